What follows belongs to an exercise in optimizing a design on an open flow for small area, a short achievable clock period and few clock cycles per item; a production flow would make more cautious choices. RTL that was checked went through simulation tests only; none was proved equivalent to the original. Runs are listed by start time; runs that overlapped did not see each other's results, and the first one shown may already differ from the original design. Not every run is shown, and edits may drop behaviour that the tests do not exercise. For runs 2 to 8, 10 to 13, 23 to 28, 30, 31, 33, 34 and 36 to 38, only the layout was checked, not whether the RTL still works. Power figures rest on the tool's default switching activity, not on a simulated workload.

<file path="design/flow/constraint.sdc">
create_clock -name core_clock -period 10.0 [get_ports {clk}]
set_input_delay 2.0000 -clock core_clock [delete_from_list [all_inputs] [get_ports {clk}]]
set_output_delay 2.0000 -clock core_clock [all_outputs]
set_load 0.01 [all_outputs]
</file>
<file path="design/flow/config.mk">
export PLATFORM = sky130hd
export DESIGN_NAME = fp_encode_1750a
export DESIGN_NICKNAME = fp_encode_1750a
export VERILOG_FILES = /design/flow/design.v
export SDC_FILE = /design/flow/constraint.sdc
export NUM_CORES = 4
export LEC_CHECK = 0
export CAP_MARGIN = 20
export CORE_MARGIN = 2
export CORE_UTILIZATION = 40
export SLEW_MARGIN = 20
</file>
<file path="design/flow/run.sh">
#!/bin/bash
# synth_recipe.tcl (not shown) runs the flow's synth.tcl, then flattens the netlist and writes it again
# the make line also repeats each setting of config.mk as NAME=value (left out here)
make -C /OpenROAD-flow-scripts/flow DESIGN_CONFIG=/design/flow/config.mk WORK_HOME=/design/flow/orfs CLKGATE_MAP_FILE= SYNTH_SCRIPT=/design/flow/synth_recipe.tcl finish
</file>
<file path="design/flow/design.v">
module enc1750_fmt #(
    parameter integer N    = 24,
    parameter integer X    = 8,
    parameter integer EMIN = -128,
    parameter integer EMAX = 127
) (
    input  wire               sign,   
    input  wire        [52:0] sig,    
    input  wire signed [11:0] e,      
    output wire       [N-1:0] m,      
    output wire       [X-1:0] xf      
);
    localparam [N-1:0] HALF = {2'b01, {(N - 2) {1'b0}}};
    wire [N-1:0] raw = sig[52:53-N];
    wire [N-1:0] m0 = {1'b0, raw[N-1:1]} + {{(N - 1) {1'b0}}, raw[0]};
    wire               ovf = m0[N-1];
    wire [N-1:0]       m1  = ovf ? HALF : m0;
    wire signed [11:0] e1  = ovf ? e + 12'sd1 : e;
    wire [N-1:0] mneg = sign ? (~m1 + {{(N - 1) {1'b0}}, 1'b1}) : m1;
    wire               norm = mneg[N-1] & mneg[N-2];
    wire [N-1:0]       mn   = norm ? {mneg[N-2:0], 1'b0} : mneg;
    wire signed [11:0] e2   = norm ? e1 - 12'sd1 : e1;
    wire signed [11:0] emin_c = EMIN;
    wire signed [11:0] emax_c = EMAX;
    wire signed [11:0] ec = (e2 > emax_c) ? emax_c : (e2 < emin_c) ? emin_c : e2;
    assign m  = mn;
    assign xf = ec[X-1:0];
endmodule
module enc1750_core (
    input  wire [63:0] value,
    input  wire  [7:0] width,
    output reg   [1:0] status,
    output reg   [2:0] nbytes,
    output reg  [47:0] data
);
    localparam [1:0] ST_OK = 2'd0, ST_INVALID_WIDTH = 2'd1, ST_NONFINITE = 2'd2;
    function [5:0] lzc52(input [51:0] x);
        integer i;
        begin
            lzc52 = 6'd52;
            for (i = 0; i < 52; i = i + 1)
                if (x[i]) lzc52 = 51 - i;
        end
    endfunction
    wire        s  = value[63];
    wire [10:0] be = value[62:52];
    wire [51:0] fr = value[51:0];
    wire nonfinite = (be == 11'h7ff);
    wire is_sub    = (be == 11'd0);       
    wire is_zero   = is_sub && (fr == 52'd0);
    wire [5:0]  lz      = lzc52(fr);
    wire [52:0] sig_sub = {1'b0, fr} << (lz + 6'd1);
    wire [52:0] sig     = is_sub ? sig_sub : {1'b1, fr};
    wire signed [11:0] e_norm = $signed({1'b0, be}) - 12'sd1022;
    wire signed [11:0] e_sub  = -12'sd1022 - $signed({6'd0, lz});
    wire signed [11:0] e      = is_zero ? 12'sd0 : (is_sub ? e_sub : e_norm);
    wire [9:0]  m16;
    wire [5:0]  x16;
    wire [23:0] m32;
    wire [7:0]  x32;
    wire [39:0] m48;
    wire [7:0]  x48;
    enc1750_fmt #(.N(10), .X(6), .EMIN(-32),  .EMAX(31))  u_f16 (.sign(s), .sig(sig), .e(e), .m(m16), .xf(x16));
    enc1750_fmt #(.N(24), .X(8), .EMIN(-128), .EMAX(127)) u_f32 (.sign(s), .sig(sig), .e(e), .m(m32), .xf(x32));
    enc1750_fmt #(.N(40), .X(8), .EMIN(-128), .EMAX(127)) u_f48 (.sign(s), .sig(sig), .e(e), .m(m48), .xf(x48));
    always @(*) begin
        status = ST_OK;
        nbytes = 3'd0;
        data   = 48'd0;
        case (width)
            8'd16: begin nbytes = 3'd2; data = {m16, x16, 32'd0}; end
            8'd32: begin nbytes = 3'd4; data = {m32, x32, 16'd0}; end
            8'd48: begin nbytes = 3'd6; data = {m48[39:16], x48, m48[15:0]}; end
            default: status = ST_INVALID_WIDTH;
        endcase
        if (status == ST_OK && nonfinite) begin
            status = ST_NONFINITE;
            nbytes = 3'd0;
            data   = 48'd0;
        end
    end
endmodule
module fp_encode_1750a (
    input  wire        clk,
    input  wire        rst,
    input  wire        in_valid,
    output wire        in_ready,
    input  wire [63:0] in_value,
    input  wire  [7:0] in_width,
    output wire        out_valid,
    input  wire        out_ready,
    output wire [47:0] out_data,
    output wire  [2:0] out_nbytes,
    output wire  [1:0] out_status
);
    localparam integer DEPTH = 3;
    reg        req_valid;
    reg [63:0] req_value;
    reg  [7:0] req_width;
    reg [52:0] fifo_mem [0:1];
    reg        rd_ptr;
    reg        wr_ptr;
    reg  [1:0] fifo_cnt;
    wire [1:0] rsp_status;
    wire [2:0] rsp_nbytes;
    wire [47:0] rsp_data;
    enc1750_core u_core (
        .value (req_value),
        .width (req_width),
        .status(rsp_status),
        .nbytes(rsp_nbytes),
        .data  (rsp_data)
    );
    wire [2:0] in_flight = {2'b00, req_valid} + {1'b0, fifo_cnt};
    assign in_ready  = !rst && (in_flight < DEPTH);
    assign out_valid = !rst && (fifo_cnt != 2'd0);
    wire pop    = out_valid && out_ready;
    wire push   = req_valid && ((fifo_cnt != 2'd2) || pop);
    wire accept = in_valid && in_ready;
    always @(posedge clk) begin
        if (rst) begin
            req_valid <= 1'b0;
        end else if (accept) begin
            req_valid <= 1'b1;
            req_value <= in_value;
            req_width <= in_width;
        end else if (push) begin
            req_valid <= 1'b0;
        end
    end
    always @(posedge clk) begin
        if (rst) begin
            rd_ptr   <= 1'b0;
            wr_ptr   <= 1'b0;
            fifo_cnt <= 2'd0;
        end else begin
            if (push) begin
                fifo_mem[wr_ptr] <= {rsp_status, rsp_nbytes, rsp_data};
                wr_ptr <= ~wr_ptr;
            end
            if (pop) rd_ptr <= ~rd_ptr;
            fifo_cnt <= fifo_cnt + {1'b0, push} - {1'b0, pop};
        end
    end
    assign {out_status, out_nbytes, out_data} = fifo_mem[rd_ptr];
endmodule
</file>
==> results of run 1 <==
[cell usage after synthesis, types with 39 or more instances]
library cell and instances:
mux2i_1 103, mux2_2 70, clkbuf_1 85, and3_1 39, xor2_1 77, xnor2_1 111, nand2_1 255, buf_2 65
a21oi_1 123, nor4_1 39, edfxtp_1 176, a211oi_1 40, nand3_1 98, nor3_1 92, o21ai_0 100, nor2_1 185
nand4_1 41
[state kept, by name (all words and copies together) (netlist names), named ones only]
| signal | cells |
|---|---|
| wr_ptr | 1 |
| fifo_mem | 104 |
| fifo_cnt | 2 |
| rd_ptr | 1 |
| req_valid | 1 |
| req_width | 8 |
| req_value | 64 |
[layout make-up]
type | count | area share
Multi-Input combinational cell | 2027 | 0.5868
Sequential cell | 182 | 0.2282
Timing Repair Buffer | 326 | 0.1185
Tap cell | 672 | 0.03549
Clock buffer | 17 | 0.01796
Clock inverter | 15 | 0.006443
Inverter | 40 | 0.006443
Antenna cell | 1 | 0.0001056
[where the power goes]
group          internal [mW]  switching, mW
combinational          0.229          0.383
sequential             0.849         0.0275
clock                  0.332          0.360
total                   1.41          0.770
[cells by family after synthesis]
logic type,count (synthesis)
other,1
adder cells (fa/ha/maj),19
multiplexers,186
AND/OR/NAND/NOR,969
buffers and inverters,225
AO/OA/AOI/OAI,663
XOR/XNOR,189
flip-flops,182
[worst reg2reg max path: cells and delay by family, from the launching register on]
kind,cells,cell delay (ns)
AO/OA/AOI/OAI,12,3.33
buffers and inverters,2,0.70
XOR/XNOR,1,0.23
flip-flops,1,0.58
adder cells (fa/ha/maj),2,0.57
AND/OR/NAND/NOR,9,4.11
[stage by stage]
stage	hold slack, ns	setup WS [ns]	cell area [µm²]	util	total power [mW]
final	0.5081	0.3321	23690	0.4722	2.180
after global routing	0.5819	0.01800	23690	0.4722	2.256
after CTS	0.5199	0.5085	23680	0.4719	2.178
after detailed placement	0.4961	0.5654	23100	0.4604	1.484
after global placement	0.4882	0.6481	23100	0.4604	1.486
after floorplan	0.4725	1.163	20300	-	1.250
[what timing repair did]
action                     CTS  global route
setup buffers                0             0
gates resized for setup      0             1
setup endpoints to repair    0             8
hold buffers                 0             0
[per-layer routing]
metal	track usage	vias up	wire length, µm
met3	0.04345	235	5700
met1	0.4253	10420	36940
met4	0.2188	0	6192
li1	-	9642	-
met5	0	-	0
met2	0.5493	1105	41970
[worst max-delay path by stage]
stage / end / slack, ns / depth (start not counted)
after floorplan: fifo_mem[0][18]$_DFFE_PP_ / 1.16 / 37
after global placement: fifo_mem[0][17]$_DFFE_PP_ / 0.65 / 33
after detailed placement: fifo_mem[0][17]$_DFFE_PP_ / 0.57 / 33
after CTS: fifo_mem[0][17]$_DFFE_PP_ / 0.51 / 33
after global routing: fifo_mem[1][22]$_DFFE_PP_ / 0.02 / 34
final: fifo_mem[0][16]$_DFFE_PP_ / 0.33 / 26
==> qor.yml, run 1 <==
run_status: "no timing/DRC/antenna violations"
drt-total-wl_um: 90810
yosys.area_share.simple: 0.2495
place_hpwl_um: 71520
portBuffers: 129
cts_buffers: 17
n_fill_cell: 4979
yosysUniqueCellTypes: 127
area_delta_synth_final_pct: 16.72
powerDensity_mw_per_mm2: 92.01
cp_top_family: "simple AND/OR/NAND/NOR gates"
cp_max_fo: 27
slowest_delay_ns: 0.73
slew_viol_final: 0
cts_root_buf: "clkbuf_16"
grt_overflow_total: 0
ios: 131
min_path_type: "reg2reg"
synth_compound_area_frac: 0.2367
synth_comb_area_leader: "simple AND/OR/NAND/NOR gates"
gr-usage-all-layers: 0.3388
regArea_mm2: 0.005406
whs_path_depth: 2
cp_data_required_time_ns: 10.33
critical_path_class: "reg2reg"
maxCapViolCount: 0
worst_slew_pin_slew_ns: 1.070
reg2reg_depth: 26
hold_viol_final: 0
synth-async-reset-ratio: 0
htree_levels: 4
syn-instance-count: 2434
hp-start: "rd_ptr$_SDFFE_PP0P_"
die_h_um: 229.3
arrival_ns: 10.00
initial_core_util: 0.4046
synthTopCellsByArea: "edfxtp_1 (26%), mux2i_1 (5.1%), xnor2_1 (4.8%), nand2_1 (4.7%), mux2_2 (3.9%)"
rsz0062_at_grt: "no"
r2r_end: "fifo_mem[0][16]$_DFFE_PP_"
cts_tree: "done"
slew_headroom: 0.2683
worst-path-buf-inv: 2
multiInputGateArea_mm2: 0.01390
syn_area_mm2: 0.02030
placed_cells: 3247
first_iter_violations: 2401
grt_pass1_wl_um: 133700
layout_common_cells: "nand2_1 (255), buf_4 (194), nor2_1 (185)"
die_x_um: 229.3
setup.worst_path.start: "req_value[24]$_DFFE_PP_"
row_count: 82
clock_path_buffers: 2
grt_pass1_vias: 20350
synth_top_area_share: 0.2604
power_leakage_nw: 8.538
clk_latency_ns: 0.52
globalplace.congestion: 1.008
ant_nets: 0
synth.area.mux_share: 0.1028
synth_edf_count: 176
vias: 21410
final_cells: 3280
r2r_setup_slack_ns: 0.33
syn-num-nets: 2528
fin_crit_sh: 0.9668
drc: 0
firstDrtPassIters: 8
synth_top_area_cell: "edfxtp_1"
max_freq_ghz: 0.1034
avgSynthCellArea_um2: 8.339
timing.rr.start: "req_value[24]$_DFFE_PP_"
synth-warning-count: 2
clk_pin_slew_worst_paths_ns: 0.08
final_layout_size_suffix_gt1_frac: 0.1596
finalClockSkew_ns: 0.01552
coreArea_mm2: 0.05017
die_area_mm2: 0.05256
viasPerCell: 6.526
cts.sinks: 182
wl_per_cell_um: 27.69
ys.flop_type: "edfxtp_1"
slowest_stage: "nor2_4"
ys_seq_elements: 182
setup_viol: 0
mostFrequentLayoutCell: "nand2_1"
ir_drop_mv: 0.09757
synth_fa_ha_area_frac: 0.01165
grt_max_degree: 65
crit_path_start_kind: "flop"
min_period_ns: 9.668
synthXorXnorAreaFrac: 0.08193
antenna_found_initial: 0
fin_setup_tns_ns: 0
cp-end-kind: "flop"
ys_seq_area_frac: 0.2663
nets: 2688
Testbench counts, summed over its fixed seeds: cycles 24,016, items 24,000.
==> inputs of run 2 (changes only) <==
==> design/flow/design.v (replaced) <==
module enc1750_fmt (
    input  wire [51:0] fr,
    output wire [38:0] frac
);
    wire [51:0] a0 = fr;
    wire        z5 = ~|a0[51:20];
    wire [51:0] a1 = z5 ? {a0[19:0], 32'd0} : a0;
    wire        z4 = ~|a1[51:36];
    wire [51:0] a2 = z4 ? {a1[35:0], 16'd0} : a1;
    wire        z3 = ~|a2[51:44];
    wire [51:0] a3 = z3 ? {a2[43:0], 8'd0} : a2;
    wire        z2 = ~|a3[51:48];
    wire [51:0] a4 = z2 ? {a3[47:0], 4'd0} : a3;
    wire        z1 = ~|a4[51:50];
    wire [51:0] a5 = z1 ? {a4[49:0], 2'd0} : a4;
    wire        z0 = ~a5[51];
    wire [51:0] a6 = z0 ? {a5[50:0], 1'd0} : a5;
    assign frac = a6[50:12];
endmodule
module enc1750_core (
    input  wire [63:0] value,
    input  wire  [7:0] width,
    output wire  [3:0] code,    
    output wire [47:0] data     
);
    wire        s  = value[63];
    wire [10:0] be = value[62:52];
    wire [51:0] fr = value[51:0];
    wire w16 = (width == 8'd16);
    wire w32 = (width == 8'd32);
    wire w48 = (width == 8'd48);
    wire wok = w16 | w32 | w48;
    wire nonfinite = &be;
    wire is_sub    = ~|be;
    wire is_zero   = is_sub & ~|fr;
    wire [38:0] frac_sub;
    enc1750_fmt u_norm (.fr(fr), .frac(frac_sub));
    wire [38:0] sg = is_sub ? frac_sub : fr[51:13];
    wire r = w16 ? sg[30] : w32 ? sg[16] : sg[0];
    wire c = r ^ s;
    wire [39:0] x;
    assign x[39] = s;
    assign x[38] = ~is_zero ^ s;
    genvar k;
    generate
        for (k = 1; k <= 38; k = k + 1) begin : g_x
            if (k <= 8)
                assign x[38-k] = sg[39-k] ^ s;
            else if (k <= 22)
                assign x[38-k] = w16 ? c : (sg[39-k] ^ s);
            else
                assign x[38-k] = w48 ? (sg[39-k] ^ s) : c;
        end
    endgenerate
    wire [39:0] w = x + {39'd0, c};
    wire [39:0] m;
    assign m[39]   = s & ~is_zero;
    assign m[38]   = ~s & ~is_zero;
    assign m[37:0] = w[37:0];
    wire ones16 = &fr[51:43], ones32 = &fr[42:29], ones48 = &fr[28:13];
    wire zer16  = ~|fr[51:43], zer32 = ~|fr[42:29], zer48 = ~|fr[28:13];
    wire all1 = ones16 & (w16 | (ones32 & (w32 | ones48)));
    wire all0 = zer16  & (w16 | (zer32  & (w32 | zer48)));
    wire inc  = ~s & all1;
    wire dec  = s & all0;
    wire [11:0] bea = {1'b0, be} + {{11{dec}}, inc | dec};
    reg [7:0] xf8;
    reg [5:0] xf6;
    always @(*) begin
        if (is_zero) begin
            xf8 = 8'h00; xf6 = 6'h00;
        end else if (is_sub) begin
            xf8 = 8'h80; xf6 = 6'h20;
        end else begin
            if (bea <= 12'd894)       xf8 = 8'h80;
            else if (bea >= 12'd1149) xf8 = 8'h7f;
            else                      xf8 = bea[7:0] + 8'd2;
            if (bea <= 12'd990)       xf6 = 6'h20;
            else if (bea >= 12'd1053) xf6 = 6'h1f;
            else                      xf6 = bea[5:0] + 6'd2;
        end
    end
    assign data = {m[39:30], w16 ? xf6 : m[29:24], m[23:16],
                   w16 ? 8'd0 : xf8, m[15:0]};
    wire st0 = ~wok;
    wire st1 = wok & nonfinite;
    wire ok  = wok & ~nonfinite;
    assign code = {ok & (w32 | w48), ok & (w16 | w48), st1, st0};
endmodule
module fp_encode_1750a (
    input  wire        clk,
    input  wire        rst,
    input  wire        in_valid,
    output wire        in_ready,
    input  wire [63:0] in_value,
    input  wire  [7:0] in_width,
    output wire        out_valid,
    input  wire        out_ready,
    output wire [47:0] out_data,
    output wire  [2:0] out_nbytes,
    output wire  [1:0] out_status
);
    wire  [3:0] rsp_code;
    wire [47:0] rsp_data;
    enc1750_core u_core (
        .value(in_value),
        .width(in_width),
        .code (rsp_code),
        .data (rsp_data)
    );
    reg        ov;
    reg  [3:0] code_q;
    reg [47:0] data_q;
    wire load = ~ov | out_ready;
    assign in_ready  = ~rst & load;
    assign out_valid = ~rst & ov;
    always @(posedge clk) begin
        if (rst) ov <= 1'b0;
        else if (load) ov <= in_valid;
    end
    always @(posedge clk) begin
        if (load) begin
            code_q <= rsp_code;
            data_q <= rsp_data;
        end
    end
    wire err = code_q[0] | code_q[1];
    assign out_data   = data_q & {48{~err}};
    assign out_status = code_q[1:0];
    assign out_nbytes = {code_q[3], code_q[2], 1'b0};
endmodule
==> run 2 against run 1 <==
  * Area after synthesis down 56%
  * Final area down 55%
  * Critical endpoint is now data_q[28]$_DFFE_PN_
  * Largest power group is now combinational cells
  * Highest routed layer unchanged
  * Global-route usage down 3.4 points
  * Still clean
==> qor.yml, run 2 <==
run_status: "no timing/DRC/antenna violations"
die_area_mm2: 0.02354
syn-num-nets: 1235
worst-path-buf-inv: 1
cts_tree: "done"
ios: 131
yosysMostFrequentCell: "nand2_1"
initial_core_util: 0.4080
maxCapViolCount: 0
rsz0062_at_grt: "no"
vias: 9941
ys_seq_area_frac: 0.1771
globalplace.congestion: 1.026
layout_common_cells: "clkdlybuf4s50_1 (128), nand2_1 (112), nor2_1 (104)"
hold_viol_final: 0
final_layout_size_suffix_gt1_frac: 0.1201
clock_path_buffers: 2
fin_setup_tns_ns: 0
syn-instance-count: 1143
min_period_ns: 9.252
critical_path_class: "in2reg"
cts.sinks: 53
first_iter_violations: 1102
area_delta_synth_final_pct: 19.87
die_h_um: 153.4
viasPerCell: 6.468
min_path_type: "reg2reg"
r2r_setup_slack_ns: 8.41
htree_levels: 2
arrival_ns: 9.30
coreArea_mm2: 0.02189
ir_drop_mv: 0.05866
cp-end-kind: "flop"
synth_edf_count: 52
antenna_found_initial: 0
powerDensity_mw_per_mm2: 72.70
synth_top_area_share: 0.1748
nets: 1348
synthTopCellsByArea: "edfxtp_1 (17%), mux2i_1 (7.3%), xnor2_1 (4.8%), nand2_1 (4.7%), and2_1 (4.5%)"
synth_common_cells: "nand2_1 (112), nor2_1 (105), a21oi_1 (66)"
final_core_util: 0.4890
top_regs: "data_q (48), code_q (4), ov (1)"
critical_path.endpoint: "data_q[28]$_DFFE_PN_"
largest_reg_flops: 48
ys_seq_elements: 53
cp_max_fo: 24
n_antenna_cell: 0
gr-usage-all-layers: 0.3048
drc: 0
crit_path_start_kind: "input port"
synth-async-reset-ratio: 0
worst_slew_pin_slew_ns: 1.011
grt_pass1_wl_um: 56070
grt_max_degree: 53
reg2reg_depth: 2
cts_buffers: 5
slowest_delay_ns: 0.74
place_hpwl_um: 29630
placed_area_mm2: 0.01055
synth_top_area_cell: "edfxtp_1"
power_leakage_nw: 3.916
setup.worst_path.start: "in_value[30]"
avgSynthCellArea_um2: 7.814
cp_top_family: "simple AND/OR/NAND/NOR gates"
syn_area_mm2: 0.008931
hold_buffers: 0
slowest_stage: "o21ai_4"
slew_viol_final: 0
post_cts_buffers: 0
grt_pass1_vias: 9137
ant_nets: 0
finalClockSkew_ns: 0.004325
max_freq_ghz: 0.1081
path_cells: "clkdlybuf4s50_1 -> nor4_2 -> and4b_1 -> nand2_2 -> o2111a_1 -> o21ai_4 -> mux2i_1 -> mux2i_1 -> a221oi_1 -> mux2_4 -> mux2_4 -> o22ai_2 -> xnor2_1 -> nor2_1 -> nor4bb_1 -> ha_1 -> and4_1 -> o211ai_1 -> or3_1 -> nor3b_1 -> mux2_2"
cts_root_buf: "clkbuf_16"
ctsResizeCount: 0
largest-register: "data_q"
cp_data_required_time_ns: 10.05
timing.rr.start: "ov$_SDFFE_PP0N_"
clk_pin_slew_worst_paths_ns: 0.07
setup_viol: 0
yosysUniqueCellTypes: 115
synth-warning-count: 2
path_depth: 21
ys.flop_type: "edfxtp_1"
slew_headroom: 0.3250
grt_overflow_total: 0
r2r_end: "data_q[5]$_DFFE_PN_"
portBuffers: 129
row_count: 54
drt-total-wl_um: 37390
mostFrequentLayoutCell: "clkdlybuf4s50_1"
fin_crit_sh: 0.9252
wl_per_cell_um: 24.33
final_area_mm2: 0.01071
firstDrtPassIters: 5
die_x_um: 153.4
clk_latency_ns: 0.30
[run 2: how the worst min path moves through the flow]
stage	startpoint	slack, ns	cells past startpoint	endpoint
2_1_floorplan	ov$_SDFFE_PP0N_	0.58	3	ov$_SDFFE_PP0N_
3_3_place_gp	ov$_SDFFE_PP0N_	0.61	3	ov$_SDFFE_PP0N_
3_5_place_dp	ov$_SDFFE_PP0N_	0.62	3	ov$_SDFFE_PP0N_
4_1_cts	ov$_SDFFE_PP0N_	0.62	3	ov$_SDFFE_PP0N_
5_1_grt	ov$_SDFFE_PP0N_	0.70	3	ov$_SDFFE_PP0N_
6_report	ov$_SDFFE_PP0N_	0.62	3	ov$_SDFFE_PP0N_
[run 2: cell type report]
cell class              instances  area, µm²
fillers                      2213      11190
inverters                      16      60.06
flip-flops and latches         53       1582
repair buffers                179       1674
well taps                     280      350.3
clock buffers                   5      125.1
clock inverters                 3      26.28
multi-input cells            1001       6888
[run 2: worst min-delay path: stages (launching register included)]
cell and delay (ns):
dfxtp_1 0.30, nor2b_1 0.15, nor2_1 0.09, nor2_1 0.04
[run 2: cells by family (layout without fill, tap and decap cells)]
group	Yosys count	count (layout)	synth area share
mux	89	89	0.1045
compound gates	342	342	0.2915
flops	53	53	0.1771
fa+ha+maj	16	16	0.02326
xor+xnor	65	65	0.06458
other cells	1	1	0.0004199
buf+inv	89	203	0.05197
simple gates	488	488	0.2866
[run 2: metal layers]
| metal | global-route usage | part of all wire | wire length (µm) | up-vias |
|---|---|---|---|---|
| met5 | 0 | 0 | 0 | - |
| met4 | 0.1402 | 0.053 | 1984 | 0 |
| met3 | 0.03657 | 0.082 | 3057 | 104 |
| met2 | 0.4796 | 0.44 | 16410 | 559 |
| met1 | 0.4179 | 0.43 | 15940 | 4692 |
| li1 | - | - | - | 4586 |
[run 2: per-stage QoR]
stage / worst slack (ns) / hold slack, ns / std cells / total power [mW]
finish: 0.7482 / 0.6191 / 1537 / 0.7783
global route: 0.3774 / 0.7038 / 1537 / 0.8140
CTS: 0.8657 / 0.6246 / 1537 / 0.7726
detailed placement: 0.5618 / 0.6151 / 1529 / 0.5984
global placement: 0.7879 / 0.6135 / 1529 / 0.5990
floorplan: 2.305 / 0.5756 / 1143 / 0.4740
[run 2: report_power, final]
group	internal, mW	total, mW	switching, mW
Sequential	0.274	0.278	0.00438
Clock	0.0945	0.175	0.0807
Combinational	0.126	0.325	0.199
Total	0.495	0.778	0.284
==> inputs of run 3 (changes only) <==
--- a/design/flow/config.mk
+++ b/design/flow/config.mk
@@ -9,3 +9,4 @@
 export CORE_MARGIN = 2
 export CORE_UTILIZATION = 40
+export SETUP_SLACK_MARGIN = 3
 export SLEW_MARGIN = 20
==> run 3 against run 2 <==
  * Utilization is 8.9 points higher
  * Register-to-register slack hardly changed
  * Area after synthesis did not move
  * Clock skew grew 0.0010 ns
  * Critical path type unchanged
  * Critical endpoint unchanged
==> qor.yml, run 3 <==
run_status: "no timing/DRC/antenna violations"
vias: 10630
gr-usage-all-layers: 0.3162
drc: 0
worst_slew_pin_slew_ns: 1.029
regArea_mm2: 0.001582
rsz0062_at_grt: "yes"
syn_area_mm2: 0.008931
ant_nets: 0
power_leakage_nw: 4.791
grt_max_degree: 53
arrival_ns: 7.49
slowest_stage: "dlygate4sd2_1"
final_layout_size_suffix_gt1_frac: 0.2949
worst-path-buf-inv: 4
die_x_um: 153.4
antenna_found_initial: 0
cts_tree: "done"
globalplace.congestion: 1.028
ys_seq_elements: 53
hold_ws_ns: 0.6215
largest-register: "data_q"
grt_pass1_wl_um: 58310
max_freq_ghz: 0.1344
cp_top_family: "simple AND/OR/NAND/NOR gates"
ios: 131
top_regs: "data_q (48), code_q (4), ov (1)"
clk_latency_ns: 0.30
cts_buffers: 5
crit_top_cell: "mux2_4"
fin_crit_sh: 0.7440
synthTopCellsByArea: "edfxtp_1 (17%), mux2i_1 (7.3%), xnor2_1 (4.8%), nand2_1 (4.7%), and2_1 (4.5%)"
finalPower_mw: 0.8346
viasPerCell: 6.442
slew_headroom: 0.3132
final_area_mm2: 0.01266
place_hpwl_um: 28660
firstDrtPassIters: 6
critical_path_class: "in2reg"
r2r_setup_slack_ns: 8.40
syn-instance-count: 1143
n_fill_cell: 1998
avgSynthCellArea_um2: 7.814
yosysUniqueCellTypes: 115
hp-start: "ov$_SDFFE_PP0N_"
grt_pass1_vias: 9784
hold_end: "ov$_SDFFE_PP0N_"
synth_top_area_share: 0.1748
wl_met1_um: 16010
whs_path_depth: 3
coreArea_mm2: 0.02189
reg2reg_depth: 2
highest_layer: "met4"
final_cells: 1650
finalClockSkew_ns: 0.005372
synth_top_area_cell: "edfxtp_1"
grt_overflow_total: 0
fin_setup_tns_ns: 0
initial_core_util: 0.4080
r2r_end: "data_q[5]$_DFFE_PN_"
clk_pin_slew_worst_paths_ns: 0.06
path_depth: 23
die_area_mm2: 0.02354
slew_viol_final: 0
min_period_ns: 7.440
hold_viol_final: 0
mostFrequentLayoutCell: "buf_4"
placed_cells: 1517
clock_path_buffers: 2
layout_common_cells: "buf_4 (131), nand2_1 (106), nor2_1 (90)"
yosysMostFrequentCell: "nand2_1"
synth-warning-count: 2
setup_viol: 0
area_delta_synth_final_pct: 41.75
wl_met3_um: 4064
min_path_type: "reg2reg"
cts.sinks: 53
multiInputGateArea_mm2: 0.007918
synth_common_cells: "nand2_1 (112), nor2_1 (105), a21oi_1 (66)"
cp_data_required_time_ns: 10.05
first_iter_violations: 1018
largest_reg_flops: 48
placed_area_mm2: 0.01057
cp-end-kind: "flop"
wl_per_cell_um: 24.06
htree_levels: 2
drt-total-wl_um: 39700
route.met2.wl_um: 16870
nets: 1461
crit_path_start_kind: "input port"
n_antenna_cell: 0
timing.rr.start: "ov$_SDFFE_PP0N_"
synth-async-reset-ratio: 0
path_cells: "dlygate4sd2_1 -> nor2_1 -> and3_4 -> buf_4 -> and3_4 -> buf_6 -> a221o_1 -> a21oi_2 -> o211ai_2 -> o21a_4 -> mux2_4 -> mux2_4 -> o22ai_4 -> buf_6 -> xnor2_4 -> nor2_4 -> nor4bb_4 -> ha_4 -> and4_4 -> o211ai_1 -> or3_4 -> nor3b_2 -> mux2_4"
powerDensity_mw_per_mm2: 65.93
ys_seq_area_frac: 0.1771
slowest_delay_ns: 0.53
ir_drop_mv: 0.06958
cts_root_buf: "clkbuf_16"
maxCapViolCount: 0
synth_edf_count: 52
portBuffers: 129
die_h_um: 153.4
ys.flop_type: "edfxtp_1"
row_count: 54
syn-num-nets: 1235
cp_max_fo: 17
run 3: cell counts after synthesis:
No cell type changed its count.
run 3: through the flow:
step                      worst slack (ns)  utilization
after floorplan                      2.541            -
after global placement              0.6466       0.4830
after detailed placement            0.5774       0.4830
after CTS                            2.615       0.5555
after global routing                 2.431       0.5783
final                                2.560       0.5783
run 3: kinds of logic after synthesis:
group / Yosys count / synth area share
flip-flops: 53 / 0.1771
multiplexers: 89 / 0.1045
adder cells (fa/ha/maj): 16 / 0.02326
buffers and inverters: 89 / 0.05197
AND/OR/NAND/NOR: 488 / 0.2866
XOR/XNOR: 65 / 0.06458
other: 1 / 0.0004199
AO/OA/AOI/OAI: 342 / 0.2915
run 3: layout make-up:
type | count | area share
Multi-Input combinational cell | 1004 | 0.6254
Timing Repair Buffer | 289 | 0.2055
Clock inverter | 3 | 0.001680
Tap cell | 280 | 0.02767
Inverter | 16 | 0.004942
Sequential cell | 53 | 0.1249
Clock buffer | 5 | 0.009883
run 3: power breakdown:
part	internal (mW)	total, mW	switching [mW]	leakage [nW]
Sequential	0.274	0.278	0.00400	0.547
Clock	0.0932	0.172	0.0792	0.0702
Combinational	0.155	0.384	0.230	4.17
Total	0.522	0.835	0.313	4.79
run 3: how the worst max path moves through the flow:
stage,from,end
2_1_floorplan,in_value[37],data_q[28]$_DFFE_PN_
3_5_place_dp,in_value[13],data_q[28]$_DFFE_PN_
5_1_grt,in_value[37],data_q[28]$_DFFE_PN_
6_report,in_value[49],data_q[28]$_DFFE_PN_
3_3_place_gp,in_value[13],data_q[28]$_DFFE_PN_
4_1_cts,in_value[36],data_q[28]$_DFFE_PN_
run 3: layer usage:
layer / track usage / vias to the layer above
met5: 0 / -
met4: 0.1809 / 0
met3: 0.06266 / 187
met2: 0.4756 / 691
met1: 0.4227 / 4934
li1: - / 4818
run 3: timing repair:
item | in CTS | in global routing
cloned | 3 | 0
resized for setup | 234 | 71
pin swaps | 60 | 49
endpoints found under the setup margin | 46 | 40
hold buffers | 0 | 0
setup buffers | 94 | 28
run 3: worst min-delay path, delay by kind of cell (launching register included):
| kind | cells | cell delay, ns |
|---|---|---|
| simple gates | 3 | 0.28 |
| flops | 1 | 0.30 |
==> inputs of run 4 (changes only) <==
--- a/design/flow/config.mk
+++ b/design/flow/config.mk
@@ -6,7 +6,7 @@
 export NUM_CORES = 4
 export LEC_CHECK = 0
+export ABC_AREA = 1
 export CAP_MARGIN = 20
 export CORE_MARGIN = 2
 export CORE_UTILIZATION = 40
-export SETUP_SLACK_MARGIN = 3
 export SLEW_MARGIN = 20
==> run 4 against run 3 <==
  * Critical path type unchanged
  * Highest routed layer unchanged
  * Critical path depth up 21
  * Via count down 7.8%
  * Sequential share of layout area up 3.1 points
  * Global-route usage down 4.6 points
  * Register-to-register slack better by 0.31 ns
  * Area after synthesis down 3.8%
  * Routed wire length down 22%
  * Still clean
  * Sequential cell count unchanged
==> qor.yml, run 4 <==
run_status: "no timing/DRC/antenna violations"
yosysMostFrequentCell: "nand2_1"
synth-async-reset-ratio: 0
vias: 9796
arrival_ns: 8.55
ctsResizeCount: 0
largest_reg_flops: 48
avgSynthCellArea_um2: 5.625
crit_top_cell: "nand2_1"
worst-path-buf-inv: 6
ys_seq_elements: 53
fin_crit_sh: 0.8492
cp-end-kind: "flop"
hold_buffers: 0
gr-usage-all-layers: 0.2706
syn_area_mm2: 0.008594
firstDrtPassIters: 5
critical_path_class: "in2reg"
initial_core_util: 0.4076
ys_seq_area_frac: 0.1840
cp_top_family: "simple AND/OR/NAND/NOR gates"
cts_buffers: 5
cts_root_buf: "clkbuf_16"
synth_top_area_share: 0.1978
max_freq_ghz: 0.1178
syn-num-nets: 1620
slowest_stage: "nor2_2"
yosysUniqueCellTypes: 49
grt_pass1_wl_um: 47580
syn-instance-count: 1528
place_hpwl_um: 25920
die_x_um: 150.6
final_layout_size_suffix_gt1_frac: 0.06010
clk_latency_ns: 0.30
final_core_util: 0.4795
hold_ws_ns: 0.9756
place_ws_ns: 1.319
synthTopCellsByArea: "nand2_1 (20%), edfxtp_1 (18%), inv_1 (9.7%), nand3_1 (8.0%), nor2_1 (7.3%)"
placed_area_mm2: 0.009962
final_area_mm2: 0.01011
clock_path_buffers: 2
hold_viol_final: 0
htree_levels: 2
powerDensity_mw_per_mm2: 72.95
globalplace.congestion: 1.004
fin_ws_ns: 1.508
ant_nets: 0
maxCapViolCount: 0
synth_common_cells: "nand2_1 (453), inv_1 (222), nor2_1 (167)"
cp_data_required_time_ns: 10.06
cts.sinks: 53
slowest_delay_ns: 0.65
first_iter_violations: 792
synth-warning-count: 2
wl_per_cell_um: 16.47
nets: 1705
largest-register: "data_q"
post_cts_buffers: 0
coreArea_mm2: 0.02109
cts_tree: "done"
portBuffers: 129
ir_drop_mv: 0.06329
ios: 131
top_regs: "data_q (48), code_q (4), ov (1)"
row_count: 53
finalClockSkew_ns: 0.004424
die_area_mm2: 0.02267
slew_viol_final: 0
min_period_ns: 8.492
drt-total-wl_um: 31110
clk_pin_slew_worst_paths_ns: 0.07
worst_slew_pin_slew_ns: 0.8549
mostFrequentLayoutCell: "nand2_1"
grt_pass1_vias: 8799
synth_edf_count: 52
crit_path_start_kind: "input port"
layout_common_cells: "nand2_1 (452), inv_1 (222), nor2_1 (167)"
die_h_um: 150.6
ys.flop_type: "edfxtp_1"
area_delta_synth_final_pct: 17.66
synth_top_area_cell: "nand2_1"
grt_max_degree: 69
rsz0062_at_grt: "no"
n_fill_cell: 2307
drc: 0
power_leakage_nw: 4.833
antenna_found_initial: 0
fin_setup_tns_ns: 0
grt_overflow_total: 0
viasPerCell: 5.186
slew_headroom: 0.4295
min_path_type: "reg2reg"
n_antenna_cell: 0
setup_viol: 0
cp_max_fo: 36
-- run 4: cell types whose count changed in the layout (fill, tap and decap cells not counted), sizes merged, moves of 23 or more --
| cell | change |
|---|---|
| nand3 | +95 |
| or2 | +26 |
| nand2 | +355 |
| clkdlybuf4s50 | +46 |
| buf | -148 |
| nor3 | -23 |
| a21oi | -33 |
| inv | +212 |
| dlygate4sd2 | -30 |
| o21ai | +113 |
| mux2i | -67 |
| xnor2 | -34 |
| nor2 | +77 |
| and2 | -64 |
-- run 4: worst min-delay path, stage by stage, from the launching register on --
cell and delay (ns):
dfxtp_1 0.36, nand2_2 0.06, buf_4 0.31, a21oi_1 0.20
-- run 4: path summary, 6_finish.rpt --
kind / startpoint / end / slack (ns) / cells past startpoint
worst max-delay path: in_value[25] / data_q[44]$_DFFE_PN_ / 1.51 / 44
worst min-delay path: ov$_SDFFE_PP0N_ / ov$_SDFFE_PP0N_ / 0.98 / 3
worst max register to register: ov$_SDFFE_PP0N_ / data_q[7]$_DFFE_PN_ / 8.71 / 2
worst min register to register: ov$_SDFFE_PP0N_ / ov$_SDFFE_PP0N_ / 0.98 / 3
-- run 4: report_power, final --
group / switching [mW] / leakage, nW / internal [mW] / total, mW
Combinational: 0.187 / 4.21 / 0.101 / 0.288
Clock: 0.0799 / 0.0704 / 0.0941 / 0.174
Sequential: 0.00525 / 0.556 / 0.270 / 0.275
-- run 4: logic make-up (layout without fill, tap and decap cells) --
| logic type | after synthesis | in the layout | synth area share |
|---|---|---|---|
| buffers and inverters | 297 | 383 | 0.1472 |
| adder cells (fa/ha/maj) | 16 | 16 | 0.02417 |
| other | 1 | 1 | 0.0004363 |
| XOR/XNOR | 43 | 43 | 0.04382 |
| flip-flops | 53 | 53 | 0.1840 |
| AND/OR/NAND/NOR | 886 | 886 | 0.4574 |
| AO/OA/AOI/OAI | 232 | 232 | 0.1430 |
-- run 4: metal layers --
layer	track usage	part of all wire	up-vias
li1	-	-	5028
met1	0.3629	0.44	4296
met2	0.4393	0.45	398
met3	0.03152	0.067	74
met4	0.1164	0.043	0
met5	0	0	-
-- run 4: cell type report --
cell class / count / area (µm²) / share of cell area
flip-flops and latches: 53 / 1582 / 0.1564
repair buffers: 147 / 1421 / 0.1406
well taps: 275 / 344.1 / 0.03403
clock buffers: 5 / 125.1 / 0.01237
multi-input cells: 1178 / 5757 / 0.5693
clock inverters: 3 / 25.02 / 0.002475
inverters: 228 / 858.3 / 0.08488
-- run 4: metrics by stage --
| step | instances | power (mW) |
|---|---|---|
| finish | 1889 | 0.7376 |
| global route | 1889 | 0.7817 |
| CTS | 1889 | 0.7384 |
| detailed placement | 1881 | 0.5643 |
| global placement | 1881 | 0.5648 |
| floorplan | 1528 | 0.4629 |
==> inputs of run 5 (changes only) <==
==> design/flow/design.v (replaced) <==
module enc1750_fmt (
    input  wire        hid,
    input  wire [51:0] fr,
    output wire [38:0] frac
);
    wire [52:0] a0 = {hid, fr};
    wire        z5 = ~|a0[52:21];
    wire [52:0] a1 = z5 ? {a0[20:0], 32'd0} : a0;
    wire        z4 = ~|a1[52:37];
    wire [52:0] a2 = z4 ? {a1[36:0], 16'd0} : a1;
    wire        z3 = ~|a2[52:45];
    wire [52:0] a3 = z3 ? {a2[44:0], 8'd0} : a2;
    wire        z2 = ~|a3[52:49];
    wire [52:0] a4 = z2 ? {a3[48:0], 4'd0} : a3;
    wire        z1 = ~|a4[52:51];
    wire [52:0] a5 = z1 ? {a4[50:0], 2'd0} : a4;
    wire        z0 = ~a5[52];
    wire [52:0] a6 = z0 ? {a5[51:0], 1'd0} : a5;
    assign frac = a6[51:13];
endmodule
module enc1750_core (
    input  wire [63:0] value,
    input  wire  [7:0] width,
    output wire [38:0] frac,    
    output wire  [2:0] fsel,    
    output wire        sgn,     
    output wire        nz,      
    output wire  [7:0] xe,      
    output wire  [1:0] status
);
    wire        s  = value[63];
    wire [10:0] be = value[62:52];
    wire [51:0] fr = value[51:0];
    wire w16 = (width == 8'd16);
    wire w32 = (width == 8'd32);
    wire w48 = (width == 8'd48);
    wire wok = w16 | w32 | w48;
    wire nonfinite = &be;
    wire is_sub    = ~|be;
    wire is_zero   = is_sub & ~|fr;
    wire ok        = wok & ~nonfinite;
    enc1750_fmt u_norm (.hid(~is_sub), .fr(fr), .frac(frac));
    assign fsel   = {w48, w32, w16} & {3{ok}};
    assign sgn    = s & ok;
    assign nz     = ~is_zero & ok;
    assign status = {wok & nonfinite, ~wok};
    wire ones16 = &fr[51:43], ones32 = &fr[42:29], ones48 = &fr[28:13];
    wire zer16  = ~|fr[51:43], zer32 = ~|fr[42:29], zer48 = ~|fr[28:13];
    wire all1 = ones16 & (w16 | (ones32 & (w32 | ones48)));
    wire all0 = zer16  & (w16 | (zer32  & (w32 | zer48)));
    wire inc  = ~s & all1;
    wire dec  = s & all0;
    wire [11:0] bea = {1'b0, be} + {{11{dec}}, inc | dec};
    reg [7:0] xf8;
    reg [5:0] xf6;
    always @(*) begin
        if (is_zero) begin
            xf8 = 8'h00; xf6 = 6'h00;
        end else if (is_sub) begin
            xf8 = 8'h80; xf6 = 6'h20;
        end else begin
            if (bea <= 12'd894)       xf8 = 8'h80;
            else if (bea >= 12'd1149) xf8 = 8'h7f;
            else                      xf8 = bea[7:0] + 8'd2;
            if (bea <= 12'd990)       xf6 = 6'h20;
            else if (bea >= 12'd1053) xf6 = 6'h1f;
            else                      xf6 = bea[5:0] + 6'd2;
        end
    end
    assign xe = ok ? (w16 ? {{2{xf6[5]}}, xf6} : xf8) : 8'd0;
endmodule
module enc1750_round (
    input  wire [38:0] frac,
    input  wire  [2:0] fsel,
    input  wire        sgn,
    input  wire        nz,
    input  wire  [7:0] xe,
    output wire [47:0] data
);
    wire s = sgn;
    wire r = (fsel[0] & frac[30]) | (fsel[1] & frac[16]) | (fsel[2] & frac[0]);
    wire c = r ^ s;
    wire in_a = fsel[0] | fsel[1] | fsel[2];
    wire in_b = fsel[1] | fsel[2];
    wire in_c = fsel[2];
    wire [39:0] x;
    assign x[39] = s;
    assign x[38] = nz ^ s;
    genvar k;
    generate
        for (k = 1; k <= 38; k = k + 1) begin : g_x
            if (k <= 8)
                assign x[38-k] = in_a ? (frac[39-k] ^ s) : c;
            else if (k <= 22)
                assign x[38-k] = in_b ? (frac[39-k] ^ s) : c;
            else
                assign x[38-k] = in_c ? (frac[39-k] ^ s) : c;
        end
    endgenerate
    wire [39:0] w = x + {39'd0, c};
    wire [39:0] m;
    assign m[39]   = s & nz;
    assign m[38]   = ~s & nz;
    assign m[37:0] = w[37:0];
    assign data = {m[39:30], fsel[0] ? xe[5:0] : m[29:24], m[23:16],
                   fsel[0] ? 8'd0 : xe, m[15:0]};
endmodule
module fp_encode_1750a (
    input  wire        clk,
    input  wire        rst,
    input  wire        in_valid,
    output wire        in_ready,
    input  wire [63:0] in_value,
    input  wire  [7:0] in_width,
    output wire        out_valid,
    input  wire        out_ready,
    output wire [47:0] out_data,
    output wire  [2:0] out_nbytes,
    output wire  [1:0] out_status
);
    wire [38:0] c_frac;
    wire  [2:0] c_fsel;
    wire        c_sgn, c_nz;
    wire  [7:0] c_xe;
    wire  [1:0] c_status;
    enc1750_core u_core (
        .value (in_value),
        .width (in_width),
        .frac  (c_frac),
        .fsel  (c_fsel),
        .sgn   (c_sgn),
        .nz    (c_nz),
        .xe    (c_xe),
        .status(c_status)
    );
    reg        ov;
    reg [38:0] frac_q;
    reg  [2:0] fsel_q;
    reg        sgn_q, nz_q;
    reg  [7:0] xe_q;
    reg  [1:0] status_q;
    wire load = ~ov | out_ready;
    assign in_ready  = ~rst & load;
    assign out_valid = ~rst & ov;
    always @(posedge clk) begin
        if (rst) ov <= 1'b0;
        else if (load) ov <= in_valid;
    end
    always @(posedge clk) begin
        if (load) begin
            frac_q   <= c_frac;
            fsel_q   <= c_fsel;
            sgn_q    <= c_sgn;
            nz_q     <= c_nz;
            xe_q     <= c_xe;
            status_q <= c_status;
        end
    end
    enc1750_round u_round (
        .frac(frac_q),
        .fsel(fsel_q),
        .sgn (sgn_q),
        .nz  (nz_q),
        .xe  (xe_q),
        .data(out_data)
    );
    assign out_status = status_q;
    assign out_nbytes = {fsel_q[1] | fsel_q[2], fsel_q[0] | fsel_q[2], 1'b0};
endmodule
--- a/design/flow/config.mk
+++ b/design/flow/config.mk
@@ -6,5 +6,4 @@
 export NUM_CORES = 4
 export LEC_CHECK = 0
-export ABC_AREA = 1
 export CAP_MARGIN = 20
 export CORE_MARGIN = 2
==> run 5 against run 4 <==
  * Global-route usage up 0.34 points
  * Die area down 4.1%
  * Utilization up 0.64 points
  * First-iteration DRC count up 7.8%
  * Clock power up 16%
  * Final area down 2.8%
  * Sequential share of layout area up 1.1 points
  * Setup slack better by 1.0 ns
  * Area after synthesis down 4.2%
  * Total power up 6.7%
  * Maximum frequency up 14%
  * Critical path type unchanged
  * Highest routed layer unchanged
==> qor.yml, run 5 <==
critical_path_class: "in2reg"
cts_root_buf: "clkbuf_16"
initial_core_util: 0.4069
path_cells: "clkdlybuf4s50_1 -> or4_1 -> or4_4 -> nor3_4 -> buf_4 -> o21a_1 -> buf_4 -> a21oi_2 -> a21oi_4 -> nand2_2 -> o311a_4 -> and2_4 -> mux2_4 -> a211oi_2"
layout_common_cells: "clkdlybuf4s50_1 (129), nand2_1 (118), o21ai_0 (116)"
cts.sinks: 55
final_layout_size_suffix_gt1_frac: 0.05955
yosysMostFrequentCell: "nand2_1"
grt_pass1_vias: 8319
htree_levels: 2
slowest_delay_ns: 0.59
finalClockSkew_ns: 0.005639
grt_pass1_wl_um: 47460
crit_path_start_kind: "input port"
run_status: "no timing/DRC/antenna violations"
antenna_found_initial: 0
clk_pin_slew_worst_paths_ns: 0.07
fin_crit_sh: 0.7469
firstDrtPassIters: 6
fin_setup_tns_ns: 0
drc: 0
viasPerCell: 6.204
post_cts_buffers: 0
n_fill_cell: 2068
drt-total-wl_um: 30440
row_count: 52
synth_top_area_share: 0.1969
place_hpwl_um: 23720
ant_nets: 0
cp_data_required_time_ns: 10.14
syn-instance-count: 1132
die_h_um: 147.5
maxCapViolCount: 0
slew_viol_final: 0
synth_top_area_cell: "edfxtp_1"
synth_common_cells: "nand2_1 (118), o21ai_0 (116), nor2_1 (114)"
clk_latency_ns: 0.30
cts_buffers: 5
largest-register: "frac_q"
coreArea_mm2: 0.02023
synthTopCellsByArea: "edfxtp_1 (20%), mux2i_1 (7.2%), o21ai_0 (7.1%), xnor2_1 (6.3%), nand2_1 (5.4%)"
slew_headroom: 0.3331
ys_seq_area_frac: 0.1994
grt_max_degree: 55
cts_tree: "done"
regArea_mm2: 0.001642
rsz0062_at_grt: "no"
powerDensity_mw_per_mm2: 80.03
die_x_um: 147.5
min_path_type: "reg2reg"
hold_ws_ns: 0.6479
mostFrequentLayoutCell: "clkdlybuf4s50_1"
cp-end-kind: "flop"
slowest_stage: "or4_1"
worst_slew_pin_slew_ns: 0.9932
clock_path_buffers: 2
arrival_ns: 7.61
cp_top_family: "simple AND/OR/NAND/NOR gates"
ys.flop_type: "edfxtp_1"
setup_viol: 0
area_delta_synth_final_pct: 19.42
hold_viol_final: 0
die_area_mm2: 0.02175
yosysUniqueCellTypes: 82
wl_per_cell_um: 20.58
synth_edf_count: 54
ios: 131
avgSynthCellArea_um2: 7.274
syn_area_mm2: 0.008234
top_regs: "frac_q (39), xe_q (8), fsel_q (3)"
grt_overflow_total: 0
vias: 9175
worst-path-buf-inv: 3
synth-warning-count: 2
ir_drop_mv: 0.08647
synth-async-reset-ratio: 0
ys_seq_elements: 55
crit_top_cell: "buf_4"
hold_buffers: 0
globalplace.congestion: 1.069
max_freq_ghz: 0.1339
syn-num-nets: 1214
nets: 1290
n_antenna_cell: 0
first_iter_violations: 854
multiInputGateArea_mm2: 0.006148
largest_reg_flops: 39
gr-usage-all-layers: 0.2740
power_leakage_nw: 3.319
cp_max_fo: 40
ctsResizeCount: 0
min_period_ns: 7.469
portBuffers: 129
## run 5: cell count changes in the layout (fill, tap and decap cells not counted), moves of 14 or more
cell / delta
nand3_1: -96
nand2_1: -334
xnor2_1: +43
nor3_1: +14
mux2i_1: +59
nor2_1: -53
o21ai_1: -58
inv_1: -204
and3_1: +24
a21oi_1: +36
and2_1: +14
o211ai_1: +16
a31oi_1: +15
## run 5: final cells by class
type                    instances  share of cell area
repair buffers                151              0.1481
flip-flops and latches         55              0.1669
inverters                      20            0.007762
clock inverters                 3            0.004835
multi-input cells             975              0.6253
clock buffers                   5             0.01272
well taps                     270             0.03436
## run 5: cell families (layout without fill, tap and decap cells)
logic type               Yosys count  in the layout  synth area share
flip-flops                        55             55            0.1994
multiplexers                      69             69           0.08585
other                              1              1         0.0004554
buffers and inverters            102            179           0.05546
AO/OA/AOI/OAI                    369            369            0.2933
XOR/XNOR                          78             78           0.08297
AND/OR/NAND/NOR                  452            452            0.2735
adder cells (fa/ha/maj)            6              6          0.009117
## run 5: path summary, 6_finish.rpt
| check | cells after the start | from | slack (ns) | to |
|---|---|---|---|---|
| worst max-delay path | 14 | in_value[46] | 2.53 | frac_q[6]$_DFFE_PN_ |
| worst min register to register | 3 | ov$_SDFFE_PP0N_ | 0.65 | ov$_SDFFE_PP0N_ |
| worst max register to register | 2 | ov$_SDFFE_PP0N_ | 8.13 | frac_q[23]$_DFFE_PN_ |
| worst min-delay path | 3 | ov$_SDFFE_PP0N_ | 0.65 | ov$_SDFFE_PP0N_ |
## run 5: report_power, final
group	leakage [nW]	switching (mW)	total [mW]	internal (mW)
Sequential	0.582	0.0176	0.287	0.269
Clock	0.0844	0.0821	0.202	0.120
Combinational	2.65	0.160	0.298	0.138
## run 5: worst register-to-register path: stages, from the launching register on
cell and delay, ns:
dfxtp_1 0.32, nor2b_1 0.25, clkinv_2 0.73
## run 5: through the flow
stage	instances	worst slack (ns)	total power [mW]	utilization	area, µm²
6_report	1479	2.531	0.7870	0.4860	9833
3_5_place_dp	1471	2.282	0.5868	0.4774	9659
4_1_cts	1479	2.617	0.7902	0.4859	9832
5_1_grt	1479	2.146	0.8282	0.4860	9833
3_3_place_gp	1471	2.411	0.5880	0.4774	9659
2_1_floorplan	1132	3.361	0.4456	-	8234
## run 5: layer usage
metal  up-vias  global-route usage  wire [µm]
met5         -                   0          0
met4         0              0.1361       1440
met3        72             0.03858       2400
met2       449              0.4098      13110
met1      4238              0.3866      13490
li1       4416                   -          -
==> inputs of run 6 (changes only) <==
==> design/flow/design.v (replaced) <==
module enc1750_fmt (
    input  wire [38:0] frac,    
    input  wire  [2:0] fsel,    
    input  wire        m39,     
    input  wire        m38,     
    input  wire  [7:0] xe,      
    output wire [47:0] data
);
    wire s = m39;
    wire r = (fsel[0] & frac[30]) | (fsel[1] & frac[16]) | (fsel[2] & frac[0]);
    wire c = r ^ s;
    wire in_a = fsel[0] | fsel[1] | fsel[2];
    wire in_b = fsel[1] | fsel[2];
    wire in_c = fsel[2];
    wire [37:0] x;
    genvar k;
    generate
        for (k = 1; k <= 38; k = k + 1) begin : g_x
            if (k <= 8)
                assign x[38-k] = in_a ? (frac[39-k] ^ s) : c;
            else if (k <= 22)
                assign x[38-k] = in_b ? (frac[39-k] ^ s) : c;
            else
                assign x[38-k] = in_c ? (frac[39-k] ^ s) : c;
        end
    endgenerate
    wire [37:0] w = x + {37'd0, c};
    assign data = {m39, m38, w[37:30], w[29:24] | (xe[5:0] & {6{fsel[0]}}), w[23:16],
                   xe & {8{~fsel[0]}}, w[15:0]};
endmodule
module enc1750_core (
    input  wire [63:0] value,
    input  wire  [7:0] width,
    output wire [52:0] sig,     
    output wire        subn,    
    output wire  [2:0] fsel,    
    output wire        m39,     
    output wire        m38,     
    output wire  [7:0] xe,      
    output wire  [1:0] status
);
    wire        s  = value[63];
    wire [10:0] be = value[62:52];
    wire [51:0] fr = value[51:0];
    wire w16 = (width == 8'd16);
    wire w32 = (width == 8'd32);
    wire w48 = (width == 8'd48);
    wire wok = w16 | w32 | w48;
    wire nonfinite = &be;
    wire is_sub    = ~|be;
    wire is_zero   = is_sub & ~|fr;
    wire ok        = wok & ~nonfinite;
    assign sig    = {~is_sub, fr};
    assign subn   = ok & is_sub & ~is_zero;
    assign fsel   = {w48, w32, w16} & {3{ok}};
    assign m39    = ok & ~is_zero & s;
    assign m38    = ok & ~is_zero & ~s;
    assign status = {wok & nonfinite, ~wok};
    wire ones16 = &fr[51:43], ones32 = &fr[42:29], ones48 = &fr[28:13];
    wire zer16  = ~|fr[51:43], zer32 = ~|fr[42:29], zer48 = ~|fr[28:13];
    wire all1 = ones16 & (w16 | (ones32 & (w32 | ones48)));
    wire all0 = zer16  & (w16 | (zer32  & (w32 | zer48)));
    wire inc  = ~s & all1;
    wire dec  = s & all0;
    wire [11:0] bea = {1'b0, be} + {{11{dec}}, inc | dec};
    reg [7:0] xf8;
    reg [5:0] xf6;
    always @(*) begin
        if (is_zero) begin
            xf8 = 8'h00; xf6 = 6'h00;
        end else if (is_sub) begin
            xf8 = 8'h80; xf6 = 6'h20;
        end else begin
            if (bea <= 12'd894)       xf8 = 8'h80;
            else if (bea >= 12'd1149) xf8 = 8'h7f;
            else                      xf8 = bea[7:0] + 8'd2;
            if (bea <= 12'd990)       xf6 = 6'h20;
            else if (bea >= 12'd1053) xf6 = 6'h1f;
            else                      xf6 = bea[5:0] + 6'd2;
        end
    end
    assign xe = ok ? (w16 ? {2'b00, xf6} : xf8) : 8'd0;
endmodule
module fp_encode_1750a (
    input  wire        clk,
    input  wire        rst,
    input  wire        in_valid,
    output wire        in_ready,
    input  wire [63:0] in_value,
    input  wire  [7:0] in_width,
    output wire        out_valid,
    input  wire        out_ready,
    output wire [47:0] out_data,
    output wire  [2:0] out_nbytes,
    output wire  [1:0] out_status
);
    wire [52:0] c_sig;
    wire        c_subn;
    wire  [2:0] c_fsel;
    wire        c_m39, c_m38;
    wire  [7:0] c_xe;
    wire  [1:0] c_status;
    enc1750_core u_core (
        .value (in_value),
        .width (in_width),
        .sig   (c_sig),
        .subn  (c_subn),
        .fsel  (c_fsel),
        .m39   (c_m39),
        .m38   (c_m38),
        .xe    (c_xe),
        .status(c_status)
    );
    reg        ov;       
    reg        pend;     
    reg [52:0] sig_q;
    reg  [2:0] fsel_q;
    reg        m39_q, m38_q;
    reg  [7:0] xe_q;
    reg  [1:0] status_q;
    wire load = ~ov | (~pend & out_ready);
    assign in_ready  = ~rst & load;
    assign out_valid = ~rst & ov & ~pend;
    wire       top8z = ~|sig_q[52:45];
    wire [2:0] lz8   = sig_q[52] ? 3'd0 : sig_q[51] ? 3'd1 : sig_q[50] ? 3'd2 :
                       sig_q[49] ? 3'd3 : sig_q[48] ? 3'd4 : sig_q[47] ? 3'd5 :
                       sig_q[46] ? 3'd6 : 3'd7;
    wire [52:0] sig_n = top8z ? {sig_q[44:0], 8'd0} : (sig_q << lz8);
    always @(posedge clk) begin
        if (rst) begin
            ov   <= 1'b0;
            pend <= 1'b0;
        end else if (load) begin
            ov   <= in_valid;
            pend <= in_valid & c_subn;
        end else if (pend) begin
            pend <= top8z;
        end
    end
    always @(posedge clk) begin
        if (load) begin
            sig_q    <= c_sig;
            fsel_q   <= c_fsel;
            m39_q    <= c_m39;
            m38_q    <= c_m38;
            xe_q     <= c_xe;
            status_q <= c_status;
        end else if (pend) begin
            sig_q    <= sig_n;
        end
    end
    enc1750_fmt u_fmt (
        .frac(sig_q[51:13]),
        .fsel(fsel_q),
        .m39 (m39_q),
        .m38 (m38_q),
        .xe  (xe_q),
        .data(out_data)
    );
    assign out_status = status_q;
    assign out_nbytes = {fsel_q[1] | fsel_q[2], fsel_q[0] | fsel_q[2], 1'b0};
endmodule
--- a/design/flow/config.mk
+++ b/design/flow/config.mk
@@ -6,4 +6,5 @@
 export NUM_CORES = 4
 export LEC_CHECK = 0
+export ABC_AREA = 1
 export CAP_MARGIN = 20
 export CORE_MARGIN = 2
==> run 6 against run 5 <==
  * Still clean on timing, DRC and antenna
  * Final area is 1.2% higher
  * Critical path type is now reg2out
  * Maximum frequency is 12% higher
  * Sequential power is 32% higher
  * Worst hold slack worse by 0.14 ns
  * Largest power group unchanged
  * Via count is 5.1% lower
  * Synthesized cell count is 14% higher
==> qor.yml, run 6 <==
clock_path_buffers: 2
slowest_delay_ns: 0.57
synth_top_area_share: 0.2485
cp_max_fo: 52
syn-instance-count: 1285
fin_crit_sh: 0.6690
powerDensity_mw_per_mm2: 107.2
vias: 8706
coreArea_mm2: 0.02017
critical_path_class: "reg2out"
ys_seq_elements: 70
clk_latency_ns: 0.35
cts_tree: "done"
highest_layer: "met4"
cts.sinks: 70
grt_pass1_vias: 8117
nets: 1461
layout_common_cells: "nand2_1 (334), inv_1 (184), o21ai_0 (137)"
grt_pass1_wl_um: 41990
synth-async-reset-ratio: 0
area_delta_synth_final_pct: 21.15
wl_met3_um: 1560
synth_common_cells: "nand2_1 (335), inv_1 (185), o21ai_0 (137)"
drt-total-wl_um: 26420
slew_headroom: 0.3715
die_x_um: 147.3
syn-num-nets: 1368
crit_path_start_kind: "flop"
row_count: 52
first_iter_violations: 752
path_cells: "buf_4 -> inv_2 -> xor2_1 -> nand2_4 -> nand2_1 -> inv_1 -> ha_1 -> ha_1 -> nand4_1 -> inv_1 -> nand3_2 -> nor3_4 -> nand3_2 -> nor2_4 -> nand2_1 -> nor2_2 -> nand2_2 -> nor2_1 -> nand2_1 -> xor2_1 -> clkdlybuf4s50_1"
hold_ws_ns: 0.5058
arrival_ns: 4.69
hold_buffers: 0
yosysMostFrequentCell: "nand2_1"
slowest_stage: "inv_2"
antenna_found_initial: 0
synth_top_area_cell: "edfxtp_1"
cts_buffers: 9
ys_seq_area_frac: 0.2534
min_path_type: "reg2reg"
largest_reg_flops: 53
cts_root_buf: "clkbuf_16"
globalplace.congestion: 0.9170
final_layout_size_suffix_gt1_frac: 0.07014
die_area_mm2: 0.02170
finalPower_mw: 1.067
cp_data_required_time_ns: 8.00
slew_viol_final: 0
min_period_ns: 6.690
rsz0062_at_grt: "no"
top_regs: "sig_q (53), xe_q (8), fsel_q (3)"
run_status: "no timing/DRC/antenna violations"
clk_pin_slew_worst_paths_ns: 0.05
post_cts_buffers: 0
largest-register: "sig_q"
viasPerCell: 5.267
worst-path-buf-inv: 5
hold_viol_final: 0
drc: 0
maxCapViolCount: 0
mostFrequentLayoutCell: "nand2_1"
ios: 131
portBuffers: 129
place_ws_ns: 3.631
setup_viol: 0
wl_met1_um: 12580
gr-usage-all-layers: 0.2413
grt_overflow_total: 0
place_hpwl_um: 20840
die_h_um: 147.3
fin_setup_tns_ns: 0
ys.flop_type: "edfxtp_1"
ctsResizeCount: 0
final_cells: 1653
avgSynthCellArea_um2: 6.394
synthTopCellsByArea: "edfxtp_1 (25%), nand2_1 (15%), inv_1 (8.5%), o21ai_0 (8.3%), nor2_1 (4.7%)"
n_antenna_cell: 0
ir_drop_mv: 0.07974
yosysUniqueCellTypes: 56
initial_core_util: 0.4074
r2r_setup_slack_ns: 6.32
n_fill_cell: 2109
finalClockSkew_ns: 0.008285
wl_per_cell_um: 15.98
syn_area_mm2: 0.008217
htree_levels: 3
fin_ws_ns: 3.310
firstDrtPassIters: 7
route.met2.wl_um: 11860
grt_max_degree: 99
crit_top_cell: "nand2_1"
cp-end-kind: "output port"
synth_edf_count: 68
cp_top_family: "simple AND/OR/NAND/NOR gates"
worst_slew_pin_slew_ns: 0.9427
placed_cells: 1637
ant_nets: 0
max_freq_ghz: 0.1495
power_leakage_nw: 4.269
synth-warning-count: 2
==> run 6: cell count changes in the layout (fill, tap and decap cells not counted), moves of 18 or more <==
cell and delta:
inv_1 +166, o2111ai_1 +31, a21oi_1 -32, a31oi_1 -20, and3_1 -25, mux2i_1 -25, o21ai_0 +21, xnor2_1 -44
nand2_1 +216, nand3_1 +18
==> run 6: kinds of logic after synthesis <==
kind of cell | count (synthesis) | share of synthesized area
compound gates | 259 | 0.1852
xor+xnor | 40 | 0.04264
fa+ha+maj | 7 | 0.01066
buf+inv | 257 | 0.1215
flops | 70 | 0.2534
mux | 34 | 0.04142
other cells | 1 | 0.0004564
simple gates | 617 | 0.3448
==> run 6: where the power goes <==
part,switching [mW],internal [mW],leakage (nW),total [mW]
clock network,0.123,0.166,0.127,0.288
logic,0.236,0.164,3.41,0.400
registers,0.0256,0.353,0.729,0.378
total,0.384,0.683,4.27,1.07
==> run 6: worst min-delay path, stage by stage, from the launching register on <==
cell	delay, ns
dfxtp_1	0.32
nand3_1	0.08
a21oi_1	0.06
==> run 6: layer usage <==
metal	vias to the layer above	track usage
li1	4483	-
met1	3891	0.3453
met2	304	0.3855
met3	28	0.03137
met4	0	0.06202
met5	-	0
==> run 6: path summary, 6_finish.rpt <==
path | startpoint | depth (start not counted) | to
worst max-delay path | m39_q$_DFFE_PN_ | 21 | out_data[44]
worst min-delay path | ov$_SDFFE_PP0N_ | 2 | pend$_SDFF_PP0_
worst max register to register | sig_q[49]$_DFFE_PP_ | 11 | sig_q[13]$_DFFE_PP_
worst min register to register | ov$_SDFFE_PP0N_ | 2 | pend$_SDFF_PP0_
==> run 6: cell type report <==
type / count / area (µm²) / area share
Clock buffer: 11 / 232.7 / 0.02338
Clock inverter: 5 / 26.28 / 0.002640
Inverter: 202 / 760.7 / 0.07642
Multi-Input combinational cell: 958 / 5164 / 0.5187
Sequential cell: 70 / 2082 / 0.2092
Tap cell: 270 / 337.8 / 0.03394
Timing Repair Buffer: 137 / 1351 / 0.1357
==> run 6: per-stage QoR <==
step	util	area, µm²
2_1_floorplan	-	8217
3_3_place_gp	0.4807	9696
3_5_place_dp	0.4807	9696
4_1_cts	0.4935	9955
5_1_grt	0.4935	9955
6_report	0.4935	9955
==> inputs of run 7 (changes only) <==
--- a/design/flow/config.mk
+++ b/design/flow/config.mk
@@ -6,5 +6,4 @@
 export NUM_CORES = 4
 export LEC_CHECK = 0
-export ABC_AREA = 1
 export CAP_MARGIN = 20
 export CORE_MARGIN = 2
==> run 7 against run 6 <==
  * Non-clock buffer count grew 4
  * Area after synthesis grew 0.65%
  * Combinational power shrank 2%
  * Sequential power grew 6.9%
  * Sequential cell count is the same
  * Total power grew 7.0%
  * Largest power group is now sequential cells
  * Largest cell class unchanged
  * Utilization is essentially flat
==> qor.yml, run 7 <==
gr-usage-all-layers: 0.2257
cp_data_required_time_ns: 8.00
synth_top_area_share: 0.2469
cts_tree: "done"
firstDrtPassIters: 5
initial_core_util: 0.4087
cp-end-kind: "output port"
syn-num-nets: 1119
maxCapViolCount: 0
cp_top_family: "compound AO/OA/AOI/OAI gates"
min_period_ns: 7.840
vias: 7962
synthTopCellsByArea: "edfxtp_1 (25%), mux2i_1 (18%), xnor2_1 (5.9%), o21ai_0 (5.8%), nand2_1 (5.1%)"
largest_reg_flops: 53
drt-total-wl_um: 24820
critical_path_class: "reg2out"
grt_pass1_vias: 7344
htree_levels: 3
final_core_util: 0.4933
syn-instance-count: 1036
layout_common_cells: "mux2i_1 (145), clkdlybuf4s50_1 (129), nand2_1 (113)"
grt_pass1_wl_um: 39760
cts.sinks: 70
area_delta_synth_final_pct: 20.68
largest-register: "sig_q"
n_antenna_cell: 0
final_area_mm2: 0.009981
finalClockSkew_ns: 0.005089
avgSynthCellArea_um2: 7.983
min_path_type: "reg2reg"
wl_per_cell_um: 18.02
antenna_found_initial: 0
synth_common_cells: "mux2i_1 (145), nand2_1 (113), o21ai_0 (96)"
max_freq_ghz: 0.1276
hold_ws_ns: 0.4816
top_regs: "sig_q (53), xe_q (8), fsel_q (3)"
die_h_um: 147.8
power_leakage_nw: 3.372
arrival_ns: 5.84
rsz0062_at_grt: "no"
ctsResizeCount: 0
first_iter_violations: 551
hold_buffers: 0
nets: 1185
drc: 0
ant_nets: 0
globalplace.congestion: 0.8880
viasPerCell: 5.782
cts_buffers: 9
setup_viol: 0
slowest_stage: "edfxtp_1"
clock_path_buffers: 2
row_count: 52
cp_max_fo: 24
post_cts_buffers: 0
ios: 131
ys_seq_elements: 70
path_cells: "a221o_1 -> o21ai_0 -> xnor2_1 -> ha_1 -> a21boi_0 -> o311ai_2 -> nor3_1 -> nor4b_2 -> and4_1 -> a21oi_1 -> o21a_1 -> o32ai_1 -> clkdlybuf4s50_1"
ys_seq_area_frac: 0.2517
coreArea_mm2: 0.02023
final_layout_size_suffix_gt1_frac: 0.05239
ir_drop_mv: 0.09042
synth-async-reset-ratio: 0
fin_crit_sh: 0.7840
synth_top_area_cell: "edfxtp_1"
worst-path-buf-inv: 1
cts_root_buf: "clkbuf_16"
synth_edf_count: 68
grt_max_degree: 88
grt_overflow_total: 0
slowest_delay_ns: 0.73
place_hpwl_um: 18550
worst_slew_pin_slew_ns: 0.9079
synth-warning-count: 2
placed_area_mm2: 0.009676
yosysUniqueCellTypes: 82
finalPower_mw: 1.142
syn_area_mm2: 0.008270
hold_viol_final: 0
ys.flop_type: "edfxtp_1"
yosysMostFrequentCell: "mux2i_1"
fin_setup_tns_ns: 0
crit_path_start_kind: "flop"
r2r_setup_slack_ns: 6.90
run_status: "no timing/DRC/antenna violations"
slew_headroom: 0.3897
die_x_um: 147.8
die_area_mm2: 0.02184
powerDensity_mw_per_mm2: 114.4
clk_pin_slew_worst_paths_ns: 0.06
slew_viol_final: 0
mostFrequentLayoutCell: "mux2i_1"
clk_latency_ns: 0.34
portBuffers: 129
-- run 7: logic make-up after synthesis --
| family | Yosys count | share of synthesized area |
|---|---|---|
| and+or+nand+nor | 362 | 0.2172 |
| AOI/OAI and AO/OA | 263 | 0.1991 |
| muxes | 149 | 0.1823 |
| buffers and inverters | 100 | 0.04871 |
| xor gates and xnor gates | 84 | 0.08986 |
| DFF | 70 | 0.2517 |
| adders and majority gates | 7 | 0.01059 |
| other | 1 | 0.0004534 |
-- run 7: report_power, final --
group / total [mW] / switching (mW) / internal [mW]
logic: 0.394 / 0.203 / 0.191
clock network: 0.344 / 0.129 / 0.216
registers: 0.404 / 0.0502 / 0.354
-- run 7: final cells by class --
type,instances,area [µm²]
Sequential cell,70,2082
Tap cell,270,337.8
Fill cell,1992,10250
Clock inverter,6,76.32
Inverter,14,52.55
Timing Repair Buffer,141,1381
Multi-Input combinational cell,866,5822
Clock buffer,10,229.0
-- run 7: metrics by stage --
stage / setup slack (ns) / cells
2_1_floorplan: 3.652 / 1036
3_3_place_gp: 2.702 / 1361
3_5_place_dp: 2.551 / 1361
4_1_cts: 2.140 / 1377
5_1_grt: 1.696 / 1377
6_report: 2.160 / 1377
-- run 7: per-layer routing --
| layer | global-route usage | up-vias | routed length (µm) |
|---|---|---|---|
| li1 | - | 3946 | - |
| met1 | 0.3495 | 3743 | 12220 |
| met2 | 0.3351 | 257 | 10850 |
| met3 | 0.02407 | 16 | 1500 |
| met4 | 0.05192 | 0 | 248 |
| met5 | 0 | - | 0 |
-- run 7: tightest hold or removal path, stage by stage (launching register included) --
cell and delay, ns:
dfxtp_1 0.32, nand4_1 0.06, a21oi_1 0.06
-- run 7: path summary, 6_finish.rpt --
kind / startpoint / to / cells after the start
worst max-delay path: fsel_q[0]$_DFFE_PN_ / out_data[45] / 13
worst min-delay path: pend$_SDFF_PP0_ / pend$_SDFF_PP0_ / 2
worst max register to register: sig_q[48]$_DFFE_PP_ / sig_q[41]$_DFFE_PP_ / 10
worst min register to register: pend$_SDFF_PP0_ / pend$_SDFF_PP0_ / 2
==> inputs of run 8 (changes only) <==
--- a/design/flow/design.v
+++ b/design/flow/design.v
@@ -7,25 +7,38 @@
     output wire [47:0] data
 );
-    wire s = m39;
-    wire r = (fsel[0] & frac[30]) | (fsel[1] & frac[16]) | (fsel[2] & frac[0]);
-    wire c = r ^ s;
-    wire in_a = fsel[0] | fsel[1] | fsel[2];
-    wire in_b = fsel[1] | fsel[2];
-    wire in_c = fsel[2];
-    wire [37:0] x;
-    genvar k;
+    wire c = (fsel[0] & frac[30]) | (fsel[1] & frac[16]) | (fsel[2] & frac[0]);
+    wire [37:0] xs = frac[38:1];
+    wire [7:0]  xa = xs[37:30];
+    wire [13:0] xb = xs[29:16];
+    wire [15:0] xc = xs[15:0];
+    wire cc = c;
+    wire cb = fsel[2] ? (c & (&xc)) : c;
+    wire ca = fsel[0] ? c : cb & (&xb);
+    wire [15:0] wc;
+    wire [13:0] wb;
+    wire [7:0]  wa;
+    genvar i;
     generate
-        for (k = 1; k <= 38; k = k + 1) begin : g_x
-            if (k <= 8)
-                assign x[38-k] = in_a ? (frac[39-k] ^ s) : c;
-            else if (k <= 22)
-                assign x[38-k] = in_b ? (frac[39-k] ^ s) : c;
-            else
-                assign x[38-k] = in_c ? (frac[39-k] ^ s) : c;
+        for (i = 0; i < 16; i = i + 1) begin : g_c
+            if (i == 0) assign wc[i] = xc[i] ^ cc;
+            else        assign wc[i] = xc[i] ^ (cc & (&xc[i-1:0]));
+        end
+        for (i = 0; i < 14; i = i + 1) begin : g_b
+            if (i == 0) assign wb[i] = xb[i] ^ cb;
+            else        assign wb[i] = xb[i] ^ (cb & (&xb[i-1:0]));
+        end
+        for (i = 0; i < 8; i = i + 1) begin : g_a
+            if (i == 0) assign wa[i] = xa[i] ^ ca;
+            else        assign wa[i] = xa[i] ^ (ca & (&xa[i-1:0]));
         end
     endgenerate
-    wire [37:0] w = x + {37'd0, c};
-    assign data = {m39, m38, w[37:30], w[29:24] | (xe[5:0] & {6{fsel[0]}}), w[23:16],
-                   xe & {8{~fsel[0]}}, w[15:0]};
+    wire ina = fsel[0] | fsel[1] | fsel[2];
+    wire inb = fsel[1] | fsel[2];
+    wire inc = fsel[2];
+    wire [7:0]  ma = wa & {8{ina}};
+    wire [13:0] mb = wb & {14{inb}};
+    wire [15:0] mc = wc & {16{inc}};
+    assign data = {m39, m38, ma, mb[13:8] | (xe[5:0] & {6{fsel[0]}}), mb[7:0],
+                   xe & {8{~fsel[0]}}, mc};
 endmodule
 module enc1750_core (
@@ -51,5 +64,5 @@
     wire is_zero   = is_sub & ~|fr;
     wire ok        = wok & ~nonfinite;
-    assign sig    = {~is_sub, fr};
+    assign sig    = {~is_sub, fr} ^ {53{s}};
     assign subn   = ok & is_sub & ~is_zero;
     assign fsel   = {w48, w32, w16} & {3{ok}};
@@ -63,5 +76,5 @@
     wire inc  = ~s & all1;
     wire dec  = s & all0;
-    wire [11:0] bea = {1'b0, be} + {{11{dec}}, inc | dec};
+    wire [11:0] bea2 = {1'b0, be} + (inc ? 12'd3 : dec ? 12'd1 : 12'd2);
     reg [7:0] xf8;
     reg [5:0] xf6;
@@ -72,10 +85,10 @@
             xf8 = 8'h80; xf6 = 6'h20;
         end else begin
-            if (bea <= 12'd894)       xf8 = 8'h80;
-            else if (bea >= 12'd1149) xf8 = 8'h7f;
-            else                      xf8 = bea[7:0] + 8'd2;
-            if (bea <= 12'd990)       xf6 = 6'h20;
-            else if (bea >= 12'd1053) xf6 = 6'h1f;
-            else                      xf6 = bea[5:0] + 6'd2;
+            if (bea2 <= 12'd896)       xf8 = 8'h80;
+            else if (bea2 >= 12'd1151) xf8 = 8'h7f;
+            else                       xf8 = bea2[7:0];
+            if (bea2 <= 12'd992)       xf6 = 6'h20;
+            else if (bea2 >= 12'd1055) xf6 = 6'h1f;
+            else                       xf6 = bea2[5:0];
         end
     end
@@ -113,5 +126,4 @@
     );
     reg        ov;       
-    reg        pend;     
     reg [52:0] sig_q;
     reg  [2:0] fsel_q;
@@ -119,22 +131,12 @@
     reg  [7:0] xe_q;
     reg  [1:0] status_q;
+    wire pend = (m39_q & sig_q[52]) | (m38_q & ~sig_q[52]);
     wire load = ~ov | (~pend & out_ready);
     assign in_ready  = ~rst & load;
     assign out_valid = ~rst & ov & ~pend;
-    wire       top8z = ~|sig_q[52:45];
-    wire [2:0] lz8   = sig_q[52] ? 3'd0 : sig_q[51] ? 3'd1 : sig_q[50] ? 3'd2 :
-                       sig_q[49] ? 3'd3 : sig_q[48] ? 3'd4 : sig_q[47] ? 3'd5 :
-                       sig_q[46] ? 3'd6 : 3'd7;
-    wire [52:0] sig_n = top8z ? {sig_q[44:0], 8'd0} : (sig_q << lz8);
+    wire top8z = m39_q ? &sig_q[52:45] : ~|sig_q[52:45];
     always @(posedge clk) begin
-        if (rst) begin
-            ov   <= 1'b0;
-            pend <= 1'b0;
-        end else if (load) begin
-            ov   <= in_valid;
-            pend <= in_valid & c_subn;
-        end else if (pend) begin
-            pend <= top8z;
-        end
+        if (rst) ov <= 1'b0;
+        else if (load) ov <= in_valid;
     end
     always @(posedge clk) begin
@@ -147,5 +149,5 @@
             status_q <= c_status;
         end else if (pend) begin
-            sig_q    <= sig_n;
+            sig_q    <= top8z ? {sig_q[44:0], {8{m39_q}}} : {sig_q[51:0], m39_q};
         end
     end
==> design/flow/flow/run.sh (new file) <==
#!/bin/bash
# The standard layout (standard.sh, the standard flow's own ORFS flow) with one change:
# the port buffers are sky130_fd_sc_hd__buf_2 cells instead of the delay
# buffers buffer_ports picks by default. Every port still gets a buffer.
set -euo pipefail
export BUFFER_PORTS_ARGS="-buffer_cell sky130_fd_sc_hd__buf_2"
bash standard.sh > standard.log 2>&1
==> design/flow/standard.sh (new file) <==
#!/bin/bash
# synth_recipe.tcl (not shown) runs the flow's synth.tcl, then flattens the netlist and writes it again
# the make line also repeats each setting of config.mk as NAME=value (left out here)
make -C /OpenROAD-flow-scripts/flow DESIGN_CONFIG=/design/flow/config.mk WORK_HOME=/design/flow/orfs CLKGATE_MAP_FILE= SYNTH_SCRIPT=/design/flow/synth_recipe.tcl "${@:-finish}"
--- a/design/flow/config.mk
+++ b/design/flow/config.mk
@@ -6,4 +6,5 @@
 export NUM_CORES = 4
 export LEC_CHECK = 0
+export ABC_AREA = 1
 export CAP_MARGIN = 20
 export CORE_MARGIN = 2
removed: design/flow/run.sh
==> run 8 against run 7 <==
  * Sequential cell count down 1
  * Register-to-register slack worse by 0.36 ns
  * Clock power up 7.0%
  * Final area down 32%
  * Die area down 30%
  * Critical path depth up 3
  * Area after synthesis down 31%
  * Sequential power up 3%
  * Final cell count down 20%
  * Largest cell class unchanged
  * Largest power group unchanged
==> qor.yml, run 8 <==
run_status: "no timing/DRC/antenna violations"
min_period_ns: 5.392
r2r_setup_slack_ns: 6.54
yosysMostFrequentCell: "nor2_1"
ios: 131
slew_viol_final: 0
ys_seq_area_frac: 0.3601
wl_per_cell_um: 16.34
syn-instance-count: 815
grt_pass1_vias: 5285
whs_path_depth: 2
globalplace.congestion: 0.8884
gr-usage-all-layers: 0.2390
viasPerCell: 5.380
ys_seq_elements: 69
finalClockSkew_ns: 0.009795
crit_top_cell: "nand3_1"
cts_buffers: 9
clk_latency_ns: 0.35
top_regs: "sig_q (53), xe_q (8), fsel_q (3)"
die_h_um: 123.7
powerDensity_mw_per_mm2: 144.7
ant_nets: 0
ys.flop_type: "edfxtp_1"
drt-total-wl_um: 18100
syn_area_mm2: 0.005727
grt_pass1_wl_um: 27760
mostFrequentLayoutCell: "nor2_1"
synth-async-reset-ratio: 0
synth_top_area_cell: "edfxtp_1"
ir_drop_mv: 0.08847
grt_max_degree: 78
cp-end-kind: "flop"
critical_path_class: "in2reg"
arrival_ns: 5.47
fin_crit_sh: 0.5392
hold_end: "sig_q[19]$_DFFE_PP_"
die_x_um: 123.7
area_delta_synth_final_pct: 18.90
slowest_delay_ns: 0.54
max_freq_ghz: 0.1855
first_iter_violations: 568
largest-register: "sig_q"
hold_buffers: 0
crit_path_start_kind: "input port"
power_leakage_nw: 3.058
post_cts_buffers: 0
yosysUniqueCellTypes: 42
synth_top_area_share: 0.3566
synthTopCellsByArea: "edfxtp_1 (36%), nor2_1 (10%), nand2_1 (8.8%), o21ai_0 (7.0%), xnor2_1 (6.3%)"
hold_viol_final: 0
clock_path_buffers: 2
ctsResizeCount: 0
layout_common_cells: "nor2_1 (153), nand2_1 (133), buf_2 (129)"
avgSynthCellArea_um2: 7.027
path_cells: "buf_2 -> inv_1 -> nor3_1 -> nand3_1 -> o21ai_0 -> ha_1 -> inv_1 -> fa_1 -> nor2_2 -> nand2_1 -> o21ai_1 -> nand3_1 -> nand2_1 -> nand3_1 -> nand3_1 -> a21oi_1"
worst_slew_pin_slew_ns: 1.022
die_area_mm2: 0.01529
initial_core_util: 0.4110
htree_levels: 3
clk_pin_slew_worst_paths_ns: 0.06
setup_viol: 0
cts.sinks: 69
reg2reg_depth: 9
slew_headroom: 0.3143
synth_edf_count: 68
fin_setup_tns_ns: 0
cts_root_buf: "clkbuf_16"
portBuffers: 129
place_hpwl_um: 13360
timing.rr.start: "m39_q$_DFFE_PN_"
maxCapViolCount: 0
vias: 5961
row_count: 43
coreArea_mm2: 0.01393
cp_max_fo: 29
drc: 0
rsz0062_at_grt: "no"
synth-warning-count: 2
min_path_type: "reg2reg"
syn-num-nets: 897
largest_reg_flops: 53
r2r_end: "sig_q[19]$_DFFE_PP_"
cts_tree: "done"
final_layout_size_suffix_gt1_frac: 0.1821
hp-start: "sig_q[11]$_DFFE_PP_"
nets: 1005
cp_data_required_time_ns: 10.08
slowest_stage: "buf_2"
hold_ws_ns: 0.6266
firstDrtPassIters: 5
antenna_found_initial: 0
n_antenna_cell: 0
grt_overflow_total: 0
synth_common_cells: "nor2_1 (154), nand2_1 (134), inv_1 (85)"
==> run 8: cell count changes after synthesis, moves of 15 or more <==
cell / delta
mux2i_1: -145
inv_1: +72
nor2_1: +64
a21oi_1: -46
o22ai_1: +40
clkbuf_1: -30
nand3_1: +28
xor2_1: -24
nand2_1: +21
buf_1: -16
o21ai_0: -16
xnor2_1: -15
==> run 8: cells by family (layout without fill, tap and decap cells) <==
| kind of cell | Yosys count | count (layout) | share of synthesized area |
|---|---|---|---|
| AOI/OAI and AO/OA | 165 | 165 | 0.1619 |
| buffers and inverters | 125 | 238 | 0.08608 |
| adders and majority gates | 6 | 6 | 0.01442 |
| DFF | 69 | 69 | 0.3601 |
| and+or+nand+nor | 405 | 405 | 0.3096 |
| xor gates and xnor gates | 44 | 44 | 0.06729 |
| other | 1 | 1 | 0.0006548 |
==> run 8: routing by layer <==
layer	vias to the layer above	share of wire	track usage
met5	-	0	0
met4	0	0.015	0.06889
met3	18	0.062	0.03526
met2	221	0.46	0.3788
met1	2721	0.46	0.3396
li1	3001	-	-
==> run 8: worst max-delay path, delay by kind of cell <==
family	cells	cell delay, ns
compound gates	3	0.39
fa+ha+maj	2	0.65
buf+inv	3	1.00
simple gates	8	1.43
==> run 8: layout make-up <==
class                           instances  area (µm²)
Sequential cell                        69        2062
Clock inverter                          5       98.84
Fill cell                            1479        7126
Timing Repair Buffer                  134       683.2
Tap cell                              180       225.2
Multi-Input combinational cell        621        3177
Inverter                               88       330.3
Clock buffer                           11       232.7
==> run 8: worst max path at each step <==
stage,startpoint,end,depth (start not counted)
6_report,in_value[63],xe_q[1]$_SDFFCE_PN0N_,16
5_1_grt,in_value[63],xe_q[1]$_SDFFCE_PN0N_,16
4_1_cts,in_value[63],xe_q[3]$_SDFFCE_PN0N_,16
3_5_place_dp,in_value[63],xe_q[5]$_SDFFCE_PN0N_,16
3_3_place_gp,in_value[63],xe_q[3]$_SDFFCE_PN0N_,16
2_1_floorplan,in_width[1],xe_q[0]$_SDFFCE_PN0N_,17
==> run 8: stage by stage <==
step	setup slack [ns]	utilization	instances	area (µm²)	power, mW
floorplan	5.093	-	815	5727	0.5330
global placement	4.439	0.4648	1092	6477	0.6201
detailed placement	4.310	0.4648	1092	6477	0.6199
CTS	4.644	0.4886	1108	6809	0.9830
global route	4.140	0.4886	1108	6809	1.029
finish	4.608	0.4886	1108	6809	0.9851
==> run 8: power by group <==
group          leakage (nW)  switching, mW  internal (mW)
clock network         0.161          0.125          0.243
registers             0.729         0.0499          0.367
logic                  2.17          0.124         0.0768
==> inputs of run 9 (changes only) <==
--- a/design/flow/design.v
+++ b/design/flow/design.v
@@ -7,6 +7,8 @@
     output wire [47:0] data
 );
-    wire c = (fsel[0] & frac[30]) | (fsel[1] & frac[16]) | (fsel[2] & frac[0]);
-    wire [37:0] xs = frac[38:1];
+    wire s = m39;
+    wire r = (fsel[0] & frac[30]) | (fsel[1] & frac[16]) | (fsel[2] & frac[0]);
+    wire c = r ^ s;
+    wire [37:0] xs = frac[38:1] ^ {38{s}};
     wire [7:0]  xa = xs[37:30];
     wire [13:0] xb = xs[29:16];
@@ -64,5 +66,5 @@
     wire is_zero   = is_sub & ~|fr;
     wire ok        = wok & ~nonfinite;
-    assign sig    = {~is_sub, fr} ^ {53{s}};
+    assign sig    = {~is_sub, fr};
     assign subn   = ok & is_sub & ~is_zero;
     assign fsel   = {w48, w32, w16} & {3{ok}};
@@ -131,9 +133,9 @@
     reg  [7:0] xe_q;
     reg  [1:0] status_q;
-    wire pend = (m39_q & sig_q[52]) | (m38_q & ~sig_q[52]);
+    wire pend = (m39_q | m38_q) & ~sig_q[52];
     wire load = ~ov | (~pend & out_ready);
     assign in_ready  = ~rst & load;
     assign out_valid = ~rst & ov & ~pend;
-    wire top8z = m39_q ? &sig_q[52:45] : ~|sig_q[52:45];
+    wire top8z = ~|sig_q[52:45];
     always @(posedge clk) begin
         if (rst) ov <= 1'b0;
@@ -149,5 +151,5 @@
             status_q <= c_status;
         end else if (pend) begin
-            sig_q    <= top8z ? {sig_q[44:0], {8{m39_q}}} : {sig_q[51:0], m39_q};
+            sig_q    <= top8z ? {sig_q[44:0], 8'd0} : {sig_q[51:0], 1'b0};
         end
     end
==> design/flow/run.sh (new file) <==
#!/bin/bash
# synth_recipe.tcl (not shown) runs the flow's synth.tcl, then flattens the netlist and writes it again
# the make line also repeats each setting of config.mk as NAME=value (left out here)
make -C /OpenROAD-flow-scripts/flow DESIGN_CONFIG=/design/flow/config.mk WORK_HOME=/design/flow/orfs CLKGATE_MAP_FILE= SYNTH_SCRIPT=/design/flow/synth_recipe.tcl finish
removed: design/flow/flow/run.sh
removed: design/flow/standard.sh
==> run 9 against run 8 <==
  * Critical path depth grew 3
  * Still clean
  * Die area up 0.32%
  * Synthesized cell count is 0.98% higher
  * Sequential power shrank about 10%
  * Register-to-register slack got worse by 0.10 ns
  * Largest cell class unchanged
  * Via count shrank 0.75%
  * Total power is 3.7% lower
==> qor.yml, run 9 <==
synth_top_area_cell: "edfxtp_1"
p_sw_frac: 0.2973
synth_edf_count: 68
wl_per_cell_um: 15.66
worst_slew_pin_slew_ns: 0.9335
yosysUniqueCellTypes: 47
viasPerCell: 5.292
drc: 0
placed_cells: 1101
clock_path_buffers: 2
die_x_um: 123.9
synthTopCellsByArea: "edfxtp_1 (36%), nand2_1 (12%), inv_1 (7.2%), nor2_1 (6.7%), o21ai_0 (6.7%)"
internal-power_mw: 0.6667
grt_overflow_total: 0
ys_seq_elements: 69
syn-instance-count: 823
slowest_delay_ns: 0.69
grt_pass1_wl_um: 27830
synth_top_area_share: 0.3554
power_leakage_nw: 3.186
regArea_mm2: 0.002062
largest-register: "sig_q"
final_cells: 1118
hold_viol_final: 0
slowest_stage: "a21oi_1"
place_ws_ns: 3.691
power.switching_mw: 0.2821
synth-async-reset-ratio: 0
cp-end-kind: "flop"
cts_buffers: 9
htree_levels: 3
hold_ws_ns: 0.5722
nets: 1015
ys.flop_type: "edfxtp_1"
fin_setup_tns_ns: 0
cts_tree: "done"
place_hpwl_um: 13360
powerDensity_mw_per_mm2: 127.5
arrival_ns: 6.11
synth_common_cells: "nand2_1 (189), inv_1 (110), nor2_1 (103)"
gr-usage-all-layers: 0.2358
setup_viol: 0
top_regs: "sig_q (53), xe_q (8), fsel_q (3)"
placed_area_mm2: 0.007092
final_layout_size_suffix_gt1_frac: 0.06183
min_path_type: "reg2reg"
final_area_mm2: 0.007441
final_core_util: 0.5340
coreArea_mm2: 0.01393
initial_core_util: 0.4123
cts.sinks: 69
syn-num-nets: 905
avgSynthCellArea_um2: 6.981
ios: 131
crit_top_cell: "nand2_1"
post_cts_buffers: 0
hold_buffers: 0
layout_common_cells: "nand2_1 (188), clkdlybuf4s50_1 (129), inv_1 (110)"
firstDrtPassIters: 6
crit_path_start_kind: "input port"
n_fill_cell: 1369
finalPower_mw: 0.9488
ys_seq_area_frac: 0.3589
cp_data_required_time_ns: 10.10
ant_nets: 0
grt_max_degree: 66
grt_pass1_vias: 5493
largest_reg_flops: 53
max_freq_ghz: 0.1663
die_h_um: 123.9
clk_pin_slew_worst_paths_ns: 0.06
critical_path_class: "in2reg"
clkPwrFrac: 0.376
first_iter_violations: 432
mostFrequentLayoutCell: "nand2_1"
globalplace.congestion: 0.9362
cts_root_buf: "clkbuf_16"
row_count: 43
slew_viol_final: 0
antenna_found_initial: 0
maxCapViolCount: 0
ir_drop_mv: 0.1003
finalClockSkew_ns: 0.01068
die_area_mm2: 0.01534
syn_area_mm2: 0.005746
yosysMostFrequentCell: "nand2_1"
fin_ws_ns: 3.988
portBuffers: 129
run_status: "no timing/DRC/antenna violations"
ctsResizeCount: 0
p_seq_frac: 0.394
p_comb_frac: 0.230
drt-total-wl_um: 17510
multiInputGateArea_mm2: 0.003045
clk_latency_ns: 0.34
n_antenna_cell: 0
fin_crit_sh: 0.6012
area_delta_synth_final_pct: 29.51
synth-warning-count: 2
vias: 5916
rsz0062_at_grt: "no"
cp_max_fo: 12
slew_headroom: 0.3768
path_cells: "clkdlybuf4s50_1 -> nor4_1 -> nand3_1 -> nor2_1 -> inv_1 -> nand2_1 -> nand2_1 -> nand2_1 -> ha_1 -> inv_1 -> fa_1 -> nor2_1 -> nand2_1 -> o21ai_0 -> nand2_1 -> a21oi_1 -> nand3_1 -> nand2_1 -> nand2_1"
min_period_ns: 6.012
==> run 9: final timing paths <==
check,startpoint,endpoint,slack (ns),depth (start not counted)
min,sig_q[3]$_DFFE_PP_,sig_q[4]$_DFFE_PP_,0.57,2
max,in_width[1],xe_q[4]$_SDFFCE_PN0N_,3.99,19
min reg2reg,sig_q[3]$_DFFE_PP_,sig_q[4]$_DFFE_PP_,0.57,2
max reg2reg,m39_q$_DFFE_PN_,sig_q[23]$_DFFE_PP_,6.44,11
==> run 9: critical path: cells and delay by family <==
| kind | cells | cell delay, ns |
|---|---|---|
| AND/OR/NAND/NOR | 12 | 2.15 |
| adder cells (fa/ha/maj) | 2 | 0.56 |
| AO/OA/AOI/OAI | 2 | 0.85 |
| buffers and inverters | 3 | 0.55 |
==> run 9: logic make-up after synthesis <==
| logic type | share of synthesized area |
|---|---|
| AND/OR/NAND/NOR | 0.3134 |
| AO/OA/AOI/OAI | 0.1463 |
| buffers and inverters | 0.1135 |
| flip-flops | 0.3589 |
| XOR/XNOR | 0.05292 |
| adder cells (fa/ha/maj) | 0.01437 |
| other | 0.0006527 |
==> run 9: final cells by class <==
class	instances	share of cell area
clock buffers	9	0.03027
clock inverters	7	0.01396
inverters	116	0.05885
multi-input cells	603	0.4093
flip-flops and latches	69	0.2771
well taps	180	0.03027
repair buffers	134	0.1803
==> run 9: power by group through the flow <==
stage / Sequential [mW] / Combinational, mW / Clock [mW]
after detailed placement: 0.379 / 0.217 / 0
final: 0.374 / 0.219 / 0.356
after floorplan: 0.368 / 0.130 / 0
after global placement: 0.379 / 0.214 / 0
after global routing: 0.377 / 0.244 / 0.371
after CTS: 0.374 / 0.218 / 0.358
==> run 9: per-layer routing <==
layer  up-vias  track usage  share of wire
met5         -            0              0
met4         0      0.08168          0.021
met3        32      0.03297          0.082
met2       249       0.3695           0.45
met1      2682       0.3337           0.44
li1       2953            -              -
Testbench counts for the RTL of run 9, summed over its fixed seeds: cycles 24,936, items 24,000.
==> inputs of run 10 (changes only) <==
--- a/design/flow/design.v
+++ b/design/flow/design.v
@@ -7,8 +7,6 @@
     output wire [47:0] data
 );
-    wire s = m39;
-    wire r = (fsel[0] & frac[30]) | (fsel[1] & frac[16]) | (fsel[2] & frac[0]);
-    wire c = r ^ s;
-    wire [37:0] xs = frac[38:1] ^ {38{s}};
+    wire c = (fsel[0] & frac[30]) | (fsel[1] & frac[16]) | (fsel[2] & frac[0]);
+    wire [37:0] xs = frac[38:1];
     wire [7:0]  xa = xs[37:30];
     wire [13:0] xb = xs[29:16];
@@ -66,5 +64,5 @@
     wire is_zero   = is_sub & ~|fr;
     wire ok        = wok & ~nonfinite;
-    assign sig    = {~is_sub, fr};
+    assign sig    = {~is_sub, fr} ^ {53{s}};
     assign subn   = ok & is_sub & ~is_zero;
     assign fsel   = {w48, w32, w16} & {3{ok}};
@@ -133,9 +131,9 @@
     reg  [7:0] xe_q;
     reg  [1:0] status_q;
-    wire pend = (m39_q | m38_q) & ~sig_q[52];
+    wire pend = (m39_q & sig_q[52]) | (m38_q & ~sig_q[52]);
     wire load = ~ov | (~pend & out_ready);
     assign in_ready  = ~rst & load;
     assign out_valid = ~rst & ov & ~pend;
-    wire top8z = ~|sig_q[52:45];
+    wire top8z = m39_q ? &sig_q[52:45] : ~|sig_q[52:45];
     always @(posedge clk) begin
         if (rst) ov <= 1'b0;
@@ -151,5 +149,5 @@
             status_q <= c_status;
         end else if (pend) begin
-            sig_q    <= top8z ? {sig_q[44:0], 8'd0} : {sig_q[51:0], 1'b0};
+            sig_q    <= top8z ? {sig_q[44:0], {8{m39_q}}} : {sig_q[51:0], m39_q};
         end
     end
==> design/flow/flow/run.sh (new file) <==
#!/bin/bash
# The standard layout (standard.sh, the standard flow's own ORFS flow) with one change:
# the port buffers are sky130_fd_sc_hd__buf_2 cells instead of the delay
# buffers buffer_ports picks by default. Every port still gets a buffer.
set -euo pipefail
export BUFFER_PORTS_ARGS="-buffer_cell sky130_fd_sc_hd__buf_2"
bash standard.sh > standard.log 2>&1
==> design/flow/standard.sh (new file) <==
#!/bin/bash
# synth_recipe.tcl (not shown) runs the flow's synth.tcl, then flattens the netlist and writes it again
# the make line also repeats each setting of config.mk as NAME=value (left out here)
make -C /OpenROAD-flow-scripts/flow DESIGN_CONFIG=/design/flow/config.mk WORK_HOME=/design/flow/orfs CLKGATE_MAP_FILE= SYNTH_SCRIPT=/design/flow/synth_recipe.tcl "${@:-finish}"
--- a/design/flow/config.mk
+++ b/design/flow/config.mk
@@ -10,3 +10,4 @@
 export CORE_MARGIN = 2
 export CORE_UTILIZATION = 40
+export SETUP_SLACK_MARGIN = 4.5
 export SLEW_MARGIN = 20
removed: design/flow/run.sh
==> run 10 against run 9 <==
  * Total power rose by 4.0%
  * Final cell count decreased by 0.54%
  * Count of clock-buffer cells in the layout up 2
  * Via count rose by 1.2%
  * Maximum frequency up 17%
  * Global-route usage rose by 0.32 points
  * Critical endpoint is now xe_q[1]$_SDFFCE_PN0N_
  * Largest cell class unchanged
==> qor.yml, run 10 <==
run_status: "no timing/DRC/antenna violations"
cts_buffers: 9
mostFrequentLayoutCell: "nor2_1"
internal-power_mw: 0.6873
reg2reg_depth: 9
ys.flop_type: "edfxtp_1"
viasPerCell: 5.386
synth_compound_area_frac: 0.1619
gr-usage-all-layers: 0.2390
slowest_delay_ns: 0.69
setup.worst_path.start: "in_value[34]"
clkPwrFrac: 0.373
synthTopCellsByArea: "edfxtp_1 (36%), nor2_1 (10%), nand2_1 (8.8%), o21ai_0 (7.0%), xnor2_1 (6.3%)"
place_hpwl_um: 13360
htree_levels: 3
synth-warning-count: 2
slowest_stage: "nor4_1"
initial_core_util: 0.4110
synth_common_cells: "nor2_1 (154), nand2_1 (134), inv_1 (85)"
first_iter_violations: 611
cts.sinks: 69
vias: 5989
synth_fa_ha_area_frac: 0.01442
fin_setup_tns_ns: 0
worst_slew_pin_slew_ns: 1.047
r2r_end: "sig_q[20]$_DFFE_PP_"
p_sw_frac: 0.3037
path_cells: "buf_2 -> nand4_1 -> nor4_1 -> a21oi_1 -> o21ai_0 -> ha_1 -> inv_1 -> fa_1 -> nor2_2 -> nand2_1 -> o21ai_1 -> nand3_1 -> inv_1 -> nand2_1 -> nand3_1 -> a21oi_1"
portBuffers: 129
path_depth: 16
syn_area_mm2: 0.005727
fin_crit_sh: 0.5125
critical_path.endpoint: "xe_q[1]$_SDFFCE_PN0N_"
n_antenna_cell: 0
powerDensity_mw_per_mm2: 144.0
largest_reg_flops: 53
finalClockSkew_ns: 0.009189
ant_nets: 0
hold_viol_final: 0
cts_tree: "done"
synthXorXnorAreaFrac: 0.06729
cts_root_buf: "clkbuf_16"
cp-end-kind: "flop"
die_x_um: 123.7
slew_viol_final: 0
synth_edf_count: 68
globalplace.congestion: 0.8884
slew_headroom: 0.2974
grt_max_degree: 78
r2r_setup_slack_ns: 6.54
crit_path_start_kind: "input port"
ys_seq_elements: 69
setup_viol: 0
hp-start: "sig_q[9]$_DFFE_PP_"
min_path_type: "reg2reg"
rsz0062_at_grt: "no"
clock_path_buffers: 2
yosys.area_share.simple: 0.3096
cp_max_fo: 7
row_count: 43
power.switching_mw: 0.2998
synth_top_area_cell: "edfxtp_1"
max_freq_ghz: 0.1951
timing.rr.start: "m39_q$_DFFE_PN_"
ir_drop_mv: 0.08852
yosysMostFrequentCell: "nor2_1"
min_period_ns: 5.125
drc: 0
die_h_um: 123.7
wl_per_cell_um: 16.32
synth-async-reset-ratio: 0
synth.area.mux_share: 0
final_cells: 1112
critical_path_class: "in2reg"
largest-register: "sig_q"
syn-instance-count: 815
yosysUniqueCellTypes: 42
cp_top_family: "simple AND/OR/NAND/NOR gates"
nets: 1009
placed_cells: 1092
drt-total-wl_um: 18150
ys_seq_area_frac: 0.3601
layout_common_cells: "nor2_1 (153), nand2_1 (132), buf_2 (128)"
top_regs: "sig_q (53), xe_q (8), fsel_q (3)"
die_area_mm2: 0.01529
synth_top_area_share: 0.3566
arrival_ns: 5.21
p_comb_frac: 0.205
grt_pass1_wl_um: 27760
clk_pin_slew_worst_paths_ns: 0.06
power_leakage_nw: 3.073
grt_pass1_vias: 5285
final_layout_size_suffix_gt1_frac: 0.1878
clk_latency_ns: 0.35
synth_comb_area_leader: "simple AND/OR/NAND/NOR gates"
avgSynthCellArea_um2: 7.027
cp_data_required_time_ns: 10.08
maxCapViolCount: 0
coreArea_mm2: 0.01393
ios: 131
area_delta_synth_final_pct: 19.73
grt_overflow_total: 0
syn-num-nets: 897
p_seq_frac: 0.422
hold_buffers: 0
antenna_found_initial: 0
firstDrtPassIters: 5
worst-path-buf-inv: 3
==> run 10: power by group through the flow <==
stage	sequential (mW)	combinational, mW	clock (mW)
2_1_floorplan	0.397	0.136	0
3_3_place_gp	0.421	0.199	0
3_5_place_dp	0.420	0.200	0
4_1_cts	0.415	0.200	0.367
5_1_grt	0.421	0.228	0.381
6_report	0.417	0.202	0.368
==> run 10: layout make-up <==
type,instances,area (µm²)
fillers,1480,7078
flip-flops and latches,69,2062
inverters,88,334.1
multi-input cells,621,3188
clock inverters,5,98.84
clock buffers,11,232.7
repair buffers,138,715.7
well taps,180,225.2
==> run 10: repair_timing <==
action / CTS / global route
endpoints found under the setup margin: 0 / 7
hold endpoints to repair: 0 / 0
gates resized for setup: 0 / 4
setup buffers: 0 / 4
==> run 10: routing by layer <==
layer	track usage	wire length, µm
met4	0.06889	295
met5	0	0
met2	0.3788	8301
met1	0.3396	8569
met3	0.03526	978
==> run 10: kinds of logic (layout without fill, tap and decap cells) <==
family	Yosys count	after routing
XOR/XNOR	44	44
flip-flops	69	69
adder cells (fa/ha/maj)	6	6
other	1	1
AND/OR/NAND/NOR	405	405
buffers and inverters	125	242
AO/OA/AOI/OAI	165	165
==> run 10: stage by stage <==
step | hold slack (ns) | instance area, µm² | utilization | total power, mW | setup slack [ns]
floorplan | 0.5817 | 5727 | - | 0.5330 | 5.093
global placement | 0.5949 | 6477 | 0.4648 | 0.6201 | 4.439
detailed placement | 0.6127 | 6477 | 0.4648 | 0.6199 | 4.310
CTS | 0.6329 | 6809 | 0.4886 | 0.9830 | 4.644
global route | 0.6522 | 6857 | 0.4921 | 1.031 | 4.503
finish | 0.6284 | 6857 | 0.4921 | 0.9871 | 4.875
==> run 10: worst min-delay path, cell delays in order (launching register included) <==
cell      delay [ns]
edfxtp_1        0.34
nor2_1          0.05
o22ai_1         0.11
==> run 10: worst min-delay path by stage <==
| stage | depth (start not counted) | to |
|---|---|---|
| after floorplan | 2 | sig_q[18]$_DFFE_PP_ |
| final | 2 | sig_q[17]$_DFFE_PP_ |
| after global placement | 2 | sig_q[19]$_DFFE_PP_ |
| after detailed placement | 2 | sig_q[17]$_DFFE_PP_ |
| after CTS | 2 | sig_q[17]$_DFFE_PP_ |
| after global routing | 2 | sig_q[8]$_DFFE_PP_ |
==> inputs of run 11 (changes only) <==
--- a/design/flow/config.mk
+++ b/design/flow/config.mk
@@ -10,4 +10,4 @@
 export CORE_MARGIN = 2
 export CORE_UTILIZATION = 40
-export SETUP_SLACK_MARGIN = 4.5
+export SETUP_SLACK_MARGIN = 5
 export SLEW_MARGIN = 20
==> run 11 against run 10 <==
  * Still clean
  * Final cell count is 0.45% higher
  * Count of clock-buffer cells in the layout stayed put
  * Worst hold slack worse by 0.0012 ns
  * Total power is 0.26% higher
  * Die area stayed put
  * Final area is 2.0% higher
  * First-iteration DRC count is 9.8% lower
  * Global-route usage is 0.059 points higher
  * Clock skew is 0.0011 ns lower
  * Maximum frequency is 4.5% higher
  * Sequential cell count stayed put
  * Via count is 1.0% higher
  * Largest cell class unchanged
  * Highest routed layer unchanged
==> qor.yml, run 11 <==
final_layout_size_suffix_gt1_frac: 0.2060
syn-num-nets: 897
r2r_setup_slack_ns: 6.71
grt_max_degree: 78
power.switching_mw: 0.2999
synth_top_area_share: 0.3566
ir_drop_mv: 0.08942
powerDensity_mw_per_mm2: 141.5
die_h_um: 123.7
slew_headroom: 0.3046
nets: 1014
first_iter_violations: 551
wl_per_cell_um: 16.33
clkPwrFrac: 0.370
maxCapViolCount: 0
htree_levels: 3
r2r_end: "sig_q[24]$_DFFE_PP_"
timing.rr.start: "sig_q[46]$_DFFE_PP_"
slew_viol_final: 0
worst_slew_pin_slew_ns: 1.037
viasPerCell: 5.415
hold_viol_final: 0
ios: 131
area_delta_synth_final_pct: 22.11
fin_crit_sh: 0.4905
ant_nets: 0
min_period_ns: 4.905
cts.sinks: 69
clk_latency_ns: 0.35
largest-register: "sig_q"
syn_area_mm2: 0.005727
die_x_um: 123.7
cp_data_required_time_ns: 8.00
synth_common_cells: "nor2_1 (154), nand2_1 (134), inv_1 (85)"
path_depth: 7
min_path_type: "reg2reg"
gr-usage-all-layers: 0.2396
cts_tree: "done"
synth-async-reset-ratio: 0
hold_buffers: 0
power_leakage_nw: 3.115
ys.flop_type: "edfxtp_1"
largest_reg_flops: 53
grt_pass1_vias: 5303
ys_seq_elements: 69
hold_end: "sig_q[17]$_DFFE_PP_"
drt-total-wl_um: 18240
hp-start: "sig_q[9]$_DFFE_PP_"
p_seq_frac: 0.420
row_count: 43
finalClockSkew_ns: 0.008054
critical_path_class: "in2out"
top_regs: "sig_q (53), xe_q (8), fsel_q (3)"
cts_buffers: 9
vias: 6049
yosysUniqueCellTypes: 42
die_area_mm2: 0.01529
initial_core_util: 0.4110
grt_pass1_wl_um: 27830
place_hpwl_um: 13360
p_comb_frac: 0.210
synth_top_area_cell: "edfxtp_1"
n_antenna_cell: 0
syn-instance-count: 815
arrival_ns: 2.90
portBuffers: 129
layout_common_cells: "nor2_1 (153), nand2_1 (130), buf_2 (128)"
synthTopCellsByArea: "edfxtp_1 (36%), nor2_1 (10%), nand2_1 (8.8%), o21ai_0 (7.0%), xnor2_1 (6.3%)"
worst-path-buf-inv: 4
antenna_found_initial: 0
cp_max_fo: 41
globalplace.congestion: 0.8884
path_cells: "buf_2 -> nand2_1 -> nand2_1 -> buf_12 -> clkinv_1 -> nor2_1 -> buf_2"
reg2reg_depth: 8
avgSynthCellArea_um2: 7.027
fin_setup_tns_ns: 0
final_area_mm2: 0.006993
mostFrequentLayoutCell: "nor2_1"
ys_seq_area_frac: 0.3601
whs_path_depth: 2
clock_path_buffers: 2
drc: 0
setup_viol: 0
rsz0062_at_grt: "yes"
synth-warning-count: 2
internal-power_mw: 0.6897
slowest_stage: "buf_12"
grt_overflow_total: 0
p_sw_frac: 0.3030
cp-end-kind: "output port"
run_status: "no timing/DRC/antenna violations"
clk_pin_slew_worst_paths_ns: 0.06
max_freq_ghz: 0.2039
placed_area_mm2: 0.006477
coreArea_mm2: 0.01393
final_core_util: 0.5018
synth_edf_count: 68
cts_root_buf: "clkbuf_16"
n_fill_cell: 1468
crit_path_start_kind: "input port"
cp_top_family: "buffers and inverters"
firstDrtPassIters: 5
slowest_delay_ns: 0.21
yosysMostFrequentCell: "nor2_1"
run 11: logic make-up (layout without fill, tap and decap cells):
logic type               after synthesis  count (layout)  synth area share
AO/OA/AOI/OAI                        165             165            0.1619
XOR/XNOR                              44              44           0.06729
adder cells (fa/ha/maj)                6               6           0.01442
buffers and inverters                125             247           0.08608
flip-flops                            69              69            0.3601
other                                  1               1         0.0006548
AND/OR/NAND/NOR                      405             405            0.3096
run 11: worst reg2reg max path: cells and delay by family (launching register included):
family	cells	cell delay, ns
and+or+nand+nor	4	0.41
DFF	1	0.49
buffers and inverters	2	1.41
AOI/OAI and AO/OA	2	0.72
run 11: metal layers:
metal	routed length (µm)	vias up	track usage
li1	-	3019	-
met1	8374	2806	0.3379
met2	8447	204	0.3795
met3	1133	20	0.03892
met4	281	0	0.07031
met5	0	-	0
run 11: how the worst max path moves through the flow:
| stage | end | startpoint | slack [ns] |
|---|---|---|---|
| finish | in_ready | out_ready | 5.10 |
| global route | xe_q[1]$_SDFFCE_PN0N_ | in_value[27] | 5.00 |
| CTS | xe_q[1]$_SDFFCE_PN0N_ | in_width[2] | 5.00 |
| detailed placement | xe_q[5]$_SDFFCE_PN0N_ | in_value[63] | 4.31 |
| global placement | xe_q[3]$_SDFFCE_PN0N_ | in_value[63] | 4.44 |
| floorplan | xe_q[0]$_SDFFCE_PN0N_ | in_width[1] | 5.09 |
run 11: area by class of cell:
type                    instances  area (µm²)  area share
well taps                     180       225.2     0.03221
flip-flops and latches         69        2062      0.2949
clock inverters                 5       98.84     0.01413
clock buffers                  11       232.7     0.03328
inverters                      88       334.1     0.04777
multi-input cells             621        3271      0.4677
repair buffers                143       769.5      0.1100
run 11: through the flow:
stage | std cells | setup WS (ns) | hold WS (ns) | power, mW
2_1_floorplan | 815 | 5.093 | 0.5817 | 0.5330
3_3_place_gp | 1092 | 4.439 | 0.5949 | 0.6201
3_5_place_dp | 1092 | 4.310 | 0.6127 | 0.6199
4_1_cts | 1111 | 5.002 | 0.6329 | 0.9848
5_1_grt | 1117 | 4.998 | 0.6522 | 1.035
6_report | 1117 | 5.095 | 0.6272 | 0.9896
run 11: power groups by stage:
stage | Clock, mW | Combinational, mW | Sequential [mW]
2_1_floorplan | 0 | 0.136 | 0.397
4_1_cts | 0.367 | 0.203 | 0.415
3_3_place_gp | 0 | 0.199 | 0.421
5_1_grt | 0.381 | 0.235 | 0.419
3_5_place_dp | 0 | 0.200 | 0.420
6_report | 0.366 | 0.208 | 0.415
run 11: timing repair:
action,in CTS,in global routing
endpoints found under the setup margin,9,17
pin swaps,2,4
resized for setup,8,20
setup buffers,3,6
==> inputs of run 12 (changes only) <==
==> design/flow/flow/run.sh (replaced) <==
#!/bin/bash
set -euo pipefail
export BUFFER_PORTS_ARGS="-buffer_cell sky130_fd_sc_hd__buf_2"
export SETUP_SLACK_MARGIN=6
bash standard.sh > standard.log 2>&1
--- a/design/flow/config.mk
+++ b/design/flow/config.mk
@@ -10,4 +10,3 @@
 export CORE_MARGIN = 2
 export CORE_UTILIZATION = 40
-export SETUP_SLACK_MARGIN = 5
 export SLEW_MARGIN = 20
==> run 12 against run 11 <==
  * Maximum frequency is 5.6% higher
  * Still clean on timing, DRC and antenna
  * Critical endpoint is now xe_q[0]$_SDFFCE_PN0N_
  * Global-route usage is 3.5 points higher
  * Largest power group unchanged
  * Sequential share of layout area is 4.6 points lower
  * Non-clock buffer count is 66 higher
  * Clock skew is 0.0010 ns lower
  * Largest cell class unchanged
==> qor.yml, run 12 <==
run_status: "no timing/DRC/antenna violations"
synth-warning-count: 2
worst-path-buf-inv: 2
grt_pass1_wl_um: 32010
powerDensity_mw_per_mm2: 121.4
ys_seq_area_frac: 0.3601
die_area_mm2: 0.01529
antenna_found_initial: 0
setup_viol: 0
largest_reg_flops: 53
cts_buffers: 9
wl_per_cell_um: 17.89
max_freq_ghz: 0.2153
area_delta_synth_final_pct: 44.70
hold_viol_final: 0
drc: 0
die_h_um: 123.7
syn_area_mm2: 0.005727
syn-num-nets: 897
final_layout_size_suffix_gt1_frac: 0.3588
synthTopCellsByArea: "edfxtp_1 (36%), nor2_1 (10%), nand2_1 (8.8%), o21ai_0 (7.0%), xnor2_1 (6.3%)"
hold_ws_ns: 0.6276
critical_path_class: "in2reg"
cts.sinks: 69
top_regs: "sig_q (53), xe_q (8), fsel_q (3)"
cts_tree: "done"
largest-register: "sig_q"
ios: 131
slew_headroom: 0.4386
die_x_um: 123.7
path_cells: "buf_2 -> nand4_1 -> nor4_2 -> a21oi_2 -> o21ai_2 -> ha_2 -> inv_2 -> fa_2 -> nor2_4 -> nand2_4 -> xor2_2 -> nand3_2 -> nand2_4 -> nand3_1 -> nand3_1 -> a21oi_2"
rsz0062_at_grt: "yes"
slew_viol_final: 0
synth_top_area_cell: "edfxtp_1"
vias: 6631
min_path_type: "reg2reg"
cp_top_family: "simple AND/OR/NAND/NOR gates"
firstDrtPassIters: 5
cp-end-kind: "flop"
clock_path_buffers: 2
cp_max_fo: 6
grt_overflow_total: 0
finalClockSkew_ns: 0.007047
drt-total-wl_um: 21270
finalPower_mw: 1.006
grt_pass1_vias: 6018
yosysUniqueCellTypes: 42
clk_pin_slew_worst_paths_ns: 0.06
synth_edf_count: 68
fin_ws_ns: 5.356
cp_data_required_time_ns: 10.08
row_count: 43
avgSynthCellArea_um2: 7.027
place_hpwl_um: 13130
slowest_stage: "nor4_2"
power_leakage_nw: 3.695
globalplace.congestion: 0.9161
layout_common_cells: "nor2_1 (138), buf_2 (114), nand2_1 (97)"
ant_nets: 0
initial_core_util: 0.4110
n_antenna_cell: 0
nets: 1086
syn-instance-count: 815
yosysMostFrequentCell: "nor2_1"
synth_common_cells: "nor2_1 (154), nand2_1 (134), inv_1 (85)"
mostFrequentLayoutCell: "nor2_1"
clk_latency_ns: 0.34
ys.flop_type: "edfxtp_1"
fin_setup_tns_ns: 0
synth_top_area_share: 0.3566
fin_crit_sh: 0.4644
viasPerCell: 5.577
arrival_ns: 4.72
crit_path_start_kind: "input port"
slowest_delay_ns: 0.54
worst_slew_pin_slew_ns: 0.8311
ys_seq_elements: 69
final_area_mm2: 0.008287
gr-usage-all-layers: 0.2744
first_iter_violations: 536
portBuffers: 129
synth-async-reset-ratio: 0
coreArea_mm2: 0.01393
place_ws_ns: 4.289
placed_area_mm2: 0.006554
ir_drop_mv: 0.06717
min_period_ns: 4.644
maxCapViolCount: 0
grt_max_degree: 54
htree_levels: 3
cts_root_buf: "clkbuf_16"
run 12: cells by family after synthesis:
family | after synthesis | share of synthesized area
flops | 69 | 0.3601
other cells | 1 | 0.0006548
simple gates | 405 | 0.3096
fa+ha+maj | 6 | 0.01442
compound gates | 165 | 0.1619
xor+xnor | 44 | 0.06729
buf+inv | 125 | 0.08608
run 12: through the flow:
stage / util / instances
floorplan: - / 815
global placement: 0.4703 / 1092
detailed placement: 0.4703 / 1092
CTS: 0.5668 / 1173
global route: 0.5947 / 1189
finish: 0.5947 / 1189
run 12: tightest hold or removal path: stages (launching register included):
cell	delay [ns]
edfxtp_1	0.34
nor2_1	0.05
o22ai_1	0.11
run 12: report_power, final:
part           internal (mW)  switching [mW]
logic                  0.122           0.170
clock network          0.169           0.134
registers              0.367          0.0435
total                  0.658           0.348
run 12: path summary, 6_finish.rpt:
path                                          start                    end  slack (ns)  cells past startpoint
worst max-delay path                   in_value[34]  xe_q[0]$_SDFFCE_PN0N_        5.36                     16
worst min-delay path            sig_q[11]$_DFFE_PP_    sig_q[19]$_DFFE_PP_        0.63                      2
worst max register to register      m39_q$_DFFE_PN_     sig_q[5]$_DFFE_PP_        7.33                      8
worst min register to register  sig_q[11]$_DFFE_PP_    sig_q[19]$_DFFE_PP_        0.63                      2
run 12: cell type report:
class	count	area, µm²
clock buffer	9	225.2
clock inverter	7	51.30
fill	1289	5648
inverter	88	360.3
multi-input combinational	624	3825
sequential	69	2062
tap	180	225.2
timing repair buffer	209	1511
timing repair inverter	3	26.28
run 12: timing repair:
action                     CTS  global route
setup endpoints to repair   43            42
gates cloned                 8             0
pin swaps                   53            47
setup buffers               57            16
gates resized for setup    128            72
hold buffers                 0             0
run 12: metal layers:
| metal | part of all wire | GRT usage |
|---|---|---|
| met1 | 0.41 | 0.3706 |
| met4 | 0.032 | 0.1115 |
| met2 | 0.47 | 0.4310 |
| met5 | 0 | 0 |
| met3 | 0.086 | 0.05540 |
==> inputs of run 13 (changes only) <==
--- a/design/flow/design.v
+++ b/design/flow/design.v
@@ -4,5 +4,7 @@
     input  wire        m39,     
     input  wire        m38,     
-    input  wire  [7:0] xe,      
+    input  wire  [7:0] xe0,     
+    input  wire        xinc,    
+    input  wire        xdec,    
     output wire [47:0] data
 );
@@ -39,4 +41,12 @@
     wire [13:0] mb = wb & {14{inb}};
     wire [15:0] mc = wc & {16{inc}};
+    wire [7:0] flip;
+    generate
+        for (i = 0; i < 8; i = i + 1) begin : g_e
+            if (i == 0) assign flip[i] = xinc | xdec;
+            else        assign flip[i] = (xinc & (&xe0[i-1:0])) | (xdec & ~(|xe0[i-1:0]));
+        end
+    endgenerate
+    wire [7:0] xe = xe0 ^ flip;
     assign data = {m39, m38, ma, mb[13:8] | (xe[5:0] & {6{fsel[0]}}), mb[7:0],
                    xe & {8{~fsel[0]}}, mc};
@@ -51,5 +61,7 @@
     output wire        m38,     
     output wire  [7:0] xe,      
-    output wire  [1:0] status
+    output wire        xinc,    
+    output wire        xdec,    
+    output wire        nf       
 );
     wire        s  = value[63];
@@ -69,5 +81,5 @@
     assign m39    = ok & ~is_zero & s;
     assign m38    = ok & ~is_zero & ~s;
-    assign status = {wok & nonfinite, ~wok};
+    assign nf     = wok & nonfinite;
     wire ones16 = &fr[51:43], ones32 = &fr[42:29], ones48 = &fr[28:13];
     wire zer16  = ~|fr[51:43], zer32 = ~|fr[42:29], zer48 = ~|fr[28:13];
@@ -76,22 +88,16 @@
     wire inc  = ~s & all1;
     wire dec  = s & all0;
-    wire [11:0] bea2 = {1'b0, be} + (inc ? 12'd3 : dec ? 12'd1 : 12'd2);
-    reg [7:0] xf8;
-    reg [5:0] xf6;
-    always @(*) begin
-        if (is_zero) begin
-            xf8 = 8'h00; xf6 = 6'h00;
-        end else if (is_sub) begin
-            xf8 = 8'h80; xf6 = 6'h20;
-        end else begin
-            if (bea2 <= 12'd896)       xf8 = 8'h80;
-            else if (bea2 >= 12'd1151) xf8 = 8'h7f;
-            else                       xf8 = bea2[7:0];
-            if (bea2 <= 12'd992)       xf6 = 6'h20;
-            else if (bea2 >= 12'd1055) xf6 = 6'h1f;
-            else                       xf6 = bea2[5:0];
-        end
-    end
-    assign xe = ok ? (w16 ? {2'b00, xf6} : xf8) : 8'd0;
+    wire lo8 = (be <= 11'd894),  hi8 = (be >= 11'd1149);
+    wire lo6 = (be <= 11'd990),  hi6 = (be >= 11'd1053);
+    wire [7:0] be2 = be[7:0] + 8'd2;
+    wire [7:0] xf8 = lo8 ? 8'h80 : hi8 ? 8'h7f : be2;
+    wire [5:0] xf6 = lo6 ? 6'h20 : hi6 ? 6'h1f : be2[5:0];
+    wire inc_ok = w16 ? ((be >= 11'd990) & ~hi6) : ((be >= 11'd894) & ~hi8);
+    wire dec_ok = w16 ? (~lo6 & (be <= 11'd1053)) : (~lo8 & (be <= 11'd1149));
+    wire [7:0] xn = w16 ? {2'b00, xf6} : xf8;
+    wire [7:0] xs = is_zero ? 8'h00 : is_sub ? (w16 ? 8'h20 : 8'h80) : xn;
+    assign xe     = ok ? xs : 8'd0;
+    assign xinc   = ok & ~is_sub & inc & inc_ok;
+    assign xdec   = ok & ~is_sub & dec & dec_ok;
 endmodule
 module fp_encode_1750a (
@@ -113,5 +119,6 @@
     wire        c_m39, c_m38;
     wire  [7:0] c_xe;
-    wire  [1:0] c_status;
+    wire        c_xinc, c_xdec;
+    wire        c_nf;
     enc1750_core u_core (
         .value (in_value),
@@ -123,5 +130,7 @@
         .m38   (c_m38),
         .xe    (c_xe),
-        .status(c_status)
+        .xinc  (c_xinc),
+        .xdec  (c_xdec),
+        .nf    (c_nf)
     );
     reg        ov;       
@@ -130,5 +139,6 @@
     reg        m39_q, m38_q;
     reg  [7:0] xe_q;
-    reg  [1:0] status_q;
+    reg        xinc_q, xdec_q;
+    reg        nf_q;
     wire pend = (m39_q & sig_q[52]) | (m38_q & ~sig_q[52]);
     wire load = ~ov | (~pend & out_ready);
@@ -147,5 +157,7 @@
             m38_q    <= c_m38;
             xe_q     <= c_xe;
-            status_q <= c_status;
+            xinc_q   <= c_xinc;
+            xdec_q   <= c_xdec;
+            nf_q     <= c_nf;
         end else if (pend) begin
             sig_q    <= top8z ? {sig_q[44:0], {8{m39_q}}} : {sig_q[51:0], m39_q};
@@ -157,8 +169,10 @@
         .m39 (m39_q),
         .m38 (m38_q),
-        .xe  (xe_q),
+        .xe0 (xe_q),
+        .xinc(xinc_q),
+        .xdec(xdec_q),
         .data(out_data)
     );
-    assign out_status = status_q;
+    assign out_status = {nf_q, ~(fsel_q[0] | fsel_q[1] | fsel_q[2] | nf_q)};
     assign out_nbytes = {fsel_q[1] | fsel_q[2], fsel_q[0] | fsel_q[2], 1'b0};
 endmodule
==> design/flow/flow/run.sh (replaced) <==
#!/bin/bash
# The standard layout (standard.sh, the standard flow's own ORFS flow) with one change:
# the port buffers are sky130_fd_sc_hd__buf_2 cells instead of the delay
# buffers buffer_ports picks by default. Every port still gets a buffer.
set -euo pipefail
export BUFFER_PORTS_ARGS="-buffer_cell sky130_fd_sc_hd__buf_2"
bash standard.sh > standard.log 2>&1
--- a/design/flow/config.mk
+++ b/design/flow/config.mk
@@ -10,3 +10,4 @@
 export CORE_MARGIN = 2
 export CORE_UTILIZATION = 40
+export SETUP_SLACK_MARGIN = 5
 export SLEW_MARGIN = 20
==> run 13 against run 12 <==
  * First-iteration DRC count is 6.9% higher
  * Combinational power is 3% higher
  * Non-clock buffer count is 72 lower
  * Routed wire length is 9.6% lower
  * Worst hold slack better by 0.018 ns
  * Critical path type is now in2out
  * Critical endpoint is now in_ready
  * Largest cell class unchanged
  * Highest routed layer unchanged
==> qor.yml, run 13 <==
clk_pin_slew_worst_paths_ns: 0.06
grt_pass1_vias: 5688
run_status: "no timing/DRC/antenna violations"
synth_top_area_cell: "edfxtp_1"
max_freq_ghz: 0.2029
cts_tree: "done"
syn_area_mm2: 0.006255
path_cells: "buf_2 -> nand2_1 -> nand2_2 -> buf_12 -> inv_2 -> buf_16 -> nor2_1 -> buf_2"
crit_path_start_kind: "input port"
min_period_ns: 4.929
cp_top_family: "buffers and inverters"
worst-path-buf-inv: 5
synthXorXnorAreaFrac: 0.03501
placed_area_mm2: 0.006938
wl_per_cell_um: 15.69
mostFrequentLayoutCell: "nand2_1"
grt_pass1_wl_um: 30220
synth.area.mux_share: 0
synth_edf_count: 69
cts_root_buf: "clkbuf_16"
grt_overflow_total: 0
finalClockSkew_ns: 0.005872
powerDensity_mw_per_mm2: 143.8
setup_viol: 0
cts_buffers: 9
vias: 6323
ys_seq_elements: 70
cp_data_required_time_ns: 8.00
synth-async-reset-ratio: 0
ir_drop_mv: 0.07782
portBuffers: 129
rsz0062_at_grt: "no"
antenna_found_initial: 0
syn-instance-count: 903
die_area_mm2: 0.01665
htree_levels: 3
drt-total-wl_um: 19230
final_area_mm2: 0.007355
power_leakage_nw: 3.574
arrival_ns: 2.93
largest-register: "sig_q"
cts.sinks: 70
avgSynthCellArea_um2: 6.927
synth_compound_area_frac: 0.1866
fin_setup_tns_ns: 0
synth_common_cells: "nand2_1 (193), nor2_1 (153), inv_1 (118)"
yosysUniqueCellTypes: 44
hold_viol_final: 0
gr-usage-all-layers: 0.2331
grt_max_degree: 84
layout_common_cells: "nand2_1 (191), nor2_1 (153), buf_2 (129)"
hold_buffers: 0
clock_path_buffers: 2
slew_viol_final: 0
firstDrtPassIters: 5
worst_slew_pin_slew_ns: 0.9531
viasPerCell: 5.162
die_h_um: 129.0
cp-end-kind: "output port"
cp_max_fo: 28
synth_comb_area_leader: "simple AND/OR/NAND/NOR gates"
crit_top_cell: "buf_2"
clk_latency_ns: 0.34
area_delta_synth_final_pct: 17.58
final_core_util: 0.4820
die_x_um: 129.0
synth-warning-count: 1
row_count: 45
ys_seq_area_frac: 0.3345
coreArea_mm2: 0.01526
syn-num-nets: 984
yosys.area_share.simple: 0.3179
fin_crit_sh: 0.4929
globalplace.congestion: 0.8498
synthTopCellsByArea: "edfxtp_1 (33%), nand2_1 (12%), nor2_1 (9.2%), inv_1 (7.1%), o21ai_0 (6.0%)"
top_regs: "sig_q (53), xe_q (8), fsel_q (3)"
final_layout_size_suffix_gt1_frac: 0.2110
ys.flop_type: "edfxtp_1"
ant_nets: 0
initial_core_util: 0.4099
synth_fa_ha_area_frac: 0.01000
maxCapViolCount: 0
place_hpwl_um: 13670
critical_path_class: "in2out"
post_cts_buffers: 0
yosysMostFrequentCell: "nand2_1"
drc: 0
slew_headroom: 0.3646
min_path_type: "reg2reg"
synth_top_area_share: 0.3313
nets: 1090
slowest_delay_ns: 0.18
slowest_stage: "buf_12"
first_iter_violations: 573
ios: 131
largest_reg_flops: 53
n_antenna_cell: 0
hold_ws_ns: 0.6460
-- run 13: layer usage --
layer | routed length (µm) | vias to the layer above | part of all wire | track usage
met2 | 8551 | 241 | 0.44 | 0.3645
li1 | - | 3207 | - | -
met3 | 1304 | 15 | 0.068 | 0.03427
met1 | 9154 | 2860 | 0.48 | 0.3427
met5 | 0 | - | 0 | 0
met4 | 216 | 0 | 0.011 | 0.05243
-- run 13: through the flow --
step,setup WS [ns],cells,power (mW)
after detailed placement,4.501,1206,0.7293
after floorplan,5.431,903,0.6230
after global placement,4.501,1206,0.7293
final,5.071,1225,1.058
after global routing,5.022,1225,1.118
after CTS,5.008,1225,1.061
-- run 13: area by class of cell --
cell class	instances	area [µm²]
multi-input combinational	671	3451
fill	1605	7904
sequential	70	2092
clock buffer	12	236.5
inverter	120	450.4
timing repair buffer	137	813.3
tap	211	264.0
clock inverter	4	47.55
-- run 13: worst paths after layout --
| kind | start | end | slack [ns] | cells after the start |
|---|---|---|---|---|
| worst max-delay path | out_ready | in_ready | 5.07 | 8 |
| worst max register to register | m39_q$_DFFE_PN_ | sig_q[31]$_DFFE_PP_ | 7.55 | 10 |
| worst min-delay path | sig_q[8]$_DFFE_PP_ | sig_q[16]$_DFFE_PP_ | 0.65 | 2 |
| worst min register to register | sig_q[8]$_DFFE_PP_ | sig_q[16]$_DFFE_PP_ | 0.65 | 2 |
-- run 13: worst min-delay path: cells and delay by family (launching register included) --
kind               cells  cell delay [ns]
AOI/OAI and AO/OA      2             0.16
DFF                    1             0.37
-- run 13: logic make-up after synthesis --
logic type | count (synthesis)
other cells | 1
buf+inv | 162
flops | 70
compound gates | 184
simple gates | 456
xor+xnor | 25
fa+ha+maj | 5
-- run 13: timing repair --
action / CTS / global route
setup endpoints to repair: 1 / 1
hold endpoints to repair: 0 / 0
resized for setup: 7 / 1
pin swaps: 0 / 0
cloned: 3 / 0
-- run 13: power by group --
group          switching [mW]  internal, mW
Combinational           0.187         0.114
Clock                   0.125         0.193
Sequential             0.0558         0.383
Total                   0.368         0.690
==> inputs of run 14 (changes only) <==
--- a/design/flow/design.v
+++ b/design/flow/design.v
@@ -141,12 +141,20 @@
     reg        xinc_q, xdec_q;
     reg        nf_q;
+    reg        pend_q;   
     wire pend = (m39_q & sig_q[52]) | (m38_q & ~sig_q[52]);
     wire load = ~ov | (~pend & out_ready);
-    assign in_ready  = ~rst & load;
-    assign out_valid = ~rst & ov & ~pend;
+    assign in_ready  = ~rst & (~ov | (~pend_q & out_ready));
+    assign out_valid = ~rst & ov & ~pend_q;
     wire top8z = m39_q ? &sig_q[52:45] : ~|sig_q[52:45];
     always @(posedge clk) begin
-        if (rst) ov <= 1'b0;
-        else if (load) ov <= in_valid;
+        if (rst) begin
+            ov     <= 1'b0;
+            pend_q <= 1'b0;
+        end else if (load) begin
+            ov     <= in_valid;
+            pend_q <= in_valid & c_subn;
+        end else if (pend) begin
+            pend_q <= (top8z ? sig_q[44] : sig_q[51]) ~^ m39_q;
+        end
     end
     always @(posedge clk) begin
==> run 14 against run 13 <==
  * Still clean
  * Utilization decreased by 0.62 points
  * Area after synthesis is 1.9% lower
  * Routed wire length is 2.9% lower
  * Setup slack improved by 0.49 ns
  * Global-route usage down 0.50 points
  * Via count is 1.2% higher
  * Combinational power shrank 25%
  * Worst hold slack lost 0.060 ns
==> qor.yml, run 14 <==
ios: 131
syn-num-nets: 975
gr-usage-all-layers: 0.2281
cp-end-kind: "output port"
portBuffers: 129
ir_drop_mv: 0.08104
final_core_util: 0.4758
top_regs: "sig_q (53), xe_q (8), fsel_q (3)"
powerDensity_mw_per_mm2: 139.4
hold_ws_ns: 0.5857
hold_viol_final: 0
multiInputGateArea_mm2: 0.003436
area_delta_synth_final_pct: 17.05
mostFrequentLayoutCell: "nor2_1"
viasPerCell: 5.364
n_fill_cell: 1600
post_cts_buffers: 0
placed_cells: 1176
setup_viol: 0
fin_setup_tns_ns: 0
initial_core_util: 0.4065
synth-warning-count: 1
rsz0062_at_grt: "no"
nets: 1080
arrival_ns: 2.44
cp_data_required_time_ns: 8.00
fin_crit_sh: 0.4440
r2r_setup_slack_ns: 6.89
first_iter_violations: 594
finalClockSkew_ns: 0.004901
wl_per_cell_um: 15.65
cp_max_fo: 4
synthTopCellsByArea: "edfxtp_1 (34%), nor2_1 (9.9%), nand2_1 (9.0%), o21ai_0 (7.8%), inv_1 (6.3%)"
ys.flop_type: "edfxtp_1"
ant_nets: 0
grt_max_degree: 64
clock_path_buffers: 2
syn_area_mm2: 0.006133
coreArea_mm2: 0.01509
grt_overflow_total: 0
die_area_mm2: 0.01634
regArea_mm2: 0.002112
critical_path_class: "in2out"
synth_top_area_share: 0.3378
yosysUniqueCellTypes: 43
crit_path_start_kind: "input port"
synth_top_area_cell: "edfxtp_1"
synth_edf_count: 69
run_status: "no timing/DRC/antenna violations"
slew_viol_final: 0
avgSynthCellArea_um2: 6.861
drc: 0
clk_pin_slew_worst_paths_ns: 0.06
cts_root_buf: "clkbuf_16"
final_cells: 1193
largest-register: "sig_q"
yosysMostFrequentCell: "nor2_1"
clk_latency_ns: 0.34
vias: 6399
layout_common_cells: "nor2_1 (162), nand2_1 (145), buf_2 (129)"
grt_pass1_vias: 5588
antenna_found_initial: 0
cts.sinks: 71
drt-total-wl_um: 18670
firstDrtPassIters: 6
fin_ws_ns: 5.560
min_path_type: "reg2reg"
ys_seq_elements: 71
largest_reg_flops: 53
worst_slew_pin_slew_ns: 0.9897
maxCapViolCount: 0
place_hpwl_um: 13960
cts_buffers: 9
synth-async-reset-ratio: 0
die_h_um: 127.8
min_period_ns: 4.440
ctsResizeCount: 0
row_count: 45
ys_seq_area_frac: 0.3443
slew_headroom: 0.3378
max_freq_ghz: 0.2252
globalplace.congestion: 0.9023
place_ws_ns: 5.566
syn-instance-count: 894
power_leakage_nw: 3.393
hold_buffers: 0
htree_levels: 3
synth_common_cells: "nor2_1 (162), nand2_1 (147), inv_1 (103)"
die_x_um: 127.8
final_layout_size_suffix_gt1_frac: 0.1853
grt_pass1_wl_um: 29460
cts_tree: "done"
==> run 14: logic make-up after synthesis <==
family / Yosys count / share of synthesized area
AO/OA/AOI/OAI: 204 / 0.1783
XOR/XNOR: 41 / 0.05855
adder cells (fa/ha/maj): 5 / 0.01020
buffers and inverters: 145 / 0.09629
flip-flops: 71 / 0.3443
multiplexers: 2 / 0.003264
other: 1 / 0.0006114
AND/OR/NAND/NOR: 425 / 0.3084
==> run 14: final cells by class <==
| class | count | share of cell area |
|---|---|---|
| Multi-Input combinational cell | 678 | 0.4786 |
| Sequential cell | 71 | 0.2942 |
| Timing Repair Buffer | 133 | 0.09411 |
| Inverter | 106 | 0.05542 |
| Tap cell | 188 | 0.03276 |
| Clock buffer | 9 | 0.03137 |
| Clock inverter | 7 | 0.01325 |
| Antenna cell | 1 | 0.0003486 |
==> run 14: routing by layer <==
layer,wire length (µm),GRT usage
met5,0,0
met4,278,0.05818
met3,1664,0.04508
met2,8011,0.3385
met1,8719,0.3396
==> run 14: worst max-delay path: stages <==
cell and delay, ns:
buf_2 0.12, nor3b_1 0.17, buf_2 0.16
==> run 14: final timing paths <==
| kind | end | cells past startpoint | start |
|---|---|---|---|
| worst max-delay path | out_valid | 3 | rst |
| worst min-delay path | pend_q$_SDFFE_PP0P_ | 4 | pend_q$_SDFFE_PP0P_ |
| worst max register to register | sig_q[51]$_DFFE_PP_ | 8 | sig_q[46]$_DFFE_PP_ |
| worst min register to register | pend_q$_SDFFE_PP0P_ | 4 | pend_q$_SDFFE_PP0P_ |
==> run 14: report_power, final <==
part           leakage, nW  switching (mW)  internal, mW
logic                 2.49           0.141        0.0844
clock network        0.156           0.129         0.219
registers            0.748          0.0519         0.376
total                 3.39           0.321         0.679
==> run 14: metrics by stage <==
step           total power [mW]  area [µm²]
2_1_floorplan            0.5606        6133
3_3_place_gp             0.6527        6857
3_5_place_dp             0.6530        6857
4_1_cts                  0.9991        7177
5_1_grt                   1.047        7177
6_report                  1.001        7179
Testbench counts for the RTL of run 14, summed over its fixed seeds: cycles 24,936, items 24,000.
==> inputs of run 15 (changes only) <==
--- a/design/flow/config.mk
+++ b/design/flow/config.mk
@@ -10,4 +10,5 @@
 export CORE_MARGIN = 2
 export CORE_UTILIZATION = 40
+export CTS_BUF_LIST = sky130_fd_sc_hd__clkbuf_8
 export SETUP_SLACK_MARGIN = 5
 export SLEW_MARGIN = 20
==> run 15 against run 14 <==
  * Largest power group unchanged
  * Sequential share of layout area rose by 0.43 points
  * Register-to-register slack improved by 0.03 ns
  * Critical path type unchanged
  * Critical endpoint unchanged
  * Routed wire length fell by 0.38%
  * Count of clock-buffer cells in the layout did not move
==> qor.yml, run 15 <==
run_status: "no timing/DRC/antenna violations"
yosysUniqueCellTypes: 43
powerDensity_mw_per_mm2: 129.0
hold_buffers: 0
fin_crit_sh: 0.4440
globalplace.congestion: 0.9023
area_delta_synth_final_pct: 15.36
clk_latency_ns: 0.36
arrival_ns: 2.44
avgSynthCellArea_um2: 6.861
cts.sinks: 71
cp-end-kind: "output port"
p_sw_frac: 0.3420
layout_common_cells: "nor2_1 (162), nand2_1 (145), buf_2 (129)"
syn-instance-count: 894
syn_area_mm2: 0.006133
clkPwrFrac: 0.286
nets: 1080
top_regs: "sig_q (53), xe_q (8), fsel_q (3)"
clk_pin_slew_worst_paths_ns: 0.08
largest_reg_flops: 53
critical_path_class: "in2out"
p_comb_frac: 0.246
cts_tree: "done"
first_iter_violations: 634
row_count: 45
cts_root_buf: "clkbuf_8"
ctsResizeCount: 0
portBuffers: 129
firstDrtPassIters: 5
grt_pass1_wl_um: 29310
p_seq_frac: 0.467
fin_setup_tns_ns: 0
synthTopCellsByArea: "edfxtp_1 (34%), nor2_1 (9.9%), nand2_1 (9.0%), o21ai_0 (7.8%), inv_1 (6.3%)"
max_freq_ghz: 0.2252
final_cells: 1192
ios: 131
crit_path_start_kind: "input port"
drc: 0
worst_slew_pin_slew_ns: 0.9424
coreArea_mm2: 0.01509
initial_core_util: 0.4065
antenna_found_initial: 0
gr-usage-all-layers: 0.2271
final_layout_size_suffix_gt1_frac: 0.1853
clock_path_buffers: 2
die_area_mm2: 0.01634
syn-num-nets: 975
ir_drop_mv: 0.07464
slew_viol_final: 0
vias: 6404
min_period_ns: 4.440
min_path_type: "reg2reg"
synth_top_area_share: 0.3378
slew_headroom: 0.3695
rsz0062_at_grt: "no"
ys_seq_elements: 71
mostFrequentLayoutCell: "nor2_1"
cp_max_fo: 4
internal-power_mw: 0.6006
synth-async-reset-ratio: 0
synth_common_cells: "nor2_1 (162), nand2_1 (147), inv_1 (103)"
htree_levels: 3
setup_viol: 0
finalClockSkew_ns: 0.006045
drt-total-wl_um: 18600
synth-warning-count: 1
power.switching_mw: 0.3122
wl_per_cell_um: 15.61
grt_max_degree: 64
ys.flop_type: "edfxtp_1"
largest-register: "sig_q"
hold_viol_final: 0
cp_data_required_time_ns: 8.00
post_cts_buffers: 0
ys_seq_area_frac: 0.3443
synth_edf_count: 69
viasPerCell: 5.372
die_x_um: 127.8
power_leakage_nw: 3.347
yosysMostFrequentCell: "nor2_1"
cts_buffers: 9
grt_overflow_total: 0
ant_nets: 0
n_antenna_cell: 0
place_hpwl_um: 13960
synth_top_area_cell: "edfxtp_1"
die_h_um: 127.8
maxCapViolCount: 0
grt_pass1_vias: 5555
placed_cells: 1176
[run 15: layer usage]
metal  vias to the layer above  part of all wire  global-route usage
li1                       3203                 -                   -
met1                      2874              0.47              0.3427
met2                       305              0.42              0.3363
met3                        22             0.092             0.04132
met4                         0             0.017             0.05365
met5                         -                 0                   0
[run 15: critical path: stages]
cell and delay [ns]:
buf_2 0.12, nor3b_1 0.17, buf_2 0.16
[run 15: logic make-up (layout without fill, tap and decap cells)]
family | after synthesis | after routing | share of synthesized area
AND/OR/NAND/NOR | 425 | 425 | 0.3084
AO/OA/AOI/OAI | 204 | 204 | 0.1783
buffers and inverters | 145 | 255 | 0.09629
adder cells (fa/ha/maj) | 5 | 5 | 0.01020
multiplexers | 2 | 2 | 0.003264
XOR/XNOR | 41 | 41 | 0.05855
other | 1 | 1 | 0.0006114
flip-flops | 71 | 71 | 0.3443
[run 15: stage by stage]
stage / util / cell area, µm² / hold slack, ns / worst slack (ns) / total power, mW
after floorplan: - / 6133 / 0.5357 / 5.691 / 0.5606
after global placement: 0.4544 / 6857 / 0.5872 / 5.572 / 0.6527
after detailed placement: 0.4544 / 6857 / 0.5847 / 5.566 / 0.6530
after CTS: 0.4689 / 7076 / 0.5982 / 5.559 / 0.9118
after global routing: 0.4689 / 7076 / 0.6558 / 5.442 / 0.9568
final: 0.4689 / 7076 / 0.5880 / 5.560 / 0.9129
[run 15: area by class of cell]
cell class                 count  area [µm²]
clock buffer                   9       123.9
clock inverter                 7       95.09
timing repair buffer         133       675.6
sequential                    71        2112
fill                        1616        8014
inverter                     106       397.9
multi-input combinational    678        3436
tap                          188       235.2
[run 15: path summary, 6_finish.rpt]
kind,startpoint,to,slack [ns],cells after the start
worst max-delay path,rst,out_valid,5.56,3
worst min-delay path,pend_q$_SDFFE_PP0P_,pend_q$_SDFFE_PP0P_,0.59,4
worst max register to register,sig_q[46]$_DFFE_PP_,sig_q[51]$_DFFE_PP_,6.92,8
worst min register to register,pend_q$_SDFFE_PP0P_,pend_q$_SDFFE_PP0P_,0.59,4
[run 15: power by group through the flow]
stage	Combinational, mW	Sequential, mW	Clock [mW]
global route	0.254	0.431	0.272
global placement	0.222	0.431	0
detailed placement	0.223	0.430	0
floorplan	0.154	0.407	0
finish	0.225	0.427	0.261
CTS	0.224	0.424	0.263
==> inputs of run 16 (changes only) <==
--- a/design/flow/flow/run.sh
+++ b/design/flow/flow/run.sh
@@ -5,3 +5,4 @@
 set -euo pipefail
 export BUFFER_PORTS_ARGS="-buffer_cell sky130_fd_sc_hd__buf_2"
+export SETUP_SLACK_MARGIN=5.7
 bash standard.sh > standard.log 2>&1
--- a/design/flow/config.mk
+++ b/design/flow/config.mk
@@ -10,5 +10,3 @@
 export CORE_MARGIN = 2
 export CORE_UTILIZATION = 40
-export CTS_BUF_LIST = sky130_fd_sc_hd__clkbuf_8
-export SETUP_SLACK_MARGIN = 5
 export SLEW_MARGIN = 20
==> run 16 against run 15 <==
  * Still clean
  * Final area increased by 3.3%
  * First-iteration DRC count down 12%
  * Routed wire length is 1.3% higher
  * Sequential cell count did not move
  * Global-route usage rose by 0.23 points
  * Total power rose by 7.3%
  * Final cell count rose by 1.4%
  * Setup slack better by 0.068 ns
  * Via count is 0.22% higher
  * Count of clock-buffer cells in the layout is 1 higher
  * Largest cell class unchanged
==> qor.yml, run 16 <==
row_count: 45
synth_common_cells: "nor2_1 (162), nand2_1 (147), inv_1 (103)"
highest_layer: "met4"
route.met2.wl_um: 8035
area_delta_synth_final_pct: 19.18
vias: 6418
mostFrequentLayoutCell: "nor2_1"
ir_drop_mv: 0.07915
crit_path_start_kind: "input port"
slew_viol_final: 0
slowest_delay_ns: 0.14
firstDrtPassIters: 6
die_area_mm2: 0.01634
run_status: "no timing/DRC/antenna violations"
antenna_found_initial: 0
htree_levels: 3
ys_seq_elements: 71
largest-register: "sig_q"
globalplace.congestion: 0.8837
worst_slew_pin_slew_ns: 0.9509
cp_data_required_time_ns: 8.00
wl_met1_um: 8871
drt-total-wl_um: 18850
avgSynthCellArea_um2: 6.861
die_h_um: 127.8
grt_pass1_vias: 5622
grt_overflow_total: 0
initial_core_util: 0.4065
ys.flop_type: "edfxtp_1"
ant_nets: 0
rsz0062_at_grt: "yes"
max_freq_ghz: 0.2287
cp-end-kind: "output port"
ios: 131
final_core_util: 0.4844
slowest_stage: "buf_2"
clk_pin_slew_worst_paths_ns: 0.06
grt_pass1_wl_um: 29500
syn-instance-count: 894
hold_buffers: 0
power_leakage_nw: 3.465
yosysUniqueCellTypes: 43
min_period_ns: 4.372
yosysMostFrequentCell: "nor2_1"
cts_buffers: 9
cts.sinks: 71
syn-num-nets: 975
synthTopCellsByArea: "edfxtp_1 (34%), nor2_1 (9.9%), nand2_1 (9.0%), o21ai_0 (7.8%), inv_1 (6.3%)"
largest_reg_flops: 53
arrival_ns: 2.37
drc: 0
synth-warning-count: 1
grt_max_degree: 64
place_hpwl_um: 13950
syn_area_mm2: 0.006133
critical_path_class: "in2out"
n_fill_cell: 1596
cp_max_fo: 3
r2r_setup_slack_ns: 6.82
first_iter_violations: 557
synth_edf_count: 69
setup_viol: 0
fin_ws_ns: 5.628
final_layout_size_suffix_gt1_frac: 0.2022
fin_setup_tns_ns: 0
powerDensity_mw_per_mm2: 134.0
wl_per_cell_um: 15.59
top_regs: "sig_q (53), xe_q (8), fsel_q (3)"
coreArea_mm2: 0.01509
layout_common_cells: "nor2_1 (160), nand2_1 (143), buf_2 (127)"
min_path_type: "reg2reg"
die_x_um: 127.8
finalClockSkew_ns: 0.006784
synth_top_area_share: 0.3378
place_ws_ns: 5.594
hold_viol_final: 0
clock_path_buffers: 2
regArea_mm2: 0.002112
clk_latency_ns: 0.33
synth-async-reset-ratio: 0
slew_headroom: 0.3638
portBuffers: 129
cts_root_buf: "clkbuf_16"
viasPerCell: 5.309
cts_tree: "done"
gr-usage-all-layers: 0.2294
fin_crit_sh: 0.4372
path_cells: "buf_8 -> nor3b_2 -> buf_2"
nets: 1095
wl_met3_um: 1741
ys_seq_area_frac: 0.3443
maxCapViolCount: 0
multiInputGateArea_mm2: 0.003465
synth_top_area_cell: "edfxtp_1"
-- run 16: worst max-delay path: cells and delay by family --
kind,cells,cell delay [ns]
buffers and inverters,2,0.24
AND/OR/NAND/NOR,1,0.13
-- run 16: final timing paths --
path / end / cells after the start / start
worst max-delay path: out_valid / 3 / rst
worst min-delay path: sig_q[11]$_DFFE_PP_ / 2 / sig_q[3]$_DFFE_PP_
worst max register to register: sig_q[49]$_DFFE_PP_ / 8 / sig_q[46]$_DFFE_PP_
worst min register to register: sig_q[11]$_DFFE_PP_ / 2 / sig_q[3]$_DFFE_PP_
-- run 16: cell type report --
class                      count  area share
clock inverter                 6    0.008388
tap                          188     0.03218
inverter                     106     0.05443
clock buffer                  10     0.03132
timing repair buffer         148      0.1101
sequential                    71      0.2889
multi-input combinational    678      0.4740
antenna                        2   0.0006847
-- run 16: per-stage QoR --
stage,std cells,power [mW],hold slack [ns],cell area [µm²]
floorplan,894,0.5607,0.5466,6138
global route,1207,1.028,0.6807,7305
global placement,1176,0.6523,0.6034,6862
finish,1209,0.9798,0.6176,7310
detailed placement,1176,0.6522,0.6044,6862
CTS,1196,0.9683,0.6222,7201
-- run 16: what timing repair did --
item,CTS,global route
cloned,0,0
gates resized for setup,5,5
hold endpoints to repair,0,0
setup endpoints to repair,11,13
pin swaps,3,3
setup buffers,4,11
-- run 16: layer usage --
metal  track usage  vias to the layer above
met4       0.05107                        0
met5             0                        -
li1              -                     3227
met3       0.04299                       14
met2        0.3397                      278
met1        0.3467                     2899
-- run 16: cell families after synthesis --
kind of cell               count (synthesis)  synth area share
AOI/OAI and AO/OA                        204            0.1783
muxes                                      2          0.003264
adders and majority gates                  5           0.01020
xor gates and xnor gates                  41           0.05855
buffers and inverters                    145           0.09629
and+or+nand+nor                          425            0.3084
other                                      1         0.0006114
DFF                                       71            0.3443
-- run 16: power breakdown --
part | total, mW | internal (mW) | switching (mW)
registers | 0.425 | 0.376 | 0.0488
logic | 0.238 | 0.0929 | 0.145
clock network | 0.317 | 0.192 | 0.125
total | 0.980 | 0.661 | 0.319
==> inputs of run 17 (changes only) <==
--- a/design/flow/flow/run.sh
+++ b/design/flow/flow/run.sh
@@ -5,4 +5,3 @@
 set -euo pipefail
 export BUFFER_PORTS_ARGS="-buffer_cell sky130_fd_sc_hd__buf_2"
-export SETUP_SLACK_MARGIN=5.7
 bash standard.sh > standard.log 2>&1
--- a/design/flow/config.mk
+++ b/design/flow/config.mk
@@ -10,3 +10,6 @@
 export CORE_MARGIN = 2
 export CORE_UTILIZATION = 40
+export CTS_CLUSTER_DIAMETER = 500
+export CTS_CLUSTER_SIZE = 80
+export SETUP_SLACK_MARGIN = 5
 export SLEW_MARGIN = 20
==> run 17 against run 16 <==
  * Still clean on timing, DRC and antenna
  * Die area unchanged
  * Worst hold slack got worse by 0.032 ns
  * Global-route usage is 0.13 points lower
  * Final cell count is 1.3% lower
  * Largest power group unchanged
  * Critical endpoint unchanged
  * Sequential cell count stayed put
  * Utilization decreased by 0.86 points
  * Largest cell class unchanged
  * Maximum frequency decreased by 1.5%
  * Routed wire length fell by 0.95%
==> qor.yml, run 17 <==
run_status: "no timing/DRC/antenna violations"
htree_levels: 3
placed_area_mm2: 0.006857
slew_headroom: 0.3378
whs_path_depth: 4
worst_slew_pin_slew_ns: 0.9897
hold_end: "pend_q$_SDFFE_PP0P_"
power_leakage_nw: 3.393
ctsResizeCount: 0
first_iter_violations: 594
cts_root_buf: "clkbuf_16"
fin_crit_sh: 0.4440
synth_top_area_cell: "edfxtp_1"
hp-start: "pend_q$_SDFFE_PP0P_"
gr-usage-all-layers: 0.2281
syn_area_mm2: 0.006133
cp_max_fo: 4
grt_max_degree: 64
p_comb_frac: 0.225
maxCapViolCount: 0
yosysMostFrequentCell: "nor2_1"
die_h_um: 127.8
hold_buffers: 0
final_area_mm2: 0.007179
place_hpwl_um: 13960
cts_tree: "done"
clk_pin_slew_worst_paths_ns: 0.06
hold_viol_final: 0
finalClockSkew_ns: 0.004901
min_period_ns: 4.440
r2r_end: "sig_q[51]$_DFFE_PP_"
nets: 1080
area_delta_synth_final_pct: 17.05
clock_path_buffers: 2
largest_reg_flops: 53
synth-warning-count: 1
reg2reg_depth: 8
portBuffers: 129
cp_top_family: "buffers and inverters"
syn-num-nets: 975
synth_top_area_share: 0.3378
synthTopCellsByArea: "edfxtp_1 (34%), nor2_1 (9.9%), nand2_1 (9.0%), o21ai_0 (7.8%), inv_1 (6.3%)"
clk_latency_ns: 0.34
post_cts_buffers: 0
ys_seq_elements: 71
syn-instance-count: 894
path_depth: 3
initial_core_util: 0.4065
synth_edf_count: 69
die_area_mm2: 0.01634
cts.sinks: 71
mostFrequentLayoutCell: "nor2_1"
internal-power_mw: 0.6792
powerDensity_mw_per_mm2: 139.4
r2r_setup_slack_ns: 6.89
p_sw_frac: 0.3212
vias: 6399
antenna_found_initial: 0
min_path_type: "reg2reg"
rsz0062_at_grt: "no"
top_regs: "sig_q (53), xe_q (8), fsel_q (3)"
grt_pass1_wl_um: 29460
ir_drop_mv: 0.08104
cp-end-kind: "output port"
fin_setup_tns_ns: 0
avgSynthCellArea_um2: 6.861
ant_nets: 0
die_x_um: 127.8
largest-register: "sig_q"
wl_per_cell_um: 15.65
firstDrtPassIters: 6
max_freq_ghz: 0.2252
crit_path_start_kind: "input port"
ios: 131
cp_data_required_time_ns: 8.00
timing.rr.start: "sig_q[46]$_DFFE_PP_"
globalplace.congestion: 0.9023
synth_common_cells: "nor2_1 (162), nand2_1 (147), inv_1 (103)"
slew_viol_final: 0
slowest_delay_ns: 0.17
n_fill_cell: 1600
coreArea_mm2: 0.01509
path_cells: "buf_2 -> nor3b_1 -> buf_2"
grt_overflow_total: 0
drc: 0
final_layout_size_suffix_gt1_frac: 0.1853
setup_viol: 0
p_seq_frac: 0.427
crit_top_cell: "buf_2"
ys_seq_area_frac: 0.3443
slowest_stage: "nor3b_1"
worst-path-buf-inv: 2
ys.flop_type: "edfxtp_1"
grt_pass1_vias: 5588
cts_buffers: 9
critical_path_class: "in2out"
row_count: 45
layout_common_cells: "nor2_1 (162), nand2_1 (145), buf_2 (129)"
viasPerCell: 5.364
yosysUniqueCellTypes: 43
power.switching_mw: 0.3213
drt-total-wl_um: 18670
synth-async-reset-ratio: 0
clkPwrFrac: 0.347
arrival_ns: 2.44
==> run 17: cell counts after synthesis <==
No cell type changed its count.
==> run 17: tightest hold or removal path, stage by stage, from the launching register on <==
cell and delay [ns]:
dfxtp_1 0.31, inv_1 0.07, a31oi_1 0.08, nand2_1 0.05, inv_1 0.03
==> run 17: metrics by stage <==
stage | cells | utilization | power [mW] | worst slack (ns) | hold WS [ns]
floorplan | 894 | - | 0.5606 | 5.691 | 0.5357
global placement | 1176 | 0.4544 | 0.6527 | 5.572 | 0.5872
detailed placement | 1176 | 0.4544 | 0.6530 | 5.566 | 0.5847
CTS | 1192 | 0.4756 | 0.9991 | 5.559 | 0.5949
global route | 1192 | 0.4756 | 1.047 | 5.475 | 0.6503
finish | 1193 | 0.4758 | 1.001 | 5.560 | 0.5857
==> run 17: cells by family (layout without fill, tap and decap cells) <==
kind of cell             after synthesis  in the layout  synth area share
AO/OA/AOI/OAI                        204            204            0.1783
XOR/XNOR                              41             41           0.05855
adder cells (fa/ha/maj)                5              5           0.01020
buffers and inverters                145            255           0.09629
flip-flops                            71             71            0.3443
multiplexers                           2              2          0.003264
other                                  1              2         0.0006114
AND/OR/NAND/NOR                      425            425            0.3084
==> run 17: how the worst max path moves through the flow <==
stage	endpoint	from
after floorplan	out_valid	rst
after global placement	out_valid	rst
after detailed placement	out_valid	rst
after CTS	out_valid	rst
after global routing	out_data[39]	fsel_q[2]$_DFFE_PN_
final	out_valid	rst
==> run 17: cell type report <==
cell class | count | area (µm²) | area share
Multi-Input combinational cell | 678 | 3436 | 0.4786
Sequential cell | 71 | 2112 | 0.2942
Timing Repair Buffer | 133 | 675.6 | 0.09411
Inverter | 106 | 397.9 | 0.05542
Tap cell | 188 | 235.2 | 0.03276
Clock buffer | 9 | 225.2 | 0.03137
Clock inverter | 7 | 95.09 | 0.01325
Antenna cell | 1 | 2.502 | 0.0003486
==> run 17: layer usage <==
metal,part of all wire,up-vias,GRT usage
li1,-,3200,-
met1,0.47,2896,0.3396
met2,0.43,284,0.3385
met3,0.089,19,0.04508
met4,0.015,0,0.05818
met5,0,-,0
==> run 17: power groups by stage <==
stage	clock (mW)	combinational [mW]	sequential (mW)
2_1_floorplan	0	0.154	0.407
3_3_place_gp	0	0.222	0.431
3_5_place_dp	0	0.223	0.430
4_1_cts	0.350	0.225	0.425
5_1_grt	0.362	0.254	0.432
6_report	0.348	0.225	0.428
==> inputs of run 18 (changes only) <==
--- a/design/flow/config.mk
+++ b/design/flow/config.mk
@@ -10,6 +10,7 @@
 export CORE_MARGIN = 2
 export CORE_UTILIZATION = 40
-export CTS_CLUSTER_DIAMETER = 500
-export CTS_CLUSTER_SIZE = 80
+export CTS_BUF_LIST = sky130_fd_sc_hd__clkbuf_8
+export CTS_CLUSTER_DIAMETER = 200
+export CTS_CLUSTER_SIZE = 30
 export SETUP_SLACK_MARGIN = 5
 export SLEW_MARGIN = 20
==> run 18 against run 17 <==
  * Clock power down 25%
  * Final cell count about the same
  * First-iteration DRC count up 6.7%
  * Die area unchanged
  * Sequential cell count unchanged
  * Critical path type unchanged
  * Largest power group unchanged
==> qor.yml, run 18 <==
row_count: 45
wl_per_cell_um: 15.61
grt_pass1_vias: 5555
fin_crit_sh: 0.4440
min_path_type: "reg2reg"
antenna_found_initial: 0
syn-instance-count: 894
ys_seq_elements: 71
whs_path_depth: 4
grt_overflow_total: 0
hp-start: "pend_q$_SDFFE_PP0P_"
synth_top_area_cell: "edfxtp_1"
cp_data_required_time_ns: 8.00
globalplace.congestion: 0.9023
slew_viol_final: 0
crit_path_start_kind: "input port"
top_regs: "sig_q (53), xe_q (8), fsel_q (3)"
final_layout_size_suffix_gt1_frac: 0.1853
r2r_end: "sig_q[51]$_DFFE_PP_"
synthTopCellsByArea: "edfxtp_1 (34%), nor2_1 (9.9%), nand2_1 (9.0%), o21ai_0 (7.8%), inv_1 (6.3%)"
arrival_ns: 2.44
first_iter_violations: 634
finalPower_mw: 0.9129
powerDensity_mw_per_mm2: 129.0
finalClockSkew_ns: 0.006045
hold_ws_ns: 0.5880
rsz0062_at_grt: "no"
ir_drop_mv: 0.07464
vias: 6404
hold_buffers: 0
synth_fa_ha_area_frac: 0.01020
cts_tree: "done"
coreArea_mm2: 0.01509
synth_top_area_share: 0.3378
hold_viol_final: 0
synthXorXnorAreaFrac: 0.05855
viasPerCell: 5.372
yosysUniqueCellTypes: 43
synth.area.mux_share: 0.003264
syn-num-nets: 975
portBuffers: 129
p_comb_frac: 0.246
final_core_util: 0.4689
reg2reg_depth: 8
max_freq_ghz: 0.2252
clkPwrFrac: 0.286
firstDrtPassIters: 5
cp_max_fo: 4
n_antenna_cell: 0
mostFrequentLayoutCell: "nor2_1"
synth_edf_count: 69
placed_cells: 1176
p_seq_frac: 0.467
yosys.area_share.simple: 0.3084
area_delta_synth_final_pct: 15.36
fin_setup_tns_ns: 0
ios: 131
cts_root_buf: "clkbuf_8"
drc: 0
p_sw_frac: 0.3420
post_cts_buffers: 0
yosysMostFrequentCell: "nor2_1"
ctsResizeCount: 0
min_period_ns: 4.440
ys_seq_area_frac: 0.3443
final_cells: 1192
avgSynthCellArea_um2: 6.861
clk_pin_slew_worst_paths_ns: 0.08
synth-async-reset-ratio: 0
worst_slew_pin_slew_ns: 0.9424
largest-register: "sig_q"
maxCapViolCount: 0
htree_levels: 3
grt_pass1_wl_um: 29310
syn_area_mm2: 0.006133
internal-power_mw: 0.6006
cp-end-kind: "output port"
power.switching_mw: 0.3122
initial_core_util: 0.4065
synth_comb_area_leader: "simple AND/OR/NAND/NOR gates"
setup_viol: 0
die_area_mm2: 0.01634
synth_common_cells: "nor2_1 (162), nand2_1 (147), inv_1 (103)"
die_h_um: 127.8
die_x_um: 127.8
synth-warning-count: 1
cts_buffers: 9
drt-total-wl_um: 18600
gr-usage-all-layers: 0.2271
r2r_setup_slack_ns: 6.92
synth_compound_area_frac: 0.1783
power_leakage_nw: 3.347
layout_common_cells: "nor2_1 (162), nand2_1 (145), buf_2 (129)"
slew_headroom: 0.3695
run_status: "no timing/DRC/antenna violations"
ys.flop_type: "edfxtp_1"
nets: 1080
largest_reg_flops: 53
hold_end: "pend_q$_SDFFE_PP0P_"
ant_nets: 0
place_hpwl_um: 13960
critical_path_class: "in2out"
grt_max_degree: 64
cts.sinks: 71
clk_latency_ns: 0.36
clock_path_buffers: 2
timing.rr.start: "sig_q[46]$_DFFE_PP_"
==> run 18: worst max-delay path: stages <==
cell     delay (ns)
buf_2          0.12
nor3b_1        0.17
buf_2          0.16
==> run 18: how the worst max path moves through the flow <==
| stage | from | slack (ns) | endpoint | cells past startpoint |
|---|---|---|---|---|
| 2_1_floorplan | rst | 5.69 | out_valid | 1 |
| 3_3_place_gp | rst | 5.57 | out_valid | 3 |
| 3_5_place_dp | rst | 5.57 | out_valid | 3 |
| 4_1_cts | rst | 5.56 | out_valid | 3 |
| 5_1_grt | fsel_q[2]$_DFFE_PN_ | 5.44 | out_data[39] | 12 |
| 6_report | rst | 5.56 | out_valid | 3 |
==> run 18: power by group through the flow <==
stage / Clock, mW / Combinational (mW) / Sequential, mW
after floorplan: 0 / 0.154 / 0.407
after global placement: 0 / 0.222 / 0.431
after detailed placement: 0 / 0.223 / 0.430
after CTS: 0.263 / 0.224 / 0.424
after global routing: 0.272 / 0.254 / 0.431
final: 0.261 / 0.225 / 0.427
==> run 18: cell type report <==
type                            count  area (µm²)
Sequential cell                    71        2112
Fill cell                        1616        8014
Inverter                          106       397.9
Timing Repair Buffer              133       675.6
Clock buffer                        9       123.9
Clock inverter                      7       95.09
Multi-Input combinational cell    678        3436
Tap cell                          188       235.2
==> run 18: per-stage QoR <==
stage	setup slack (ns)	instance area, µm²
after floorplan	5.691	6133
after global placement	5.572	6857
after detailed placement	5.566	6857
after CTS	5.559	7076
after global routing	5.442	7076
final	5.560	7076
==> run 18: kinds of logic (layout without fill, tap and decap cells) <==
kind of cell    count (synthesis)  after routing
xor+xnor                       41             41
simple gates                  425            425
compound gates                204            204
mux                             2              2
buf+inv                       145            255
other cells                     1              1
fa+ha+maj                       5              5
flops                          71             71
==> run 18: metal layers <==
layer  wire [µm]  vias up  track usage  part of all wire
li1            -     3203            -                 -
met1        8716     2874       0.3427              0.47
met2        7855      305       0.3363              0.42
met3        1715       22      0.04132             0.092
met4         316        0      0.05365             0.017
met5           0        -            0                 0
==> inputs of run 19 (changes only) <==
--- a/design/flow/design.v
+++ b/design/flow/design.v
@@ -158,7 +158,15 @@
         end
     end
+    wire sel_ld = load;
+    wire sel_s8 = ~load & pend & top8z;
+    wire sel_s1 = ~load & pend & ~top8z;
+    wire sel_h  = ~load & ~pend;
+    wire [52:0] sig_d = ({53{sel_ld}} & c_sig)
+                      | ({53{sel_s8}} & {sig_q[44:0], {8{m39_q}}})
+                      | ({53{sel_s1}} & {sig_q[51:0], m39_q})
+                      | ({53{sel_h}}  & sig_q);
+    always @(posedge clk) sig_q <= sig_d;
     always @(posedge clk) begin
         if (load) begin
-            sig_q    <= c_sig;
             fsel_q   <= c_fsel;
             m39_q    <= c_m39;
@@ -168,6 +176,4 @@
             xdec_q   <= c_xdec;
             nf_q     <= c_nf;
-        end else if (pend) begin
-            sig_q    <= top8z ? {sig_q[44:0], {8{m39_q}}} : {sig_q[51:0], m39_q};
         end
     end
--- a/design/flow/config.mk
+++ b/design/flow/config.mk
@@ -11,6 +11,4 @@
 export CORE_UTILIZATION = 40
 export CTS_BUF_LIST = sky130_fd_sc_hd__clkbuf_8
-export CTS_CLUSTER_DIAMETER = 200
-export CTS_CLUSTER_SIZE = 30
 export SETUP_SLACK_MARGIN = 5
 export SLEW_MARGIN = 20
==> run 19 against run 18 <==
  * Still clean
  * Synthesized cell count shrank 2.8%
  * Worst hold slack lost 0.11 ns
  * Non-clock buffer count is 1 lower
  * Final cell count fell by 3.0%
  * Combinational power grew 13%
  * Sequential power is 8.9% lower
  * Critical path depth is 9 higher
  * Setup slack lost 0.15 ns
  * Area after synthesis decreased by 10%
  * Via count shrank 5.8%
  * Utilization is 1.5 points higher
  * Largest power group unchanged
  * Highest routed layer unchanged
==> qor.yml, run 19 <==
ant_nets: 0
synth_common_cells: "nand2_1 (216), nor2_1 (129), inv_1 (80)"
run_status: "no timing/DRC/antenna violations"
synth_top_area_cell: "dfxtp_1"
worst_slew_pin_slew_ns: 0.8938
first_iter_violations: 384
cts_buffers: 9
cp_data_required_time_ns: 8.00
n_fill_cell: 1461
yosysUniqueCellTypes: 43
viasPerCell: 5.218
cp-end-kind: "output port"
ir_drop_mv: 0.06117
synth-async-reset-ratio: 0
final_cells: 1156
highest_layer: "met4"
place_hpwl_um: 13150
post_cts_buffers: 0
firstDrtPassIters: 5
setup_viol: 0
wl_met1_um: 8171
hold_buffers: 0
ys.flop_type: "dfxtp_1"
hold_viol_final: 0
avgSynthCellArea_um2: 6.354
die_area_mm2: 0.01476
synth-warning-count: 1
r2r_setup_slack_ns: 7.15
critical_path_class: "reg2out"
grt_overflow_total: 0
hold_end: "sig_q[8]$_DFF_P_"
clk_latency_ns: 0.36
reg2reg_depth: 10
initial_core_util: 0.4137
vias: 6032
r2r_end: "pend_q$_SDFFE_PP0P_"
row_count: 42
synthTopCellsByArea: "dfxtp_1 (20%), nand2_1 (15%), nor2_1 (8.8%), edfxtp_1 (8.7%), xnor2_1 (7.6%)"
crit_path_start_kind: "flop"
clk_pin_slew_worst_paths_ns: 0.08
slew_viol_final: 0
cp_max_fo: 17
grt_max_degree: 59
hp-start: "sig_q[8]$_DFF_P_"
placed_cells: 1140
mostFrequentLayoutCell: "nand2_1"
ios: 131
drc: 0
min_path_type: "reg2reg"
route.met2.wl_um: 7859
fin_crit_sh: 0.4591
cts_tree: "done"
rsz0062_at_grt: "no"
whs_path_depth: 2
finalPower_mw: 0.9044
largest-register: "sig_q"
portBuffers: 129
cts.sinks: 71
coreArea_mm2: 0.01335
fin_setup_tns_ns: 0
regArea_mm2: 0.001582
yosysMostFrequentCell: "nand2_1"
gr-usage-all-layers: 0.2377
globalplace.congestion: 0.8696
area_delta_synth_final_pct: 16.90
maxCapViolCount: 0
place_ws_ns: 5.527
n_antenna_cell: 0
final_area_mm2: 0.006455
ys_seq_elements: 71
syn-num-nets: 950
fin_ws_ns: 5.409
ctsResizeCount: 0
drt-total-wl_um: 17250
largest_reg_flops: 53
nets: 1056
cts_root_buf: "clkbuf_8"
wl_met3_um: 926
die_h_um: 121.5
ys_seq_area_frac: 0.2864
layout_common_cells: "nand2_1 (216), buf_2 (129), nor2_1 (128)"
multiInputGateArea_mm2: 0.003451
synth_top_area_share: 0.1994
arrival_ns: 2.59
grt_pass1_vias: 5489
die_x_um: 121.5
wl_per_cell_um: 14.92
slew_headroom: 0.4035
htree_levels: 3
min_period_ns: 4.591
grt_pass1_wl_um: 27680
top_regs: "sig_q (53), xe_q (8), fsel_q (3)"
placed_area_mm2: 0.006235
max_freq_ghz: 0.2178
timing.rr.start: "m39_q$_DFFE_PP_"
powerDensity_mw_per_mm2: 140.1
syn-instance-count: 869
syn_area_mm2: 0.005522
clock_path_buffers: 2
final_layout_size_suffix_gt1_frac: 0.1724
synth_edf_count: 16
power_leakage_nw: 2.968
antenna_found_initial: 0
finalClockSkew_ns: 0.01810
==> run 19: cell families (layout without fill, tap and decap cells) <==
family                   Yosys count  count (layout)  synth area share
AND/OR/NAND/NOR                  450             450            0.3444
buffers and inverters            120             231           0.09041
AO/OA/AOI/OAI                    165             165            0.1763
XOR/XNOR                          57              57           0.09041
adder cells (fa/ha/maj)            5               5           0.01133
other                              1               1         0.0006792
flip-flops                        71              71            0.2864
==> run 19: per-layer routing <==
layer / vias up / global-route usage
met5: - / 0
met4: 0 / 0.07040
met3: 22 / 0.02350
met2: 160 / 0.3866
met1: 2752 / 0.3338
li1: 3098 / -
==> run 19: metrics by stage <==
stage          hold slack (ns)    util
2_1_floorplan           0.4389       -
3_3_place_gp            0.4511  0.4671
3_5_place_dp            0.4582  0.4671
4_1_cts                 0.4766  0.4836
5_1_grt                 0.5033  0.4836
6_report                0.4788  0.4836
==> run 19: cell type report <==
class                      count  area share
multi-input combinational    678      0.5346
sequential                    71      0.2450
timing repair buffer         132      0.1035
inverter                      83     0.04865
tap                          176     0.03412
clock buffer                   9     0.01919
clock inverter                 7     0.01493
==> run 19: critical path: stages, from the launching register on <==
cell,delay [ns]
edfxtp_1,0.62
nand2_1,0.15
inv_1,0.05
nor2_2,0.19
inv_1,0.15
nand2_1,0.13
nand2_2,0.17
nand3_2,0.10
nand2_2,0.12
ha_1,0.22
xnor2_1,0.15
nor2_1,0.05
buf_2,0.14
==> run 19: report_power, final <==
group / internal [mW] / switching, mW
Sequential: 0.336 / 0.0525
Combinational: 0.0981 / 0.157
Clock: 0.141 / 0.119
==> run 19: how the worst max path moves through the flow <==
stage	from	to	slack (ns)	cells past startpoint
floorplan	rst	out_valid	5.71	1
global placement	rst	in_ready	5.54	5
detailed placement	rst	in_ready	5.53	5
CTS	fsel_q[2]$_DFFE_PP_	out_data[39]	5.40	12
global route	fsel_q[2]$_DFFE_PP_	out_data[38]	5.15	12
finish	fsel_q[2]$_DFFE_PP_	out_data[39]	5.41	12
Testbench counts for the RTL of run 19, summed over its fixed seeds: cycles 24,936, items 24,000.
==> inputs of run 20 (changes only) <==
--- a/design/flow/design.v
+++ b/design/flow/design.v
@@ -158,15 +158,7 @@
         end
     end
-    wire sel_ld = load;
-    wire sel_s8 = ~load & pend & top8z;
-    wire sel_s1 = ~load & pend & ~top8z;
-    wire sel_h  = ~load & ~pend;
-    wire [52:0] sig_d = ({53{sel_ld}} & c_sig)
-                      | ({53{sel_s8}} & {sig_q[44:0], {8{m39_q}}})
-                      | ({53{sel_s1}} & {sig_q[51:0], m39_q})
-                      | ({53{sel_h}}  & sig_q);
-    always @(posedge clk) sig_q <= sig_d;
     always @(posedge clk) begin
         if (load) begin
+            sig_q    <= c_sig;
             fsel_q   <= c_fsel;
             m39_q    <= c_m39;
@@ -176,4 +168,6 @@
             xdec_q   <= c_xdec;
             nf_q     <= c_nf;
+        end else if (pend) begin
+            sig_q    <= top8z ? {sig_q[44:0], {8{m39_q}}} : {sig_q[51:0], m39_q};
         end
     end
==> design/flow/flow/run.sh (replaced) <==
#!/bin/bash
set -euo pipefail
export BUFFER_PORTS_ARGS="-buffer_cell sky130_fd_sc_hd__buf_2"
export CTS_ARGS="-repair_clock_nets -buf_list sky130_fd_sc_hd__clkbuf_8 -sink_buffer_max_cap_derate 1.0 -sink_clustering_enable"
bash standard.sh > standard.log 2>&1
==> run 20 against run 19 <==
  * Final area rose by 9.6%
  * Register-to-register slack got worse by 0.23 ns
  * Area after synthesis rose by 11%
  * Combinational power fell by 12%
  * Sequential share of layout area rose by 5.3 points
  * Global-route usage fell by 1.1 points
  * Non-clock buffer count rose by 1
  * Count of clock-buffer cells in the layout did not move
  * Sequential power rose by 9.8%
  * First-iteration DRC count rose by 65%
  * Routed wire length rose by 7.8%
  * Clock skew fell by 0.012 ns
  * Critical endpoint is now out_valid
  * Largest power group unchanged
  * Highest routed layer unchanged
==> qor.yml, run 20 <==
run_status: "no timing/DRC/antenna violations"
die_h_um: 127.8
ys_seq_area_frac: 0.3443
synth_top_area_cell: "edfxtp_1"
synth_edf_count: 69
syn-instance-count: 894
hold_buffers: 0
largest_reg_flops: 53
final_layout_size_suffix_gt1_frac: 0.1853
ios: 131
synth-async-reset-ratio: 0
hold_ws_ns: 0.5880
worst_slew_pin_slew_ns: 0.9424
placed_cells: 1176
fin_crit_sh: 0.4440
ir_drop_mv: 0.07464
placed_area_mm2: 0.006857
area_delta_synth_final_pct: 15.36
portBuffers: 129
arrival_ns: 2.44
syn-num-nets: 975
r2r_setup_slack_ns: 6.92
nets: 1080
grt_pass1_vias: 5555
slew_viol_final: 0
wl_per_cell_um: 15.61
maxCapViolCount: 0
viasPerCell: 5.372
fin_setup_tns_ns: 0
yosysMostFrequentCell: "nor2_1"
firstDrtPassIters: 5
cp_data_required_time_ns: 8.00
drc: 0
antenna_found_initial: 0
synth_common_cells: "nor2_1 (162), nand2_1 (147), inv_1 (103)"
vias: 6404
drt-total-wl_um: 18600
final_area_mm2: 0.007076
layout_common_cells: "nor2_1 (162), nand2_1 (145), buf_2 (129)"
crit_path_start_kind: "input port"
rsz0062_at_grt: "no"
synthTopCellsByArea: "edfxtp_1 (34%), nor2_1 (9.9%), nand2_1 (9.0%), o21ai_0 (7.8%), inv_1 (6.3%)"
initial_core_util: 0.4065
post_cts_buffers: 0
clock_path_buffers: 2
slew_headroom: 0.3695
cts_root_buf: "clkbuf_8"
finalClockSkew_ns: 0.006045
synth-warning-count: 1
grt_overflow_total: 0
cts_buffers: 9
cp_max_fo: 4
ys_seq_elements: 71
first_iter_violations: 634
ctsResizeCount: 0
coreArea_mm2: 0.01509
n_antenna_cell: 0
clk_latency_ns: 0.36
hold_viol_final: 0
powerDensity_mw_per_mm2: 129.0
grt_pass1_wl_um: 29310
row_count: 45
power_leakage_nw: 3.347
htree_levels: 3
largest-register: "sig_q"
grt_max_degree: 64
syn_area_mm2: 0.006133
top_regs: "sig_q (53), xe_q (8), fsel_q (3)"
place_hpwl_um: 13960
min_period_ns: 4.440
place_ws_ns: 5.566
fin_ws_ns: 5.560
cp-end-kind: "output port"
mostFrequentLayoutCell: "nor2_1"
avgSynthCellArea_um2: 6.861
die_x_um: 127.8
globalplace.congestion: 0.9023
setup_viol: 0
min_path_type: "reg2reg"
ant_nets: 0
cts_tree: "done"
yosysUniqueCellTypes: 43
clk_pin_slew_worst_paths_ns: 0.08
max_freq_ghz: 0.2252
n_fill_cell: 1616
critical_path_class: "in2out"
ys.flop_type: "edfxtp_1"
synth_top_area_share: 0.3378
gr-usage-all-layers: 0.2271
die_area_mm2: 0.01634
final_cells: 1192
cts.sinks: 71
==> run 20: cell types whose count changed after synthesis, sizes merged, moves of 9 or more <==
| cell | before | now |
|---|---|---|
| o21ai | 68 | 108 |
| a21oi | 44 | 55 |
| edfxtp | 16 | 69 |
| nand2 | 222 | 160 |
| nor2 | 132 | 169 |
| inv | 83 | 106 |
| o22ai | 19 | 28 |
| o2111ai | 25 | 0 |
| dfxtp | 55 | 2 |
| xnor2 | 48 | 33 |
==> run 20: metal layers <==
layer	GRT usage	wire [µm]	vias to the layer above
met2	0.3363	7855	305
met1	0.3427	8716	2874
li1	-	-	3203
met5	0	0	-
met3	0.04132	1715	22
met4	0.05365	316	0
==> run 20: cells by family after synthesis <==
kind of cell | count (synthesis) | share of synthesized area
AND/OR/NAND/NOR | 425 | 0.3084
AO/OA/AOI/OAI | 204 | 0.1783
buffers and inverters | 145 | 0.09629
flip-flops | 71 | 0.3443
XOR/XNOR | 41 | 0.05855
adder cells (fa/ha/maj) | 5 | 0.01020
multiplexers | 2 | 0.003264
other | 1 | 0.0006114
==> run 20: cell type report <==
cell class	instances	area, µm²	share of cell area
sequential	71	2112	0.2985
inverter	106	397.9	0.05623
clock inverter	7	95.09	0.01344
multi-input combinational	678	3436	0.4856
clock buffer	9	123.9	0.01751
tap	188	235.2	0.03324
timing repair buffer	133	675.6	0.09549
==> run 20: critical path, stage by stage <==
cell and delay [ns]:
buf_2 0.12, nor3b_1 0.17, buf_2 0.16
==> run 20: worst paths after layout <==
| path | end | start | cells past startpoint |
|---|---|---|---|
| worst max register to register | sig_q[51]$_DFFE_PP_ | sig_q[46]$_DFFE_PP_ | 8 |
| worst max-delay path | out_valid | rst | 3 |
| worst min register to register | pend_q$_SDFFE_PP0P_ | pend_q$_SDFFE_PP0P_ | 4 |
| worst min-delay path | pend_q$_SDFFE_PP0P_ | pend_q$_SDFFE_PP0P_ | 4 |
==> run 20: power breakdown <==
part | internal, mW | leakage (nW) | switching (mW)
sequential | 0.375 | 0.748 | 0.0517
combinational | 0.0844 | 2.49 | 0.141
clock | 0.141 | 0.110 | 0.120
total | 0.601 | 3.35 | 0.312
==> run 20: per-stage QoR <==
step	power [mW]	utilization
after global routing	0.9568	0.4689
after global placement	0.6527	0.4544
after floorplan	0.5606	-
final	0.9129	0.4689
after CTS	0.9118	0.4689
after detailed placement	0.6530	0.4544
Testbench counts for the RTL of run 20, summed over its fixed seeds: cycles 24,936, items 24,000.
==> inputs of run 21 (changes only) <==
--- a/design/flow/design.v
+++ b/design/flow/design.v
@@ -158,7 +158,15 @@
         end
     end
+    wire sel_ld = load;
+    wire sel_s8 = ~load & pend & top8z;
+    wire sel_s1 = ~load & pend & ~top8z;
+    wire sel_h  = ~load & ~pend;
+    wire [52:0] sig_d = ({53{sel_ld}} & c_sig)
+                      | ({53{sel_s8}} & {sig_q[44:0], {8{m39_q}}})
+                      | ({53{sel_s1}} & {sig_q[51:0], m39_q})
+                      | ({53{sel_h}}  & sig_q);
+    always @(posedge clk) sig_q <= sig_d;
     always @(posedge clk) begin
         if (load) begin
-            sig_q    <= c_sig;
             fsel_q   <= c_fsel;
             m39_q    <= c_m39;
@@ -168,6 +176,4 @@
             xdec_q   <= c_xdec;
             nf_q     <= c_nf;
-        end else if (pend) begin
-            sig_q    <= top8z ? {sig_q[44:0], {8{m39_q}}} : {sig_q[51:0], m39_q};
         end
     end
==> design/flow/flow/run.sh (replaced) <==
#!/bin/bash
# The standard layout (standard.sh, the standard flow's own ORFS flow) with two changes:
# the port buffers are sky130_fd_sc_hd__buf_2 cells instead of the delay
# buffers buffer_ports picks by default (every port still gets a buffer),
# and timing repair aims for a setup slack of 5.4 ns.
set -euo pipefail
export BUFFER_PORTS_ARGS="-buffer_cell sky130_fd_sc_hd__buf_2"
export SETUP_SLACK_MARGIN=5.4
bash standard.sh > standard.log 2>&1
--- a/design/flow/config.mk
+++ b/design/flow/config.mk
@@ -11,4 +11,3 @@
 export CORE_UTILIZATION = 40
 export CTS_BUF_LIST = sky130_fd_sc_hd__clkbuf_8
-export SETUP_SLACK_MARGIN = 5
 export SLEW_MARGIN = 20
==> run 21 against run 20 <==
  * Still clean on timing, DRC and antenna
  * Largest power group unchanged
  * Sequential power down 9.1%
  * Register-to-register slack improved by 0.24 ns
  * Utilization is 1.9 points higher
  * Count of clock-buffer cells in the layout is the same
  * Maximum frequency down 0.69%
  * Highest routed layer unchanged
  * Via count down 5.5%
  * Synthesized cell count decreased by 2.8%
==> qor.yml, run 21 <==
run_status: "no timing/DRC/antenna violations"
top_regs: "sig_q (53), xe_q (8), fsel_q (3)"
cp_top_family: "buffers and inverters"
max_freq_ghz: 0.2237
min_period_ns: 4.471
cts_tree: "done"
whs_path_depth: 2
coreArea_mm2: 0.01335
yosysUniqueCellTypes: 43
avgSynthCellArea_um2: 6.354
die_x_um: 121.5
worst_slew_pin_slew_ns: 0.9057
gr-usage-all-layers: 0.2377
slew_viol_final: 0
initial_core_util: 0.4137
worst-path-buf-inv: 2
multiInputGateArea_mm2: 0.003458
yosysMostFrequentCell: "nand2_1"
row_count: 42
path_depth: 5
synth_common_cells: "nand2_1 (216), nor2_1 (129), inv_1 (80)"
slowest_delay_ns: 0.15
clk_latency_ns: 0.36
synth_top_area_share: 0.1994
final_layout_size_suffix_gt1_frac: 0.1824
wl_per_cell_um: 14.92
die_h_um: 121.5
cp-end-kind: "output port"
arrival_ns: 2.47
syn-num-nets: 950
cts_buffers: 9
drc: 0
fin_crit_sh: 0.4471
clock_path_buffers: 2
largest-register: "sig_q"
cp_max_fo: 5
mostFrequentLayoutCell: "nand2_1"
slowest_stage: "buf_2"
grt_pass1_vias: 5489
layout_common_cells: "nand2_1 (216), buf_2 (129), nor2_1 (127)"
regArea_mm2: 0.001585
htree_levels: 3
hold_viol_final: 0
grt_overflow_total: 0
n_antenna_cell: 0
min_path_type: "reg2reg"
die_area_mm2: 0.01476
viasPerCell: 5.201
rsz0062_at_grt: "no"
synth-warning-count: 1
n_fill_cell: 1455
drt-total-wl_um: 17360
ios: 131
globalplace.congestion: 0.8696
final_core_util: 0.4884
synth_edf_count: 16
synthTopCellsByArea: "dfxtp_1 (20%), nand2_1 (15%), nor2_1 (8.8%), edfxtp_1 (8.7%), xnor2_1 (7.6%)"
area_delta_synth_final_pct: 18.06
first_iter_violations: 396
ys_seq_area_frac: 0.2864
ys_seq_elements: 71
fin_setup_tns_ns: 0
path_cells: "buf_2 -> nor2_1 -> nand2_1 -> o21ai_0 -> buf_2"
ant_nets: 0
slew_headroom: 0.3955
crit_top_cell: "buf_2"
synth_top_area_cell: "dfxtp_1"
power_leakage_nw: 3.005
crit_path_start_kind: "input port"
clk_pin_slew_worst_paths_ns: 0.08
nets: 1063
syn_area_mm2: 0.005522
ys.flop_type: "dfxtp_1"
largest_reg_flops: 53
portBuffers: 129
grt_max_degree: 59
finalClockSkew_ns: 0.01836
powerDensity_mw_per_mm2: 139.5
place_hpwl_um: 13150
reg2reg_depth: 10
cts_root_buf: "clkbuf_8"
vias: 6049
maxCapViolCount: 0
firstDrtPassIters: 5
ir_drop_mv: 0.06117
syn-instance-count: 869
cts.sinks: 71
critical_path_class: "in2out"
cp_data_required_time_ns: 8.00
synth-async-reset-ratio: 0
antenna_found_initial: 0
grt_pass1_wl_um: 27680
setup_viol: 0
run 21: cell count changes after synthesis, sizes merged, moves of 7 or more:
cell,change
nand2,+62
dfxtp,+53
edfxtp,-53
o21ai,-40
nor2,-37
o2111ai,+25
inv,-23
xnor2,+15
a21oi,-11
o22ai,-9
a22oi,-7
nor3,-7
run 21: what timing repair did:
| action | in CTS | in global routing |
|---|---|---|
| hold buffers | 0 | 0 |
| endpoints found under the setup margin | 0 | 10 |
| setup buffers | 0 | 7 |
| gates resized for setup | 0 | 5 |
run 21: worst paths after layout:
| kind | from | to | slack [ns] |
|---|---|---|---|
| max | rst | in_ready | 5.53 |
| min | sig_q[8]$_DFF_P_ | sig_q[8]$_DFF_P_ | 0.48 |
| max reg2reg | m39_q$_DFFE_PP_ | pend_q$_SDFFE_PP0P_ | 7.16 |
| min reg2reg | sig_q[8]$_DFF_P_ | sig_q[8]$_DFF_P_ | 0.48 |
run 21: cell families after synthesis:
kind of cell,after synthesis,synth area share
AND/OR/NAND/NOR,450,0.3444
AO/OA/AOI/OAI,165,0.1763
buffers and inverters,120,0.09041
flip-flops,71,0.2864
XOR/XNOR,57,0.09041
adder cells (fa/ha/maj),5,0.01133
other,1,0.0006792
run 21: area by class of cell:
cell class,count,area share
Multi-Input combinational cell,678,0.5305
Tap cell,176,0.03378
Sequential cell,71,0.2432
Inverter,83,0.04818
Clock buffer,9,0.01900
Clock inverter,7,0.01478
Timing Repair Buffer,139,0.1106
run 21: metal layers:
metal	share of wire	track usage	wire length, µm
met3	0.049	0.02350	849
met1	0.48	0.3338	8248
met4	0.015	0.07040	252
met5	0	0	0
met2	0.46	0.3866	8004
run 21: worst reg2reg max path, delay by kind of cell (launching register included):
family | cells | cell delay, ns
and+or+nand+nor | 5 | 0.85
DFF | 1 | 0.49
AOI/OAI and AO/OA | 2 | 0.29
buffers and inverters | 3 | 1.10
run 21: power by group:
group / leakage (nW) / total [mW] / internal [mW] / switching [mW]
sequential: 0.646 / 0.388 / 0.337 / 0.0509
clock: 0.114 / 0.260 / 0.141 / 0.119
combinational: 2.25 / 0.261 / 0.101 / 0.160
run 21: stage by stage:
stage                     setup slack, ns  instance area (µm²)  cells  power, mW  hold slack, ns
after floorplan                     5.710                 5522    869     0.5505          0.4389
after global placement              5.543                 6235   1140     0.6469          0.4511
after detailed placement            5.527                 6235   1140     0.6480          0.4582
after CTS                           5.402                 6455   1156     0.9051          0.4766
after global routing                5.407                 6519   1163     0.9596          0.5033
final                               5.529                 6519   1163     0.9093          0.4777
Testbench counts for the RTL of run 21, summed over its fixed seeds: cycles 24,936, items 24,000.
==> inputs of run 22 (changes only) <==
==> design/flow/flow/run.sh (replaced) <==
#!/bin/bash
# The standard layout (standard.sh, the standard flow's own ORFS flow) with two changes:
# the port buffers are sky130_fd_sc_hd__buf_2 cells instead of the delay
# buffers buffer_ports picks by default (every port still gets a buffer),
# and timing repair aims for a setup slack of 5.8 ns.
set -euo pipefail
export BUFFER_PORTS_ARGS="-buffer_cell sky130_fd_sc_hd__buf_2"
export SETUP_SLACK_MARGIN=5.8
bash standard.sh > standard.log 2>&1
==> run 22 against run 21 <==
  * Final cell count up 0.77%
  * Register-to-register slack worse by 0.03 ns
  * Final area up 2.9%
  * Largest cell class unchanged
  * Global-route usage about the same
  * Sequential cell count unchanged
  * Highest routed layer unchanged
  * Utilization up 1.4 points
  * Count of clock-buffer cells in the layout unchanged
  * Routed wire length up 2.1%
==> qor.yml, run 22 <==
synth-warning-count: 1
cts.sinks: 71
clk_pin_slew_worst_paths_ns: 0.08
ir_drop_mv: 0.06794
viasPerCell: 5.241
coreArea_mm2: 0.01335
globalplace.congestion: 0.8571
cts_root_buf: "clkbuf_8"
place_hpwl_um: 13280
syn-instance-count: 869
min_path_type: "reg2reg"
r2r_setup_slack_ns: 7.13
antenna_found_initial: 0
fin_setup_tns_ns: 0
cts_tree: "done"
top_regs: "sig_q (53), xe_q (8), fsel_q (3)"
power_leakage_nw: 3.055
syn-num-nets: 950
synth_top_area_cell: "dfxtp_1"
cp_max_fo: 4
synth_common_cells: "nand2_1 (216), nor2_1 (129), inv_1 (80)"
area_delta_synth_final_pct: 21.46
die_h_um: 121.5
synth_top_area_share: 0.1994
slowest_stage: "buf_2"
vias: 6143
ys_seq_elements: 71
row_count: 42
cts_buffers: 9
critical_path_class: "in2out"
htree_levels: 3
ys_seq_area_frac: 0.2864
rsz0062_at_grt: "yes"
clock_path_buffers: 2
grt_pass1_wl_um: 27920
first_iter_violations: 480
grt_max_degree: 59
wl_per_cell_um: 15.11
drc: 0
ios: 131
largest_reg_flops: 53
die_x_um: 121.5
avgSynthCellArea_um2: 6.354
ant_nets: 0
finalClockSkew_ns: 0.01698
whs_path_depth: 2
gr-usage-all-layers: 0.2381
largest-register: "sig_q"
slew_headroom: 0.3471
mostFrequentLayoutCell: "nand2_1"
initial_core_util: 0.4137
powerDensity_mw_per_mm2: 134.4
cp-end-kind: "output port"
r2r_end: "sig_q[39]$_DFF_P_"
n_antenna_cell: 0
final_layout_size_suffix_gt1_frac: 0.2199
n_fill_cell: 1434
fin_crit_sh: 0.4406
portBuffers: 129
nets: 1072
yosysUniqueCellTypes: 43
setup_viol: 0
synthTopCellsByArea: "dfxtp_1 (20%), nand2_1 (15%), nor2_1 (8.8%), edfxtp_1 (8.7%), xnor2_1 (7.6%)"
slew_viol_final: 0
slowest_delay_ns: 0.13
max_freq_ghz: 0.2270
path_cells: "buf_8 -> nor2_2 -> nand2_1 -> o21ai_2 -> buf_2"
ys.flop_type: "dfxtp_1"
clk_latency_ns: 0.36
syn_area_mm2: 0.005522
firstDrtPassIters: 5
synth_edf_count: 16
maxCapViolCount: 0
worst_slew_pin_slew_ns: 0.9783
timing.rr.start: "m39_q$_DFFE_PP_"
crit_path_start_kind: "input port"
hold_buffers: 0
hold_end: "sig_q[8]$_DFF_P_"
min_period_ns: 4.406
hold_viol_final: 0
hp-start: "sig_q[8]$_DFF_P_"
grt_overflow_total: 0
synth-async-reset-ratio: 0
arrival_ns: 2.41
reg2reg_depth: 9
yosysMostFrequentCell: "nand2_1"
grt_pass1_vias: 5692
cp_data_required_time_ns: 8.00
final_core_util: 0.5024
run_status: "no timing/DRC/antenna violations"
drt-total-wl_um: 17710
die_area_mm2: 0.01476
layout_common_cells: "nand2_1 (210), buf_2 (128), nor2_1 (122)"
-- run 22: cell counts after synthesis --
Identical to the previous run, type by type.
-- run 22: worst max path at each step --
stage | from | to | slack [ns] | cells after the start
final | rst | in_ready | 5.59 | 5
after global routing | rst | in_ready | 5.58 | 5
after CTS | rst | in_ready | 5.57 | 5
after detailed placement | rst | in_ready | 5.54 | 5
after global placement | rst | in_ready | 5.54 | 5
after floorplan | rst | out_valid | 5.79 | 1
-- run 22: routing by layer --
layer,wire length [µm],GRT usage,up-vias
met5,0,0,-
met4,252,0.06322,0
met3,1276,0.03665,23
met2,8226,0.3915,202
met1,7957,0.3254,2785
li1,-,-,3133
-- run 22: critical path: cells and delay by family --
family,cells,cell delay (ns)
buffers and inverters,2,0.23
AO/OA/AOI/OAI,1,0.05
AND/OR/NAND/NOR,2,0.12
-- run 22: cell type report --
| class | count | area [µm²] | area share |
|---|---|---|---|
| Timing Repair Buffer | 148 | 802.0 | 0.1196 |
| Clock inverter | 7 | 70.07 | 0.01045 |
| Inverter | 83 | 320.3 | 0.04776 |
| Clock buffer | 9 | 123.9 | 0.01847 |
| Sequential cell | 71 | 1610 | 0.2401 |
| Multi-Input combinational cell | 678 | 3560 | 0.5308 |
| Tap cell | 176 | 220.2 | 0.03284 |
-- run 22: metrics by stage --
| step | total power [mW] | cells | instance area, µm² | hold slack (ns) | setup slack (ns) |
|---|---|---|---|---|---|
| finish | 0.9013 | 1172 | 6706 | 0.4760 | 5.594 |
| global route | 0.9514 | 1172 | 6706 | 0.5235 | 5.575 |
| CTS | 0.8826 | 1161 | 6509 | 0.4792 | 5.565 |
| detailed placement | 0.6480 | 1140 | 6243 | 0.4646 | 5.539 |
| global placement | 0.6473 | 1140 | 6243 | 0.4578 | 5.537 |
| floorplan | 0.5510 | 869 | 5530 | 0.4389 | 5.794 |
-- run 22: kinds of logic (layout without fill, tap and decap cells) --
family,Yosys count,in the layout,synth area share
AOI/OAI and AO/OA,165,165,0.1763
xor gates and xnor gates,57,57,0.09041
adders and majority gates,5,5,0.01133
buffers and inverters,120,247,0.09041
DFF,71,71,0.2864
other,1,1,0.0006792
and+or+nand+nor,450,450,0.3444
-- run 22: power breakdown --
part	switching, mW	internal [mW]	leakage, nW
Combinational	0.166	0.109	2.30
Sequential	0.0513	0.339	0.648
Clock	0.119	0.116	0.104
Total	0.337	0.564	3.06
-- run 22: what timing repair did --
action,4_1_cts,5_1_grt
endpoints found under the setup margin,24,12
setup buffers,5,11
pin swaps,1,14
resized for setup,14,36
==> inputs of run 23 (changes only) <==
--- a/design/flow/design.v
+++ b/design/flow/design.v
@@ -1,4 +1,5 @@
 module enc1750_fmt (
     input  wire [38:0] frac,    
+    input  wire        c,       
     input  wire  [2:0] fsel,    
     input  wire        m39,     
@@ -9,5 +10,4 @@
     output wire [47:0] data
 );
-    wire c = (fsel[0] & frac[30]) | (fsel[1] & frac[16]) | (fsel[2] & frac[0]);
     wire [37:0] xs = frac[38:1];
     wire [7:0]  xa = xs[37:30];
@@ -167,4 +167,8 @@
                       | ({53{sel_h}}  & sig_q);
     always @(posedge clk) sig_q <= sig_d;
+    wire [2:0] fsel_d = load ? c_fsel : fsel_q;
+    reg        c_q;
+    always @(posedge clk)
+        c_q <= (fsel_d[0] & sig_d[43]) | (fsel_d[1] & sig_d[29]) | (fsel_d[2] & sig_d[13]);
     always @(posedge clk) begin
         if (load) begin
@@ -180,4 +184,5 @@
     enc1750_fmt u_fmt (
         .frac(sig_q[51:13]),
+        .c   (c_q),
         .fsel(fsel_q),
         .m39 (m39_q),
==> design/flow/flow/run.sh (replaced) <==
#!/bin/bash
# The standard layout (standard.sh, the standard flow's own ORFS flow) with one change:
# the port buffers are sky130_fd_sc_hd__buf_2 cells instead of the delay
# buffers buffer_ports picks by default. Every port still gets a buffer.
set -euo pipefail
export BUFFER_PORTS_ARGS="-buffer_cell sky130_fd_sc_hd__buf_2"
bash standard.sh > standard.log 2>&1
--- a/design/flow/config.mk
+++ b/design/flow/config.mk
@@ -11,3 +11,4 @@
 export CORE_UTILIZATION = 40
 export CTS_BUF_LIST = sky130_fd_sc_hd__clkbuf_8
+export SETUP_SLACK_MARGIN = 5
 export SLEW_MARGIN = 20
==> run 23 against run 22 <==
  * Worst hold slack better by 0.0024 ns
  * Total power is 11% higher
  * Via count is 3.6% higher
  * Utilization is 3.4 points lower
  * Maximum frequency is 0.86% lower
  * Still clean
  * Global-route usage is 0.52 points lower
  * Highest routed layer unchanged
  * Final cell count is 4.0% higher
  * Area after synthesis is 6.5% higher
  * Clock skew is 0.0078 ns lower
  * Sequential power is 11% higher
  * Die area is 6.3% higher
==> qor.yml, run 23 <==
crit_path_start_kind: "input port"
final_layout_size_suffix_gt1_frac: 0.1729
yosysUniqueCellTypes: 45
max_freq_ghz: 0.2250
clk_latency_ns: 0.37
synth-async-reset-ratio: 0
ys_seq_area_frac: 0.2673
place_ws_ns: 5.551
vias: 6364
run_status: "no timing/DRC/antenna violations"
finalPower_mw: 1.001
drt-total-wl_um: 18680
coreArea_mm2: 0.01442
fin_setup_tns_ns: 0
min_period_ns: 4.444
area_delta_synth_final_pct: 14.98
avgSynthCellArea_um2: 6.363
setup_viol: 0
syn-instance-count: 924
viasPerCell: 5.221
ys.flop_type: "dfxtp_1"
placed_area_mm2: 0.006541
power_leakage_nw: 3.003
synth-warning-count: 1
cts_root_buf: "clkbuf_8"
htree_levels: 3
cts_tree: "done"
rsz0062_at_grt: "no"
mostFrequentLayoutCell: "nand2_1"
antenna_found_initial: 0
slew_viol_final: 0
final_core_util: 0.4687
maxCapViolCount: 0
highest_layer: "met4"
wl_met3_um: 1086
first_iter_violations: 499
syn-num-nets: 1005
place_hpwl_um: 14360
post_cts_buffers: 0
top_regs: "sig_q (53), xe_q (8), fsel_q (3)"
drc: 0
largest_reg_flops: 53
nets: 1111
grt_pass1_vias: 5709
clk_pin_slew_worst_paths_ns: 0.07
final_area_mm2: 0.006760
synth_top_area_cell: "dfxtp_1"
die_h_um: 125.2
yosysMostFrequentCell: "nand2_1"
globalplace.congestion: 0.8937
grt_overflow_total: 0
initial_core_util: 0.4076
cp_top_family: "buffers and inverters"
final_cells: 1219
fin_crit_sh: 0.4444
wl_per_cell_um: 15.32
die_x_um: 125.2
synth_top_area_share: 0.2009
syn_area_mm2: 0.005879
fin_ws_ns: 5.556
worst-path-buf-inv: 2
grt_pass1_wl_um: 29600
slowest_delay_ns: 0.17
hold_viol_final: 0
clock_path_buffers: 2
portBuffers: 129
synth_edf_count: 13
crit_top_cell: "buf_2"
ctsResizeCount: 0
synth_common_cells: "nand2_1 (213), nor2_1 (125), inv_1 (96)"
cp_data_required_time_ns: 8.00
hold_ws_ns: 0.4783
critical_path_class: "in2out"
row_count: 44
layout_common_cells: "nand2_1 (213), buf_2 (129), nor2_1 (125)"
hold_buffers: 0
ys_seq_elements: 72
n_antenna_cell: 0
cp_max_fo: 4
finalClockSkew_ns: 0.009147
firstDrtPassIters: 7
ir_drop_mv: 0.08759
powerDensity_mw_per_mm2: 148.1
grt_max_degree: 58
wl_met1_um: 8912
worst_slew_pin_slew_ns: 0.9246
largest-register: "sig_q"
arrival_ns: 2.44
ios: 131
route.met2.wl_um: 8488
synthTopCellsByArea: "dfxtp_1 (20%), nand2_1 (14%), nor2_1 (8.0%), xnor2_1 (7.9%), edfxtp_1 (6.6%)"
slew_headroom: 0.3836
cp-end-kind: "output port"
min_path_type: "reg2reg"
cts_buffers: 9
cts.sinks: 72
placed_cells: 1203
path_cells: "buf_2 -> nor3_1 -> buf_2"
ant_nets: 0
slowest_stage: "nor3_1"
die_area_mm2: 0.01568
gr-usage-all-layers: 0.2329
n_fill_cell: 1596
## run 23: worst paths after layout
check                    start             endpoint  slack [ns]  depth (start not counted)
max                        rst            out_valid        5.56                          3
min          sig_q[32]$_DFF_P_    sig_q[33]$_DFF_P_        0.48                          2
min reg2reg  sig_q[32]$_DFF_P_    sig_q[33]$_DFF_P_        0.48                          2
max reg2reg    m39_q$_DFFE_PP_  pend_q$_SDFFE_PP0P_        7.37                         10
## run 23: worst reg2reg max path, cell delays in order, from the launching register on
cell      delay (ns)
edfxtp_1        0.54
inv_2           0.12
nand2_2         0.07
o21ai_4         0.16
nor2_8          0.08
nor2_4          0.51
nor2_4          0.26
inv_2           0.52
nand2_1         0.11
nor2_1          0.11
nor2_1          0.04
## run 23: cell type report
type,instances,area (µm²),share of cell area
Tap cell,184,230.2,0.03406
Clock inverter,6,81.33,0.01203
Timing Repair Buffer,131,660.6,0.09772
Clock buffer,10,137.6,0.02036
Inverter,100,377.9,0.05589
Sequential cell,72,1572,0.2325
Multi-Input combinational cell,716,3701,0.5475
## run 23: logic make-up after synthesis
| logic type | Yosys count | share of synthesized area |
|---|---|---|
| AO/OA/AOI/OAI | 182 | 0.1739 |
| XOR/XNOR | 63 | 0.09385 |
| adder cells (fa/ha/maj) | 5 | 0.01064 |
| buffers and inverters | 136 | 0.1045 |
| flip-flops | 72 | 0.2673 |
| other | 1 | 0.0006378 |
| AND/OR/NAND/NOR | 465 | 0.3492 |
## run 23: per-layer routing
layer  track usage  up-vias
met3       0.04065       16
met2        0.3696      200
met5             0        -
met1        0.3332     2888
li1              -     3260
met4       0.04837        0
## run 23: power breakdown
group / switching [mW] / internal, mW / total, mW
Combinational: 0.193 / 0.110 / 0.303
Sequential: 0.0742 / 0.358 / 0.433
Clock: 0.119 / 0.146 / 0.266
Total: 0.387 / 0.614 / 1.00
==> inputs of run 24 (changes only) <==
--- a/design/flow/design.v
+++ b/design/flow/design.v
@@ -88,12 +88,14 @@
     wire inc  = ~s & all1;
     wire dec  = s & all0;
-    wire lo8 = (be <= 11'd894),  hi8 = (be >= 11'd1149);
-    wire lo6 = (be <= 11'd990),  hi6 = (be >= 11'd1053);
+    wire [10:0] lo = w16 ? 11'd990 : 11'd894;
+    wire [10:0] hi = w16 ? 11'd1053 : 11'd1149;
+    wire le_lo = (be <= lo), ge_hi = (be >= hi);
+    wire eq_lo = (be == lo), eq_hi = (be == hi);
     wire [7:0] be2 = be[7:0] + 8'd2;
-    wire [7:0] xf8 = lo8 ? 8'h80 : hi8 ? 8'h7f : be2;
-    wire [5:0] xf6 = lo6 ? 6'h20 : hi6 ? 6'h1f : be2[5:0];
-    wire inc_ok = w16 ? ((be >= 11'd990) & ~hi6) : ((be >= 11'd894) & ~hi8);
-    wire dec_ok = w16 ? (~lo6 & (be <= 11'd1053)) : (~lo8 & (be <= 11'd1149));
-    wire [7:0] xn = w16 ? {2'b00, xf6} : xf8;
+    wire [7:0] sat = w16 ? (le_lo ? 8'h20 : 8'h1f) : (le_lo ? 8'h80 : 8'h7f);
+    wire [7:0] xv  = w16 ? {2'b00, be2[5:0]} : be2;
+    wire [7:0] xn  = (le_lo | ge_hi) ? sat : xv;
+    wire inc_ok = (~le_lo | eq_lo) & ~ge_hi;
+    wire dec_ok = ~le_lo & (~ge_hi | eq_hi);
     wire [7:0] xs = is_zero ? 8'h00 : is_sub ? (w16 ? 8'h20 : 8'h80) : xn;
     assign xe     = ok ? xs : 8'd0;
==> design/flow/flow/run.sh (replaced) <==
#!/bin/bash
# The standard layout (standard.sh, the standard flow's own ORFS flow) with two changes:
# the port buffers are sky130_fd_sc_hd__buf_2 cells instead of the delay
# buffers buffer_ports picks by default (every port still gets a buffer),
# and timing repair aims for a setup slack of 5.4 ns.
set -euo pipefail
export BUFFER_PORTS_ARGS="-buffer_cell sky130_fd_sc_hd__buf_2"
export SETUP_SLACK_MARGIN=5.4
bash standard.sh > standard.log 2>&1
--- a/design/flow/config.mk
+++ b/design/flow/config.mk
@@ -11,4 +11,3 @@
 export CORE_UTILIZATION = 40
 export CTS_BUF_LIST = sky130_fd_sc_hd__clkbuf_8
-export SETUP_SLACK_MARGIN = 5
 export SLEW_MARGIN = 20
==> run 24 against run 23 <==
  * Final cell count fell by 2.9%
  * Synthesized cell count is 3.4% lower
  * Highest routed layer unchanged
  * Sequential share of layout area grew 0.41 points
  * Largest cell class unchanged
==> qor.yml, run 24 <==
run_status: "no timing/DRC/antenna violations"
synth_top_area_share: 0.2057
grt_max_degree: 57
largest-register: "sig_q"
grt_use_met2: 0.3729
crit_path_start_kind: "input port"
ios: 131
htree_levels: 3
rsz0062_at_grt: "no"
ys_seq_area_frac: 0.2736
cp-end-kind: "output port"
wl_per_cell_um: 15.02
powerDensity_mw_per_mm2: 128.6
synth-async-reset-ratio: 0
syn-instance-count: 893
grt_overflow_total: 0
synthTopCellsByArea: "dfxtp_1 (21%), nand2_1 (15%), xnor2_1 (8.2%), edfxtp_1 (6.8%), nor2_1 (6.1%)"
cts_buffers: 9
viasPerCell: 5.113
drt-total-wl_um: 17790
final_cells: 1184
grt_util_met1: 0.3411
place_hpwl_um: 13500
coreArea_mm2: 0.01393
hold_ws_ns: 0.4833
cts.sinks: 72
setup_viol: 0
synth_edf_count: 13
nets: 1085
fin_setup_tns_ns: 0
placed_cells: 1169
ant_nets: 0
yosysUniqueCellTypes: 43
slowest_delay_ns: 0.19
die_h_um: 123.8
cts_tree: "done"
busiest_layer: "met2"
ys_seq_elements: 72
drc: 0
critical_path_class: "in2out"
gr-usage-all-layers: 0.2396
hold_buffers: 0
finalClockSkew_ns: 0.01088
path_cells: "buf_2 -> nor2_1 -> nand2_1 -> o21ai_0 -> buf_2"
worst_slew_pin_slew_ns: 0.9783
first_iter_violations: 462
grt_use_met3: 0.04075
ys.flop_type: "dfxtp_1"
slew_viol_final: 0
clk_pin_slew_worst_paths_ns: 0.07
yosysMostFrequentCell: "nand2_1"
firstDrtPassIters: 5
min_path_type: "reg2reg"
maxCapViolCount: 0
slew_headroom: 0.3460
vias: 6054
hold_viol_final: 0
grt_pass1_wl_um: 28540
cp_data_required_time_ns: 8.00
syn_area_mm2: 0.005743
cp_max_fo: 5
mostFrequentLayoutCell: "nand2_1"
arrival_ns: 2.56
antenna_found_initial: 0
globalplace.congestion: 0.8802
grt_pass1_vias: 5618
final_layout_size_suffix_gt1_frac: 0.1873
max_freq_ghz: 0.2191
synth_common_cells: "nand2_1 (228), nor2_1 (94), inv_1 (92)"
initial_core_util: 0.4121
largest_reg_flops: 53
clock_path_buffers: 2
top_regs: "sig_q (53), xe_q (8), fsel_q (3)"
min_period_ns: 4.564
crit_top_cell: "buf_2"
power_leakage_nw: 3.056
area_delta_synth_final_pct: 15.77
clk_latency_ns: 0.37
r2r_setup_slack_ns: 6.76
synth-warning-count: 1
cts_root_buf: "clkbuf_8"
n_antenna_cell: 0
layout_common_cells: "nand2_1 (228), buf_2 (129), nor2_1 (94), inv_1 (94), dfxtp_1 (58)"
ir_drop_mv: 0.07616
fin_crit_sh: 0.4564
avgSynthCellArea_um2: 6.431
die_x_um: 123.8
synth_top_area_cell: "dfxtp_1"
row_count: 43
die_area_mm2: 0.01533
portBuffers: 129
slowest_stage: "buf_2"
syn-num-nets: 978
run 24: layer usage:
layer	up-vias	wire length, µm
met5	-	0
met4	0	235
met3	17	929
met2	160	7895
met1	2708	8725
li1	3169	-
run 24: per-stage QoR:
stage	area, µm²	setup WS [ns]	total power [mW]	util
after floorplan	5743	5.710	0.5336	-
after global routing	6649	5.420	0.9090	0.4771
final	6649	5.436	0.8550	0.4771
after global placement	6446	5.440	0.6091	0.4626
after detailed placement	6446	5.446	0.6096	0.4626
after CTS	6648	5.442	0.8581	0.4771
run 24: path summary, 6_finish.rpt:
check	from	to	cells after the start
max	rst	in_ready	5
min	sig_q[48]$_DFF_P_	sig_q[48]$_DFF_P_	2
max reg2reg	m39_q$_DFFE_PP_	sig_q[10]$_DFF_P_	9
min reg2reg	sig_q[48]$_DFF_P_	sig_q[48]$_DFF_P_	2
run 24: cell families after synthesis:
logic type	after synthesis	share of synthesized area
adder cells (fa/ha/maj)	9	0.01961
XOR/XNOR	63	0.09608
AO/OA/AOI/OAI	168	0.1675
AND/OR/NAND/NOR	442	0.3394
other	1	0.0006530
flip-flops	72	0.2736
buffers and inverters	138	0.1031
run 24: where the power goes:
group	switching, mW	leakage (nW)	internal (mW)
sequential	0.0501	0.646	0.339
clock	0.113	0.111	0.137
combinational	0.133	2.30	0.0838
run 24: timing repair:
item,4_1_cts,5_1_grt
setup buffers,0,0
gates resized for setup,0,1
hold endpoints to repair,0,0
endpoints found under the setup margin,0,4
run 24: critical path, delay by kind of cell:
kind	cells	cell delay, ns
buf+inv	2	0.32
simple gates	2	0.14
compound gates	1	0.11
run 24: final cells by class:
class                   count  area (µm²)
fillers                  1509        7286
multi-input cells         683        3592
flip-flops and latches     72        1573
repair buffers            133       675.6
inverters                 101       381.6
well taps                 180       225.2
clock buffers               9       123.9
clock inverters             6       77.57
==> inputs of run 25 (changes only) <==
==> design/flow/flow/run.sh (replaced) <==
#!/bin/bash
# The standard layout (standard.sh, the standard flow's own ORFS flow) with three changes:
# the port buffers are sky130_fd_sc_hd__buf_2 cells instead of the delay
# buffers buffer_ports picks by default (every port still gets a buffer),
# timing repair aims for a setup slack of 5.4 ns, and clock tree synthesis
# adds no dummy loads.
set -euo pipefail
export BUFFER_PORTS_ARGS="-buffer_cell sky130_fd_sc_hd__buf_2"
export SETUP_SLACK_MARGIN=5.4
export CTS_ARGS="-sink_clustering_enable -repair_clock_nets -buf_list sky130_fd_sc_hd__clkbuf_8 -dont_use_dummy_load"
bash standard.sh > standard.log 2>&1
==> run 25 against run 24 <==
  * Critical path depth stayed put
  * First-iteration DRC count decreased by 6.1%
  * Sequential share of layout area is 0.28 points higher
  * Utilization shrank 0.56 points
  * Via count is 0.50% higher
  * Synthesized cell count did not move
  * Non-clock buffer count did not move
  * Highest routed layer unchanged
==> qor.yml, run 25 <==
run_status: "no timing/DRC/antenna violations"
yosys.area_share.simple: 0.3394
nets: 1085
hold_viol_final: 0
worst-path-buf-inv: 2
largest_reg_flops: 53
grt_pass1_vias: 5605
synthXorXnorAreaFrac: 0.09608
ant_nets: 0
largest-register: "sig_q"
n_antenna_cell: 0
crit_path_start_kind: "input port"
cp_data_required_time_ns: 8.00
final_layout_size_suffix_gt1_frac: 0.1844
ys_seq_area_frac: 0.2736
powerDensity_mw_per_mm2: 120.1
setup.worst_path.start: "rst"
final_cells: 1178
slew_viol_final: 0
synth_common_cells: "nand2_1 (228), nor2_1 (94), inv_1 (92)"
gr-usage-all-layers: 0.2397
cp_max_fo: 5
synthTopCellsByArea: "dfxtp_1 (21%), nand2_1 (15%), xnor2_1 (8.2%), edfxtp_1 (6.8%), nor2_1 (6.1%)"
initial_core_util: 0.4121
timing.rr.start: "m39_q$_DFFE_PP_"
cp-end-kind: "output port"
ir_drop_mv: 0.07636
hp-start: "sig_q[48]$_DFF_P_"
clk_latency_ns: 0.37
synth_comb_area_leader: "simple AND/OR/NAND/NOR gates"
power_leakage_nw: 3.009
slowest_delay_ns: 0.18
cts.sinks: 72
firstDrtPassIters: 5
first_iter_violations: 434
worst_slew_pin_slew_ns: 0.9839
synth_compound_area_frac: 0.1675
ys.flop_type: "dfxtp_1"
antenna_found_initial: 0
coreArea_mm2: 0.01393
syn-instance-count: 893
synth-async-reset-ratio: 0
synth_top_area_cell: "dfxtp_1"
hold_buffers: 0
synth_fa_ha_area_frac: 0.01961
place_hpwl_um: 13500
syn-num-nets: 978
fin_setup_tns_ns: 0
yosysUniqueCellTypes: 43
synth_edf_count: 13
clk_pin_slew_worst_paths_ns: 0.06
synth-warning-count: 1
critical_path_class: "in2out"
avgSynthCellArea_um2: 6.431
row_count: 43
cts_tree: "done"
drt-total-wl_um: 17800
die_x_um: 123.8
maxCapViolCount: 0
viasPerCell: 5.165
area_delta_synth_final_pct: 14.42
ys_seq_elements: 72
finalClockSkew_ns: 0.02167
die_h_um: 123.8
globalplace.congestion: 0.8802
top_regs: "sig_q (53), xe_q (8), fsel_q (3)"
grt_pass1_wl_um: 28480
rsz0062_at_grt: "no"
min_path_type: "reg2reg"
synth.area.mux_share: 0
synth_top_area_share: 0.2057
arrival_ns: 2.55
placed_cells: 1169
clock_path_buffers: 2
slew_headroom: 0.3422
cts_root_buf: "clkbuf_8"
portBuffers: 129
htree_levels: 3
setup_viol: 0
cts_buffers: 9
yosysMostFrequentCell: "nand2_1"
grt_max_degree: 57
drc: 0
die_area_mm2: 0.01533
mostFrequentLayoutCell: "nand2_1"
min_period_ns: 4.554
path_cells: "buf_2 -> nor2_1 -> nand2_1 -> o21ai_0 -> buf_2"
max_freq_ghz: 0.2196
crit_top_cell: "buf_2"
vias: 6084
ios: 131
slowest_stage: "buf_2"
wl_per_cell_um: 15.11
layout_common_cells: "nand2_1 (228), buf_2 (129), nor2_1 (94)"
fin_crit_sh: 0.4554
grt_overflow_total: 0
cp_top_family: "buffers and inverters"
syn_area_mm2: 0.005743
-- run 25: changes by cell type in the layout (fill, tap and decap cells not counted) --
cell       before  now
bufinv_16       2    0
clkinv_2        2    0
inv_1          94   92
-- run 25: stage by stage --
| stage | instance area (µm²) | utilization | worst slack [ns] | power (mW) | hold WS, ns |
|---|---|---|---|---|---|
| 3_3_place_gp | 6446 | 0.4626 | 5.440 | 0.6091 | 0.4499 |
| 4_1_cts | 6570 | 0.4715 | 5.442 | 0.7912 | 0.4795 |
| 6_report | 6571 | 0.4716 | 5.446 | 0.7894 | 0.4814 |
| 2_1_floorplan | 5743 | - | 5.710 | 0.5336 | 0.4297 |
| 5_1_grt | 6571 | 0.4716 | 5.420 | 0.8397 | 0.5162 |
| 3_5_place_dp | 6446 | 0.4626 | 5.446 | 0.6096 | 0.4670 |
-- run 25: worst paths after layout --
path	to	slack, ns	depth (start not counted)
setup / recovery	in_ready	5.45	5
hold / removal	sig_q[48]$_DFF_P_	0.48	2
hold reg to reg	sig_q[48]$_DFF_P_	0.48	2
setup reg to reg	sig_q[10]$_DFF_P_	6.77	9
-- run 25: logic make-up after synthesis --
group | count (synthesis)
and+or+nand+nor | 442
AOI/OAI and AO/OA | 168
buffers and inverters | 138
DFF | 72
xor gates and xnor gates | 63
adders and majority gates | 9
other | 1
-- run 25: layout make-up --
type / count / area [µm²]
Clock buffer: 9 / 123.9
Multi-Input combinational cell: 683 / 3592
Fill cell: 1515 / 7363
Sequential cell: 72 / 1573
Inverter: 101 / 381.6
Timing Repair Buffer: 133 / 675.6
Tap cell: 180 / 225.2
-- run 25: layer usage --
metal / wire [µm] / track usage / vias up
li1: - / - / 3154
met1: 8600 / 0.3402 / 2716
met2: 7914 / 0.3723 / 192
met3: 998 / 0.03526 / 22
met4: 286 / 0.07955 / 0
met5: 0 / 0 / -
-- run 25: repair_timing --
item	4_1_cts	5_1_grt
endpoints found under the setup margin	0	4
resized for setup	0	1
setup buffers	0	0
endpoints found under the hold margin	0	0
-- run 25: power breakdown --
group | leakage (nW) | switching, mW | total [mW] | internal, mW
logic | 2.30 | 0.133 | 0.217 | 0.0838
registers | 0.646 | 0.0505 | 0.390 | 0.339
clock network | 0.0647 | 0.103 | 0.183 | 0.0804
total | 3.01 | 0.286 | 0.789 | 0.503
-- run 25: worst register-to-register path, cell delays in order, from the launching register on --
cell       delay, ns
edfxtp_1        0.47
nand2_1         0.19
nand2_1         0.14
nand2_2         0.16
o21ai_4         0.09
buf_4           0.53
nand3_2         0.58
inv_2           0.72
nand2_1         0.13
o2111ai_1       0.14
==> inputs of run 26 (changes only) <==
--- a/design/flow/design.v
+++ b/design/flow/design.v
@@ -1,5 +1,4 @@
 module enc1750_fmt (
     input  wire [38:0] frac,    
-    input  wire        c,       
     input  wire  [2:0] fsel,    
     input  wire        m39,     
@@ -10,4 +9,5 @@
     output wire [47:0] data
 );
+    wire c = (fsel[0] & frac[30]) | (fsel[1] & frac[16]) | (fsel[2] & frac[0]);
     wire [37:0] xs = frac[38:1];
     wire [7:0]  xa = xs[37:30];
@@ -169,8 +169,4 @@
                       | ({53{sel_h}}  & sig_q);
     always @(posedge clk) sig_q <= sig_d;
-    wire [2:0] fsel_d = load ? c_fsel : fsel_q;
-    reg        c_q;
-    always @(posedge clk)
-        c_q <= (fsel_d[0] & sig_d[43]) | (fsel_d[1] & sig_d[29]) | (fsel_d[2] & sig_d[13]);
     always @(posedge clk) begin
         if (load) begin
@@ -186,5 +182,4 @@
     enc1750_fmt u_fmt (
         .frac(sig_q[51:13]),
-        .c   (c_q),
         .fsel(fsel_q),
         .m39 (m39_q),
==> run 26 against run 25 <==
  * Sequential share of layout area rose by 0.23 points
  * Critical endpoint unchanged
  * Area after synthesis fell by 1.2%
  * Critical path depth grew 1
  * Sequential power is 5% lower
  * Die area shrank 1.2%
  * Setup slack better by 0.098 ns
  * Final area decreased by 0.38%
  * Clock power about the same
  * Combinational power increased by 7%
  * Sequential cell count down 1
  * Largest cell class unchanged
  * Routed wire length rose by 2.4%
==> qor.yml, run 26 <==
slew_viol_final: 0
first_iter_violations: 464
die_h_um: 123.1
die_x_um: 123.1
avgSynthCellArea_um2: 6.288
htree_levels: 3
cts_tree: "done"
arrival_ns: 2.46
viasPerCell: 5.162
reg2reg_depth: 10
portBuffers: 129
finalClockSkew_ns: 0.02486
maxCapViolCount: 0
globalplace.congestion: 0.9243
run_status: "no timing/DRC/antenna violations"
synth_common_cells: "nand2_1 (206), nor2_1 (129), inv_1 (106)"
crit_path_start_kind: "input port"
min_period_ns: 4.456
coreArea_mm2: 0.01388
synth_top_area_share: 0.1941
ys_seq_area_frac: 0.2788
fin_setup_tns_ns: 0
drc: 0
layout_common_cells: "nand2_1 (206), buf_2 (129), nor2_1 (128)"
final_layout_size_suffix_gt1_frac: 0.1711
largest-register: "sig_q"
row_count: 43
synthTopCellsByArea: "dfxtp_1 (19%), nand2_1 (14%), nor2_1 (8.5%), edfxtp_1 (8.5%), xnor2_1 (7.6%)"
final_cells: 1191
synth_edf_count: 16
die_area_mm2: 0.01515
max_freq_ghz: 0.2244
firstDrtPassIters: 5
synth_top_area_cell: "dfxtp_1"
fin_ws_ns: 5.544
power_leakage_nw: 3.039
min_path_type: "reg2reg"
final_core_util: 0.4716
synth-async-reset-ratio: 0
rsz0062_at_grt: "no"
grt_pass1_wl_um: 28790
ys.flop_type: "dfxtp_1"
cts.sinks: 71
setup_viol: 0
cp_max_fo: 2
mostFrequentLayoutCell: "nand2_1"
place_ws_ns: 5.290
finalPower_mw: 0.7901
whs_path_depth: 2
initial_core_util: 0.4086
synth-warning-count: 1
top_regs: "sig_q (53), xe_q (8), fsel_q (3)"
syn-num-nets: 987
wl_per_cell_um: 15.30
clk_latency_ns: 0.36
antenna_found_initial: 0
place_hpwl_um: 13850
cp-end-kind: "output port"
area_delta_synth_final_pct: 15.42
syn-instance-count: 902
ir_drop_mv: 0.05555
vias: 6148
largest_reg_flops: 53
placed_cells: 1179
ant_nets: 0
clk_pin_slew_worst_paths_ns: 0.07
grt_overflow_total: 0
grt_max_degree: 58
drt-total-wl_um: 18220
grt_pass1_vias: 5491
powerDensity_mw_per_mm2: 120.7
ios: 131
cts_root_buf: "clkbuf_8"
n_antenna_cell: 0
clock_path_buffers: 2
nets: 1098
cts_buffers: 9
fin_crit_sh: 0.4456
yosysUniqueCellTypes: 40
gr-usage-all-layers: 0.2425
ys_seq_elements: 71
syn_area_mm2: 0.005672
worst_slew_pin_slew_ns: 1.023
slew_headroom: 0.3170
cp_data_required_time_ns: 8.00
critical_path_class: "in2out"
hold_viol_final: 0
yosysMostFrequentCell: "nand2_1"
run 26: area by class of cell:
class / instances / area (µm²)
Sequential cell: 71 / 1582
Timing Repair Buffer: 136 / 698.2
Fill cell: 1545 / 7335
Tap cell: 180 / 225.2
Clock buffer: 9 / 123.9
Inverter: 113 / 424.2
Multi-Input combinational cell: 682 / 3493
run 26: metrics by stage:
stage               cell area (µm²)  hold WS, ns
floorplan                      5672       0.4446
global placement               6392       0.4626
detailed placement             6392       0.4683
CTS                            6519       0.4808
global route                   6546       0.4848
finish                         6546       0.4853
run 26: worst max-delay path, cell delays in order:
cell and delay, ns:
buf_2 0.09, inv_1 0.07, nor2_1 0.04, nor2_1 0.08, nor2_1 0.04, buf_2 0.13
run 26: power breakdown:
group | total [mW] | switching, mW | internal (mW) | leakage, nW
registers | 0.371 | 0.0407 | 0.330 | 0.647
logic | 0.233 | 0.144 | 0.0896 | 2.33
clock network | 0.186 | 0.106 | 0.0805 | 0.0647
total | 0.790 | 0.290 | 0.500 | 3.04
run 26: final timing paths:
kind / start / to / slack, ns
max: out_ready / in_ready / 5.54
max reg2reg: m39_q$_DFFE_PP_ / pend_q$_SDFFE_PP0P_ / 7.14
min reg2reg: sig_q[8]$_DFF_P_ / sig_q[8]$_DFF_P_ / 0.49
min: sig_q[8]$_DFF_P_ / sig_q[8]$_DFF_P_ / 0.49
run 26: routing by layer:
metal | up-vias | share of wire | GRT usage | wire (µm)
li1 | 3171 | - | - | -
met1 | 2795 | 0.50 | 0.3561 | 9064
met2 | 170 | 0.45 | 0.3795 | 8116
met3 | 12 | 0.047 | 0.02306 | 862
met4 | 0 | 0.0097 | 0.06605 | 177
met5 | - | 0 | 0 | 0
run 26: cell families (layout without fill, tap and decap cells):
logic type / after synthesis / in the layout / share of synthesized area
AOI/OAI and AO/OA: 162 / 162 / 0.1628
xor gates and xnor gates: 56 / 56 / 0.08648
adders and majority gates: 9 / 9 / 0.01985
buffers and inverters: 149 / 258 / 0.1072
DFF: 71 / 71 / 0.2788
other: 1 / 1 / 0.0006612
and+or+nand+nor: 454 / 454 / 0.3441
run 26: timing repair:
| action | CTS | global route |
|---|---|---|
| hold buffers | 0 | 0 |
| gates resized for setup | 1 | 1 |
| endpoints found under the hold margin | 0 | 0 |
| setup buffers | 0 | 3 |
| endpoints found under the setup margin | 5 | 15 |
==> inputs of run 27 (changes only) <==
--- a/design/flow/design.v
+++ b/design/flow/design.v
@@ -148,5 +148,5 @@
     assign in_ready  = ~rst & (~ov | (~pend_q & out_ready));
     assign out_valid = ~rst & ov & ~pend_q;
-    wire top8z = m39_q ? &sig_q[52:45] : ~|sig_q[52:45];
+    wire top5z = m39_q ? &sig_q[52:48] : ~|sig_q[52:48];
     always @(posedge clk) begin
         if (rst) begin
@@ -157,13 +157,13 @@
             pend_q <= in_valid & c_subn;
         end else if (pend) begin
-            pend_q <= (top8z ? sig_q[44] : sig_q[51]) ~^ m39_q;
+            pend_q <= (top5z ? sig_q[47] : sig_q[51]) ~^ m39_q;
         end
     end
     wire sel_ld = load;
-    wire sel_s8 = ~load & pend & top8z;
-    wire sel_s1 = ~load & pend & ~top8z;
+    wire sel_s5 = ~load & pend & top5z;
+    wire sel_s1 = ~load & pend & ~top5z;
     wire sel_h  = ~load & ~pend;
     wire [52:0] sig_d = ({53{sel_ld}} & c_sig)
-                      | ({53{sel_s8}} & {sig_q[44:0], {8{m39_q}}})
+                      | ({53{sel_s5}} & {sig_q[47:0], {5{m39_q}}})
                       | ({53{sel_s1}} & {sig_q[51:0], m39_q})
                       | ({53{sel_h}}  & sig_q);
==> run 27 against run 26 <==
  * Still clean
  * Worst hold slack gained 0.011 ns
  * Synthesized cell count shrank 3.8%
  * Routed wire length shrank 2.2%
  * Critical path type unchanged
  * Clock power is essentially flat
==> qor.yml, run 27 <==
synth_top_area_share: 0.1927
layout_common_cells: "nand2_1 (186), buf_2 (129), inv_1 (107)"
area_delta_synth_final_pct: 14.83
slowest_stage: "nor3b_1"
path_depth: 3
synth_common_cells: "nand2_1 (186), inv_1 (107), nor2_1 (89)"
r2r_setup_slack_ns: 7.27
ant_nets: 0
hp-start: "sig_q[10]$_DFF_P_"
run_status: "no timing/DRC/antenna violations"
yosysUniqueCellTypes: 46
placed_cells: 1143
portBuffers: 129
ys_seq_elements: 71
top_regs: "sig_q (53), xe_q (8), fsel_q (3)"
fin_crit_sh: 0.4450
yosysMostFrequentCell: "nand2_1"
reg2reg_depth: 7
first_iter_violations: 463
largest_reg_flops: 53
cts_tree: "done"
final_cells: 1156
min_period_ns: 4.450
cp_top_family: "buffers and inverters"
place_hpwl_um: 13530
ir_drop_mv: 0.04909
nets: 1063
die_h_um: 123.5
whs_path_depth: 2
synth-async-reset-ratio: 0
r2r_end: "sig_q[0]$_DFF_P_"
min_path_type: "reg2reg"
arrival_ns: 2.45
vias: 6076
clk_pin_slew_worst_paths_ns: 0.07
firstDrtPassIters: 5
avgSynthCellArea_um2: 6.582
finalClockSkew_ns: 0.02120
syn-num-nets: 953
cp_data_required_time_ns: 8.00
cp_max_fo: 4
die_x_um: 123.5
clk_latency_ns: 0.36
rsz0062_at_grt: "no"
setup_viol: 0
gr-usage-all-layers: 0.2403
synth_top_area_cell: "dfxtp_1"
grt_pass1_vias: 5631
hold_viol_final: 0
clock_path_buffers: 2
cts.sinks: 71
viasPerCell: 5.256
die_area_mm2: 0.01525
antenna_found_initial: 0
htree_levels: 3
ios: 131
fin_setup_tns_ns: 0
n_fill_cell: 1495
synth_edf_count: 16
crit_path_start_kind: "input port"
grt_overflow_total: 0
cts_buffers: 9
hold_end: "sig_q[15]$_DFF_P_"
power_leakage_nw: 3.013
path_cells: "buf_2 -> nor3b_1 -> buf_2"
cts_root_buf: "clkbuf_8"
largest-register: "sig_q"
final_layout_size_suffix_gt1_frac: 0.1947
crit_top_cell: "buf_2"
critical_path_class: "in2out"
powerDensity_mw_per_mm2: 121.5
slowest_delay_ns: 0.17
hold_buffers: 0
worst-path-buf-inv: 2
n_antenna_cell: 0
mostFrequentLayoutCell: "nand2_1"
ys_seq_area_frac: 0.2768
wl_per_cell_um: 15.42
drc: 0
worst_slew_pin_slew_ns: 0.9575
syn-instance-count: 868
syn_area_mm2: 0.005713
globalplace.congestion: 0.9023
slew_headroom: 0.3602
max_freq_ghz: 0.2247
synth-warning-count: 1
cp-end-kind: "output port"
drt-total-wl_um: 17820
grt_pass1_wl_um: 28390
timing.rr.start: "m39_q$_DFFE_PP_"
coreArea_mm2: 0.01393
maxCapViolCount: 0
slew_viol_final: 0
row_count: 43
ys.flop_type: "dfxtp_1"
synthTopCellsByArea: "dfxtp_1 (19%), nand2_1 (12%), edfxtp_1 (8.4%), xnor2_1 (8.0%), inv_1 (7.0%)"
initial_core_util: 0.4100
grt_max_degree: 57
run 27: cell count changes in the layout (fill, tap and decap cells not counted), sizes merged, moves of 6 or more:
cell / change
nor2: -33
nand2: -14
nor3: -14
o21ai: +11
nand3: -10
a21oi: +8
nand4: +8
nor4: +6
run 27: logic make-up (layout without fill, tap and decap cells):
logic type                 after synthesis  in the layout  synth area share
AOI/OAI and AO/OA                      178            178            0.1787
muxes                                    1              1          0.001752
other                                    1              1         0.0006564
and+or+nand+nor                        398            398            0.3165
xor gates and xnor gates                62             62           0.09505
adders and majority gates                9              9           0.01971
buffers and inverters                  148            256            0.1108
DFF                                     71             71            0.2768
run 27: final cells by class:
type | instances | area [µm²] | area share
Tap cell | 180 | 225.2 | 0.03433
Clock buffer | 9 | 123.9 | 0.01888
Multi-Input combinational cell | 649 | 3511 | 0.5352
Inverter | 111 | 419.2 | 0.06389
Sequential cell | 71 | 1585 | 0.2417
Timing Repair Buffer | 136 | 695.7 | 0.1060
run 27: layer usage:
layer	part of all wire	global-route usage	vias to the layer above
li1	-	-	3087
met1	0.47	0.3301	2766
met2	0.46	0.3856	210
met3	0.062	0.03828	13
met5	0	0	-
met4	0.011	0.07528	0
run 27: how the worst max path moves through the flow:
stage	to	slack, ns	start
2_1_floorplan	out_valid	5.69	rst
3_3_place_gp	out_valid	5.58	rst
3_5_place_dp	out_valid	5.55	rst
4_1_cts	out_data[39]	5.44	fsel_q[2]$_DFFE_PP_
5_1_grt	out_data[39]	5.46	sig_q[15]$_DFF_P_
6_report	out_valid	5.55	rst
run 27: per-stage QoR:
stage               setup slack, ns  hold WS, ns  instance area [µm²]  power, mW    util
global placement              5.578       0.4680                 6400     0.6154  0.4593
detailed placement            5.553       0.4803                 6400     0.6154  0.4593
finish                        5.550       0.4961                 6560     0.7970  0.4708
floorplan                     5.691       0.4389                 5713     0.5297       -
global route                  5.461       0.5281                 6560     0.8457  0.4708
CTS                           5.440       0.4986                 6526     0.7964  0.4683
run 27: worst register-to-register path, cell delays in order, from the launching register on:
cell       delay, ns
edfxtp_1        0.47
nand2_1         0.12
o21ai_2         0.13
nand2_1         0.18
nor2_2          0.76
buf_4           0.39
inv_1           0.33
o2111ai_1       0.29
run 27: timing repair:
action | CTS | global route
setup endpoints to repair | 6 | 7
setup buffers | 0 | 4
resized for setup | 1 | 4
run 27: report_power, final:
group / switching (mW) / internal (mW) / total [mW]
combinational: 0.144 / 0.0913 / 0.236
clock: 0.103 / 0.0804 / 0.183
sequential: 0.0464 / 0.332 / 0.378
==> inputs of run 28 (changes only) <==
--- a/design/flow/design.v
+++ b/design/flow/design.v
@@ -88,14 +88,12 @@
     wire inc  = ~s & all1;
     wire dec  = s & all0;
-    wire [10:0] lo = w16 ? 11'd990 : 11'd894;
-    wire [10:0] hi = w16 ? 11'd1053 : 11'd1149;
-    wire le_lo = (be <= lo), ge_hi = (be >= hi);
-    wire eq_lo = (be == lo), eq_hi = (be == hi);
+    wire lo8 = (be <= 11'd894),  hi8 = (be >= 11'd1149);
+    wire lo6 = (be <= 11'd990),  hi6 = (be >= 11'd1053);
     wire [7:0] be2 = be[7:0] + 8'd2;
-    wire [7:0] sat = w16 ? (le_lo ? 8'h20 : 8'h1f) : (le_lo ? 8'h80 : 8'h7f);
-    wire [7:0] xv  = w16 ? {2'b00, be2[5:0]} : be2;
-    wire [7:0] xn  = (le_lo | ge_hi) ? sat : xv;
-    wire inc_ok = (~le_lo | eq_lo) & ~ge_hi;
-    wire dec_ok = ~le_lo & (~ge_hi | eq_hi);
+    wire [7:0] xf8 = lo8 ? 8'h80 : hi8 ? 8'h7f : be2;
+    wire [5:0] xf6 = lo6 ? 6'h20 : hi6 ? 6'h1f : be2[5:0];
+    wire inc_ok = w16 ? ((be >= 11'd990) & ~hi6) : ((be >= 11'd894) & ~hi8);
+    wire dec_ok = w16 ? (~lo6 & (be <= 11'd1053)) : (~lo8 & (be <= 11'd1149));
+    wire [7:0] xn = w16 ? {2'b00, xf6} : xf8;
     wire [7:0] xs = is_zero ? 8'h00 : is_sub ? (w16 ? 8'h20 : 8'h80) : xn;
     assign xe     = ok ? xs : 8'd0;
==> run 28 against run 27 <==
  * Still clean
  * Sequential power increased by 3%
  * Setup slack improved by 0.0033 ns
  * First-iteration DRC count up 9.1%
  * Critical endpoint unchanged
  * Highest routed layer unchanged
==> qor.yml, run 28 <==
ios: 131
layout_common_cells: "nand2_1 (222), buf_2 (129), nor2_1 (112)"
yosysUniqueCellTypes: 43
slowest_stage: "nor3_1"
hold_buffers: 0
synth_compound_area_frac: 0.1775
clkPwrFrac: 0.216
final_layout_size_suffix_gt1_frac: 0.1817
gr-usage-all-layers: 0.2299
slowest_delay_ns: 0.16
crit_path_start_kind: "input port"
fin_ws_ns: 5.554
max_freq_ghz: 0.2249
fin_crit_sh: 0.4446
clk_pin_slew_worst_paths_ns: 0.07
grt_pass1_vias: 5474
place_hpwl_um: 12980
critical_path_class: "in2out"
p_sw_frac: 0.3760
synthXorXnorAreaFrac: 0.09196
worst-path-buf-inv: 2
ant_nets: 0
cp_max_fo: 4
synth_fa_ha_area_frac: 0.01113
hold_viol_final: 0
fin_setup_tns_ns: 0
portBuffers: 129
worst_slew_pin_slew_ns: 0.9570
whs_path_depth: 2
synth-warning-count: 1
nets: 1057
setup_viol: 0
die_area_mm2: 0.01501
area_delta_synth_final_pct: 15.07
synthTopCellsByArea: "dfxtp_1 (20%), nand2_1 (15%), edfxtp_1 (8.6%), xnor2_1 (8.4%), nor2_1 (7.5%)"
power.switching_mw: 0.3148
globalplace.congestion: 0.8943
ys.flop_type: "dfxtp_1"
first_iter_violations: 505
n_antenna_cell: 0
internal-power_mw: 0.5224
slew_headroom: 0.3613
coreArea_mm2: 0.01383
vias: 6026
synth.area.mux_share: 0
min_path_type: "reg2reg"
p_seq_frac: 0.464
syn-instance-count: 870
largest-register: "sig_q"
initial_core_util: 0.4064
yosys.area_share.simple: 0.3456
synth-async-reset-ratio: 0
r2r_setup_slack_ns: 6.60
arrival_ns: 2.45
synth_top_area_share: 0.1959
cp_data_required_time_ns: 8.00
path_depth: 3
cts.sinks: 71
grt_pass1_wl_um: 27410
p_comb_frac: 0.321
row_count: 43
drt-total-wl_um: 17220
cts_root_buf: "clkbuf_8"
powerDensity_mw_per_mm2: 129.5
avgSynthCellArea_um2: 6.459
die_x_um: 122.5
power_leakage_nw: 2.910
cts_tree: "done"
reg2reg_depth: 9
yosysMostFrequentCell: "nand2_1"
top_regs: "sig_q (53), xe_q (8), fsel_q (3)"
drc: 0
firstDrtPassIters: 5
ys_seq_area_frac: 0.2815
rsz0062_at_grt: "no"
grt_max_degree: 59
cts_buffers: 9
ys_seq_elements: 71
clock_path_buffers: 2
htree_levels: 3
cp-end-kind: "output port"
die_h_um: 122.5
antenna_found_initial: 0
clk_latency_ns: 0.35
wl_per_cell_um: 14.92
largest_reg_flops: 53
path_cells: "buf_2 -> nor3_1 -> buf_2"
ir_drop_mv: 0.05423
place_ws_ns: 5.424
crit_top_cell: "buf_2"
syn-num-nets: 951
maxCapViolCount: 0
viasPerCell: 5.222
finalClockSkew_ns: 0.02295
synth_top_area_cell: "dfxtp_1"
synth_edf_count: 16
slew_viol_final: 0
syn_area_mm2: 0.005619
run_status: "no timing/DRC/antenna violations"
grt_overflow_total: 0
cp_top_family: "buffers and inverters"
min_period_ns: 4.446
synth_common_cells: "nand2_1 (222), nor2_1 (112), inv_1 (75)"
synth_comb_area_leader: "simple AND/OR/NAND/NOR gates"
mostFrequentLayoutCell: "nand2_1"
run 28: timing repair:
action / 4_1_cts / 5_1_grt
setup buffers: 3 / 0
endpoints found under the setup margin: 2 / 1
gates resized for setup: 0 / 1
run 28: worst paths after layout:
path / endpoint / startpoint
max: out_valid / rst
min: sig_q[38]$_DFF_P_ / sig_q[37]$_DFF_P_
max reg2reg: sig_q[28]$_DFF_P_ / m39_q$_DFFE_PP_
min reg2reg: sig_q[38]$_DFF_P_ / sig_q[37]$_DFF_P_
run 28: logic make-up after synthesis:
family | Yosys count
and+or+nand+nor | 446
AOI/OAI and AO/OA | 170
buffers and inverters | 118
DFF | 71
xor gates and xnor gates | 59
adders and majority gates | 5
other | 1
run 28: per-layer routing:
metal / vias to the layer above / GRT usage / part of all wire
met5: - / 0 / 0
met4: 0 / 0.08261 / 0.017
met3: 19 / 0.02509 / 0.063
met2: 218 / 0.3465 / 0.43
met1: 2694 / 0.3377 / 0.49
li1: 3095 / - / -
run 28: layout make-up:
| type | count | area, µm² |
|---|---|---|
| fillers | 1491 | 7361 |
| multi-input cells | 681 | 3532 |
| flip-flops and latches | 71 | 1582 |
| repair buffers | 135 | 710.7 |
| inverters | 78 | 292.8 |
| well taps | 180 | 225.2 |
| clock buffers | 9 | 123.9 |
run 28: through the flow:
step	instances	power (mW)	cell area [µm²]	hold slack (ns)	utilization
after floorplan	870	0.5637	5619	0.4450	-
after global placement	1141	0.6569	6287	0.4732	0.4547
after detailed placement	1142	0.6578	6315	0.4701	0.4567
after CTS	1154	0.8379	6461	0.4911	0.4673
after global routing	1154	0.8883	6466	0.5305	0.4677
final	1154	0.8372	6466	0.4989	0.4677
run 28: power by group through the flow:
stage	clock (mW)	combinational, mW	sequential (mW)
floorplan	0	0.188	0.376
global placement	0	0.262	0.395
detailed placement	0	0.264	0.394
CTS	0.184	0.268	0.386
global route	0.192	0.302	0.394
finish	0.180	0.269	0.388
run 28: worst min-delay path: cells and delay by family (launching register included):
family | cells | cell delay (ns)
flip-flops | 1 | 0.34
AO/OA/AOI/OAI | 2 | 0.12
==> inputs of run 29 (changes only) <==
--- a/design/flow/design.v
+++ b/design/flow/design.v
@@ -146,5 +146,5 @@
     assign in_ready  = ~rst & (~ov | (~pend_q & out_ready));
     assign out_valid = ~rst & ov & ~pend_q;
-    wire top5z = m39_q ? &sig_q[52:48] : ~|sig_q[52:48];
+    wire top8z = m39_q ? &sig_q[52:45] : ~|sig_q[52:45];
     always @(posedge clk) begin
         if (rst) begin
@@ -155,13 +155,13 @@
             pend_q <= in_valid & c_subn;
         end else if (pend) begin
-            pend_q <= (top5z ? sig_q[47] : sig_q[51]) ~^ m39_q;
+            pend_q <= (top8z ? sig_q[44] : sig_q[51]) ~^ m39_q;
         end
     end
     wire sel_ld = load;
-    wire sel_s5 = ~load & pend & top5z;
-    wire sel_s1 = ~load & pend & ~top5z;
+    wire sel_s8 = ~load & pend & top8z;
+    wire sel_s1 = ~load & pend & ~top8z;
     wire sel_h  = ~load & ~pend;
     wire [52:0] sig_d = ({53{sel_ld}} & c_sig)
-                      | ({53{sel_s5}} & {sig_q[47:0], {5{m39_q}}})
+                      | ({53{sel_s8}} & {sig_q[44:0], {8{m39_q}}})
                       | ({53{sel_s1}} & {sig_q[51:0], m39_q})
                       | ({53{sel_h}}  & sig_q);
==> run 29 against run 28 <==
  * Maximum frequency shrank 0.56%
  * Routed wire length grew 0.51%
  * Still clean on timing, DRC and antenna
  * Largest cell class unchanged
  * Clock power about the same
  * Final cell count up 0.17%
  * Register-to-register slack better by 0.54 ns
  * Area after synthesis fell by 1.7%
  * Die area down 1.7%
  * Combinational power shrank 3%
  * Worst hold slack lost 0.024 ns
  * Count of clock-buffer cells in the layout is the same
  * Utilization grew 1.4 points
  * Final area fell by 0.68%
==> qor.yml, run 29 <==
run_status: "no timing/DRC/antenna violations"
final_layout_size_suffix_gt1_frac: 0.1765
coreArea_mm2: 0.01335
avgSynthCellArea_um2: 6.354
hold_ws_ns: 0.4749
cts_buffers: 9
synth-warning-count: 1
yosysMostFrequentCell: "nand2_1"
synth_compound_area_frac: 0.1763
wl_per_cell_um: 14.97
finalPower_mw: 0.8266
mostFrequentLayoutCell: "nand2_1"
synth_common_cells: "nand2_1 (216), nor2_1 (129), inv_1 (80)"
gr-usage-all-layers: 0.2365
ir_drop_mv: 0.05450
clk_latency_ns: 0.36
cp_max_fo: 5
cp-end-kind: "output port"
slowest_delay_ns: 0.15
fin_crit_sh: 0.4471
synthTopCellsByArea: "dfxtp_1 (20%), nand2_1 (15%), nor2_1 (8.8%), edfxtp_1 (8.7%), xnor2_1 (7.6%)"
worst_slew_pin_slew_ns: 0.9039
drt-total-wl_um: 17300
hold_end: "sig_q[8]$_DFF_P_"
place_hpwl_um: 13150
initial_core_util: 0.4137
portBuffers: 129
fin_setup_tns_ns: 0
powerDensity_mw_per_mm2: 128.7
critical_path_class: "in2out"
hold_viol_final: 0
cp_top_family: "buffers and inverters"
max_freq_ghz: 0.2237
vias: 6044
top_regs: "sig_q (53), xe_q (8), fsel_q (3)"
synth_comb_area_leader: "simple AND/OR/NAND/NOR gates"
drc: 0
viasPerCell: 5.228
row_count: 42
grt_overflow_total: 0
finalClockSkew_ns: 0.03294
final_cells: 1156
r2r_end: "pend_q$_SDFFE_PP0P_"
crit_top_cell: "buf_2"
ant_nets: 0
first_iter_violations: 375
power_leakage_nw: 2.957
cts.sinks: 71
largest_reg_flops: 53
reg2reg_depth: 10
placed_cells: 1140
clock_path_buffers: 2
min_path_type: "reg2reg"
n_fill_cell: 1467
hp-start: "sig_q[8]$_DFF_P_"
yosys.area_share.simple: 0.3444
grt_pass1_vias: 5462
syn-instance-count: 869
synth-async-reset-ratio: 0
ys.flop_type: "dfxtp_1"
setup_viol: 0
synth.area.mux_share: 0
syn_area_mm2: 0.005522
ios: 131
n_antenna_cell: 0
grt_pass1_wl_um: 27560
synth_edf_count: 16
nets: 1063
syn-num-nets: 950
synth_top_area_share: 0.1994
slew_viol_final: 0
crit_path_start_kind: "input port"
ys_seq_area_frac: 0.2864
slew_headroom: 0.3968
min_period_ns: 4.471
synth_fa_ha_area_frac: 0.01133
die_area_mm2: 0.01476
maxCapViolCount: 0
whs_path_depth: 2
globalplace.congestion: 0.8696
worst-path-buf-inv: 2
ys_seq_elements: 71
clk_pin_slew_worst_paths_ns: 0.07
synth_top_area_cell: "dfxtp_1"
rsz0062_at_grt: "no"
arrival_ns: 2.47
grt_max_degree: 59
area_delta_synth_final_pct: 16.32
r2r_setup_slack_ns: 7.14
antenna_found_initial: 0
cp_data_required_time_ns: 8.00
path_cells: "buf_2 -> nor2_1 -> nand2_1 -> o21ai_0 -> buf_2"
die_h_um: 121.5
htree_levels: 3
die_x_um: 121.5
yosysUniqueCellTypes: 43
largest-register: "sig_q"
cts_tree: "done"
slowest_stage: "buf_2"
layout_common_cells: "nand2_1 (216), buf_2 (129), nor2_1 (127)"
cts_root_buf: "clkbuf_8"
timing.rr.start: "m39_q$_DFFE_PP_"
synthXorXnorAreaFrac: 0.09041
path_depth: 5
firstDrtPassIters: 5
==> run 29: logic make-up after synthesis <==
| logic type | after synthesis |
|---|---|
| buffers and inverters | 120 |
| xor gates and xnor gates | 57 |
| AOI/OAI and AO/OA | 165 |
| DFF | 71 |
| and+or+nand+nor | 450 |
| other | 1 |
| adders and majority gates | 5 |
==> run 29: per-stage QoR <==
step | area, µm² | utilization | worst slack (ns)
after floorplan | 5522 | - | 5.710
after global placement | 6235 | 0.4671 | 5.543
after detailed placement | 6235 | 0.4671 | 5.527
after CTS | 6359 | 0.4764 | 5.417
after global routing | 6422 | 0.4812 | 5.418
final | 6422 | 0.4812 | 5.529
==> run 29: worst reg2reg max path, cell delays in order (launching register included) <==
cell and delay (ns):
edfxtp_1 0.49, nand2_2 0.13, nand2_4 0.13, nand2_2 0.12, o21ai_4 0.07, buf_4 0.47, inv_4 0.28, nor2_8 0.42
inv_2 0.36, o21bai_1 0.22, nor2_1 0.06
==> run 29: layout make-up <==
class,instances,area (µm²),share of cell area
inverter,83,314.1,0.04890
sequential,71,1585,0.2468
timing repair buffer,139,720.7,0.1122
tap,176,220.2,0.03429
clock buffer,9,123.9,0.01929
multi-input combinational,678,3458,0.5385
==> run 29: worst max path at each step <==
stage | from | end | slack [ns]
final | rst | in_ready | 5.53
after global routing | fsel_q[1]$_DFFE_PP_ | out_data[38] | 5.42
after CTS | fsel_q[2]$_DFFE_PP_ | out_data[39] | 5.42
after detailed placement | rst | in_ready | 5.53
after global placement | rst | in_ready | 5.54
after floorplan | rst | out_valid | 5.71
==> run 29: power by group <==
part | switching (mW) | internal [mW]
Sequential | 0.0504 | 0.337
Combinational | 0.160 | 0.101
Clock | 0.0980 | 0.0804
==> run 29: metal layers <==
| layer | wire (µm) | vias up | GRT usage | share of wire |
|---|---|---|---|---|
| li1 | - | 3110 | - | - |
| met1 | 8086 | 2761 | 0.3314 | 0.47 |
| met2 | 8041 | 162 | 0.3876 | 0.46 |
| met3 | 1000 | 11 | 0.03055 | 0.058 |
| met4 | 174 | 0 | 0.05460 | 0.010 |
| met5 | 0 | - | 0 | 0 |
==> run 29: timing repair <==
action                     4_1_cts  5_1_grt
setup buffers                    0        7
gates resized for setup          0        5
hold buffers                     0        0
setup endpoints to repair        0        9
Testbench counts for the RTL of run 29, summed over its fixed seeds: cycles 24,936, items 24,000.
==> inputs of run 30 (changes only) <==
--- a/design/flow/design.v
+++ b/design/flow/design.v
@@ -146,5 +146,5 @@
     assign in_ready  = ~rst & (~ov | (~pend_q & out_ready));
     assign out_valid = ~rst & ov & ~pend_q;
-    wire top8z = m39_q ? &sig_q[52:45] : ~|sig_q[52:45];
+    wire top5z = m39_q ? &sig_q[52:48] : ~|sig_q[52:48];
     always @(posedge clk) begin
         if (rst) begin
@@ -155,13 +155,13 @@
             pend_q <= in_valid & c_subn;
         end else if (pend) begin
-            pend_q <= (top8z ? sig_q[44] : sig_q[51]) ~^ m39_q;
+            pend_q <= (top5z ? sig_q[47] : sig_q[51]) ~^ m39_q;
         end
     end
     wire sel_ld = load;
-    wire sel_s8 = ~load & pend & top8z;
-    wire sel_s1 = ~load & pend & ~top8z;
+    wire sel_s5 = ~load & pend & top5z;
+    wire sel_s1 = ~load & pend & ~top5z;
     wire sel_h  = ~load & ~pend;
     wire [52:0] sig_d = ({53{sel_ld}} & c_sig)
-                      | ({53{sel_s8}} & {sig_q[44:0], {8{m39_q}}})
+                      | ({53{sel_s5}} & {sig_q[47:0], {5{m39_q}}})
                       | ({53{sel_s1}} & {sig_q[51:0], m39_q})
                       | ({53{sel_h}}  & sig_q);
--- a/design/flow/config.mk
+++ b/design/flow/config.mk
@@ -9,5 +9,5 @@
 export CAP_MARGIN = 20
 export CORE_MARGIN = 2
-export CORE_UTILIZATION = 40
+export CORE_UTILIZATION = 65
 export CTS_BUF_LIST = sky130_fd_sc_hd__clkbuf_8
 export SLEW_MARGIN = 20
==> run 30 against run 29 <==
  * Total power increased by 2.0%
  * Area after synthesis is 1.8% higher
  * Still clean
  * Non-clock buffer count shrank 4
  * Setup slack improved by 0.037 ns
  * Combinational power up 4%
  * Highest routed layer unchanged
  * Critical path type unchanged
  * Final area decreased by 1.2%
==> qor.yml, run 30 <==
grt_max_degree: 59
powerDensity_mw_per_mm2: 132.9
syn_area_mm2: 0.005619
slew_headroom: 0.3032
synth_common_cells: "nand2_1 (222), nor2_1 (112), inv_1 (75)"
place_hpwl_um: 12610
ys_seq_area_frac: 0.2815
area_delta_synth_final_pct: 12.87
mostFrequentLayoutCell: "nand2_1"
yosysMostFrequentCell: "nand2_1"
rsz0062_at_grt: "no"
ios: 131
drc: 0
yosysUniqueCellTypes: 43
n_antenna_cell: 0
first_iter_violations: 640
final_layout_size_suffix_gt1_frac: 0.1817
crit_path_start_kind: "input port"
drt-total-wl_um: 16950
wl_per_cell_um: 15.71
synth_edf_count: 16
gr-usage-all-layers: 0.3541
cts_tree: "done"
initial_core_util: 0.6771
synth_top_area_cell: "dfxtp_1"
worst_slew_pin_slew_ns: 1.044
cp_data_required_time_ns: 8.00
ir_drop_mv: 0.07845
max_freq_ghz: 0.2255
p_sw_frac: 0.3812
grt_pass1_vias: 5959
avgSynthCellArea_um2: 6.459
syn-instance-count: 870
fin_ws_ns: 5.565
viasPerCell: 5.986
top_regs: "sig_q (53), xe_q (8), fsel_q (3)"
clk_pin_slew_worst_paths_ns: 0.07
synth-warning-count: 1
ant_nets: 0
min_period_ns: 4.435
synth_top_area_share: 0.1959
finalClockSkew_ns: 0.02915
globalplace.congestion: 1.001
hold_ws_ns: 0.5094
cts.sinks: 71
final_area_mm2: 0.006342
place_ws_ns: 5.533
layout_common_cells: "nand2_1 (222), buf_2 (129), nor2_1 (112)"
p_comb_frac: 0.322
grt_overflow_total: 0
synthTopCellsByArea: "dfxtp_1 (20%), nand2_1 (15%), edfxtp_1 (8.6%), xnor2_1 (8.4%), nor2_1 (7.5%)"
synth-async-reset-ratio: 0
largest-register: "sig_q"
grt_pass1_wl_um: 28080
row_count: 33
htree_levels: 3
power.switching_mw: 0.3212
internal-power_mw: 0.5215
die_area_mm2: 0.009404
fin_crit_sh: 0.4435
vias: 6459
run_status: "no timing/DRC/antenna violations"
critical_path_class: "in2out"
power_leakage_nw: 2.903
firstDrtPassIters: 5
placed_area_mm2: 0.006196
clock_path_buffers: 2
cts_root_buf: "clkbuf_8"
ys.flop_type: "dfxtp_1"
p_seq_frac: 0.462
clkPwrFrac: 0.216
nets: 1057
cts_buffers: 9
n_fill_cell: 682
syn-num-nets: 951
setup_viol: 0
die_h_um: 96.98
arrival_ns: 2.43
die_x_um: 96.98
cp-end-kind: "output port"
ctsResizeCount: 0
largest_reg_flops: 53
ys_seq_elements: 71
clk_latency_ns: 0.36
min_path_type: "reg2reg"
fin_setup_tns_ns: 0
portBuffers: 129
maxCapViolCount: 0
hold_viol_final: 0
cp_max_fo: 4
antenna_found_initial: 0
coreArea_mm2: 0.008299
slew_viol_final: 0
[run 30: cell types whose count changed after synthesis, sizes merged, moves of 5 or more]
cell / delta
buf: +10
nand2: +9
nand3: -8
a21oi: +10
nor2: -12
inv: -5
clkbuf: -7
nand4: +5
xnor2: +6
[run 30: critical path: stages]
cell and delay (ns):
buf_2 0.12, nor3_1 0.16, buf_2 0.15
[run 30: timing repair]
action / CTS / global route
hold buffers: 0 / 0
setup buffers: 2 / 1
setup endpoints to repair: 1 / 1
hold endpoints to repair: 0 / 0
[run 30: stage by stage]
step	power, mW	instances	util
global route	0.8846	1079	0.7642
finish	0.8427	1079	0.7642
CTS	0.8308	1078	0.7633
detailed placement	0.6554	1067	0.7466
floorplan	0.5637	870	-
global placement	0.6445	1067	0.7466
[run 30: power by group through the flow]
stage	registers [mW]	clock network, mW	logic [mW]
after CTS	0.387	0.179	0.266
final	0.389	0.182	0.271
after detailed placement	0.393	0	0.262
after floorplan	0.376	0	0.188
after global routing	0.395	0.191	0.299
after global placement	0.391	0	0.253
[run 30: layout make-up]
| type | instances | area (µm²) | area share |
|---|---|---|---|
| Multi-Input combinational cell | 681 | 3522 | 0.5553 |
| Sequential cell | 71 | 1582 | 0.2494 |
| Timing Repair Buffer | 135 | 690.7 | 0.1089 |
| Inverter | 78 | 292.8 | 0.04616 |
| Tap cell | 105 | 131.4 | 0.02071 |
| Clock buffer | 9 | 123.9 | 0.01953 |
[run 30: cells by family (layout without fill, tap and decap cells)]
group	Yosys count	in the layout	share of synthesized area
compound gates	170	170	0.1775
simple gates	446	446	0.3456
other cells	1	1	0.0006674
xor+xnor	59	59	0.09196
fa+ha+maj	5	5	0.01113
flops	71	71	0.2815
buf+inv	118	222	0.09174
[run 30: worst paths after layout]
| check | startpoint | endpoint | slack (ns) | depth (start not counted) |
|---|---|---|---|---|
| setup / recovery | rst | out_valid | 5.57 | 3 |
| hold reg to reg | sig_q[37]$_DFF_P_ | sig_q[38]$_DFF_P_ | 0.51 | 2 |
| setup reg to reg | m39_q$_DFFE_PP_ | pend_q$_SDFFE_PP0P_ | 6.75 | 11 |
| hold / removal | sig_q[37]$_DFF_P_ | sig_q[38]$_DFF_P_ | 0.51 | 2 |
[run 30: routing by layer]
| layer | GRT usage | vias up | part of all wire |
|---|---|---|---|
| li1 | - | 3103 | - |
| met1 | 0.4691 | 2883 | 0.40 |
| met2 | 0.5807 | 410 | 0.46 |
| met3 | 0.05925 | 63 | 0.10 |
| met4 | 0.1322 | 0 | 0.032 |
| met5 | 0 | - | 0 |
==> inputs of run 31 (changes only) <==
==> design/flow/flow/run.sh (replaced) <==
#!/bin/bash
# The standard layout (standard.sh, the standard flow's own ORFS flow) with four changes:
# the port buffers are sky130_fd_sc_hd__buf_2 cells instead of the delay
# buffers buffer_ports picks by default (every port still gets a buffer),
# timing repair aims for a setup slack of 5.4 ns, clock tree synthesis adds
# no dummy loads, and the request data ports' buffers are made buf_1 after
# global placement (flow/ports.tcl).
set -euo pipefail
export BUFFER_PORTS_ARGS="-buffer_cell sky130_fd_sc_hd__buf_2"
export SETUP_SLACK_MARGIN=5.4
export CTS_ARGS="-sink_clustering_enable -repair_clock_nets -buf_list sky130_fd_sc_hd__clkbuf_8 -dont_use_dummy_load"
export POST_GLOBAL_PLACE_TCL="$PWD/flow/ports.tcl"
bash standard.sh > standard.log 2>&1
==> design/flow/flow/ports.tcl (new file) <==
# After global placement: the buffers of the request data ports (in_value,
# in_width) become sky130_fd_sc_hd__buf_1. Every port keeps its buffer; the
# handshake and reset ports keep buf_2. Timing repair may resize them again.
set block [ord::get_db_block]
set n 0
foreach bterm [$block getBTerms] {
  set name [$bterm getName]
  if {[$bterm getIoType] ne "INPUT"} { continue }
  if {![string match "in_value*" $name] && ![string match "in_width*" $name]} { continue }
  set net [$bterm getNet]
  foreach iterm [$net getITerms] {
    set inst [$iterm getInst]
    if {[[$inst getMaster] getName] eq "sky130_fd_sc_hd__buf_2"} {
      replace_cell [get_cells [$inst getName]] sky130_fd_sc_hd__buf_1
      incr n
    }
  }
}
puts "ports.tcl: $n input buffers resized to buf_1"
--- a/design/flow/config.mk
+++ b/design/flow/config.mk
@@ -9,5 +9,5 @@
 export CAP_MARGIN = 20
 export CORE_MARGIN = 2
-export CORE_UTILIZATION = 65
+export CORE_UTILIZATION = 40
 export CTS_BUF_LIST = sky130_fd_sc_hd__clkbuf_8
 export SLEW_MARGIN = 20
==> run 31 against run 30 <==
  * Still clean on timing, DRC and antenna
  * Total power down 1.8%
  * Setup slack worse by 0.010 ns
  * Clock power down 4%
  * Combinational power down 3%
  * Worst hold slack worse by 0.018 ns
  * Clock skew down 0.010 ns
  * Final area up 0.53%
  * Synthesized cell count unchanged
  * Maximum frequency down 0.23%
  * Routed wire length up 0.55%
  * Critical path type unchanged
==> qor.yml, run 31 <==
fin_setup_tns_ns: 0
synth_edf_count: 16
grt_max_degree: 59
synth-async-reset-ratio: 0
slowest_delay_ns: 0.16
first_iter_violations: 511
cts_tree: "done"
setup_viol: 0
powerDensity_mw_per_mm2: 129.7
timing.rr.start: "m39_q$_DFFE_PP_"
top_regs: "sig_q (53), xe_q (8), fsel_q (3)"
wl_per_cell_um: 14.77
gr-usage-all-layers: 0.2243
finalClockSkew_ns: 0.01912
slew_viol_final: 0
synth_top_area_share: 0.1959
die_x_um: 122.5
cts_root_buf: "clkbuf_8"
power_leakage_nw: 2.712
ios: 131
hold_viol_final: 0
cts_buffers: 9
cp_max_fo: 4
n_antenna_cell: 0
clock_path_buffers: 2
layout_common_cells: "nand2_1 (222), nor2_1 (112), inv_1 (75)"
antenna_found_initial: 0
area_delta_synth_final_pct: 13.47
fin_crit_sh: 0.4445
reg2reg_depth: 9
hold_buffers: 0
die_h_um: 122.5
nets: 1057
syn-instance-count: 870
synth_top_area_cell: "dfxtp_1"
syn-num-nets: 951
cts.sinks: 71
critical_path_class: "in2out"
max_freq_ghz: 0.2250
ys_seq_area_frac: 0.2815
r2r_setup_slack_ns: 6.63
grt_pass1_wl_um: 26850
p_comb_frac: 0.319
worst_slew_pin_slew_ns: 0.9830
final_core_util: 0.4611
worst-path-buf-inv: 2
avgSynthCellArea_um2: 6.459
initial_core_util: 0.4064
min_period_ns: 4.445
clkPwrFrac: 0.212
min_path_type: "reg2reg"
whs_path_depth: 2
htree_levels: 3
synth-warning-count: 1
slowest_stage: "nor3_1"
firstDrtPassIters: 5
run_status: "no timing/DRC/antenna violations"
die_area_mm2: 0.01501
r2r_end: "sig_q[28]$_DFF_P_"
yosysUniqueCellTypes: 43
vias: 6013
finalPower_mw: 0.8273
ys.flop_type: "dfxtp_1"
grt_overflow_total: 0
clk_latency_ns: 0.34
slew_headroom: 0.3440
ys_seq_elements: 71
portBuffers: 129
syn_area_mm2: 0.005619
hold_end: "sig_q[38]$_DFF_P_"
rsz0062_at_grt: "no"
largest_reg_flops: 53
crit_path_start_kind: "input port"
drc: 0
place_hpwl_um: 12960
synth_common_cells: "nand2_1 (222), nor2_1 (112), inv_1 (75)"
row_count: 43
yosysMostFrequentCell: "nand2_1"
cp-end-kind: "output port"
arrival_ns: 2.44
cp_data_required_time_ns: 8.00
ir_drop_mv: 0.06869
viasPerCell: 5.211
p_sw_frac: 0.3737
power.switching_mw: 0.3092
cp_top_family: "buffers and inverters"
path_cells: "buf_2 -> nor3_1 -> buf_2"
hp-start: "sig_q[37]$_DFF_P_"
coreArea_mm2: 0.01383
final_layout_size_suffix_gt1_frac: 0.1078
internal-power_mw: 0.5181
hold_ws_ns: 0.4919
clk_pin_slew_worst_paths_ns: 0.06
mostFrequentLayoutCell: "nand2_1"
crit_top_cell: "buf_2"
ant_nets: 0
synthTopCellsByArea: "dfxtp_1 (20%), nand2_1 (15%), edfxtp_1 (8.6%), xnor2_1 (8.4%), nor2_1 (7.5%)"
maxCapViolCount: 0
largest-register: "sig_q"
p_seq_frac: 0.469
grt_pass1_vias: 5253
drt-total-wl_um: 17040
==> run 31: cells by family after synthesis <==
group	Yosys count	synth area share
other	1	0.0006674
AOI/OAI and AO/OA	170	0.1775
DFF	71	0.2815
adders and majority gates	5	0.01113
and+or+nand+nor	446	0.3456
xor gates and xnor gates	59	0.09196
buffers and inverters	118	0.09174
==> run 31: metrics by stage <==
stage | cell area, µm² | std cells | setup slack [ns]
final | 6376 | 1154 | 5.555
after floorplan | 5619 | 870 | 5.710
after global placement | 6287 | 1141 | 5.436
after CTS | 6364 | 1153 | 5.405
after global routing | 6376 | 1154 | 5.445
after detailed placement | 6225 | 1142 | 5.441
==> run 31: worst max-delay path by stage <==
stage	startpoint	slack, ns	cells past startpoint	to
finish	rst	5.56	3	out_valid
global route	sig_q[16]$_DFF_P_	5.45	12	out_data[39]
CTS	fsel_q[0]$_DFFE_PP_	5.40	12	out_data[39]
detailed placement	out_ready	5.44	9	pend_q$_SDFFE_PP0P_
global placement	out_ready	5.44	9	pend_q$_SDFFE_PP0P_
floorplan	rst	5.71	1	out_valid
==> run 31: tightest hold or removal path, delay by kind of cell (launching register included) <==
kind,cells,cell delay [ns]
AO/OA/AOI/OAI,2,0.12
flip-flops,1,0.33
==> run 31: final cells by class <==
cell class                      count  area [µm²]
Fill cell                        1525        7451
Sequential cell                    71        1582
Tap cell                          180       225.2
Clock buffer                        9       123.9
Multi-Input combinational cell    681        3532
Timing Repair Buffer              135       620.6
Inverter                           78       292.8
==> run 31: layer usage <==
metal  vias up  part of all wire  routed length [µm]  track usage
li1       3100                 -                   -            -
met1      2708              0.50                8560       0.3377
met2       191              0.43                7382       0.3417
met3        14             0.053                 910      0.02045
met4         0             0.011                 190      0.05891
met5         -                 0                   0            0
==> run 31: power by group through the flow <==
stage | Clock [mW] | Sequential [mW] | Combinational [mW]
global placement | 0 | 0.395 | 0.262
CTS | 0.180 | 0.387 | 0.263
finish | 0.175 | 0.388 | 0.264
floorplan | 0 | 0.376 | 0.188
global route | 0.189 | 0.394 | 0.296
detailed placement | 0 | 0.394 | 0.260
==> run 31: timing repair <==
action                     in CTS  in global routing
resized for setup               0                  1
pin swaps                       0                  0
setup endpoints to repair       2                  2
setup buffers                   2                  1
==> inputs of run 32 (changes only) <==
--- a/design/flow/design.v
+++ b/design/flow/design.v
@@ -165,5 +165,5 @@
                       | ({53{sel_s5}} & {sig_q[47:0], {5{m39_q}}})
                       | ({53{sel_s1}} & {sig_q[51:0], m39_q})
-                      | ({53{sel_h}}  & sig_q);
+                      | ({{40{sel_h}}, 13'd0} & sig_q);
     always @(posedge clk) sig_q <= sig_d;
     always @(posedge clk) begin
==> design/flow/flow/run.sh (replaced) <==
#!/bin/bash
# The standard layout (standard.sh, the standard flow's own ORFS flow) with three changes:
# the port buffers are sky130_fd_sc_hd__buf_2 cells instead of the delay
# buffers buffer_ports picks by default (every port still gets a buffer),
# timing repair aims for a setup slack of 5.4 ns, and clock tree synthesis
# adds no dummy loads.
set -euo pipefail
export BUFFER_PORTS_ARGS="-buffer_cell sky130_fd_sc_hd__buf_2"
export SETUP_SLACK_MARGIN=5.4
export CTS_ARGS="-sink_clustering_enable -repair_clock_nets -buf_list sky130_fd_sc_hd__clkbuf_8 -dont_use_dummy_load"
bash standard.sh > standard.log 2>&1
removed: design/flow/flow/ports.tcl
==> run 32 against run 31 <==
  * Routed wire length fell by 1.5%
  * Area after synthesis fell by 0.56%
  * Utilization rose by 0.69 points
  * Synthesized cell count fell by 0.34%
  * Sequential cell count did not move
  * Largest cell class unchanged
  * Die area fell by 0.54%
  * Register-to-register slack improved by 0.43 ns
  * Via count fell by 2.0%
==> qor.yml, run 32 <==
top_regs: "sig_q (53), xe_q (8), fsel_q (3)"
whs_path_depth: 2
final_layout_size_suffix_gt1_frac: 0.1885
ant_nets: 0
syn_area_mm2: 0.005588
cp_data_required_time_ns: 8.00
ys_seq_elements: 71
synth_top_area_cell: "dfxtp_1"
wl_per_cell_um: 14.52
portBuffers: 129
crit_path_start_kind: "input port"
antenna_found_initial: 0
row_count: 43
coreArea_mm2: 0.01377
die_x_um: 122.2
ys_seq_area_frac: 0.2830
route.met2.wl_um: 7695
die_h_um: 122.2
drc: 0
fin_crit_sh: 0.4423
finalClockSkew_ns: 0.02863
min_period_ns: 4.423
syn-num-nets: 948
min_path_type: "reg2reg"
cts_tree: "done"
yosysUniqueCellTypes: 45
run_status: "no timing/DRC/antenna violations"
layout_common_cells: "nand2_1 (203), buf_2 (129), nor2_1 (108)"
synth_top_area_share: 0.1970
yosysMostFrequentCell: "nand2_1"
cts.sinks: 71
setup_viol: 0
slew_headroom: 0.4351
die_area_mm2: 0.01493
synth-warning-count: 1
mostFrequentLayoutCell: "nand2_1"
drt-total-wl_um: 16790
synth_common_cells: "nand2_1 (203), nor2_1 (108), inv_1 (92)"
synth-async-reset-ratio: 0
finalPower_mw: 0.8248
initial_core_util: 0.4057
highest_layer: "met4"
cts_buffers: 9
synth_edf_count: 16
clk_latency_ns: 0.36
htree_levels: 3
first_iter_violations: 475
critical_path_class: "in2out"
reg2reg_depth: 9
grt_overflow_total: 0
area_delta_synth_final_pct: 15.36
power_leakage_nw: 2.979
n_antenna_cell: 0
largest-register: "sig_q"
arrival_ns: 2.42
syn-instance-count: 867
grt_pass1_wl_um: 27040
grt_pass1_vias: 5340
globalplace.congestion: 0.8493
grt_max_degree: 59
vias: 5890
gr-usage-all-layers: 0.2289
cts_root_buf: "clkbuf_8"
wl_met3_um: 907
powerDensity_mw_per_mm2: 128.0
ios: 131
worst_slew_pin_slew_ns: 0.8474
slew_viol_final: 0
place_hpwl_um: 12980
maxCapViolCount: 0
cp_max_fo: 4
max_freq_ghz: 0.2261
nets: 1059
clk_pin_slew_worst_paths_ns: 0.09
synthTopCellsByArea: "dfxtp_1 (20%), nand2_1 (14%), edfxtp_1 (8.6%), xnor2_1 (7.8%), nor2_1 (7.3%)"
rsz0062_at_grt: "no"
avgSynthCellArea_um2: 6.445
firstDrtPassIters: 5
clock_path_buffers: 2
hold_viol_final: 0
cp-end-kind: "output port"
wl_met1_um: 8058
ir_drop_mv: 0.06919
fin_setup_tns_ns: 0
ys.flop_type: "dfxtp_1"
largest_reg_flops: 53
viasPerCell: 5.095
[run 32: cells by family (layout without fill, tap and decap cells)]
logic type               after synthesis  in the layout  share of synthesized area
other                                  1              1                  0.0006711
buffers and inverters                133            242                     0.1001
AND/OR/NAND/NOR                      436            436                     0.3482
AO/OA/AOI/OAI                        164            164                     0.1675
adder cells (fa/ha/maj)                5              5                    0.01120
XOR/XNOR                              57             57                    0.08934
flip-flops                            71             71                     0.2830
[run 32: timing repair]
item                                   4_1_cts  5_1_grt
endpoints found under the hold margin        0        0
setup buffers                                0        3
resized for setup                            0        1
setup endpoints to repair                    0       13
hold buffers                                 0        0
[run 32: cell type report]
cell class	count	area, µm²
clock buffers	9	123.9
repair buffers	135	690.7
multi-input cells	663	3452
inverters	98	372.9
well taps	180	225.2
flip-flops and latches	71	1582
fillers	1526	7327
[run 32: worst max-delay path: stages]
cell and delay (ns):
buf_2 0.12, nor3_1 0.15, buf_2 0.15
[run 32: worst paths after layout]
path | from | end | slack (ns)
worst min-delay path | sig_q[6]$_DFF_P_ | sig_q[7]$_DFF_P_ | 0.47
worst max-delay path | rst | out_valid | 5.58
worst max register to register | m39_q$_DFFE_PP_ | sig_q[47]$_DFF_P_ | 7.06
worst min register to register | sig_q[6]$_DFF_P_ | sig_q[7]$_DFF_P_ | 0.47
[run 32: per-stage QoR]
stage	instances	util	cell area, µm²	setup slack [ns]	hold slack (ns)
6_report	1156	0.4680	6446	5.577	0.4697
5_1_grt	1156	0.4680	6446	5.477	0.4937
4_1_cts	1153	0.4660	6419	5.410	0.4733
3_5_place_dp	1144	0.4570	6295	5.582	0.4518
3_3_place_gp	1144	0.4570	6295	5.583	0.4489
2_1_floorplan	867	-	5588	5.710	0.4292
[run 32: per-layer routing]
layer / vias up / global-route usage
met1: 2640 / 0.3262
met2: 166 / 0.3743
met4: 0 / 0.04239
met3: 11 / 0.02856
met5: - / 0
li1: 3073 / -
[run 32: power breakdown]
part	total (mW)	switching, mW	leakage [nW]	internal, mW
Sequential	0.378	0.0426	0.646	0.335
Clock	0.181	0.101	0.0647	0.0805
Combinational	0.266	0.165	2.27	0.101
Testbench counts for the RTL of run 32, summed over its fixed seeds: cycles 24,809, items 24,000.
==> inputs of run 33 (changes only) <==
--- a/design/flow/design.v
+++ b/design/flow/design.v
@@ -35,8 +35,7 @@
         end
     endgenerate
-    wire ina = fsel[0] | fsel[1] | fsel[2];
     wire inb = fsel[1] | fsel[2];
     wire inc = fsel[2];
-    wire [7:0]  ma = wa & {8{ina}};
+    wire [7:0]  ma = wa;
     wire [13:0] mb = wb & {14{inb}};
     wire [15:0] mc = wc & {16{inc}};
@@ -158,5 +157,5 @@
         end
     end
-    wire sel_ld = load;
+    wire sel_ld = load & (c_fsel[0] | c_fsel[1] | c_fsel[2]);
     wire sel_s5 = ~load & pend & top5z;
     wire sel_s1 = ~load & pend & ~top5z;
==> design/flow/flow/run.sh (replaced) <==
#!/bin/bash
# The standard layout (standard.sh, the standard flow's own ORFS flow) with four changes:
# the port buffers are sky130_fd_sc_hd__buf_2 cells instead of the delay
# buffers buffer_ports picks by default (every port still gets a buffer),
# timing repair aims for a setup slack of 5.4 ns, clock tree synthesis adds
# no dummy loads, and the request data ports' buffers are made buf_1 after
# global placement (flow/ports.tcl).
set -euo pipefail
export BUFFER_PORTS_ARGS="-buffer_cell sky130_fd_sc_hd__buf_2"
export SETUP_SLACK_MARGIN=5.4
export CTS_ARGS="-sink_clustering_enable -repair_clock_nets -buf_list sky130_fd_sc_hd__clkbuf_8 -dont_use_dummy_load"
export POST_GLOBAL_PLACE_TCL="$PWD/flow/ports.tcl"
bash standard.sh > standard.log 2>&1
==> design/flow/flow/ports.tcl (new file) <==
# After global placement: the buffers of the request data ports (in_value,
# in_width) become sky130_fd_sc_hd__buf_1. Every port keeps its buffer; the
# handshake and reset ports keep buf_2. Timing repair may resize them again.
set block [ord::get_db_block]
set n 0
foreach bterm [$block getBTerms] {
  set name [$bterm getName]
  if {[$bterm getIoType] ne "INPUT"} { continue }
  if {![string match "in_value*" $name] && ![string match "in_width*" $name]} { continue }
  set net [$bterm getNet]
  foreach iterm [$net getITerms] {
    set inst [$iterm getInst]
    if {[[$inst getMaster] getName] eq "sky130_fd_sc_hd__buf_2"} {
      replace_cell [get_cells [$inst getName]] sky130_fd_sc_hd__buf_1
      incr n
    }
  }
}
puts "ports.tcl: $n input buffers resized to buf_1"
==> run 33 against run 32 <==
  * Maximum frequency fell by 0.18%
  * Total power fell by 28%
  * First-iteration DRC count fell by 0.84%
  * Final area rose by 0.60%
  * Sequential power fell by 19%
  * Largest power group unchanged
==> qor.yml, run 33 <==
die_area_mm2: 0.01532
place_hpwl_um: 13630
largest_reg_flops: 53
place_ws_ns: 5.572
rsz0062_at_grt: "no"
regArea_mm2: 0.001582
syn-num-nets: 1009
worst-path-buf-inv: 1
yosysUniqueCellTypes: 41
synth-warning-count: 1
power.switching_mw: 0.1804
gr-usage-all-layers: 0.2456
cp_max_fo: 18
n_antenna_cell: 0
cts_tree: "done"
die_x_um: 123.8
synth_common_cells: "nand2_1 (287), nor2_1 (145), inv_1 (91)"
synth_edf_count: 16
wl_per_cell_um: 15.06
mostFrequentLayoutCell: "nand2_1"
clkPwrFrac: 0.310
maxCapViolCount: 0
path_cells: "nand2_1 -> nand2_1 -> nor2_4 -> nor2_4 -> nand2_2 -> nand2_4 -> nand3_2 -> nand2_4 -> ha_1 -> xor2_1 -> buf_2"
grt_pass1_wl_um: 29310
htree_levels: 3
synth-async-reset-ratio: 0
drt-total-wl_um: 18310
row_count: 43
portBuffers: 129
area_delta_synth_final_pct: 13.02
fin_setup_tns_ns: 0
p_comb_frac: 0.180
coreArea_mm2: 0.01393
antenna_found_initial: 0
clk_latency_ns: 0.36
finalClockSkew_ns: 0.02952
first_iter_violations: 471
crit_path_start_kind: "flop"
layout_common_cells: "nand2_1 (287), nor2_1 (145), inv_1 (91)"
slowest_delay_ns: 0.52
worst_slew_pin_slew_ns: 0.8223
cp_data_required_time_ns: 8.00
largest-register: "sig_q"
synth_top_area_cell: "dfxtp_1"
synthTopCellsByArea: "dfxtp_1 (19%), nand2_1 (19%), nor2_1 (9.5%), edfxtp_1 (8.4%), inv_1 (6.0%)"
slowest_stage: "edfxtp_1"
cp-end-kind: "output port"
grt_pass1_vias: 5670
multiInputGateArea_mm2: 0.003582
fin_ws_ns: 5.570
p_sw_frac: 0.3022
run_status: "no timing/DRC/antenna violations"
nets: 1119
power_leakage_nw: 2.762
final_layout_size_suffix_gt1_frac: 0.1004
hold_ws_ns: 0.4696
hold_viol_final: 0
avgSynthCellArea_um2: 6.183
setup_viol: 0
max_freq_ghz: 0.2257
clock_path_buffers: 2
cts.sinks: 71
cts_root_buf: "clkbuf_8"
ys_seq_area_frac: 0.2756
min_period_ns: 4.430
top_regs: "sig_q (53), xe_q (8), fsel_q (3)"
ys_seq_elements: 71
firstDrtPassIters: 5
powerDensity_mw_per_mm2: 92.05
syn_area_mm2: 0.005738
p_seq_frac: 0.510
drc: 0
grt_overflow_total: 0
cp_top_family: "simple AND/OR/NAND/NOR gates"
ios: 131
syn-instance-count: 928
min_path_type: "reg2reg"
slew_viol_final: 0
critical_path_class: "reg2out"
slew_headroom: 0.4518
clk_pin_slew_worst_paths_ns: 0.09
n_fill_cell: 1536
vias: 6327
ant_nets: 0
die_h_um: 123.8
fin_crit_sh: 0.4430
synth_top_area_share: 0.1919
arrival_ns: 2.43
grt_max_degree: 58
cts_buffers: 9
hold_buffers: 0
viasPerCell: 5.203
initial_core_util: 0.4118
ir_drop_mv: 0.05152
internal-power_mw: 0.4165
ys.flop_type: "dfxtp_1"
yosysMostFrequentCell: "nand2_1"
run 33: metal layers:
| metal | GRT usage | part of all wire | vias up |
|---|---|---|---|
| li1 | - | - | 3232 |
| met1 | 0.3546 | 0.48 | 2887 |
| met2 | 0.3929 | 0.46 | 191 |
| met3 | 0.02701 | 0.055 | 17 |
| met4 | 0.05682 | 0.010 | 0 |
| met5 | 0 | 0 | - |
run 33: what timing repair did:
| item | 4_1_cts | 5_1_grt |
|---|---|---|
| endpoints found under the setup margin | 1 | 1 |
| setup buffers | 2 | 1 |
| gates cloned | 0 | 0 |
| gates resized for setup | 0 | 1 |
run 33: power by group through the flow:
stage | logic (mW) | registers (mW) | clock network (mW)
final | 0.107 | 0.305 | 0.185
after global routing | 0.121 | 0.305 | 0.196
after CTS | 0.107 | 0.305 | 0.185
after detailed placement | 0.105 | 0.312 | 0
after global placement | 0.109 | 0.312 | 0
after floorplan | 0.0675 | 0.309 | 0
run 33: kinds of logic after synthesis:
group	share of synthesized area
compound gates	0.1343
xor+xnor	0.07327
fa+ha+maj	0.01090
buf+inv	0.1010
flops	0.2756
other cells	0.0006535
simple gates	0.4043
run 33: worst register-to-register path, cell delays in order (launching register included):
cell and delay (ns):
edfxtp_1 0.49, nand2_1 0.17, nand2_1 0.09, o21ai_1 0.21
nand3_2 0.62, inv_2 0.63, o21ai_0 0.18, o2111ai_1 0.12
run 33: final timing paths:
kind	slack, ns	endpoint	depth (start not counted)	startpoint
setup / recovery	5.57	out_data[39]	11	fsel_q[1]$_DFFE_PP_
hold / removal	0.47	sig_q[7]$_DFF_P_	2	sig_q[2]$_DFF_P_
setup reg to reg	7.38	sig_q[23]$_DFF_P_	7	m39_q$_DFFE_PP_
hold reg to reg	0.47	sig_q[7]$_DFF_P_	2	sig_q[2]$_DFF_P_
run 33: area by class of cell:
| type | count | share of cell area |
|---|---|---|
| inverter | 101 | 0.05846 |
| timing repair buffer | 134 | 0.09145 |
| tap | 180 | 0.03473 |
| clock buffer | 9 | 0.01910 |
| sequential | 71 | 0.2439 |
| multi-input combinational | 721 | 0.5524 |
run 33: stage by stage:
stage,cells,util,power [mW],cell area [µm²]
6_report,1216,0.4654,0.5970,6485
5_1_grt,1216,0.4654,0.6219,6485
4_1_cts,1215,0.4645,0.5970,6472
3_5_place_dp,1204,0.4545,0.4169,6334
3_3_place_gp,1204,0.4610,0.4212,6424
2_1_floorplan,928,-,0.3761,5738
==> inputs of run 34 (changes only) <==
--- a/design/flow/config.mk
+++ b/design/flow/config.mk
@@ -6,5 +6,5 @@
 export NUM_CORES = 4
 export LEC_CHECK = 0
-export ABC_AREA = 1
+export ABC_AREA = 0
 export CAP_MARGIN = 20
 export CORE_MARGIN = 2
==> run 34 against run 33 <==
  * Still clean
  * Routed wire length shrank 15%
  * Die area shrank 4.9%
  * Clock skew shrank 0.0028 ns
  * Worst hold slack gained 0.017 ns
  * Utilization grew 1.1 points
  * Critical path type is now in2out
  * Largest power group unchanged
==> qor.yml, run 34 <==
critical_path_class: "in2out"
area_delta_synth_final_pct: 15.79
layout_common_cells: "buf_1 (72), buf_2 (57), xor2_1 (56)"
timing.rr.start: "m39_q$_DFFE_PP_"
hold_end: "sig_q[2]$_DFF_P_"
yosysMostFrequentCell: "xor2_1"
clk_pin_slew_worst_paths_ns: 0.08
drc: 0
grt_max_degree: 56
final_layout_size_suffix_gt1_frac: 0.1466
ys_seq_area_frac: 0.2904
synth-async-reset-ratio: 0
finalClockSkew_ns: 0.02675
grt_pass1_wl_um: 25010
synth_common_cells: "xor2_1 (56), dfxtp_1 (55), o21ai_0 (52)"
regArea_mm2: 0.001594
grt_pass1_vias: 5003
wl_per_cell_um: 16.53
setup.worst_path.start: "rst"
drt-total-wl_um: 15540
die_x_um: 120.7
synth_edf_count: 16
ios: 131
mostFrequentLayoutCell: "buf_1"
cp-end-kind: "output port"
synth_top_area_share: 0.2022
multiInputGateArea_mm2: 0.003627
cp_data_required_time_ns: 8.00
cp_max_fo: 4
powerDensity_mw_per_mm2: 94.02
min_period_ns: 4.438
die_h_um: 120.7
htree_levels: 3
synthTopCellsByArea: "dfxtp_1 (20%), mux2i_1 (9.0%), xor2_1 (9.0%), edfxtp_1 (8.8%), xnor2_1 (6.9%)"
place_hpwl_um: 11520
hold_viol_final: 0
hold_buffers: 0
portBuffers: 129
die_area_mm2: 0.01456
run_status: "no timing/DRC/antenna violations"
antenna_found_initial: 0
cts.sinks: 71
power_leakage_nw: 2.558
r2r_setup_slack_ns: 7.40
syn-num-nets: 738
cts_root_buf: "clkbuf_8"
ir_drop_mv: 0.05227
cts_tree: "done"
ys_seq_elements: 71
synth_top_area_cell: "dfxtp_1"
r2r_end: "sig_q[4]$_DFF_P_"
min_path_type: "reg2reg"
clock_path_buffers: 2
firstDrtPassIters: 5
largest-register: "sig_q"
cts_buffers: 9
yosysUniqueCellTypes: 56
syn-instance-count: 657
largest_reg_flops: 53
syn_area_mm2: 0.005445
n_fill_cell: 1389
grt_overflow_total: 0
gr-usage-all-layers: 0.2130
viasPerCell: 5.574
max_freq_ghz: 0.2253
vias: 5240
coreArea_mm2: 0.01324
n_antenna_cell: 0
fin_setup_tns_ns: 0
crit_path_start_kind: "input port"
arrival_ns: 2.44
synth-warning-count: 1
ant_nets: 0
rsz0062_at_grt: "no"
avgSynthCellArea_um2: 8.288
slew_viol_final: 0
initial_core_util: 0.4112
hp-start: "sig_q[1]$_DFF_P_"
row_count: 42
fin_crit_sh: 0.4438
top_regs: "sig_q (53), xe_q (8), fsel_q (3)"
worst_slew_pin_slew_ns: 0.9407
clk_latency_ns: 0.36
slew_headroom: 0.3706
ys.flop_type: "dfxtp_1"
nets: 847
whs_path_depth: 2
first_iter_violations: 292
reg2reg_depth: 6
finalPower_mw: 0.5928
setup_viol: 0
maxCapViolCount: 0
==> run 34: worst max path at each step <==
stage | endpoint | slack [ns] | cells after the start
6_report | out_valid | 5.56 | 3
5_1_grt | out_data[37] | 5.41 | 8
4_1_cts | out_data[39] | 5.40 | 8
3_5_place_dp | out_data[39] | 5.03 | 7
3_3_place_gp | out_data[39] | 5.13 | 7
2_1_floorplan | out_valid | 5.69 | 1
==> run 34: cells by family (layout without fill, tap and decap cells) <==
kind of cell / count (synthesis) / after routing / synth area share
AOI/OAI and AO/OA: 147 / 147 / 0.1703
buffers and inverters: 62 / 169 / 0.04894
and+or+nand+nor: 222 / 222 / 0.2268
xor gates and xnor gates: 99 / 99 / 0.1592
muxes: 50 / 50 / 0.09214
DFF: 71 / 71 / 0.2904
other: 1 / 1 / 0.0006887
adders and majority gates: 5 / 5 / 0.01149
==> run 34: layer usage <==
layer / vias to the layer above / global-route usage / wire (µm)
met3: 11 / 0.03538 / 846
met4: 0 / 0.05015 / 120
met5: - / 0 / 0
met2: 164 / 0.3556 / 7275
met1: 2461 / 0.2874 / 7298
li1: 2604 / - / -
==> run 34: area by class of cell <==
cell class	count	share of cell area
well taps	176	0.03493
multi-input cells	524	0.5753
clock buffers	9	0.01965
flip-flops and latches	71	0.2528
inverters	13	0.007740
repair buffers	147	0.1095
==> run 34: critical path, stage by stage <==
cell and delay, ns:
buf_2 0.12, nor3b_1 0.16, buf_2 0.16
==> run 34: metrics by stage <==
stage	hold slack, ns	instance area (µm²)	std cells	util	worst slack, ns
final	0.4863	6305	940	0.4761	5.562
after global routing	0.5137	6305	940	0.4761	5.415
after CTS	0.4928	6221	932	0.4698	5.401
after detailed placement	0.4752	6052	918	0.4570	5.026
after global placement	0.4584	6142	918	0.4638	5.129
after floorplan	0.4387	5445	657	-	5.691
==> run 34: where the power goes <==
part | internal, mW | switching, mW | leakage, nW | total, mW
combinational | 0.0437 | 0.0682 | 1.86 | 0.112
sequential | 0.298 | 0.00618 | 0.632 | 0.305
clock | 0.0802 | 0.0961 | 0.0647 | 0.176
==> run 34: repair_timing <==
action                     in CTS  in global routing
hold endpoints to repair        0                  0
setup buffers                   5                  8
pin swaps                       2                  1
gates resized for setup         2                 13
setup endpoints to repair      31                 25
cloned                          0                  0
==> inputs of run 35 (changes only) <==
--- a/design/flow/design.v
+++ b/design/flow/design.v
@@ -35,7 +35,8 @@
         end
     endgenerate
+    wire ina = fsel[0] | fsel[1] | fsel[2];
     wire inb = fsel[1] | fsel[2];
     wire inc = fsel[2];
-    wire [7:0]  ma = wa;
+    wire [7:0]  ma = wa & {8{ina}};
     wire [13:0] mb = wb & {14{inb}};
     wire [15:0] mc = wc & {16{inc}};
@@ -157,5 +158,5 @@
         end
     end
-    wire sel_ld = load & (c_fsel[0] | c_fsel[1] | c_fsel[2]);
+    wire sel_ld = load;
     wire sel_s5 = ~load & pend & top5z;
     wire sel_s1 = ~load & pend & ~top5z;
--- a/design/flow/config.mk
+++ b/design/flow/config.mk
@@ -6,5 +6,5 @@
 export NUM_CORES = 4
 export LEC_CHECK = 0
-export ABC_AREA = 0
+export ABC_AREA = 1
 export CAP_MARGIN = 20
 export CORE_MARGIN = 2
==> run 35 against run 34 <==
  * Still clean on timing, DRC and antenna
  * Combinational power is 130% higher
  * Count of clock-buffer cells in the layout stayed put
  * Sequential share of layout area is 0.37 points lower
  * Area after synthesis is 2.6% higher
  * Worst hold slack worse by 0.018 ns
  * Critical path type unchanged
==> qor.yml, run 35 <==
run_status: "no timing/DRC/antenna violations"
synth_edf_count: 16
fin_crit_sh: 0.4427
die_x_um: 122.2
vias: 5925
cts_root_buf: "clkbuf_8"
power.switching_mw: 0.3086
die_h_um: 122.2
ys_seq_area_frac: 0.2830
cts_buffers: 9
synth_top_area_share: 0.1970
n_antenna_cell: 0
ys.flop_type: "dfxtp_1"
p_seq_frac: 0.460
clk_latency_ns: 0.36
grt_pass1_vias: 5293
wl_per_cell_um: 14.54
timing.rr.start: "m39_q$_DFFE_PP_"
powerDensity_mw_per_mm2: 129.2
first_iter_violations: 455
top_regs: "sig_q (53), xe_q (8), fsel_q (3)"
syn-num-nets: 948
setup_viol: 0
yosysMostFrequentCell: "nand2_1"
ant_nets: 0
viasPerCell: 5.125
clkPwrFrac: 0.220
yosysUniqueCellTypes: 45
drt-total-wl_um: 16810
syn-instance-count: 867
cp-end-kind: "output port"
firstDrtPassIters: 5
gr-usage-all-layers: 0.2331
min_path_type: "reg2reg"
coreArea_mm2: 0.01377
clk_pin_slew_worst_paths_ns: 0.08
internal-power_mw: 0.5129
arrival_ns: 2.43
whs_path_depth: 2
finalClockSkew_ns: 0.02166
ios: 131
ir_drop_mv: 0.04490
largest-register: "sig_q"
drc: 0
fin_setup_tns_ns: 0
synth_common_cells: "nand2_1 (203), nor2_1 (108), inv_1 (92)"
final_layout_size_suffix_gt1_frac: 0.1168
synth-warning-count: 1
cp_data_required_time_ns: 8.00
cp_max_fo: 4
largest_reg_flops: 53
grt_pass1_wl_um: 27100
max_freq_ghz: 0.2259
worst_slew_pin_slew_ns: 0.8446
antenna_found_initial: 0
ys_seq_elements: 71
hold_viol_final: 0
setup.worst_path.start: "rst"
hp-start: "sig_q[6]$_DFF_P_"
mostFrequentLayoutCell: "nand2_1"
avgSynthCellArea_um2: 6.445
cts_tree: "done"
rsz0062_at_grt: "no"
place_hpwl_um: 12980
reg2reg_depth: 9
row_count: 43
grt_overflow_total: 0
die_area_mm2: 0.01493
p_sw_frac: 0.3756
synthTopCellsByArea: "dfxtp_1 (20%), nand2_1 (14%), edfxtp_1 (8.6%), xnor2_1 (7.8%), nor2_1 (7.3%)"
slew_viol_final: 0
crit_path_start_kind: "input port"
synth_top_area_cell: "dfxtp_1"
nets: 1059
area_delta_synth_final_pct: 13.79
critical_path_class: "in2out"
layout_common_cells: "nand2_1 (203), nor2_1 (108), inv_1 (92)"
htree_levels: 3
min_period_ns: 4.427
slew_headroom: 0.4369
p_comb_frac: 0.319
hold_buffers: 0
portBuffers: 129
grt_max_degree: 59
cts.sinks: 71
clock_path_buffers: 2
final_cells: 1156
hold_ws_ns: 0.4680
power_leakage_nw: 2.781
synth-async-reset-ratio: 0
maxCapViolCount: 0
placed_cells: 1144
syn_area_mm2: 0.005588
initial_core_util: 0.4057
run 35: cell families (layout without fill, tap and decap cells):
| kind of cell | count (synthesis) | after routing | synth area share |
|---|---|---|---|
| xor+xnor | 57 | 57 | 0.08934 |
| flops | 71 | 71 | 0.2830 |
| simple gates | 436 | 436 | 0.3482 |
| fa+ha+maj | 5 | 5 | 0.01120 |
| compound gates | 164 | 164 | 0.1675 |
| buf+inv | 133 | 242 | 0.1001 |
| other cells | 1 | 1 | 0.0006711 |
run 35: per-stage QoR:
step	utilization	cell area (µm²)	setup slack, ns	power [mW]
global route	0.4617	6359	5.436	0.8811
global placement	0.4570	6295	5.583	0.6472
detailed placement	0.4505	6205	5.576	0.6431
CTS	0.4606	6344	5.436	0.8233
floorplan	-	5588	5.710	0.5542
finish	0.4617	6359	5.573	0.8214
run 35: path summary, 6_finish.rpt:
path / slack [ns] / end
setup / recovery: 5.57 / out_valid
hold / removal: 0.47 / sig_q[7]$_DFF_P_
setup reg to reg: 7.09 / sig_q[52]$_DFF_P_
hold reg to reg: 0.47 / sig_q[7]$_DFF_P_
run 35: layout make-up:
type / count / area (µm²)
Clock buffer: 9 / 123.9
Sequential cell: 71 / 1584
Tap cell: 180 / 225.2
Multi-Input combinational cell: 663 / 3452
Timing Repair Buffer: 135 / 600.6
Fill cell: 1545 / 7415
Inverter: 98 / 372.9
run 35: layer usage:
| layer | part of all wire | GRT usage |
|---|---|---|
| met1 | 0.48 | 0.3309 |
| met2 | 0.45 | 0.3666 |
| met3 | 0.051 | 0.04635 |
| met4 | 0.014 | 0.04957 |
| met5 | 0 | 0 |
run 35: worst max-delay path, stage by stage:
cell    delay (ns)
buf_2         0.12
nor3_1        0.15
buf_2         0.15
run 35: timing repair:
| action | in CTS | in global routing |
|---|---|---|
| resized for setup | 0 | 3 |
| setup endpoints to repair | 2 | 6 |
| setup buffers | 2 | 1 |
run 35: power groups by stage:
stage               Combinational [mW]  Clock, mW  Sequential (mW)
global placement                 0.262          0            0.385
detailed placement               0.259          0            0.385
CTS                              0.261      0.184            0.378
floorplan                        0.185          0            0.369
finish                           0.262      0.181            0.378
global route                     0.298      0.198            0.385
Testbench counts for the RTL of run 35, summed over its fixed seeds: cycles 24,809, items 24,000.
==> inputs of run 36 (changes only) <==
--- a/design/flow/design.v
+++ b/design/flow/design.v
@@ -17,4 +17,10 @@
     wire cb = fsel[2] ? (c & (&xc)) : c;
     wire ca = fsel[0] ? c : cb & (&xb);
+    wire [15:0] pc; wire [13:0] pb; wire [7:0] pa;
+    assign pc[0] = cc; assign pb[0] = cb; assign pa[0] = ca;
+    genvar j;
+    generate for (j = 1; j < 16; j = j + 1) begin : g_pc assign pc[j] = pc[j-1] & xc[j-1]; end endgenerate
+    generate for (j = 1; j < 14; j = j + 1) begin : g_pb assign pb[j] = pb[j-1] & xb[j-1]; end endgenerate
+    generate for (j = 1; j < 8; j = j + 1) begin : g_pa assign pa[j] = pa[j-1] & xa[j-1]; end endgenerate
     wire [15:0] wc;
     wire [13:0] wb;
@@ -24,13 +30,13 @@
         for (i = 0; i < 16; i = i + 1) begin : g_c
             if (i == 0) assign wc[i] = xc[i] ^ cc;
-            else        assign wc[i] = xc[i] ^ (cc & (&xc[i-1:0]));
+            else        assign wc[i] = xc[i] ^ pc[i];
         end
         for (i = 0; i < 14; i = i + 1) begin : g_b
             if (i == 0) assign wb[i] = xb[i] ^ cb;
-            else        assign wb[i] = xb[i] ^ (cb & (&xb[i-1:0]));
+            else        assign wb[i] = xb[i] ^ pb[i];
         end
         for (i = 0; i < 8; i = i + 1) begin : g_a
             if (i == 0) assign wa[i] = xa[i] ^ ca;
-            else        assign wa[i] = xa[i] ^ (ca & (&xa[i-1:0]));
+            else        assign wa[i] = xa[i] ^ pa[i];
         end
     endgenerate
==> run 36 against run 35 <==
  * Sequential power rose by 2%
  * Largest power group unchanged
  * Die area fell by 1.2%
  * Clock power barely moved
  * Still clean
  * Synthesized cell count fell by 6.3%
  * Sequential cell count did not move
  * Critical path type is now reg2out
  * Maximum frequency fell by 21%
==> qor.yml, run 36 <==
crit_top_cell: "ha_4"
layout_common_cells: "nand2_1 (151), nor2_1 (99), inv_1 (97)"
largest-register: "sig_q"
nets: 1051
p_seq_frac: 0.451
ys.flop_type: "dfxtp_1"
cts_buffers: 9
wl_per_cell_um: 14.92
grt_overflow_total: 0
mostFrequentLayoutCell: "nand2_1"
ys_seq_elements: 71
ios: 131
arrival_ns: 3.62
min_period_ns: 5.619
synth_top_area_share: 0.1995
run_status: "no timing/DRC/antenna violations"
clk_latency_ns: 0.37
yosysMostFrequentCell: "nand2_1"
gr-usage-all-layers: 0.2269
coreArea_mm2: 0.01335
finalClockSkew_ns: 0.02364
slew_viol_final: 0
synth_top_area_cell: "dfxtp_1"
place_hpwl_um: 12550
cp_data_required_time_ns: 8.00
power_leakage_nw: 3.049
ant_nets: 0
hold_viol_final: 0
slew_headroom: 0.4215
max_freq_ghz: 0.1780
area_delta_synth_final_pct: 25.97
grt_pass1_wl_um: 26100
die_h_um: 121.5
slowest_delay_ns: 0.41
synth-async-reset-ratio: 0
grt_pass1_vias: 5233
powerDensity_mw_per_mm2: 123.7
critical_path_class: "reg2out"
p_sw_frac: 0.3694
cp_max_fo: 3
clkPwrFrac: 0.211
syn-num-nets: 925
final_core_util: 0.5210
synthTopCellsByArea: "dfxtp_1 (20%), nand2_1 (11%), edfxtp_1 (8.7%), xnor2_1 (8.6%), ha_1 (8.4%)"
hold_buffers: 0
firstDrtPassIters: 5
fin_crit_sh: 0.5619
viasPerCell: 5.143
antenna_found_initial: 0
synth_common_cells: "nand2_1 (167), inv_1 (112), nor2_1 (102)"
worst_slew_pin_slew_ns: 0.8678
wl_met1_um: 7600
clk_pin_slew_worst_paths_ns: 0.08
syn-instance-count: 812
ys_seq_area_frac: 0.2865
maxCapViolCount: 0
min_path_type: "reg2reg"
power.switching_mw: 0.3177
drt-total-wl_um: 16590
syn_area_mm2: 0.005520
htree_levels: 3
avgSynthCellArea_um2: 6.798
ir_drop_mv: 0.04739
n_antenna_cell: 0
path_cells: "nand2_2 -> nand3_4 -> ha_4 -> ha_4 -> ha_4 -> ha_4 -> ha_4 -> ha_4 -> ha_4 -> ha_4 -> ha_4 -> ha_4 -> ha_4 -> ha_4 -> ha_4 -> ha_4 -> ha_4 -> nand2_2 -> inv_2 -> buf_6"
fin_setup_tns_ns: 0
synth-warning-count: 1
cp-end-kind: "output port"
internal-power_mw: 0.5423
p_comb_frac: 0.339
vias: 5719
route.met2.wl_um: 7675
yosysUniqueCellTypes: 43
final_layout_size_suffix_gt1_frac: 0.2051
cts_tree: "done"
setup_viol: 0
die_x_um: 121.5
initial_core_util: 0.4136
crit_path_start_kind: "flop"
drc: 0
rsz0062_at_grt: "yes"
wl_met3_um: 1050
cts.sinks: 71
synth_edf_count: 16
first_iter_violations: 321
cts_root_buf: "clkbuf_8"
clock_path_buffers: 2
grt_max_degree: 56
largest_reg_flops: 53
highest_layer: "met4"
portBuffers: 129
top_regs: "sig_q (53), xe_q (8), fsel_q (3)"
die_area_mm2: 0.01476
row_count: 42
slowest_stage: "edfxtp_1"
==> run 36: timing repair <==
| item | in CTS | in global routing |
|---|---|---|
| pin swaps | 26 | 6 |
| hold endpoints to repair | 0 | 0 |
| setup endpoints to repair | 30 | 24 |
| resized for setup | 32 | 14 |
| setup buffers | 10 | 4 |
==> run 36: final cells by class <==
type / count / area [µm²]
Clock buffer: 9 / 123.9
Fill cell: 1435 / 6394
Inverter: 114 / 432.9
Multi-Input combinational cell: 593 / 3805
Sequential cell: 71 / 1623
Tap cell: 176 / 220.2
Timing Repair Buffer: 149 / 749.5
==> run 36: kinds of logic after synthesis <==
group | count (synthesis) | share of synthesized area
AOI/OAI and AO/OA | 150 | 0.1580
xor gates and xnor gates | 60 | 0.09519
adders and majority gates | 37 | 0.08386
buffers and inverters | 148 | 0.1111
DFF | 71 | 0.2865
muxes | 1 | 0.001813
other | 1 | 0.0006793
and+or+nand+nor | 344 | 0.2629
==> run 36: metrics by stage <==
step | worst slack [ns] | hold slack, ns | power, mW | instances | cell area (µm²)
after CTS | 4.334 | 0.4704 | 0.8601 | 1108 | 6887
after global routing | 4.235 | 0.5177 | 0.9161 | 1112 | 6954
after global placement | 4.223 | 0.4539 | 0.6641 | 1089 | 6666
final | 4.381 | 0.4727 | 0.8600 | 1112 | 6954
after floorplan | 4.752 | 0.4361 | 0.5661 | 812 | 5948
after detailed placement | 4.172 | 0.4528 | 0.6607 | 1089 | 6576
==> run 36: power groups by stage <==
| stage | sequential (mW) | clock, mW | combinational [mW] |
|---|---|---|---|
| final | 0.387 | 0.181 | 0.291 |
| after global routing | 0.393 | 0.195 | 0.328 |
| after CTS | 0.387 | 0.187 | 0.286 |
| after detailed placement | 0.397 | 0 | 0.264 |
| after global placement | 0.396 | 0 | 0.268 |
| after floorplan | 0.381 | 0 | 0.185 |
==> run 36: routing by layer <==
metal	up-vias	global-route usage
met4	0	0.06753
met3	19	0.04182
met5	-	0
met2	192	0.3739
met1	2594	0.3020
li1	2914	-
==> run 36: path summary, 6_finish.rpt <==
path	startpoint	to	slack (ns)	depth (start not counted)
setup / recovery	fsel_q[1]$_DFFE_PP_	out_data[14]	4.38	20
setup reg to reg	m39_q$_DFFE_PP_	pend_q$_SDFFE_PP0P_	7.43	11
hold / removal	sig_q[8]$_DFF_P_	sig_q[9]$_DFF_P_	0.47	2
hold reg to reg	sig_q[8]$_DFF_P_	sig_q[9]$_DFF_P_	0.47	2
==> run 36: worst max-delay path: cells and delay by family (launching register included) <==
family | cells | cell delay, ns
adders and majority gates | 15 | 2.42
DFF | 1 | 0.41
and+or+nand+nor | 3 | 0.24
buffers and inverters | 2 | 0.14
==> inputs of run 37 (changes only) <==
--- a/design/flow/design.v
+++ b/design/flow/design.v
@@ -94,12 +94,14 @@
     wire inc  = ~s & all1;
     wire dec  = s & all0;
-    wire lo8 = (be <= 11'd894),  hi8 = (be >= 11'd1149);
-    wire lo6 = (be <= 11'd990),  hi6 = (be >= 11'd1053);
+    wire [10:0] lo = w16 ? 11'd990 : 11'd894;
+    wire [10:0] hi = w16 ? 11'd1053 : 11'd1149;
+    wire le_lo = (be <= lo), ge_hi = (be >= hi);
+    wire eq_lo = (be == lo), eq_hi = (be == hi);
     wire [7:0] be2 = be[7:0] + 8'd2;
-    wire [7:0] xf8 = lo8 ? 8'h80 : hi8 ? 8'h7f : be2;
-    wire [5:0] xf6 = lo6 ? 6'h20 : hi6 ? 6'h1f : be2[5:0];
-    wire inc_ok = w16 ? ((be >= 11'd990) & ~hi6) : ((be >= 11'd894) & ~hi8);
-    wire dec_ok = w16 ? (~lo6 & (be <= 11'd1053)) : (~lo8 & (be <= 11'd1149));
-    wire [7:0] xn = w16 ? {2'b00, xf6} : xf8;
+    wire [7:0] sat = w16 ? (le_lo ? 8'h20 : 8'h1f) : (le_lo ? 8'h80 : 8'h7f);
+    wire [7:0] xv  = w16 ? {2'b00, be2[5:0]} : be2;
+    wire [7:0] xn  = (le_lo | ge_hi) ? sat : xv;
+    wire inc_ok = (~le_lo | eq_lo) & ~ge_hi;
+    wire dec_ok = ~le_lo & (~ge_hi | eq_hi);
     wire [7:0] xs = is_zero ? 8'h00 : is_sub ? (w16 ? 8'h20 : 8'h80) : xn;
     assign xe     = ok ? xs : 8'd0;
--- a/design/flow/config.mk
+++ b/design/flow/config.mk
@@ -6,5 +6,5 @@
 export NUM_CORES = 4
 export LEC_CHECK = 0
-export ABC_AREA = 1
+export ABC_AREA = 0
 export CAP_MARGIN = 20
 export CORE_MARGIN = 2
==> run 37 against run 36 <==
  * Via count shrank 8.8%
  * Synthesized cell count shrank 25%
  * Count of clock-buffer cells in the layout is the same
  * Final area shrank 0.63%
  * Clock skew grew 0.0012 ns
  * Largest power group unchanged
==> qor.yml, run 37 <==
run_status: "no timing/DRC/antenna violations"
synth_common_cells: "nand2_1 (102), dfxtp_1 (55), xor2_1 (48)"
ir_drop_mv: 0.06436
clkPwrFrac: 0.227
wl_met1_um: 7296
fin_crit_sh: 0.6100
coreArea_mm2: 0.01257
crit_top_cell: "ha_4"
gr-usage-all-layers: 0.2410
yosysMostFrequentCell: "nand2_1"
cts.sinks: 71
top_regs: "sig_q (53), xe_q (8), fsel_q (3)"
ios: 131
hold_viol_final: 0
cts_root_buf: "clkbuf_8"
slew_viol_final: 0
critical_path_class: "reg2out"
die_area_mm2: 0.01374
power.switching_mw: 0.2754
path_cells: "a222oi_1 -> inv_1 -> ha_2 -> ha_4 -> ha_4 -> ha_4 -> ha_4 -> ha_4 -> ha_4 -> ha_4 -> ha_4 -> ha_4 -> ha_4 -> ha_4 -> ha_4 -> ha_4 -> ha_4 -> xor2_2 -> and2_4 -> buf_6"
powerDensity_mw_per_mm2: 115.4
route.met2.wl_um: 7632
largest-register: "sig_q"
first_iter_violations: 487
setup_viol: 0
hold_buffers: 0
ys.flop_type: "dfxtp_1"
yosysUniqueCellTypes: 55
synth_top_area_share: 0.2147
cts_buffers: 9
rsz0062_at_grt: "yes"
ys_seq_elements: 71
cp_data_required_time_ns: 8.00
ys_seq_area_frac: 0.3084
highest_layer: "met4"
power_leakage_nw: 2.733
clk_pin_slew_worst_paths_ns: 0.09
ant_nets: 0
synth_edf_count: 16
synth-async-reset-ratio: 0
grt_pass1_vias: 5028
max_freq_ghz: 0.1639
mostFrequentLayoutCell: "nand2_1"
grt_overflow_total: 0
wl_per_cell_um: 17.89
cts_tree: "done"
slowest_delay_ns: 0.42
avgSynthCellArea_um2: 8.378
place_hpwl_um: 11740
clk_latency_ns: 0.38
multiInputGateArea_mm2: 0.004025
fin_setup_tns_ns: 0
syn_area_mm2: 0.005127
htree_levels: 3
cp_max_fo: 2
initial_core_util: 0.4080
layout_common_cells: "nand2_1 (95), buf_1 (72), xor2_1 (47)"
viasPerCell: 5.749
n_fill_cell: 1151
slowest_stage: "a222oi_1"
internal-power_mw: 0.5222
setup.worst_path.start: "fsel_q[2]$_DFFE_PP_"
finalClockSkew_ns: 0.02482
firstDrtPassIters: 7
maxCapViolCount: 0
synthTopCellsByArea: "dfxtp_1 (21%), ha_1 (10%), edfxtp_1 (9.4%), xor2_1 (8.2%), a222oi_1 (7.8%)"
slew_headroom: 0.1124
drc: 0
wl_met3_um: 898
grt_pass1_wl_um: 25620
regArea_mm2: 0.001598
p_comb_frac: 0.286
final_layout_size_suffix_gt1_frac: 0.2639
arrival_ns: 4.10
syn-instance-count: 612
die_x_um: 117.2
nets: 855
p_sw_frac: 0.3453
min_period_ns: 6.100
n_antenna_cell: 0
vias: 5214
worst_slew_pin_slew_ns: 1.327
row_count: 41
hold_ws_ns: 0.4314
cp-end-kind: "output port"
portBuffers: 129
reg2reg_depth: 6
r2r_end: "sig_q[1]$_DFF_P_"
r2r_setup_slack_ns: 7.02
area_delta_synth_final_pct: 34.77
crit_path_start_kind: "flop"
largest_reg_flops: 53
die_h_um: 117.2
antenna_found_initial: 0
synth-warning-count: 1
timing.rr.start: "m39_q$_DFFE_PP_"
drt-total-wl_um: 16220
syn-num-nets: 730
grt_max_degree: 58
p_seq_frac: 0.486
min_path_type: "reg2reg"
critical_path.endpoint: "out_data[15]"
clock_path_buffers: 2
synth_top_area_cell: "dfxtp_1"
==> run 37: cell types whose count changed after synthesis, moves of 26 or more <==
cell	before	now
a21oi_1	45	16
a222oi_1	0	40
clkbuf_1	6	32
inv_1	112	11
nand2_1	167	102
nor2_1	102	29
o22ai_1	28	0
xnor2_1	54	19
xor2_1	6	48
==> run 37: critical path, delay by kind of cell, from the launching register on <==
family / cells / cell delay [ns]
xor gates and xnor gates: 1 / 0.13
AOI/OAI and AO/OA: 1 / 0.42
DFF: 1 / 0.41
adders and majority gates: 15 / 2.36
and+or+nand+nor: 1 / 0.14
buffers and inverters: 2 / 0.25
==> run 37: cells by family (layout without fill, tap and decap cells) <==
kind of cell    after synthesis  after routing  synth area share
xor+xnor                     67             67            0.1144
buf+inv                      53            176           0.04271
other cells                   1              1         0.0007314
fa+ha+maj                    42             42            0.1025
compound gates              117            117            0.1752
mux                           3              3          0.006101
simple gates                258            258            0.2499
flops                        71             71            0.3084
==> run 37: what timing repair did <==
action | in CTS | in global routing
endpoints found under the setup margin | 34 | 35
gates cloned | 0 | 0
pin swaps | 3 | 8
setup buffers | 18 | 1
gates resized for setup | 27 | 59
==> run 37: cell type report <==
type	count	area share
multi-input combinational	488	0.5825
sequential	71	0.2312
timing repair buffer	154	0.1300
tap	172	0.03114
clock buffer	9	0.01793
inverter	13	0.007242
==> run 37: routing by layer <==
layer  GRT usage  vias to the layer above
li1            -                     2524
met1      0.3244                     2470
met4     0.09176                        0
met5           0                        -
met3     0.03193                       28
met2      0.3943                      192
==> run 37: worst min path at each step <==
stage                        end              start  slack (ns)  cells after the start
6_report       sig_q[13]$_DFF_P_   sig_q[8]$_DFF_P_        0.43                      2
5_1_grt        sig_q[13]$_DFF_P_   sig_q[8]$_DFF_P_        0.46                      2
4_1_cts        sig_q[13]$_DFF_P_   sig_q[8]$_DFF_P_        0.44                      2
3_5_place_dp   sig_q[17]$_DFF_P_  sig_q[12]$_DFF_P_        0.44                      2
3_3_place_gp   sig_q[17]$_DFF_P_  sig_q[12]$_DFF_P_        0.44                      2
2_1_floorplan  sig_q[17]$_DFF_P_  sig_q[12]$_DFF_P_        0.41                      2
==> run 37: per-stage QoR <==
step / power (mW) / setup WS [ns] / utilization / area [µm²] / instances
finish: 0.7976 / 3.900 / 0.5498 / 6910 / 907
global placement: 0.5813 / 4.107 / 0.5040 / 6335 / 879
detailed placement: 0.5806 / 4.002 / 0.4969 / 6245 / 879
global route: 0.8416 / 3.737 / 0.5498 / 6910 / 907
floorplan: 0.5000 / 4.479 / - / 5599 / 612
CTS: 0.7748 / 3.924 / 0.5266 / 6619 / 906
==> run 37: power by group through the flow <==
stage,Clock [mW],Combinational (mW),Sequential (mW)
2_1_floorplan,0,0.130,0.370
3_3_place_gp,0,0.192,0.390
3_5_place_dp,0,0.190,0.390
4_1_cts,0.184,0.208,0.383
5_1_grt,0.194,0.254,0.393
6_report,0.181,0.228,0.388
==> inputs of run 38 (changes only) <==
--- a/design/flow/design.v
+++ b/design/flow/design.v
@@ -17,10 +17,4 @@
     wire cb = fsel[2] ? (c & (&xc)) : c;
     wire ca = fsel[0] ? c : cb & (&xb);
-    wire [15:0] pc; wire [13:0] pb; wire [7:0] pa;
-    assign pc[0] = cc; assign pb[0] = cb; assign pa[0] = ca;
-    genvar j;
-    generate for (j = 1; j < 16; j = j + 1) begin : g_pc assign pc[j] = pc[j-1] & xc[j-1]; end endgenerate
-    generate for (j = 1; j < 14; j = j + 1) begin : g_pb assign pb[j] = pb[j-1] & xb[j-1]; end endgenerate
-    generate for (j = 1; j < 8; j = j + 1) begin : g_pa assign pa[j] = pa[j-1] & xa[j-1]; end endgenerate
     wire [15:0] wc;
     wire [13:0] wb;
@@ -30,13 +24,13 @@
         for (i = 0; i < 16; i = i + 1) begin : g_c
             if (i == 0) assign wc[i] = xc[i] ^ cc;
-            else        assign wc[i] = xc[i] ^ pc[i];
+            else        assign wc[i] = xc[i] ^ (cc & (&xc[i-1:0]));
         end
         for (i = 0; i < 14; i = i + 1) begin : g_b
             if (i == 0) assign wb[i] = xb[i] ^ cb;
-            else        assign wb[i] = xb[i] ^ pb[i];
+            else        assign wb[i] = xb[i] ^ (cb & (&xb[i-1:0]));
         end
         for (i = 0; i < 8; i = i + 1) begin : g_a
             if (i == 0) assign wa[i] = xa[i] ^ ca;
-            else        assign wa[i] = xa[i] ^ pa[i];
+            else        assign wa[i] = xa[i] ^ (ca & (&xa[i-1:0]));
         end
     endgenerate
==> run 38 against run 37 <==
  * Combinational power increased by 6%
  * Non-clock buffer count is 7 lower
  * Area after synthesis rose by 3.5%
  * Clock power hardly changed
  * Final area is 9.1% lower
  * Critical path type unchanged
  * Routed wire length is 2.1% higher
  * Total power increased by 2.6%
  * Setup slack gained 1.5 ns
  * Maximum frequency up 34%
  * Critical path depth fell by 11
==> qor.yml, run 38 <==
yosysMostFrequentCell: "nand2_1"
clk_pin_slew_worst_paths_ns: 0.07
slew_headroom: 0.4115
ant_nets: 0
setup_viol: 0
syn-num-nets: 751
synthTopCellsByArea: "dfxtp_1 (21%), xor2_1 (11%), edfxtp_1 (9.1%), nand2_1 (8.6%), a222oi_1 (7.7%)"
maxCapViolCount: 0
htree_levels: 3
worst_slew_pin_slew_ns: 0.8828
r2r_setup_slack_ns: 6.45
drc: 0
arrival_ns: 2.56
final_layout_size_suffix_gt1_frac: 0.1568
ir_drop_mv: 0.05133
slew_viol_final: 0
fin_crit_sh: 0.4561
ios: 131
critical_path_class: "reg2out"
multiInputGateArea_mm2: 0.003583
largest_reg_flops: 53
max_freq_ghz: 0.2193
place_hpwl_um: 11710
yosysUniqueCellTypes: 54
die_h_um: 119.2
viasPerCell: 5.786
cts_buffers: 9
cts.sinks: 71
layout_common_cells: "nand2_1 (121), buf_1 (72), xor2_1 (65)"
synth-warning-count: 1
grt_max_degree: 58
min_period_ns: 4.561
firstDrtPassIters: 10
run_status: "no timing/DRC/antenna violations"
portBuffers: 129
rsz0062_at_grt: "yes"
regArea_mm2: 0.001590
ys_seq_area_frac: 0.2981
synth_common_cells: "nand2_1 (121), xor2_1 (65), dfxtp_1 (55)"
first_iter_violations: 527
die_area_mm2: 0.01420
mostFrequentLayoutCell: "nand2_1"
hold_ws_ns: 0.4661
cp-end-kind: "output port"
wl_per_cell_um: 17.36
n_antenna_cell: 0
syn_area_mm2: 0.005305
synth_top_area_cell: "dfxtp_1"
min_path_type: "reg2reg"
cp_max_fo: 5
power_leakage_nw: 2.555
powerDensity_mw_per_mm2: 130.3
coreArea_mm2: 0.01309
antenna_found_initial: 0
top_regs: "sig_q (53), xe_q (8), fsel_q (3)"
finalClockSkew_ns: 0.02034
gr-usage-all-layers: 0.2228
cp_data_required_time_ns: 8.00
hold_buffers: 0
die_x_um: 119.2
avgSynthCellArea_um2: 7.966
row_count: 42
final_area_mm2: 0.006282
synth-async-reset-ratio: 0
grt_pass1_wl_um: 25760
hold_viol_final: 0
grt_pass1_vias: 5157
largest-register: "sig_q"
cts_tree: "done"
synth_top_area_share: 0.2075
ys_seq_elements: 71
drt-total-wl_um: 16560
grt_overflow_total: 0
placed_area_mm2: 0.005944
ys.flop_type: "dfxtp_1"
fin_setup_tns_ns: 0
clock_path_buffers: 2
syn-instance-count: 666
crit_path_start_kind: "flop"
nets: 865
initial_core_util: 0.4054
vias: 5520
area_delta_synth_final_pct: 18.42
synth_edf_count: 16
cts_root_buf: "clkbuf_8"
clk_latency_ns: 0.35
n_fill_cell: 1321
==> run 38: changes by cell type after synthesis, sizes merged, moves of 8 or more <==
cell / before / now
o22ai: 0 / 17
mux2i: 2 / 13
nand2: 102 / 121
ha: 42 / 9
nor2: 29 / 50
o21ai: 24 / 6
a22oi: 12 / 4
buf: 8 / 16
xor2: 48 / 65
and2: 26 / 13
xnor2: 19 / 30
==> run 38: worst paths after layout <==
kind                       startpoint           endpoint  depth (start not counted)
setup / recovery  fsel_q[2]$_DFFE_PP_       out_data[40]                          9
hold / removal      sig_q[12]$_DFF_P_  sig_q[13]$_DFF_P_                          2
setup reg to reg      m39_q$_DFFE_PP_  sig_q[37]$_DFF_P_                          8
hold reg to reg     sig_q[12]$_DFF_P_  sig_q[13]$_DFF_P_                          2
==> run 38: kinds of logic (layout without fill, tap and decap cells) <==
kind of cell,count (synthesis),count (layout),synth area share
and+or+nand+nor,306,306,0.2833
AOI/OAI and AO/OA,107,108,0.1637
xor gates and xnor gates,95,95,0.1568
DFF,71,71,0.2981
buffers and inverters,64,175,0.05165
muxes,13,13,0.02453
adders and majority gates,9,9,0.02123
other,1,1,0.0007069
==> run 38: cell type report <==
class                   instances  share of cell area
well taps                     176             0.03505
clock buffers                   9             0.01972
repair buffers                147              0.1095
multi-input cells             532              0.5704
flip-flops and latches         71              0.2531
inverters                      19             0.01215
==> run 38: routing by layer <==
metal / track usage / wire (µm) / part of all wire
met5: 0 / 0 / 0
met2: 0.3628 / 7621 / 0.46
met4: 0.07143 / 260 / 0.016
met3: 0.03257 / 1249 / 0.075
met1: 0.3035 / 7432 / 0.45
==> run 38: power breakdown <==
group          total [mW]  switching [mW]  internal [mW]
Combinational       0.241           0.136          0.105
Sequential          0.398          0.0637          0.334
Clock               0.179          0.0988         0.0803
Total               0.818           0.299          0.519
==> run 38: stage by stage <==
stage	power [mW]	setup WS [ns]	std cells	utilization
after floorplan	0.5367	5.416	666	-
after global placement	0.6261	5.051	932	0.4612
after detailed placement	0.6267	4.931	932	0.4543
after CTS	0.8100	5.416	947	0.4687
after global routing	0.8620	5.318	954	0.4801
final	0.8183	5.439	954	0.4801
==> run 38: worst max-delay path, stage by stage (launching register included) <==
cell,delay [ns]
edfxtp_1,0.39
a222oi_1,0.37
buf_4,0.21
buf_4,0.13
inv_1,0.07
and3_2,0.28
a31oi_4,0.30
o211ai_1,0.16
o31ai_2,0.12
buf_2,0.19
==> run 38: timing repair <==
action,in CTS,in global routing
cloned,0,1
pin swaps,2,3
setup endpoints to repair,39,17
resized for setup,6,25
setup buffers,6,6
==> inputs of run 39 (changes only) <==
--- a/design/flow/design.v
+++ b/design/flow/design.v
@@ -88,14 +88,12 @@
     wire inc  = ~s & all1;
     wire dec  = s & all0;
-    wire [10:0] lo = w16 ? 11'd990 : 11'd894;
-    wire [10:0] hi = w16 ? 11'd1053 : 11'd1149;
-    wire le_lo = (be <= lo), ge_hi = (be >= hi);
-    wire eq_lo = (be == lo), eq_hi = (be == hi);
+    wire lo8 = (be <= 11'd894),  hi8 = (be >= 11'd1149);
+    wire lo6 = (be <= 11'd990),  hi6 = (be >= 11'd1053);
     wire [7:0] be2 = be[7:0] + 8'd2;
-    wire [7:0] sat = w16 ? (le_lo ? 8'h20 : 8'h1f) : (le_lo ? 8'h80 : 8'h7f);
-    wire [7:0] xv  = w16 ? {2'b00, be2[5:0]} : be2;
-    wire [7:0] xn  = (le_lo | ge_hi) ? sat : xv;
-    wire inc_ok = (~le_lo | eq_lo) & ~ge_hi;
-    wire dec_ok = ~le_lo & (~ge_hi | eq_hi);
+    wire [7:0] xf8 = lo8 ? 8'h80 : hi8 ? 8'h7f : be2;
+    wire [5:0] xf6 = lo6 ? 6'h20 : hi6 ? 6'h1f : be2[5:0];
+    wire inc_ok = w16 ? ((be >= 11'd990) & ~hi6) : ((be >= 11'd894) & ~hi8);
+    wire dec_ok = w16 ? (~lo6 & (be <= 11'd1053)) : (~lo8 & (be <= 11'd1149));
+    wire [7:0] xn = w16 ? {2'b00, xf6} : xf8;
     wire [7:0] xs = is_zero ? 8'h00 : is_sub ? (w16 ? 8'h20 : 8'h80) : xn;
     assign xe     = ok ? xs : 8'd0;
==> run 39 against run 38 <==
  * Final area down 2.2%
  * Area after synthesis grew 0.54%
  * Setup slack better by 0.097 ns
  * Total power down 5.6%
  * Via count down 0.98%
  * Critical path depth shrank 1
  * Sequential share of layout area up 0.59 points
  * Routed wire length decreased by 1.8%
==> qor.yml, run 39 <==
cp_max_fo: 7
gr-usage-all-layers: 0.2251
synth_edf_count: 16
area_delta_synth_final_pct: 15.18
setup.worst_path.start: "sig_q[22]$_DFF_P_"
ys_seq_elements: 71
place_ws_ns: 5.370
grt_max_degree: 55
wl_per_cell_um: 17.19
rsz0062_at_grt: "no"
power.switching_mw: 0.2696
fin_ws_ns: 5.536
synth-warning-count: 1
drc: 0
yosys.area_share.simple: 0.2817
clk_latency_ns: 0.35
grt_pass1_wl_um: 25700
die_x_um: 119.5
syn-instance-count: 671
cp-end-kind: "output port"
min_path_type: "reg2reg"
finalPower_mw: 0.7725
final_area_mm2: 0.006143
hold_ws_ns: 0.4688
synth_top_area_cell: "dfxtp_1"
route.met2.wl_um: 7635
critical_path_class: "reg2out"
nets: 853
top_regs: "sig_q (53), xe_q (8), fsel_q (3)"
viasPerCell: 5.778
wl_met3_um: 1312
drt-total-wl_um: 16260
cts.sinks: 71
hp-start: "sig_q[28]$_DFF_P_"
synth_fa_ha_area_frac: 0.01173
layout_common_cells: "nand2_1 (114), buf_1 (71), xor2_1 (60)"
clock_path_buffers: 2
die_area_mm2: 0.01427
slowest_stage: "dfxtp_1"
syn-num-nets: 752
slowest_delay_ns: 0.48
avgSynthCellArea_um2: 7.949
coreArea_mm2: 0.01314
crit_path_start_kind: "flop"
r2r_setup_slack_ns: 7.45
cts_root_buf: "clkbuf_8"
wl_met1_um: 7016
yosysMostFrequentCell: "nand2_1"
largest-register: "sig_q"
final_core_util: 0.4676
final_layout_size_suffix_gt1_frac: 0.1416
synthTopCellsByArea: "dfxtp_1 (21%), xor2_1 (9.9%), edfxtp_1 (9.0%), nand2_1 (8.0%), a222oi_1 (7.5%)"
synth_top_area_share: 0.2064
htree_levels: 3
highest_layer: "met4"
firstDrtPassIters: 8
placed_cells: 926
min_period_ns: 4.464
internal-power_mw: 0.5029
row_count: 42
ios: 131
power_leakage_nw: 2.437
syn_area_mm2: 0.005334
final_cells: 946
cts_tree: "done"
n_antenna_cell: 0
first_iter_violations: 581
p_seq_frac: 0.501
arrival_ns: 2.46
antenna_found_initial: 0
synth_comb_area_leader: "simple AND/OR/NAND/NOR gates"
ys.flop_type: "dfxtp_1"
portBuffers: 129
yosysUniqueCellTypes: 62
hold_viol_final: 0
vias: 5466
synth_compound_area_frac: 0.1734
synth-async-reset-ratio: 0
mostFrequentLayoutCell: "nand2_1"
worst-path-buf-inv: 2
fin_crit_sh: 0.4464
run_status: "no timing/DRC/antenna violations"
clk_pin_slew_worst_paths_ns: 0.06
synth_common_cells: "nand2_1 (114), xor2_1 (60), dfxtp_1 (55)"
slew_headroom: 0.4126
place_hpwl_um: 12040
max_freq_ghz: 0.2240
initial_core_util: 0.4060
grt_overflow_total: 0
path_cells: "nand4_1 -> o41ai_4 -> buf_4 -> and3_1 -> nand3_1 -> xor2_1 -> o21ai_1 -> buf_2"
cp_top_family: "simple AND/OR/NAND/NOR gates"
setup_viol: 0
largest_reg_flops: 53
cts_buffers: 9
maxCapViolCount: 0
p_sw_frac: 0.3490
ir_drop_mv: 0.05143
grt_pass1_vias: 5035
timing.rr.start: "sig_q[48]$_DFF_P_"
synthXorXnorAreaFrac: 0.1593
ant_nets: 0
cp_data_required_time_ns: 8.00
fin_setup_tns_ns: 0
placed_area_mm2: 0.005918
ys_seq_area_frac: 0.2965
finalClockSkew_ns: 0.02632
n_fill_cell: 1364
powerDensity_mw_per_mm2: 125.7
synth.area.mux_share: 0.02088
clkPwrFrac: 0.229
slew_viol_final: 0
worst_slew_pin_slew_ns: 0.8811
p_comb_frac: 0.270
die_h_um: 119.5
run 39: cell types whose count changed in the layout (fill, tap and decap cells not counted), sizes merged, moves of 7 or more:
cell / before / now
nand2: 121 / 114
and2: 13 / 21
nand4: 20 / 27
xnor2: 30 / 37
o22ai: 17 / 10
o21ai: 6 / 22
run 39: power by group through the flow:
stage	combinational [mW]	clock [mW]	sequential, mW
floorplan	0.152	0	0.361
global placement	0.198	0	0.391
detailed placement	0.199	0	0.393
CTS	0.206	0.179	0.385
global route	0.231	0.193	0.393
finish	0.209	0.177	0.387
run 39: path summary, 6_finish.rpt:
| kind | to | cells past startpoint |
|---|---|---|
| setup / recovery | out_data[34] | 8 |
| hold / removal | sig_q[29]$_DFF_P_ | 2 |
| setup reg to reg | sig_q[15]$_DFF_P_ | 7 |
| hold reg to reg | sig_q[29]$_DFF_P_ | 2 |
run 39: layer usage:
metal,up-vias,track usage
li1,2625,-
met1,2543,0.3037
met2,275,0.3604
met3,23,0.04693
met4,0,0.07132
met5,-,0
run 39: timing repair:
| item | in CTS | in global routing |
|---|---|---|
| endpoints found under the hold margin | 0 | 0 |
| pin swaps | 3 | 4 |
| endpoints found under the setup margin | 30 | 27 |
| resized for setup | 2 | 8 |
| setup buffers | 7 | 4 |
| hold buffers | 0 | 0 |
run 39: cell families (layout without fill, tap and decap cells):
kind of cell / Yosys count / count (layout)
AND/OR/NAND/NOR: 302 / 302
multiplexers: 11 / 11
AO/OA/AOI/OAI: 117 / 117
other: 1 / 1
buffers and inverters: 67 / 166
flip-flops: 71 / 71
XOR/XNOR: 97 / 97
adder cells (fa/ha/maj): 5 / 5
run 39: area by class of cell:
type	count	area, µm²	share of cell area
clock buffer	9	123.9	0.02016
inverter	11	41.29	0.006721
multi-input combinational	533	3472	0.5652
sequential	71	1592	0.2591
tap	176	220.2	0.03585
timing repair buffer	146	694.4	0.1130
run 39: worst reg2reg max path: stages (launching register included):
cell and delay (ns):
dfxtp_1 0.39, or3_1 0.41, nor3_1 0.20, mux2_2 0.38
nor2b_2 0.30, buf_4 0.43, a222oi_1 0.22, nand2_1 0.13
Testbench counts for the RTL of run 39, summed over its fixed seeds: cycles 24,809, items 24,000.
==> inputs of run 40 (changes only) <==
--- a/design/flow/design.v
+++ b/design/flow/design.v
@@ -1,4 +1,5 @@
 module enc1750_fmt (
     input  wire [38:0] frac,    
+    input  wire        c,       
     input  wire  [2:0] fsel,    
     input  wire        m39,     
@@ -9,5 +10,4 @@
     output wire [47:0] data
 );
-    wire c = (fsel[0] & frac[30]) | (fsel[1] & frac[16]) | (fsel[2] & frac[0]);
     wire [37:0] xs = frac[38:1];
     wire [7:0]  xa = xs[37:30];
@@ -167,4 +167,8 @@
                       | ({{40{sel_h}}, 13'd0} & sig_q);
     always @(posedge clk) sig_q <= sig_d;
+    wire [2:0] fsel_d = load ? c_fsel : fsel_q;
+    reg        c_q;
+    always @(posedge clk)
+        c_q <= (fsel_d[0] & sig_d[43]) | (fsel_d[1] & sig_d[29]) | (fsel_d[2] & sig_d[13]);
     always @(posedge clk) begin
         if (load) begin
@@ -180,4 +184,5 @@
     enc1750_fmt u_fmt (
         .frac(sig_q[51:13]),
+        .c   (c_q),
         .fsel(fsel_q),
         .m39 (m39_q),
==> design/flow/flow/run.sh (replaced) <==
#!/bin/bash
# The standard layout (standard.sh, the standard flow's own ORFS flow) with four changes:
# the port buffers are sky130_fd_sc_hd__buf_2 cells instead of the delay
# buffers buffer_ports picks by default (every port still gets a buffer),
# timing repair aims for a setup slack of 5.0 ns, clock tree synthesis adds
# no dummy loads, and the request data ports' buffers are made buf_1 after
# global placement (flow/ports.tcl).
set -euo pipefail
export BUFFER_PORTS_ARGS="-buffer_cell sky130_fd_sc_hd__buf_2"
export SETUP_SLACK_MARGIN=5.0
export CTS_ARGS="-sink_clustering_enable -repair_clock_nets -buf_list sky130_fd_sc_hd__clkbuf_8 -dont_use_dummy_load"
export POST_GLOBAL_PLACE_TCL="$PWD/flow/ports.tcl"
bash standard.sh > standard.log 2>&1
==> run 40 against run 39 <==
  * Critical endpoint is now out_data[39]
  * Via count down 1.7%
  * Maximum frequency decreased by 4.2%
  * Setup slack lost 0.19 ns
  * Clock power about the same
  * Critical path type unchanged
  * Clock skew is 0.0047 ns lower
  * Total power shrank 6.6%
  * Final cell count decreased by 1.1%
  * First-iteration DRC count up 13%
==> qor.yml, run 40 <==
crit_top_cell: "and4_1"
mostFrequentLayoutCell: "nand2_1"
hold_viol_final: 0
worst_slew_pin_slew_ns: 1.000
syn-instance-count: 663
synth-async-reset-ratio: 0
synth-warning-count: 1
avgSynthCellArea_um2: 8.002
die_h_um: 119.2
ys_seq_elements: 72
ys_seq_area_frac: 0.2962
clk_latency_ns: 0.35
ctsResizeCount: 0
grt_max_degree: 60
die_x_um: 119.2
largest_reg_flops: 53
syn-num-nets: 744
antenna_found_initial: 1
clock_path_buffers: 2
crit_path_start_kind: "flop"
slew_headroom: 0.3319
n_antenna_cell: 0
slowest_stage: "and4_1"
drt-total-wl_um: 16030
ant_nets: 0
cts_buffers: 9
grt_overflow_total: 0
cp_max_fo: 7
finalClockSkew_ns: 0.02160
min_period_ns: 4.659
htree_levels: 3
cp_data_required_time_ns: 8.00
fin_crit_sh: 0.4659
wl_per_cell_um: 17.13
powerDensity_mw_per_mm2: 119.6
synth_common_cells: "nand2_1 (119), dfxtp_1 (59), xor2_1 (58)"
yosysMostFrequentCell: "nand2_1"
slowest_delay_ns: 0.45
arrival_ns: 2.66
cp_top_family: "simple AND/OR/NAND/NOR gates"
portBuffers: 129
cts_tree: "done"
path_cells: "and4_1 -> and4_1 -> a21oi_2 -> o41ai_2 -> ha_1 -> xnor2_1 -> nor2_1 -> buf_2"
synth_top_area_cell: "dfxtp_1"
power_leakage_nw: 2.459
cts_root_buf: "clkbuf_8"
synthTopCellsByArea: "dfxtp_1 (22%), xor2_1 (9.6%), nand2_1 (8.4%), edfxtp_1 (7.4%), a222oi_1 (7.0%)"
fin_setup_tns_ns: 0
hold_buffers: 0
ir_drop_mv: 0.05825
gr-usage-all-layers: 0.2241
nets: 843
largest-register: "sig_q"
die_area_mm2: 0.01420
row_count: 42
final_layout_size_suffix_gt1_frac: 0.1224
place_hpwl_um: 11920
grt_pass1_wl_um: 25510
ys.flop_type: "dfxtp_1"
setup_viol: 0
yosysUniqueCellTypes: 67
area_delta_synth_final_pct: 13.68
maxCapViolCount: 0
run_status: "no timing/DRC/antenna violations"
viasPerCell: 5.739
top_regs: "sig_q (53), xe_q (8), fsel_q (3)"
synth_edf_count: 13
min_path_type: "reg2reg"
max_freq_ghz: 0.2147
first_iter_violations: 654
syn_area_mm2: 0.005305
final_core_util: 0.4609
grt_pass1_vias: 4975
slew_viol_final: 0
synth_top_area_share: 0.2226
cp-end-kind: "output port"
worst-path-buf-inv: 1
cts.sinks: 72
drc: 0
rsz0062_at_grt: "no"
layout_common_cells: "nand2_1 (119), buf_1 (72), dfxtp_1 (59)"
initial_core_util: 0.4054
post_cts_buffers: 0
firstDrtPassIters: 8
critical_path_class: "reg2out"
finalPower_mw: 0.7211
ios: 131
vias: 5372
clk_pin_slew_worst_paths_ns: 0.08
coreArea_mm2: 0.01309
-- run 40: cell count changes after synthesis, moves of 4 or more --
cell / change
nand4_1: -9
or2_2: +5
o21ai_1: -9
nor2_1: -12
clkbuf_1: -10
nor2b_1: -5
o21ai_0: +8
inv_1: +5
nand2_1: +5
and4_1: +8
dfxtp_1: +4
-- run 40: per-stage QoR --
step / instance area [µm²] / instances / hold WS [ns] / setup WS, ns
2_1_floorplan: 5305 / 663 / 0.4311 / 5.691
3_3_place_gp: 5997 / 927 / 0.4652 / 5.574
3_5_place_dp: 5907 / 927 / 0.4622 / 5.576
4_1_cts: 6031 / 936 / 0.4913 / 5.348
5_1_grt: 6031 / 936 / 0.5230 / 5.106
6_report: 6031 / 936 / 0.4813 / 5.341
-- run 40: final timing paths --
kind                                        start               end  slack [ns]  cells past startpoint
worst min register to register   sig_q[3]$_DFF_P_  sig_q[4]$_DFF_P_        0.48                      2
worst min-delay path             sig_q[3]$_DFF_P_  sig_q[4]$_DFF_P_        0.48                      2
worst max-delay path            sig_q[15]$_DFF_P_      out_data[39]        5.34                      8
worst max register to register  sig_q[49]$_DFF_P_       c_q$_DFF_P_        7.19                      6
-- run 40: kinds of logic (layout without fill, tap and decap cells) --
group	Yosys count	count (layout)	share of synthesized area
fa+ha+maj	5	5	0.01179
mux	9	9	0.01722
simple gates	291	291	0.2774
other cells	1	1	0.0007069
compound gates	127	127	0.1870
flops	72	72	0.2962
xor+xnor	95	95	0.1568
buf+inv	63	160	0.05283
-- run 40: final cells by class --
type / instances / area [µm²]
fill: 1332 / 7054
tap: 176 / 220.2
inverter: 17 / 63.81
timing repair buffer: 134 / 593.1
sequential: 72 / 1572
clock buffer: 9 / 123.9
multi-input combinational: 528 / 3458
-- run 40: report_power, final --
part | total [mW] | switching (mW) | internal, mW
registers | 0.385 | 0.0543 | 0.331
logic | 0.160 | 0.0880 | 0.0719
clock network | 0.176 | 0.0960 | 0.0803
total | 0.721 | 0.238 | 0.483
-- run 40: per-layer routing --
| layer | share of wire | up-vias | global-route usage |
|---|---|---|---|
| li1 | - | 2609 | - |
| met5 | 0.00081 | - | 0 |
| met3 | 0.074 | 27 | 0.05029 |
| met1 | 0.43 | 2494 | 0.3018 |
| met2 | 0.47 | 240 | 0.3578 |
| met4 | 0.019 | 2 | 0.06845 |
-- run 40: worst reg2reg max path: cells and delay by family, from the launching register on --
family                 cells  cell delay, ns
and+or+nand+nor            2            1.31
AOI/OAI and AO/OA          3            1.02
DFF                        1            0.38
buffers and inverters      1            0.07
Testbench counts for the RTL of run 40, summed over its fixed seeds: cycles 24,809, items 24,000.
==> inputs of run 41 (changes only) <==
==> design/flow/flow/run.sh (replaced) <==
#!/bin/bash
# The standard layout (standard.sh, the standard flow's own ORFS flow) with four changes:
# the port buffers are sky130_fd_sc_hd__buf_2 cells instead of the delay
# buffers buffer_ports picks by default (every port still gets a buffer),
# timing repair aims for a setup slack of 5.65 ns, clock tree synthesis adds
# no dummy loads, and the request data ports' buffers are made buf_1 after
# global placement (flow/ports.tcl).
set -euo pipefail
export BUFFER_PORTS_ARGS="-buffer_cell sky130_fd_sc_hd__buf_2"
export SETUP_SLACK_MARGIN=5.65
export CTS_ARGS="-sink_clustering_enable -repair_clock_nets -buf_list sky130_fd_sc_hd__clkbuf_8 -dont_use_dummy_load"
export POST_GLOBAL_PLACE_TCL="$PWD/flow/ports.tcl"
bash standard.sh > standard.log 2>&1
==> run 41 against run 40 <==
  * Area after synthesis is the same
  * Die area did not move
  * Synthesized cell count did not move
  * Combinational power is 2% higher
==> qor.yml, run 41 <==
ys.flop_type: "dfxtp_1"
fin_ws_ns: 5.629
top_regs: "sig_q (53), xe_q (8), fsel_q (3)"
die_h_um: 119.2
area_delta_synth_final_pct: 17.19
cts_root_buf: "clkbuf_8"
final_layout_size_suffix_gt1_frac: 0.1797
htree_levels: 3
rsz0062_at_grt: "yes"
placed_cells: 927
coreArea_mm2: 0.01309
initial_core_util: 0.4054
crit_path_start_kind: "input port"
syn-num-nets: 744
cp_max_fo: 3
final_cells: 944
cts_tree: "done"
fin_crit_sh: 0.4371
mostFrequentLayoutCell: "nand2_1"
grt_overflow_total: 0
gr-usage-all-layers: 0.2258
n_fill_cell: 1300
place_hpwl_um: 11920
worst_slew_pin_slew_ns: 1.005
ant_nets: 0
cp-end-kind: "output port"
clk_pin_slew_worst_paths_ns: 0.08
synth-warning-count: 1
clock_path_buffers: 2
grt_pass1_vias: 5077
maxCapViolCount: 0
largest-register: "sig_q"
reg2reg_depth: 6
wl_per_cell_um: 17.22
n_antenna_cell: 0
setup_viol: 0
antenna_found_initial: 1
max_freq_ghz: 0.2288
firstDrtPassIters: 8
finalClockSkew_ns: 0.02181
synth_top_area_cell: "dfxtp_1"
yosysUniqueCellTypes: 67
cp_data_required_time_ns: 8.00
hold_viol_final: 0
min_period_ns: 4.371
row_count: 42
cts_buffers: 9
hold_buffers: 0
largest_reg_flops: 53
viasPerCell: 5.702
ir_drop_mv: 0.05877
grt_max_degree: 60
ios: 131
die_x_um: 119.2
ys_seq_area_frac: 0.2962
min_path_type: "reg2reg"
yosysMostFrequentCell: "nand2_1"
arrival_ns: 2.37
synthTopCellsByArea: "dfxtp_1 (22%), xor2_1 (9.6%), nand2_1 (8.4%), edfxtp_1 (7.4%), a222oi_1 (7.0%)"
synth_common_cells: "nand2_1 (119), dfxtp_1 (59), xor2_1 (58)"
portBuffers: 129
final_core_util: 0.4751
syn-instance-count: 663
slew_viol_final: 0
syn_area_mm2: 0.005305
slew_headroom: 0.3288
drt-total-wl_um: 16260
drc: 0
avgSynthCellArea_um2: 8.002
fin_setup_tns_ns: 0
vias: 5383
synth_top_area_share: 0.2226
grt_pass1_wl_um: 25680
ys_seq_elements: 72
power_leakage_nw: 2.551
run_status: "no timing/DRC/antenna violations"
die_area_mm2: 0.01420
cts.sinks: 72
critical_path_class: "in2out"
whs_path_depth: 2
powerDensity_mw_per_mm2: 117.6
clk_latency_ns: 0.35
synth_edf_count: 13
nets: 851
place_ws_ns: 5.576
first_iter_violations: 632
synth-async-reset-ratio: 0
layout_common_cells: "nand2_1 (118), buf_1 (72), xor2_1 (58)"
run 41: stage by stage:
| step | power [mW] | hold WS (ns) | instance area, µm² |
|---|---|---|---|
| floorplan | 0.4869 | 0.4311 | 5305 |
| finish | 0.7308 | 0.4714 | 6217 |
| CTS | 0.7299 | 0.4770 | 6100 |
| global placement | 0.5504 | 0.4652 | 5997 |
| detailed placement | 0.5490 | 0.4622 | 5907 |
| global route | 0.7733 | 0.4940 | 6217 |
run 41: area by class of cell:
cell class | instances | area [µm²] | area share
Clock buffer | 9 | 123.9 | 0.01992
Sequential cell | 72 | 1608 | 0.2586
Inverter | 17 | 63.81 | 0.01026
Timing Repair Buffer | 142 | 673.1 | 0.1083
Tap cell | 176 | 220.2 | 0.03542
Multi-Input combinational cell | 528 | 3528 | 0.5675
run 41: worst paths after layout:
kind	from	end	slack, ns
setup / recovery	rst	out_valid	5.63
hold / removal	sig_q[20]$_DFF_P_	sig_q[21]$_DFF_P_	0.47
setup reg to reg	sig_q[49]$_DFF_P_	c_q$_DFF_P_	7.18
hold reg to reg	sig_q[20]$_DFF_P_	sig_q[21]$_DFF_P_	0.47
run 41: power by group:
part | internal, mW | switching [mW]
clock | 0.0803 | 0.0968
sequential | 0.334 | 0.0558
combinational | 0.0740 | 0.0901
run 41: worst max-delay path, cell delays in order:
cell	delay (ns)
buf_8	0.10
nor3b_2	0.13
buf_2	0.14
run 41: timing repair:
| action | in CTS | in global routing |
|---|---|---|
| resized for setup | 28 | 23 |
| hold endpoints to repair | 0 | 0 |
| setup buffers | 2 | 6 |
| pin swaps | 4 | 7 |
| setup endpoints to repair | 14 | 10 |
run 41: cell families after synthesis:
logic type | Yosys count | synth area share
and+or+nand+nor | 291 | 0.2774
AOI/OAI and AO/OA | 127 | 0.1870
xor gates and xnor gates | 95 | 0.1568
DFF | 72 | 0.2962
buffers and inverters | 63 | 0.05283
muxes | 9 | 0.01722
adders and majority gates | 5 | 0.01179
other | 1 | 0.0007069
run 41: layer usage:
layer,vias up,track usage,wire length (µm)
met4,2,0.07068,301
li1,2630,-,-
met5,-,0,13
met3,23,0.05029,1238
met2,221,0.3678,7785
met1,2507,0.2976,6916
==> inputs of run 42 (changes only) <==
==> design/flow/flow/run.sh (replaced) <==
#!/bin/bash
# The standard layout (standard.sh, the standard flow's own ORFS flow) with four changes:
# the port buffers are sky130_fd_sc_hd__buf_2 cells instead of the delay
# buffers buffer_ports picks by default (every port still gets a buffer),
# timing repair aims for a setup slack of 5.4 ns, clock tree synthesis adds
# no dummy loads, and the request data ports' buffers are made buf_1 after
# global placement (flow/ports.tcl).
set -euo pipefail
export BUFFER_PORTS_ARGS="-buffer_cell sky130_fd_sc_hd__buf_2"
export SETUP_SLACK_MARGIN=5.4
export CTS_ARGS="-sink_clustering_enable -repair_clock_nets -buf_list sky130_fd_sc_hd__clkbuf_8 -dont_use_dummy_load"
export POST_GLOBAL_PLACE_TCL="$PWD/flow/ports.tcl"
bash standard.sh > standard.log 2>&1
==> run 42 against run 41 <==
  * Critical path depth is the same
  * Clock power is essentially flat
  * Area after synthesis is the same
  * Register-to-register slack is essentially flat
  * Utilization shrank 1.3 points
==> qor.yml, run 42 <==
run_status: "no timing/DRC/antenna violations"
nets: 843
layout_common_cells: "nand2_1 (119), buf_1 (72), xor2_1 (58), dfxtp_1 (58), buf_2 (57)"
cp_data_required_time_ns: 8.00
grt_pass1_wl_um: 25510
hold_ws_ns: 0.4873
largest-register: "sig_q"
finalClockSkew_ns: 0.02189
die_area_mm2: 0.01420
ys.flop_type: "dfxtp_1"
hold_buffers: 0
rsz0062_at_grt: "no"
ios: 131
cts_root_buf: "clkbuf_8"
cp-end-kind: "output port"
final_layout_size_suffix_gt1_frac: 0.1276
synth_common_cells: "nand2_1 (119), dfxtp_1 (59), xor2_1 (58)"
max_freq_ghz: 0.2260
timing.rr.start: "sig_q[49]$_DFF_P_"
cp_max_fo: 4
ys_seq_elements: 72
place_hpwl_um: 11920
crit_path_start_kind: "input port"
synth-warning-count: 1
multiInputGateArea_mm2: 0.003480
ant_nets: 0
maxCapViolCount: 0
syn-instance-count: 663
reg2reg_depth: 6
n_antenna_cell: 0
syn-num-nets: 744
largest_reg_flops: 53
drt-total-wl_um: 16110
initial_core_util: 0.4054
n_fill_cell: 1329
viasPerCell: 5.717
hold_viol_final: 0
clk_pin_slew_worst_paths_ns: 0.08
vias: 5351
finalPower_mw: 0.7239
regArea_mm2: 0.001573
path_cells: "buf_2 -> nor3b_1 -> buf_2"
min_path_type: "reg2reg"
whs_path_depth: 2
hp-start: "sig_q[3]$_DFF_P_"
clk_latency_ns: 0.35
mostFrequentLayoutCell: "nand2_1"
post_cts_buffers: 0
die_x_um: 119.2
syn_area_mm2: 0.005305
slowest_delay_ns: 0.15
portBuffers: 129
powerDensity_mw_per_mm2: 119.6
crit_top_cell: "buf_2"
r2r_setup_slack_ns: 7.19
slowest_stage: "nor3b_1"
min_period_ns: 4.425
critical_path_class: "in2out"
yosysMostFrequentCell: "nand2_1"
drc: 0
top_regs: "sig_q (53), xe_q (8), fsel_q (3)"
fin_crit_sh: 0.4425
clock_path_buffers: 2
firstDrtPassIters: 10
row_count: 42
slew_headroom: 0.3434
worst-path-buf-inv: 2
hold_end: "sig_q[4]$_DFF_P_"
die_h_um: 119.2
cts_buffers: 9
worst_slew_pin_slew_ns: 0.9828
slew_viol_final: 0
grt_overflow_total: 0
area_delta_synth_final_pct: 14.10
cts.sinks: 72
fin_setup_tns_ns: 0
gr-usage-all-layers: 0.2241
htree_levels: 3
grt_max_degree: 60
power_leakage_nw: 2.487
synth_top_area_share: 0.2226
grt_pass1_vias: 4975
wl_per_cell_um: 17.21
synthTopCellsByArea: "dfxtp_1 (22%), xor2_1 (9.6%), nand2_1 (8.4%), edfxtp_1 (7.4%), a222oi_1 (7.0%)"
ir_drop_mv: 0.05807
final_core_util: 0.4626
yosysUniqueCellTypes: 67
cp_top_family: "buffers and inverters"
setup_viol: 0
synth_top_area_cell: "dfxtp_1"
ys_seq_area_frac: 0.2962
antenna_found_initial: 1
arrival_ns: 2.42
first_iter_violations: 684
coreArea_mm2: 0.01309
synth_edf_count: 13
cts_tree: "done"
r2r_end: "c_q$_DFF_P_"
avgSynthCellArea_um2: 8.002
synth-async-reset-ratio: 0
## run 42: power breakdown
| group | total (mW) | switching [mW] | internal [mW] |
|---|---|---|---|
| clock network | 0.178 | 0.0976 | 0.0803 |
| logic | 0.161 | 0.0887 | 0.0719 |
| registers | 0.385 | 0.0548 | 0.331 |
## run 42: how the worst max path moves through the flow
stage	from	slack [ns]	depth (start not counted)	to
3_3_place_gp	rst	5.57	3	out_valid
5_1_grt	sig_q[35]$_DFF_P_	5.42	7	out_data[45]
3_5_place_dp	rst	5.58	3	out_valid
2_1_floorplan	rst	5.69	1	out_valid
6_report	rst	5.58	3	out_valid
4_1_cts	c_q$_DFF_P_	5.44	8	out_data[39]
## run 42: worst register-to-register path, delay by kind of cell (launching register included)
family / cells / cell delay (ns)
AOI/OAI and AO/OA: 3 / 1.01
DFF: 1 / 0.39
buffers and inverters: 1 / 0.07
and+or+nand+nor: 2 / 1.31
## run 42: cell families after synthesis
| group | synth area share |
|---|---|
| flip-flops | 0.2962 |
| AO/OA/AOI/OAI | 0.1870 |
| other | 0.0007069 |
| adder cells (fa/ha/maj) | 0.01179 |
| multiplexers | 0.01722 |
| buffers and inverters | 0.05283 |
| XOR/XNOR | 0.1568 |
| AND/OR/NAND/NOR | 0.2774 |
## run 42: metrics by stage
| stage | worst slack [ns] | instance area (µm²) | instances |
|---|---|---|---|
| after floorplan | 5.691 | 5305 | 663 |
| after global placement | 5.574 | 5997 | 927 |
| after detailed placement | 5.576 | 5907 | 927 |
| after CTS | 5.442 | 6032 | 936 |
| after global routing | 5.422 | 6053 | 936 |
| final | 5.575 | 6053 | 936 |
## run 42: layer usage
layer,vias to the layer above,global-route usage,part of all wire
li1,2609,-,-
met1,2495,0.3018,0.43
met2,221,0.3578,0.47
met3,24,0.05029,0.073
met4,2,0.06845,0.019
met5,-,0,0.00081
## run 42: layout make-up
| class | count | area share |
|---|---|---|
| flip-flops and latches | 72 | 0.2598 |
| repair buffers | 134 | 0.09797 |
| inverters | 17 | 0.01054 |
| clock buffers | 9 | 0.02046 |
| well taps | 176 | 0.03638 |
| multi-input cells | 528 | 0.5748 |
## run 42: what timing repair did
action,in CTS,in global routing
endpoints found under the setup margin,2,5
resized for setup,1,5
pin swaps,0,0
==> inputs of run 43 (changes only) <==
--- a/design/flow/flow/run.sh
+++ b/design/flow/flow/run.sh
@@ -9,5 +9,5 @@
 export BUFFER_PORTS_ARGS="-buffer_cell sky130_fd_sc_hd__buf_2"
 export SETUP_SLACK_MARGIN=5.4
-export CTS_ARGS="-sink_clustering_enable -repair_clock_nets -buf_list sky130_fd_sc_hd__clkbuf_8 -dont_use_dummy_load"
+export CTS_ARGS="-sink_clustering_enable -repair_clock_nets -buf_list \"sky130_fd_sc_hd__clkbuf_4 sky130_fd_sc_hd__clkbuf_8\" -root_buf sky130_fd_sc_hd__clkbuf_8 -dont_use_dummy_load"
 export POST_GLOBAL_PLACE_TCL="$PWD/flow/ports.tcl"
 bash standard.sh > standard.log 2>&1
==> run 43 against run 42 <==
  * Still clean
  * Routed wire length unchanged
  * Setup slack unchanged
  * First-iteration DRC count unchanged
  * Final cell count unchanged
  * Non-clock buffer count unchanged
  * Via count unchanged
  * Sequential power about the same
  * Register-to-register slack about the same
  * Synthesized cell count unchanged
  * Combinational power about the same
  * Critical endpoint unchanged
==> qor.yml, run 43 <==
run_status: "no timing/DRC/antenna violations"
fin_setup_tns_ns: 0
powerDensity_mw_per_mm2: 119.6
path_cells: "buf_2 -> nor3b_1 -> buf_2"
mostFrequentLayoutCell: "nand2_1"
synth_top_area_cell: "dfxtp_1"
syn-num-nets: 744
slew_viol_final: 0
top_regs: "sig_q (53), xe_q (8), fsel_q (3)"
syn-instance-count: 663
coreArea_mm2: 0.01309
n_antenna_cell: 0
whs_path_depth: 2
synthTopCellsByArea: "dfxtp_1 (22%), xor2_1 (9.6%), nand2_1 (8.4%), edfxtp_1 (7.4%), a222oi_1 (7.0%)"
ys.flop_type: "dfxtp_1"
worst_slew_pin_slew_ns: 0.9828
setup_viol: 0
post_cts_buffers: 0
min_path_type: "reg2reg"
vias: 5351
final_area_mm2: 0.006053
die_x_um: 119.2
hp-start: "sig_q[3]$_DFF_P_"
slowest_delay_ns: 0.15
grt_max_degree: 60
ys_seq_area_frac: 0.2962
cts_buffers: 9
cp_top_family: "buffers and inverters"
cp_data_required_time_ns: 8.00
clk_latency_ns: 0.35
avgSynthCellArea_um2: 8.002
cp-end-kind: "output port"
crit_path_start_kind: "input port"
max_freq_ghz: 0.2260
finalClockSkew_ns: 0.02189
grt_pass1_wl_um: 25510
drc: 0
area_delta_synth_final_pct: 14.10
largest-register: "sig_q"
synth_common_cells: "nand2_1 (119), dfxtp_1 (59), xor2_1 (58)"
grt_overflow_total: 0
antenna_found_initial: 1
fin_crit_sh: 0.4425
portBuffers: 129
path_depth: 3
die_h_um: 119.2
ys_seq_elements: 72
ios: 131
syn_area_mm2: 0.005305
reg2reg_depth: 6
drt-total-wl_um: 16110
final_core_util: 0.4626
gr-usage-all-layers: 0.2241
slew_headroom: 0.3434
synth-async-reset-ratio: 0
wl_per_cell_um: 17.21
nets: 843
synth_edf_count: 13
maxCapViolCount: 0
ant_nets: 0
cts_tree: "done"
place_hpwl_um: 11920
viasPerCell: 5.717
arrival_ns: 2.42
cts.sinks: 72
final_layout_size_suffix_gt1_frac: 0.1276
cp_max_fo: 4
placed_area_mm2: 0.005907
rsz0062_at_grt: "no"
power_leakage_nw: 2.487
firstDrtPassIters: 10
die_area_mm2: 0.01420
clk_pin_slew_worst_paths_ns: 0.08
initial_core_util: 0.4054
worst-path-buf-inv: 2
synth_top_area_share: 0.2226
yosysUniqueCellTypes: 67
critical_path_class: "in2out"
layout_common_cells: "nand2_1 (119), buf_1 (72), xor2_1 (58), dfxtp_1 (58), buf_2 (57)"
grt_pass1_vias: 4975
largest_reg_flops: 53
htree_levels: 3
crit_top_cell: "buf_2"
yosysMostFrequentCell: "nand2_1"
row_count: 42
min_period_ns: 4.425
first_iter_violations: 684
hold_viol_final: 0
ir_drop_mv: 0.05807
timing.rr.start: "sig_q[49]$_DFF_P_"
clock_path_buffers: 2
slowest_stage: "nor3b_1"
hold_buffers: 0
cts_root_buf: "clkbuf_8"
synth-warning-count: 1
setup.worst_path.start: "rst"
[run 43: stage by stage]
| stage | std cells | setup WS (ns) | hold WS, ns | total power [mW] |
|---|---|---|---|---|
| 4_1_cts | 936 | 5.442 | 0.4913 | 0.7261 |
| 3_3_place_gp | 927 | 5.574 | 0.4652 | 0.5504 |
| 6_report | 936 | 5.575 | 0.4873 | 0.7239 |
| 3_5_place_dp | 927 | 5.576 | 0.4622 | 0.5490 |
| 2_1_floorplan | 663 | 5.691 | 0.4311 | 0.4869 |
| 5_1_grt | 936 | 5.422 | 0.5230 | 0.7645 |
[run 43: path summary, 6_finish.rpt]
kind / to / slack (ns)
hold / removal: sig_q[4]$_DFF_P_ / 0.49
hold reg to reg: sig_q[4]$_DFF_P_ / 0.49
setup / recovery: out_valid / 5.58
setup reg to reg: c_q$_DFF_P_ / 7.19
[run 43: per-layer routing]
layer  vias up  wire length, µm  GRT usage
met1      2495             6968     0.3018
met2       221             7643     0.3578
li1       2609                -          -
met4         2              302    0.06845
met3        24             1184    0.05029
met5         -               13          0
[run 43: final cells by class]
cell class              instances  area [µm²]
clock buffers                   9       123.9
fillers                      1329        7032
inverters                      17       63.81
multi-input cells             528        3480
flip-flops and latches         72        1573
well taps                     176       220.2
repair buffers                134       593.1
[run 43: worst reg2reg max path, delay by kind of cell (launching register included)]
kind | cells | cell delay (ns)
simple gates | 2 | 1.31
flops | 1 | 0.39
buf+inv | 1 | 0.07
compound gates | 3 | 1.01
[run 43: kinds of logic (layout without fill, tap and decap cells)]
| kind of cell | Yosys count | count (layout) | share of synthesized area |
|---|---|---|---|
| adder cells (fa/ha/maj) | 5 | 5 | 0.01179 |
| XOR/XNOR | 95 | 95 | 0.1568 |
| AO/OA/AOI/OAI | 127 | 127 | 0.1870 |
| other | 1 | 1 | 0.0007069 |
| multiplexers | 9 | 9 | 0.01722 |
| AND/OR/NAND/NOR | 291 | 291 | 0.2774 |
| flip-flops | 72 | 72 | 0.2962 |
| buffers and inverters | 63 | 160 | 0.05283 |
[run 43: repair_timing]
| action | in CTS | in global routing |
|---|---|---|
| endpoints found under the setup margin | 2 | 5 |
| resized for setup | 1 | 5 |
| endpoints found under the hold margin | 0 | 0 |
[run 43: where the power goes]
| part | leakage, nW | internal [mW] | switching, mW |
|---|---|---|---|
| Sequential | 0.645 | 0.331 | 0.0548 |
| Combinational | 1.78 | 0.0719 | 0.0887 |
| Clock | 0.0647 | 0.0803 | 0.0976 |
| Total | 2.49 | 0.483 | 0.241 |
==> inputs of run 44 (changes only) <==
==> design/flow/flow/run.sh (replaced) <==
#!/bin/bash
# The standard layout (standard.sh, the standard flow's own ORFS flow) with four changes:
# the port buffers are sky130_fd_sc_hd__buf_2 cells instead of the delay
# buffers buffer_ports picks by default (every port still gets a buffer),
# timing repair aims for a setup slack of 5.6 ns, clock tree synthesis adds
# no dummy loads, and the request data ports' buffers are made buf_1 and the
# reset and handshake ports' buffers buf_4 after
# global placement (flow/ports.tcl).
set -euo pipefail
export BUFFER_PORTS_ARGS="-buffer_cell sky130_fd_sc_hd__buf_2"
export SETUP_SLACK_MARGIN=5.6
export CTS_ARGS="-sink_clustering_enable -repair_clock_nets -buf_list sky130_fd_sc_hd__clkbuf_8 -dont_use_dummy_load"
export POST_GLOBAL_PLACE_TCL="$PWD/flow/ports.tcl"
bash standard.sh > standard.log 2>&1
--- a/design/flow/flow/ports.tcl
+++ b/design/flow/flow/ports.tcl
@@ -18,2 +18,19 @@
 }
 puts "ports.tcl: $n input buffers resized to buf_1"
+
+# The reset and handshake ports' buffers become sky130_fd_sc_hd__buf_4: the
+# paths from rst and out_ready to in_ready and out_valid set the period.
+set m 0
+foreach bterm [$block getBTerms] {
+  set name [$bterm getName]
+  if {[lsearch -exact {rst out_ready in_ready out_valid} $name] < 0} { continue }
+  set net [$bterm getNet]
+  foreach iterm [$net getITerms] {
+    set inst [$iterm getInst]
+    if {[[$inst getMaster] getName] eq "sky130_fd_sc_hd__buf_2"} {
+      replace_cell [get_cells [$inst getName]] sky130_fd_sc_hd__buf_4
+      incr m
+    }
+  }
+}
+puts "ports.tcl: $m handshake port buffers resized to buf_4"
==> run 44 against run 43 <==
  * Maximum frequency grew 0.79%
  * Total power up 1.3%
  * Area after synthesis is the same
  * Via count increased by 1.3%
  * Largest power group unchanged
  * Non-clock buffer count rose by 6
  * Routed wire length grew 2.2%
  * Critical endpoint unchanged
==> qor.yml, run 44 <==
fin_ws_ns: 5.610
syn_area_mm2: 0.005305
cts_tree: "done"
power_leakage_nw: 2.515
yosysMostFrequentCell: "nand2_1"
finalClockSkew_ns: 0.03610
die_h_um: 119.2
portBuffers: 129
n_antenna_cell: 0
grt_pass1_wl_um: 25920
slew_headroom: 0.3218
regArea_mm2: 0.001610
ys_seq_area_frac: 0.2962
clk_pin_slew_worst_paths_ns: 0.10
place_hpwl_um: 12000
grt_max_degree: 60
first_iter_violations: 619
crit_path_start_kind: "input port"
synth_edf_count: 13
max_freq_ghz: 0.2278
min_path_type: "reg2reg"
row_count: 42
worst_slew_pin_slew_ns: 1.015
final_layout_size_suffix_gt1_frac: 0.1697
hold_ws_ns: 0.4765
setup_viol: 0
hold_buffers: 0
synthTopCellsByArea: "dfxtp_1 (22%), xor2_1 (9.6%), nand2_1 (8.4%), edfxtp_1 (7.4%), a222oi_1 (7.0%)"
initial_core_util: 0.4054
vias: 5421
n_fill_cell: 1317
largest_reg_flops: 53
avgSynthCellArea_um2: 8.002
gr-usage-all-layers: 0.2270
cp-end-kind: "output port"
largest-register: "sig_q"
ys_seq_elements: 72
die_area_mm2: 0.01420
maxCapViolCount: 0
rsz0062_at_grt: "yes"
ant_nets: 0
layout_common_cells: "nand2_1 (118), buf_1 (72), xor2_1 (58)"
synth_top_area_share: 0.2226
critical_path_class: "in2out"
antenna_found_initial: 1
multiInputGateArea_mm2: 0.003512
final_core_util: 0.4733
synth_top_area_cell: "dfxtp_1"
ir_drop_mv: 0.05445
drc: 0
die_x_um: 119.2
cp_data_required_time_ns: 8.00
synth-async-reset-ratio: 0
fin_crit_sh: 0.4390
synth-warning-count: 1
hold_viol_final: 0
ys.flop_type: "dfxtp_1"
run_status: "no timing/DRC/antenna violations"
htree_levels: 3
viasPerCell: 5.755
syn-num-nets: 744
top_regs: "sig_q (53), xe_q (8), fsel_q (3)"
area_delta_synth_final_pct: 16.75
grt_pass1_vias: 5096
clk_latency_ns: 0.37
coreArea_mm2: 0.01309
cts.sinks: 72
syn-instance-count: 663
cts_root_buf: "clkbuf_8"
fin_setup_tns_ns: 0
powerDensity_mw_per_mm2: 118.4
nets: 849
synth_common_cells: "nand2_1 (119), dfxtp_1 (59), xor2_1 (58)"
yosysUniqueCellTypes: 67
arrival_ns: 2.39
place_ws_ns: 5.562
slew_viol_final: 0
wl_per_cell_um: 17.48
mostFrequentLayoutCell: "nand2_1"
min_period_ns: 4.390
grt_overflow_total: 0
firstDrtPassIters: 9
clock_path_buffers: 2
cp_max_fo: 3
drt-total-wl_um: 16460
cts_buffers: 9
ios: 131
-- run 44: changes by cell type in the layout (fill, tap and decap cells not counted), sizes merged --
cell  before  now
buf      134  140
-- run 44: cells by family after synthesis --
group                    Yosys count  synth area share
multiplexers                       9           0.01722
other                              1         0.0007069
AO/OA/AOI/OAI                    127            0.1870
AND/OR/NAND/NOR                  291            0.2774
adder cells (fa/ha/maj)            5           0.01179
flip-flops                        72            0.2962
XOR/XNOR                          95            0.1568
buffers and inverters             63           0.05283
-- run 44: layout make-up --
type	instances	area share
Multi-Input combinational cell	528	0.5671
Sequential cell	72	0.2600
Timing Repair Buffer	140	0.1071
Tap cell	176	0.03556
Clock buffer	9	0.02000
Inverter	17	0.01030
-- run 44: through the flow --
| stage | std cells | instance area [µm²] | total power, mW |
|---|---|---|---|
| finish | 942 | 6193 | 0.7335 |
| detailed placement | 927 | 5917 | 0.5502 |
| global route | 942 | 6193 | 0.7718 |
| CTS | 940 | 6133 | 0.7317 |
| floorplan | 663 | 5305 | 0.4869 |
| global placement | 927 | 5997 | 0.5504 |
-- run 44: final timing paths --
kind                       endpoint  depth (start not counted)  slack [ns]               from
setup / recovery          out_valid                          3        5.61                rst
hold / removal    sig_q[14]$_DFF_P_                          2        0.48  sig_q[13]$_DFF_P_
setup reg to reg        c_q$_DFF_P_                          6        7.18  sig_q[48]$_DFF_P_
hold reg to reg   sig_q[14]$_DFF_P_                          2        0.48  sig_q[13]$_DFF_P_
-- run 44: power breakdown --
group	switching [mW]	total, mW	internal [mW]
Clock	0.100	0.180	0.0803
Sequential	0.0554	0.389	0.333
Combinational	0.0904	0.164	0.0741
Total	0.246	0.734	0.488
-- run 44: timing repair --
action | CTS | global route
setup buffers | 4 | 2
gates resized for setup | 28 | 17
cloned | 0 | 0
pin swaps | 4 | 4
endpoints found under the setup margin | 11 | 10
-- run 44: per-layer routing --
| layer | vias to the layer above | global-route usage | wire length (µm) |
|---|---|---|---|
| met5 | - | 0 | 13 |
| met4 | 2 | 0.07589 | 314 |
| met3 | 24 | 0.05460 | 1266 |
| met2 | 216 | 0.3739 | 7804 |
| met1 | 2553 | 0.2912 | 7063 |
| li1 | 2626 | - | - |
-- run 44: critical path: stages --
cell and delay (ns):
buf_8 0.10, nor3b_2 0.15, buf_4 0.14
==> inputs of run 45 (changes only) <==
==> design/flow/flow/run.sh (replaced) <==
#!/bin/bash
# The standard layout (standard.sh, the standard flow's own ORFS flow) with four changes:
# the port buffers are sky130_fd_sc_hd__buf_2 cells instead of the delay
# buffers buffer_ports picks by default (every port still gets a buffer),
# timing repair aims for a setup slack of 5.4 ns, clock tree synthesis adds
# no dummy loads, and the request data ports' buffers are made buf_1 and the
# reset and handshake ports' buffers buf_4 after
# global placement (flow/ports.tcl).
set -euo pipefail
export BUFFER_PORTS_ARGS="-buffer_cell sky130_fd_sc_hd__buf_2"
export SETUP_SLACK_MARGIN=5.4
export CTS_ARGS="-sink_clustering_enable -repair_clock_nets -buf_list sky130_fd_sc_hd__clkbuf_8 -dont_use_dummy_load"
export POST_GLOBAL_PLACE_TCL="$PWD/flow/ports.tcl"
bash standard.sh > standard.log 2>&1
==> run 45 against run 44 <==
  * Still clean
  * Critical path depth grew 4
  * Final cell count shrank 0.64%
  * Non-clock buffer count shrank 6
  * Setup slack lost 0.061 ns
  * Largest cell class unchanged
==> qor.yml, run 45 <==
final_layout_size_suffix_gt1_frac: 0.1276
worst-path-buf-inv: 2
min_path_type: "reg2reg"
cp_data_required_time_ns: 8.00
ys_seq_area_frac: 0.2962
initial_core_util: 0.4054
grt_pass1_vias: 5046
die_x_um: 119.2
cp_top_family: "simple AND/OR/NAND/NOR gates"
area_delta_synth_final_pct: 14.29
synth_top_area_cell: "dfxtp_1"
syn-instance-count: 663
route.met2.wl_um: 7738
rsz0062_at_grt: "no"
largest-register: "sig_q"
antenna_found_initial: 1
grt_max_degree: 60
power_leakage_nw: 2.489
n_fill_cell: 1334
ios: 131
run_status: "no timing/DRC/antenna violations"
reg2reg_depth: 6
yosysMostFrequentCell: "nand2_1"
top_regs: "sig_q (53), xe_q (8), fsel_q (3)"
clk_pin_slew_worst_paths_ns: 0.09
slew_headroom: 0.3256
avgSynthCellArea_um2: 8.002
wl_met1_um: 7015
fin_setup_tns_ns: 0
slowest_delay_ns: 0.46
cp_max_fo: 12
grt_pass1_wl_um: 25740
cts_tree: "done"
wl_met3_um: 1259
arrival_ns: 2.45
largest_reg_flops: 53
finalClockSkew_ns: 0.03176
setup_viol: 0
maxCapViolCount: 0
yosysUniqueCellTypes: 67
clk_latency_ns: 0.36
cts_buffers: 9
max_freq_ghz: 0.2247
hold_viol_final: 0
cts.sinks: 72
ys_seq_elements: 72
drc: 0
slowest_stage: "dfxtp_1"
whs_path_depth: 2
crit_path_start_kind: "flop"
fin_ws_ns: 5.549
drt-total-wl_um: 16290
ys.flop_type: "dfxtp_1"
grt_overflow_total: 0
min_period_ns: 4.451
gr-usage-all-layers: 0.2254
layout_common_cells: "nand2_1 (119), buf_1 (72), xor2_1 (58), dfxtp_1 (58), buf_2 (53)"
fin_crit_sh: 0.4451
synth_top_area_share: 0.2226
firstDrtPassIters: 7
die_h_um: 119.2
critical_path_class: "reg2out"
viasPerCell: 5.744
slew_viol_final: 0
place_ws_ns: 5.562
ir_drop_mv: 0.05749
portBuffers: 129
synth-warning-count: 1
path_cells: "inv_1 -> nand2_1 -> nor4_2 -> a21oi_2 -> or3_1 -> a21oi_1 -> buf_2"
row_count: 42
mostFrequentLayoutCell: "nand2_1"
die_area_mm2: 0.01420
worst_slew_pin_slew_ns: 1.009
n_antenna_cell: 0
first_iter_violations: 635
syn_area_mm2: 0.005305
clock_path_buffers: 2
path_depth: 7
synth_common_cells: "nand2_1 (119), dfxtp_1 (59), xor2_1 (58)"
wl_per_cell_um: 17.40
hold_buffers: 0
ant_nets: 0
synthTopCellsByArea: "dfxtp_1 (22%), xor2_1 (9.6%), nand2_1 (8.4%), edfxtp_1 (7.4%), a222oi_1 (7.0%)"
nets: 843
synth_edf_count: 13
powerDensity_mw_per_mm2: 119.9
highest_layer: "met5"
coreArea_mm2: 0.01309
syn-num-nets: 744
cts_root_buf: "clkbuf_8"
cp-end-kind: "output port"
synth-async-reset-ratio: 0
htree_levels: 3
vias: 5376
place_hpwl_um: 12000
hold_ws_ns: 0.4791
[run 45: per-layer routing]
metal | up-vias | track usage
li1 | 2615 | -
met1 | 2524 | 0.2940
met2 | 214 | 0.3667
met3 | 21 | 0.05460
met4 | 2 | 0.07217
met5 | - | 0
[run 45: kinds of logic (layout without fill, tap and decap cells)]
family	Yosys count	count (layout)	synth area share
buffers and inverters	63	160	0.05283
adder cells (fa/ha/maj)	5	5	0.01179
other	1	1	0.0007069
AO/OA/AOI/OAI	127	127	0.1870
multiplexers	9	9	0.01722
flip-flops	72	72	0.2962
XOR/XNOR	95	95	0.1568
AND/OR/NAND/NOR	291	291	0.2774
[run 45: per-stage QoR]
step	power, mW	instances	util	instance area (µm²)
final	0.7270	936	0.4634	6063
after global placement	0.5504	927	0.4583	5997
after global routing	0.7657	936	0.4634	6063
after CTS	0.7276	936	0.4618	6042
after detailed placement	0.5502	927	0.4522	5917
after floorplan	0.4869	663	-	5305
[run 45: area by class of cell]
| cell class | count | area, µm² | area share |
|---|---|---|---|
| Sequential cell | 72 | 1573 | 0.2594 |
| Tap cell | 176 | 220.2 | 0.03632 |
| Multi-Input combinational cell | 528 | 3480 | 0.5739 |
| Timing Repair Buffer | 134 | 603.1 | 0.09946 |
| Inverter | 17 | 63.81 | 0.01052 |
| Clock buffer | 9 | 123.9 | 0.02043 |
[run 45: worst paths after layout]
kind | from | endpoint | slack, ns
min reg2reg | sig_q[3]$_DFF_P_ | sig_q[4]$_DFF_P_ | 0.48
max | fsel_q[0]$_DFF_P_ | out_data[45] | 5.55
max reg2reg | sig_q[49]$_DFF_P_ | c_q$_DFF_P_ | 7.17
min | sig_q[3]$_DFF_P_ | sig_q[4]$_DFF_P_ | 0.48
[run 45: timing repair]
action,4_1_cts,5_1_grt
setup buffers,0,0
endpoints found under the setup margin,3,6
pin swaps,0,0
gates resized for setup,1,5
[run 45: power by group]
part | switching, mW | internal (mW) | leakage [nW]
clock | 0.0995 | 0.0803 | 0.0647
sequential | 0.0548 | 0.331 | 0.645
combinational | 0.0894 | 0.0724 | 1.78
[run 45: worst reg2reg max path: cells and delay by family, from the launching register on]
family | cells | cell delay (ns)
compound gates | 3 | 1.03
buf+inv | 1 | 0.06
flops | 1 | 0.39
simple gates | 2 | 1.31

==> separate check: timing with driven ports <==
No port has a modelled driver above. Below, the same layouts with a new extraction and two added sets of constraints. Step 1: set_driving_cell puts a clkbuf_16 on clk and a buf_2 on each other input, an assumption about the parent block. Step 2 moves the port delays by t, midway between the first and last clock arrival at a register: inputs arrive t later, outputs are due t later. That takes back most of the time a late clock gives input paths. a / b / c = no drivers / after step 1 / after step 2; a / b = the first two.
run | t, ns | slack for setup (ns) | worst setup path at the end | clock arrival spread, ns
run 1 | 0.572 | 0.332 / 0.332 / 0.332 | register to register | 0.015 / 0.016
run 2 | 0.333 | 0.748 / 0.761 / 0.428 | input to register | 0.008 / 0.009
run 3 | 0.336 | 2.560 / 2.576 / 2.241 | input to register | 0.006 / 0.007
run 4 | 0.335 | 1.508 / 1.524 / 1.189 | input to register | 0.007 / 0.006
run 5 | 0.345 | 2.531 / 2.556 / 2.212 | input to register | 0.009 / 0.009
run 6 | 0.387 | 3.310 / 3.265 / 3.651 | register to output | 0.008 / 0.009
run 7 | 0.385 | 2.160 / 2.117 / 2.502 | register to output | 0.005 / 0.005
run 8 | 0.388 | 4.608 / 4.631 / 4.243 | input to register | 0.010 / 0.010
run 9 | 0.374 | 3.988 / 3.972 / 3.629 | input to register | 0.010 / 0.011
run 10 | 0.388 | 4.875 / 4.863 / 4.505 | input to register | 0.010 / 0.010
run 11 | 0.387 | 5.095 / 5.070 / 4.922 | input to register | 0.008 / 0.008
run 12 | 0.379 | 5.356 / 5.374 / 4.995 | input to register | 0.009 / 0.010
run 13 | 0.372 | 5.071 / 5.051 / 5.051 | input to output | 0.006 / 0.007
run 14 | 0.373 | 5.560 / 5.542 / 5.542 | input to output | 0.005 / 0.005
run 15 | 0.395 | 5.560 / 5.532 / 5.541 | input to output | 0.006 / 0.006
run 16 | 0.369 | 5.628 / 5.584 / 5.584 | input to output | 0.007 / 0.006
run 17 | 0.373 | 5.560 / 5.542 / 5.542 | input to output | 0.005 / 0.005
run 18 | 0.395 | 5.560 / 5.532 / 5.541 | input to output | 0.006 / 0.006
run 19 | 0.387 | 5.409 / 5.376 / 5.510 | input to output | 0.019 / 0.018
run 20 | 0.395 | 5.560 / 5.532 / 5.541 | input to output | 0.006 / 0.006
run 21 | 0.388 | 5.529 / 5.510 / 5.510 | input to output | 0.019 / 0.019
run 22 | 0.384 | 5.594 / 5.557 / 5.557 | input to output | 0.017 / 0.017
run 23 | 0.404 | 5.556 / 5.536 / 5.536 | input to output | 0.013 / 0.014
run 24 | 0.396 | 5.436 / 5.413 / 5.407 | input to register | 0.012 / 0.013
run 25 | 0.392 | 5.446 / 5.424 / 5.405 | input to register | 0.024 / 0.025
run 26 | 0.389 | 5.544 / 5.525 / 5.399 | input to register | 0.025 / 0.025
run 27 | 0.387 | 5.550 / 5.531 / 5.531 | input to output | 0.021 / 0.021
run 28 | 0.381 | 5.554 / 5.535 / 5.380 | input to register | 0.029 / 0.029
run 29 | 0.373 | 5.529 / 5.510 / 5.510 | input to output | 0.033 / 0.033
run 30 | 0.382 | 5.565 / 5.547 / 5.441 | input to register | 0.030 / 0.030
run 31 | 0.367 | 5.555 / 5.535 / 5.389 | input to register | 0.024 / 0.024
run 32 | 0.378 | 5.577 / 5.558 / 5.558 | input to output | 0.029 / 0.028
run 33 | 0.385 | 5.570 / 5.533 / 5.549 | input to output | 0.029 / 0.029
run 34 | 0.379 | 5.562 / 5.543 / 5.543 | input to output | 0.027 / 0.026
run 35 | 0.387 | 5.573 / 5.555 / 5.555 | input to output | 0.022 / 0.022
run 36 | 0.394 | 4.381 / 4.346 / 4.740 | register to output | 0.023 / 0.024
run 37 | 0.402 | 3.900 / 3.867 / 4.269 | register to output | 0.025 / 0.025
run 38 | 0.376 | 5.439 / 5.404 / 5.153 | input to register | 0.021 / 0.020
run 39 | 0.376 | 5.536 / 5.502 / 5.521 | input to output | 0.028 / 0.028
run 40 | 0.372 | 5.341 / 5.307 / 5.557 | input to output | 0.022 / 0.022
run 41 | 0.373 | 5.629 / 5.581 / 5.581 | input to output | 0.022 / 0.022
run 42 | 0.376 | 5.575 / 5.552 / 5.557 | input to output | 0.022 / 0.022
run 43 | 0.376 | 5.575 / 5.552 / 5.557 | input to output | 0.022 / 0.022
run 44 | 0.386 | 5.610 / 5.568 / 5.568 | input to output | 0.036 / 0.036
run 45 | 0.382 | 5.549 / 5.515 / 5.532 | input to output | 0.032 / 0.032
After both steps every run listed still meets setup and hold. For run 10, which loses most, drivers alone change the setup slack by -0.012 ns; drivers and shift together by -0.370 ns.
